Context: an optimization exercise on an open-source flow, tuned for small area, a short achievable clock period and few clock cycles. The choices shown serve that exercise and are no tape-out recipe. At most, simulation tests tie the RTL to the original design; equivalence was not proved. Order is by start time. A run may have started before the one above it ended, and the first run may already hold edits. Some runs may be left out. An edit can pass the tests and still lose a function that they never use. For runs 3 to 11, 13 to 17 and 19, only the layout was checked, not whether the RTL still works. Power figures rest on the tool's default switching activity, not on a simulated workload.

--- flow/constraint.sdc ---
create_clock -name core_clock -period 5.0 [get_ports {clk}]
set_input_delay 1.0000 -clock core_clock [delete_from_list [all_inputs] [get_ports {clk}]]
set_output_delay 1.0000 -clock core_clock [all_outputs]
set_load 0.01 [all_outputs]
--- flow/config.mk ---
export PLATFORM = sky130hd
export DESIGN_NAME = h1_codec
export DESIGN_NICKNAME = h1_codec
export VERILOG_FILES = /design/flow/design.v
export SDC_FILE = /design/flow/constraint.sdc
export NUM_CORES = 4
export LEC_CHECK = 0
export CAP_MARGIN = 20
export CORE_MARGIN = 2
export CORE_UTILIZATION = 40
export PLACE_DENSITY = 0.6
export SLEW_MARGIN = 20
--- flow/run.sh ---
#!/bin/bash
# synth_recipe.tcl (not shown) runs the flow's synth.tcl, then flattens the netlist and writes it again
# the make line also repeats each setting of config.mk as NAME=value (left out here)
make -C /OpenROAD-flow-scripts/flow DESIGN_CONFIG=/design/flow/config.mk WORK_HOME=/design/flow/orfs CLKGATE_MAP_FILE= SYNTH_SCRIPT=/design/flow/synth_recipe.tcl finish
--- flow/design.v ---
module h1_crc8 (
    input  wire [31:0] crc_in,
    input  wire [7:0]  data,
    output wire [31:0] crc_out
);
    wire [31:0] s0 = crc_in ^ {24'd0, data};
    wire [31:0] s1 = s0[0] ? ((s0 >> 1) ^ 32'hEDB88320) : (s0 >> 1);
    wire [31:0] s2 = s1[0] ? ((s1 >> 1) ^ 32'hEDB88320) : (s1 >> 1);
    wire [31:0] s3 = s2[0] ? ((s2 >> 1) ^ 32'hEDB88320) : (s2 >> 1);
    wire [31:0] s4 = s3[0] ? ((s3 >> 1) ^ 32'hEDB88320) : (s3 >> 1);
    wire [31:0] s5 = s4[0] ? ((s4 >> 1) ^ 32'hEDB88320) : (s4 >> 1);
    wire [31:0] s6 = s5[0] ? ((s5 >> 1) ^ 32'hEDB88320) : (s5 >> 1);
    wire [31:0] s7 = s6[0] ? ((s6 >> 1) ^ 32'hEDB88320) : (s6 >> 1);
    wire [31:0] s8 = s7[0] ? ((s7 >> 1) ^ 32'hEDB88320) : (s7 >> 1);
    assign crc_out = s8;
endmodule
module h1_codec (
    input  wire        clk,
    input  wire        rst,
    input  wire        cmd_valid,
    output wire        cmd_ready,
    input  wire [3:0]  cmd_code,
    input  wire        cmd_is_server,
    input  wire [2:0]  cmd_n,
    input  wire [15:0] cmd_len,
    input  wire [31:0] cmd_a,
    input  wire [31:0] cmd_b,
    input  wire        din_valid,
    output wire        din_ready,
    input  wire [31:0] din_data,
    output wire        rsp_valid,
    input  wire        rsp_ready,
    output reg  [2:0]  rsp_status,
    output reg  [31:0] rsp_data,
    output reg  [31:0] rsp_data2,
    output reg  [4:0]  rsp_info
);
    localparam [3:0] C_CFG_LOAD = 4'h1, C_CFG_READ = 4'h2, C_SEQ_DIST = 4'h5,
                     C_CRC_COMPUTE = 4'h6, C_CRC_VERIFY = 4'h7;
    localparam [2:0] ST_OK = 3'd0, ST_TRUNCATED = 3'd2, ST_INVALID = 3'd6,
                     ST_ILLEGAL = 3'd7;
    localparam [1:0] S_IDLE = 2'd0, S_SEED = 2'd1, S_DATA = 2'd2, S_RESP = 2'd3;
    reg        cfg_is_server;
    reg [31:0] cfg_proto;
    reg [31:0] cfg_seed;
    reg [2:0]  cfg_len;
    reg [1:0]  state;
    reg        is_verify;
    reg [2:0]  vn;           
    reg [2:0]  err;          
    reg [31:0] crc;
    reg [31:0] seed_sr;      
    reg [1:0]  seed_cnt;
    reg [15:0] load_left;    
    reg [15:0] proc_left;    
    reg [15:0] cov_left;     
    reg [31:0] buf_data;     
    reg [2:0]  buf_cnt;
    reg [31:0] trl;          
    assign cmd_ready = (state == S_IDLE);
    assign rsp_valid = (state == S_RESP);
    wire consume = (state == S_DATA) && (buf_cnt != 3'd0);
    assign din_ready = ((state == S_SEED) || (state == S_DATA)) && (load_left != 16'd0) &&
                       ((buf_cnt == 3'd0) || ((buf_cnt == 3'd1) && consume));
    wire din_fire = din_valid && din_ready;
    wire [7:0]  crc_byte = (state == S_SEED) ? seed_sr[7:0] : buf_data[7:0];
    wire [31:0] crc_next;
    h1_crc8 u_crc8 (.crc_in(crc), .data(crc_byte), .crc_out(crc_next));
    wire [15:0] seq_d    = cmd_b[15:0] - cmd_a[15:0];
    wire        seq_neg  = seq_d[15] && (seq_d[14:0] != 15'd0);
    wire        seq_zero = (seq_d == 16'd0);
    wire        v_bad_n  = (cmd_n > 3'd4);
    wire        v_short  = ({13'd0, cmd_n} > cmd_len);
    wire [31:0] crc_final = ~crc;
    reg  [31:0] trl_mask;
    always @(*) begin
        case (vn)
            3'd0:    trl_mask = 32'h00000000;
            3'd1:    trl_mask = 32'h000000FF;
            3'd2:    trl_mask = 32'h0000FFFF;
            3'd3:    trl_mask = 32'h00FFFFFF;
            default: trl_mask = 32'hFFFFFFFF;
        endcase
    end
    wire trl_ok = (((trl ^ crc_final) & trl_mask) == 32'd0);
    always @(posedge clk) begin
        if (rst) begin
            cfg_is_server <= 1'b0;
            cfg_proto     <= 32'd0;
            cfg_seed      <= 32'd0;
            cfg_len       <= 3'd0;
            state         <= S_IDLE;
            is_verify     <= 1'b0;
            vn            <= 3'd0;
            err           <= ST_OK;
            crc           <= 32'd0;
            seed_sr       <= 32'd0;
            seed_cnt      <= 2'd0;
            load_left     <= 16'd0;
            proc_left     <= 16'd0;
            cov_left      <= 16'd0;
            buf_data      <= 32'd0;
            buf_cnt       <= 3'd0;
            trl           <= 32'd0;
            rsp_status    <= 3'd0;
            rsp_data      <= 32'd0;
            rsp_data2     <= 32'd0;
            rsp_info      <= 5'd0;
        end else begin
            if (din_fire) begin
                buf_data  <= din_data;
                if (load_left >= 16'd4) begin
                    buf_cnt   <= 3'd4;
                    load_left <= load_left - 16'd4;
                end else begin
                    buf_cnt   <= load_left[2:0];
                    load_left <= 16'd0;
                end
            end else if (consume) begin
                buf_data <= buf_data >> 8;
                buf_cnt  <= buf_cnt - 3'd1;
            end
            case (state)
                S_IDLE: begin
                    if (cmd_valid) begin
                        rsp_status <= ST_OK;
                        rsp_data   <= 32'd0;
                        rsp_data2  <= 32'd0;
                        rsp_info   <= 5'd0;
                        state      <= S_RESP;
                        case (cmd_code)
                            C_CFG_LOAD: begin
                                if (cmd_n > 3'd4) begin
                                    rsp_status <= ST_INVALID;
                                end else begin
                                    cfg_is_server <= cmd_is_server;
                                    cfg_proto     <= cmd_b;
                                    cfg_seed      <= cmd_a;
                                    cfg_len       <= cmd_n;
                                end
                            end
                            C_CFG_READ: begin
                                rsp_data  <= cfg_seed;
                                rsp_data2 <= cfg_proto;
                                rsp_info  <= {(cfg_len != 3'd0), cfg_len, cfg_is_server};
                            end
                            C_SEQ_DIST: begin
                                rsp_data <= {{15{seq_neg}}, seq_neg, seq_d};
                                rsp_info <= {2'b00, seq_neg, seq_zero, !seq_neg && !seq_zero};
                            end
                            C_CRC_COMPUTE, C_CRC_VERIFY: begin
                                is_verify <= (cmd_code == C_CRC_VERIFY);
                                vn        <= cmd_n;
                                crc       <= 32'hFFFFFFFF;
                                seed_sr   <= cmd_a;
                                seed_cnt  <= 2'd0;
                                load_left <= cmd_len;
                                proc_left <= cmd_len;
                                buf_cnt   <= 3'd0;
                                trl       <= 32'd0;
                                state     <= S_SEED;
                                if (cmd_code == C_CRC_COMPUTE) begin
                                    err      <= ST_OK;
                                    cov_left <= cmd_len;
                                end else if (v_bad_n) begin
                                    err      <= ST_INVALID;
                                    cov_left <= cmd_len;
                                end else if (v_short) begin
                                    err      <= ST_TRUNCATED;
                                    cov_left <= 16'd0;
                                end else begin
                                    err      <= ST_OK;
                                    cov_left <= cmd_len - {13'd0, cmd_n};
                                end
                            end
                            default: begin
                                rsp_status <= ST_ILLEGAL;
                            end
                        endcase
                    end
                end
                S_SEED: begin
                    crc      <= crc_next;
                    seed_sr  <= seed_sr >> 8;
                    seed_cnt <= seed_cnt + 2'd1;
                    if (seed_cnt == 2'd3)
                        state <= S_DATA;
                end
                S_DATA: begin
                    if (proc_left == 16'd0) begin
                        state      <= S_RESP;
                        rsp_status <= err;
                        if (err == ST_OK) begin
                            if (is_verify)
                                rsp_info <= {4'd0, trl_ok};
                            else
                                rsp_data <= crc_final;
                        end
                    end else if (consume) begin
                        proc_left <= proc_left - 16'd1;
                        if (cov_left != 16'd0) begin
                            crc      <= crc_next;
                            cov_left <= cov_left - 16'd1;
                        end else begin
                            trl <= {trl[23:0], buf_data[7:0]};
                        end
                    end
                end
                S_RESP: begin
                    if (rsp_ready)
                        state <= S_IDLE;
                end
            endcase
        end
    end
endmodule
==> impl_metrics.tcl, run 1 <==
set metrics [dict create \
    status "complete, no violations" \
    fin_crit_ps 3950 \
    fill_cells 4004 \
    clkTransAtPathRegs_ps 60 \
    pwr_density_cell_nw_per_um2 636 \
    place.detailed.instances 2674 \
    clock-skew-final_ps 14.4 \
    critPathMaxStageDelay_ps 530 \
    grt_first_pass_wirelength_microns 84000 \
    cp.buffers_inverters 4 \
    final_layout_size_suffix_gt1_share_pct 5.80 \
    power.ir.vdd_worst_uv 538 \
    detailedPlacementHpwl_microns 39400 \
    portBuffers 199 \
    number_of_routed_nets_with_antenna_violations 0 \
    detailed_route_drc_error_count 0 \
    worstSetupEndpointType "output pin" \
    rsz0062_at_grt "no" \
    timing.critical_path.cells "inv_1 > ha_1 > buf_4 > inv_2 > nor3_2 > and2_1 > clkdlybuf4s50_1" \
    combinational_family_with_the_most_area_after_synthesis "compound AO/OA/AOI/OAI gates" \
    cp.arrival_ps 2950 \
    post_cts.resized_instances 0 \
    timing.setup.tns_ps 0 \
    ys_top_cells_by_count "sky130_fd_sc_hd__dfxtp_1, sky130_fd_sc_hd__nand2_1, sky130_fd_sc_hd__nor2_1" \
    post-synth-top-area-cell "sky130_fd_sc_hd__dfxtp_1" \
    launching_element_type_of_the_critical_path "register" \
    chipWidth_microns 207 \
    tightest_slew_ps 1050 \
    post-place-ws_ps 661 \
    antenna_found_initial 0 \
    hp-start "cfg_proto[15]" \
    crit_fanout 27 \
    report.final.setup_viol 0 \
    synth_area_per_cell_sq_um 7.98 \
    cp_slowest_cell "sky130_fd_sc_hd__clkdlybuf4s50_1" \
    place_congestion 0.860 \
    post_drt_wl_per_cell_microns 20.0 \
    grtUsageTotal_pct 25.4 \
    synthSimpleGateAreaFrac_pct 21.3 \
    yosysWarnings 1 \
    yosysSeqAreaShare_pct 40.1 \
    detail_route.iter0.violations 1303 \
    max_cap_violations 0 \
    cts.hold.buffers_added 0 \
    crit-reg2reg-launch "state[1]" \
    async_reset_ff_share_pct 0 \
    critPathRequiredTime_ps 4000 \
    area_taken_by_multi_input_logic_gates_sq_um 9160 \
    synth-adder-area-share_pct 2.68 \
    net_count_after_synthesis 2220 \
    synthMostInstantiatedCell "sky130_fd_sc_hd__dfxtp_1" \
    netlist_area_sq_um 16400 \
    flow.area_growth_from_synthesis_pct 22.2 \
    grt_start_max_net_pins 105 \
    worst_hold_path_type "reg -> reg" \
    core_region_area_sq_um 40700 \
    hold_depth 2 \
    first_global_vias 14400 \
    final_max_slew_viol_count 0 \
    maxClockFrequency_mhz 253 \
    synth_compound_gate_area_share_pct 21.5 \
    cts_root_buf "sky130_fd_sc_hd__clkbuf_16" \
    seqCellArea_sq_um 6590 \
    floorplan.initialDensity_pct 40.4 \
    clk_path_buf_depth 3 \
    r2r_slack_ps 1390 \
    worst-setup-path-type "reg -> out" \
    via_density_per_instance 5.62 \
    cts_buffers 38 \
    synth_flop_cell "sky130_fd_sc_hd__dfxtp_1" \
    finalHoldViolations 0 \
    num-nets-final 2341 \
    instances_no_fill 2741 \
    worst_slew_margin_rel_pct 29.8 \
    synth_xor_xnor_area_share_pct 7.71 \
    worst-r2r-cell-count 9 \
    worstReg2RegEnd "crc[23]" \
    synth.area.mux_share_pct 2.18 \
    drtPass1Iterations 6 \
    clkLatencyLatePin_ps 550 \
    post_cts_buffers 0 \
    synth_top_area_share_pct 40.1 \
    synth-edff-count 0 \
    wirelength_microns 54900 \
    critical_path.top_delay_family "buffers and inverters" \
    die-height_microns 207 \
    end_of_the_worst_hold_path "cfg_proto[15]" \
    clock_tree_from_tritoncts "built" \
    die_area_sq_um 42700 \
    leakage_uw 0.00696 \
    fin_crit_sh_pct 78.9 \
    io_pins 200 \
    setup_ws_ps 1050 \
    grt_overflow 0 \
    synthTopCellsByArea "sky130_fd_sc_hd__dfxtp_1, sky130_fd_sc_hd__nand2_1, sky130_fd_sc_hd__a21oi_1" \
    report.power.total_uw 12800 \
    dr_total_vias 15400 \
    clock_sink_count 329 \
    yosysUniqueCellTypes 76 \
    rows 74 \
    synthesis.instances 2061 \
    synth.ff_latch_count 329 \
    cts-htree-levels 2 \
]
## registers in the layout (all words and copies together) (netlist names), 3 cells and up
| name | count |
|---|---|
| rsp_info | 5 |
| proc_left | 16 |
| rsp_status | 3 |
| buf_cnt | 3 |
| rsp_data2 | 32 |
| cov_left | 16 |
| cfg_seed | 32 |
| load_left | 16 |
| cfg_proto | 32 |
| seed_sr | 32 |
| trl | 32 |
| crc | 32 |
| rsp_data | 32 |
| buf_data | 32 |
| cfg_len | 3 |
| vn | 3 |
## metal layers
metal	vias to the layer above	track usage (%)	part of all wire, %
li1	7520	-	-
met1	7342	36.5	47
met2	469	38.3	44
met3	78	4.02	5.8
met4	0	9.25	3.2
met5	-	0	0
## placed cells by master (no fill, tap or decap), types with 54 or more instances in the layout
cell type,netlist,layout
sky130_fd_sc_hd__dfxtp_1,329,329
sky130_fd_sc_hd__a211oi_1,76,76
sky130_fd_sc_hd__clkdlybuf4s50_1,0,198
sky130_fd_sc_hd__xnor2_1,71,71
sky130_fd_sc_hd__nand2_1,320,320
sky130_fd_sc_hd__o21ai_0,54,54
sky130_fd_sc_hd__a22oi_1,60,60
sky130_fd_sc_hd__a21oi_1,189,189
sky130_fd_sc_hd__nand3_1,107,107
sky130_fd_sc_hd__nor2_1,234,233
## final cells by class
class | instances | area share [%]
multi-input combinational | 1540 | 45.6
sequential | 329 | 32.8
timing repair buffer | 230 | 11.1
clock buffer | 56 | 5.73
tap | 532 | 3.31
inverter | 43 | 0.804
clock inverter | 9 | 0.629
antenna | 2 | 0.0249
## kinds of logic after synthesis
family	count (synthesis)
xor+xnor	131
buf+inv	192
simple gates	798
flops	329
fa+ha+maj	34
mux	35
compound gates	542
## stage by stage
step           instance area [sq um]  hold slack [ps]  utilization, %
6_report                       20100              455            49.3
5_1_grt                        20100              470            49.3
4_1_cts                        20100              455            49.3
3_5_place_dp                   18800              443            46.1
3_3_place_gp                   18800              441            46.1
2_1_floorplan                  16400              432               -
## where the power goes
group | switching [uW] | internal, uW | total (uW)
combinational | 3620 | 2500 | 6120
clock | 1130 | 1740 | 2870
sequential | 607 | 3180 | 3790
total | 5360 | 7420 | 12800
## worst reg2reg max path: cells and delay by family, from the launching register on
kind / cells / cell delay [ps]
compound gates: 1 / 260
xor+xnor: 5 / 1630
fa+ha+maj: 1 / 770
buf+inv: 1 / 110
flops: 1 / 370
mux: 1 / 360
## worst max path at each step
stage / start / end / cells after the start
after floorplan: cmd_a[4] / rsp_data[16] / 12
after global placement: cmd_a[4] / rsp_data[16] / 12
after detailed placement: cmd_a[4] / rsp_data[23] / 12
after CTS: state[0] / din_ready / 6
after global routing: state[0] / din_ready / 6
final: state[0] / din_ready / 7
Testbench counts, summed over its fixed seeds: cycles 296,539.
==> run 2: changes to the inputs <==
==> flow/design.v (replaced) <==
module h1_t32 (
    input  wire [31:0] y,
    output wire [31:0] t
);
    assign t[0] = y[0] ^ y[1] ^ y[2] ^ y[3] ^ y[4] ^ y[6] ^ y[7] ^ y[8] ^ y[16] ^ y[20] ^ y[22] ^ y[23] ^ y[26];
    assign t[1] = y[1] ^ y[2] ^ y[3] ^ y[4] ^ y[5] ^ y[7] ^ y[8] ^ y[9] ^ y[17] ^ y[21] ^ y[23] ^ y[24] ^ y[27];
    assign t[2] = y[0] ^ y[2] ^ y[3] ^ y[4] ^ y[5] ^ y[6] ^ y[8] ^ y[9] ^ y[10] ^ y[18] ^ y[22] ^ y[24] ^ y[25] ^ y[28];
    assign t[3] = y[1] ^ y[3] ^ y[4] ^ y[5] ^ y[6] ^ y[7] ^ y[9] ^ y[10] ^ y[11] ^ y[19] ^ y[23] ^ y[25] ^ y[26] ^ y[29];
    assign t[4] = y[2] ^ y[4] ^ y[5] ^ y[6] ^ y[7] ^ y[8] ^ y[10] ^ y[11] ^ y[12] ^ y[20] ^ y[24] ^ y[26] ^ y[27] ^ y[30];
    assign t[5] = y[0] ^ y[3] ^ y[5] ^ y[6] ^ y[7] ^ y[8] ^ y[9] ^ y[11] ^ y[12] ^ y[13] ^ y[21] ^ y[25] ^ y[27] ^ y[28] ^ y[31];
    assign t[6] = y[0] ^ y[2] ^ y[3] ^ y[9] ^ y[10] ^ y[12] ^ y[13] ^ y[14] ^ y[16] ^ y[20] ^ y[23] ^ y[28] ^ y[29];
    assign t[7] = y[1] ^ y[3] ^ y[4] ^ y[10] ^ y[11] ^ y[13] ^ y[14] ^ y[15] ^ y[17] ^ y[21] ^ y[24] ^ y[29] ^ y[30];
    assign t[8] = y[0] ^ y[2] ^ y[4] ^ y[5] ^ y[11] ^ y[12] ^ y[14] ^ y[15] ^ y[16] ^ y[18] ^ y[22] ^ y[25] ^ y[30] ^ y[31];
    assign t[9] = y[0] ^ y[2] ^ y[4] ^ y[5] ^ y[7] ^ y[8] ^ y[12] ^ y[13] ^ y[15] ^ y[17] ^ y[19] ^ y[20] ^ y[22] ^ y[31];
    assign t[10] = y[0] ^ y[2] ^ y[4] ^ y[5] ^ y[7] ^ y[9] ^ y[13] ^ y[14] ^ y[18] ^ y[21] ^ y[22] ^ y[26];
    assign t[11] = y[1] ^ y[3] ^ y[5] ^ y[6] ^ y[8] ^ y[10] ^ y[14] ^ y[15] ^ y[19] ^ y[22] ^ y[23] ^ y[27];
    assign t[12] = y[2] ^ y[4] ^ y[6] ^ y[7] ^ y[9] ^ y[11] ^ y[15] ^ y[16] ^ y[20] ^ y[23] ^ y[24] ^ y[28];
    assign t[13] = y[0] ^ y[3] ^ y[5] ^ y[7] ^ y[8] ^ y[10] ^ y[12] ^ y[16] ^ y[17] ^ y[21] ^ y[24] ^ y[25] ^ y[29];
    assign t[14] = y[0] ^ y[1] ^ y[4] ^ y[6] ^ y[8] ^ y[9] ^ y[11] ^ y[13] ^ y[17] ^ y[18] ^ y[22] ^ y[25] ^ y[26] ^ y[30];
    assign t[15] = y[1] ^ y[2] ^ y[5] ^ y[7] ^ y[9] ^ y[10] ^ y[12] ^ y[14] ^ y[18] ^ y[19] ^ y[23] ^ y[26] ^ y[27] ^ y[31];
    assign t[16] = y[1] ^ y[4] ^ y[7] ^ y[10] ^ y[11] ^ y[13] ^ y[15] ^ y[16] ^ y[19] ^ y[22] ^ y[23] ^ y[24] ^ y[26] ^ y[27] ^ y[28];
    assign t[17] = y[2] ^ y[5] ^ y[8] ^ y[11] ^ y[12] ^ y[14] ^ y[16] ^ y[17] ^ y[20] ^ y[23] ^ y[24] ^ y[25] ^ y[27] ^ y[28] ^ y[29];
    assign t[18] = y[0] ^ y[3] ^ y[6] ^ y[9] ^ y[12] ^ y[13] ^ y[15] ^ y[17] ^ y[18] ^ y[21] ^ y[24] ^ y[25] ^ y[26] ^ y[28] ^ y[29] ^ y[30];
    assign t[19] = y[0] ^ y[1] ^ y[4] ^ y[7] ^ y[10] ^ y[13] ^ y[14] ^ y[16] ^ y[18] ^ y[19] ^ y[22] ^ y[25] ^ y[26] ^ y[27] ^ y[29] ^ y[30] ^ y[31];
    assign t[20] = y[0] ^ y[3] ^ y[4] ^ y[5] ^ y[6] ^ y[7] ^ y[11] ^ y[14] ^ y[15] ^ y[16] ^ y[17] ^ y[19] ^ y[22] ^ y[27] ^ y[28] ^ y[30] ^ y[31];
    assign t[21] = y[0] ^ y[2] ^ y[3] ^ y[5] ^ y[12] ^ y[15] ^ y[17] ^ y[18] ^ y[22] ^ y[26] ^ y[28] ^ y[29] ^ y[31];
    assign t[22] = y[2] ^ y[7] ^ y[8] ^ y[13] ^ y[18] ^ y[19] ^ y[20] ^ y[22] ^ y[26] ^ y[27] ^ y[29] ^ y[30];
    assign t[23] = y[0] ^ y[3] ^ y[8] ^ y[9] ^ y[14] ^ y[19] ^ y[20] ^ y[21] ^ y[23] ^ y[27] ^ y[28] ^ y[30] ^ y[31];
    assign t[24] = y[2] ^ y[3] ^ y[6] ^ y[7] ^ y[8] ^ y[9] ^ y[10] ^ y[15] ^ y[16] ^ y[21] ^ y[23] ^ y[24] ^ y[26] ^ y[28] ^ y[29] ^ y[31];
    assign t[25] = y[1] ^ y[2] ^ y[6] ^ y[9] ^ y[10] ^ y[11] ^ y[17] ^ y[20] ^ y[23] ^ y[24] ^ y[25] ^ y[26] ^ y[27] ^ y[29] ^ y[30];
    assign t[26] = y[2] ^ y[3] ^ y[7] ^ y[10] ^ y[11] ^ y[12] ^ y[18] ^ y[21] ^ y[24] ^ y[25] ^ y[26] ^ y[27] ^ y[28] ^ y[30] ^ y[31];
    assign t[27] = y[0] ^ y[1] ^ y[2] ^ y[6] ^ y[7] ^ y[11] ^ y[12] ^ y[13] ^ y[16] ^ y[19] ^ y[20] ^ y[23] ^ y[25] ^ y[27] ^ y[28] ^ y[29] ^ y[31];
    assign t[28] = y[0] ^ y[4] ^ y[6] ^ y[12] ^ y[13] ^ y[14] ^ y[16] ^ y[17] ^ y[21] ^ y[22] ^ y[23] ^ y[24] ^ y[28] ^ y[29] ^ y[30];
    assign t[29] = y[0] ^ y[1] ^ y[5] ^ y[7] ^ y[13] ^ y[14] ^ y[15] ^ y[17] ^ y[18] ^ y[22] ^ y[23] ^ y[24] ^ y[25] ^ y[29] ^ y[30] ^ y[31];
    assign t[30] = y[3] ^ y[4] ^ y[7] ^ y[14] ^ y[15] ^ y[18] ^ y[19] ^ y[20] ^ y[22] ^ y[24] ^ y[25] ^ y[30] ^ y[31];
    assign t[31] = y[0] ^ y[1] ^ y[2] ^ y[3] ^ y[5] ^ y[6] ^ y[7] ^ y[15] ^ y[19] ^ y[21] ^ y[22] ^ y[25] ^ y[31];
endmodule
module h1_crc8 (
    input  wire [31:0] crc_in,
    input  wire [7:0]  data,
    output wire [31:0] crc_out
);
    wire [7:0] x = crc_in[7:0] ^ data;
    assign crc_out[0] = crc_in[8] ^ x[2];
    assign crc_out[1] = crc_in[9] ^ x[0] ^ x[3];
    assign crc_out[2] = crc_in[10] ^ x[0] ^ x[1] ^ x[4];
    assign crc_out[3] = crc_in[11] ^ x[1] ^ x[2] ^ x[5];
    assign crc_out[4] = crc_in[12] ^ x[0] ^ x[2] ^ x[3] ^ x[6];
    assign crc_out[5] = crc_in[13] ^ x[1] ^ x[3] ^ x[4] ^ x[7];
    assign crc_out[6] = crc_in[14] ^ x[4] ^ x[5];
    assign crc_out[7] = crc_in[15] ^ x[0] ^ x[5] ^ x[6];
    assign crc_out[8] = crc_in[16] ^ x[1] ^ x[6] ^ x[7];
    assign crc_out[9] = crc_in[17] ^ x[7];
    assign crc_out[10] = crc_in[18] ^ x[2];
    assign crc_out[11] = crc_in[19] ^ x[3];
    assign crc_out[12] = crc_in[20] ^ x[0] ^ x[4];
    assign crc_out[13] = crc_in[21] ^ x[0] ^ x[1] ^ x[5];
    assign crc_out[14] = crc_in[22] ^ x[1] ^ x[2] ^ x[6];
    assign crc_out[15] = crc_in[23] ^ x[2] ^ x[3] ^ x[7];
    assign crc_out[16] = crc_in[24] ^ x[0] ^ x[2] ^ x[3] ^ x[4];
    assign crc_out[17] = crc_in[25] ^ x[0] ^ x[1] ^ x[3] ^ x[4] ^ x[5];
    assign crc_out[18] = crc_in[26] ^ x[0] ^ x[1] ^ x[2] ^ x[4] ^ x[5] ^ x[6];
    assign crc_out[19] = crc_in[27] ^ x[1] ^ x[2] ^ x[3] ^ x[5] ^ x[6] ^ x[7];
    assign crc_out[20] = crc_in[28] ^ x[3] ^ x[4] ^ x[6] ^ x[7];
    assign crc_out[21] = crc_in[29] ^ x[2] ^ x[4] ^ x[5] ^ x[7];
    assign crc_out[22] = crc_in[30] ^ x[2] ^ x[3] ^ x[5] ^ x[6];
    assign crc_out[23] = crc_in[31] ^ x[3] ^ x[4] ^ x[6] ^ x[7];
    assign crc_out[24] = x[0] ^ x[2] ^ x[4] ^ x[5] ^ x[7];
    assign crc_out[25] = x[0] ^ x[1] ^ x[2] ^ x[3] ^ x[5] ^ x[6];
    assign crc_out[26] = x[0] ^ x[1] ^ x[2] ^ x[3] ^ x[4] ^ x[6] ^ x[7];
    assign crc_out[27] = x[1] ^ x[3] ^ x[4] ^ x[5] ^ x[7];
    assign crc_out[28] = x[0] ^ x[4] ^ x[5] ^ x[6];
    assign crc_out[29] = x[0] ^ x[1] ^ x[5] ^ x[6] ^ x[7];
    assign crc_out[30] = x[0] ^ x[1] ^ x[6] ^ x[7];
    assign crc_out[31] = x[1] ^ x[7];
endmodule
module h1_codec (
    input  wire        clk,
    input  wire        rst,
    input  wire        cmd_valid,
    output wire        cmd_ready,
    input  wire [3:0]  cmd_code,
    input  wire        cmd_is_server,
    input  wire [2:0]  cmd_n,
    input  wire [15:0] cmd_len,
    input  wire [31:0] cmd_a,
    input  wire [31:0] cmd_b,
    input  wire        din_valid,
    output wire        din_ready,
    input  wire [31:0] din_data,
    output wire        rsp_valid,
    input  wire        rsp_ready,
    output wire [2:0]  rsp_status,
    output wire [31:0] rsp_data,
    output wire [31:0] rsp_data2,
    output wire [4:0]  rsp_info
);
    localparam [3:0] C_CFG_LOAD = 4'h1, C_CFG_READ = 4'h2, C_SEQ_DIST = 4'h5,
                     C_CRC_COMPUTE = 4'h6, C_CRC_VERIFY = 4'h7;
    localparam [2:0] ST_OK = 3'd0, ST_TRUNCATED = 3'd2, ST_INVALID = 3'd6,
                     ST_ILLEGAL = 3'd7;
    localparam [2:0] S_IDLE = 3'd0, S_DATA = 3'd1, S_EXEC = 3'd2,
                     S_RESP = 3'd3, S_PEND = 3'd4;
    reg        cfg_vld;
    reg        cfg_srv;
    reg [31:0] cfg_proto;
    reg [31:0] cfg_seed;
    reg [2:0]  cfg_len;
    reg [2:0]  state;
    reg        op_crc, op_ver, op_seq, op_load, op_read;
    reg [2:0]  nreg;         
    reg        drain;        
    reg [2:0]  err;
    reg [31:0] crc;
    reg [31:0] dreg;         
    reg        dvalid, dfull, dseed;
    reg [1:0]  dlane;        
    reg [15:0] rem_load;     
    reg [15:0] rem_proc;     
    reg        ok_r;
    reg        rsp_valid_r, cmd_ready_r, din_ready_r;
    reg [2:0]  rsp_status_r;
    reg [4:0]  rsp_info_r;
    reg        sel_crc, sel_cfg, rsp_is_read;
    assign cmd_ready  = cmd_ready_r;
    assign din_ready  = din_ready_r;
    assign rsp_valid  = rsp_valid_r;
    assign rsp_status = rsp_status_r;
    assign rsp_info   = rsp_info_r;
    assign rsp_data   = ({32{sel_crc}} & ~crc) | ({32{sel_cfg}} & cfg_seed);
    assign rsp_data2  = {32{sel_cfg}} & cfg_proto;
    wire take     = cmd_valid & cmd_ready_r;
    wire rtake    = rsp_valid_r & rsp_ready;
    wire din_fire = din_valid & din_ready_r;
    wire i_load = (cmd_code == C_CFG_LOAD);
    wire i_read = (cmd_code == C_CFG_READ);
    wire i_seq  = (cmd_code == C_SEQ_DIST);
    wire i_crc  = (cmd_code == C_CRC_COMPUTE) || (cmd_code == C_CRC_VERIFY);
    wire i_ver  = (cmd_code == C_CRC_VERIFY);
    wire i_nbad = (cmd_n > 3'd4);
    wire i_short = (cmd_len[15:3] == 13'd0) && (cmd_len[2:0] < cmd_n);
    wire i_drain = i_ver && (i_nbad || i_short);
    wire [2:0] i_err = !i_ver ? ST_OK : i_nbad ? ST_INVALID : i_short ? ST_TRUNCATED : ST_OK;
    wire [2:0] i_status = i_load ? (i_nbad ? ST_INVALID : ST_OK) :
                          i_read ? ST_OK : ST_ILLEGAL;
    wire [4:0] cfg_info = {cfg_vld && (cfg_len != 3'd0), cfg_vld ? cfg_len : 3'd0,
                           cfg_vld && cfg_srv};
    wire [31:0] t32_out;
    h1_t32 u_t32 (.y(crc ^ dreg), .t(t32_out));
    wire [31:0] byte_out;
    h1_crc8 u_crc8 (.crc_in(crc), .data(dreg[7:0]), .crc_out(byte_out));
    wire        in_data  = (state == S_DATA) && dvalid;
    wire        full_now = in_data && dfull;
    wire        byte_now = in_data && !dfull;
    wire        cov_byte = byte_now && (rem_proc[2:0] > nreg);
    wire        trl_byte = byte_now && !(rem_proc[2:0] > nreg);
    wire [1:0]  trl_idx  = rem_proc[1:0] - 2'd1;
    wire [7:0]  crc_sel  = crc[8 * trl_idx +: 8];
    wire        trl_eq   = (dreg[7:0] == ~crc_sel);
    wire        ok_next  = ok_r && !(trl_byte && !trl_eq);
    wire        wdone    = full_now || (byte_now && ((dlane == 2'd3) || (rem_proc[2:0] == 3'd1)));
    wire [15:0] proc_dec4 = rem_proc - 16'd4;
    wire [15:0] proc_dec1 = rem_proc - 16'd1;
    wire [15:0] proc_nx   = (full_now && !dseed && !drain) ? proc_dec4 :
                            byte_now ? proc_dec1 : rem_proc;
    wire [15:0] load_nx   = din_fire ? ((rem_load > 16'd4) ? rem_load - 16'd4 : 16'd0) : rem_load;
    wire [3:0]  nplus4    = {1'b0, nreg} + 4'd4;
    wire        next_full = drain || (proc_nx[15:4] != 12'd0) || (proc_nx[3:0] >= nplus4);
    wire        data_end  = (state == S_DATA) && (rem_load == 16'd0) && (!dvalid || wdone);
    wire [15:0] seq_d    = rem_load - dreg[15:0];
    wire        seq_neg  = seq_d[15] && (seq_d[14:0] != 15'd0);
    wire        seq_zero = (seq_d == 16'd0);
    reg  [2:0]  state_nx;
    reg         dvalid_nx, dfull_nx;
    reg  [1:0]  dlane_nx;
    always @(*) begin
        state_nx = state;
        case (state)
            S_DATA: if (data_end) state_nx = S_RESP;
            S_EXEC: state_nx = S_RESP;
            S_RESP: if (rtake) state_nx = S_IDLE;
            S_PEND: if (rtake) state_nx = op_crc ? S_DATA : S_EXEC;
            default: ;
        endcase
        if (take) begin
            if (state == S_RESP && !rsp_ready)
                state_nx = S_PEND;
            else
                state_nx = i_crc ? S_DATA : i_seq ? S_EXEC : S_RESP;
        end
        dvalid_nx = dvalid && !wdone;
        dfull_nx  = dfull;
        dlane_nx  = byte_now ? dlane + 2'd1 : dlane;
        if (din_fire) begin
            dvalid_nx = 1'b1;
            dfull_nx  = next_full;
            dlane_nx  = 2'd0;
        end
        if (take) begin
            dvalid_nx = 1'b1;
            dfull_nx  = 1'b1;
            dlane_nx  = 2'd0;
        end
    end
    wire rem_load_nz_nx = take ? (cmd_len != 16'd0) : (load_nx != 16'd0);
    wire dnext_done     = !dvalid_nx || dfull_nx || (dlane_nx == 2'd3) ||
                          ((take ? 3'd0 : proc_nx[2:0]) == 3'd1);
    wire din_ready_nx   = (state_nx == S_DATA) && (take ? i_crc : 1'b1) &&
                          rem_load_nz_nx && dnext_done;
    always @(posedge clk) begin
        if (rst) begin
            cfg_vld      <= 1'b0;
            state        <= S_IDLE;
            crc          <= 32'hFFFFFFFF;
            dvalid       <= 1'b0;
            rsp_valid_r  <= 1'b0;
            cmd_ready_r  <= 1'b0;
            din_ready_r  <= 1'b0;
        end else begin
            state       <= state_nx;
            dvalid      <= dvalid_nx;
            rsp_valid_r <= (state_nx == S_RESP) || (state_nx == S_PEND);
            din_ready_r <= din_ready_nx;
            if (take && i_load && !i_nbad) begin
                cfg_vld <= 1'b1;
            end
            if (rtake)
                crc <= 32'hFFFFFFFF;
            else if (full_now && !drain)
                crc <= t32_out;
            else if (cov_byte && !drain)
                crc <= byte_out;
            else if (state == S_EXEC && op_seq)
                crc <= ~{{16{seq_neg}}, seq_d};
            if (state == S_DATA && data_end) begin
                rsp_status_r <= err;
                rsp_info_r   <= {4'd0, op_ver && (err == ST_OK) && ok_next};
                sel_crc      <= !op_ver;
                sel_cfg      <= 1'b0;
                rsp_is_read  <= 1'b0;
            end
            if (state == S_EXEC) begin
                rsp_status_r <= op_load ? ((nreg > 3'd4) ? ST_INVALID : ST_OK) :
                                (op_read || op_seq) ? ST_OK : ST_ILLEGAL;
                rsp_info_r   <= op_read ? cfg_info :
                                op_seq ? {2'b00, seq_neg, seq_zero, !seq_neg && !seq_zero} : 5'd0;
                sel_crc      <= op_seq;
                sel_cfg      <= op_read && cfg_vld;
                rsp_is_read  <= op_read;
            end
            if (take && !(state == S_RESP && !rsp_ready) && !i_crc && !i_seq) begin
                rsp_status_r <= i_status;
                rsp_info_r   <= i_read ? cfg_info : 5'd0;
                sel_crc      <= 1'b0;
                sel_cfg      <= i_read && cfg_vld;
                rsp_is_read  <= i_read;
            end
            cmd_ready_r <= (state_nx == S_IDLE) ||
                           ((state_nx == S_RESP) && !(
                               (state == S_EXEC) ? op_read :
                               (state == S_DATA) ? 1'b0 :
                               (take ? i_read : rsp_is_read)));
        end
        if (take && i_load && !i_nbad) begin
            cfg_srv   <= cmd_is_server;
            cfg_proto <= cmd_b;
            cfg_seed  <= cmd_a;
            cfg_len   <= cmd_n;
        end
        if (take) begin
            op_crc   <= i_crc;
            op_ver   <= i_ver;
            op_seq   <= i_seq;
            op_load  <= i_load;
            op_read  <= i_read;
            nreg     <= (i_crc && !i_ver) ? 3'd0 : cmd_n;
            drain    <= i_drain;
            err      <= i_err;
            ok_r     <= 1'b1;
            dreg     <= cmd_a;
            dseed    <= 1'b1;
            rem_load <= i_seq ? cmd_b[15:0] : cmd_len;
            rem_proc <= cmd_len;
        end else begin
            if (state == S_DATA) begin
                rem_proc <= proc_nx;
                rem_load <= load_nx;
                ok_r     <= ok_next;
            end
            if (din_fire) begin
                dreg  <= din_data;
                dseed <= 1'b0;
            end else if (byte_now) begin
                dreg  <= dreg >> 8;
            end
        end
        dfull <= dfull_nx;
        dlane <= dlane_nx;
    end
endmodule
==> impl_metrics.tcl, run 2 <==
set metrics [dict create \
    synth.ff_latch_count 199 \
    grtUsageTotal_pct 27.8 \
    antenna_found_initial 0 \
    cp_slowest_cell "sky130_fd_sc_hd__edfxtp_1" \
    status "complete, no violations" \
    cts_buffers 17 \
    die_area_sq_um 36800 \
    place_area_sq_um 16700 \
    final_layout_size_suffix_gt1_share_pct 6.63 \
    post_drt_wl_per_cell_microns 24.1 \
    critical-path-top-cell-by-count "sky130_fd_sc_hd__nand2_1" \
    first_global_vias 11500 \
    maxClockFrequency_mhz 248 \
    via_density_per_instance 5.69 \
    yosysWarnings 1 \
    worst_slew_margin_rel_pct 27.4 \
    rows 68 \
    num-nets-final 1789 \
    synth-edff-count 154 \
    floorplan.initialDensity_pct 40.8 \
    core_region_area_sq_um 34600 \
    report.final.setup_viol 0 \
    io_pins 200 \
    die-height_microns 192 \
    cts-htree-levels 4 \
    layout.cells.most_common_list "sky130_fd_sc_hd__xnor2_1, sky130_fd_sc_hd__clkdlybuf4s50_1, sky130_fd_sc_hd__nand2_1" \
    fin_crit_sh_pct 80.7 \
    clkLatencyLatePin_ps 450 \
    final_max_slew_viol_count 0 \
    cts_root_buf "sky130_fd_sc_hd__clkbuf_16" \
    detailedPlacementHpwl_microns 39600 \
    flow.area_growth_from_synthesis_pct 22.4 \
    post_cts.resized_instances 0 \
    worstSetupEndpointType "register" \
    max_cap_violations 0 \
    synth_area_per_cell_sq_um 9.75 \
    yosysSeqAreaShare_pct 39.1 \
    use_met3_pct 4.22 \
    clkTransAtPathRegs_ps 80 \
    finalHoldViolations 0 \
    grt_use_met2_pct 44.5 \
    launching_element_type_of_the_critical_path "register" \
    clock_tree_from_tritoncts "built" \
    synthesis.instances 1449 \
    portBuffers 199 \
    cp.buffers_inverters 2 \
    yosysUniqueCellTypes 79 \
    drtPass1Iterations 5 \
    worst-setup-path-type "reg -> reg" \
    wirelength_microns 50500 \
    async_reset_ff_share_pct 0 \
    detailed_route_drc_error_count 0 \
    place_congestion 0.943 \
    timing.critical_path.cells "inv_1 > ha_1 > nor2b_1 > o21ai_0 > a2111oi_2 > buf_4 > nor2_1 > nand2_1 > nand2_1 > o32ai_2 > a21oi_1" \
    ys_top_cells_by_count "sky130_fd_sc_hd__xnor2_1, sky130_fd_sc_hd__nand2_1, sky130_fd_sc_hd__edfxtp_1" \
    globalRouteMet1Util_pct 38.2 \
    critPathMaxStageDelay_ps 730 \
    place.detailed.instances 2066 \
    grt_first_pass_wirelength_microns 74700 \
    grt_overflow 0 \
    synth_top_area_share_pct 32.7 \
    final_instance_area_sq_um 17300 \
    post-place-ws_ps 1010 \
    grt_busiest_layer "met2" \
    cp.arrival_ps 4340 \
    crit_fanout 21 \
    rsz0062_at_grt "no" \
    net_count_after_synthesis 1607 \
    worst_hold_path_type "reg -> reg" \
    fin_crit_ps 4040 \
    setup_ws_ps 964 \
    area_taken_by_multi_input_logic_gates_sq_um 8230 \
    netlist_area_sq_um 14100 \
    fill_cells 3252 \
    critPathRequiredTime_ps 5300 \
    grt_start_max_net_pins 53 \
    tightest_slew_ps 1080 \
    number_of_routed_nets_with_antenna_violations 0 \
    synthTopCellsByArea "sky130_fd_sc_hd__edfxtp_1, sky130_fd_sc_hd__xnor2_1, sky130_fd_sc_hd__dfxtp_1" \
    synth_flop_cell "sky130_fd_sc_hd__edfxtp_1" \
    critical_path.top_delay_family "compound AO/OA/AOI/OAI gates" \
    clock_sink_count 199 \
    post_cts_buffers 0 \
    seqCellArea_sq_um 5530 \
    dr_total_vias 11900 \
    cts.hold.buffers_added 0 \
    clock-skew-final_ps 15.8 \
    synthMostInstantiatedCell "sky130_fd_sc_hd__xnor2_1" \
    timing.setup.tns_ps 0 \
    instances_no_fill 2099 \
    layout_commonest_cell "sky130_fd_sc_hd__xnor2_1" \
    post-synth-top-area-cell "sky130_fd_sc_hd__edfxtp_1" \
    detail_route.iter0.violations 1283 \
    clk_path_buf_depth 2 \
    chipWidth_microns 192 \
    n_antenna_cell 0 \
]
run 2: cell types whose count changed after synthesis, sizes merged, moves of 43 or more:
cell / previous run / this run
a211oi: 76 / 15
a311oi: 46 / 3
nand3: 107 / 26
dfxtp: 329 / 45
nand2: 320 / 161
a22oi: 60 / 13
nor2: 234 / 111
edfxtp: 0 / 154
a21oi: 191 / 51
clkbuf: 121 / 54
xnor2: 80 / 264
run 2: worst paths after layout:
path                from  endpoint  slack (ps)  cells past startpoint
max          rem_proc[0]   crc[23]         960                     11
min                dseed     dseed         490                      2
max reg2reg  rem_proc[0]   crc[23]         960                     11
min reg2reg        dseed     dseed         490                      2
run 2: kinds of logic after synthesis:
family                     after synthesis  share of synthesized area, %
buffers and inverters                  102                          2.76
DFF                                    199                          39.1
adders and majority gates               33                          2.98
muxes                                   24                          2.45
and+or+nand+nor                        434                          14.4
xor gates and xnor gates               358                          24.5
AOI/OAI and AO/OA                      299                          13.8
run 2: area by class of cell:
class | count | share of cell area (%)
sequential | 199 | 32.0
inverter | 40 | 0.869
clock buffer | 19 | 2.62
multi-input combinational | 1148 | 47.6
tap | 455 | 3.29
clock inverter | 13 | 0.796
timing repair buffer | 225 | 12.8
run 2: worst reg2reg max path: cells and delay by family (launching register included):
family / cells / cell delay (ps)
flops: 1 / 730
fa+ha+maj: 1 / 240
simple gates: 4 / 1170
compound gates: 4 / 1180
buf+inv: 2 / 560
run 2: through the flow:
stage	hold WS (ps)	utilization, %
after detailed placement	478	48.1
after global routing	559	49.9
after CTS	494	49.8
final	493	49.9
after floorplan	444	-
after global placement	473	48.1
run 2: routing by layer:
metal	vias to the layer above	wire length, microns
li1	5501	-
met1	5817	21700
met2	548	23700
met3	80	3410
met4	0	1710
met5	-	0
Testbench counts for the RTL of run 2, summed over its fixed seeds: cycles 77,295.
Power of run 2 is not shown: the default activity estimate is doubtful for this run.
==> run 3: changes to the inputs <==
--- a/flow/design.v
+++ b/flow/design.v
@@ -2,38 +2,110 @@
     input  wire [31:0] y,
     output wire [31:0] t
 );
-    assign t[0] = y[0] ^ y[1] ^ y[2] ^ y[3] ^ y[4] ^ y[6] ^ y[7] ^ y[8] ^ y[16] ^ y[20] ^ y[22] ^ y[23] ^ y[26];
-    assign t[1] = y[1] ^ y[2] ^ y[3] ^ y[4] ^ y[5] ^ y[7] ^ y[8] ^ y[9] ^ y[17] ^ y[21] ^ y[23] ^ y[24] ^ y[27];
-    assign t[2] = y[0] ^ y[2] ^ y[3] ^ y[4] ^ y[5] ^ y[6] ^ y[8] ^ y[9] ^ y[10] ^ y[18] ^ y[22] ^ y[24] ^ y[25] ^ y[28];
-    assign t[3] = y[1] ^ y[3] ^ y[4] ^ y[5] ^ y[6] ^ y[7] ^ y[9] ^ y[10] ^ y[11] ^ y[19] ^ y[23] ^ y[25] ^ y[26] ^ y[29];
-    assign t[4] = y[2] ^ y[4] ^ y[5] ^ y[6] ^ y[7] ^ y[8] ^ y[10] ^ y[11] ^ y[12] ^ y[20] ^ y[24] ^ y[26] ^ y[27] ^ y[30];
-    assign t[5] = y[0] ^ y[3] ^ y[5] ^ y[6] ^ y[7] ^ y[8] ^ y[9] ^ y[11] ^ y[12] ^ y[13] ^ y[21] ^ y[25] ^ y[27] ^ y[28] ^ y[31];
-    assign t[6] = y[0] ^ y[2] ^ y[3] ^ y[9] ^ y[10] ^ y[12] ^ y[13] ^ y[14] ^ y[16] ^ y[20] ^ y[23] ^ y[28] ^ y[29];
-    assign t[7] = y[1] ^ y[3] ^ y[4] ^ y[10] ^ y[11] ^ y[13] ^ y[14] ^ y[15] ^ y[17] ^ y[21] ^ y[24] ^ y[29] ^ y[30];
-    assign t[8] = y[0] ^ y[2] ^ y[4] ^ y[5] ^ y[11] ^ y[12] ^ y[14] ^ y[15] ^ y[16] ^ y[18] ^ y[22] ^ y[25] ^ y[30] ^ y[31];
-    assign t[9] = y[0] ^ y[2] ^ y[4] ^ y[5] ^ y[7] ^ y[8] ^ y[12] ^ y[13] ^ y[15] ^ y[17] ^ y[19] ^ y[20] ^ y[22] ^ y[31];
-    assign t[10] = y[0] ^ y[2] ^ y[4] ^ y[5] ^ y[7] ^ y[9] ^ y[13] ^ y[14] ^ y[18] ^ y[21] ^ y[22] ^ y[26];
-    assign t[11] = y[1] ^ y[3] ^ y[5] ^ y[6] ^ y[8] ^ y[10] ^ y[14] ^ y[15] ^ y[19] ^ y[22] ^ y[23] ^ y[27];
-    assign t[12] = y[2] ^ y[4] ^ y[6] ^ y[7] ^ y[9] ^ y[11] ^ y[15] ^ y[16] ^ y[20] ^ y[23] ^ y[24] ^ y[28];
-    assign t[13] = y[0] ^ y[3] ^ y[5] ^ y[7] ^ y[8] ^ y[10] ^ y[12] ^ y[16] ^ y[17] ^ y[21] ^ y[24] ^ y[25] ^ y[29];
-    assign t[14] = y[0] ^ y[1] ^ y[4] ^ y[6] ^ y[8] ^ y[9] ^ y[11] ^ y[13] ^ y[17] ^ y[18] ^ y[22] ^ y[25] ^ y[26] ^ y[30];
-    assign t[15] = y[1] ^ y[2] ^ y[5] ^ y[7] ^ y[9] ^ y[10] ^ y[12] ^ y[14] ^ y[18] ^ y[19] ^ y[23] ^ y[26] ^ y[27] ^ y[31];
-    assign t[16] = y[1] ^ y[4] ^ y[7] ^ y[10] ^ y[11] ^ y[13] ^ y[15] ^ y[16] ^ y[19] ^ y[22] ^ y[23] ^ y[24] ^ y[26] ^ y[27] ^ y[28];
-    assign t[17] = y[2] ^ y[5] ^ y[8] ^ y[11] ^ y[12] ^ y[14] ^ y[16] ^ y[17] ^ y[20] ^ y[23] ^ y[24] ^ y[25] ^ y[27] ^ y[28] ^ y[29];
-    assign t[18] = y[0] ^ y[3] ^ y[6] ^ y[9] ^ y[12] ^ y[13] ^ y[15] ^ y[17] ^ y[18] ^ y[21] ^ y[24] ^ y[25] ^ y[26] ^ y[28] ^ y[29] ^ y[30];
-    assign t[19] = y[0] ^ y[1] ^ y[4] ^ y[7] ^ y[10] ^ y[13] ^ y[14] ^ y[16] ^ y[18] ^ y[19] ^ y[22] ^ y[25] ^ y[26] ^ y[27] ^ y[29] ^ y[30] ^ y[31];
-    assign t[20] = y[0] ^ y[3] ^ y[4] ^ y[5] ^ y[6] ^ y[7] ^ y[11] ^ y[14] ^ y[15] ^ y[16] ^ y[17] ^ y[19] ^ y[22] ^ y[27] ^ y[28] ^ y[30] ^ y[31];
-    assign t[21] = y[0] ^ y[2] ^ y[3] ^ y[5] ^ y[12] ^ y[15] ^ y[17] ^ y[18] ^ y[22] ^ y[26] ^ y[28] ^ y[29] ^ y[31];
-    assign t[22] = y[2] ^ y[7] ^ y[8] ^ y[13] ^ y[18] ^ y[19] ^ y[20] ^ y[22] ^ y[26] ^ y[27] ^ y[29] ^ y[30];
-    assign t[23] = y[0] ^ y[3] ^ y[8] ^ y[9] ^ y[14] ^ y[19] ^ y[20] ^ y[21] ^ y[23] ^ y[27] ^ y[28] ^ y[30] ^ y[31];
-    assign t[24] = y[2] ^ y[3] ^ y[6] ^ y[7] ^ y[8] ^ y[9] ^ y[10] ^ y[15] ^ y[16] ^ y[21] ^ y[23] ^ y[24] ^ y[26] ^ y[28] ^ y[29] ^ y[31];
-    assign t[25] = y[1] ^ y[2] ^ y[6] ^ y[9] ^ y[10] ^ y[11] ^ y[17] ^ y[20] ^ y[23] ^ y[24] ^ y[25] ^ y[26] ^ y[27] ^ y[29] ^ y[30];
-    assign t[26] = y[2] ^ y[3] ^ y[7] ^ y[10] ^ y[11] ^ y[12] ^ y[18] ^ y[21] ^ y[24] ^ y[25] ^ y[26] ^ y[27] ^ y[28] ^ y[30] ^ y[31];
-    assign t[27] = y[0] ^ y[1] ^ y[2] ^ y[6] ^ y[7] ^ y[11] ^ y[12] ^ y[13] ^ y[16] ^ y[19] ^ y[20] ^ y[23] ^ y[25] ^ y[27] ^ y[28] ^ y[29] ^ y[31];
-    assign t[28] = y[0] ^ y[4] ^ y[6] ^ y[12] ^ y[13] ^ y[14] ^ y[16] ^ y[17] ^ y[21] ^ y[22] ^ y[23] ^ y[24] ^ y[28] ^ y[29] ^ y[30];
-    assign t[29] = y[0] ^ y[1] ^ y[5] ^ y[7] ^ y[13] ^ y[14] ^ y[15] ^ y[17] ^ y[18] ^ y[22] ^ y[23] ^ y[24] ^ y[25] ^ y[29] ^ y[30] ^ y[31];
-    assign t[30] = y[3] ^ y[4] ^ y[7] ^ y[14] ^ y[15] ^ y[18] ^ y[19] ^ y[20] ^ y[22] ^ y[24] ^ y[25] ^ y[30] ^ y[31];
-    assign t[31] = y[0] ^ y[1] ^ y[2] ^ y[3] ^ y[5] ^ y[6] ^ y[7] ^ y[15] ^ y[19] ^ y[21] ^ y[22] ^ y[25] ^ y[31];
+    wire g0 = y[2] ^ y[7];
+    wire g1 = y[0] ^ y[22];
+    wire g2 = y[1] ^ y[23];
+    wire g3 = y[3] ^ y[21];
+    wire g4 = y[4] ^ g1;
+    wire g5 = y[12] ^ y[28];
+    wire g6 = y[25] ^ y[31];
+    wire g7 = y[24] ^ y[29];
+    wire g8 = y[11] ^ y[27];
+    wire g9 = y[14] ^ y[30];
+    wire g10 = y[10] ^ y[26];
+    wire g11 = y[5] ^ y[8];
+    wire g12 = y[6] ^ y[9];
+    wire g13 = y[17] ^ g7;
+    wire g14 = y[13] ^ y[18];
+    wire g15 = y[15] ^ y[19];
+    wire g16 = y[20] ^ g0;
+    wire g17 = y[4] ^ y[24];
+    wire g18 = y[16] ^ y[23];
+    wire g19 = y[25] ^ g12;
+    wire g20 = y[19] ^ y[29];
+    wire g21 = y[7] ^ y[16];
+    wire g22 = g2 ^ g10;
+    wire g23 = y[26] ^ g14;
+    wire g24 = g5 ^ g8;
+    wire g25 = y[0] ^ g3;
+    wire g26 = g6 ^ g9;
+    wire g27 = g0 ^ g3;
+    wire g28 = y[3] ^ y[10];
+    wire g29 = y[17] ^ y[31];
+    wire g30 = y[5] ^ y[15];
+    wire g31 = y[9] ^ y[27];
+    wire g32 = y[2] ^ y[20];
+    wire g33 = y[2] ^ y[18];
+    wire g34 = y[6] ^ g2;
+    wire g35 = y[12] ^ g11;
+    wire g36 = y[22] ^ g15;
+    wire g37 = g6 ^ g24;
+    wire g38 = y[30] ^ g23;
+    wire g39 = y[11] ^ y[15];
+    wire g40 = y[28] ^ y[31];
+    wire g41 = y[5] ^ y[14];
+    wire g42 = y[0] ^ y[13];
+    wire g43 = y[5] ^ y[6];
+    wire g44 = y[3] ^ y[26];
+    wire g45 = y[3] ^ y[7];
+    wire g46 = g18 ^ g32;
+    wire g47 = y[30] ^ g8;
+    wire g48 = y[14] ^ g11;
+    wire g49 = y[27] ^ g20;
+    wire g50 = g8 ^ g21;
+    wire g51 = y[28] ^ g17;
+    wire g52 = y[29] ^ g5;
+    wire g53 = y[19] ^ g31;
+    wire g54 = g30 ^ g33;
+    wire g55 = y[8] ^ g40;
+    wire g56 = y[13] ^ g9;
+    wire g57 = g15 ^ g29;
+    wire g58 = g12 ^ g18;
+    wire g59 = g0 ^ g41;
+    wire g60 = y[21] ^ g4;
+    wire g61 = g13 ^ g19;
+    wire g62 = y[25] ^ g13;
+    wire g63 = y[11] ^ g4;
+    wire g64 = g14 ^ g26;
+    wire g65 = g4 ^ g57;
+    wire g66 = g16 ^ g35;
+    wire g67 = g13 ^ g56;
+    wire g68 = y[16] ^ g16;
+    wire g69 = g10 ^ g27;
+    wire g70 = g34 ^ g68;
+    wire g71 = y[8] ^ g38;
+    assign t[0] = y[8] ^ g44 ^ g4 ^ g70;
+    assign t[1] = y[17] ^ g2 ^ g11 ^ g17 ^ g31 ^ g27;
+    assign t[2] = y[24] ^ y[28] ^ g11 ^ g28 ^ g33 ^ g4 ^ g19;
+    assign t[3] = y[4] ^ y[5] ^ y[11] ^ g20 ^ g45 ^ g19 ^ g22;
+    assign t[4] = y[6] ^ g10 ^ g17 ^ g47 ^ g66;
+    assign t[5] = y[7] ^ y[13] ^ g11 ^ g12 ^ g25 ^ g37;
+    assign t[6] = y[9] ^ y[14] ^ g28 ^ g42 ^ g46 ^ g52;
+    assign t[7] = y[1] ^ y[4] ^ y[10] ^ g3 ^ g39 ^ g67;
+    assign t[8] = y[12] ^ y[16] ^ g26 ^ g54 ^ g63;
+    assign t[9] = y[13] ^ g65 ^ g66;
+    assign t[10] = y[9] ^ g23 ^ g59 ^ g60;
+    assign t[11] = y[27] ^ g28 ^ g34 ^ g36 ^ g48;
+    assign t[12] = g39 ^ g16 ^ g51 ^ g58;
+    assign t[13] = y[10] ^ g21 ^ g25 ^ g35 ^ g62;
+    assign t[14] = y[1] ^ y[17] ^ g19 ^ g63 ^ g71;
+    assign t[15] = y[12] ^ y[18] ^ y[31] ^ g22 ^ g53 ^ g59;
+    assign t[16] = y[13] ^ g22 ^ g36 ^ g50 ^ g51;
+    assign t[17] = g24 ^ g46 ^ g48 ^ g62;
+    assign t[18] = y[15] ^ g5 ^ g25 ^ g38 ^ g61;
+    assign t[19] = y[1] ^ g10 ^ g21 ^ g4 ^ g49 ^ g64;
+    assign t[20] = y[3] ^ y[28] ^ g9 ^ g43 ^ g50 ^ g65;
+    assign t[21] = g1 ^ g29 ^ g44 ^ g52 ^ g54;
+    assign t[22] = y[22] ^ g16 ^ g49 ^ g71;
+    assign t[23] = y[20] ^ y[23] ^ g9 ^ g25 ^ g53 ^ g55;
+    assign t[24] = y[15] ^ g7 ^ g55 ^ g58 ^ g69;
+    assign t[25] = g32 ^ g22 ^ g47 ^ g61;
+    assign t[26] = y[18] ^ y[24] ^ y[30] ^ g37 ^ g69;
+    assign t[27] = g20 ^ g42 ^ g37 ^ g70;
+    assign t[28] = y[6] ^ g5 ^ g18 ^ g60 ^ g67;
+    assign t[29] = y[7] ^ g1 ^ g2 ^ g30 ^ g13 ^ g64;
+    assign t[30] = y[18] ^ y[20] ^ g17 ^ g45 ^ g26 ^ g36;
+    assign t[31] = y[1] ^ g1 ^ g6 ^ g15 ^ g43 ^ g27;
 endmodule
 module h1_crc8 (
     input  wire [31:0] crc_in,
@@ -41,38 +113,56 @@
     output wire [31:0] crc_out
 );
     wire [7:0] x = crc_in[7:0] ^ data;
+    wire h0 = x[1] ^ x[7];
+    wire h1 = x[0] ^ x[4];
+    wire h2 = x[2] ^ x[3];
+    wire h3 = x[5] ^ x[6];
+    wire h4 = x[3] ^ x[4];
+    wire h5 = x[1] ^ x[2];
+    wire h6 = h2 ^ h3;
+    wire h7 = x[6] ^ h0;
+    wire h8 = x[2] ^ x[5];
+    wire h9 = x[6] ^ x[7];
+    wire h10 = x[0] ^ x[1];
+    wire h11 = h1 ^ h2;
+    wire h12 = x[0] ^ h3;
+    wire h13 = h4 ^ h9;
+    wire h14 = x[7] ^ h8;
+    wire h15 = h0 ^ h4;
+    wire h16 = h1 ^ h3;
+    wire h17 = x[1] ^ h1;
     assign crc_out[0] = crc_in[8] ^ x[2];
     assign crc_out[1] = crc_in[9] ^ x[0] ^ x[3];
-    assign crc_out[2] = crc_in[10] ^ x[0] ^ x[1] ^ x[4];
-    assign crc_out[3] = crc_in[11] ^ x[1] ^ x[2] ^ x[5];
-    assign crc_out[4] = crc_in[12] ^ x[0] ^ x[2] ^ x[3] ^ x[6];
-    assign crc_out[5] = crc_in[13] ^ x[1] ^ x[3] ^ x[4] ^ x[7];
+    assign crc_out[2] = crc_in[10] ^ h17;
+    assign crc_out[3] = crc_in[11] ^ x[5] ^ h5;
+    assign crc_out[4] = crc_in[12] ^ x[0] ^ x[6] ^ h2;
+    assign crc_out[5] = crc_in[13] ^ h15;
     assign crc_out[6] = crc_in[14] ^ x[4] ^ x[5];
-    assign crc_out[7] = crc_in[15] ^ x[0] ^ x[5] ^ x[6];
-    assign crc_out[8] = crc_in[16] ^ x[1] ^ x[6] ^ x[7];
+    assign crc_out[7] = crc_in[15] ^ h12;
+    assign crc_out[8] = crc_in[16] ^ h7;
     assign crc_out[9] = crc_in[17] ^ x[7];
     assign crc_out[10] = crc_in[18] ^ x[2];
     assign crc_out[11] = crc_in[19] ^ x[3];
-    assign crc_out[12] = crc_in[20] ^ x[0] ^ x[4];
-    assign crc_out[13] = crc_in[21] ^ x[0] ^ x[1] ^ x[5];
-    assign crc_out[14] = crc_in[22] ^ x[1] ^ x[2] ^ x[6];
-    assign crc_out[15] = crc_in[23] ^ x[2] ^ x[3] ^ x[7];
-    assign crc_out[16] = crc_in[24] ^ x[0] ^ x[2] ^ x[3] ^ x[4];
-    assign crc_out[17] = crc_in[25] ^ x[0] ^ x[1] ^ x[3] ^ x[4] ^ x[5];
-    assign crc_out[18] = crc_in[26] ^ x[0] ^ x[1] ^ x[2] ^ x[4] ^ x[5] ^ x[6];
-    assign crc_out[19] = crc_in[27] ^ x[1] ^ x[2] ^ x[3] ^ x[5] ^ x[6] ^ x[7];
-    assign crc_out[20] = crc_in[28] ^ x[3] ^ x[4] ^ x[6] ^ x[7];
-    assign crc_out[21] = crc_in[29] ^ x[2] ^ x[4] ^ x[5] ^ x[7];
-    assign crc_out[22] = crc_in[30] ^ x[2] ^ x[3] ^ x[5] ^ x[6];
-    assign crc_out[23] = crc_in[31] ^ x[3] ^ x[4] ^ x[6] ^ x[7];
-    assign crc_out[24] = x[0] ^ x[2] ^ x[4] ^ x[5] ^ x[7];
-    assign crc_out[25] = x[0] ^ x[1] ^ x[2] ^ x[3] ^ x[5] ^ x[6];
-    assign crc_out[26] = x[0] ^ x[1] ^ x[2] ^ x[3] ^ x[4] ^ x[6] ^ x[7];
-    assign crc_out[27] = x[1] ^ x[3] ^ x[4] ^ x[5] ^ x[7];
-    assign crc_out[28] = x[0] ^ x[4] ^ x[5] ^ x[6];
-    assign crc_out[29] = x[0] ^ x[1] ^ x[5] ^ x[6] ^ x[7];
-    assign crc_out[30] = x[0] ^ x[1] ^ x[6] ^ x[7];
-    assign crc_out[31] = x[1] ^ x[7];
+    assign crc_out[12] = crc_in[20] ^ h1;
+    assign crc_out[13] = crc_in[21] ^ x[5] ^ h10;
+    assign crc_out[14] = crc_in[22] ^ x[6] ^ h5;
+    assign crc_out[15] = crc_in[23] ^ x[7] ^ h2;
+    assign crc_out[16] = crc_in[24] ^ h11;
+    assign crc_out[17] = crc_in[25] ^ x[3] ^ x[5] ^ h17;
+    assign crc_out[18] = crc_in[26] ^ h5 ^ h16;
+    assign crc_out[19] = crc_in[27] ^ h0 ^ h6;
+    assign crc_out[20] = crc_in[28] ^ h13;
+    assign crc_out[21] = crc_in[29] ^ x[4] ^ h14;
+    assign crc_out[22] = crc_in[30] ^ h6;
+    assign crc_out[23] = crc_in[31] ^ h13;
+    assign crc_out[24] = h1 ^ h14;
+    assign crc_out[25] = h10 ^ h6;
+    assign crc_out[26] = h7 ^ h11;
+    assign crc_out[27] = x[5] ^ h15;
+    assign crc_out[28] = h16;
+    assign crc_out[29] = h0 ^ h12;
+    assign crc_out[30] = x[0] ^ h7;
+    assign crc_out[31] = h0;
 endmodule
 module h1_codec (
     input  wire        clk,
@@ -115,7 +205,6 @@
     reg [31:0] dreg;         
     reg        dvalid, dfull, dseed;
     reg [1:0]  dlane;        
-    reg [15:0] rem_load;     
     reg [15:0] rem_proc;     
     reg        ok_r;
     reg        rsp_valid_r, cmd_ready_r, din_ready_r;
@@ -161,13 +250,14 @@
     wire        wdone    = full_now || (byte_now && ((dlane == 2'd3) || (rem_proc[2:0] == 3'd1)));
     wire [15:0] proc_dec4 = rem_proc - 16'd4;
     wire [15:0] proc_dec1 = rem_proc - 16'd1;
-    wire [15:0] proc_nx   = (full_now && !dseed && !drain) ? proc_dec4 :
+    wire        proc_gt4  = (rem_proc[15:3] != 13'd0) || (rem_proc[2:0] > 3'd4);
+    wire [15:0] proc_nx   = (full_now && !dseed) ? (proc_gt4 ? proc_dec4 : 16'd0) :
                             byte_now ? proc_dec1 : rem_proc;
-    wire [15:0] load_nx   = din_fire ? ((rem_load > 16'd4) ? rem_load - 16'd4 : 16'd0) : rem_load;
     wire [3:0]  nplus4    = {1'b0, nreg} + 4'd4;
     wire        next_full = drain || (proc_nx[15:4] != 12'd0) || (proc_nx[3:0] >= nplus4);
-    wire        data_end  = (state == S_DATA) && (rem_load == 16'd0) && (!dvalid || wdone);
-    wire [15:0] seq_d    = rem_load - dreg[15:0];
+    wire        data_end  = in_data && wdone &&
+                            (dseed ? (rem_proc == 16'd0) : dfull ? !proc_gt4 : (rem_proc[2:0] == 3'd1));
+    wire [15:0] seq_d    = rem_proc - dreg[15:0];
     wire        seq_neg  = seq_d[15] && (seq_d[14:0] != 15'd0);
     wire        seq_zero = (seq_d == 16'd0);
     reg  [2:0]  state_nx;
@@ -202,7 +292,10 @@
             dlane_nx  = 2'd0;
         end
     end
-    wire rem_load_nz_nx = take ? (cmd_len != 16'd0) : (load_nx != 16'd0);
+    wire [2:0] held_nx  = (!dvalid_nx || (dseed && !din_fire) || take) ? 3'd0 :
+                          dfull_nx ? 3'd4 : 3'd4 - {1'b0, dlane_nx};
+    wire rem_load_nz_nx = take ? (cmd_len != 16'd0) :
+                          ((proc_nx[15:3] != 13'd0) || (proc_nx[2:0] > held_nx));
     wire dnext_done     = !dvalid_nx || dfull_nx || (dlane_nx == 2'd3) ||
                           ((take ? 3'd0 : proc_nx[2:0]) == 3'd1);
     wire din_ready_nx   = (state_nx == S_DATA) && (take ? i_crc : 1'b1) &&
@@ -279,12 +372,10 @@
             ok_r     <= 1'b1;
             dreg     <= cmd_a;
             dseed    <= 1'b1;
-            rem_load <= i_seq ? cmd_b[15:0] : cmd_len;
-            rem_proc <= cmd_len;
+            rem_proc <= i_seq ? cmd_b[15:0] : cmd_len;
         end else begin
             if (state == S_DATA) begin
                 rem_proc <= proc_nx;
-                rem_load <= load_nx;
                 ok_r     <= ok_next;
             end
             if (din_fire) begin
--- a/flow/config.mk
+++ b/flow/config.mk
@@ -5,8 +5,10 @@
 export SDC_FILE = /design/flow/constraint.sdc
 export NUM_CORES = 4
 export LEC_CHECK = 0
+export ABC_CLOCK_PERIOD_IN_PS = 2000
 export CAP_MARGIN = 20
 export CORE_MARGIN = 2
 export CORE_UTILIZATION = 40
 export PLACE_DENSITY = 0.6
+export SETUP_SLACK_MARGIN = 2.5
 export SLEW_MARGIN = 20
==> impl_metrics.tcl, run 3 <==
set metrics [dict create \
    status "complete, no violations" \
    clk_path_buf_depth 2 \
    timing.setup.tns_ps 0 \
    wirelength_microns 51300 \
    net_count_after_synthesis 1477 \
    floorplan.initialDensity_pct 40.4 \
    grt_first_pass_wirelength_microns 73700 \
    post-synth-top-area-cell "sky130_fd_sc_hd__edfxtp_1" \
    rows 65 \
    grt_start_max_net_pins 81 \
    fin_crit_ps 4210 \
    grtUsageTotal_pct 30.1 \
    worst-setup-path-type "reg -> reg" \
    netlist_area_sq_um 12700 \
    num-nets-final 1800 \
    portBuffers 199 \
    launching_element_type_of_the_critical_path "register" \
    fin_crit_sh_pct 84.1 \
    yosysWarnings 1 \
    first_global_vias 11500 \
    critPathMaxStageDelay_ps 560 \
    number_of_routed_nets_with_antenna_violations 0 \
    maxClockFrequency_mhz 238 \
    drtPass1Iterations 5 \
    flow.area_growth_from_synthesis_pct 48.9 \
    detailedPlacementHpwl_microns 35900 \
    die-height_microns 182 \
    grt_overflow 0 \
    cts_buffers 17 \
    cts-htree-levels 4 \
    chipWidth_microns 182 \
    clkTransAtPathRegs_ps 80 \
    clkLatencyLatePin_ps 460 \
    cp.arrival_ps 4590 \
    final_layout_size_suffix_gt1_share_pct 32.0 \
    yosysUniqueCellTypes 79 \
    ys_top_cells_by_count "sky130_fd_sc_hd__xnor2_1, sky130_fd_sc_hd__nand2_1, sky130_fd_sc_hd__edfxtp_1" \
    io_pins 200 \
    finalHoldViolations 0 \
    crit_fanout 7 \
    final_max_slew_viol_count 0 \
    report.final.setup_viol 0 \
    clock-skew-final_ps 16.5 \
    critical-path-top-cell-by-count "sky130_fd_sc_hd__or4_4" \
    hold_slack_ps 510 \
    place_congestion 0.962 \
    n_antenna_cell 0 \
    cts.hold.buffers_added 0 \
    die_area_sq_um 33200 \
    async_reset_ff_share_pct 0 \
    worst_hold_path_type "reg -> reg" \
    post_drt_wl_per_cell_microns 25.0 \
    clock_sink_count 183 \
    cts_root_buf "sky130_fd_sc_hd__clkbuf_16" \
    max_cap_violations 0 \
    synth_flop_cell "sky130_fd_sc_hd__edfxtp_1" \
    core_region_area_sq_um 31400 \
    cp_slowest_cell "sky130_fd_sc_hd__or4_4" \
    detailed_route_drc_error_count 0 \
    synth_top_area_share_pct 32.6 \
    synth.ff_latch_count 183 \
    critPathRequiredTime_ps 5380 \
    worstSetupEndpointType "register" \
    layout.cells.most_common_list "sky130_fd_sc_hd__xnor2_1, sky130_fd_sc_hd__edfxtp_1, sky130_fd_sc_hd__clkdlybuf4s50_1" \
    dr_total_vias 11800 \
    via_density_per_instance 5.73 \
    detail_route.iter0.violations 1263 \
    synth-edff-count 138 \
    synthMostInstantiatedCell "sky130_fd_sc_hd__xnor2_1" \
    yosysSeqAreaShare_pct 39.7 \
    tightest_slew_ps 773 \
    synthTopCellsByArea "sky130_fd_sc_hd__edfxtp_1, sky130_fd_sc_hd__xnor2_1, sky130_fd_sc_hd__dfxtp_1" \
    synth_area_per_cell_sq_um 9.64 \
    layout_commonest_cell "sky130_fd_sc_hd__xnor2_1" \
    worst_slew_margin_rel_pct 48.5 \
    rsz0062_at_grt "yes" \
    antenna_found_initial 0 \
    clock_tree_from_tritoncts "built" \
    timing.critical_path.cells "or4_4 > or4_4 > buf_6 > o21ai_4 > and2_4 > o31ai_1 > or4_4 > nor4_4 > buf_4 > a21oi_4 > nand3b_1 > ha_4 > a21o_1 > a21oi_2 > a31oi_1 > o2bb2ai_1 > a21oi_1" \
    synthesis.instances 1317 \
]
[run 3: kinds of logic after synthesis]
family / Yosys count / synth area share (%)
simple gates: 362 / 13.9
xor+xnor: 321 / 22.3
compound gates: 289 / 14.1
flops: 183 / 39.7
buf+inv: 90 / 2.73
mux: 37 / 3.73
fa+ha+maj: 35 / 3.51
[run 3: final cells by class]
class	instances	area, sq um
inverter	39	160
sequential	183	5050
clock inverter	15	201
timing repair buffer	350	3520
tap	402	503
clock buffer	17	425
timing repair inverter	3	20.0
fill	2635	12500
multi-input combinational	1046	9020
[run 3: final timing paths]
| path | from | to | slack, ps | depth (start not counted) |
|---|---|---|---|---|
| hold reg to reg | cfg_vld | cfg_vld | 510 | 2 |
| setup / recovery | rem_proc[9] | din_ready_r | 790 | 17 |
| hold / removal | cfg_vld | cfg_vld | 510 | 2 |
| setup reg to reg | rem_proc[9] | din_ready_r | 790 | 17 |
[run 3: through the flow]
step,cell area [sq um],worst slack [ps],std cells,utilization (%)
6_report,18900,793,2055,60.2
5_1_grt,18900,676,2055,60.2
3_5_place_dp,15500,434,1902,49.4
4_1_cts,17500,660,2016,55.7
2_1_floorplan,12900,730,1317,-
3_3_place_gp,15500,540,1902,49.4
[run 3: critical path: cells and delay by family, from the launching register on]
family / cells / cell delay (ps)
buf+inv: 2 / 340
compound gates: 8 / 880
flops: 1 / 400
simple gates: 6 / 2230
fa+ha+maj: 1 / 300
[run 3: routing by layer]
layer  wire (microns)  global-route usage [%]  vias up
li1                 -                       -     5338
met1            21400                    41.2     5681
met2            23300                    47.1      633
met3             4610                    5.89      121
met4             2010                    11.6        0
met5                0                       0        -
[run 3: repair_timing]
action                     CTS  global route
cloned                      10             4
resized for setup          500           235
setup endpoints to repair  273           186
setup buffers               72            35
pin swaps                   36            61
Power of run 3 is not shown: the default activity estimate is doubtful for this run.
==> run 4: changes to the inputs <==
--- a/flow/design.v
+++ b/flow/design.v
@@ -207,6 +207,10 @@
     reg [1:0]  dlane;        
     reg [15:0] rem_proc;     
     reg        ok_r;
+    reg        c_full;       
+    reg        c_byte;       
+    reg        c_trl;        
+    reg        c_seq;        
     reg        rsp_valid_r, cmd_ready_r, din_ready_r;
     reg [2:0]  rsp_status_r;
     reg [4:0]  rsp_info_r;
@@ -234,34 +238,37 @@
                           i_read ? ST_OK : ST_ILLEGAL;
     wire [4:0] cfg_info = {cfg_vld && (cfg_len != 3'd0), cfg_vld ? cfg_len : 3'd0,
                            cfg_vld && cfg_srv};
+    wire direct = (state != S_RESP) || rsp_ready;    
     wire [31:0] t32_out;
     h1_t32 u_t32 (.y(crc ^ dreg), .t(t32_out));
     wire [31:0] byte_out;
     h1_crc8 u_crc8 (.crc_in(crc), .data(dreg[7:0]), .crc_out(byte_out));
-    wire        in_data  = (state == S_DATA) && dvalid;
-    wire        full_now = in_data && dfull;
-    wire        byte_now = in_data && !dfull;
-    wire        cov_byte = byte_now && (rem_proc[2:0] > nreg);
-    wire        trl_byte = byte_now && !(rem_proc[2:0] > nreg);
     wire [1:0]  trl_idx  = rem_proc[1:0] - 2'd1;
     wire [7:0]  crc_sel  = crc[8 * trl_idx +: 8];
     wire        trl_eq   = (dreg[7:0] == ~crc_sel);
-    wire        ok_next  = ok_r && !(trl_byte && !trl_eq);
+    wire        ok_next  = ok_r && !(c_trl && !trl_eq);
+    wire        in_data  = (state == S_DATA) && dvalid;
+    wire        full_now = in_data && dfull;
+    wire        byte_now = in_data && !dfull;
     wire        wdone    = full_now || (byte_now && ((dlane == 2'd3) || (rem_proc[2:0] == 3'd1)));
-    wire [15:0] proc_dec4 = rem_proc - 16'd4;
-    wire [15:0] proc_dec1 = rem_proc - 16'd1;
-    wire        proc_gt4  = (rem_proc[15:3] != 13'd0) || (rem_proc[2:0] > 3'd4);
-    wire [15:0] proc_nx   = (full_now && !dseed) ? (proc_gt4 ? proc_dec4 : 16'd0) :
-                            byte_now ? proc_dec1 : rem_proc;
-    wire [3:0]  nplus4    = {1'b0, nreg} + 4'd4;
-    wire        next_full = drain || (proc_nx[15:4] != 12'd0) || (proc_nx[3:0] >= nplus4);
-    wire        data_end  = in_data && wdone &&
-                            (dseed ? (rem_proc == 16'd0) : dfull ? !proc_gt4 : (rem_proc[2:0] == 3'd1));
+    wire        hi_nz    = (rem_proc[15:4] != 12'd0);
+    wire [3:0]  lo       = rem_proc[3:0];
+    wire        proc_gt4 = hi_nz || (lo > 4'd4);
+    wire        dec4     = full_now && !dseed;
+    wire [3:0]  dec      = dec4 ? 4'd4 : byte_now ? 4'd1 : 4'd0;
+    wire [15:0] proc_nx  = dec4 ? (proc_gt4 ? rem_proc - 16'd4 : 16'd0) :
+                           byte_now ? rem_proc - 16'd1 : rem_proc;
+    wire [3:0]  lo_nx    = lo - dec;
+    wire [4:0]  full_thr = {2'd0, nreg} + 5'd4 + {1'b0, dec};
+    wire        next_full = drain || hi_nz || ({1'b0, lo} >= full_thr);
+    wire        data_end = in_data && wdone &&
+                           (dseed ? (!hi_nz && lo == 4'd0) : dfull ? !proc_gt4 : (lo[2:0] == 3'd1));
     wire [15:0] seq_d    = rem_proc - dreg[15:0];
-    wire        seq_neg  = seq_d[15] && (seq_d[14:0] != 15'd0);
-    wire        seq_zero = (seq_d == 16'd0);
+    wire        seq_ne   = (rem_proc[14:0] != dreg[14:0]);
+    wire        seq_neg  = seq_d[15] && seq_ne;
+    wire        seq_zero = !seq_ne && (rem_proc[15] == dreg[15]);
     reg  [2:0]  state_nx;
-    reg         dvalid_nx, dfull_nx;
+    reg         dvalid_nx, dfull_nx, dseed_nx;
     reg  [1:0]  dlane_nx;
     always @(*) begin
         state_nx = state;
@@ -273,33 +280,38 @@
             default: ;
         endcase
         if (take) begin
-            if (state == S_RESP && !rsp_ready)
+            if (!direct)
                 state_nx = S_PEND;
             else
                 state_nx = i_crc ? S_DATA : i_seq ? S_EXEC : S_RESP;
         end
         dvalid_nx = dvalid && !wdone;
         dfull_nx  = dfull;
+        dseed_nx  = dseed;
         dlane_nx  = byte_now ? dlane + 2'd1 : dlane;
         if (din_fire) begin
             dvalid_nx = 1'b1;
             dfull_nx  = next_full;
+            dseed_nx  = 1'b0;
             dlane_nx  = 2'd0;
         end
         if (take) begin
             dvalid_nx = 1'b1;
             dfull_nx  = 1'b1;
+            dseed_nx  = 1'b1;
             dlane_nx  = 2'd0;
         end
     end
-    wire [2:0] held_nx  = (!dvalid_nx || (dseed && !din_fire) || take) ? 3'd0 :
-                          dfull_nx ? 3'd4 : 3'd4 - {1'b0, dlane_nx};
-    wire rem_load_nz_nx = take ? (cmd_len != 16'd0) :
-                          ((proc_nx[15:3] != 13'd0) || (proc_nx[2:0] > held_nx));
-    wire dnext_done     = !dvalid_nx || dfull_nx || (dlane_nx == 2'd3) ||
-                          ((take ? 3'd0 : proc_nx[2:0]) == 3'd1);
-    wire din_ready_nx   = (state_nx == S_DATA) && (take ? i_crc : 1'b1) &&
-                          rem_load_nz_nx && dnext_done;
+    wire       drain_nx = take ? i_drain : drain;
+    wire [2:0] nreg_nx  = take ? ((i_crc && !i_ver) ? 3'd0 : cmd_n) : nreg;
+    wire       dat_nx   = (state_nx == S_DATA) && dvalid_nx;
+    wire       cov_nx   = (lo_nx > {1'b0, nreg});
+    wire [3:0] held_nx  = (!dvalid_nx || dseed_nx) ? 4'd0 :
+                          dfull_nx ? 4'd4 : 4'd4 - {2'd0, dlane_nx};
+    wire [4:0] need_thr = {1'b0, held_nx} + {1'b0, dec};
+    wire       need_nx  = take ? (cmd_len != 16'd0) : (hi_nz || ({1'b0, lo} > need_thr));
+    wire       dnext_done = !dvalid_nx || dfull_nx || (dlane_nx == 2'd3) || (lo_nx[2:0] == 3'd1);
+    wire       din_ready_nx = (state_nx == S_DATA) && need_nx && dnext_done;
     always @(posedge clk) begin
         if (rst) begin
             cfg_vld      <= 1'b0;
@@ -309,23 +321,31 @@
             rsp_valid_r  <= 1'b0;
             cmd_ready_r  <= 1'b0;
             din_ready_r  <= 1'b0;
+            c_full       <= 1'b0;
+            c_byte       <= 1'b0;
+            c_trl        <= 1'b0;
+            c_seq        <= 1'b0;
         end else begin
             state       <= state_nx;
             dvalid      <= dvalid_nx;
             rsp_valid_r <= (state_nx == S_RESP) || (state_nx == S_PEND);
             din_ready_r <= din_ready_nx;
+            c_full      <= dat_nx && dfull_nx && !drain_nx;
+            c_byte      <= dat_nx && !dfull_nx && cov_nx;
+            c_trl       <= dat_nx && !dfull_nx && !cov_nx;
+            c_seq       <= (state_nx == S_EXEC) && (take ? i_seq : op_seq);
             if (take && i_load && !i_nbad) begin
                 cfg_vld <= 1'b1;
             end
             if (rtake)
                 crc <= 32'hFFFFFFFF;
-            else if (full_now && !drain)
+            else if (c_full)
                 crc <= t32_out;
-            else if (cov_byte && !drain)
+            else if (c_byte)
                 crc <= byte_out;
-            else if (state == S_EXEC && op_seq)
+            else if (c_seq)
                 crc <= ~{{16{seq_neg}}, seq_d};
-            if (state == S_DATA && data_end) begin
+            if (data_end) begin
                 rsp_status_r <= err;
                 rsp_info_r   <= {4'd0, op_ver && (err == ST_OK) && ok_next};
                 sel_crc      <= !op_ver;
@@ -341,7 +361,7 @@
                 sel_cfg      <= op_read && cfg_vld;
                 rsp_is_read  <= op_read;
             end
-            if (take && !(state == S_RESP && !rsp_ready) && !i_crc && !i_seq) begin
+            if (take && direct && !i_crc && !i_seq) begin
                 rsp_status_r <= i_status;
                 rsp_info_r   <= i_read ? cfg_info : 5'd0;
                 sel_crc      <= 1'b0;
@@ -366,26 +386,24 @@
             op_seq   <= i_seq;
             op_load  <= i_load;
             op_read  <= i_read;
-            nreg     <= (i_crc && !i_ver) ? 3'd0 : cmd_n;
-            drain    <= i_drain;
             err      <= i_err;
             ok_r     <= 1'b1;
             dreg     <= cmd_a;
-            dseed    <= 1'b1;
             rem_proc <= i_seq ? cmd_b[15:0] : cmd_len;
         end else begin
             if (state == S_DATA) begin
                 rem_proc <= proc_nx;
                 ok_r     <= ok_next;
             end
-            if (din_fire) begin
-                dreg  <= din_data;
-                dseed <= 1'b0;
-            end else if (byte_now) begin
-                dreg  <= dreg >> 8;
-            end
+            if (din_fire)
+                dreg <= din_data;
+            else if (byte_now)
+                dreg <= dreg >> 8;
         end
+        nreg  <= nreg_nx;
+        drain <= drain_nx;
         dfull <= dfull_nx;
+        dseed <= dseed_nx;
         dlane <= dlane_nx;
     end
 endmodule
==> impl_metrics.tcl, run 4 <==
set metrics [dict create \
    status "complete, no violations" \
    crit_start "state[0]" \
    launching_element_type_of_the_critical_path "register" \
    place_congestion 0.939 \
    post-synth-top-area-cell "sky130_fd_sc_hd__edfxtp_1" \
    synth_top_area_share_pct 30.8 \
    die-height_microns 186 \
    chipWidth_microns 186 \
    clkLatencyLatePin_ps 460 \
    cts-htree-levels 4 \
    detailedPlacementHpwl_microns 32800 \
    clkTransAtPathRegs_ps 80 \
    yosysSeqAreaShare_pct 38.5 \
    dr_total_vias 12500 \
    first_global_vias 11600 \
    grtUsageTotal_pct 28.6 \
    number_of_routed_nets_with_antenna_violations 0 \
    clock-skew-final_ps 14.3 \
    grt_overflow 0 \
    wirelength_microns 52900 \
    yosysWarnings 1 \
    synth.ff_latch_count 187 \
    layout_commonest_cell "sky130_fd_sc_hd__xnor2_1" \
    place_area_sq_um 15900 \
    cts.hold.buffers_added 0 \
    cts_root_buf "sky130_fd_sc_hd__clkbuf_16" \
    rows 66 \
    core_region_area_sq_um 32600 \
    die_area_sq_um 34600 \
    post_drt_wl_per_cell_microns 24.4 \
    critPathRequiredTime_ps 5340 \
    drtPass1Iterations 6 \
    ys_top_cells_by_count "sky130_fd_sc_hd__xnor2_1, sky130_fd_sc_hd__edfxtp_1, sky130_fd_sc_hd__nand2_1" \
    crit-reg2reg-launch "state[0]" \
    detailed_route_drc_error_count 0 \
    final_instance_area_sq_um 21100 \
    hold_slack_ps 466 \
    synthMostInstantiatedCell "sky130_fd_sc_hd__xnor2_1" \
    worst-setup-path-type "reg -> reg" \
    portBuffers 199 \
    via_density_per_instance 5.77 \
    synthTopCellsByArea "sky130_fd_sc_hd__edfxtp_1, sky130_fd_sc_hd__xnor2_1, sky130_fd_sc_hd__dfxtp_1" \
    fill_cells 2436 \
    area_taken_by_multi_input_logic_gates_sq_um 9900 \
    worst_slew_margin_rel_pct 26.4 \
    io_pins 200 \
    netlist_area_sq_um 13300 \
    num-nets-final 1886 \
    final_max_slew_viol_count 0 \
    layout.cells.most_common_list "sky130_fd_sc_hd__xnor2_1, sky130_fd_sc_hd__buf_4, sky130_fd_sc_hd__edfxtp_1" \
    post-place-ws_ps 238 \
    grt_first_pass_wirelength_microns 72800 \
    timing.setup.tns_ps 0 \
    cp_slowest_cell "sky130_fd_sc_hd__a2111o_1" \
    finalHoldViolations 0 \
    worst_hold_path_type "reg -> reg" \
    report.final.setup_viol 0 \
    clock_tree_from_tritoncts "built" \
    cts_buffers 17 \
    grt_start_max_net_pins 60 \
    hp-start "ok_r" \
    critPathMaxStageDelay_ps 420 \
    synthesis.instances 1285 \
    max_cap_violations 0 \
    clk_path_buf_depth 2 \
    setup_ws_ps 465 \
    async_reset_ff_share_pct 0 \
    floorplan.initialDensity_pct 40.6 \
    tightest_slew_ps 1100 \
    crit_fanout 3 \
    cp.arrival_ps 4870 \
    synth_flop_cell "sky130_fd_sc_hd__edfxtp_1" \
    critical-path-top-cell-by-count "sky130_fd_sc_hd__ha_4" \
    final_layout_size_suffix_gt1_share_pct 41.0 \
    timing.critical_path.cells "or2b_4 > nand4bb_4 > ha_4 > inv_2 > ha_4 > inv_2 > ha_4 > a21o_1 > a21o_1 > a2111o_1 > a211oi_4 > and3_4 > ha_4 > ha_4 > inv_4 > ha_4 > nor2b_1 > o21a_1 > o21a_1 > o21ai_1 > a21oi_1 > a21oi_1 > a211oi_1" \
    rsz0062_at_grt "yes" \
    fin_crit_ps 4540 \
    maxClockFrequency_mhz 220 \
    seqCellArea_sq_um 5130 \
    detail_route.iter0.violations 1472 \
    n_antenna_cell 0 \
    antenna_found_initial 1 \
    worstSetupEndpointType "register" \
    synth-edff-count 136 \
    fin_crit_sh_pct 90.7 \
    synth_area_per_cell_sq_um 10.3 \
    net_count_after_synthesis 1458 \
    yosysUniqueCellTypes 82 \
    flow.area_growth_from_synthesis_pct 58.8 \
    clock_sink_count 187 \
]
-- run 4: changes by cell type after synthesis, moves of 12 or more --
cell                      delta
sky130_fd_sc_hd__mux2i_1    +17
sky130_fd_sc_hd__nand2_1    -29
sky130_fd_sc_hd__inv_1      +12
sky130_fd_sc_hd__o21ai_0    -14
sky130_fd_sc_hd__nor2_1     -29
sky130_fd_sc_hd__xnor2_1    -48
sky130_fd_sc_hd__ha_1       +13
sky130_fd_sc_hd__xnor3_1    +23
-- run 4: path summary, 6_finish.rpt --
path,end,slack [ps],cells after the start
worst max-delay path,din_ready_r,460,23
worst min-delay path,ok_r,470,2
worst max register to register,din_ready_r,460,23
worst min register to register,ok_r,470,2
-- run 4: what timing repair did --
item,CTS,global route
resized for setup,576,296
setup buffers,143,83
pin swaps,74,77
setup endpoints to repair,231,254
gates cloned,10,6
-- run 4: through the flow --
step                      std cells  util [%]
after floorplan                1285         -
after global placement         1894      48.8
after detailed placement       1894      48.8
after CTS                      2079      58.5
after global routing           2168      64.6
final                          2168      64.6
-- run 4: logic make-up after synthesis --
logic type	Yosys count	synth area share, %
adder cells (fa/ha/maj)	48	4.59
AO/OA/AOI/OAI	294	14.1
AND/OR/NAND/NOR	283	10.7
multiplexers	52	4.68
flip-flops	187	38.5
XOR/XNOR	312	23.8
buffers and inverters	109	3.56
-- run 4: final cells by class --
type                            instances  area share (%)
Clock inverter                         15           0.927
Timing Repair inverter                  1          0.0356
Multi-Input combinational cell        992            47.0
Inverter                               49           0.998
Sequential cell                       187            24.4
Tap cell                              442            2.63
Timing Repair Buffer                  465            22.0
Clock buffer                           17            2.02
-- run 4: layer usage --
metal | vias up | wire length [microns] | track usage (%) | share of wire, %
li1 | 5474 | - | - | -
met1 | 6123 | 21600 | 41.0 | 41
met2 | 769 | 24200 | 44.3 | 46
met3 | 142 | 5380 | 5.18 | 10
met4 | 2 | 1720 | 7.94 | 3.2
met5 | - | 13 | 0 | 0.025
-- run 4: worst max-delay path: cells and delay by family (launching register included) --
| kind | cells | cell delay [ps] |
|---|---|---|
| simple gates | 4 | 900 |
| flops | 1 | 330 |
| buf+inv | 3 | 130 |
| compound gates | 10 | 1780 |
| fa+ha+maj | 6 | 1290 |
Power of run 4 is not shown: the default activity estimate is doubtful for this run.
==> run 5: changes to the inputs <==
--- a/flow/design.v
+++ b/flow/design.v
@@ -189,22 +189,21 @@
                      C_CRC_COMPUTE = 4'h6, C_CRC_VERIFY = 4'h7;
     localparam [2:0] ST_OK = 3'd0, ST_TRUNCATED = 3'd2, ST_INVALID = 3'd6,
                      ST_ILLEGAL = 3'd7;
-    localparam [2:0] S_IDLE = 3'd0, S_DATA = 3'd1, S_EXEC = 3'd2,
-                     S_RESP = 3'd3, S_PEND = 3'd4;
     reg        cfg_vld;
     reg        cfg_srv;
     reg [31:0] cfg_proto;
     reg [31:0] cfg_seed;
     reg [2:0]  cfg_len;
-    reg [2:0]  state;
+    reg        s_idle, s_data, s_exec, s_resp, s_pend;
     reg        op_crc, op_ver, op_seq, op_load, op_read;
     reg [2:0]  nreg;         
     reg        drain;        
     reg [2:0]  err;
-    reg [31:0] crc;
+    reg [31:0] crc_n;
     reg [31:0] dreg;         
     reg        dvalid, dfull, dseed;
     reg [1:0]  dlane;        
+    reg [15:0] rem_load;     
     reg [15:0] rem_proc;     
     reg        ok_r;
     reg        c_full;       
@@ -214,13 +213,13 @@
     reg        rsp_valid_r, cmd_ready_r, din_ready_r;
     reg [2:0]  rsp_status_r;
     reg [4:0]  rsp_info_r;
-    reg        sel_crc, sel_cfg, rsp_is_read;
+    reg        sel_cfg, rsp_is_read;
     assign cmd_ready  = cmd_ready_r;
     assign din_ready  = din_ready_r;
     assign rsp_valid  = rsp_valid_r;
     assign rsp_status = rsp_status_r;
     assign rsp_info   = rsp_info_r;
-    assign rsp_data   = ({32{sel_crc}} & ~crc) | ({32{sel_cfg}} & cfg_seed);
+    assign rsp_data   = crc_n;
     assign rsp_data2  = {32{sel_cfg}} & cfg_proto;
     wire take     = cmd_valid & cmd_ready_r;
     wire rtake    = rsp_valid_r & rsp_ready;
@@ -238,85 +237,71 @@
                           i_read ? ST_OK : ST_ILLEGAL;
     wire [4:0] cfg_info = {cfg_vld && (cfg_len != 3'd0), cfg_vld ? cfg_len : 3'd0,
                            cfg_vld && cfg_srv};
-    wire direct = (state != S_RESP) || rsp_ready;    
+    wire [31:0] cfg_seed_v = cfg_vld ? cfg_seed : 32'd0;
+    wire i_len_nz = (cmd_len != 16'd0);
+    wire direct = !s_resp || rsp_ready;
+    wire [31:0] crc = ~crc_n;
     wire [31:0] t32_out;
     h1_t32 u_t32 (.y(crc ^ dreg), .t(t32_out));
     wire [31:0] byte_out;
     h1_crc8 u_crc8 (.crc_in(crc), .data(dreg[7:0]), .crc_out(byte_out));
     wire [1:0]  trl_idx  = rem_proc[1:0] - 2'd1;
-    wire [7:0]  crc_sel  = crc[8 * trl_idx +: 8];
-    wire        trl_eq   = (dreg[7:0] == ~crc_sel);
+    wire [7:0]  crc_sel  = crc_n[8 * trl_idx +: 8];
+    wire        trl_eq   = (dreg[7:0] == crc_sel);
     wire        ok_next  = ok_r && !(c_trl && !trl_eq);
-    wire        in_data  = (state == S_DATA) && dvalid;
-    wire        full_now = in_data && dfull;
-    wire        byte_now = in_data && !dfull;
-    wire        wdone    = full_now || (byte_now && ((dlane == 2'd3) || (rem_proc[2:0] == 3'd1)));
+    wire        full_now = s_data && dvalid && dfull;
+    wire        byte_now = s_data && dvalid && !dfull;
     wire        hi_nz    = (rem_proc[15:4] != 12'd0);
     wire [3:0]  lo       = rem_proc[3:0];
     wire        proc_gt4 = hi_nz || (lo > 4'd4);
+    wire        wdone    = full_now || (byte_now && ((dlane == 2'd3) || (lo[2:0] == 3'd1)));
     wire        dec4     = full_now && !dseed;
     wire [3:0]  dec      = dec4 ? 4'd4 : byte_now ? 4'd1 : 4'd0;
     wire [15:0] proc_nx  = dec4 ? (proc_gt4 ? rem_proc - 16'd4 : 16'd0) :
                            byte_now ? rem_proc - 16'd1 : rem_proc;
     wire [3:0]  lo_nx    = lo - dec;
     wire [4:0]  full_thr = {2'd0, nreg} + 5'd4 + {1'b0, dec};
-    wire        next_full = drain || hi_nz || ({1'b0, lo} >= full_thr);
-    wire        data_end = in_data && wdone &&
+    wire        nf_full  = drain || hi_nz || ({1'b0, lo} >= full_thr);
+    wire        data_end = s_data && dvalid && wdone &&
                            (dseed ? (!hi_nz && lo == 4'd0) : dfull ? !proc_gt4 : (lo[2:0] == 3'd1));
+    wire        load_nz  = (rem_load != 16'd0);
+    wire        load_gt4 = (rem_load[15:3] != 13'd0) || (rem_load[2:0] > 3'd4);
+    wire [15:0] load_nx  = load_gt4 ? rem_load - 16'd4 : 16'd0;
+    wire        dvalid_n = dvalid && !wdone;
+    wire [1:0]  dlane_n  = byte_now ? dlane + 2'd1 : dlane;
+    wire        cov_n    = (lo_nx > {1'b0, nreg});      
+    wire        dat_n    = s_data && !data_end && dvalid_n;
+    wire        c_full_n = dat_n && dfull && !drain;
+    wire        c_byte_n = dat_n && !dfull && cov_n;
+    wire        c_trl_n  = dat_n && !dfull && !cov_n;
+    wire        c_full_f = nf_full && !drain;
+    wire        c_byte_f = !nf_full && cov_n;
+    wire        c_trl_f  = !nf_full && !cov_n;
+    wire        wdone_nn = !dvalid_n || (dfull || (dlane_n == 2'd3) || (lo_nx[2:0] == 3'd1));
+    wire        rdy_n    = s_data && !data_end && load_nz && wdone_nn;
+    wire        rdy_f    = load_gt4 && nf_full;
     wire [15:0] seq_d    = rem_proc - dreg[15:0];
     wire        seq_ne   = (rem_proc[14:0] != dreg[14:0]);
     wire        seq_neg  = seq_d[15] && seq_ne;
     wire        seq_zero = !seq_ne && (rem_proc[15] == dreg[15]);
-    reg  [2:0]  state_nx;
-    reg         dvalid_nx, dfull_nx, dseed_nx;
-    reg  [1:0]  dlane_nx;
-    always @(*) begin
-        state_nx = state;
-        case (state)
-            S_DATA: if (data_end) state_nx = S_RESP;
-            S_EXEC: state_nx = S_RESP;
-            S_RESP: if (rtake) state_nx = S_IDLE;
-            S_PEND: if (rtake) state_nx = op_crc ? S_DATA : S_EXEC;
-            default: ;
-        endcase
-        if (take) begin
-            if (!direct)
-                state_nx = S_PEND;
-            else
-                state_nx = i_crc ? S_DATA : i_seq ? S_EXEC : S_RESP;
-        end
-        dvalid_nx = dvalid && !wdone;
-        dfull_nx  = dfull;
-        dseed_nx  = dseed;
-        dlane_nx  = byte_now ? dlane + 2'd1 : dlane;
-        if (din_fire) begin
-            dvalid_nx = 1'b1;
-            dfull_nx  = next_full;
-            dseed_nx  = 1'b0;
-            dlane_nx  = 2'd0;
-        end
-        if (take) begin
-            dvalid_nx = 1'b1;
-            dfull_nx  = 1'b1;
-            dseed_nx  = 1'b1;
-            dlane_nx  = 2'd0;
-        end
-    end
-    wire       drain_nx = take ? i_drain : drain;
-    wire [2:0] nreg_nx  = take ? ((i_crc && !i_ver) ? 3'd0 : cmd_n) : nreg;
-    wire       dat_nx   = (state_nx == S_DATA) && dvalid_nx;
-    wire       cov_nx   = (lo_nx > {1'b0, nreg});
-    wire [3:0] held_nx  = (!dvalid_nx || dseed_nx) ? 4'd0 :
-                          dfull_nx ? 4'd4 : 4'd4 - {2'd0, dlane_nx};
-    wire [4:0] need_thr = {1'b0, held_nx} + {1'b0, dec};
-    wire       need_nx  = take ? (cmd_len != 16'd0) : (hi_nz || ({1'b0, lo} > need_thr));
-    wire       dnext_done = !dvalid_nx || dfull_nx || (dlane_nx == 2'd3) || (lo_nx[2:0] == 3'd1);
-    wire       din_ready_nx = (state_nx == S_DATA) && need_nx && dnext_done;
+    wire go_n     = s_pend && rsp_ready;            
+    wire t_direct = take && direct;
+    wire s_data_nx = t_direct ? i_crc :
+                     (s_data && !data_end) || (go_n && op_crc);
+    wire s_exec_nx = t_direct ? i_seq : (go_n && !op_crc);
+    wire s_pend_nx = (take && !direct) || (s_pend && !rsp_ready);
+    wire s_resp_nx = t_direct ? !i_crc && !i_seq :
+                     !take && ((s_data && data_end) || s_exec || (s_resp && !rsp_ready));
+    wire s_idle_nx = !take && ((s_idle) || (s_resp && rsp_ready));
     always @(posedge clk) begin
         if (rst) begin
             cfg_vld      <= 1'b0;
-            state        <= S_IDLE;
-            crc          <= 32'hFFFFFFFF;
+            s_idle       <= 1'b1;
+            s_data       <= 1'b0;
+            s_exec       <= 1'b0;
+            s_resp       <= 1'b0;
+            s_pend       <= 1'b0;
+            crc_n        <= 32'd0;
             dvalid       <= 1'b0;
             rsp_valid_r  <= 1'b0;
             cmd_ready_r  <= 1'b0;
@@ -326,53 +311,92 @@
             c_trl        <= 1'b0;
             c_seq        <= 1'b0;
         end else begin
-            state       <= state_nx;
-            dvalid      <= dvalid_nx;
-            rsp_valid_r <= (state_nx == S_RESP) || (state_nx == S_PEND);
-            din_ready_r <= din_ready_nx;
-            c_full      <= dat_nx && dfull_nx && !drain_nx;
-            c_byte      <= dat_nx && !dfull_nx && cov_nx;
-            c_trl       <= dat_nx && !dfull_nx && !cov_nx;
-            c_seq       <= (state_nx == S_EXEC) && (take ? i_seq : op_seq);
-            if (take && i_load && !i_nbad) begin
-                cfg_vld <= 1'b1;
+            s_idle      <= s_idle_nx;
+            s_data      <= s_data_nx;
+            s_exec      <= s_exec_nx;
+            s_resp      <= s_resp_nx;
+            s_pend      <= s_pend_nx;
+            rsp_valid_r <= s_resp_nx || s_pend_nx;
+            if (take)
+                dvalid <= 1'b1;
+            else if (din_fire)
+                dvalid <= 1'b1;
+            else
+                dvalid <= dvalid_n;
+            if (take) begin
+                c_full <= t_direct && i_crc;
+                c_byte <= 1'b0;
+                c_trl  <= 1'b0;
+            end else if (din_fire) begin
+                c_full <= c_full_f;
+                c_byte <= c_byte_f;
+                c_trl  <= c_trl_f;
+            end else if (go_n) begin
+                c_full <= op_crc && !drain;
+                c_byte <= 1'b0;
+                c_trl  <= 1'b0;
+            end else begin
+                c_full <= c_full_n;
+                c_byte <= c_byte_n;
+                c_trl  <= c_trl_n;
             end
-            if (rtake)
-                crc <= 32'hFFFFFFFF;
+            c_seq <= t_direct ? i_seq : (go_n && op_seq);
+            if (take)
+                din_ready_r <= t_direct && i_crc && i_len_nz;
+            else if (din_fire)
+                din_ready_r <= rdy_f;
+            else if (go_n)
+                din_ready_r <= op_crc && load_nz;
+            else
+                din_ready_r <= rdy_n;
+            if (take && i_load && !i_nbad)
+                cfg_vld <= 1'b1;
+            if (t_direct && i_read)
+                crc_n <= cfg_seed_v;
+            else if (rtake)
+                crc_n <= 32'd0;
+            else if (data_end && op_ver)
+                crc_n <= 32'd0;
             else if (c_full)
-                crc <= t32_out;
+                crc_n <= ~t32_out;
             else if (c_byte)
-                crc <= byte_out;
+                crc_n <= ~byte_out;
             else if (c_seq)
-                crc <= ~{{16{seq_neg}}, seq_d};
+                crc_n <= {{16{seq_neg}}, seq_d};
+            else if (s_exec && op_read)
+                crc_n <= cfg_seed_v;
             if (data_end) begin
                 rsp_status_r <= err;
                 rsp_info_r   <= {4'd0, op_ver && (err == ST_OK) && ok_next};
-                sel_crc      <= !op_ver;
                 sel_cfg      <= 1'b0;
                 rsp_is_read  <= 1'b0;
             end
-            if (state == S_EXEC) begin
+            if (s_exec) begin
                 rsp_status_r <= op_load ? ((nreg > 3'd4) ? ST_INVALID : ST_OK) :
                                 (op_read || op_seq) ? ST_OK : ST_ILLEGAL;
                 rsp_info_r   <= op_read ? cfg_info :
                                 op_seq ? {2'b00, seq_neg, seq_zero, !seq_neg && !seq_zero} : 5'd0;
-                sel_crc      <= op_seq;
                 sel_cfg      <= op_read && cfg_vld;
                 rsp_is_read  <= op_read;
             end
-            if (take && direct && !i_crc && !i_seq) begin
+            if (t_direct && !i_crc && !i_seq) begin
                 rsp_status_r <= i_status;
                 rsp_info_r   <= i_read ? cfg_info : 5'd0;
-                sel_crc      <= 1'b0;
                 sel_cfg      <= i_read && cfg_vld;
                 rsp_is_read  <= i_read;
             end
-            cmd_ready_r <= (state_nx == S_IDLE) ||
-                           ((state_nx == S_RESP) && !(
-                               (state == S_EXEC) ? op_read :
-                               (state == S_DATA) ? 1'b0 :
-                               (take ? i_read : rsp_is_read)));
+            if (take)
+                cmd_ready_r <= t_direct && !i_crc && !i_seq && !i_read;
+            else if (s_data)
+                cmd_ready_r <= data_end;
+            else if (s_exec)
+                cmd_ready_r <= !op_read;
+            else if (s_resp)
+                cmd_ready_r <= rsp_ready || !rsp_is_read;
+            else if (s_idle)
+                cmd_ready_r <= 1'b1;
+            else
+                cmd_ready_r <= 1'b0;
         end
         if (take && i_load && !i_nbad) begin
             cfg_srv   <= cmd_is_server;
@@ -387,23 +411,30 @@
             op_load  <= i_load;
             op_read  <= i_read;
             err      <= i_err;
+            nreg     <= (i_crc && !i_ver) ? 3'd0 : cmd_n;
+            drain    <= i_drain;
             ok_r     <= 1'b1;
             dreg     <= cmd_a;
+            dfull    <= 1'b1;
+            dseed    <= 1'b1;
+            dlane    <= 2'd0;
+            rem_load <= cmd_len;
             rem_proc <= i_seq ? cmd_b[15:0] : cmd_len;
         end else begin
-            if (state == S_DATA) begin
+            if (s_data) begin
                 rem_proc <= proc_nx;
                 ok_r     <= ok_next;
             end
-            if (din_fire)
-                dreg <= din_data;
-            else if (byte_now)
-                dreg <= dreg >> 8;
+            if (din_fire) begin
+                dreg     <= din_data;
+                dfull    <= nf_full;
+                dseed    <= 1'b0;
+                dlane    <= 2'd0;
+                rem_load <= load_nx;
+            end else if (byte_now) begin
+                dreg     <= dreg >> 8;
+                dlane    <= dlane + 2'd1;
+            end
         end
-        nreg  <= nreg_nx;
-        drain <= drain_nx;
-        dfull <= dfull_nx;
-        dseed <= dseed_nx;
-        dlane <= dlane_nx;
     end
 endmodule
==> flow/config.mk (replaced) <==
export PLATFORM = sky130hd
export DESIGN_NAME = h1_codec
export DESIGN_NICKNAME = h1_codec
export VERILOG_FILES = /design/flow/design.v
export SDC_FILE = /design/flow/constraint.sdc
export NUM_CORES = 4
export LEC_CHECK = 0
export CAP_MARGIN = 20
export CORE_MARGIN = 2
export CORE_UTILIZATION = 40
export PLACE_DENSITY = 0.6
export SLEW_MARGIN = 20
==> impl_metrics.tcl, run 5 <==
set metrics [dict create \
    worst-setup-path-type "reg -> reg" \
    flow.area_growth_from_synthesis_pct 24.7 \
    place_area_sq_um 16800 \
    yosysSeqAreaShare_pct 39.4 \
    worstReg2RegEnd "crc_n[14]" \
    synthSimpleGateAreaFrac_pct 13.1 \
    grt_first_pass_wirelength_microns 74100 \
    rows 69 \
    post-synth-top-area-cell "sky130_fd_sc_hd__edfxtp_1" \
    leakage_uw 0.00625 \
    final_instance_area_sq_um 17800 \
    critical-path-top-cell-by-count "sky130_fd_sc_hd__inv_1" \
    final_max_slew_viol_count 0 \
    die-height_microns 193 \
    synth.ff_latch_count 204 \
    timing.setup.tns_ps 0 \
    crit-reg2reg-launch "rem_proc[0]" \
    maxClockFrequency_mhz 249 \
    cp.arrival_ps 4380 \
    yosysUniqueCellTypes 78 \
    hold_slack_ps 467 \
    launching_element_type_of_the_critical_path "register" \
    ys_top_cells_by_count "sky130_fd_sc_hd__xnor2_1, sky130_fd_sc_hd__edfxtp_1, sky130_fd_sc_hd__nand2_1" \
    post-place-ws_ps 905 \
    power.ir.vdd_worst_uv 474 \
    num-nets-final 1757 \
    synth_area_per_cell_sq_um 10.2 \
    finalHoldViolations 0 \
    detail_route.iter0.violations 1363 \
    pwr_density_cell_nw_per_um2 443 \
    first_global_vias 11300 \
    post_drt_wl_per_cell_microns 24.7 \
    wirelength_microns 51100 \
    grt_start_max_net_pins 80 \
    clock_sink_count 204 \
    worst-r2r-cell-count 12 \
    detailed_route_drc_error_count 0 \
    layout_commonest_cell "sky130_fd_sc_hd__xnor2_1" \
    grtUsageTotal_pct 27.1 \
    n_antenna_cell 0 \
    instances_no_fill 2071 \
    floorplan.initialDensity_pct 40.4 \
    worst_hold_path_type "reg -> reg" \
    synth.area.mux_share_pct 4.24 \
    synthMostInstantiatedCell "sky130_fd_sc_hd__xnor2_1" \
    core_region_area_sq_um 35300 \
    cts_root_buf "sky130_fd_sc_hd__clkbuf_16" \
    crit_fanout 12 \
    clock-skew-final_ps 13.8 \
    critPathRequiredTime_ps 5360 \
    cts_buffers 24 \
    layout.cells.most_common_list "sky130_fd_sc_hd__xnor2_1, sky130_fd_sc_hd__clkdlybuf4s50_1, sky130_fd_sc_hd__edfxtp_1" \
    clkLatencyLatePin_ps 530 \
    status "complete, no violations" \
    async_reset_ff_share_pct 0 \
    place_congestion 0.976 \
    fin_crit_sh_pct 80.4 \
    detailedPlacementHpwl_microns 38900 \
    cp_slowest_cell "sky130_fd_sc_hd__edfxtp_1" \
    netlist_area_sq_um 14300 \
    synth-adder-area-share_pct 3.56 \
    synthesis.instances 1399 \
    crit_start "rem_proc[0]" \
    via_density_per_instance 5.71 \
    die_area_sq_um 37200 \
    cts-htree-levels 1 \
    place.detailed.instances 2026 \
    end_of_the_critical_path "crc_n[14]" \
    clock_tree_from_tritoncts "built" \
    final_layout_size_suffix_gt1_share_pct 7.33 \
    io_pins 200 \
    portBuffers 199 \
    report.final.setup_viol 0 \
    grt_overflow 0 \
    synth_xor_xnor_area_share_pct 23.6 \
    synth_flop_cell "sky130_fd_sc_hd__edfxtp_1" \
    setup_ws_ps 982 \
    critPathMaxStageDelay_ps 690 \
    cts.hold.buffers_added 0 \
    tightest_slew_ps 1110 \
    drtPass1Iterations 5 \
    dr_total_vias 11800 \
    post_cts_buffers 0 \
    worstSetupEndpointType "register" \
    rsz0062_at_grt "no" \
    number_of_routed_nets_with_antenna_violations 0 \
    yosysWarnings 1 \
    net_count_after_synthesis 1564 \
    synth-edff-count 153 \
    post_cts.resized_instances 0 \
    clkTransAtPathRegs_ps 70 \
    antenna_found_initial 0 \
    combinational_family_with_the_most_area_after_synthesis "XOR/XNOR gates" \
    synth_top_area_share_pct 32.2 \
    worst_slew_margin_rel_pct 26.0 \
    synthTopCellsByArea "sky130_fd_sc_hd__edfxtp_1, sky130_fd_sc_hd__xnor2_1, sky130_fd_sc_hd__dfxtp_1" \
    chipWidth_microns 193 \
    fin_crit_ps 4020 \
    r2r_slack_ps 980 \
    clk_path_buf_depth 3 \
    timing.critical_path.cells "inv_1 > ha_1 > inv_1 > fa_1 > a21o_1 > a221oi_1 > o31ai_1 > a31oi_1 > mux2i_1 > a211oi_1 > a2111oi_0 > nor3_1" \
    max_cap_violations 0 \
    synth_compound_gate_area_share_pct 13.4 \
]
run 5: changes by cell type in the layout (fill, tap and decap cells not counted), sizes merged, moves of 16 or more:
cell / before / now
nand3: 11 / 30
buf: 328 / 29
a211oi: 9 / 25
clkdlybuf4s50: 129 / 198
o21ai: 102 / 86
edfxtp: 136 / 153
nor2: 44 / 87
run 5: worst min path at each step:
stage,start,to,slack [ps],cells past startpoint
after floorplan,ok_r,ok_r,440,2
after global placement,ok_r,ok_r,450,2
after detailed placement,ok_r,ok_r,460,2
after CTS,ok_r,ok_r,470,2
after global routing,ok_r,ok_r,500,2
final,ok_r,ok_r,470,2
run 5: cell families (layout without fill, tap and decap cells):
group,Yosys count,after routing
xor gates and xnor gates,326,326
AOI/OAI and AO/OA,296,296
DFF,204,204
adders and majority gates,40,40
muxes,50,50
buffers and inverters,100,311
and+or+nand+nor,383,383
run 5: worst max-delay path, delay by kind of cell, from the launching register on:
| kind | cells | cell delay (ps) |
|---|---|---|
| AO/OA/AOI/OAI | 6 | 1770 |
| flip-flops | 1 | 690 |
| adder cells (fa/ha/maj) | 2 | 610 |
| buffers and inverters | 2 | 400 |
| multiplexers | 1 | 300 |
| AND/OR/NAND/NOR | 1 | 90 |
run 5: final cells by class:
class,count,area (sq um)
Clock buffer,27,633
Clock inverter,17,295
Fill cell,3291,17500
Inverter,40,150
Multi-Input combinational cell,1095,8300
Sequential cell,204,5620
Tap cell,461,577
Timing Repair Buffer,227,2220
run 5: stage by stage:
step,utilization (%),power [uW]
final,50.4,7880
after global routing,50.4,8170
after CTS,50.3,7800
after detailed placement,47.7,5700
after global placement,47.7,5710
after floorplan,-,4590
run 5: report_power, final:
| group | total (uW) | switching (uW) | leakage (uW) | internal [uW] |
|---|---|---|---|---|
| registers | 2100 | 159 | 0.00182 | 1940 |
| logic | 3710 | 2070 | 0.00399 | 1650 |
| clock network | 2070 | 746 | 0.000437 | 1320 |
run 5: metal layers:
layer	up-vias	part of all wire, %	track usage (%)
li1	5438	-	-
met1	5748	44	39.8
met2	562	44	40.8
met3	70	9.1	5.29
met4	0	2.1	6.75
met5	-	0	0
==> run 6: changes to the inputs <==
--- a/flow/config.mk
+++ b/flow/config.mk
@@ -5,8 +5,10 @@
 export SDC_FILE = /design/flow/constraint.sdc
 export NUM_CORES = 4
 export LEC_CHECK = 0
+export ABC_CLOCK_PERIOD_IN_PS = 2000
 export CAP_MARGIN = 20
 export CORE_MARGIN = 2
 export CORE_UTILIZATION = 40
 export PLACE_DENSITY = 0.6
+export SETUP_SLACK_MARGIN = 2.8
 export SLEW_MARGIN = 20
==> impl_metrics.tcl, run 6 <==
set metrics [dict create \
    chipWidth_microns 193 \
    synthesis.instances 1399 \
    layout.cells.most_common_list "sky130_fd_sc_hd__xnor2_1, sky130_fd_sc_hd__edfxtp_1, sky130_fd_sc_hd__buf_4" \
    synth_area_per_cell_sq_um 10.2 \
    setup_ws_ps 1890 \
    netlist_area_sq_um 14300 \
    clock-skew-final_ps 25.1 \
    die-height_microns 193 \
    critical_path.top_delay_family "compound AO/OA/AOI/OAI gates" \
    synth_flop_cell "sky130_fd_sc_hd__edfxtp_1" \
    finalHoldViolations 0 \
    async_reset_ff_share_pct 0 \
    clk_path_buf_depth 3 \
    clock_sink_count 204 \
    core_region_area_sq_um 35300 \
    rows 69 \
    fin_crit_ps 3110 \
    yosysSeqAreaShare_pct 39.4 \
    net_count_after_synthesis 1564 \
    worst_hold_path_type "reg -> reg" \
    synth.ff_latch_count 204 \
    timing.critical_path.cells "ha_4 > a21o_1 > a211o_1 > o211a_1 > or4_4 > a31oi_4 > buf_12 > buf_16 > a221oi_2 > a211oi_2 > nor3_2" \
    maxClockFrequency_mhz 322 \
    worst-setup-path-type "reg -> reg" \
    status "complete, no violations" \
    cts-htree-levels 1 \
    detailedPlacementHpwl_microns 38700 \
    post-place-ws_ps 545 \
    grtUsageTotal_pct 30.4 \
    clock_tree_from_tritoncts "built" \
    post-synth-top-area-cell "sky130_fd_sc_hd__edfxtp_1" \
    number_of_routed_nets_with_antenna_violations 0 \
    final_instance_area_sq_um 21000 \
    crit_fanout 6 \
    final_layout_size_suffix_gt1_share_pct 31.4 \
    critPathMaxStageDelay_ps 570 \
    synthMostInstantiatedCell "sky130_fd_sc_hd__xnor2_1" \
    detail_route.iter0.violations 1552 \
    worst_slew_margin_rel_pct 25.7 \
    power.ir.vdd_worst_uv 445 \
    max_cap_violations 0 \
    critPathRequiredTime_ps 5380 \
    place_congestion 0.939 \
    cts_buffers 23 \
    portBuffers 199 \
    dr_total_vias 13200 \
    hold_slack_ps 486 \
    io_pins 200 \
    die_area_sq_um 37200 \
    synth_top_area_share_pct 32.2 \
    num-nets-final 1939 \
    drtPass1Iterations 6 \
    cp.arrival_ps 3480 \
    fill_cells 2870 \
    clkLatencyLatePin_ps 530 \
    final_max_slew_viol_count 0 \
    first_global_vias 12800 \
    report.final.setup_viol 0 \
    synth-edff-count 153 \
    grt_overflow 0 \
    leakage_uw 0.00784 \
    cp.buffers_inverters 2 \
    pwr_density_cell_nw_per_um2 393 \
    via_density_per_instance 5.84 \
    fin_crit_sh_pct 62.1 \
    clkTransAtPathRegs_ps 70 \
    cp_slowest_cell "sky130_fd_sc_hd__or4_4" \
    antenna_found_initial 2 \
    flow.area_growth_from_synthesis_pct 46.9 \
    place_area_sq_um 17000 \
    worstSetupEndpointType "register" \
    post_drt_wl_per_cell_microns 25.8 \
    detailed_route_drc_error_count 0 \
    yosysUniqueCellTypes 78 \
    timing.setup.tns_ps 0 \
    grt_start_max_net_pins 46 \
    grt_first_pass_wirelength_microns 83200 \
    tightest_slew_ps 1110 \
    yosysWarnings 1 \
    launching_element_type_of_the_critical_path "register" \
    fin_util_pct 59.3 \
    floorplan.initialDensity_pct 40.4 \
    ys_top_cells_by_count "sky130_fd_sc_hd__xnor2_1, sky130_fd_sc_hd__edfxtp_1, sky130_fd_sc_hd__nand2_1" \
    cts_root_buf "sky130_fd_sc_hd__clkbuf_16" \
    synthTopCellsByArea "sky130_fd_sc_hd__edfxtp_1, sky130_fd_sc_hd__xnor2_1, sky130_fd_sc_hd__dfxtp_1" \
    wirelength_microns 58100 \
    layout_commonest_cell "sky130_fd_sc_hd__xnor2_1" \
    rsz0062_at_grt "yes" \
]
==> run 6: where the power goes <==
group | leakage [uW] | internal (uW) | switching [uW]
clock | 0.000389 | 1110 | 727
combinational | 0.00561 | 1970 | 2350
sequential | 0.00185 | 1940 | 150
==> run 6: path summary, 6_finish.rpt <==
kind | start | to | slack (ps) | cells past startpoint
worst max-delay path | rem_proc[4] | crc_n[20] | 1890 | 11
worst min-delay path | ok_r | ok_r | 490 | 2
worst max register to register | rem_proc[4] | crc_n[20] | 1890 | 11
worst min register to register | ok_r | ok_r | 490 | 2
==> run 6: worst min-delay path, cell delays in order, from the launching register on <==
cell	delay (ps)
sky130_fd_sc_hd__dfxtp_1	310
sky130_fd_sc_hd__o21ai_0	80
sky130_fd_sc_hd__nand2_1	50
==> run 6: repair_timing <==
item,CTS,global route
endpoints found under the setup margin,332,213
setup buffers,133,34
gates cloned,21,0
hold buffers,0,0
gates resized for setup,501,134
pin swaps,81,44
endpoints found under the hold margin,0,0
==> run 6: layout make-up <==
class | count | area [sq um] | share of cell area [%]
diodes | 2 | 5.00 | 0.0239
clock buffers | 30 | 602 | 2.87
clock inverters | 12 | 195 | 0.932
inverters | 40 | 188 | 0.896
multi-input cells | 1106 | 9630 | 46.0
flip-flops and latches | 204 | 5730 | 27.3
well taps | 461 | 577 | 2.75
repair buffers | 398 | 4010 | 19.2
repair inverters | 1 | 8.76 | 0.0418
==> run 6: per-stage QoR <==
step	instances	power [uW]
after floorplan	1399	4620
after global placement	2022	5750
after detailed placement	2022	5740
after CTS	2218	7980
after global routing	2253	8480
final	2254	8240
==> run 6: kinds of logic (layout without fill, tap and decap cells) <==
family	Yosys count	after routing	share of synthesized area, %
other	0	2	0
DFF	204	204	39.4
buffers and inverters	100	481	2.68
adders and majority gates	40	40	3.56
xor gates and xnor gates	326	326	23.6
and+or+nand+nor	383	392	13.1
AOI/OAI and AO/OA	296	298	13.4
muxes	50	50	4.24
==> run 6: routing by layer <==
layer / share of wire [%] / global-route usage [%] / up-vias
met5: 0.022 / 0 / -
met4: 3.9 / 11.1 / 2
met3: 10 / 7.00 / 155
met2: 45 / 47.4 / 772
met1: 41 / 41.3 / 6411
li1: - / - / 5831
==> run 7: changes to the inputs <==
==> flow/flow/run.sh (new file) <==
#!/bin/bash
# Layout flow: the standard flow (standard.sh: ORFS synthesis to the
# final layout, unchanged), with the I/O port buffers that global placement
# inserts made from sky130_fd_sc_hd__buf_2 instead of the resizer's default
# pick. Every port still gets its own buffer. The full output of the ORFS
# run goes to flow_standard.log in this folder; each tool's own log is kept
# by ORFS under orfs/logs/.
set -euo pipefail
export BUFFER_PORTS_ARGS="-buffer_cell sky130_fd_sc_hd__buf_2"
bash standard.sh > flow_standard.log 2>&1
==> flow/standard.sh (new file) <==
#!/bin/bash
# synth_recipe.tcl (not shown) runs the flow's synth.tcl, then flattens the netlist and writes it again
# the make line also repeats each setting of config.mk as NAME=value (left out here)
make -C /OpenROAD-flow-scripts/flow DESIGN_CONFIG=/design/flow/config.mk WORK_HOME=/design/flow/orfs CLKGATE_MAP_FILE= SYNTH_SCRIPT=/design/flow/synth_recipe.tcl "${@:-finish}"
==> flow/config.mk (replaced) <==
export PLATFORM = sky130hd
export DESIGN_NAME = h1_codec
export DESIGN_NICKNAME = h1_codec
export VERILOG_FILES = /design/flow/design.v
export SDC_FILE = /design/flow/constraint.sdc
export NUM_CORES = 4
export LEC_CHECK = 0
export CAP_MARGIN = 20
export CORE_MARGIN = 2
export CORE_UTILIZATION = 40
export PLACE_DENSITY = 0.6
export SLEW_MARGIN = 20
removed: flow/run.sh
==> impl_metrics.tcl, run 7 <==
set metrics [dict create \
    worst-setup-path-type "reg -> reg" \
    cp.buffers_inverters 1 \
    grt_overflow 0 \
    hold_depth 2 \
    final_layout_size_suffix_gt1_share_pct 19.0 \
    timing.critical_path.cells "inv_1 > ha_1 > nand3b_1 > a21boi_1 > o211a_1 > or4_1 > a31oi_2 > a221oi_1 > a211oi_1 > nor3_1" \
    synthesis.instances 1399 \
    cp.arrival_ps 4320 \
    fill_cells 3391 \
    status "complete, no violations" \
    power.ir.vdd_worst_uv 278 \
    synth_flop_cell "sky130_fd_sc_hd__edfxtp_1" \
    post_cts_buffers 0 \
    worstReg2RegEnd "crc_n[21]" \
    hp-start "ok_r" \
    n_antenna_cell 0 \
    fraction_of_power_consumed_by_the_clock_network_pct 22.2 \
    fin_util_pct 46.8 \
    number_of_routed_nets_with_antenna_violations 0 \
    pwr_density_cell_nw_per_um2 445 \
    power_switching_uw 2920 \
    clk_path_buf_depth 3 \
    synthMostInstantiatedCell "sky130_fd_sc_hd__xnor2_1" \
    grt_busiest_layer "met2" \
    die-height_microns 193 \
    num-nets-final 1751 \
    post-synth-top-area-cell "sky130_fd_sc_hd__edfxtp_1" \
    yosysWarnings 1 \
    rsz0062_at_grt "no" \
    final_instance_area_sq_um 16500 \
    post_cts.resized_instances 0 \
    yosysSeqAreaShare_pct 39.4 \
    post_drt_wl_per_cell_microns 23.8 \
    final_max_slew_viol_count 0 \
    yosysUniqueCellTypes 78 \
    first_global_vias 11300 \
    crit-reg2reg-launch "rem_proc[0]" \
    cts_buffers 23 \
    clock_tree_from_tritoncts "built" \
    core_region_area_sq_um 35300 \
    launching_element_type_of_the_critical_path "register" \
    layout.cells.most_common_list "sky130_fd_sc_hd__xnor2_1, sky130_fd_sc_hd__buf_2, sky130_fd_sc_hd__edfxtp_1" \
    cp_slowest_cell "sky130_fd_sc_hd__a31oi_2" \
    synth-edff-count 153 \
    portBuffers 199 \
    end_of_the_worst_hold_path "ok_r" \
    crit_fanout 16 \
    report.final.setup_viol 0 \
    net_count_after_synthesis 1564 \
    fin_crit_ps 3940 \
    synth.ff_latch_count 204 \
    detailed_route_drc_error_count 0 \
    critPathRequiredTime_ps 5380 \
    max_cap_violations 0 \
    detail_route.iter0.violations 1545 \
    floorplan.initialDensity_pct 40.4 \
    ys_top_cells_by_count "sky130_fd_sc_hd__xnor2_1, sky130_fd_sc_hd__edfxtp_1, sky130_fd_sc_hd__nand2_1" \
    grt_start_max_net_pins 70 \
    synth_top_area_share_pct 32.2 \
    place_area_sq_um 15800 \
    post-place-ws_ps 1030 \
    chipWidth_microns 193 \
    worst_slew_margin_rel_pct 25.2 \
    cts_root_buf "sky130_fd_sc_hd__clkbuf_16" \
    wirelength_microns 49000 \
    layout_commonest_cell "sky130_fd_sc_hd__xnor2_1" \
    async_reset_ff_share_pct 0 \
    internal_power_uw 4440 \
    r2r_slack_ps 1060 \
    tightest_slew_ps 1120 \
    fin_crit_sh_pct 78.8 \
    place_congestion 0.962 \
    worst_hold_path_type "reg -> reg" \
    detailedPlacementHpwl_microns 37400 \
    setup_ws_ps 1060 \
    power.combinational.fraction_pct 49.3 \
    rows 69 \
    dr_total_vias 11900 \
    grt_use_met2_pct 40.0 \
    clock_sink_count 204 \
    power_switching_share_pct 39.7 \
    share_seq_of_total_power_pct 28.5 \
    synth_area_per_cell_sq_um 10.2 \
    flow.area_growth_from_synthesis_pct 16.0 \
    grt_first_pass_wirelength_microns 72100 \
    finalHoldViolations 0 \
    maxClockFrequency_mhz 254 \
    timing.setup.tns_ps 0 \
    netlist_area_sq_um 14300 \
    cts.hold.buffers_added 0 \
    io_pins 200 \
    worst-r2r-cell-count 10 \
    synthTopCellsByArea "sky130_fd_sc_hd__edfxtp_1, sky130_fd_sc_hd__xnor2_1, sky130_fd_sc_hd__dfxtp_1" \
    critical_path.top_delay_family "compound AO/OA/AOI/OAI gates" \
    use_met3_pct 3.66 \
    critPathMaxStageDelay_ps 890 \
    cts-htree-levels 1 \
    drtPass1Iterations 7 \
    clock-skew-final_ps 27.1 \
    clkTransAtPathRegs_ps 60 \
    clkLatencyLatePin_ps 520 \
    leakage_uw 0.00624 \
    globalRouteMet1Util_pct 38.5 \
    grtUsageTotal_pct 26.1 \
    worstSetupEndpointType "register" \
    antenna_found_initial 0 \
    die_area_sq_um 37200 \
    via_density_per_instance 5.77 \
]
run 7: cell counts after synthesis:
Identical to the previous run, type by type.
run 7: routing by layer:
layer	routed length [microns]	vias up
met5	0	-
met4	1480	0
met2	21900	639
li1	-	5422
met3	4540	96
met1	21100	5737
run 7: worst max path at each step:
stage / start / cells past startpoint / slack [ps] / endpoint
floorplan: cmd_valid / 4 / 1350 / cfg_len[0]
global placement: rem_proc[0] / 12 / 1170 / crc_n[14]
detailed placement: cmd_code[3] / 13 / 1030 / crc_n[31]
CTS: rem_proc[0] / 12 / 1070 / crc_n[14]
global route: rem_proc[0] / 12 / 670 / crc_n[14]
finish: rem_proc[0] / 10 / 1060 / crc_n[21]
run 7: through the flow:
stage,std cells,power (uW),hold WS (ps)
finish,2063,7360,479
global route,2063,7620,508
CTS,2062,7260,469
detailed placement,2021,5600,454
global placement,2021,5620,451
floorplan,1399,4590,440
run 7: cell type report:
| class | count | area (sq um) | area share [%] |
|---|---|---|---|
| Inverter | 40 | 150 | 0.908 |
| Clock inverter | 9 | 78.8 | 0.477 |
| Sequential cell | 204 | 5620 | 34.0 |
| Multi-Input combinational cell | 1095 | 8300 | 50.2 |
| Clock buffer | 32 | 629 | 3.81 |
| Timing Repair Buffer | 222 | 1190 | 7.19 |
| Tap cell | 461 | 577 | 3.49 |
run 7: kinds of logic (layout without fill, tap and decap cells):
kind of cell	after synthesis	count (layout)	share of synthesized area (%)
simple gates	383	383	13.1
compound gates	296	296	13.4
xor+xnor	326	326	23.6
fa+ha+maj	40	40	3.56
buf+inv	100	303	2.68
flops	204	204	39.4
mux	50	50	4.24
run 7: power groups by stage:
stage / clock (uW) / combinational [uW] / sequential [uW]
4_1_cts: 1660 / 3510 / 2090
2_1_floorplan: 0 / 2520 / 2070
5_1_grt: 1730 / 3790 / 2100
3_5_place_dp: 0 / 3470 / 2120
3_3_place_gp: 0 / 3490 / 2130
6_report: 1640 / 3630 / 2100
run 7: worst min-delay path: stages (launching register included):
cell and delay (ps):
sky130_fd_sc_hd__dfxtp_1 310, sky130_fd_sc_hd__o21ai_0 70, sky130_fd_sc_hd__nand2_1 60
==> run 8: changes to the inputs <==
--- a/flow/design.v
+++ b/flow/design.v
@@ -194,14 +194,15 @@
     reg [31:0] cfg_proto;
     reg [31:0] cfg_seed;
     reg [2:0]  cfg_len;
-    reg        s_idle, s_data, s_exec, s_resp, s_pend;
+    reg        s_idle, s_data, s_exec, s_exec2, s_resp, s_pend;
     reg        op_crc, op_ver, op_seq, op_load, op_read;
     reg [2:0]  nreg;         
     reg        drain;        
     reg [2:0]  err;
     reg [31:0] crc_n;
     reg [31:0] dreg;         
-    reg        dvalid, dfull, dseed;
+    reg        dvalid;       
+    reg        dfull, dseed;
     reg [1:0]  dlane;        
     reg [15:0] rem_load;     
     reg [15:0] rem_proc;     
@@ -209,7 +210,7 @@
     reg        c_full;       
     reg        c_byte;       
     reg        c_trl;        
-    reg        c_seq;        
+    reg        seq_ne, seq_eq;
     reg        rsp_valid_r, cmd_ready_r, din_ready_r;
     reg [2:0]  rsp_status_r;
     reg [4:0]  rsp_info_r;
@@ -231,7 +232,7 @@
     wire i_ver  = (cmd_code == C_CRC_VERIFY);
     wire i_nbad = (cmd_n > 3'd4);
     wire i_short = (cmd_len[15:3] == 13'd0) && (cmd_len[2:0] < cmd_n);
-    wire i_drain = i_ver && (i_nbad || i_short);
+    wire i_drain = i_ver && (i_nbad || i_short || (cmd_n == 3'd0));
     wire [2:0] i_err = !i_ver ? ST_OK : i_nbad ? ST_INVALID : i_short ? ST_TRUNCATED : ST_OK;
     wire [2:0] i_status = i_load ? (i_nbad ? ST_INVALID : ST_OK) :
                           i_read ? ST_OK : ST_ILLEGAL;
@@ -239,7 +240,9 @@
                            cfg_vld && cfg_srv};
     wire [31:0] cfg_seed_v = cfg_vld ? cfg_seed : 32'd0;
     wire i_len_nz = (cmd_len != 16'd0);
-    wire direct = !s_resp || rsp_ready;
+    wire direct   = !s_resp || rsp_ready;
+    wire t_direct = take && direct;
+    wire go_n     = s_pend && rsp_ready;             
     wire [31:0] crc = ~crc_n;
     wire [31:0] t32_out;
     h1_t32 u_t32 (.y(crc ^ dreg), .t(t32_out));
@@ -249,56 +252,61 @@
     wire [7:0]  crc_sel  = crc_n[8 * trl_idx +: 8];
     wire        trl_eq   = (dreg[7:0] == crc_sel);
     wire        ok_next  = ok_r && !(c_trl && !trl_eq);
-    wire        full_now = s_data && dvalid && dfull;
-    wire        byte_now = s_data && dvalid && !dfull;
+    wire        full_now = dvalid && dfull;
+    wire        byte_now = dvalid && !dfull;
     wire        hi_nz    = (rem_proc[15:4] != 12'd0);
     wire [3:0]  lo       = rem_proc[3:0];
     wire        proc_gt4 = hi_nz || (lo > 4'd4);
-    wire        wdone    = full_now || (byte_now && ((dlane == 2'd3) || (lo[2:0] == 3'd1)));
     wire        dec4     = full_now && !dseed;
-    wire [3:0]  dec      = dec4 ? 4'd4 : byte_now ? 4'd1 : 4'd0;
+    wire        wdone    = full_now || (byte_now && ((dlane == 2'd3) || (lo[2:0] == 3'd1)));
     wire [15:0] proc_nx  = dec4 ? (proc_gt4 ? rem_proc - 16'd4 : 16'd0) :
                            byte_now ? rem_proc - 16'd1 : rem_proc;
-    wire [3:0]  lo_nx    = lo - dec;
-    wire [4:0]  full_thr = {2'd0, nreg} + 5'd4 + {1'b0, dec};
-    wire        nf_full  = drain || hi_nz || ({1'b0, lo} >= full_thr);
-    wire        data_end = s_data && dvalid && wdone &&
-                           (dseed ? (!hi_nz && lo == 4'd0) : dfull ? !proc_gt4 : (lo[2:0] == 3'd1));
+    wire [3:0]  n4       = {1'b0, nreg} + 4'd4;
+    wire        ge_n4_0  = hi_nz || (lo >= n4);
+    wire        ge_n4_1  = hi_nz || (lo > n4);
+    wire        ge_n4_4  = hi_nz || ({1'b0, lo} >= {1'b0, n4} + 5'd4);
+    wire        gt_n_0   = (lo > {1'b0, nreg});
+    wire        gt_n_1   = (lo > {1'b0, nreg} + 4'd1);
+    wire        gt_n_4   = (lo > n4);
+    wire        eq1_0    = (lo[2:0] == 3'd1);
+    wire        eq1_1    = (lo[2:0] == 3'd2);
+    wire        eq1_4    = (lo[2:0] == 3'd5);
+    wire        nf_full  = drain || (dec4 ? ge_n4_4 : byte_now ? ge_n4_1 : ge_n4_0);
+    wire        cov_n    = dec4 ? gt_n_4 : byte_now ? gt_n_1 : gt_n_0;
+    wire        one_n    = dec4 ? eq1_4 : byte_now ? eq1_1 : eq1_0;
+    wire        data_end = dvalid && wdone &&
+                           (dseed ? (!hi_nz && lo == 4'd0) : dfull ? !proc_gt4 : eq1_0);
     wire        load_nz  = (rem_load != 16'd0);
     wire        load_gt4 = (rem_load[15:3] != 13'd0) || (rem_load[2:0] > 3'd4);
     wire [15:0] load_nx  = load_gt4 ? rem_load - 16'd4 : 16'd0;
     wire        dvalid_n = dvalid && !wdone;
     wire [1:0]  dlane_n  = byte_now ? dlane + 2'd1 : dlane;
-    wire        cov_n    = (lo_nx > {1'b0, nreg});      
-    wire        dat_n    = s_data && !data_end && dvalid_n;
-    wire        c_full_n = dat_n && dfull && !drain;
-    wire        c_byte_n = dat_n && !dfull && cov_n;
-    wire        c_trl_n  = dat_n && !dfull && !cov_n;
+    wire        c_full_n = 1'b0;                      
+    wire        c_byte_n = dvalid_n && cov_n;
+    wire        c_trl_n  = dvalid_n && !cov_n;
     wire        c_full_f = nf_full && !drain;
     wire        c_byte_f = !nf_full && cov_n;
     wire        c_trl_f  = !nf_full && !cov_n;
-    wire        wdone_nn = !dvalid_n || (dfull || (dlane_n == 2'd3) || (lo_nx[2:0] == 3'd1));
-    wire        rdy_n    = s_data && !data_end && load_nz && wdone_nn;
+    wire        rdy_n    = s_data && !data_end && load_nz &&
+                           (!dvalid_n || (dlane_n == 2'd3) || one_n);
     wire        rdy_f    = load_gt4 && nf_full;
     wire [15:0] seq_d    = rem_proc - dreg[15:0];
-    wire        seq_ne   = (rem_proc[14:0] != dreg[14:0]);
-    wire        seq_neg  = seq_d[15] && seq_ne;
-    wire        seq_zero = !seq_ne && (rem_proc[15] == dreg[15]);
-    wire go_n     = s_pend && rsp_ready;            
-    wire t_direct = take && direct;
-    wire s_data_nx = t_direct ? i_crc :
-                     (s_data && !data_end) || (go_n && op_crc);
-    wire s_exec_nx = t_direct ? i_seq : (go_n && !op_crc);
-    wire s_pend_nx = (take && !direct) || (s_pend && !rsp_ready);
-    wire s_resp_nx = t_direct ? !i_crc && !i_seq :
-                     !take && ((s_data && data_end) || s_exec || (s_resp && !rsp_ready));
-    wire s_idle_nx = !take && ((s_idle) || (s_resp && rsp_ready));
+    wire        seq_neg  = crc_n[15] && seq_ne;      
+    wire s_data_nx  = t_direct ? i_crc : (s_data && !data_end) || (go_n && op_crc);
+    wire s_exec_nx  = t_direct ? i_seq : (go_n && !op_crc);
+    wire s_exec2_nx = s_exec && op_seq;
+    wire s_pend_nx  = (take && !direct) || (s_pend && !rsp_ready);
+    wire s_resp_nx  = t_direct ? !i_crc && !i_seq :
+                      !take && ((s_data && data_end) || (s_exec && !op_seq) || s_exec2 ||
+                                (s_resp && !rsp_ready));
+    wire s_idle_nx  = !take && (s_idle || (s_resp && rsp_ready));
     always @(posedge clk) begin
         if (rst) begin
             cfg_vld      <= 1'b0;
             s_idle       <= 1'b1;
             s_data       <= 1'b0;
             s_exec       <= 1'b0;
+            s_exec2      <= 1'b0;
             s_resp       <= 1'b0;
             s_pend       <= 1'b0;
             crc_n        <= 32'd0;
@@ -309,62 +317,57 @@
             c_full       <= 1'b0;
             c_byte       <= 1'b0;
             c_trl        <= 1'b0;
-            c_seq        <= 1'b0;
         end else begin
             s_idle      <= s_idle_nx;
             s_data      <= s_data_nx;
             s_exec      <= s_exec_nx;
+            s_exec2     <= s_exec2_nx;
             s_resp      <= s_resp_nx;
             s_pend      <= s_pend_nx;
             rsp_valid_r <= s_resp_nx || s_pend_nx;
-            if (take)
-                dvalid <= 1'b1;
-            else if (din_fire)
-                dvalid <= 1'b1;
-            else
-                dvalid <= dvalid_n;
             if (take) begin
-                c_full <= t_direct && i_crc;
+                dvalid <= t_direct && i_crc;
+                c_full <= t_direct && i_crc && !i_drain;
                 c_byte <= 1'b0;
                 c_trl  <= 1'b0;
-            end else if (din_fire) begin
-                c_full <= c_full_f;
-                c_byte <= c_byte_f;
-                c_trl  <= c_trl_f;
             end else if (go_n) begin
+                dvalid <= op_crc;
                 c_full <= op_crc && !drain;
                 c_byte <= 1'b0;
                 c_trl  <= 1'b0;
+            end else if (din_fire) begin
+                dvalid <= 1'b1;
+                c_full <= c_full_f;
+                c_byte <= c_byte_f;
+                c_trl  <= c_trl_f;
             end else begin
+                dvalid <= dvalid_n;
                 c_full <= c_full_n;
                 c_byte <= c_byte_n;
                 c_trl  <= c_trl_n;
             end
-            c_seq <= t_direct ? i_seq : (go_n && op_seq);
             if (take)
                 din_ready_r <= t_direct && i_crc && i_len_nz;
-            else if (din_fire)
-                din_ready_r <= rdy_f;
             else if (go_n)
                 din_ready_r <= op_crc && load_nz;
+            else if (din_fire)
+                din_ready_r <= rdy_f;
             else
                 din_ready_r <= rdy_n;
             if (take && i_load && !i_nbad)
                 cfg_vld <= 1'b1;
-            if (t_direct && i_read)
-                crc_n <= cfg_seed_v;
-            else if (rtake)
-                crc_n <= 32'd0;
-            else if (data_end && op_ver)
-                crc_n <= 32'd0;
-            else if (c_full)
+            if (c_full)
                 crc_n <= ~t32_out;
             else if (c_byte)
                 crc_n <= ~byte_out;
-            else if (c_seq)
-                crc_n <= {{16{seq_neg}}, seq_d};
-            else if (s_exec && op_read)
+            else if (s_exec && op_seq)
+                crc_n <= {16'd0, seq_d};
+            else if (s_exec2)
+                crc_n <= {{16{seq_neg}}, crc_n[15:0]};
+            else if ((t_direct && i_read) || (s_exec && op_read))
                 crc_n <= cfg_seed_v;
+            else if (rtake || (data_end && op_ver))
+                crc_n <= 32'd0;
             if (data_end) begin
                 rsp_status_r <= err;
                 rsp_info_r   <= {4'd0, op_ver && (err == ST_OK) && ok_next};
@@ -374,11 +377,12 @@
             if (s_exec) begin
                 rsp_status_r <= op_load ? ((nreg > 3'd4) ? ST_INVALID : ST_OK) :
                                 (op_read || op_seq) ? ST_OK : ST_ILLEGAL;
-                rsp_info_r   <= op_read ? cfg_info :
-                                op_seq ? {2'b00, seq_neg, seq_zero, !seq_neg && !seq_zero} : 5'd0;
+                rsp_info_r   <= op_read ? cfg_info : 5'd0;
                 sel_cfg      <= op_read && cfg_vld;
                 rsp_is_read  <= op_read;
             end
+            if (s_exec2)
+                rsp_info_r   <= {2'b00, seq_neg, seq_eq, !seq_neg && !seq_eq};
             if (t_direct && !i_crc && !i_seq) begin
                 rsp_status_r <= i_status;
                 rsp_info_r   <= i_read ? cfg_info : 5'd0;
@@ -390,7 +394,9 @@
             else if (s_data)
                 cmd_ready_r <= data_end;
             else if (s_exec)
-                cmd_ready_r <= !op_read;
+                cmd_ready_r <= !op_read && !op_seq;
+            else if (s_exec2)
+                cmd_ready_r <= 1'b1;
             else if (s_resp)
                 cmd_ready_r <= rsp_ready || !rsp_is_read;
             else if (s_idle)
@@ -404,6 +410,10 @@
             cfg_seed  <= cmd_a;
             cfg_len   <= cmd_n;
         end
+        if (s_exec) begin
+            seq_ne <= (rem_proc[14:0] != dreg[14:0]);
+            seq_eq <= (rem_proc == dreg[15:0]);
+        end
         if (take) begin
             op_crc   <= i_crc;
             op_ver   <= i_ver;
@@ -433,7 +443,7 @@
                 rem_load <= load_nx;
             end else if (byte_now) begin
                 dreg     <= dreg >> 8;
-                dlane    <= dlane + 2'd1;
+                dlane    <= dlane_n;
             end
         end
     end
==> flow/run.sh (new file) <==
#!/bin/bash
# synth_recipe.tcl (not shown) runs the flow's synth.tcl, then flattens the netlist and writes it again
# the make line also repeats each setting of config.mk as NAME=value (left out here)
make -C /OpenROAD-flow-scripts/flow DESIGN_CONFIG=/design/flow/config.mk WORK_HOME=/design/flow/orfs CLKGATE_MAP_FILE= SYNTH_SCRIPT=/design/flow/synth_recipe.tcl finish
--- a/flow/config.mk
+++ b/flow/config.mk
@@ -5,8 +5,10 @@
 export SDC_FILE = /design/flow/constraint.sdc
 export NUM_CORES = 4
 export LEC_CHECK = 0
+export ABC_CLOCK_PERIOD_IN_PS = 2000
 export CAP_MARGIN = 20
 export CORE_MARGIN = 2
 export CORE_UTILIZATION = 40
 export PLACE_DENSITY = 0.6
+export SETUP_SLACK_MARGIN = 2.6
 export SLEW_MARGIN = 20
removed: flow/flow/run.sh
removed: flow/standard.sh
==> impl_metrics.tcl, run 8 <==
set metrics [dict create \
    report.final.setup_viol 0 \
    detailedPlacementHpwl_microns 38100 \
    die_area_sq_um 37200 \
    cp_slowest_cell "sky130_fd_sc_hd__edfxtp_1" \
    final_layout_size_suffix_gt1_share_pct 30.0 \
    clk_path_buf_depth 3 \
    yosysUniqueCellTypes 77 \
    synth.ff_latch_count 206 \
    die-height_microns 193 \
    antenna_found_initial 0 \
    layout_commonest_cell "sky130_fd_sc_hd__xnor2_1" \
    first_global_vias 12200 \
    worstSetupEndpointType "register" \
    synthMostInstantiatedCell "sky130_fd_sc_hd__xnor2_1" \
    wirelength_microns 55500 \
    worst_hold_path_type "reg -> reg" \
    route.met2.wl_microns 25400 \
    maxClockFrequency_mhz 370 \
    cts_buffers 25 \
    layout.cells.most_common_list "sky130_fd_sc_hd__xnor2_1, sky130_fd_sc_hd__edfxtp_1, sky130_fd_sc_hd__buf_4" \
    critical_path.top_delay_family "compound AO/OA/AOI/OAI gates" \
    fin_crit_ps 2700 \
    place.detailed.instances 2010 \
    rsz0062_at_grt "yes" \
    crit_fanout 4 \
    synthesis.instances 1403 \
    post_drt_wl_per_cell_microns 25.2 \
    io_pins 200 \
    grt_first_pass_wirelength_microns 78900 \
    cts-htree-levels 1 \
    floorplan.initialDensity_pct 40.4 \
    met3RoutedLength_microns 5400 \
    worst_slew_margin_rel_pct 24.6 \
    clock_sink_count 206 \
    clock-skew-final_ps 19.8 \
    instances_no_fill 2205 \
    timing.critical_path.cells "buf_12 > clkinvlp_4 > ha_4 > fa_2 > nor2b_2 > o31a_1 > buf_4 > o21a_1 > o22ai_2 > mux2i_1 > a221o_1 > a21oi_1" \
    fin_crit_sh_pct 54.1 \
    timing.setup.tns_ps 0 \
    met1_length_microns 22500 \
    yosysWarnings 1 \
    async_reset_ff_share_pct 0 \
    clock_tree_from_tritoncts "built" \
    hold_slack_ps 462 \
    route.top_layer_used "met4" \
    rows 69 \
    net_count_after_synthesis 1566 \
    core_region_area_sq_um 35400 \
    num-nets-final 1888 \
    power.ir.vdd_worst_uv 552 \
    tightest_slew_ps 1130 \
    grt_overflow 0 \
    synth_area_per_cell_sq_um 10.2 \
    cts_root_buf "sky130_fd_sc_hd__clkbuf_16" \
    chipWidth_microns 193 \
    max_cap_violations 0 \
    detailed_route_drc_error_count 0 \
    flow.area_growth_from_synthesis_pct 43.0 \
    drtPass1Iterations 6 \
    synth_top_area_share_pct 32.6 \
    clkTransAtPathRegs_ps 60 \
    detail_route.iter0.violations 1598 \
    dr_total_vias 13200 \
    portBuffers 199 \
    grtUsageTotal_pct 28.6 \
    synth_flop_cell "sky130_fd_sc_hd__edfxtp_1" \
    yosysSeqAreaShare_pct 39.7 \
    post-synth-top-area-cell "sky130_fd_sc_hd__edfxtp_1" \
    grt_start_max_net_pins 65 \
    pwr_density_cell_nw_per_um2 369 \
    ys_top_cells_by_count "sky130_fd_sc_hd__xnor2_1, sky130_fd_sc_hd__edfxtp_1, sky130_fd_sc_hd__nand2_1" \
    via_density_per_instance 5.99 \
    final_max_slew_viol_count 0 \
    cp.buffers_inverters 3 \
    netlist_area_sq_um 14300 \
    cp.arrival_ps 3150 \
    synth-edff-count 155 \
    clkLatencyLatePin_ps 550 \
    leakage_uw 0.00765 \
    finalHoldViolations 0 \
    n_antenna_cell 0 \
    synthTopCellsByArea "sky130_fd_sc_hd__edfxtp_1, sky130_fd_sc_hd__xnor2_1, sky130_fd_sc_hd__dfxtp_1" \
    worst-setup-path-type "reg -> reg" \
    critPathRequiredTime_ps 5450 \
    place_congestion 0.949 \
    critPathMaxStageDelay_ps 380 \
    launching_element_type_of_the_critical_path "register" \
    status "complete, no violations" \
    number_of_routed_nets_with_antenna_violations 0 \
]
## run 8: cell count changes after synthesis, sizes merged, moves of 9 or more
cell / delta
a31oi: +25
mux2i: -22
xor2: -9
xnor3: -10
nand2: +13
nand3: -12
o21ai: -44
o22ai: +11
o31ai: +16
## run 8: path summary, 6_finish.rpt
check / to / cells past startpoint / slack, ps / startpoint
worst min-delay path: dlane[1] / 2 / 460 / dlane[1]
worst min register to register: dlane[1] / 2 / 460 / dlane[1]
worst max-delay path: crc_n[8] / 12 / 2300 / rem_proc[0]
worst max register to register: crc_n[8] / 12 / 2300 / rem_proc[0]
## run 8: final cells by class
cell class                      instances  area, sq um
Tap cell                              461          577
Clock buffer                           29          671
Sequential cell                       206         5790
Timing Repair Buffer                  353         3430
Clock inverter                         17          181
Fill cell                            2997        15000
Multi-Input combinational cell       1096         9610
Inverter                               43          170
## run 8: timing repair
action / in CTS / in global routing
gates cloned: 9 / 2
endpoints found under the setup margin: 274 / 168
setup buffers: 89 / 49
pin swaps: 67 / 72
hold buffers: 0 / 0
gates resized for setup: 449 / 112
## run 8: metal layers
layer,vias up,track usage (%)
li1,5779,-
met1,6477,39.8
met2,804,45.1
met3,138,5.45
met4,0,8.65
met5,-,0
## run 8: power breakdown
part / internal (uW) / total (uW) / switching (uW)
registers: 1940 / 2060 / 122
logic: 1620 / 3600 / 1980
clock network: 1080 / 1880 / 800
total: 4640 / 7540 / 2900
## run 8: cells by family (layout without fill, tap and decap cells)
logic type,Yosys count,count (layout),share of synthesized area [%]
flops,206,206,39.7
xor+xnor,314,314,22.8
simple gates,382,389,13.0
compound gates,326,327,15.5
mux,28,28,2.66
buf+inv,109,442,2.93
fa+ha+maj,38,38,3.38
## run 8: worst register-to-register path, cell delays in order, from the launching register on
cell	delay (ps)
sky130_fd_sc_hd__edfxtp_1	380
sky130_fd_sc_hd__buf_12	120
sky130_fd_sc_hd__clkinvlp_4	90
sky130_fd_sc_hd__ha_4	180
sky130_fd_sc_hd__fa_2	380
sky130_fd_sc_hd__nor2b_2	150
sky130_fd_sc_hd__o31a_1	210
sky130_fd_sc_hd__buf_4	130
sky130_fd_sc_hd__o21a_1	180
sky130_fd_sc_hd__o22ai_2	120
sky130_fd_sc_hd__mux2i_1	140
sky130_fd_sc_hd__a221o_1	360
sky130_fd_sc_hd__a21oi_1	160
## run 8: per-stage QoR
stage | setup slack, ps | utilization, % | instance area (sq um) | total power, uW
after floorplan | 2210 | - | 14600 | 4120
after global placement | 1020 | 47.7 | 16900 | 5060
after detailed placement | 947 | 47.7 | 16900 | 5040
after CTS | 2310 | 55.0 | 19500 | 7190
after global routing | 2240 | 57.7 | 20400 | 7750
final | 2300 | 57.7 | 20400 | 7540
==> run 9: changes to the inputs <==
==> flow/flow/run.sh (new file) <==
#!/bin/bash
# Layout flow: the standard flow (standard.sh: ORFS synthesis to the
# final layout, unchanged), with the I/O port buffers that global placement
# inserts made from sky130_fd_sc_hd__buf_2 instead of the resizer's default
# pick. Every port still gets its own buffer. The full output of the ORFS
# run goes to flow_standard.log in this folder; each tool's own log is kept
# by ORFS under orfs/logs/.
set -euo pipefail
export BUFFER_PORTS_ARGS="-buffer_cell sky130_fd_sc_hd__buf_2"
bash standard.sh > flow_standard.log 2>&1
==> flow/standard.sh (new file) <==
#!/bin/bash
# synth_recipe.tcl (not shown) runs the flow's synth.tcl, then flattens the netlist and writes it again
# the make line also repeats each setting of config.mk as NAME=value (left out here)
make -C /OpenROAD-flow-scripts/flow DESIGN_CONFIG=/design/flow/config.mk WORK_HOME=/design/flow/orfs CLKGATE_MAP_FILE= SYNTH_SCRIPT=/design/flow/synth_recipe.tcl "${@:-finish}"
removed: flow/run.sh
==> impl_metrics.tcl, run 9 <==
set metrics [dict create \
    num-nets-final 1867 \
    r2r_slack_ps 2380 \
    power_switching_share_pct 37.0 \
    dr_total_vias 12800 \
    max_cap_violations 0 \
    report.final.setup_viol 0 \
    cp_slowest_cell "sky130_fd_sc_hd__or4b_4" \
    portBuffers 199 \
    cts_buffers 25 \
    fin_util_pct 55.0 \
    report.power.total_uw 7590 \
    grt_first_pass_wirelength_microns 76100 \
    timing.critical_path.cells "buf_8 > or4b_4 > inv_4 > nand4_1 > buf_4 > o22ai_4 > buf_12 > buf_16 > buf_6 > a311oi_2 > a21o_1 > a31oi_1" \
    number_of_routed_nets_with_antenna_violations 0 \
    crit-reg2reg-launch "rem_proc[0]" \
    worstReg2RegEnd "crc_n[19]" \
    power.combinational.fraction_pct 45.9 \
    cp.arrival_ps 3150 \
    fin_crit_ps 2700 \
    drtPass1Iterations 5 \
    status "complete, no violations" \
    chipWidth_microns 193 \
    yosysUniqueCellTypes 77 \
    worst-setup-path-type "in -> reg" \
    floorplan.initialDensity_pct 40.4 \
    detail_route.iter0.violations 1412 \
    fin_crit_sh_pct 53.9 \
    synthTopCellsByArea "sky130_fd_sc_hd__edfxtp_1, sky130_fd_sc_hd__xnor2_1, sky130_fd_sc_hd__dfxtp_1" \
    final_max_slew_viol_count 0 \
    first_global_vias 12200 \
    cts_root_buf "sky130_fd_sc_hd__clkbuf_16" \
    clkLatencyLatePin_ps 540 \
    worst_slew_margin_rel_pct 23.4 \
    netlist_area_sq_um 14300 \
    clock_sink_count 206 \
    crit_fanout 6 \
    power.ir.vdd_worst_uv 349 \
    yosysWarnings 1 \
    n_antenna_cell 0 \
    detailed_route_drc_error_count 0 \
    via_density_per_instance 5.87 \
    die_area_sq_um 37200 \
    synth_top_area_share_pct 32.6 \
    critical_path.top_delay_family "buffers and inverters" \
    pwr_density_cell_nw_per_um2 390 \
    grtUsageTotal_pct 27.4 \
    tightest_slew_ps 1150 \
    clock-skew-final_ps 25.2 \
    grt_start_max_net_pins 70 \
    ys_top_cells_by_count "sky130_fd_sc_hd__xnor2_1, sky130_fd_sc_hd__edfxtp_1, sky130_fd_sc_hd__nand2_1" \
    yosysSeqAreaShare_pct 39.7 \
    hold_depth 2 \
    layout.cells.most_common_list "sky130_fd_sc_hd__xnor2_1, sky130_fd_sc_hd__buf_2, sky130_fd_sc_hd__edfxtp_1" \
    synth_flop_cell "sky130_fd_sc_hd__edfxtp_1" \
    synthesis.instances 1403 \
    cts-htree-levels 1 \
    cp.buffers_inverters 6 \
    synthMostInstantiatedCell "sky130_fd_sc_hd__xnor2_1" \
    rsz0062_at_grt "yes" \
    flow.area_growth_from_synthesis_pct 36.3 \
    launching_element_type_of_the_critical_path "primary input" \
    core_region_area_sq_um 35400 \
    post_drt_wl_per_cell_microns 24.4 \
    clk_path_buf_depth 3 \
    leakage_uw 0.00742 \
    worst-r2r-cell-count 12 \
    post-synth-top-area-cell "sky130_fd_sc_hd__edfxtp_1" \
    rows 69 \
    power_switching_uw 2810 \
    antenna_found_initial 2 \
    clkTransAtPathRegs_ps 60 \
    grt_overflow 0 \
    layout_commonest_cell "sky130_fd_sc_hd__xnor2_1" \
    synth.ff_latch_count 206 \
    synth-edff-count 155 \
    fill_cells 3060 \
    finalHoldViolations 0 \
    place_congestion 0.933 \
    critPathRequiredTime_ps 5450 \
    internal_power_uw 4780 \
    maxClockFrequency_mhz 371 \
    synth_area_per_cell_sq_um 10.2 \
    final_layout_size_suffix_gt1_share_pct 36.3 \
    die-height_microns 193 \
    clock_tree_from_tritoncts "built" \
    detailedPlacementHpwl_microns 36700 \
    fraction_of_power_consumed_by_the_clock_network_pct 26.7 \
    share_seq_of_total_power_pct 27.4 \
    io_pins 200 \
    worst_hold_path_type "reg -> reg" \
    timing.setup.tns_ps 0 \
    async_reset_ff_share_pct 0 \
    worstSetupEndpointType "register" \
    end_of_the_worst_hold_path "dlane[1]" \
    net_count_after_synthesis 1566 \
    wirelength_microns 53300 \
    hp-start "dlane[1]" \
    critPathMaxStageDelay_ps 590 \
]
==> run 9: changes by cell type in the layout (fill, tap and decap cells not counted), sizes merged, moves of 5 or more <==
cell / change
clkbuf: +8
clkinvlp: -5
buf: +142
clkdlybuf4s50: -108
dlymetal6s2s: -6
dlygate4sd2: -47
==> run 9: worst max-delay path by stage <==
stage,from,slack [ps],depth (start not counted),end
after floorplan,cmd_code[3],2210,10,crc_n[21]
after global placement,cmd_valid,1290,9,crc_n[2]
after detailed placement,cmd_valid,1160,8,crc_n[10]
after CTS,cmd_code[0],2400,11,crc_n[8]
after global routing,cmd_code[2],2250,12,crc_n[12]
final,cmd_code[2],2300,12,crc_n[12]
==> run 9: through the flow <==
stage | setup WS, ps | instances | hold slack [ps] | area, sq um
floorplan | 2210 | 1403 | 440 | 14600
global placement | 1290 | 2006 | 450 | 15900
detailed placement | 1160 | 2006 | 455 | 15900
CTS | 2400 | 2153 | 464 | 18600
global route | 2250 | 2184 | 495 | 19500
finish | 2300 | 2184 | 465 | 19500
==> run 9: layout make-up <==
| cell class | instances | area, sq um | share of cell area, % |
|---|---|---|---|
| clock buffers | 36 | 727 | 3.73 |
| well taps | 461 | 577 | 2.96 |
| inverters | 43 | 176 | 0.906 |
| multi-input cells | 1093 | 9600 | 49.3 |
| clock inverters | 10 | 181 | 0.932 |
| flip-flops and latches | 206 | 5690 | 29.2 |
| repair buffers | 335 | 2520 | 12.9 |
==> run 9: logic make-up after synthesis <==
group	Yosys count	share of synthesized area [%]
buffers and inverters	109	2.93
flip-flops	206	39.7
AND/OR/NAND/NOR	382	13.0
adder cells (fa/ha/maj)	38	3.38
XOR/XNOR	314	22.8
AO/OA/AOI/OAI	326	15.5
multiplexers	28	2.66
==> run 9: repair_timing <==
action,in CTS,in global routing
setup buffers,95,29
endpoints found under the setup margin,194,183
pin swaps,66,48
hold buffers,0,0
resized for setup,161,135
gates cloned,6,2
==> run 9: power by group through the flow <==
stage / Sequential, uW / Clock [uW] / Combinational, uW
3_5_place_dp: 2120 / 0 / 2830
4_1_cts: 2080 / 2030 / 3270
5_1_grt: 2090 / 2100 / 3640
6_report: 2080 / 2020 / 3480
2_1_floorplan: 2060 / 0 / 2060
3_3_place_gp: 2120 / 0 / 2840
==> run 9: worst reg2reg max path: cells and delay by family (launching register included) <==
kind	cells	cell delay, ps
AO/OA/AOI/OAI	4	960
flip-flops	1	420
adder cells (fa/ha/maj)	1	150
AND/OR/NAND/NOR	3	510
buffers and inverters	4	500
==> run 9: metal layers <==
metal / vias to the layer above / routed length, microns / global-route usage (%)
li1: 5718 / - / -
met1: 6295 / 22000 / 37.4
met2: 674 / 24900 / 43.2
met3: 126 / 4430 / 5.03
met4: 4 / 1910 / 10.5
met5: - / 22 / 0
==> run 10: changes to the inputs <==
--- a/flow/design.v
+++ b/flow/design.v
@@ -211,6 +211,7 @@
     reg        c_byte;       
     reg        c_trl;        
     reg        seq_ne, seq_eq;
+    reg [1:0]  trl_idx;      
     reg        rsp_valid_r, cmd_ready_r, din_ready_r;
     reg [2:0]  rsp_status_r;
     reg [4:0]  rsp_info_r;
@@ -248,7 +249,6 @@
     h1_t32 u_t32 (.y(crc ^ dreg), .t(t32_out));
     wire [31:0] byte_out;
     h1_crc8 u_crc8 (.crc_in(crc), .data(dreg[7:0]), .crc_out(byte_out));
-    wire [1:0]  trl_idx  = rem_proc[1:0] - 2'd1;
     wire [7:0]  crc_sel  = crc_n[8 * trl_idx +: 8];
     wire        trl_eq   = (dreg[7:0] == crc_sel);
     wire        ok_next  = ok_r && !(c_trl && !trl_eq);
@@ -291,7 +291,7 @@
                            (!dvalid_n || (dlane_n == 2'd3) || one_n);
     wire        rdy_f    = load_gt4 && nf_full;
     wire [15:0] seq_d    = rem_proc - dreg[15:0];
-    wire        seq_neg  = crc_n[15] && seq_ne;      
+    wire        seq_neg  = rem_proc[15] && seq_ne;   
     wire s_data_nx  = t_direct ? i_crc : (s_data && !data_end) || (go_n && op_crc);
     wire s_exec_nx  = t_direct ? i_seq : (go_n && !op_crc);
     wire s_exec2_nx = s_exec && op_seq;
@@ -360,10 +360,8 @@
                 crc_n <= ~t32_out;
             else if (c_byte)
                 crc_n <= ~byte_out;
-            else if (s_exec && op_seq)
-                crc_n <= {16'd0, seq_d};
             else if (s_exec2)
-                crc_n <= {{16{seq_neg}}, crc_n[15:0]};
+                crc_n <= {{16{seq_neg}}, rem_proc};
             else if ((t_direct && i_read) || (s_exec && op_read))
                 crc_n <= cfg_seed_v;
             else if (rtake || (data_end && op_ver))
@@ -410,6 +408,7 @@
             cfg_seed  <= cmd_a;
             cfg_len   <= cmd_n;
         end
+        trl_idx <= proc_nx[1:0] - 2'd1;
         if (s_exec) begin
             seq_ne <= (rem_proc[14:0] != dreg[14:0]);
             seq_eq <= (rem_proc == dreg[15:0]);
@@ -435,6 +434,8 @@
                 rem_proc <= proc_nx;
                 ok_r     <= ok_next;
             end
+            if (s_exec && op_seq)
+                rem_proc <= seq_d;
             if (din_fire) begin
                 dreg     <= din_data;
                 dfull    <= nf_full;
==> impl_metrics.tcl, run 10 <==
set metrics [dict create \
    status "complete, no violations" \
    critical_path.top_delay_family "simple AND/OR/NAND/NOR gates" \
    power.ir.vdd_worst_uv 233 \
    flow.area_growth_from_synthesis_pct 28.8 \
    max_cap_violations 0 \
    critPathMaxStageDelay_ps 580 \
    tightest_slew_ps 1080 \
    hold_depth 2 \
    number_of_routed_nets_with_antenna_violations 0 \
    fraction_of_power_consumed_by_the_clock_network_pct 25.6 \
    layout.cells.most_common_list "sky130_fd_sc_hd__xnor2_1, sky130_fd_sc_hd__buf_2, sky130_fd_sc_hd__edfxtp_1" \
    post-synth-top-area-cell "sky130_fd_sc_hd__edfxtp_1" \
    worst-setup-path-type "reg -> reg" \
    portBuffers 199 \
    crit_fanout 7 \
    timing.critical_path.cells "or4_4 > nor3_4 > nand3_2 > a211o_4 > o2111a_2 > buf_12 > a221oi_2 > nor2_1" \
    net_count_after_synthesis 1531 \
    clock-skew-final_ps 28.2 \
    worstReg2RegEnd "crc_n[24]" \
    cts-htree-levels 1 \
    synth_top_area_share_pct 33.1 \
    final_max_slew_viol_count 0 \
    die_area_sq_um 36600 \
    cts.hold.buffers_added 0 \
    cts_buffers 25 \
    synth_area_per_cell_sq_um 10.3 \
    n_antenna_cell 0 \
    finalHoldViolations 0 \
    final_instance_area_sq_um 18100 \
    place_congestion 0.971 \
    setup_ws_ps 2140 \
    cp.buffers_inverters 1 \
    ys_top_cells_by_count "sky130_fd_sc_hd__xnor2_1, sky130_fd_sc_hd__edfxtp_1, sky130_fd_sc_hd__nand2_1" \
    worst_slew_margin_rel_pct 27.8 \
    cp_slowest_cell "sky130_fd_sc_hd__or4_4" \
    floorplan.initialDensity_pct 40.6 \
    detail_route.iter0.violations 1015 \
    dr_total_vias 12100 \
    layout_commonest_cell "sky130_fd_sc_hd__xnor2_1" \
    power.combinational.fraction_pct 45.6 \
    launching_element_type_of_the_critical_path "register" \
    cts_root_buf "sky130_fd_sc_hd__clkbuf_16" \
    clk_path_buf_depth 3 \
    pwr_density_cell_nw_per_um2 403 \
    async_reset_ff_share_pct 0 \
    worst-path-stages 8 \
    clkLatencyLatePin_ps 540 \
    globalRouteMet1Util_pct 39.2 \
    grt_overflow 0 \
    grt_first_pass_wirelength_microns 74800 \
    place_area_sq_um 15700 \
    chipWidth_microns 191 \
    clock_sink_count 208 \
    via_density_per_instance 5.76 \
    power_switching_uw 2780 \
    cp.arrival_ps 3240 \
    post_drt_wl_per_cell_microns 24.2 \
    clock_tree_from_tritoncts "built" \
    synth_flop_cell "sky130_fd_sc_hd__edfxtp_1" \
    crit-reg2reg-launch "rem_proc[4]" \
    final_layout_size_suffix_gt1_share_pct 31.2 \
    maxClockFrequency_mhz 349 \
    yosysUniqueCellTypes 71 \
    antenna_found_initial 0 \
    grtUsageTotal_pct 27.5 \
    worst_hold_path_type "reg -> reg" \
    rows 68 \
    internal_power_uw 4510 \
    yosysSeqAreaShare_pct 40.7 \
    core_region_area_sq_um 34500 \
    synth-edff-count 155 \
    rsz0062_at_grt "yes" \
    drtPass1Iterations 5 \
    netlist_area_sq_um 14000 \
    critPathRequiredTime_ps 5380 \
    hp-start "dlane[1]" \
    leakage_uw 0.00660 \
    die-height_microns 191 \
    clkTransAtPathRegs_ps 60 \
    end_of_the_worst_hold_path "dlane[1]" \
    wirelength_microns 51000 \
    worst-r2r-cell-count 8 \
    grt_busiest_layer "met2" \
    use_met3_pct 5.89 \
    r2r_slack_ps 2140 \
    report.final.setup_viol 0 \
    grt_use_met2_pct 41.2 \
    post-place-ws_ps 1140 \
    detailedPlacementHpwl_microns 36200 \
    fin_crit_sh_pct 57.2 \
    fin_crit_ps 2860 \
    yosysWarnings 1 \
    grt_start_max_net_pins 70 \
    share_seq_of_total_power_pct 28.8 \
    synth.ff_latch_count 208 \
    synthesis.instances 1368 \
    worstSetupEndpointType "register" \
    power_switching_share_pct 38.1 \
    synthTopCellsByArea "sky130_fd_sc_hd__edfxtp_1, sky130_fd_sc_hd__xnor2_1, sky130_fd_sc_hd__dfxtp_1" \
    timing.setup.tns_ps 0 \
    first_global_vias 11700 \
    hold_slack_ps 464 \
    num-nets-final 1799 \
    detailed_route_drc_error_count 0 \
    synthMostInstantiatedCell "sky130_fd_sc_hd__xnor2_1" \
    io_pins 200 \
]
==> run 10: timing repair <==
action	CTS	global route
setup buffers	57	22
gates cloned	5	0
setup endpoints to repair	205	198
gates resized for setup	83	81
pin swaps	46	46
==> run 10: cell families after synthesis <==
group	share of synthesized area (%)
simple gates	11.9
buf+inv	2.76
compound gates	15.5
flops	40.7
mux	3.43
fa+ha+maj	3.44
xor+xnor	22.3
==> run 10: per-stage QoR <==
step	utilization, %	total power [uW]	cells
final	52.4	7290	2109
after global routing	52.4	7550	2109
after CTS	50.7	7130	2087
after detailed placement	45.5	5110	1980
after global placement	45.5	5160	1980
after floorplan	-	4270	1368
==> run 10: layer usage <==
layer	share of wire (%)	vias up
met3	9.2	97
met2	44	587
met4	3.6	0
met1	43	5928
li1	-	5537
met5	0	-
==> run 10: power by group through the flow <==
stage | logic (uW) | registers [uW] | clock network (uW)
after floorplan | 2190 | 2080 | 0
after global placement | 3010 | 2150 | 0
after detailed placement | 2960 | 2150 | 0
after CTS | 3160 | 2090 | 1880
after global routing | 3490 | 2110 | 1960
final | 3320 | 2100 | 1870
==> run 10: how the worst max path moves through the flow <==
stage	start	to
final	rem_proc[4]	crc_n[24]
after global routing	rem_proc[4]	crc_n[17]
after floorplan	cmd_code[2]	crc_n[1]
after detailed placement	cmd_code[0]	crc_n[0]
after global placement	cmd_code[0]	crc_n[1]
after CTS	rem_proc[7]	crc_n[1]
==> run 10: layout make-up <==
cell class	instances	area [sq um]
Fill cell	3190	16500
Multi-Input combinational cell	1068	8970
Sequential cell	208	5720
Timing Repair Buffer	295	1850
Clock buffer	33	686
Tap cell	455	569
Inverter	38	155
Clock inverter	12	139
==> run 10: worst min-delay path, delay by kind of cell, from the launching register on <==
kind | cells | cell delay [ps]
AO/OA/AOI/OAI | 1 | 50
flip-flops | 1 | 310
AND/OR/NAND/NOR | 1 | 50
==> run 11: changes to the inputs <==
--- a/flow/design.v
+++ b/flow/design.v
@@ -204,12 +204,12 @@
     reg        dvalid;       
     reg        dfull, dseed;
     reg [1:0]  dlane;        
-    reg [15:0] rem_load;     
     reg [15:0] rem_proc;     
     reg        ok_r;
     reg        c_full;       
     reg        c_byte;       
     reg        c_trl;        
+    reg        d_last;       
     reg        seq_ne, seq_eq;
     reg [1:0]  trl_idx;      
     reg        rsp_valid_r, cmd_ready_r, din_ready_r;
@@ -274,22 +274,25 @@
     wire        nf_full  = drain || (dec4 ? ge_n4_4 : byte_now ? ge_n4_1 : ge_n4_0);
     wire        cov_n    = dec4 ? gt_n_4 : byte_now ? gt_n_1 : gt_n_0;
     wire        one_n    = dec4 ? eq1_4 : byte_now ? eq1_1 : eq1_0;
-    wire        data_end = dvalid && wdone &&
-                           (dseed ? (!hi_nz && lo == 4'd0) : dfull ? !proc_gt4 : eq1_0);
-    wire        load_nz  = (rem_load != 16'd0);
-    wire        load_gt4 = (rem_load[15:3] != 13'd0) || (rem_load[2:0] > 3'd4);
-    wire [15:0] load_nx  = load_gt4 ? rem_load - 16'd4 : 16'd0;
+    wire        data_end = d_last;
+    wire        gt_1     = hi_nz || (lo > 4'd1);
+    wire        gt_5     = hi_nz || (lo > 4'd5);
+    wire        gt_8     = hi_nz || (lo > 4'd8);
+    wire        pnz      = hi_nz || (lo != 4'd0);
+    wire        need_f   = dec4 ? gt_8 : byte_now ? gt_5 : proc_gt4;
+    wire        need_e   = dec4 ? proc_gt4 : byte_now ? gt_1 : pnz;
     wire        dvalid_n = dvalid && !wdone;
     wire [1:0]  dlane_n  = byte_now ? dlane + 2'd1 : dlane;
+    wire        need_c   = (lo > 4'd5 - {2'd0, dlane_n});
     wire        c_full_n = 1'b0;                      
     wire        c_byte_n = dvalid_n && cov_n;
     wire        c_trl_n  = dvalid_n && !cov_n;
     wire        c_full_f = nf_full && !drain;
     wire        c_byte_f = !nf_full && cov_n;
     wire        c_trl_f  = !nf_full && !cov_n;
-    wire        rdy_n    = s_data && !data_end && load_nz &&
-                           (!dvalid_n || (dlane_n == 2'd3) || one_n);
-    wire        rdy_f    = load_gt4 && nf_full;
+    wire        rdy_n    = s_data && !data_end &&
+                           (dvalid_n ? (need_c && ((dlane_n == 2'd3) || one_n)) : need_e);
+    wire        rdy_f    = need_f && nf_full;
     wire [15:0] seq_d    = rem_proc - dreg[15:0];
     wire        seq_neg  = rem_proc[15] && seq_ne;   
     wire s_data_nx  = t_direct ? i_crc : (s_data && !data_end) || (go_n && op_crc);
@@ -317,6 +320,7 @@
             c_full       <= 1'b0;
             c_byte       <= 1'b0;
             c_trl        <= 1'b0;
+            d_last       <= 1'b0;
         end else begin
             s_idle      <= s_idle_nx;
             s_data      <= s_data_nx;
@@ -325,6 +329,14 @@
             s_resp      <= s_resp_nx;
             s_pend      <= s_pend_nx;
             rsp_valid_r <= s_resp_nx || s_pend_nx;
+            if (take)
+                d_last <= t_direct && i_crc && !i_len_nz;
+            else if (go_n)
+                d_last <= op_crc && !pnz;
+            else if (din_fire)
+                d_last <= nf_full ? !need_f : one_n;
+            else
+                d_last <= dvalid_n && one_n && s_data && !data_end;
             if (take) begin
                 dvalid <= t_direct && i_crc;
                 c_full <= t_direct && i_crc && !i_drain;
@@ -349,7 +361,7 @@
             if (take)
                 din_ready_r <= t_direct && i_crc && i_len_nz;
             else if (go_n)
-                din_ready_r <= op_crc && load_nz;
+                din_ready_r <= op_crc && pnz;
             else if (din_fire)
                 din_ready_r <= rdy_f;
             else
@@ -364,7 +376,7 @@
                 crc_n <= {{16{seq_neg}}, rem_proc};
             else if ((t_direct && i_read) || (s_exec && op_read))
                 crc_n <= cfg_seed_v;
-            else if (rtake || (data_end && op_ver))
+            else if (rtake || (c_trl && d_last))
                 crc_n <= 32'd0;
             if (data_end) begin
                 rsp_status_r <= err;
@@ -427,7 +439,6 @@
             dfull    <= 1'b1;
             dseed    <= 1'b1;
             dlane    <= 2'd0;
-            rem_load <= cmd_len;
             rem_proc <= i_seq ? cmd_b[15:0] : cmd_len;
         end else begin
             if (s_data) begin
@@ -441,7 +452,6 @@
                 dfull    <= nf_full;
                 dseed    <= 1'b0;
                 dlane    <= 2'd0;
-                rem_load <= load_nx;
             end else if (byte_now) begin
                 dreg     <= dreg >> 8;
                 dlane    <= dlane_n;
==> impl_metrics.tcl, run 11 <==
set metrics [dict create \
    finalHoldViolations 0 \
    globalRouteMet1Util_pct 37.5 \
    synth_top_area_share_pct 30.7 \
    clock-skew-final_ps 12.8 \
    synth_area_per_cell_sq_um 10.1 \
    power.ir.vdd_worst_uv 262 \
    pwr_density_cell_nw_per_um2 358 \
    end_of_the_worst_hold_path "ok_r" \
    clkTransAtPathRegs_ps 80 \
    hold_depth 2 \
    yosysWarnings 1 \
    cp.arrival_ps 3090 \
    synth-edff-count 139 \
    hold_slack_ps 475 \
    die-height_microns 188 \
    antenna_found_initial 1 \
    num-nets-final 1871 \
    place_congestion 0.982 \
    layout.cells.most_common_list "sky130_fd_sc_hd__buf_2, sky130_fd_sc_hd__xnor2_1, sky130_fd_sc_hd__buf_4" \
    clock_sink_count 193 \
    clock_tree_from_tritoncts "built" \
    power_switching_share_pct 39.2 \
    synth_flop_cell "sky130_fd_sc_hd__edfxtp_1" \
    net_count_after_synthesis 1504 \
    clk_path_buf_depth 2 \
    detailedPlacementHpwl_microns 35200 \
    fraction_of_power_consumed_by_the_clock_network_pct 20.4 \
    layout_commonest_cell "sky130_fd_sc_hd__buf_2" \
    timing.setup.tns_ps 0 \
    worst_hold_path_type "reg -> reg" \
    post-synth-top-area-cell "sky130_fd_sc_hd__edfxtp_1" \
    post_drt_wl_per_cell_microns 23.8 \
    power_switching_uw 2750 \
    grt_busiest_layer "met2" \
    final_layout_size_suffix_gt1_share_pct 42.9 \
    grt_use_met2_pct 44.6 \
    worst-r2r-cell-count 14 \
    critPathRequiredTime_ps 5200 \
    use_met3_pct 5.14 \
    worst-setup-path-type "reg -> reg" \
    clkLatencyLatePin_ps 460 \
    grt_overflow 0 \
    synthTopCellsByArea "sky130_fd_sc_hd__edfxtp_1, sky130_fd_sc_hd__xnor2_1, sky130_fd_sc_hd__dfxtp_1" \
    wirelength_microns 51700 \
    yosysUniqueCellTypes 70 \
    area_taken_by_multi_input_logic_gates_sq_um 9940 \
    seqCellArea_sq_um 5280 \
    number_of_routed_nets_with_antenna_violations 0 \
    grt_first_pass_wirelength_microns 73600 \
    worstSetupEndpointType "register" \
    via_density_per_instance 5.77 \
    power.combinational.fraction_pct 52.2 \
    ys_top_cells_by_count "sky130_fd_sc_hd__xnor2_1, sky130_fd_sc_hd__edfxtp_1, sky130_fd_sc_hd__nand2_1" \
    core_region_area_sq_um 33500 \
    report.final.setup_viol 0 \
    worst_slew_margin_rel_pct 40.3 \
    internal_power_uw 4260 \
    portBuffers 199 \
    crit-reg2reg-launch "rem_proc[0]" \
    fill_cells 2790 \
    worstReg2RegEnd "rem_proc[6]" \
    netlist_area_sq_um 13600 \
    max_cap_violations 0 \
    cts_root_buf "sky130_fd_sc_hd__clkbuf_16" \
    grt_start_max_net_pins 58 \
    flow.area_growth_from_synthesis_pct 44.2 \
    tightest_slew_ps 896 \
    synthMostInstantiatedCell "sky130_fd_sc_hd__xnor2_1" \
    final_max_slew_viol_count 0 \
    crit_start "rem_proc[0]" \
    detailed_route_drc_error_count 0 \
    launching_element_type_of_the_critical_path "register" \
    fin_crit_sh_pct 57.8 \
    detail_route.iter0.violations 1235 \
    grtUsageTotal_pct 27.7 \
    drtPass1Iterations 6 \
    rsz0062_at_grt "yes" \
    cts_buffers 17 \
    status "complete, no violations" \
    dr_total_vias 12500 \
    first_global_vias 11600 \
    synthesis.instances 1340 \
    async_reset_ff_share_pct 0 \
    maxClockFrequency_mhz 346 \
    fin_crit_ps 2890 \
    floorplan.initialDensity_pct 40.5 \
    rows 67 \
    leakage_uw 0.00742 \
    hp-start "ok_r" \
    r2r_slack_ps 2110 \
    crit_fanout 2 \
    yosysSeqAreaShare_pct 38.7 \
    n_antenna_cell 0 \
    io_pins 200 \
    die_area_sq_um 35500 \
    chipWidth_microns 188 \
    cts-htree-levels 4 \
    share_seq_of_total_power_pct 27.4 \
    synth.ff_latch_count 193 \
]
## run 11: critical path: stages (launching register included)
cell	delay, ps
sky130_fd_sc_hd__edfxtp_1	490
sky130_fd_sc_hd__inv_4	100
sky130_fd_sc_hd__ha_4	130
sky130_fd_sc_hd__inv_2	30
sky130_fd_sc_hd__fa_2	330
sky130_fd_sc_hd__a21o_1	180
sky130_fd_sc_hd__a21o_1	180
sky130_fd_sc_hd__buf_4	140
sky130_fd_sc_hd__buf_6	100
sky130_fd_sc_hd__buf_6	110
sky130_fd_sc_hd__a21o_1	160
sky130_fd_sc_hd__a21oi_2	190
sky130_fd_sc_hd__xnor2_2	120
sky130_fd_sc_hd__a221oi_2	270
sky130_fd_sc_hd__a31oi_1	80
## run 11: timing repair
| action | in CTS | in global routing |
|---|---|---|
| hold buffers | 0 | 0 |
| endpoints found under the setup margin | 203 | 134 |
| cloned | 2 | 2 |
| resized for setup | 159 | 169 |
| hold endpoints to repair | 0 | 0 |
| setup buffers | 114 | 81 |
| pin swaps | 48 | 101 |
## run 11: power groups by stage
stage / Clock, uW / Sequential (uW) / Combinational [uW]
after floorplan: 0 / 1910 / 2070
after global placement: 0 / 1970 / 2720
after detailed placement: 0 / 1970 / 2720
after CTS: 1440 / 1920 / 3140
after global routing: 1500 / 1930 / 3830
final: 1430 / 1920 / 3660
## run 11: final cells by class
cell class / instances / area share (%)
timing repair buffer: 410 / 15.5
sequential: 193 / 26.9
inverter: 43 / 0.849
tap: 448 / 2.86
clock inverter: 13 / 0.651
clock buffer: 19 / 2.43
multi-input combinational: 1042 / 50.7
## run 11: worst max-delay path by stage
| stage | slack (ps) | to |
|---|---|---|
| global placement | 1280 | rsp_info_r[4] |
| detailed placement | 1220 | rsp_info_r[3] |
| global route | 1980 | rem_proc[14] |
| CTS | 2160 | rem_proc[14] |
| floorplan | 2260 | rem_proc[14] |
| finish | 2110 | rem_proc[6] |
## run 11: logic make-up after synthesis
| family | share of synthesized area (%) |
|---|---|
| AO/OA/AOI/OAI | 15.6 |
| AND/OR/NAND/NOR | 11.5 |
| buffers and inverters | 2.96 |
| XOR/XNOR | 24.1 |
| multiplexers | 3.49 |
| flip-flops | 38.7 |
| adder cells (fa/ha/maj) | 3.72 |
## run 11: layer usage
layer | up-vias | part of all wire (%)
li1 | 5595 | -
met1 | 6099 | 42
met2 | 673 | 46
met3 | 146 | 7.8
met4 | 2 | 4.2
met5 | - | 0.023
## run 11: stage by stage
| step | std cells | instance area (sq um) | utilization [%] | setup WS [ps] | power (uW) |
|---|---|---|---|---|---|
| finish | 2168 | 19600 | 58.5 | 2110 | 7010 |
| global route | 2168 | 19600 | 58.5 | 1980 | 7260 |
| CTS | 2085 | 17900 | 53.3 | 2160 | 6500 |
| detailed placement | 1937 | 15400 | 45.8 | 1220 | 4690 |
| global placement | 1937 | 15400 | 45.8 | 1280 | 4700 |
| floorplan | 1340 | 14000 | - | 2260 | 3970 |
==> run 12: changes to the inputs <==
--- a/flow/design.v
+++ b/flow/design.v
@@ -209,7 +209,6 @@
     reg        c_full;       
     reg        c_byte;       
     reg        c_trl;        
-    reg        d_last;       
     reg        seq_ne, seq_eq;
     reg [1:0]  trl_idx;      
     reg        rsp_valid_r, cmd_ready_r, din_ready_r;
@@ -274,7 +273,8 @@
     wire        nf_full  = drain || (dec4 ? ge_n4_4 : byte_now ? ge_n4_1 : ge_n4_0);
     wire        cov_n    = dec4 ? gt_n_4 : byte_now ? gt_n_1 : gt_n_0;
     wire        one_n    = dec4 ? eq1_4 : byte_now ? eq1_1 : eq1_0;
-    wire        data_end = d_last;
+    wire        data_end = dvalid && wdone &&
+                           (dseed ? (!hi_nz && lo == 4'd0) : dfull ? !proc_gt4 : eq1_0);
     wire        gt_1     = hi_nz || (lo > 4'd1);
     wire        gt_5     = hi_nz || (lo > 4'd5);
     wire        gt_8     = hi_nz || (lo > 4'd8);
@@ -320,7 +320,6 @@
             c_full       <= 1'b0;
             c_byte       <= 1'b0;
             c_trl        <= 1'b0;
-            d_last       <= 1'b0;
         end else begin
             s_idle      <= s_idle_nx;
             s_data      <= s_data_nx;
@@ -329,14 +328,6 @@
             s_resp      <= s_resp_nx;
             s_pend      <= s_pend_nx;
             rsp_valid_r <= s_resp_nx || s_pend_nx;
-            if (take)
-                d_last <= t_direct && i_crc && !i_len_nz;
-            else if (go_n)
-                d_last <= op_crc && !pnz;
-            else if (din_fire)
-                d_last <= nf_full ? !need_f : one_n;
-            else
-                d_last <= dvalid_n && one_n && s_data && !data_end;
             if (take) begin
                 dvalid <= t_direct && i_crc;
                 c_full <= t_direct && i_crc && !i_drain;
@@ -376,7 +367,7 @@
                 crc_n <= {{16{seq_neg}}, rem_proc};
             else if ((t_direct && i_read) || (s_exec && op_read))
                 crc_n <= cfg_seed_v;
-            else if (rtake || (c_trl && d_last))
+            else if (rtake || (data_end && op_ver))
                 crc_n <= 32'd0;
             if (data_end) begin
                 rsp_status_r <= err;
==> impl_metrics.tcl, run 12 <==
set metrics [dict create \
    grt_first_pass_wirelength_microns 74300 \
    post-synth-top-area-cell "sky130_fd_sc_hd__edfxtp_1" \
    launching_element_type_of_the_critical_path "primary input" \
    leakage_uw 0.00692 \
    async_reset_ff_share_pct 0 \
    critical_path.top_delay_family "compound AO/OA/AOI/OAI gates" \
    antenna_found_initial 1 \
    crit-reg2reg-launch "dreg[1]" \
    chipWidth_microns 188 \
    die_area_sq_um 35300 \
    r2r_slack_ps 2360 \
    worst-setup-path-type "in -> reg" \
    cp.arrival_ps 3030 \
    synthTopCellsByArea "sky130_fd_sc_hd__edfxtp_1, sky130_fd_sc_hd__xnor2_1, sky130_fd_sc_hd__dfxtp_1" \
    status "complete, no violations" \
    synth_flop_cell "sky130_fd_sc_hd__edfxtp_1" \
    synth_top_area_share_pct 30.9 \
    synth_area_per_cell_sq_um 10.0 \
    worstSetupEndpointType "register" \
    yosysWarnings 1 \
    floorplan.initialDensity_pct 40.5 \
    io_pins 200 \
    tightest_slew_ps 917 \
    ys_top_cells_by_count "sky130_fd_sc_hd__xnor2_1, sky130_fd_sc_hd__edfxtp_1, sky130_fd_sc_hd__nand2_1" \
    timing.setup.tns_ps 0 \
    netlist_area_sq_um 13500 \
    dr_total_vias 12400 \
    clkTransAtPathRegs_ps 80 \
    net_count_after_synthesis 1516 \
    pwr_density_cell_nw_per_um2 392 \
    worst_slew_margin_rel_pct 38.7 \
    critPathMaxStageDelay_ps 560 \
    clock_sink_count 192 \
    timing.critical_path.cells "buf_8 > or4b_4 > inv_4 > nand4_1 > buf_6 > buf_6 > a21oi_4 > buf_6 > a21oi_1 > a211oi_2 > a21oi_2 > o22ai_1" \
    hold_depth 2 \
    cp_slowest_cell "sky130_fd_sc_hd__or4b_4" \
    critPathRequiredTime_ps 5350 \
    number_of_routed_nets_with_antenna_violations 0 \
    cts_buffers 17 \
    clk_path_buf_depth 2 \
    yosysSeqAreaShare_pct 38.8 \
    crit_fanout 4 \
    final_instance_area_sq_um 18300 \
    synth.ff_latch_count 192 \
    cts-htree-levels 4 \
    synthMostInstantiatedCell "sky130_fd_sc_hd__xnor2_1" \
    worst-r2r-cell-count 8 \
    worst_hold_path_type "reg -> reg" \
    wirelength_microns 51200 \
    critical-path-top-cell-by-count "sky130_fd_sc_hd__buf_6" \
    report.final.setup_viol 0 \
    detailedPlacementHpwl_microns 34800 \
    post_drt_wl_per_cell_microns 24.1 \
    final_max_slew_viol_count 0 \
    worstReg2RegEnd "crc_n[27]" \
    first_global_vias 11800 \
    hold_slack_ps 476 \
    place_congestion 0.967 \
    rsz0062_at_grt "yes" \
    portBuffers 199 \
    fin_crit_ps 2670 \
    via_density_per_instance 5.84 \
    clock_tree_from_tritoncts "built" \
    synthesis.instances 1351 \
    clock-skew-final_ps 15.3 \
    grt_start_max_net_pins 68 \
    power.ir.vdd_worst_uv 288 \
    clkLatencyLatePin_ps 450 \
    end_of_the_worst_hold_path "ok_r" \
    die-height_microns 188 \
    hp-start "ok_r" \
    yosysUniqueCellTypes 80 \
    flow.area_growth_from_synthesis_pct 35.5 \
    grt_overflow 0 \
    cp.buffers_inverters 5 \
    layout.cells.most_common_list "sky130_fd_sc_hd__xnor2_1, sky130_fd_sc_hd__buf_2, sky130_fd_sc_hd__edfxtp_1" \
    maxClockFrequency_mhz 374 \
    core_region_area_sq_um 33400 \
    fin_crit_sh_pct 53.5 \
    grtUsageTotal_pct 28.1 \
    num-nets-final 1825 \
    detailed_route_drc_error_count 0 \
    detail_route.iter0.violations 1357 \
    place_area_sq_um 15100 \
    cts_root_buf "sky130_fd_sc_hd__clkbuf_16" \
    layout_commonest_cell "sky130_fd_sc_hd__xnor2_1" \
    max_cap_violations 0 \
    finalHoldViolations 0 \
    synth-edff-count 139 \
    drtPass1Iterations 6 \
    final_layout_size_suffix_gt1_share_pct 37.4 \
    rows 67 \
]
-- run 12: power breakdown --
part / internal [uW] / switching (uW) / leakage (uW)
clock network: 725 / 729 / 0.000294
logic: 1670 / 2100 / 0.00492
registers: 1800 / 139 / 0.00171
total: 4200 / 2970 / 0.00692
-- run 12: cell type report --
class	instances	area, sq um
Antenna cell	1	2.50
Clock buffer	17	425
Clock inverter	15	188
Fill cell	2957	15100
Inverter	39	159
Multi-Input combinational cell	1057	9220
Sequential cell	192	5250
Tap cell	448	561
Timing Repair Buffer	353	2500
-- run 12: cell families after synthesis --
group	count (synthesis)	synth area share, %
AOI/OAI and AO/OA	322	16.0
muxes	13	1.73
adders and majority gates	40	3.76
xor gates and xnor gates	306	23.3
DFF	192	38.8
buffers and inverters	103	3.15
and+or+nand+nor	375	13.4
-- run 12: worst max-delay path by stage --
stage           startpoint         end  slack [ps]  cells past startpoint
4_1_cts        cmd_code[2]    crc_n[7]        2390                     11
2_1_floorplan  cmd_code[1]  cfg_len[0]        2180                      4
3_3_place_gp   cmd_code[3]    crc_n[7]        1290                     10
3_5_place_dp   cmd_code[3]    crc_n[7]        1250                     10
6_report       cmd_code[0]   crc_n[22]        2330                     12
5_1_grt        cmd_code[0]   crc_n[22]        2260                     12
-- run 12: through the flow --
step | setup slack [ps] | total power [uW] | util, % | cells
after floorplan | 2180 | 4220 | - | 1351
after global placement | 1290 | 5110 | 45.2 | 1954
after CTS | 2390 | 6960 | 53.0 | 2094
final | 2330 | 7170 | 54.8 | 2122
after detailed placement | 1250 | 5090 | 45.2 | 1954
after global routing | 2260 | 7440 | 54.8 | 2121
-- run 12: routing by layer --
layer	up-vias	part of all wire [%]	global-route usage [%]	wire length [microns]
met3	141	10	5.52	5150
li1	5525	-	-	-
met2	757	44	42.8	22700
met5	-	0	0	0
met4	0	4.3	12.1	2200
met1	5963	41	39.0	21100
-- run 12: what timing repair did --
| action | in CTS | in global routing |
|---|---|---|
| cloned | 5 | 0 |
| pin swaps | 83 | 59 |
| setup buffers | 103 | 27 |
| resized for setup | 187 | 82 |
| hold buffers | 0 | 0 |
| endpoints found under the setup margin | 127 | 66 |
-- run 12: worst reg2reg max path, cell delays in order, from the launching register on --
cell and delay [ps]:
sky130_fd_sc_hd__edfxtp_1 380, sky130_fd_sc_hd__buf_6 160, sky130_fd_sc_hd__xnor2_4 420, sky130_fd_sc_hd__xnor2_2 230, sky130_fd_sc_hd__xnor2_1 460, sky130_fd_sc_hd__xor2_1 200
sky130_fd_sc_hd__a2111oi_2 580, sky130_fd_sc_hd__a31oi_4 50, sky130_fd_sc_hd__o21ai_2 80
Testbench counts for the RTL of run 12, summed over its fixed seeds: cycles 77,406.
==> run 13: changes to the inputs <==
--- a/flow/design.v
+++ b/flow/design.v
@@ -209,6 +209,7 @@
     reg        c_full;       
     reg        c_byte;       
     reg        c_trl;        
+    reg        d_last;       
     reg        seq_ne, seq_eq;
     reg [1:0]  trl_idx;      
     reg        rsp_valid_r, cmd_ready_r, din_ready_r;
@@ -234,8 +235,7 @@
     wire i_short = (cmd_len[15:3] == 13'd0) && (cmd_len[2:0] < cmd_n);
     wire i_drain = i_ver && (i_nbad || i_short || (cmd_n == 3'd0));
     wire [2:0] i_err = !i_ver ? ST_OK : i_nbad ? ST_INVALID : i_short ? ST_TRUNCATED : ST_OK;
-    wire [2:0] i_status = i_load ? (i_nbad ? ST_INVALID : ST_OK) :
-                          i_read ? ST_OK : ST_ILLEGAL;
+    wire [2:0] i_status = i_load ? (i_nbad ? ST_INVALID : ST_OK) : ST_ILLEGAL;
     wire [4:0] cfg_info = {cfg_vld && (cfg_len != 3'd0), cfg_vld ? cfg_len : 3'd0,
                            cfg_vld && cfg_srv};
     wire [31:0] cfg_seed_v = cfg_vld ? cfg_seed : 32'd0;
@@ -273,8 +273,7 @@
     wire        nf_full  = drain || (dec4 ? ge_n4_4 : byte_now ? ge_n4_1 : ge_n4_0);
     wire        cov_n    = dec4 ? gt_n_4 : byte_now ? gt_n_1 : gt_n_0;
     wire        one_n    = dec4 ? eq1_4 : byte_now ? eq1_1 : eq1_0;
-    wire        data_end = dvalid && wdone &&
-                           (dseed ? (!hi_nz && lo == 4'd0) : dfull ? !proc_gt4 : eq1_0);
+    wire        data_end = d_last;
     wire        gt_1     = hi_nz || (lo > 4'd1);
     wire        gt_5     = hi_nz || (lo > 4'd5);
     wire        gt_8     = hi_nz || (lo > 4'd8);
@@ -296,10 +295,10 @@
     wire [15:0] seq_d    = rem_proc - dreg[15:0];
     wire        seq_neg  = rem_proc[15] && seq_ne;   
     wire s_data_nx  = t_direct ? i_crc : (s_data && !data_end) || (go_n && op_crc);
-    wire s_exec_nx  = t_direct ? i_seq : (go_n && !op_crc);
+    wire s_exec_nx  = t_direct ? (i_seq || i_read) : (go_n && !op_crc);
     wire s_exec2_nx = s_exec && op_seq;
     wire s_pend_nx  = (take && !direct) || (s_pend && !rsp_ready);
-    wire s_resp_nx  = t_direct ? !i_crc && !i_seq :
+    wire s_resp_nx  = t_direct ? !i_crc && !i_seq && !i_read :
                       !take && ((s_data && data_end) || (s_exec && !op_seq) || s_exec2 ||
                                 (s_resp && !rsp_ready));
     wire s_idle_nx  = !take && (s_idle || (s_resp && rsp_ready));
@@ -320,6 +319,7 @@
             c_full       <= 1'b0;
             c_byte       <= 1'b0;
             c_trl        <= 1'b0;
+            d_last       <= 1'b0;
         end else begin
             s_idle      <= s_idle_nx;
             s_data      <= s_data_nx;
@@ -328,6 +328,14 @@
             s_resp      <= s_resp_nx;
             s_pend      <= s_pend_nx;
             rsp_valid_r <= s_resp_nx || s_pend_nx;
+            if (take)
+                d_last <= t_direct && i_crc && !i_len_nz;
+            else if (go_n)
+                d_last <= op_crc && !pnz;
+            else if (din_fire)
+                d_last <= nf_full ? !need_f : one_n;
+            else
+                d_last <= dvalid_n && one_n && s_data && !data_end;
             if (take) begin
                 dvalid <= t_direct && i_crc;
                 c_full <= t_direct && i_crc && !i_drain;
@@ -365,9 +373,9 @@
                 crc_n <= ~byte_out;
             else if (s_exec2)
                 crc_n <= {{16{seq_neg}}, rem_proc};
-            else if ((t_direct && i_read) || (s_exec && op_read))
+            else if (s_exec && op_read)
                 crc_n <= cfg_seed_v;
-            else if (rtake || (data_end && op_ver))
+            else if (rtake || (c_trl && d_last))
                 crc_n <= 32'd0;
             if (data_end) begin
                 rsp_status_r <= err;
@@ -384,11 +392,11 @@
             end
             if (s_exec2)
                 rsp_info_r   <= {2'b00, seq_neg, seq_eq, !seq_neg && !seq_eq};
-            if (t_direct && !i_crc && !i_seq) begin
+            if (t_direct && !i_crc && !i_seq && !i_read) begin
                 rsp_status_r <= i_status;
-                rsp_info_r   <= i_read ? cfg_info : 5'd0;
-                sel_cfg      <= i_read && cfg_vld;
-                rsp_is_read  <= i_read;
+                rsp_info_r   <= 5'd0;
+                sel_cfg      <= 1'b0;
+                rsp_is_read  <= 1'b0;
             end
             if (take)
                 cmd_ready_r <= t_direct && !i_crc && !i_seq && !i_read;
==> impl_metrics.tcl, run 13 <==
set metrics [dict create \
    status "complete, no violations" \
    pwr_density_cell_nw_per_um2 385 \
    clkTransAtPathRegs_ps 80 \
    die-height_microns 189 \
    place_congestion 0.954 \
    detailedPlacementHpwl_microns 34800 \
    synth_top_area_share_pct 30.6 \
    synth-edff-count 139 \
    ys_top_cells_by_count "sky130_fd_sc_hd__xnor2_1, sky130_fd_sc_hd__edfxtp_1, sky130_fd_sc_hd__nand2_1" \
    rsz0062_at_grt "yes" \
    yosysSeqAreaShare_pct 38.5 \
    post-synth-top-area-cell "sky130_fd_sc_hd__edfxtp_1" \
    post_drt_wl_per_cell_microns 24.2 \
    final_layout_size_suffix_gt1_share_pct 39.5 \
    cts_root_buf "sky130_fd_sc_hd__clkbuf_16" \
    synth.ff_latch_count 193 \
    layout_commonest_cell "sky130_fd_sc_hd__buf_2" \
    worst-setup-path-type "reg -> reg" \
    r2r_slack_ps 2440 \
    num-nets-final 1848 \
    grtUsageTotal_pct 26.9 \
    netlist_area_sq_um 13600 \
    core_region_area_sq_um 33500 \
    clock_sink_count 193 \
    synthMostInstantiatedCell "sky130_fd_sc_hd__xnor2_1" \
    grt_first_pass_wirelength_microns 72200 \
    hp-start "ok_r" \
    clock-skew-final_ps 12.9 \
    clkLatencyLatePin_ps 460 \
    number_of_routed_nets_with_antenna_violations 0 \
    antenna_found_initial 1 \
    post-place-ws_ps 1870 \
    fill_cells 2796 \
    max_cap_violations 0 \
    detailed_route_drc_error_count 0 \
    synthesis.instances 1338 \
    clk_path_buf_depth 2 \
    dr_total_vias 12400 \
    grt_start_max_net_pins 62 \
    portBuffers 199 \
    grt_overflow 0 \
    setup_ws_ps 2440 \
    n_antenna_cell 0 \
    rows 67 \
    synth_flop_cell "sky130_fd_sc_hd__edfxtp_1" \
    first_global_vias 11600 \
    layout.cells.most_common_list "sky130_fd_sc_hd__buf_2, sky130_fd_sc_hd__buf_4, sky130_fd_sc_hd__xnor2_1" \
    clock_tree_from_tritoncts "built" \
    net_count_after_synthesis 1502 \
    fin_crit_ps 2560 \
    end_of_the_worst_hold_path "ok_r" \
    synthTopCellsByArea "sky130_fd_sc_hd__edfxtp_1, sky130_fd_sc_hd__xnor2_1, sky130_fd_sc_hd__dfxtp_1" \
    launching_element_type_of_the_critical_path "register" \
    tightest_slew_ps 1060 \
    place.detailed.instances 1937 \
    worstReg2RegEnd "rem_proc[0]" \
    crit-reg2reg-launch "rem_proc[13]" \
    power.ir.vdd_worst_uv 265 \
    via_density_per_instance 5.79 \
    worst_hold_path_type "reg -> reg" \
    leakage_uw 0.00734 \
    worst_slew_margin_rel_pct 29.0 \
    yosysUniqueCellTypes 75 \
    timing.setup.tns_ps 0 \
    hold_depth 2 \
    floorplan.initialDensity_pct 40.7 \
    instances_no_fill 2145 \
    drtPass1Iterations 6 \
    worst-r2r-cell-count 9 \
    final_max_slew_viol_count 0 \
    wirelength_microns 52000 \
    crit_fanout 4 \
    cts-htree-levels 4 \
    io_pins 200 \
    synth_area_per_cell_sq_um 10.2 \
    cts.hold.buffers_added 0 \
    critPathRequiredTime_ps 5190 \
    fin_crit_sh_pct 51.2 \
    chipWidth_microns 189 \
    worstSetupEndpointType "register" \
    detail_route.iter0.violations 1269 \
    yosysWarnings 1 \
    maxClockFrequency_mhz 390 \
    cts_buffers 17 \
    cp.arrival_ps 2750 \
    flow.area_growth_from_synthesis_pct 39.5 \
    finalHoldViolations 0 \
    report.final.setup_viol 0 \
    async_reset_ff_share_pct 0 \
    die_area_sq_um 35600 \
]
==> run 13: per-layer routing <==
layer	vias to the layer above	routed length (microns)	global-route usage (%)
met5	-	0	0
met4	0	2150	8.47
met3	151	4300	6.09
met2	614	24200	42.3
met1	6119	21300	36.9
li1	5544	-	-
==> run 13: area by class of cell <==
| type | instances | area [sq um] | area share (%) |
|---|---|---|---|
| Clock buffer | 18 | 429 | 2.25 |
| Clock inverter | 14 | 165 | 0.867 |
| Inverter | 42 | 165 | 0.867 |
| Multi-Input combinational cell | 1041 | 9800 | 51.5 |
| Sequential cell | 193 | 5270 | 27.7 |
| Tap cell | 448 | 561 | 2.94 |
| Timing Repair Buffer | 389 | 2650 | 13.9 |
==> run 13: worst max path at each step <==
| stage | to | depth (start not counted) | start |
|---|---|---|---|
| after detailed placement | cfg_seed[17] | 4 | cmd_valid |
| after global routing | rem_proc[11] | 9 | rem_proc[14] |
| final | rem_proc[0] | 9 | rem_proc[13] |
| after CTS | rem_proc[0] | 9 | rem_proc[7] |
| after global placement | cfg_seed[30] | 4 | cmd_valid |
| after floorplan | rem_proc[13] | 7 | rem_proc[13] |
==> run 13: worst max-delay path, cell delays in order, from the launching register on <==
cell,delay (ps)
sky130_fd_sc_hd__edfxtp_1,410
sky130_fd_sc_hd__or4_4,570
sky130_fd_sc_hd__nor4_4,250
sky130_fd_sc_hd__buf_6,170
sky130_fd_sc_hd__buf_6,110
sky130_fd_sc_hd__nand2_1,90
sky130_fd_sc_hd__nor3_1,270
sky130_fd_sc_hd__nor3_1,110
sky130_fd_sc_hd__nor3_2,240
sky130_fd_sc_hd__a31oi_1,80
==> run 13: logic make-up (layout without fill, tap and decap cells) <==
kind of cell | Yosys count | count (layout) | share of synthesized area, %
simple gates | 335 | 336 | 12.0
fa+ha+maj | 40 | 40 | 3.70
buf+inv | 105 | 463 | 2.91
mux | 38 | 38 | 3.55
xor+xnor | 311 | 311 | 23.5
flops | 193 | 193 | 38.5
compound gates | 316 | 316 | 15.9
==> run 13: repair_timing <==
item | in CTS | in global routing
setup buffers | 100 | 75
pin swaps | 47 | 71
gates cloned | 1 | 0
gates resized for setup | 149 | 129
endpoints found under the setup margin | 194 | 172
==> run 13: stage by stage <==
step	hold slack (ps)	cell area [sq um]	utilization, %	power (uW)
2_1_floorplan	434	13700	-	4020
3_3_place_gp	448	15200	45.2	4730
3_5_place_dp	451	15200	45.2	4740
4_1_cts	461	17600	52.5	6570
5_1_grt	552	19000	56.8	7570
6_report	464	19000	56.8	7330
==> run 13: power breakdown <==
part	total (uW)	switching, uW	internal (uW)
clock network	1410	699	716
registers	1920	119	1800
logic	3990	2120	1870
==> run 14: changes to the inputs <==
--- a/flow/design.v
+++ b/flow/design.v
@@ -210,7 +210,7 @@
     reg        c_byte;       
     reg        c_trl;        
     reg        d_last;       
-    reg        seq_ne, seq_eq;
+    reg        seq_ne, seq_eq, seq_bo;
     reg [1:0]  trl_idx;      
     reg        rsp_valid_r, cmd_ready_r, din_ready_r;
     reg [2:0]  rsp_status_r;
@@ -258,8 +258,8 @@
     wire        proc_gt4 = hi_nz || (lo > 4'd4);
     wire        dec4     = full_now && !dseed;
     wire        wdone    = full_now || (byte_now && ((dlane == 2'd3) || (lo[2:0] == 3'd1)));
-    wire [15:0] proc_nx  = dec4 ? (proc_gt4 ? rem_proc - 16'd4 : 16'd0) :
-                           byte_now ? rem_proc - 16'd1 : rem_proc;
+    wire [15:0] proc_nx  = dec4 ? (proc_gt4 ? {rem_proc[15:2] - 14'd1, rem_proc[1:0]} : 16'd0) :
+                           byte_now ? {12'd0, lo - 4'd1} : rem_proc;
     wire [3:0]  n4       = {1'b0, nreg} + 4'd4;
     wire        ge_n4_0  = hi_nz || (lo >= n4);
     wire        ge_n4_1  = hi_nz || (lo > n4);
@@ -292,8 +292,9 @@
     wire        rdy_n    = s_data && !data_end &&
                            (dvalid_n ? (need_c && ((dlane_n == 2'd3) || one_n)) : need_e);
     wire        rdy_f    = need_f && nf_full;
-    wire [15:0] seq_d    = rem_proc - dreg[15:0];
-    wire        seq_neg  = rem_proc[15] && seq_ne;   
+    wire [8:0]  seq_lo   = {1'b0, rem_proc[7:0]} - {1'b0, dreg[7:0]};
+    wire [7:0]  seq_hi   = rem_proc[15:8] - dreg[15:8] - {7'd0, seq_bo};
+    wire        seq_neg  = seq_hi[7] && seq_ne;
     wire s_data_nx  = t_direct ? i_crc : (s_data && !data_end) || (go_n && op_crc);
     wire s_exec_nx  = t_direct ? (i_seq || i_read) : (go_n && !op_crc);
     wire s_exec2_nx = s_exec && op_seq;
@@ -372,7 +373,7 @@
             else if (c_byte)
                 crc_n <= ~byte_out;
             else if (s_exec2)
-                crc_n <= {{16{seq_neg}}, rem_proc};
+                crc_n <= {{16{seq_neg}}, seq_hi, rem_proc[7:0]};
             else if (s_exec && op_read)
                 crc_n <= cfg_seed_v;
             else if (rtake || (c_trl && d_last))
@@ -423,6 +424,7 @@
         if (s_exec) begin
             seq_ne <= (rem_proc[14:0] != dreg[14:0]);
             seq_eq <= (rem_proc == dreg[15:0]);
+            seq_bo <= seq_lo[8];
         end
         if (take) begin
             op_crc   <= i_crc;
@@ -445,7 +447,7 @@
                 ok_r     <= ok_next;
             end
             if (s_exec && op_seq)
-                rem_proc <= seq_d;
+                rem_proc[7:0] <= seq_lo[7:0];
             if (din_fire) begin
                 dreg     <= din_data;
                 dfull    <= nf_full;
==> impl_metrics.tcl, run 14 <==
set metrics [dict create \
    status "complete, no violations" \
    drtPass1Iterations 5 \
    yosysWarnings 1 \
    worstSetupEndpointType "register" \
    clock_sink_count 194 \
    cts_root_buf "sky130_fd_sc_hd__clkbuf_16" \
    combinational_family_with_the_most_area_after_synthesis "XOR/XNOR gates" \
    layout_commonest_cell "sky130_fd_sc_hd__xnor2_1" \
    internal_power_uw 3990 \
    worst_hold_path_type "reg -> reg" \
    synthesis.instances 1320 \
    detailedPlacementHpwl_microns 34900 \
    num-nets-final 1765 \
    rows 67 \
    number_of_routed_nets_with_antenna_violations 0 \
    crit-reg2reg-launch "dreg[12]" \
    dr_total_vias 11800 \
    cts_buffers 17 \
    fin_crit_ps 2800 \
    cts-htree-levels 4 \
    fin_crit_sh_pct 56.0 \
    finalHoldViolations 0 \
    detail_route.iter0.violations 1209 \
    clk_path_buf_depth 2 \
    io_pins 200 \
    worst_slew_margin_rel_pct 44.9 \
    clkLatencyLatePin_ps 460 \
    synth.ff_latch_count 194 \
    synth_area_per_cell_sq_um 10.4 \
    portBuffers 199 \
    cp.buffers_inverters 1 \
    power_switching_uw 2430 \
    worst-setup-path-type "reg -> reg" \
    worst-r2r-cell-count 10 \
    synth-edff-count 140 \
    worstReg2RegEnd "crc_n[25]" \
    post_drt_wl_per_cell_microns 23.9 \
    net_count_after_synthesis 1492 \
    post-synth-top-area-cell "sky130_fd_sc_hd__edfxtp_1" \
    report.power.total_uw 6420 \
    flow.area_growth_from_synthesis_pct 30.0 \
    chipWidth_microns 189 \
    critPathMaxStageDelay_ps 500 \
    grt_first_pass_wirelength_microns 69900 \
    critical_path.top_delay_family "compound AO/OA/AOI/OAI gates" \
    yosysSeqAreaShare_pct 38.6 \
    end_of_the_worst_hold_path "ok_r" \
    final_max_slew_viol_count 0 \
    detailed_route_drc_error_count 0 \
    synthMostInstantiatedCell "sky130_fd_sc_hd__xnor2_1" \
    clock_tree_from_tritoncts "built" \
    tightest_slew_ps 827 \
    synthTopCellsByArea "sky130_fd_sc_hd__edfxtp_1, sky130_fd_sc_hd__xnor2_1, sky130_fd_sc_hd__dfxtp_1" \
    share_seq_of_total_power_pct 29.9 \
    synth_top_area_share_pct 30.7 \
    hp-start "ok_r" \
    clock-skew-final_ps 15.9 \
    critical-path-top-cell-by-count "sky130_fd_sc_hd__ha_4" \
    grt_start_max_net_pins 87 \
    rsz0062_at_grt "yes" \
    synth.area.mux_share_pct 2.47 \
    die_area_sq_um 35700 \
    async_reset_ff_share_pct 0 \
    hold_depth 2 \
    power_switching_share_pct 37.9 \
    grtUsageTotal_pct 26.4 \
    crit_fanout 6 \
    first_global_vias 11000 \
    synth_flop_cell "sky130_fd_sc_hd__edfxtp_1" \
    cp.arrival_ps 3180 \
    clkTransAtPathRegs_ps 90 \
    maxClockFrequency_mhz 357 \
    fill_cells 2970 \
    place_congestion 0.964 \
    timing.setup.tns_ps 0 \
    wirelength_microns 49200 \
    die-height_microns 189 \
    max_cap_violations 0 \
    pwr_density_cell_nw_per_um2 361 \
    yosysUniqueCellTypes 74 \
    grt_overflow 0 \
    n_antenna_cell 0 \
    floorplan.initialDensity_pct 40.7 \
    final_layout_size_suffix_gt1_share_pct 33.6 \
    ys_top_cells_by_count "sky130_fd_sc_hd__xnor2_1, sky130_fd_sc_hd__edfxtp_1, sky130_fd_sc_hd__nand2_1" \
    layout.cells.most_common_list "sky130_fd_sc_hd__xnor2_1, sky130_fd_sc_hd__buf_2, sky130_fd_sc_hd__edfxtp_1" \
    synth_xor_xnor_area_share_pct 25.2 \
    synthSimpleGateAreaFrac_pct 11.7 \
    core_region_area_sq_um 33600 \
    antenna_found_initial 0 \
    launching_element_type_of_the_critical_path "register" \
    cts.hold.buffers_added 0 \
    power.combinational.fraction_pct 47.7 \
    synth_compound_gate_area_share_pct 14.4 \
    synth-adder-area-share_pct 4.46 \
    r2r_slack_ps 2200 \
    power.ir.vdd_worst_uv 239 \
    netlist_area_sq_um 13700 \
    timing.critical_path.cells "ha_4 > inv_2 > ha_4 > o21a_1 > o21ai_2 > a21oi_4 > or4b_4 > and2_4 > a221o_1 > a221oi_2" \
    cp_slowest_cell "sky130_fd_sc_hd__or4b_4" \
    leakage_uw 0.00689 \
    report.final.setup_viol 0 \
    via_density_per_instance 5.73 \
    critPathRequiredTime_ps 5380 \
    fraction_of_power_consumed_by_the_clock_network_pct 22.4 \
]
run 14: worst reg2reg max path: stages, from the launching register on:
cell and delay (ps):
sky130_fd_sc_hd__edfxtp_1 490, sky130_fd_sc_hd__ha_4 320, sky130_fd_sc_hd__inv_2 40, sky130_fd_sc_hd__ha_4 230, sky130_fd_sc_hd__o21a_1 170, sky130_fd_sc_hd__o21ai_2 170
sky130_fd_sc_hd__a21oi_4 50, sky130_fd_sc_hd__or4b_4 500, sky130_fd_sc_hd__and2_4 190, sky130_fd_sc_hd__a221o_1 310, sky130_fd_sc_hd__a221oi_2 240
run 14: cell families after synthesis:
group,count (synthesis)
adders and majority gates,47
muxes,23
AOI/OAI and AO/OA,292
DFF,194
xor gates and xnor gates,323
and+or+nand+nor,325
buffers and inverters,116
run 14: worst max-delay path by stage:
| stage | to | depth (start not counted) | slack (ps) | start |
|---|---|---|---|---|
| after floorplan | crc_n[18] | 11 | 2300 | dreg[8] |
| after global placement | rsp_status_r[0] | 6 | 1880 | cmd_valid |
| after detailed placement | rsp_is_read | 6 | 1820 | cmd_valid |
| after CTS | crc_n[25] | 10 | 2210 | dreg[8] |
| after global routing | crc_n[23] | 11 | 2160 | dreg[12] |
| final | crc_n[25] | 10 | 2200 | dreg[12] |
run 14: power by group through the flow:
stage | combinational [uW] | sequential (uW) | clock [uW]
after floorplan | 1910 | 1910 | 0
final | 3070 | 1920 | 1440
after global routing | 3230 | 1930 | 1510
after detailed placement | 2560 | 1970 | 0
after CTS | 2720 | 1910 | 1440
after global placement | 2570 | 1970 | 0
run 14: per-layer routing:
layer	GRT usage, %	routed length [microns]	share of wire, %
met5	0	0	0
met4	7.63	1280	2.6
met3	5.26	4240	8.6
met1	37.3	21300	43
met2	41.0	22400	46
run 14: final cells by class:
cell class / count / area (sq um) / share of cell area, %
clock buffer: 19 / 433 / 2.43
clock inverter: 13 / 153 / 0.858
inverter: 54 / 209 / 1.17
multi-input combinational: 1013 / 8950 / 50.3
sequential: 194 / 5300 / 29.8
tap: 448 / 561 / 3.15
timing repair buffer: 313 / 2180 / 12.3
run 14: per-stage QoR:
step | instances | util (%) | cell area [sq um] | hold slack [ps] | setup slack, ps
after floorplan | 1320 | - | 13800 | 434 | 2300
after global placement | 1918 | 45.2 | 15200 | 478 | 1880
after detailed placement | 1918 | 45.2 | 15200 | 476 | 1820
after CTS | 1994 | 48.9 | 16400 | 489 | 2210
after global routing | 2054 | 52.9 | 17800 | 533 | 2160
final | 2054 | 52.9 | 17800 | 499 | 2200
run 14: what timing repair did:
item,4_1_cts,5_1_grt
endpoints found under the setup margin,208,114
resized for setup,53,161
endpoints found under the hold margin,0,0
pin swaps,19,47
setup buffers,42,57
cloned,2,3
==> run 15: changes to the inputs <==
--- a/flow/design.v
+++ b/flow/design.v
@@ -210,7 +210,7 @@
     reg        c_byte;       
     reg        c_trl;        
     reg        d_last;       
-    reg        seq_ne, seq_eq, seq_bo;
+    reg        seq_neg, seq_eq, seq_bo;
     reg [1:0]  trl_idx;      
     reg        rsp_valid_r, cmd_ready_r, din_ready_r;
     reg [2:0]  rsp_status_r;
@@ -294,7 +294,8 @@
     wire        rdy_f    = need_f && nf_full;
     wire [8:0]  seq_lo   = {1'b0, rem_proc[7:0]} - {1'b0, dreg[7:0]};
     wire [7:0]  seq_hi   = rem_proc[15:8] - dreg[15:8] - {7'd0, seq_bo};
-    wire        seq_neg  = seq_hi[7] && seq_ne;
+    wire        seq_lt   = (rem_proc[14:0] < dreg[14:0]);
+    wire        seq_ne   = (rem_proc[14:0] != dreg[14:0]);
     wire s_data_nx  = t_direct ? i_crc : (s_data && !data_end) || (go_n && op_crc);
     wire s_exec_nx  = t_direct ? (i_seq || i_read) : (go_n && !op_crc);
     wire s_exec2_nx = s_exec && op_seq;
@@ -422,7 +423,7 @@
         end
         trl_idx <= proc_nx[1:0] - 2'd1;
         if (s_exec) begin
-            seq_ne <= (rem_proc[14:0] != dreg[14:0]);
+            seq_neg <= (rem_proc[15] ^ dreg[15] ^ seq_lt) && seq_ne;
             seq_eq <= (rem_proc == dreg[15:0]);
             seq_bo <= seq_lo[8];
         end
==> impl_metrics.tcl, run 15 <==
set metrics [dict create \
    route.top_layer_used "met4" \
    tightest_slew_ps 1160 \
    cts-htree-levels 4 \
    final_max_slew_viol_count 0 \
    synthTopCellsByArea "sky130_fd_sc_hd__edfxtp_1, sky130_fd_sc_hd__xnor2_1, sky130_fd_sc_hd__dfxtp_1" \
    die-height_microns 187 \
    clock-skew-final_ps 10.5 \
    core_region_area_sq_um 32700 \
    post_drt_wl_per_cell_microns 22.9 \
    worst-setup-path-type "reg -> reg" \
    detailedPlacementHpwl_microns 33800 \
    synth_top_area_share_pct 31.5 \
    fin_util_pct 57.3 \
    cp_slowest_cell "sky130_fd_sc_hd__edfxtp_1" \
    antenna_found_initial 0 \
    share_seq_of_total_power_pct 26.9 \
    report.final.setup_viol 0 \
    floorplan.initialDensity_pct 40.8 \
    place_congestion 0.960 \
    timing.setup.tns_ps 0 \
    clkTransAtPathRegs_ps 80 \
    launching_element_type_of_the_critical_path "register" \
    synth_flop_cell "sky130_fd_sc_hd__edfxtp_1" \
    final_layout_size_suffix_gt1_share_pct 38.2 \
    leakage_uw 0.00726 \
    fin_crit_ps 2570 \
    worstSetupEndpointType "register" \
    layout_commonest_cell "sky130_fd_sc_hd__buf_2" \
    first_global_vias 11200 \
    worst_slew_margin_rel_pct 22.5 \
    clock_tree_from_tritoncts "built" \
    number_of_routed_nets_with_antenna_violations 0 \
    ys_top_cells_by_count "sky130_fd_sc_hd__xnor2_1, sky130_fd_sc_hd__edfxtp_1, sky130_fd_sc_hd__nor2_1" \
    crit_fanout 4 \
    detail_route.iter0.violations 1318 \
    portBuffers 199 \
    rsz0062_at_grt "yes" \
    wirelength_microns 49100 \
    num-nets-final 1867 \
    grt_first_pass_wirelength_microns 70600 \
    dr_total_vias 11900 \
    layout.cells.most_common_list "sky130_fd_sc_hd__buf_2, sky130_fd_sc_hd__xnor2_1, sky130_fd_sc_hd__buf_4" \
    pwr_density_cell_nw_per_um2 384 \
    yosysSeqAreaShare_pct 39.6 \
    status "complete, no violations" \
    power_switching_share_pct 39.0 \
    report.power.total_uw 7190 \
    met1_length_microns 20800 \
    power.combinational.fraction_pct 54.5 \
    synthesis.instances 1342 \
    net_count_after_synthesis 1521 \
    grt_start_max_net_pins 73 \
    grt_overflow 0 \
    grtUsageTotal_pct 27.0 \
    internal_power_uw 4390 \
    io_pins 200 \
    power_switching_uw 2810 \
    power.ir.vdd_worst_uv 225 \
    drtPass1Iterations 7 \
    timing.critical_path.cells "buf_4 > xnor2_4 > buf_12 > xnor2_4 > buf_4 > xnor2_1 > xnor2_2 > xnor2_1 > a21oi_1 > a21oi_1 > nor2_1" \
    route.met2.wl_microns 22600 \
    rows 66 \
    synth-edff-count 140 \
    n_antenna_cell 0 \
    finalHoldViolations 0 \
    synth.ff_latch_count 194 \
    cts_root_buf "sky130_fd_sc_hd__clkbuf_16" \
    synthMostInstantiatedCell "sky130_fd_sc_hd__xnor2_1" \
    fin_crit_sh_pct 51.4 \
    yosysUniqueCellTypes 59 \
    fraction_of_power_consumed_by_the_clock_network_pct 18.6 \
    detailed_route_drc_error_count 0 \
    critPathRequiredTime_ps 5290 \
    flow.area_growth_from_synthesis_pct 40.3 \
    clock_sink_count 194 \
    cts_buffers 17 \
    netlist_area_sq_um 13400 \
    worst_hold_path_type "reg -> reg" \
    die_area_sq_um 34900 \
    maxClockFrequency_mhz 389 \
    critPathMaxStageDelay_ps 410 \
    cp.arrival_ps 2860 \
    clkLatencyLatePin_ps 460 \
    chipWidth_microns 187 \
    post-synth-top-area-cell "sky130_fd_sc_hd__edfxtp_1" \
    synth_area_per_cell_sq_um 9.95 \
    yosysWarnings 1 \
    async_reset_ff_share_pct 0 \
    r2r_slack_ps 2430 \
    met3RoutedLength_microns 4280 \
    clk_path_buf_depth 2 \
    max_cap_violations 0 \
    via_density_per_instance 5.56 \
]
## run 15: cell types whose count changed after synthesis, moves of 13 or more
cell | before | now
sky130_fd_sc_hd__xnor2_2 | 25 | 11
sky130_fd_sc_hd__xnor3_1 | 13 | 0
sky130_fd_sc_hd__nor2_1 | 74 | 104
sky130_fd_sc_hd__a221oi_1 | 17 | 35
sky130_fd_sc_hd__xnor2_1 | 215 | 261
## run 15: per-stage QoR
step	hold slack, ps	std cells	worst slack, ps	instance area (sq um)
floorplan	431	1342	2580	13400
global placement	455	1937	1810	14900
detailed placement	456	1937	1790	14900
CTS	470	2071	2410	17300
global route	504	2143	2350	18700
finish	476	2143	2430	18700
## run 15: path summary, 6_finish.rpt
check,cells past startpoint,startpoint,to
setup reg to reg,11,dreg[8],crc_n[1]
hold reg to reg,2,ok_r,ok_r
setup / recovery,11,dreg[8],crc_n[1]
hold / removal,2,ok_r,ok_r
## run 15: cell families after synthesis
kind of cell / count (synthesis) / share of synthesized area (%)
AO/OA/AOI/OAI: 276 / 13.7
multiplexers: 28 / 2.86
XOR/XNOR: 331 / 23.4
AND/OR/NAND/NOR: 340 / 11.9
flip-flops: 194 / 39.6
adder cells (fa/ha/maj): 54 / 5.23
buffers and inverters: 119 / 3.35
## run 15: timing repair
item / CTS / global route
cloned: 1 / 1
hold buffers: 0 / 0
gates resized for setup: 153 / 144
setup buffers: 101 / 71
setup endpoints to repair: 201 / 99
pin swaps: 55 / 91
## run 15: power groups by stage
| stage | clock network (uW) | registers, uW | logic [uW] |
|---|---|---|---|
| 6_report | 1340 | 1940 | 3920 |
| 5_1_grt | 1410 | 1940 | 4110 |
| 4_1_cts | 1360 | 1930 | 3260 |
| 3_5_place_dp | 0 | 1980 | 2730 |
| 3_3_place_gp | 0 | 1980 | 2750 |
| 2_1_floorplan | 0 | 1920 | 2080 |
## run 15: worst max-delay path: cells and delay by family, from the launching register on
kind / cells / cell delay [ps]
simple gates: 1 / 80
buf+inv: 3 / 540
compound gates: 2 / 320
flops: 1 / 410
xor+xnor: 5 / 1060
## run 15: cell type report
class | instances | area, sq um
clock buffer | 19 | 443
clock inverter | 13 | 104
fill | 2817 | 14000
inverter | 57 | 228
multi-input combinational | 1031 | 9440
sequential | 194 | 5300
tap | 442 | 553
timing repair buffer | 387 | 2670
## run 15: metal layers
metal  vias up  track usage (%)
met2       575             42.3
met4         0             9.04
li1       5459                -
met1      5805             36.6
met5         -                0
met3        82             6.70
==> run 16: changes to the inputs <==
--- a/flow/config.mk
+++ b/flow/config.mk
@@ -5,7 +5,7 @@
 export SDC_FILE = /design/flow/constraint.sdc
 export NUM_CORES = 4
 export LEC_CHECK = 0
-export ABC_CLOCK_PERIOD_IN_PS = 2000
+export ABC_CLOCK_PERIOD_IN_PS = 1500
 export CAP_MARGIN = 20
 export CORE_MARGIN = 2
 export CORE_UTILIZATION = 40
==> impl_metrics.tcl, run 16 <==
set metrics [dict create \
    status "complete, no violations" \
    grt_first_pass_wirelength_microns 70600 \
    synth_top_area_share_pct 31.5 \
    io_pins 200 \
    post_drt_wl_per_cell_microns 22.9 \
    critPathMaxStageDelay_ps 410 \
    critPathRequiredTime_ps 5290 \
    final_layout_size_suffix_gt1_share_pct 38.2 \
    clkTransAtPathRegs_ps 80 \
    leakage_uw 0.00726 \
    detailedPlacementHpwl_microns 33800 \
    crit_fanout 4 \
    synthMostInstantiatedCell "sky130_fd_sc_hd__xnor2_1" \
    clock-skew-final_ps 10.5 \
    clkLatencyLatePin_ps 460 \
    dr_total_vias 11900 \
    worst_hold_path_type "reg -> reg" \
    pwr_density_cell_nw_per_um2 384 \
    synth.ff_latch_count 194 \
    worst_slew_margin_rel_pct 22.5 \
    cp.buffers_inverters 3 \
    maxClockFrequency_mhz 389 \
    cp.arrival_ps 2860 \
    cts.hold.buffers_added 0 \
    die_area_sq_um 34900 \
    timing.critical_path.cells "buf_4 > xnor2_4 > buf_12 > xnor2_4 > buf_4 > xnor2_1 > xnor2_2 > xnor2_1 > a21oi_1 > a21oi_1 > nor2_1" \
    critical_path.top_delay_family "XOR/XNOR gates" \
    fin_crit_ps 2570 \
    synth_flop_cell "sky130_fd_sc_hd__edfxtp_1" \
    wirelength_microns 49100 \
    tightest_slew_ps 1160 \
    synth-edff-count 140 \
    cts_buffers 17 \
    antenna_found_initial 0 \
    rsz0062_at_grt "yes" \
    drtPass1Iterations 7 \
    cts_root_buf "sky130_fd_sc_hd__clkbuf_16" \
    post-synth-top-area-cell "sky130_fd_sc_hd__edfxtp_1" \
    number_of_routed_nets_with_antenna_violations 0 \
    fill_cells 2817 \
    yosysSeqAreaShare_pct 39.6 \
    chipWidth_microns 187 \
    grt_start_max_net_pins 73 \
    cts-htree-levels 4 \
    yosysWarnings 1 \
    net_count_after_synthesis 1521 \
    fin_util_pct 57.3 \
    place_congestion 0.960 \
    yosysUniqueCellTypes 59 \
    report.final.setup_viol 0 \
    rows 66 \
    synth_area_per_cell_sq_um 9.95 \
    power.ir.vdd_worst_uv 225 \
    layout_commonest_cell "sky130_fd_sc_hd__buf_2" \
    fin_crit_sh_pct 51.4 \
    max_cap_violations 0 \
    ys_top_cells_by_count "sky130_fd_sc_hd__xnor2_1, sky130_fd_sc_hd__edfxtp_1, sky130_fd_sc_hd__nor2_1" \
    grt_overflow 0 \
    portBuffers 199 \
    grtUsageTotal_pct 27.0 \
    via_density_per_instance 5.56 \
    core_region_area_sq_um 32700 \
    timing.setup.tns_ps 0 \
    detailed_route_drc_error_count 0 \
    detail_route.iter0.violations 1318 \
    die-height_microns 187 \
    num-nets-final 1867 \
    synthTopCellsByArea "sky130_fd_sc_hd__edfxtp_1, sky130_fd_sc_hd__xnor2_1, sky130_fd_sc_hd__dfxtp_1" \
    first_global_vias 11200 \
    final_max_slew_viol_count 0 \
    floorplan.initialDensity_pct 40.8 \
    finalHoldViolations 0 \
    clock_tree_from_tritoncts "built" \
    worstSetupEndpointType "register" \
    netlist_area_sq_um 13400 \
    cp_slowest_cell "sky130_fd_sc_hd__edfxtp_1" \
    flow.area_growth_from_synthesis_pct 40.3 \
    n_antenna_cell 0 \
    async_reset_ff_share_pct 0 \
    layout.cells.most_common_list "sky130_fd_sc_hd__buf_2, sky130_fd_sc_hd__xnor2_1, sky130_fd_sc_hd__buf_4" \
    worst-setup-path-type "reg -> reg" \
    clk_path_buf_depth 2 \
    synthesis.instances 1342 \
    clock_sink_count 194 \
    launching_element_type_of_the_critical_path "register" \
]
-- run 16: cell counts after synthesis --
No cell type changed its count.
-- run 16: cell type report --
type	count	area (sq um)	area share, %
clock buffer	19	443	2.36
tap	442	553	2.95
multi-input combinational	1031	9440	50.3
clock inverter	13	104	0.554
inverter	57	228	1.22
timing repair buffer	387	2670	14.3
sequential	194	5300	28.3
-- run 16: path summary, 6_finish.rpt --
| kind | slack [ps] | end | cells past startpoint | startpoint |
|---|---|---|---|---|
| setup / recovery | 2430 | crc_n[1] | 11 | dreg[8] |
| hold / removal | 480 | ok_r | 2 | ok_r |
| setup reg to reg | 2430 | crc_n[1] | 11 | dreg[8] |
| hold reg to reg | 480 | ok_r | 2 | ok_r |
-- run 16: per-stage QoR --
step	power (uW)	hold WS, ps	setup WS [ps]	std cells	area, sq um
detailed placement	4710	456	1790	1937	14900
finish	7190	476	2430	2143	18700
global placement	4730	455	1810	1937	14900
floorplan	3990	431	2580	1342	13400
global route	7460	504	2350	2143	18700
CTS	6550	470	2410	2071	17300
-- run 16: worst min-delay path: cells and delay by family, from the launching register on --
family,cells,cell delay [ps]
flip-flops,1,320
AO/OA/AOI/OAI,1,70
AND/OR/NAND/NOR,1,50
-- run 16: routing by layer --
metal,GRT usage (%),vias to the layer above,wire (microns)
li1,-,5459,-
met1,36.6,5805,20800
met2,42.3,575,22600
met3,6.70,82,4280
met4,9.04,0,1450
met5,0,-,0
-- run 16: timing repair --
action	4_1_cts	5_1_grt
endpoints found under the hold margin	0	0
setup endpoints to repair	201	99
gates cloned	1	1
pin swaps	55	91
resized for setup	153	144
setup buffers	101	71
-- run 16: logic make-up (layout without fill, tap and decap cells) --
family	Yosys count	in the layout	share of synthesized area (%)
flops	194	194	39.6
buf+inv	119	476	3.35
xor+xnor	331	331	23.4
mux	28	28	2.86
simple gates	340	342	11.9
compound gates	276	276	13.7
fa+ha+maj	54	54	5.23
-- run 16: where the power goes --
| group | switching [uW] | leakage (uW) | internal [uW] |
|---|---|---|---|
| registers | 123 | 0.00173 | 1810 |
| clock network | 680 | 0.000258 | 659 |
| logic | 2000 | 0.00527 | 1920 |
==> run 17: changes to the inputs <==
==> flow/config.mk (replaced) <==
export PLATFORM = sky130hd
export DESIGN_NAME = h1_codec
export DESIGN_NICKNAME = h1_codec
export VERILOG_FILES = /design/flow/design.v
export SDC_FILE = /design/flow/constraint.sdc
export NUM_CORES = 4
export LEC_CHECK = 0
export ABC_CLOCK_PERIOD_IN_PS = 2000
export CAP_MARGIN = 20
export CORE_MARGIN = 2
export CORE_UTILIZATION = 40
export PLACE_DENSITY = 0.6
export SETUP_SLACK_MARGIN = 2.9
export SLEW_MARGIN = 20
==> impl_metrics.tcl, run 17 <==
set metrics [dict create \
    place.detailed.instances 1934 \
    report.final.setup_viol 0 \
    grt_use_met2_pct 46.8 \
    synth_flop_cell "sky130_fd_sc_hd__edfxtp_1" \
    flow.area_growth_from_synthesis_pct 53.4 \
    worst_hold_path_type "reg -> reg" \
    async_reset_ff_share_pct 0 \
    yosysWarnings 1 \
    pwr_density_cell_nw_per_um2 398 \
    max_cap_violations 0 \
    detailedPlacementHpwl_microns 34800 \
    synth.ff_latch_count 194 \
    net_count_after_synthesis 1521 \
    dr_total_vias 13000 \
    report.power.total_uw 8150 \
    synth_top_area_share_pct 31.5 \
    yosysSeqAreaShare_pct 39.6 \
    synth_area_per_cell_sq_um 9.95 \
    cts.hold.buffers_added 0 \
    worst_slew_margin_rel_pct 49.5 \
    worst-setup-path-type "reg -> reg" \
    rows 66 \
    cts_buffers 17 \
    place_area_sq_um 15200 \
    via_density_per_instance 5.88 \
    grtUsageTotal_pct 29.8 \
    wirelength_microns 56300 \
    synthTopCellsByArea "sky130_fd_sc_hd__edfxtp_1, sky130_fd_sc_hd__xnor2_1, sky130_fd_sc_hd__dfxtp_1" \
    clock_tree_from_tritoncts "built" \
    grt_busiest_layer "met2" \
    final_layout_size_suffix_gt1_share_pct 45.7 \
    die_area_sq_um 34900 \
    rsz0062_at_grt "yes" \
    fin_crit_ps 2760 \
    worstSetupEndpointType "register" \
    chipWidth_microns 187 \
    netlist_area_sq_um 13400 \
    die-height_microns 187 \
    post_drt_wl_per_cell_microns 25.6 \
    cp.arrival_ps 3060 \
    crit_fanout 5 \
    grt_start_max_net_pins 66 \
    clkLatencyLatePin_ps 470 \
    fin_crit_sh_pct 55.2 \
    post-synth-top-area-cell "sky130_fd_sc_hd__edfxtp_1" \
    timing.setup.tns_ps 0 \
    antenna_found_initial 2 \
    status "complete, no violations" \
    layout.cells.most_common_list "sky130_fd_sc_hd__buf_2, sky130_fd_sc_hd__buf_4, sky130_fd_sc_hd__xnor2_1" \
    portBuffers 199 \
    detailed_route_drc_error_count 0 \
    synthMostInstantiatedCell "sky130_fd_sc_hd__xnor2_1" \
    synth-edff-count 140 \
    tightest_slew_ps 758 \
    use_met3_pct 6.81 \
    maxClockFrequency_mhz 362 \
    clkTransAtPathRegs_ps 80 \
    clk_path_buf_depth 2 \
    synthesis.instances 1342 \
    clock-skew-final_ps 20.8 \
    cts_root_buf "sky130_fd_sc_hd__clkbuf_16" \
    ys_top_cells_by_count "sky130_fd_sc_hd__xnor2_1, sky130_fd_sc_hd__edfxtp_1, sky130_fd_sc_hd__nor2_1" \
    instances_no_fill 2203 \
    floorplan.initialDensity_pct 40.8 \
    first_global_vias 12400 \
    final_max_slew_viol_count 0 \
    grt_first_pass_wirelength_microns 77900 \
    launching_element_type_of_the_critical_path "register" \
    drtPass1Iterations 5 \
    final_instance_area_sq_um 20500 \
    critPathRequiredTime_ps 5300 \
    layout_commonest_cell "sky130_fd_sc_hd__buf_2" \
    grt_overflow 0 \
    io_pins 200 \
    cts-htree-levels 4 \
    power.ir.vdd_worst_uv 284 \
    finalHoldViolations 0 \
    leakage_uw 0.00793 \
    detail_route.iter0.violations 1457 \
    number_of_routed_nets_with_antenna_violations 0 \
    core_region_area_sq_um 32700 \
    globalRouteMet1Util_pct 39.1 \
    num-nets-final 1925 \
    clock_sink_count 194 \
    yosysUniqueCellTypes 59 \
    place_congestion 0.980 \
]
## run 17: cell counts after synthesis
Identical to the previous run, type by type.
## run 17: cell families after synthesis
logic type	Yosys count	synth area share [%]
simple gates	340	11.9
flops	194	39.6
compound gates	276	13.7
xor+xnor	331	23.4
fa+ha+maj	54	5.23
mux	28	2.86
buf+inv	119	3.35
## run 17: report_power, final
part / internal, uW / total, uW / switching (uW)
Clock: 760 / 1440 / 680
Sequential: 1810 / 1940 / 133
Combinational: 2340 / 4770 / 2430
Total: 4900 / 8150 / 3240
## run 17: path summary, 6_finish.rpt
path	cells after the start	end	slack (ps)	from
setup reg to reg	9	crc_n[5]	2240	dreg[13]
hold / removal	1	c_full	480	drain
hold reg to reg	1	c_full	480	drain
setup / recovery	9	crc_n[5]	2240	dreg[13]
## run 17: through the flow
step	hold slack (ps)	util, %	setup slack (ps)
6_report	477	62.7	2240
5_1_grt	507	62.7	2250
4_1_cts	477	58.5	2480
3_5_place_dp	453	46.6	2100
3_3_place_gp	453	46.6	2070
2_1_floorplan	431	-	2580
## run 17: critical path, stage by stage, from the launching register on
cell and delay [ps]:
sky130_fd_sc_hd__edfxtp_1 560, sky130_fd_sc_hd__buf_6 210, sky130_fd_sc_hd__xnor2_4 230, sky130_fd_sc_hd__buf_12 180, sky130_fd_sc_hd__xnor2_4 90, sky130_fd_sc_hd__xnor2_1 260
sky130_fd_sc_hd__xnor2_1 200, sky130_fd_sc_hd__xnor2_1 170, sky130_fd_sc_hd__xnor2_1 170, sky130_fd_sc_hd__a2111oi_1 530
## run 17: what timing repair did
| action | in CTS | in global routing |
|---|---|---|
| cloned | 4 | 0 |
| resized for setup | 289 | 143 |
| setup endpoints to repair | 235 | 194 |
| hold endpoints to repair | 0 | 0 |
| pin swaps | 123 | 103 |
| setup buffers | 170 | 61 |
## run 17: per-layer routing
metal	routed length, microns	part of all wire [%]
met4	3310	5.9
met1	21300	38
met5	0	0
met2	25700	46
met3	5970	11
## run 17: cell type report
class / instances / area [sq um]
fill: 2480 / 12200
multi-input combinational: 1033 / 10300
sequential: 194 / 5400
timing repair buffer: 443 / 3380
tap: 442 / 553
clock buffer: 19 / 443
inverter: 57 / 225
clock inverter: 13 / 151
antenna: 2 / 5.00
==> run 18: changes to the inputs <==
--- a/flow/design.v
+++ b/flow/design.v
@@ -427,7 +427,7 @@
             seq_eq <= (rem_proc == dreg[15:0]);
             seq_bo <= seq_lo[8];
         end
-        if (take) begin
+        if (cmd_ready_r) begin
             op_crc   <= i_crc;
             op_ver   <= i_ver;
             op_seq   <= i_seq;
@@ -449,7 +449,7 @@
             end
             if (s_exec && op_seq)
                 rem_proc[7:0] <= seq_lo[7:0];
-            if (din_fire) begin
+            if (din_ready_r) begin
                 dreg     <= din_data;
                 dfull    <= nf_full;
                 dseed    <= 1'b0;
--- a/flow/config.mk
+++ b/flow/config.mk
@@ -10,5 +10,5 @@
 export CORE_MARGIN = 2
 export CORE_UTILIZATION = 40
 export PLACE_DENSITY = 0.6
-export SETUP_SLACK_MARGIN = 2.9
+export SETUP_SLACK_MARGIN = 2.6
 export SLEW_MARGIN = 20
==> impl_metrics.tcl, run 18 <==
set metrics [dict create \
    worstSetupEndpointType "register" \
    hold_depth 2 \
    grt_first_pass_wirelength_microns 68900 \
    leakage_uw 0.00709 \
    clock_tree_from_tritoncts "built" \
    pwr_density_cell_nw_per_um2 658 \
    antenna_found_initial 2 \
    clock_sink_count 194 \
    synth_top_area_share_pct 30.8 \
    report.final.setup_viol 0 \
    max_cap_violations 0 \
    die_area_sq_um 35600 \
    grt_overflow 0 \
    fin_crit_sh_pct 50.9 \
    rows 67 \
    synth-edff-count 140 \
    cts_root_buf "sky130_fd_sc_hd__clkbuf_16" \
    critPathMaxStageDelay_ps 520 \
    yosysSeqAreaShare_pct 38.8 \
    fin_crit_ps 2550 \
    io_pins 200 \
    chipWidth_microns 189 \
    fin_util_pct 54.6 \
    synthesis.instances 1315 \
    dr_total_vias 11600 \
    floorplan.initialDensity_pct 40.6 \
    critical_path.top_delay_family "XOR/XNOR gates" \
    detail_route.iter0.violations 1191 \
    drtPass1Iterations 6 \
    clkTransAtPathRegs_ps 80 \
    synth.ff_latch_count 194 \
    fill_cells 2941 \
    worst-path-stages 9 \
    synth_area_per_cell_sq_um 10.4 \
    synthMostInstantiatedCell "sky130_fd_sc_hd__xnor2_1" \
    tightest_slew_ps 891 \
    detailed_route_drc_error_count 0 \
    post-synth-top-area-cell "sky130_fd_sc_hd__edfxtp_1" \
    worst_slew_margin_rel_pct 40.6 \
    place_area_sq_um 15100 \
    hold_slack_ps 483 \
    launching_element_type_of_the_critical_path "register" \
    crit_fanout 4 \
    cp_slowest_cell "sky130_fd_sc_hd__edfxtp_1" \
    cts.hold.buffers_added 0 \
    worst-setup-path-type "reg -> reg" \
    synthTopCellsByArea "sky130_fd_sc_hd__edfxtp_1, sky130_fd_sc_hd__xnor2_1, sky130_fd_sc_hd__dfxtp_1" \
    clk_path_buf_depth 2 \
    yosysUniqueCellTypes 65 \
    cts_buffers 17 \
    final_layout_size_suffix_gt1_share_pct 36.2 \
    detailedPlacementHpwl_microns 33300 \
    portBuffers 199 \
    grtUsageTotal_pct 25.7 \
    via_density_per_instance 5.59 \
    flow.area_growth_from_synthesis_pct 34.4 \
    power.combinational.fraction_pct 69.8 \
    share_seq_of_total_power_pct 18.2 \
    ys_top_cells_by_count "sky130_fd_sc_hd__xnor2_1, sky130_fd_sc_hd__edfxtp_1, sky130_fd_sc_hd__a21oi_1" \
    grt_start_max_net_pins 70 \
    rsz0062_at_grt "yes" \
    synth_flop_cell "sky130_fd_sc_hd__edfxtp_1" \
    final_instance_area_sq_um 18300 \
    post-place-ws_ps 1950 \
    async_reset_ff_share_pct 0 \
    fraction_of_power_consumed_by_the_clock_network_pct 12.0 \
    cp.buffers_inverters 1 \
    wirelength_microns 48300 \
    worst_hold_path_type "reg -> reg" \
    setup_ws_ps 2450 \
    power_switching_uw 5340 \
    worst-r2r-cell-count 9 \
    num-nets-final 1794 \
    maxClockFrequency_mhz 393 \
    layout.cells.most_common_list "sky130_fd_sc_hd__buf_2, sky130_fd_sc_hd__xnor2_1, sky130_fd_sc_hd__edfxtp_1" \
    net_count_after_synthesis 1494 \
    yosysWarnings 1 \
    clkLatencyLatePin_ps 440 \
    layout_commonest_cell "sky130_fd_sc_hd__buf_2" \
    critPathRequiredTime_ps 5300 \
    internal_power_uw 6720 \
    timing.setup.tns_ps 0 \
    first_global_vias 11100 \
    die-height_microns 189 \
    core_region_area_sq_um 33500 \
    clock-skew-final_ps 14.0 \
    cts-htree-levels 4 \
    finalHoldViolations 0 \
    power.ir.vdd_worst_uv 440 \
    number_of_routed_nets_with_antenna_violations 0 \
    timing.critical_path.cells "xnor2_4 > buf_12 > xor2_4 > xor2_4 > xnor2_1 > xnor2_1 > xor2_1 > a22oi_1 > o21ai_1" \
    power_switching_share_pct 44.3 \
    cp.arrival_ps 2850 \
    post_drt_wl_per_cell_microns 23.3 \
    status "complete, no violations" \
    netlist_area_sq_um 13600 \
    final_max_slew_viol_count 0 \
    place_congestion 0.947 \
]
==> run 18: cell count changes in the layout (fill, tap and decap cells not counted), moves of 23 or more <==
cell                      delta
sky130_fd_sc_hd__buf_4      -44
sky130_fd_sc_hd__dfxtp_4    -24
sky130_fd_sc_hd__xor2_1     +24
sky130_fd_sc_hd__dfxtp_1    +23
sky130_fd_sc_hd__xnor2_4    -27
sky130_fd_sc_hd__buf_6      -45
sky130_fd_sc_hd__nor2_1     -35
sky130_fd_sc_hd__o21ai_0    +27
==> run 18: cells by family (layout without fill, tap and decap cells) <==
group / count (synthesis) / count (layout) / synth area share, %
AOI/OAI and AO/OA: 280 / 280 / 13.6
adders and majority gates: 54 / 54 / 5.12
buffers and inverters: 115 / 428 / 3.19
DFF: 194 / 194 / 38.8
xor gates and xnor gates: 338 / 338 / 24.4
other: 0 / 1 / 0
and+or+nand+nor: 282 / 282 / 10.2
muxes: 52 / 52 / 4.66
==> run 18: power groups by stage <==
| stage | clock [uW] | sequential (uW) | combinational [uW] |
|---|---|---|---|
| floorplan | 0 | 2110 | 4720 |
| global placement | 0 | 2260 | 6140 |
| detailed placement | 0 | 2270 | 6110 |
| CTS | 1460 | 2190 | 6970 |
| global route | 1520 | 2210 | 8840 |
| finish | 1450 | 2200 | 8410 |
==> run 18: final timing paths <==
kind | startpoint | endpoint | slack (ps)
hold / removal | ok_r | ok_r | 480
setup reg to reg | dreg[23] | crc_n[15] | 2450
hold reg to reg | ok_r | ok_r | 480
setup / recovery | dreg[23] | crc_n[15] | 2450
==> run 18: layout make-up <==
type	instances	area [sq um]	share of cell area (%)
repair buffers	343	2320	12.7
well taps	448	561	3.06
inverters	53	201	1.10
clock buffers	23	489	2.67
multi-input cells	1006	9320	50.9
clock inverters	9	114	0.622
diodes	1	2.50	0.0137
flip-flops and latches	194	5310	29.0
==> run 18: repair_timing <==
item	4_1_cts	5_1_grt
resized for setup	99	127
setup endpoints to repair	207	124
setup buffers	70	59
pin swaps	24	66
cloned	0	1
==> run 18: metrics by stage <==
step | std cells | total power, uW
final | 2077 | 12100
after global routing | 2077 | 12600
after CTS | 2016 | 10600
after detailed placement | 1914 | 8370
after global placement | 1914 | 8410
after floorplan | 1315 | 6830
==> run 18: routing by layer <==
layer	vias up	part of all wire (%)	GRT usage [%]
met5	-	0.027	0
li1	5298	-	-
met4	2	3.4	10.0
met3	93	7.7	4.38
met1	5716	42	35.9
met2	507	46	39.8
==> run 18: worst min-delay path, stage by stage, from the launching register on <==
cell	delay, ps
sky130_fd_sc_hd__dfxtp_1	310
sky130_fd_sc_hd__o21ai_0	70
sky130_fd_sc_hd__nand2b_1	60
Testbench counts for the RTL of run 18, summed over its fixed seeds: cycles 77,486.
==> run 19: changes to the inputs <==
--- a/flow/design.v
+++ b/flow/design.v
@@ -226,13 +226,43 @@
     wire take     = cmd_valid & cmd_ready_r;
     wire rtake    = rsp_valid_r & rsp_ready;
     wire din_fire = din_valid & din_ready_r;
+    function automatic mgt(input [4:0] a, input [4:0] b);
+        integer i;
+        reg r, e;
+        begin
+            r = 1'b0;
+            e = 1'b1;
+            for (i = 4; i >= 0; i = i - 1) begin
+                r = r | (e & a[i] & !b[i]);
+                e = e & !(a[i] ^ b[i]);
+            end
+            mgt = r;
+        end
+    endfunction
+    function automatic gtn(input [3:0] u, input [2:0] n, input [4:0] c);
+        gtn = (n == 3'd0) ? mgt({1'b0, u}, c) :
+              (n == 3'd1) ? mgt({1'b0, u}, c + 5'd1) :
+              (n == 3'd2) ? mgt({1'b0, u}, c + 5'd2) :
+              (n == 3'd3) ? mgt({1'b0, u}, c + 5'd3) : mgt({1'b0, u}, c + 5'd4);
+    endfunction
+    function automatic [13:0] dec14(input [13:0] x);
+        integer i;
+        reg z;
+        begin
+            z = 1'b1;
+            for (i = 0; i < 14; i = i + 1) begin
+                dec14[i] = x[i] ^ z;
+                z = z & !x[i];
+            end
+        end
+    endfunction
     wire i_load = (cmd_code == C_CFG_LOAD);
     wire i_read = (cmd_code == C_CFG_READ);
     wire i_seq  = (cmd_code == C_SEQ_DIST);
     wire i_crc  = (cmd_code == C_CRC_COMPUTE) || (cmd_code == C_CRC_VERIFY);
     wire i_ver  = (cmd_code == C_CRC_VERIFY);
-    wire i_nbad = (cmd_n > 3'd4);
-    wire i_short = (cmd_len[15:3] == 13'd0) && (cmd_len[2:0] < cmd_n);
+    wire i_nbad = cmd_n[2] && (cmd_n[1] || cmd_n[0]);
+    wire i_short = (cmd_len[15:3] == 13'd0) && mgt({2'b00, cmd_n}, {2'b00, cmd_len[2:0]});
     wire i_drain = i_ver && (i_nbad || i_short || (cmd_n == 3'd0));
     wire [2:0] i_err = !i_ver ? ST_OK : i_nbad ? ST_INVALID : i_short ? ST_TRUNCATED : ST_OK;
     wire [2:0] i_status = i_load ? (i_nbad ? ST_INVALID : ST_OK) : ST_ILLEGAL;
@@ -255,18 +285,19 @@
     wire        byte_now = dvalid && !dfull;
     wire        hi_nz    = (rem_proc[15:4] != 12'd0);
     wire [3:0]  lo       = rem_proc[3:0];
-    wire        proc_gt4 = hi_nz || (lo > 4'd4);
+    wire        proc_gt4 = hi_nz || mgt({1'b0, lo}, 5'd4);
     wire        dec4     = full_now && !dseed;
     wire        wdone    = full_now || (byte_now && ((dlane == 2'd3) || (lo[2:0] == 3'd1)));
-    wire [15:0] proc_nx  = dec4 ? (proc_gt4 ? {rem_proc[15:2] - 14'd1, rem_proc[1:0]} : 16'd0) :
-                           byte_now ? {12'd0, lo - 4'd1} : rem_proc;
-    wire [3:0]  n4       = {1'b0, nreg} + 4'd4;
-    wire        ge_n4_0  = hi_nz || (lo >= n4);
-    wire        ge_n4_1  = hi_nz || (lo > n4);
-    wire        ge_n4_4  = hi_nz || ({1'b0, lo} >= {1'b0, n4} + 5'd4);
-    wire        gt_n_0   = (lo > {1'b0, nreg});
-    wire        gt_n_1   = (lo > {1'b0, nreg} + 4'd1);
-    wire        gt_n_4   = (lo > n4);
+    wire [13:0] hi_dec   = dec14(rem_proc[15:2]);
+    wire [13:0] lo_dec   = dec14({10'd0, lo});
+    wire [15:0] proc_nx  = dec4 ? (proc_gt4 ? {hi_dec, rem_proc[1:0]} : 16'd0) :
+                           byte_now ? {12'd0, lo_dec[3:0]} : rem_proc;
+    wire        ge_n4_0  = hi_nz || gtn(lo, nreg, 5'd3);
+    wire        ge_n4_1  = hi_nz || gtn(lo, nreg, 5'd4);
+    wire        ge_n4_4  = hi_nz || gtn(lo, nreg, 5'd7);
+    wire        gt_n_0   = gtn(lo, nreg, 5'd0);
+    wire        gt_n_1   = gtn(lo, nreg, 5'd1);
+    wire        gt_n_4   = gtn(lo, nreg, 5'd4);
     wire        eq1_0    = (lo[2:0] == 3'd1);
     wire        eq1_1    = (lo[2:0] == 3'd2);
     wire        eq1_4    = (lo[2:0] == 3'd5);
@@ -274,15 +305,17 @@
     wire        cov_n    = dec4 ? gt_n_4 : byte_now ? gt_n_1 : gt_n_0;
     wire        one_n    = dec4 ? eq1_4 : byte_now ? eq1_1 : eq1_0;
     wire        data_end = d_last;
-    wire        gt_1     = hi_nz || (lo > 4'd1);
-    wire        gt_5     = hi_nz || (lo > 4'd5);
-    wire        gt_8     = hi_nz || (lo > 4'd8);
+    wire        gt_1     = hi_nz || mgt({1'b0, lo}, 5'd1);
+    wire        gt_5     = hi_nz || mgt({1'b0, lo}, 5'd5);
+    wire        gt_8     = hi_nz || mgt({1'b0, lo}, 5'd8);
     wire        pnz      = hi_nz || (lo != 4'd0);
     wire        need_f   = dec4 ? gt_8 : byte_now ? gt_5 : proc_gt4;
     wire        need_e   = dec4 ? proc_gt4 : byte_now ? gt_1 : pnz;
     wire        dvalid_n = dvalid && !wdone;
-    wire [1:0]  dlane_n  = byte_now ? dlane + 2'd1 : dlane;
-    wire        need_c   = (lo > 4'd5 - {2'd0, dlane_n});
+    wire [1:0]  dlane_n  = byte_now ? {dlane[1] ^ dlane[0], !dlane[0]} : dlane;
+    wire        need_c   = (dlane_n == 2'd0) ? mgt({1'b0, lo}, 5'd5) :
+                           (dlane_n == 2'd1) ? mgt({1'b0, lo}, 5'd4) :
+                           (dlane_n == 2'd2) ? mgt({1'b0, lo}, 5'd3) : mgt({1'b0, lo}, 5'd2);
     wire        c_full_n = 1'b0;                      
     wire        c_byte_n = dvalid_n && cov_n;
     wire        c_trl_n  = dvalid_n && !cov_n;
@@ -296,6 +329,8 @@
     wire [7:0]  seq_hi   = rem_proc[15:8] - dreg[15:8] - {7'd0, seq_bo};
     wire        seq_lt   = (rem_proc[14:0] < dreg[14:0]);
     wire        seq_ne   = (rem_proc[14:0] != dreg[14:0]);
+    wire crc_hold = !(c_full || c_byte || s_exec2 || (s_exec && op_read) ||
+                      s_idle || rtake || (c_trl && d_last));
     wire s_data_nx  = t_direct ? i_crc : (s_data && !data_end) || (go_n && op_crc);
     wire s_exec_nx  = t_direct ? (i_seq || i_read) : (go_n && !op_crc);
     wire s_exec2_nx = s_exec && op_seq;
@@ -313,7 +348,6 @@
             s_exec2      <= 1'b0;
             s_resp       <= 1'b0;
             s_pend       <= 1'b0;
-            crc_n        <= 32'd0;
             dvalid       <= 1'b0;
             rsp_valid_r  <= 1'b0;
             cmd_ready_r  <= 1'b0;
@@ -369,16 +403,6 @@
                 din_ready_r <= rdy_n;
             if (take && i_load && !i_nbad)
                 cfg_vld <= 1'b1;
-            if (c_full)
-                crc_n <= ~t32_out;
-            else if (c_byte)
-                crc_n <= ~byte_out;
-            else if (s_exec2)
-                crc_n <= {{16{seq_neg}}, seq_hi, rem_proc[7:0]};
-            else if (s_exec && op_read)
-                crc_n <= cfg_seed_v;
-            else if (rtake || (c_trl && d_last))
-                crc_n <= 32'd0;
             if (data_end) begin
                 rsp_status_r <= err;
                 rsp_info_r   <= {4'd0, op_ver && (err == ST_OK) && ok_next};
@@ -415,13 +439,18 @@
             else
                 cmd_ready_r <= 1'b0;
         end
+        crc_n <= ({32{c_full}} & ~t32_out) |
+                 ({32{c_byte}} & ~byte_out) |
+                 ({32{s_exec2}} & {{16{seq_neg}}, seq_hi, rem_proc[7:0]}) |
+                 ({32{s_exec && op_read}} & cfg_seed_v) |
+                 ({32{crc_hold}} & crc_n);
         if (take && i_load && !i_nbad) begin
             cfg_srv   <= cmd_is_server;
             cfg_proto <= cmd_b;
             cfg_seed  <= cmd_a;
             cfg_len   <= cmd_n;
         end
-        trl_idx <= proc_nx[1:0] - 2'd1;
+        trl_idx <= {proc_nx[1] ^ !proc_nx[0], !proc_nx[0]};
         if (s_exec) begin
             seq_neg <= (rem_proc[15] ^ dreg[15] ^ seq_lt) && seq_ne;
             seq_eq <= (rem_proc == dreg[15:0]);
==> impl_metrics.tcl, run 19 <==
set metrics [dict create \
    critPathRequiredTime_ps 5270 \
    worst_hold_path_type "reg -> reg" \
    synth.ff_latch_count 194 \
    area_taken_by_multi_input_logic_gates_sq_um 8620 \
    dr_total_vias 11000 \
    ys_top_cells_by_count "sky130_fd_sc_hd__xnor2_1, sky130_fd_sc_hd__edfxtp_1, sky130_fd_sc_hd__nand2_1" \
    cts_root_buf "sky130_fd_sc_hd__clkbuf_16" \
    clock_sink_count 194 \
    end_of_the_worst_hold_path "ok_r" \
    portBuffers 199 \
    synthTopCellsByArea "sky130_fd_sc_hd__edfxtp_1, sky130_fd_sc_hd__xnor2_1, sky130_fd_sc_hd__dfxtp_1" \
    rows 66 \
    netlist_area_sq_um 13200 \
    fill_cells 2856 \
    power.combinational.fraction_pct 63.3 \
    instances_no_fill 1958 \
    layout.cells.most_common_list "sky130_fd_sc_hd__buf_2, sky130_fd_sc_hd__xnor2_1, sky130_fd_sc_hd__edfxtp_1" \
    power_switching_share_pct 43.1 \
    number_of_routed_nets_with_antenna_violations 0 \
    internal_power_uw 5630 \
    finalHoldViolations 0 \
    net_count_after_synthesis 1413 \
    report.power.total_uw 9900 \
    first_global_vias 10600 \
    grt_use_met2_pct 41.7 \
    die-height_microns 185 \
    flow.area_growth_from_synthesis_pct 30.8 \
    cts_buffers 17 \
    via_density_per_instance 5.60 \
    synth_flop_cell "sky130_fd_sc_hd__edfxtp_1" \
    synth_area_per_cell_sq_um 10.6 \
    clock_tree_from_tritoncts "built" \
    max_cap_violations 0 \
    worst-r2r-cell-count 15 \
    critPathMaxStageDelay_ps 490 \
    crit-reg2reg-launch "rem_proc[3]" \
    critical_path.top_delay_family "adder cells" \
    report.final.setup_viol 0 \
    globalRouteMet1Util_pct 37.6 \
    clk_path_buf_depth 2 \
    drtPass1Iterations 9 \
    synthMostInstantiatedCell "sky130_fd_sc_hd__xnor2_1" \
    critical-path-top-cell-by-count "sky130_fd_sc_hd__ha_4" \
    worst-setup-path-type "reg -> reg" \
    n_antenna_cell 0 \
    synthesis.instances 1236 \
    worstReg2RegEnd "rem_proc[15]" \
    pwr_density_cell_nw_per_um2 575 \
    grt_first_pass_wirelength_microns 67400 \
    antenna_found_initial 1 \
    clock-skew-final_ps 15.7 \
    post-synth-top-area-cell "sky130_fd_sc_hd__edfxtp_1" \
    detailedPlacementHpwl_microns 33100 \
    fraction_of_power_consumed_by_the_clock_network_pct 15.0 \
    wirelength_microns 46000 \
    grt_start_max_net_pins 48 \
    seqCellArea_sq_um 5300 \
    place.detailed.instances 1834 \
    crit_start "rem_proc[3]" \
    launching_element_type_of_the_critical_path "register" \
    place_congestion 0.987 \
    die_area_sq_um 34400 \
    cts-htree-levels 4 \
    core_region_area_sq_um 32500 \
    layout_commonest_cell "sky130_fd_sc_hd__buf_2" \
    grtUsageTotal_pct 26.7 \
    status "complete, no violations" \
    grt_overflow 0 \
    use_met3_pct 5.37 \
    synth_top_area_share_pct 32.0 \
    final_layout_size_suffix_gt1_share_pct 34.8 \
    yosysWarnings 1 \
    io_pins 200 \
    detailed_route_drc_error_count 0 \
    cp_slowest_cell "sky130_fd_sc_hd__edfxtp_1" \
    rsz0062_at_grt "yes" \
    floorplan.initialDensity_pct 40.5 \
    chipWidth_microns 185 \
    final_max_slew_viol_count 0 \
    cp.arrival_ps 3210 \
    async_reset_ff_share_pct 0 \
    detail_route.iter0.violations 1161 \
    yosysSeqAreaShare_pct 40.2 \
    timing.critical_path.cells "inv_6 > ha_4 > ha_4 > ha_4 > ha_4 > ha_4 > ha_4 > ha_4 > ha_4 > ha_4 > ha_4 > ha_4 > ha_4 > xnor2_4 > o31ai_2" \
    maxClockFrequency_mhz 340 \
    yosysUniqueCellTypes 68 \
    fin_crit_sh_pct 58.8 \
    power_switching_uw 4270 \
    post_drt_wl_per_cell_microns 23.5 \
    share_seq_of_total_power_pct 21.8 \
    clkLatencyLatePin_ps 460 \
    worst-path-stages 15 \
    leakage_uw 0.00656 \
    grt_busiest_layer "met2" \
    hp-start "ok_r" \
    power.ir.vdd_worst_uv 359 \
    cts.hold.buffers_added 0 \
    timing.setup.tns_ps 0 \
    clkTransAtPathRegs_ps 80 \
    tightest_slew_ps 862 \
    crit_fanout 2 \
    worst_slew_margin_rel_pct 42.5 \
    cp.buffers_inverters 1 \
    fin_crit_ps 2940 \
    num-nets-final 1680 \
    hold_depth 2 \
    worstSetupEndpointType "register" \
    synth-edff-count 140 \
    r2r_slack_ps 2060 \
]
[run 19: power groups by stage]
stage                     Clock [uW]  Combinational, uW  Sequential, uW
final                           1480               6260            2150
after global routing            1550               6590            2160
after CTS                       1500               5580            2140
after detailed placement           0               5090            2190
after global placement             0               5150            2200
after floorplan                    0               3980            2050
[run 19: cell families after synthesis]
| family | count (synthesis) | share of synthesized area [%] |
|---|---|---|
| buffers and inverters | 109 | 3.48 |
| XOR/XNOR | 318 | 23.8 |
| AND/OR/NAND/NOR | 263 | 10.1 |
| multiplexers | 49 | 4.57 |
| adder cells (fa/ha/maj) | 52 | 5.12 |
| flip-flops | 194 | 40.2 |
| AO/OA/AOI/OAI | 251 | 12.8 |
[run 19: cell type report]
class / instances / share of cell area, %
Clock buffer: 21 / 2.68
Clock inverter: 11 / 0.814
Inverter: 53 / 1.21
Multi-Input combinational cell: 933 / 50.1
Sequential cell: 194 / 30.8
Tap cell: 442 / 3.21
Timing Repair Buffer: 304 / 11.2
[run 19: routing by layer]
metal | vias to the layer above | wire (microns)
li1 | 4970 | -
met1 | 5382 | 19800
met2 | 528 | 21000
met3 | 79 | 4130
met4 | 2 | 1070
met5 | - | 13
[run 19: worst max-delay path by stage]
stage / end / slack (ps)
final: rem_proc[15] / 2060
after global placement: rem_proc[15] / 1860
after global routing: rem_proc[15] / 2020
after detailed placement: rem_proc[15] / 1780
after floorplan: rem_proc[15] / 2100
after CTS: rem_proc[15] / 2090
[run 19: metrics by stage]
stage | hold WS, ps | util, % | setup WS (ps) | cell area (sq um)
after floorplan | 429 | - | 2100 | 13400
after detailed placement | 466 | 45.5 | 1780 | 14800
after CTS | 476 | 50.2 | 2090 | 16300
final | 474 | 53.0 | 2060 | 17200
after global routing | 528 | 53.0 | 2020 | 17200
after global placement | 457 | 45.5 | 1860 | 14800
[run 19: worst reg2reg max path: stages, from the launching register on]
cell                       delay, ps
sky130_fd_sc_hd__edfxtp_1        490
sky130_fd_sc_hd__inv_6            50
sky130_fd_sc_hd__ha_4            180
sky130_fd_sc_hd__ha_4            160
sky130_fd_sc_hd__ha_4            160
sky130_fd_sc_hd__ha_4            150
sky130_fd_sc_hd__ha_4            150
sky130_fd_sc_hd__ha_4            160
sky130_fd_sc_hd__ha_4            150
sky130_fd_sc_hd__ha_4            150
sky130_fd_sc_hd__ha_4            150
sky130_fd_sc_hd__ha_4            150
sky130_fd_sc_hd__ha_4            150
sky130_fd_sc_hd__ha_4            170
sky130_fd_sc_hd__xnor2_4         120
sky130_fd_sc_hd__o31ai_2         210
[run 19: repair_timing]
item	CTS	global route
setup endpoints to repair	121	129
pin swaps	32	41
cloned	0	0
setup buffers	50	42
resized for setup	77	98
==> run 20: changes to the inputs <==
--- a/flow/design.v
+++ b/flow/design.v
@@ -226,43 +226,13 @@
     wire take     = cmd_valid & cmd_ready_r;
     wire rtake    = rsp_valid_r & rsp_ready;
     wire din_fire = din_valid & din_ready_r;
-    function automatic mgt(input [4:0] a, input [4:0] b);
-        integer i;
-        reg r, e;
-        begin
-            r = 1'b0;
-            e = 1'b1;
-            for (i = 4; i >= 0; i = i - 1) begin
-                r = r | (e & a[i] & !b[i]);
-                e = e & !(a[i] ^ b[i]);
-            end
-            mgt = r;
-        end
-    endfunction
-    function automatic gtn(input [3:0] u, input [2:0] n, input [4:0] c);
-        gtn = (n == 3'd0) ? mgt({1'b0, u}, c) :
-              (n == 3'd1) ? mgt({1'b0, u}, c + 5'd1) :
-              (n == 3'd2) ? mgt({1'b0, u}, c + 5'd2) :
-              (n == 3'd3) ? mgt({1'b0, u}, c + 5'd3) : mgt({1'b0, u}, c + 5'd4);
-    endfunction
-    function automatic [13:0] dec14(input [13:0] x);
-        integer i;
-        reg z;
-        begin
-            z = 1'b1;
-            for (i = 0; i < 14; i = i + 1) begin
-                dec14[i] = x[i] ^ z;
-                z = z & !x[i];
-            end
-        end
-    endfunction
     wire i_load = (cmd_code == C_CFG_LOAD);
     wire i_read = (cmd_code == C_CFG_READ);
     wire i_seq  = (cmd_code == C_SEQ_DIST);
     wire i_crc  = (cmd_code == C_CRC_COMPUTE) || (cmd_code == C_CRC_VERIFY);
     wire i_ver  = (cmd_code == C_CRC_VERIFY);
-    wire i_nbad = cmd_n[2] && (cmd_n[1] || cmd_n[0]);
-    wire i_short = (cmd_len[15:3] == 13'd0) && mgt({2'b00, cmd_n}, {2'b00, cmd_len[2:0]});
+    wire i_nbad = (cmd_n > 3'd4);
+    wire i_short = (cmd_len[15:3] == 13'd0) && (cmd_len[2:0] < cmd_n);
     wire i_drain = i_ver && (i_nbad || i_short || (cmd_n == 3'd0));
     wire [2:0] i_err = !i_ver ? ST_OK : i_nbad ? ST_INVALID : i_short ? ST_TRUNCATED : ST_OK;
     wire [2:0] i_status = i_load ? (i_nbad ? ST_INVALID : ST_OK) : ST_ILLEGAL;
@@ -285,19 +255,18 @@
     wire        byte_now = dvalid && !dfull;
     wire        hi_nz    = (rem_proc[15:4] != 12'd0);
     wire [3:0]  lo       = rem_proc[3:0];
-    wire        proc_gt4 = hi_nz || mgt({1'b0, lo}, 5'd4);
+    wire        proc_gt4 = hi_nz || (lo > 4'd4);
     wire        dec4     = full_now && !dseed;
     wire        wdone    = full_now || (byte_now && ((dlane == 2'd3) || (lo[2:0] == 3'd1)));
-    wire [13:0] hi_dec   = dec14(rem_proc[15:2]);
-    wire [13:0] lo_dec   = dec14({10'd0, lo});
-    wire [15:0] proc_nx  = dec4 ? (proc_gt4 ? {hi_dec, rem_proc[1:0]} : 16'd0) :
-                           byte_now ? {12'd0, lo_dec[3:0]} : rem_proc;
-    wire        ge_n4_0  = hi_nz || gtn(lo, nreg, 5'd3);
-    wire        ge_n4_1  = hi_nz || gtn(lo, nreg, 5'd4);
-    wire        ge_n4_4  = hi_nz || gtn(lo, nreg, 5'd7);
-    wire        gt_n_0   = gtn(lo, nreg, 5'd0);
-    wire        gt_n_1   = gtn(lo, nreg, 5'd1);
-    wire        gt_n_4   = gtn(lo, nreg, 5'd4);
+    wire [15:0] proc_nx  = dec4 ? (proc_gt4 ? {rem_proc[15:2] - 14'd1, rem_proc[1:0]} : 16'd0) :
+                           byte_now ? {12'd0, lo - 4'd1} : rem_proc;
+    wire [3:0]  n4       = {1'b0, nreg} + 4'd4;
+    wire        ge_n4_0  = hi_nz || (lo >= n4);
+    wire        ge_n4_1  = hi_nz || (lo > n4);
+    wire        ge_n4_4  = hi_nz || ({1'b0, lo} >= {1'b0, n4} + 5'd4);
+    wire        gt_n_0   = (lo > {1'b0, nreg});
+    wire        gt_n_1   = (lo > {1'b0, nreg} + 4'd1);
+    wire        gt_n_4   = (lo > n4);
     wire        eq1_0    = (lo[2:0] == 3'd1);
     wire        eq1_1    = (lo[2:0] == 3'd2);
     wire        eq1_4    = (lo[2:0] == 3'd5);
@@ -305,17 +274,15 @@
     wire        cov_n    = dec4 ? gt_n_4 : byte_now ? gt_n_1 : gt_n_0;
     wire        one_n    = dec4 ? eq1_4 : byte_now ? eq1_1 : eq1_0;
     wire        data_end = d_last;
-    wire        gt_1     = hi_nz || mgt({1'b0, lo}, 5'd1);
-    wire        gt_5     = hi_nz || mgt({1'b0, lo}, 5'd5);
-    wire        gt_8     = hi_nz || mgt({1'b0, lo}, 5'd8);
+    wire        gt_1     = hi_nz || (lo > 4'd1);
+    wire        gt_5     = hi_nz || (lo > 4'd5);
+    wire        gt_8     = hi_nz || (lo > 4'd8);
     wire        pnz      = hi_nz || (lo != 4'd0);
     wire        need_f   = dec4 ? gt_8 : byte_now ? gt_5 : proc_gt4;
     wire        need_e   = dec4 ? proc_gt4 : byte_now ? gt_1 : pnz;
     wire        dvalid_n = dvalid && !wdone;
-    wire [1:0]  dlane_n  = byte_now ? {dlane[1] ^ dlane[0], !dlane[0]} : dlane;
-    wire        need_c   = (dlane_n == 2'd0) ? mgt({1'b0, lo}, 5'd5) :
-                           (dlane_n == 2'd1) ? mgt({1'b0, lo}, 5'd4) :
-                           (dlane_n == 2'd2) ? mgt({1'b0, lo}, 5'd3) : mgt({1'b0, lo}, 5'd2);
+    wire [1:0]  dlane_n  = byte_now ? dlane + 2'd1 : dlane;
+    wire        need_c   = (lo > 4'd5 - {2'd0, dlane_n});
     wire        c_full_n = 1'b0;                      
     wire        c_byte_n = dvalid_n && cov_n;
     wire        c_trl_n  = dvalid_n && !cov_n;
@@ -450,7 +417,7 @@
             cfg_seed  <= cmd_a;
             cfg_len   <= cmd_n;
         end
-        trl_idx <= {proc_nx[1] ^ !proc_nx[0], !proc_nx[0]};
+        trl_idx <= proc_nx[1:0] - 2'd1;
         if (s_exec) begin
             seq_neg <= (rem_proc[15] ^ dreg[15] ^ seq_lt) && seq_ne;
             seq_eq <= (rem_proc == dreg[15:0]);
==> impl_metrics.tcl, run 20 <==
set metrics [dict create \
    status "complete, no violations" \
    floorplan.initialDensity_pct 40.9 \
    worst_slew_margin_rel_pct 42.5 \
    yosysUniqueCellTypes 75 \
    clkLatencyLatePin_ps 460 \
    pwr_density_cell_nw_per_um2 597 \
    rows 66 \
    cp.arrival_ps 2850 \
    cts_buffers 17 \
    drtPass1Iterations 7 \
    final_layout_size_suffix_gt1_share_pct 34.9 \
    portBuffers 199 \
    yosysSeqAreaShare_pct 39.6 \
    worst_hold_path_type "reg -> reg" \
    number_of_routed_nets_with_antenna_violations 0 \
    post-place-ws_ps 2010 \
    timing.setup.tns_ps 0 \
    leakage_uw 0.00686 \
    chipWidth_microns 187 \
    worst-setup-path-type "reg -> reg" \
    antenna_found_initial 0 \
    grtUsageTotal_pct 26.4 \
    fin_crit_ps 2490 \
    clock_tree_from_tritoncts "built" \
    clk_path_buf_depth 2 \
    worstSetupEndpointType "register" \
    grt_start_max_net_pins 62 \
    synthTopCellsByArea "sky130_fd_sc_hd__edfxtp_1, sky130_fd_sc_hd__xnor2_1, sky130_fd_sc_hd__dfxtp_1" \
    layout.cells.most_common_list "sky130_fd_sc_hd__buf_2, sky130_fd_sc_hd__xnor2_1, sky130_fd_sc_hd__edfxtp_1" \
    wirelength_microns 47000 \
    finalHoldViolations 0 \
    synthMostInstantiatedCell "sky130_fd_sc_hd__xnor2_1" \
    report.final.setup_viol 0 \
    core_region_area_sq_um 32700 \
    hold_depth 2 \
    clock-skew-final_ps 15.2 \
    power.ir.vdd_worst_uv 377 \
    netlist_area_sq_um 13400 \
    cts-htree-levels 4 \
    crit_fanout 4 \
    setup_ws_ps 2510 \
    post-synth-top-area-cell "sky130_fd_sc_hd__edfxtp_1" \
    detail_route.iter0.violations 1208 \
    seqCellArea_sq_um 5310 \
    rsz0062_at_grt "yes" \
    cts.hold.buffers_added 0 \
    grt_overflow 0 \
    num-nets-final 1721 \
    io_pins 200 \
    ys_top_cells_by_count "sky130_fd_sc_hd__xnor2_1, sky130_fd_sc_hd__edfxtp_1, sky130_fd_sc_hd__nand2_1" \
    place_congestion 0.959 \
    post_drt_wl_per_cell_microns 23.5 \
    async_reset_ff_share_pct 0 \
    hold_slack_ps 491 \
    worst-r2r-cell-count 7 \
    clock_sink_count 194 \
    synth_area_per_cell_sq_um 10.7 \
    layout_commonest_cell "sky130_fd_sc_hd__buf_2" \
    yosysWarnings 1 \
    detailed_route_drc_error_count 0 \
    detailedPlacementHpwl_microns 33000 \
    first_global_vias 10900 \
    via_density_per_instance 5.62 \
    critPathRequiredTime_ps 5360 \
    fin_crit_sh_pct 49.8 \
    synthesis.instances 1248 \
    synth-edff-count 140 \
    synth_top_area_share_pct 31.5 \
    grt_first_pass_wirelength_microns 68900 \
    final_max_slew_viol_count 0 \
    maxClockFrequency_mhz 401 \
    die-height_microns 187 \
    max_cap_violations 0 \
    tightest_slew_ps 863 \
    synth_flop_cell "sky130_fd_sc_hd__edfxtp_1" \
    synth.ff_latch_count 194 \
    flow.area_growth_from_synthesis_pct 31.2 \
    area_taken_by_multi_input_logic_gates_sq_um 8730 \
    net_count_after_synthesis 1427 \
    die_area_sq_um 34900 \
    fill_cells 2865 \
    launching_element_type_of_the_critical_path "register" \
    clkTransAtPathRegs_ps 90 \
    cts_root_buf "sky130_fd_sc_hd__clkbuf_16" \
    dr_total_vias 11200 \
]
## run 20: final timing paths
path / startpoint / slack, ps / to
max: crc_n[4] / 2510 / crc_n[30]
min: ok_r / 490 / ok_r
max reg2reg: crc_n[4] / 2510 / crc_n[30]
min reg2reg: ok_r / 490 / ok_r
## run 20: through the flow
step,cell area [sq um],cells,util [%],total power [uW]
CTS,16700,1947,50.9,9620
floorplan,13500,1248,-,6030
global placement,14800,1844,45.3,7560
detailed placement,14800,1844,45.3,7480
finish,17500,1998,53.6,10500
global route,17500,1997,53.6,10800
## run 20: layout make-up
cell class,instances,area share [%]
repair inverters,1,0.0285
inverters,59,1.31
clock buffers,21,2.75
multi-input cells,943,49.8
flip-flops and latches,194,30.3
clock inverters,11,0.942
repair buffers,326,11.7
well taps,442,3.15
diodes,1,0.0143
## run 20: where the power goes
part | switching, uW | internal (uW)
Clock | 690 | 860
Sequential | 260 | 1890
Combinational | 3650 | 3120
Total | 4600 | 5870
## run 20: worst max-delay path, stage by stage, from the launching register on
cell and delay (ps):
sky130_fd_sc_hd__dfxtp_1 610, sky130_fd_sc_hd__xnor2_4 180, sky130_fd_sc_hd__buf_4 230, sky130_fd_sc_hd__xnor2_2 390
sky130_fd_sc_hd__xnor2_1 180, sky130_fd_sc_hd__xnor2_1 280, sky130_fd_sc_hd__xnor2_1 160, sky130_fd_sc_hd__a221o_1 360
## run 20: timing repair
| item | in CTS | in global routing |
|---|---|---|
| resized for setup | 97 | 83 |
| setup buffers | 69 | 50 |
| cloned | 2 | 0 |
| setup endpoints to repair | 206 | 50 |
| pin swaps | 27 | 42 |
## run 20: cells by family (layout without fill, tap and decap cells)
kind of cell / count (synthesis) / count (layout) / synth area share, %
xor+xnor: 321 / 321 / 24.1
buf+inv: 112 / 418 / 3.36
mux: 52 / 52 / 4.77
compound gates: 251 / 251 / 12.7
simple gates: 263 / 264 / 10.2
fa+ha+maj: 55 / 55 / 5.30
other cells: 0 / 1 / 0
flops: 194 / 194 / 39.6
## run 20: routing by layer
| layer | wire, microns | track usage, % | vias to the layer above |
|---|---|---|---|
| met2 | 21300 | 40.7 | 506 |
| li1 | - | - | 5066 |
| met1 | 20300 | 36.6 | 5550 |
| met3 | 3880 | 5.83 | 107 |
| met4 | 1560 | 9.10 | 0 |
| met5 | 0 | 0 | - |
Testbench counts for the RTL of run 20, summed over its fixed seeds: cycles 77,486.
==> run 21: changes to the inputs <==
--- a/flow/config.mk
+++ b/flow/config.mk
@@ -10,5 +10,5 @@
 export CORE_MARGIN = 2
 export CORE_UTILIZATION = 40
 export PLACE_DENSITY = 0.6
-export SETUP_SLACK_MARGIN = 2.6
+export SETUP_SLACK_MARGIN = 2.45
 export SLEW_MARGIN = 20
==> impl_metrics.tcl, run 21 <==
set metrics [dict create \
    status "complete, no violations" \
    portBuffers 199 \
    worst_hold_path_type "reg -> reg" \
    yosysUniqueCellTypes 75 \
    cts.hold.buffers_added 0 \
    power_switching_uw 4330 \
    post-place-ws_ps 1970 \
    max_cap_violations 0 \
    cts-htree-levels 4 \
    r2r_slack_ps 2350 \
    crit_fanout 5 \
    setup_ws_ps 2350 \
    n_antenna_cell 0 \
    final_instance_area_sq_um 16600 \
    synth-edff-count 140 \
    fin_crit_sh_pct 53.0 \
    post_drt_wl_per_cell_microns 23.3 \
    place.detailed.instances 1844 \
    number_of_routed_nets_with_antenna_violations 0 \
    worst-r2r-cell-count 7 \
    cp.arrival_ps 2970 \
    hold_depth 2 \
    core_region_area_sq_um 32700 \
    clkTransAtPathRegs_ps 70 \
    io_pins 200 \
    detailed_route_drc_error_count 0 \
    grt_overflow 0 \
    final_max_slew_viol_count 0 \
    wirelength_microns 45500 \
    layout_commonest_cell "sky130_fd_sc_hd__buf_2" \
    antenna_found_initial 0 \
    instances_no_fill 1953 \
    flow.area_growth_from_synthesis_pct 24.6 \
    net_count_after_synthesis 1427 \
    worstReg2RegEnd "crc_n[30]" \
    num-nets-final 1677 \
    post-synth-top-area-cell "sky130_fd_sc_hd__edfxtp_1" \
    fill_cells 2986 \
    power_switching_share_pct 44.6 \
    timing.setup.tns_ps 0 \
    final_layout_size_suffix_gt1_share_pct 29.1 \
    maxClockFrequency_mhz 377 \
    die_area_sq_um 34900 \
    synth_area_per_cell_sq_um 10.7 \
    clock_tree_from_tritoncts "built" \
    grtUsageTotal_pct 25.1 \
    drtPass1Iterations 9 \
    internal_power_uw 5370 \
    via_density_per_instance 5.54 \
    async_reset_ff_share_pct 0 \
    ys_top_cells_by_count "sky130_fd_sc_hd__xnor2_1, sky130_fd_sc_hd__edfxtp_1, sky130_fd_sc_hd__nand2_1" \
    cts_buffers 17 \
    grt_start_max_net_pins 70 \
    yosysWarnings 1 \
    synthMostInstantiatedCell "sky130_fd_sc_hd__xnor2_1" \
    pwr_density_cell_nw_per_um2 583 \
    clkLatencyLatePin_ps 440 \
    cts_root_buf "sky130_fd_sc_hd__clkbuf_16" \
    report.final.setup_viol 0 \
    tightest_slew_ps 845 \
    fin_crit_ps 2650 \
    end_of_the_worst_hold_path "ok_r" \
    finalHoldViolations 0 \
    synthTopCellsByArea "sky130_fd_sc_hd__edfxtp_1, sky130_fd_sc_hd__xnor2_1, sky130_fd_sc_hd__dfxtp_1" \
    rows 66 \
    crit-reg2reg-launch "crc_n[22]" \
    power.ir.vdd_worst_uv 411 \
    hp-start "ok_r" \
    yosysSeqAreaShare_pct 39.6 \
    die-height_microns 187 \
    detailedPlacementHpwl_microns 32800 \
    chipWidth_microns 187 \
    first_global_vias 10400 \
    synth.ff_latch_count 194 \
    clock-skew-final_ps 11.7 \
    detail_route.iter0.violations 1140 \
    clk_path_buf_depth 2 \
    synth_top_area_share_pct 31.5 \
    dr_total_vias 10800 \
    critPathRequiredTime_ps 5320 \
    place_congestion 0.971 \
    share_seq_of_total_power_pct 22.3 \
    place_area_sq_um 14800 \
    rsz0062_at_grt "yes" \
    clock_sink_count 194 \
    grt_first_pass_wirelength_microns 66000 \
    synth_flop_cell "sky130_fd_sc_hd__edfxtp_1" \
    worst-setup-path-type "reg -> reg" \
    power.combinational.fraction_pct 63.1 \
    netlist_area_sq_um 13400 \
    launching_element_type_of_the_critical_path "register" \
    synthesis.instances 1248 \
    fraction_of_power_consumed_by_the_clock_network_pct 14.6 \
    worst_slew_margin_rel_pct 43.7 \
    floorplan.initialDensity_pct 40.9 \
    leakage_uw 0.00644 \
    layout.cells.most_common_list "sky130_fd_sc_hd__buf_2, sky130_fd_sc_hd__xnor2_1, sky130_fd_sc_hd__edfxtp_1" \
    worstSetupEndpointType "register" \
]
[run 21: cell types whose count changed in the layout (fill, tap and decap cells not counted), sizes merged]
cell	previous run	this run
clkbuf	21	19
bufinv	3	2
and3	10	11
clkinvlp	4	5
buf	326	281
diode	1	0
inv	60	62
[run 21: timing repair]
item | 4_1_cts | 5_1_grt
resized for setup | 43 | 55
setup endpoints to repair | 183 | 114
setup buffers | 37 | 37
pin swaps | 9 | 23
cloned | 1 | 2
[run 21: cell type report]
type / instances / area, sq um / share of cell area, %
clock inverters: 13 / 149 / 0.894
clock buffers: 19 / 443 / 2.66
well taps: 442 / 553 / 3.32
repair inverters: 1 / 5.00 / 0.0301
multi-input cells: 944 / 8250 / 49.5
flip-flops and latches: 194 / 5310 / 31.9
inverters: 59 / 229 / 1.38
repair buffers: 281 / 1710 / 10.3
[run 21: worst max path at each step]
| stage | startpoint | to | slack (ps) |
|---|---|---|---|
| 5_1_grt | dreg[14] | crc_n[30] | 2340 |
| 3_3_place_gp | dreg[15] | crc_n[30] | 1960 |
| 4_1_cts | dreg[14] | crc_n[30] | 2420 |
| 3_5_place_dp | rem_proc[9] | rem_proc[2] | 1970 |
| 6_report | crc_n[22] | crc_n[30] | 2350 |
| 2_1_floorplan | cmd_code[1] | rsp_status_r[0] | 2450 |
[run 21: critical path: stages, from the launching register on]
cell and delay, ps:
sky130_fd_sc_hd__dfxtp_1 630, sky130_fd_sc_hd__xnor2_4 190, sky130_fd_sc_hd__xnor2_1 370, sky130_fd_sc_hd__xor2_2 300, sky130_fd_sc_hd__xnor2_1 180, sky130_fd_sc_hd__xnor2_1 350
sky130_fd_sc_hd__xnor2_1 150, sky130_fd_sc_hd__a221o_1 370
[run 21: kinds of logic after synthesis]
kind of cell             after synthesis  synth area share [%]
AO/OA/AOI/OAI                        251                  12.7
AND/OR/NAND/NOR                      263                  10.2
buffers and inverters                112                  3.36
multiplexers                          52                  4.77
adder cells (fa/ha/maj)               55                  5.30
XOR/XNOR                             321                  24.1
flip-flops                           194                  39.6
[run 21: power by group through the flow]
stage | logic, uW | clock network [uW] | registers [uW]
after floorplan | 3950 | 0 | 2070
after global placement | 5350 | 0 | 2210
after detailed placement | 5270 | 0 | 2210
after CTS | 5580 | 1430 | 2160
after global routing | 6410 | 1490 | 2180
final | 6120 | 1410 | 2170
[run 21: stage by stage]
| stage | utilization, % | hold WS [ps] | power, uW |
|---|---|---|---|
| after floorplan | - | 438 | 6020 |
| after global placement | 45.2 | 465 | 7560 |
| after detailed placement | 45.2 | 470 | 7480 |
| after CTS | 48.9 | 481 | 9180 |
| after global routing | 50.9 | 494 | 10100 |
| final | 50.9 | 487 | 9700 |
[run 21: layer usage]
metal | GRT usage [%] | wire, microns | vias up
li1 | - | - | 4982
met1 | 35.6 | 20300 | 5325
met2 | 38.2 | 20600 | 460
met3 | 6.15 | 3640 | 58
met4 | 6.99 | 1020 | 0
met5 | 0 | 0 | -
==> run 22: changes to the inputs <==
--- a/flow/design.v
+++ b/flow/design.v
@@ -226,13 +226,39 @@
     wire take     = cmd_valid & cmd_ready_r;
     wire rtake    = rsp_valid_r & rsp_ready;
     wire din_fire = din_valid & din_ready_r;
+    function automatic mgt(input [4:0] a, input [4:0] b);
+        integer i;
+        reg r, e;
+        begin
+            r = 1'b0;
+            e = 1'b1;
+            for (i = 4; i >= 0; i = i - 1) begin
+                r = r | (e & a[i] & !b[i]);
+                e = e & !(a[i] ^ b[i]);
+            end
+            mgt = r;
+        end
+    endfunction
+    function automatic gtn(input [3:0] u, input [2:0] n, input [4:0] c);
+        gtn = (n == 3'd0) ? mgt({1'b0, u}, c) :
+              (n == 3'd1) ? mgt({1'b0, u}, c + 5'd1) :
+              (n == 3'd2) ? mgt({1'b0, u}, c + 5'd2) :
+              (n == 3'd3) ? mgt({1'b0, u}, c + 5'd3) : mgt({1'b0, u}, c + 5'd4);
+    endfunction
+    function automatic [13:0] dec14(input [13:0] x);
+        integer i;
+        begin
+            for (i = 0; i < 14; i = i + 1)
+                dec14[i] = x[i] ^ ((x & ((14'd1 << i) - 14'd1)) == 14'd0);
+        end
+    endfunction
     wire i_load = (cmd_code == C_CFG_LOAD);
     wire i_read = (cmd_code == C_CFG_READ);
     wire i_seq  = (cmd_code == C_SEQ_DIST);
     wire i_crc  = (cmd_code == C_CRC_COMPUTE) || (cmd_code == C_CRC_VERIFY);
     wire i_ver  = (cmd_code == C_CRC_VERIFY);
-    wire i_nbad = (cmd_n > 3'd4);
-    wire i_short = (cmd_len[15:3] == 13'd0) && (cmd_len[2:0] < cmd_n);
+    wire i_nbad = cmd_n[2] && (cmd_n[1] || cmd_n[0]);
+    wire i_short = (cmd_len[15:3] == 13'd0) && mgt({2'b00, cmd_n}, {2'b00, cmd_len[2:0]});
     wire i_drain = i_ver && (i_nbad || i_short || (cmd_n == 3'd0));
     wire [2:0] i_err = !i_ver ? ST_OK : i_nbad ? ST_INVALID : i_short ? ST_TRUNCATED : ST_OK;
     wire [2:0] i_status = i_load ? (i_nbad ? ST_INVALID : ST_OK) : ST_ILLEGAL;
@@ -255,18 +281,19 @@
     wire        byte_now = dvalid && !dfull;
     wire        hi_nz    = (rem_proc[15:4] != 12'd0);
     wire [3:0]  lo       = rem_proc[3:0];
-    wire        proc_gt4 = hi_nz || (lo > 4'd4);
+    wire        proc_gt4 = hi_nz || mgt({1'b0, lo}, 5'd4);
     wire        dec4     = full_now && !dseed;
     wire        wdone    = full_now || (byte_now && ((dlane == 2'd3) || (lo[2:0] == 3'd1)));
-    wire [15:0] proc_nx  = dec4 ? (proc_gt4 ? {rem_proc[15:2] - 14'd1, rem_proc[1:0]} : 16'd0) :
-                           byte_now ? {12'd0, lo - 4'd1} : rem_proc;
-    wire [3:0]  n4       = {1'b0, nreg} + 4'd4;
-    wire        ge_n4_0  = hi_nz || (lo >= n4);
-    wire        ge_n4_1  = hi_nz || (lo > n4);
-    wire        ge_n4_4  = hi_nz || ({1'b0, lo} >= {1'b0, n4} + 5'd4);
-    wire        gt_n_0   = (lo > {1'b0, nreg});
-    wire        gt_n_1   = (lo > {1'b0, nreg} + 4'd1);
-    wire        gt_n_4   = (lo > n4);
+    wire [13:0] hi_dec   = dec14(rem_proc[15:2]);
+    wire [13:0] lo_dec   = dec14({10'd0, lo});
+    wire [15:0] proc_nx  = dec4 ? (proc_gt4 ? {hi_dec, rem_proc[1:0]} : 16'd0) :
+                           byte_now ? {12'd0, lo_dec[3:0]} : rem_proc;
+    wire        ge_n4_0  = hi_nz || gtn(lo, nreg, 5'd3);
+    wire        ge_n4_1  = hi_nz || gtn(lo, nreg, 5'd4);
+    wire        ge_n4_4  = hi_nz || gtn(lo, nreg, 5'd7);
+    wire        gt_n_0   = gtn(lo, nreg, 5'd0);
+    wire        gt_n_1   = gtn(lo, nreg, 5'd1);
+    wire        gt_n_4   = gtn(lo, nreg, 5'd4);
     wire        eq1_0    = (lo[2:0] == 3'd1);
     wire        eq1_1    = (lo[2:0] == 3'd2);
     wire        eq1_4    = (lo[2:0] == 3'd5);
@@ -274,15 +301,17 @@
     wire        cov_n    = dec4 ? gt_n_4 : byte_now ? gt_n_1 : gt_n_0;
     wire        one_n    = dec4 ? eq1_4 : byte_now ? eq1_1 : eq1_0;
     wire        data_end = d_last;
-    wire        gt_1     = hi_nz || (lo > 4'd1);
-    wire        gt_5     = hi_nz || (lo > 4'd5);
-    wire        gt_8     = hi_nz || (lo > 4'd8);
+    wire        gt_1     = hi_nz || mgt({1'b0, lo}, 5'd1);
+    wire        gt_5     = hi_nz || mgt({1'b0, lo}, 5'd5);
+    wire        gt_8     = hi_nz || mgt({1'b0, lo}, 5'd8);
     wire        pnz      = hi_nz || (lo != 4'd0);
     wire        need_f   = dec4 ? gt_8 : byte_now ? gt_5 : proc_gt4;
     wire        need_e   = dec4 ? proc_gt4 : byte_now ? gt_1 : pnz;
     wire        dvalid_n = dvalid && !wdone;
-    wire [1:0]  dlane_n  = byte_now ? dlane + 2'd1 : dlane;
-    wire        need_c   = (lo > 4'd5 - {2'd0, dlane_n});
+    wire [1:0]  dlane_n  = byte_now ? {dlane[1] ^ dlane[0], !dlane[0]} : dlane;
+    wire        need_c   = (dlane_n == 2'd0) ? mgt({1'b0, lo}, 5'd5) :
+                           (dlane_n == 2'd1) ? mgt({1'b0, lo}, 5'd4) :
+                           (dlane_n == 2'd2) ? mgt({1'b0, lo}, 5'd3) : mgt({1'b0, lo}, 5'd2);
     wire        c_full_n = 1'b0;                      
     wire        c_byte_n = dvalid_n && cov_n;
     wire        c_trl_n  = dvalid_n && !cov_n;
@@ -417,7 +446,7 @@
             cfg_seed  <= cmd_a;
             cfg_len   <= cmd_n;
         end
-        trl_idx <= proc_nx[1:0] - 2'd1;
+        trl_idx <= {proc_nx[1] ^ !proc_nx[0], !proc_nx[0]};
         if (s_exec) begin
             seq_neg <= (rem_proc[15] ^ dreg[15] ^ seq_lt) && seq_ne;
             seq_eq <= (rem_proc == dreg[15:0]);
--- a/flow/config.mk
+++ b/flow/config.mk
@@ -10,5 +10,5 @@
 export CORE_MARGIN = 2
 export CORE_UTILIZATION = 40
 export PLACE_DENSITY = 0.6
-export SETUP_SLACK_MARGIN = 2.45
+export SETUP_SLACK_MARGIN = 2.6
 export SLEW_MARGIN = 20
==> impl_metrics.tcl, run 22 <==
set metrics [dict create \
    status "complete, no violations" \
    power.ir.vdd_worst_uv 341 \
    critical-path-top-cell-by-count "sky130_fd_sc_hd__fa_2" \
    synthTopCellsByArea "sky130_fd_sc_hd__edfxtp_1, sky130_fd_sc_hd__xnor2_1, sky130_fd_sc_hd__dfxtp_1" \
    clock-skew-final_ps 12.5 \
    synth_top_area_share_pct 32.2 \
    rsz0062_at_grt "yes" \
    grt_start_max_net_pins 97 \
    yosysSeqAreaShare_pct 40.5 \
    worst_hold_path_type "reg -> reg" \
    grtUsageTotal_pct 27.2 \
    grt_first_pass_wirelength_microns 66900 \
    drtPass1Iterations 7 \
    worstSetupEndpointType "register" \
    wirelength_microns 46300 \
    synth_xor_xnor_area_share_pct 24.0 \
    die-height_microns 185 \
    synthesis.instances 1232 \
    clock_sink_count 194 \
    worst-path-stages 6 \
    tightest_slew_ps 952 \
    cts_root_buf "sky130_fd_sc_hd__clkbuf_16" \
    rows 66 \
    timing.setup.tns_ps 0 \
    critPathRequiredTime_ps 5310 \
    timing.critical_path.cells "inv_2 > fa_2 > fa_2 > xor2_1 > a222oi_1 > o211ai_1" \
    core_region_area_sq_um 32400 \
    post-synth-top-area-cell "sky130_fd_sc_hd__edfxtp_1" \
    crit_fanout 2 \
    final_max_slew_viol_count 0 \
    layout.cells.most_common_list "sky130_fd_sc_hd__buf_2, sky130_fd_sc_hd__xnor2_1, sky130_fd_sc_hd__edfxtp_1" \
    flow.area_growth_from_synthesis_pct 30.5 \
    synth.area.mux_share_pct 4.53 \
    detailedPlacementHpwl_microns 33300 \
    synthMostInstantiatedCell "sky130_fd_sc_hd__xnor2_1" \
    clkLatencyLatePin_ps 460 \
    synth-adder-area-share_pct 4.47 \
    netlist_area_sq_um 13100 \
    report.final.setup_viol 0 \
    cts-htree-levels 4 \
    instances_no_fill 1960 \
    dr_total_vias 10800 \
    grt_overflow 0 \
    max_cap_violations 0 \
    via_density_per_instance 5.53 \
    cts_buffers 17 \
    worst-setup-path-type "reg -> reg" \
    launching_element_type_of_the_critical_path "register" \
    number_of_routed_nets_with_antenna_violations 0 \
    cp_slowest_cell "sky130_fd_sc_hd__a222oi_1" \
    synthSimpleGateAreaFrac_pct 9.98 \
    place_congestion 0.985 \
    yosysUniqueCellTypes 66 \
    die_area_sq_um 34100 \
    hold_depth 2 \
    critical_path.top_delay_family "compound AO/OA/AOI/OAI gates" \
    synth_flop_cell "sky130_fd_sc_hd__edfxtp_1" \
    cp.buffers_inverters 1 \
    final_layout_size_suffix_gt1_share_pct 34.0 \
    io_pins 200 \
    clk_path_buf_depth 2 \
    cp.arrival_ps 2820 \
    synth.ff_latch_count 194 \
    antenna_found_initial 0 \
    synth_compound_gate_area_share_pct 13.3 \
    portBuffers 199 \
    fin_crit_sh_pct 50.2 \
    combinational_family_with_the_most_area_after_synthesis "XOR/XNOR gates" \
    synth_area_per_cell_sq_um 10.6 \
    async_reset_ff_share_pct 0 \
    ys_top_cells_by_count "sky130_fd_sc_hd__xnor2_1, sky130_fd_sc_hd__edfxtp_1, sky130_fd_sc_hd__nand2_1" \
    net_count_after_synthesis 1401 \
    worst-r2r-cell-count 6 \
    layout_commonest_cell "sky130_fd_sc_hd__buf_2" \
    leakage_uw 0.00653 \
    synth-edff-count 140 \
    maxClockFrequency_mhz 399 \
    place.detailed.instances 1838 \
    worst_slew_margin_rel_pct 36.3 \
    pwr_density_cell_nw_per_um2 585 \
    fin_crit_ps 2510 \
    chipWidth_microns 185 \
    detailed_route_drc_error_count 0 \
    clock_tree_from_tritoncts "built" \
    clkTransAtPathRegs_ps 90 \
    floorplan.initialDensity_pct 40.3 \
    finalHoldViolations 0 \
    critPathMaxStageDelay_ps 790 \
    fill_cells 2902 \
    yosysWarnings 1 \
    detail_route.iter0.violations 1189 \
    num-nets-final 1672 \
    first_global_vias 10300 \
    post_drt_wl_per_cell_microns 23.6 \
]
==> run 22: final cells by class <==
cell class | count | area, sq um | share of cell area [%]
diodes | 2 | 5.00 | 0.0294
clock inverters | 12 | 133 | 0.779
repair buffers | 304 | 1930 | 11.3
inverters | 49 | 188 | 1.10
multi-input cells | 937 | 8440 | 49.6
well taps | 442 | 553 | 3.25
flip-flops and latches | 194 | 5310 | 31.2
clock buffers | 20 | 478 | 2.81
==> run 22: worst min-delay path, cell delays in order (launching register included) <==
cell and delay (ps):
sky130_fd_sc_hd__dfxtp_1 320, sky130_fd_sc_hd__nor2_1 40, sky130_fd_sc_hd__nor2_1 70
==> run 22: cells by family (layout without fill, tap and decap cells) <==
| kind of cell | after synthesis | after routing |
|---|---|---|
| fa+ha+maj | 45 | 45 |
| xor+xnor | 323 | 323 |
| compound gates | 260 | 260 |
| simple gates | 260 | 261 |
| mux | 48 | 48 |
| flops | 194 | 194 |
| buf+inv | 102 | 385 |
| other cells | 0 | 2 |
==> run 22: power breakdown <==
part           internal (uW)  switching (uW)  total, uW
Clock                    723             732       1450
Sequential              1880             246       2130
Combinational           2920            3460       6380
Total                   5530            4440       9970
==> run 22: timing repair <==
action,in CTS,in global routing
hold buffers,0,0
pin swaps,23,41
setup buffers,50,37
endpoints found under the setup margin,174,133
resized for setup,91,89
cloned,1,0
==> run 22: layer usage <==
layer | track usage (%) | part of all wire (%) | up-vias
met5 | 0 | 0 | -
met4 | 8.98 | 2.9 | 0
li1 | - | - | 4965
met1 | 38.1 | 44 | 5304
met2 | 41.1 | 45 | 484
met3 | 6.54 | 8.2 | 78
==> run 22: path summary, 6_finish.rpt <==
| kind | start | end | slack, ps |
|---|---|---|---|
| min reg2reg | cfg_vld | cfg_vld | 470 |
| max reg2reg | dreg[8] | crc_n[10] | 2490 |
| min | cfg_vld | cfg_vld | 470 |
| max | dreg[8] | crc_n[10] | 2490 |
==> run 22: stage by stage <==
step	area (sq um)	utilization, %	power, uW	hold WS (ps)	setup slack [ps]
after CTS	16200	50.2	9360	473	2480
after global routing	17000	52.6	10400	521	2490
final	17000	52.6	9970	468	2490
after floorplan	13100	-	5960	432	2610
after global placement	14600	45.0	7470	452	1950
after detailed placement	14600	45.0	7370	454	1920
Testbench counts for the RTL of run 22, summed over its fixed seeds: cycles 77,486.
==> run 23: changes to the inputs <==
==> flow/flow/run.sh (replaced) <==
#!/bin/bash
# Layout flow: the standard flow (standard.sh: ORFS synthesis to the
# final layout, unchanged), with the I/O port buffers that global placement
# inserts made from sky130_fd_sc_hd__buf_1 instead of the resizer's default
# pick. Every port still gets its own buffer. The full output of the ORFS
# run goes to flow_standard.log in this folder; each tool's own log is kept
# by ORFS under orfs/logs/.
set -euo pipefail
export BUFFER_PORTS_ARGS="-buffer_cell sky130_fd_sc_hd__buf_1"
bash standard.sh > flow_standard.log 2>&1
--- a/flow/config.mk
+++ b/flow/config.mk
@@ -8,7 +8,7 @@
 export ABC_CLOCK_PERIOD_IN_PS = 2000
 export CAP_MARGIN = 20
 export CORE_MARGIN = 2
-export CORE_UTILIZATION = 40
-export PLACE_DENSITY = 0.6
+export CORE_UTILIZATION = 55
+export PLACE_DENSITY = 0.7
 export SETUP_SLACK_MARGIN = 2.6
 export SLEW_MARGIN = 20
==> impl_metrics.tcl, run 23 <==
set metrics [dict create \
    combinational_family_with_the_most_area_after_synthesis "XOR/XNOR gates" \
    place_congestion 1.01 \
    cts-htree-levels 4 \
    layout.cells.most_common_list "sky130_fd_sc_hd__buf_1, sky130_fd_sc_hd__xnor2_1, sky130_fd_sc_hd__edfxtp_1" \
    async_reset_ff_share_pct 0 \
    antenna_found_initial 1 \
    hold_slack_ps 473 \
    grt_first_pass_wirelength_microns 62100 \
    n_antenna_cell 0 \
    drtPass1Iterations 5 \
    chipWidth_microns 158 \
    clkTransAtPathRegs_ps 80 \
    yosysSeqAreaShare_pct 40.5 \
    fraction_of_power_consumed_by_the_clock_network_pct 14.7 \
    fin_crit_ps 2470 \
    synth_top_area_share_pct 32.2 \
    cts_root_buf "sky130_fd_sc_hd__clkbuf_16" \
    tightest_slew_ps 915 \
    pwr_density_cell_nw_per_um2 583 \
    rsz0062_at_grt "yes" \
    synth_xor_xnor_area_share_pct 24.0 \
    portBuffers 199 \
    cts_buffers 17 \
    ys_top_cells_by_count "sky130_fd_sc_hd__xnor2_1, sky130_fd_sc_hd__edfxtp_1, sky130_fd_sc_hd__nand2_1" \
    yosysUniqueCellTypes 66 \
    share_seq_of_total_power_pct 22.3 \
    worst-setup-path-type "reg -> reg" \
    cp.arrival_ps 2780 \
    synthSimpleGateAreaFrac_pct 9.98 \
    worst_slew_margin_rel_pct 38.6 \
    floorplan.initialDensity_pct 55.8 \
    synthMostInstantiatedCell "sky130_fd_sc_hd__xnor2_1" \
    detailed_route_drc_error_count 0 \
    num-nets-final 1674 \
    io_pins 200 \
    core_region_area_sq_um 23400 \
    via_density_per_instance 6.10 \
    die-height_microns 158 \
    wirelength_microns 43900 \
    net_count_after_synthesis 1401 \
    die_area_sq_um 25000 \
    rows 56 \
    instances_no_fill 1837 \
    synth-edff-count 140 \
    grt_overflow 0 \
    status "complete, no violations" \
    clkLatencyLatePin_ps 450 \
    internal_power_uw 5310 \
    fin_crit_sh_pct 49.5 \
    synthesis.instances 1232 \
    clock-skew-final_ps 14.2 \
    dr_total_vias 11200 \
    detailedPlacementHpwl_microns 30600 \
    post-synth-top-area-cell "sky130_fd_sc_hd__edfxtp_1" \
    fill_cells 1755 \
    worstSetupEndpointType "register" \
    synth_area_per_cell_sq_um 10.6 \
    power.ir.vdd_worst_uv 422 \
    synth_flop_cell "sky130_fd_sc_hd__edfxtp_1" \
    clk_path_buf_depth 2 \
    synth.ff_latch_count 194 \
    power.combinational.fraction_pct 63.0 \
    netlist_area_sq_um 13100 \
    cts.hold.buffers_added 0 \
    critPathRequiredTime_ps 5310 \
    final_layout_size_suffix_gt1_share_pct 19.6 \
    timing.setup.tns_ps 0 \
    number_of_routed_nets_with_antenna_violations 0 \
    crit_fanout 4 \
    power_switching_uw 4300 \
    clock_sink_count 194 \
    flow.area_growth_from_synthesis_pct 26.3 \
    leakage_uw 0.00584 \
    layout_commonest_cell "sky130_fd_sc_hd__buf_1" \
    place.detailed.instances 1712 \
    worst_hold_path_type "reg -> reg" \
    max_cap_violations 0 \
    synth-adder-area-share_pct 4.47 \
    post_drt_wl_per_cell_microns 23.9 \
    grtUsageTotal_pct 33.8 \
    maxClockFrequency_mhz 404 \
    fin_util_pct 70.4 \
    synthTopCellsByArea "sky130_fd_sc_hd__edfxtp_1, sky130_fd_sc_hd__xnor2_1, sky130_fd_sc_hd__dfxtp_1" \
    first_global_vias 10200 \
    detail_route.iter0.violations 1370 \
    grt_start_max_net_pins 70 \
    power_switching_share_pct 44.7 \
    synth_compound_gate_area_share_pct 13.3 \
    launching_element_type_of_the_critical_path "register" \
    synth.area.mux_share_pct 4.53 \
    clock_tree_from_tritoncts "built" \
    yosysWarnings 1 \
    report.final.setup_viol 0 \
    finalHoldViolations 0 \
    final_max_slew_viol_count 0 \
]
[run 23: cell count changes in the layout (fill, tap and decap cells not counted), sizes merged]
cell	change
clkinv	+1
buf	-2
diode	-2
inv	+1
clkinvlp	+2
[run 23: per-stage QoR]
stage	setup slack, ps	instance area, sq um	total power, uW
after floorplan	2610	13100	5960
after global placement	2070	14100	7300
after detailed placement	1930	14100	7220
after CTS	2470	15500	8990
after global routing	2450	16500	9940
final	2530	16500	9610
[run 23: cell families (layout without fill, tap and decap cells)]
family,count (synthesis),count (layout)
AND/OR/NAND/NOR,260,261
buffers and inverters,102,387
multiplexers,48,48
AO/OA/AOI/OAI,260,260
adder cells (fa/ha/maj),45,45
flip-flops,194,194
XOR/XNOR,323,323
[run 23: final timing paths]
check	from	slack [ps]	to	depth (start not counted)
max	dreg[20]	2530	crc_n[9]	7
min	cfg_vld	470	cfg_vld	2
max reg2reg	dreg[20]	2530	crc_n[9]	7
min reg2reg	cfg_vld	470	cfg_vld	2
[run 23: power by group through the flow]
stage / combinational, uW / sequential [uW] / clock (uW)
3_3_place_gp: 5120 / 2180 / 0
5_1_grt: 6320 / 2150 / 1470
6_report: 6050 / 2140 / 1420
3_5_place_dp: 5040 / 2180 / 0
2_1_floorplan: 3920 / 2040 / 0
4_1_cts: 5440 / 2140 / 1410
[run 23: layout make-up]
class                   instances  area [sq um]  area share [%]
clock buffers                  17           425            2.58
clock inverters                15           164           0.995
inverters                      49           194            1.18
multi-input cells             937          8300            50.4
flip-flops and latches        194          5300            32.2
well taps                     319           399            2.42
repair buffers                305          1690            10.2
repair inverters                1          5.00          0.0304
[run 23: per-layer routing]
metal / GRT usage, % / up-vias / part of all wire, %
li1: - / 4970 / -
met1: 49.6 / 5398 / 42
met2: 51.7 / 726 / 45
met3: 6.76 / 105 / 11
met4: 8.02 / 0 / 2.7
met5: 0 / - / 0
[run 23: timing repair]
action                                  CTS  global route
endpoints found under the setup margin  122           117
resized for setup                        71            88
gates cloned                              1             1
setup buffers                            43            48
pin swaps                                14            38
[run 23: critical path, stage by stage, from the launching register on]
cell,delay [ps]
sky130_fd_sc_hd__edfxtp_1,570
sky130_fd_sc_hd__xnor2_2,450
sky130_fd_sc_hd__xnor2_4,180
sky130_fd_sc_hd__xnor2_2,260
sky130_fd_sc_hd__xor2_1,320
sky130_fd_sc_hd__xnor2_1,190
sky130_fd_sc_hd__xor2_1,260
sky130_fd_sc_hd__o211ai_1,110
==> run 24: changes to the inputs <==
--- a/flow/config.mk
+++ b/flow/config.mk
@@ -8,7 +8,7 @@
 export ABC_CLOCK_PERIOD_IN_PS = 2000
 export CAP_MARGIN = 20
 export CORE_MARGIN = 2
-export CORE_UTILIZATION = 55
-export PLACE_DENSITY = 0.7
+export CORE_UTILIZATION = 40
+export PLACE_DENSITY = 0.6
 export SETUP_SLACK_MARGIN = 2.6
 export SLEW_MARGIN = 20
==> impl_metrics.tcl, run 24 <==
set metrics [dict create \
    n_antenna_cell 0 \
    worstReg2RegEnd "crc_n[18]" \
    num-nets-final 1667 \
    cts-htree-levels 4 \
    fin_crit_ps 2400 \
    cts.hold.buffers_added 0 \
    fin_crit_sh_pct 48.1 \
    place_congestion 1.02 \
    finalHoldViolations 0 \
    leakage_uw 0.00584 \
    clk_path_buf_depth 2 \
    synth_area_per_cell_sq_um 10.6 \
    drtPass1Iterations 5 \
    synthesis.instances 1232 \
    synth_top_area_share_pct 32.2 \
    via_density_per_instance 5.57 \
    timing.setup.tns_ps 0 \
    yosysUniqueCellTypes 66 \
    report.final.setup_viol 0 \
    netlist_area_sq_um 13100 \
    clock-skew-final_ps 17.2 \
    critPathRequiredTime_ps 5330 \
    report.power.total_uw 9720 \
    clock_tree_from_tritoncts "built" \
    cp.arrival_ps 2740 \
    worst-setup-path-type "reg -> reg" \
    core_region_area_sq_um 32400 \
    chipWidth_microns 185 \
    post-synth-top-area-cell "sky130_fd_sc_hd__edfxtp_1" \
    fill_cells 2938 \
    ys_top_cells_by_count "sky130_fd_sc_hd__xnor2_1, sky130_fd_sc_hd__edfxtp_1, sky130_fd_sc_hd__nand2_1" \
    end_of_the_critical_path "crc_n[18]" \
    async_reset_ff_share_pct 0 \
    dr_total_vias 10900 \
    floorplan.initialDensity_pct 40.3 \
    crit_fanout 4 \
    io_pins 200 \
    grt_start_max_net_pins 93 \
    flow.area_growth_from_synthesis_pct 26.9 \
    maxClockFrequency_mhz 416 \
    crit_start "dreg[5]" \
    synthMostInstantiatedCell "sky130_fd_sc_hd__xnor2_1" \
    antenna_found_initial 0 \
    tightest_slew_ps 984 \
    r2r_slack_ps 2600 \
    worst-r2r-cell-count 9 \
    max_cap_violations 0 \
    layout_commonest_cell "sky130_fd_sc_hd__buf_1" \
    final_instance_area_sq_um 16600 \
    yosysSeqAreaShare_pct 40.5 \
    detail_route.iter0.violations 940 \
    yosysWarnings 1 \
    clkLatencyLatePin_ps 460 \
    first_global_vias 10300 \
    worst_slew_margin_rel_pct 34.1 \
    grtUsageTotal_pct 26.1 \
    synth_flop_cell "sky130_fd_sc_hd__edfxtp_1" \
    crit-reg2reg-launch "dreg[5]" \
    detailedPlacementHpwl_microns 31800 \
    die-height_microns 185 \
    power.ir.vdd_worst_uv 342 \
    post_drt_wl_per_cell_microns 22.6 \
    number_of_routed_nets_with_antenna_violations 0 \
    layout.cells.most_common_list "sky130_fd_sc_hd__buf_1, sky130_fd_sc_hd__xnor2_1, sky130_fd_sc_hd__edfxtp_1" \
    rows 66 \
    cts_root_buf "sky130_fd_sc_hd__clkbuf_16" \
    place_area_sq_um 14300 \
    grt_overflow 0 \
    worst_hold_path_type "reg -> reg" \
    grt_first_pass_wirelength_microns 65100 \
    cts_buffers 17 \
    synth-edff-count 140 \
    pwr_density_cell_nw_per_um2 587 \
    clkTransAtPathRegs_ps 80 \
    die_area_sq_um 34100 \
    final_layout_size_suffix_gt1_share_pct 20.3 \
    clock_sink_count 194 \
    synth.ff_latch_count 194 \
    detailed_route_drc_error_count 0 \
    launching_element_type_of_the_critical_path "register" \
    rsz0062_at_grt "yes" \
    portBuffers 199 \
    setup_ws_ps 2600 \
    status "complete, no violations" \
    final_max_slew_viol_count 0 \
    worstSetupEndpointType "register" \
    post-place-ws_ps 1900 \
    net_count_after_synthesis 1401 \
    wirelength_microns 44100 \
    synthTopCellsByArea "sky130_fd_sc_hd__edfxtp_1, sky130_fd_sc_hd__xnor2_1, sky130_fd_sc_hd__dfxtp_1" \
]
-- run 24: logic make-up (layout without fill, tap and decap cells) --
group           count (synthesis)  after routing  synth area share, %
xor+xnor                      323            323                 24.0
compound gates                260            260                 13.3
simple gates                  260            261                 9.98
flops                         194            194                 40.5
buf+inv                       102            380                 3.18
mux                            48             48                 4.53
fa+ha+maj                      45             45                 4.47
-- run 24: how the worst min path moves through the flow --
stage / from / to / slack [ps] / cells past startpoint
after floorplan: cfg_vld / cfg_vld / 430 / 2
after CTS: cfg_vld / cfg_vld / 490 / 2
after detailed placement: cfg_vld / cfg_vld / 470 / 2
after global placement: cfg_vld / cfg_vld / 440 / 2
final: cfg_vld / cfg_vld / 480 / 2
after global routing: cfg_vld / cfg_vld / 510 / 2
-- run 24: worst max-delay path, stage by stage (launching register included) --
cell and delay (ps):
sky130_fd_sc_hd__edfxtp_1 490, sky130_fd_sc_hd__xnor2_4 260, sky130_fd_sc_hd__buf_4 200, sky130_fd_sc_hd__buf_4 160, sky130_fd_sc_hd__xor2_4 340, sky130_fd_sc_hd__xnor2_4 220
sky130_fd_sc_hd__xnor2_2 170, sky130_fd_sc_hd__xnor2_1 110, sky130_fd_sc_hd__a21oi_1 230, sky130_fd_sc_hd__o21ai_1 90
-- run 24: repair_timing --
action | in CTS | in global routing
setup buffers | 59 | 27
pin swaps | 19 | 32
endpoints found under the setup margin | 168 | 120
gates resized for setup | 76 | 87
hold endpoints to repair | 0 | 0
cloned | 1 | 0
-- run 24: layout make-up --
class | count | area (sq um) | area share, %
Sequential cell | 194 | 5310 | 32.0
Clock inverter | 11 | 88.8 | 0.536
Tap cell | 442 | 553 | 3.34
Inverter | 49 | 184 | 1.11
Clock buffer | 21 | 503 | 3.04
Timing Repair Buffer | 299 | 1610 | 9.71
Multi-Input combinational cell | 937 | 8320 | 50.2
-- run 24: power by group --
group          leakage, uW  internal [uW]  switching (uW)  total [uW]
Clock             0.000291            735             676        1410
Sequential         0.00176           1880             234        2120
Combinational      0.00379           2850            3340        6190
-- run 24: through the flow --
stage	std cells	utilization [%]	hold slack [ps]
floorplan	1232	-	432
global placement	1833	44.1	445
detailed placement	1834	44.2	471
CTS	1926	49.1	490
global route	1953	51.2	514
finish	1953	51.2	484
-- run 24: metal layers --
layer  track usage [%]  routed length, microns  part of all wire (%)
met5                 0                       0                     0
met4              9.49                    1460                   3.3
met3              5.39                    3750                   8.5
met2              40.0                   19800                    45
met1              36.4                   19100                    43
==> run 25: changes to the inputs <==
--- a/flow/config.mk
+++ b/flow/config.mk
@@ -9,6 +9,8 @@
 export CAP_MARGIN = 20
 export CORE_MARGIN = 2
 export CORE_UTILIZATION = 40
+export CTS_CLUSTER_DIAMETER = 120
+export CTS_CLUSTER_SIZE = 40
 export PLACE_DENSITY = 0.6
 export SETUP_SLACK_MARGIN = 2.6
 export SLEW_MARGIN = 20
==> impl_metrics.tcl, run 25 <==
set metrics [dict create \
    detail_route.iter0.violations 940 \
    clock_tree_from_tritoncts "built" \
    seqCellArea_sq_um 5310 \
    worst-setup-path-type "reg -> reg" \
    timing.setup.tns_ps 0 \
    fin_crit_sh_pct 48.1 \
    grtUsageTotal_pct 26.1 \
    cts_buffers 17 \
    dr_total_vias 10900 \
    clkTransAtPathRegs_ps 80 \
    crit_fanout 4 \
    post-synth-top-area-cell "sky130_fd_sc_hd__edfxtp_1" \
    synth-edff-count 140 \
    status "complete, no violations" \
    portBuffers 199 \
    finalHoldViolations 0 \
    clock_sink_count 194 \
    final_layout_size_suffix_gt1_share_pct 20.3 \
    max_cap_violations 0 \
    fin_crit_ps 2400 \
    netlist_area_sq_um 13100 \
    power.ir.vdd_worst_uv 342 \
    grt_overflow 0 \
    place_area_sq_um 14300 \
    core_region_area_sq_um 32400 \
    chipWidth_microns 185 \
    net_count_after_synthesis 1401 \
    n_antenna_cell 0 \
    launching_element_type_of_the_critical_path "register" \
    hold_depth 2 \
    place_congestion 1.02 \
    number_of_routed_nets_with_antenna_violations 0 \
    via_density_per_instance 5.57 \
    critPathMaxStageDelay_ps 490 \
    yosysSeqAreaShare_pct 40.5 \
    grt_first_pass_wirelength_microns 65100 \
    io_pins 200 \
    cts_root_buf "sky130_fd_sc_hd__clkbuf_16" \
    internal_power_uw 5470 \
    post_drt_wl_per_cell_microns 22.6 \
    power.combinational.fraction_pct 63.7 \
    num-nets-final 1667 \
    cts-htree-levels 4 \
    floorplan.initialDensity_pct 40.3 \
    final_max_slew_viol_count 0 \
    leakage_uw 0.00584 \
    drtPass1Iterations 5 \
    cp.arrival_ps 2740 \
    synth_area_per_cell_sq_um 10.6 \
    critPathRequiredTime_ps 5330 \
    instances_no_fill 1953 \
    synth.ff_latch_count 194 \
    cp.buffers_inverters 2 \
    worst_slew_margin_rel_pct 34.1 \
    clkLatencyLatePin_ps 460 \
    area_taken_by_multi_input_logic_gates_sq_um 8320 \
    worstSetupEndpointType "register" \
    share_seq_of_total_power_pct 21.8 \
    die-height_microns 185 \
    fill_cells 2938 \
    tightest_slew_ps 984 \
    clock-skew-final_ps 17.2 \
    cp_slowest_cell "sky130_fd_sc_hd__edfxtp_1" \
    power_switching_share_pct 43.7 \
    async_reset_ff_share_pct 0 \
    die_area_sq_um 34100 \
    pwr_density_cell_nw_per_um2 587 \
    synthTopCellsByArea "sky130_fd_sc_hd__edfxtp_1, sky130_fd_sc_hd__xnor2_1, sky130_fd_sc_hd__dfxtp_1" \
    worst-r2r-cell-count 9 \
    yosysUniqueCellTypes 66 \
    ys_top_cells_by_count "sky130_fd_sc_hd__xnor2_1, sky130_fd_sc_hd__edfxtp_1, sky130_fd_sc_hd__nand2_1" \
    synth_flop_cell "sky130_fd_sc_hd__edfxtp_1" \
    detailedPlacementHpwl_microns 31800 \
    final_instance_area_sq_um 16600 \
    fraction_of_power_consumed_by_the_clock_network_pct 14.5 \
    synth_top_area_share_pct 32.2 \
    layout_commonest_cell "sky130_fd_sc_hd__buf_1" \
    critical_path.top_delay_family "XOR/XNOR gates" \
    layout.cells.most_common_list "sky130_fd_sc_hd__buf_1, sky130_fd_sc_hd__xnor2_1, sky130_fd_sc_hd__edfxtp_1" \
    grt_start_max_net_pins 93 \
    worst_hold_path_type "reg -> reg" \
    rows 66 \
    antenna_found_initial 0 \
    clk_path_buf_depth 2 \
    detailed_route_drc_error_count 0 \
    flow.area_growth_from_synthesis_pct 26.9 \
    worst-path-stages 9 \
    report.final.setup_viol 0 \
    synthMostInstantiatedCell "sky130_fd_sc_hd__xnor2_1" \
    hold_slack_ps 484 \
    maxClockFrequency_mhz 416 \
    rsz0062_at_grt "yes" \
    place.detailed.instances 1834 \
    power_switching_uw 4250 \
    wirelength_microns 44100 \
    timing.critical_path.cells "xnor2_4 > buf_4 > buf_4 > xor2_4 > xnor2_4 > xnor2_2 > xnor2_1 > a21oi_1 > o21ai_1" \
    yosysWarnings 1 \
    first_global_vias 10300 \
    synthesis.instances 1232 \
]
## run 25: final cells by class
cell class / count / share of cell area, %
Inverter: 49 / 1.11
Tap cell: 442 / 3.34
Multi-Input combinational cell: 937 / 50.2
Sequential cell: 194 / 32.0
Clock buffer: 21 / 3.04
Clock inverter: 11 / 0.536
Timing Repair Buffer: 299 / 9.71
## run 25: worst register-to-register path, delay by kind of cell, from the launching register on
| kind | cells | cell delay, ps |
|---|---|---|
| XOR/XNOR | 5 | 1110 |
| flip-flops | 1 | 490 |
| buffers and inverters | 2 | 360 |
| AO/OA/AOI/OAI | 2 | 320 |
## run 25: timing repair
| item | in CTS | in global routing |
|---|---|---|
| gates cloned | 1 | 0 |
| resized for setup | 76 | 87 |
| setup endpoints to repair | 168 | 120 |
| hold endpoints to repair | 0 | 0 |
| pin swaps | 19 | 32 |
| hold buffers | 0 | 0 |
| setup buffers | 59 | 27 |
## run 25: worst paths after layout
path	startpoint	end	slack, ps
setup / recovery	dreg[5]	crc_n[18]	2600
hold / removal	cfg_vld	cfg_vld	480
setup reg to reg	dreg[5]	crc_n[18]	2600
hold reg to reg	cfg_vld	cfg_vld	480
## run 25: metrics by stage
stage               util [%]  setup WS (ps)  power, uW
detailed placement      44.2           1900       7270
floorplan                  -           2610       5960
global placement        44.1           1990       7300
finish                  51.2           2600       9720
CTS                     49.1           2550       9230
global route            51.2           2480      10200
## run 25: kinds of logic (layout without fill, tap and decap cells)
family | Yosys count | in the layout | synth area share [%]
AOI/OAI and AO/OA | 260 | 260 | 13.3
xor gates and xnor gates | 323 | 323 | 24.0
DFF | 194 | 194 | 40.5
muxes | 48 | 48 | 4.53
buffers and inverters | 102 | 380 | 3.18
and+or+nand+nor | 260 | 261 | 9.98
adders and majority gates | 45 | 45 | 4.47
## run 25: metal layers
layer	global-route usage, %	wire length [microns]	vias up
li1	-	-	4950
met1	36.4	19100	5319
met2	40.0	19800	534
met3	5.39	3750	74
met4	9.49	1460	0
met5	0	0	-
## run 25: power groups by stage
| stage | Combinational (uW) | Sequential [uW] | Clock (uW) |
|---|---|---|---|
| 2_1_floorplan | 3920 | 2040 | 0 |
| 3_3_place_gp | 5140 | 2160 | 0 |
| 3_5_place_dp | 5110 | 2160 | 0 |
| 4_1_cts | 5680 | 2110 | 1440 |
| 5_1_grt | 6550 | 2130 | 1490 |
| 6_report | 6190 | 2120 | 1410 |
==> run 26: changes to the inputs <==
--- a/flow/config.mk
+++ b/flow/config.mk
@@ -9,8 +9,6 @@
 export CAP_MARGIN = 20
 export CORE_MARGIN = 2
 export CORE_UTILIZATION = 40
-export CTS_CLUSTER_DIAMETER = 120
-export CTS_CLUSTER_SIZE = 40
 export PLACE_DENSITY = 0.6
-export SETUP_SLACK_MARGIN = 2.6
+export SETUP_SLACK_MARGIN = 2.7
 export SLEW_MARGIN = 20
==> impl_metrics.tcl, run 26 <==
set metrics [dict create \
    status "complete, no violations" \
    chipWidth_microns 185 \
    critical-path-top-cell-by-count "sky130_fd_sc_hd__inv_2" \
    rows 66 \
    fin_util_pct 54.1 \
    final_instance_area_sq_um 17500 \
    yosysWarnings 1 \
    cts_root_buf "sky130_fd_sc_hd__clkbuf_16" \
    wirelength_microns 46200 \
    antenna_found_initial 3 \
    layout_commonest_cell "sky130_fd_sc_hd__buf_1" \
    worst-setup-path-type "reg -> reg" \
    synth_top_area_share_pct 32.2 \
    r2r_slack_ps 2600 \
    io_pins 200 \
    post_drt_wl_per_cell_microns 23.0 \
    fill_cells 2881 \
    grt_first_pass_wirelength_microns 66400 \
    place_area_sq_um 14400 \
    timing.setup.tns_ps 0 \
    synth_area_per_cell_sq_um 10.6 \
    final_max_slew_viol_count 0 \
    netlist_area_sq_um 13100 \
    drtPass1Iterations 9 \
    max_cap_violations 0 \
    die_area_sq_um 34100 \
    synth.ff_latch_count 194 \
    critPathRequiredTime_ps 5310 \
    detail_route.iter0.violations 947 \
    hp-start "ok_r" \
    cp.buffers_inverters 2 \
    grt_start_max_net_pins 66 \
    clkTransAtPathRegs_ps 80 \
    num-nets-final 1721 \
    synthMostInstantiatedCell "sky130_fd_sc_hd__xnor2_1" \
    async_reset_ff_share_pct 0 \
    rsz0062_at_grt "yes" \
    post-synth-top-area-cell "sky130_fd_sc_hd__edfxtp_1" \
    finalHoldViolations 0 \
    synthTopCellsByArea "sky130_fd_sc_hd__edfxtp_1, sky130_fd_sc_hd__xnor2_1, sky130_fd_sc_hd__dfxtp_1" \
    worstSetupEndpointType "register" \
    synth-edff-count 140 \
    crit_start "dreg[8]" \
    critical_path.top_delay_family "adder cells" \
    maxClockFrequency_mhz 417 \
    launching_element_type_of_the_critical_path "register" \
    crit_fanout 3 \
    cp_slowest_cell "sky130_fd_sc_hd__fa_2" \
    detailed_route_drc_error_count 0 \
    floorplan.initialDensity_pct 40.3 \
    net_count_after_synthesis 1401 \
    grtUsageTotal_pct 26.7 \
    clk_path_buf_depth 2 \
    synthesis.instances 1232 \
    clkLatencyLatePin_ps 460 \
    yosysSeqAreaShare_pct 40.5 \
    cts_buffers 17 \
    grt_overflow 0 \
    leakage_uw 0.00625 \
    place_congestion 1.01 \
    clock_sink_count 194 \
    pwr_density_cell_nw_per_um2 580 \
    power.ir.vdd_worst_uv 314 \
    clock_tree_from_tritoncts "built" \
    flow.area_growth_from_synthesis_pct 34.3 \
    critPathMaxStageDelay_ps 560 \
    n_antenna_cell 0 \
    clock-skew-final_ps 11.5 \
    portBuffers 199 \
    ys_top_cells_by_count "sky130_fd_sc_hd__xnor2_1, sky130_fd_sc_hd__edfxtp_1, sky130_fd_sc_hd__nand2_1" \
    worst_hold_path_type "reg -> reg" \
    core_region_area_sq_um 32400 \
    first_global_vias 10600 \
    cts.hold.buffers_added 0 \
    yosysUniqueCellTypes 66 \
    cts-htree-levels 4 \
    layout.cells.most_common_list "sky130_fd_sc_hd__buf_1, sky130_fd_sc_hd__xnor2_1, sky130_fd_sc_hd__edfxtp_1" \
    fin_crit_sh_pct 48.0 \
    crit-reg2reg-launch "dreg[8]" \
    timing.critical_path.cells "inv_2 > fa_2 > inv_2 > ha_4 > o21ai_1 > nand2_1 > a21o_1 > a21oi_2 > xor2_1 > o221ai_1" \
    number_of_routed_nets_with_antenna_violations 0 \
    tightest_slew_ps 961 \
    cp.arrival_ps 2710 \
    die-height_microns 185 \
    report.final.setup_viol 0 \
    final_layout_size_suffix_gt1_share_pct 25.0 \
    detailedPlacementHpwl_microns 32300 \
    dr_total_vias 11100 \
    fin_crit_ps 2400 \
    worst_slew_margin_rel_pct 36.0 \
    synth_flop_cell "sky130_fd_sc_hd__edfxtp_1" \
    via_density_per_instance 5.52 \
]
run 26: logic make-up (layout without fill, tap and decap cells):
logic type,after synthesis,in the layout,synth area share (%)
muxes,48,48,4.53
AOI/OAI and AO/OA,260,260,13.3
buffers and inverters,102,432,3.18
and+or+nand+nor,260,263,9.98
DFF,194,194,40.5
adders and majority gates,45,45,4.47
xor gates and xnor gates,323,323,24.0
run 26: path summary, 6_finish.rpt:
| kind | to | cells past startpoint |
|---|---|---|
| setup reg to reg | crc_n[13] | 10 |
| hold reg to reg | ok_r | 2 |
| setup / recovery | crc_n[13] | 10 |
| hold / removal | ok_r | 2 |
run 26: power by group:
| part | internal [uW] | switching [uW] | total (uW) | leakage, uW |
|---|---|---|---|---|
| combinational | 3230 | 3440 | 6670 | 0.00423 |
| sequential | 1890 | 243 | 2130 | 0.00176 |
| clock | 708 | 666 | 1370 | 0.000268 |
run 26: stage by stage:
step	instances	power, uW	setup WS (ps)	hold WS (ps)
after floorplan	1232	5970	2640	432
after global placement	1839	7270	1860	456
after detailed placement	1839	7230	1780	466
after CTS	1944	9270	2550	477
after global routing	2007	10600	2520	500
final	2007	10200	2600	478
run 26: final cells by class:
| cell class | count | area (sq um) | area share (%) |
|---|---|---|---|
| timing repair buffer | 351 | 2140 | 12.2 |
| clock inverter | 13 | 125 | 0.714 |
| inverter | 49 | 193 | 1.10 |
| clock buffer | 19 | 443 | 2.53 |
| sequential | 194 | 5310 | 30.3 |
| tap | 442 | 553 | 3.16 |
| multi-input combinational | 939 | 8770 | 50.0 |
run 26: worst register-to-register path, delay by kind of cell, from the launching register on:
kind	cells	cell delay, ps
buffers and inverters	2	140
AO/OA/AOI/OAI	4	600
adder cells (fa/ha/maj)	2	710
XOR/XNOR	1	270
flip-flops	1	480
AND/OR/NAND/NOR	1	70
run 26: routing by layer:
metal	GRT usage, %	wire (microns)	vias to the layer above
met3	6.54	3960	85
met5	0	0	-
met1	35.9	19500	5371
li1	-	-	5076
met2	42.3	21400	547
met4	8.22	1400	0
run 26: repair_timing:
item                                    CTS  global route
gates cloned                              1             2
setup buffers                            72            61
pin swaps                                52            65
hold endpoints to repair                  0             0
gates resized for setup                 125           109
endpoints found under the setup margin  217           163
==> run 27: changes to the inputs <==
--- a/flow/config.mk
+++ b/flow/config.mk
@@ -10,5 +10,6 @@
 export CORE_MARGIN = 2
 export CORE_UTILIZATION = 40
 export PLACE_DENSITY = 0.6
-export SETUP_SLACK_MARGIN = 2.7
+export SETUP_SLACK_MARGIN = 2.6
 export SLEW_MARGIN = 20
+export TNS_END_PERCENT = 10
==> impl_metrics.tcl, run 27 <==
set metrics [dict create \
    status "complete, no violations" \
    chipWidth_microns 185 \
    fin_crit_ps 2490 \
    hold_depth 2 \
    cp_slowest_cell "sky130_fd_sc_hd__and3_2" \
    num-nets-final 1650 \
    wirelength_microns 43400 \
    timing.critical_path.cells "buf_1 > o21ai_1 > and3_2" \
    synthesis.instances 1232 \
    worst_hold_path_type "reg -> reg" \
    synthMostInstantiatedCell "sky130_fd_sc_hd__xnor2_1" \
    fin_crit_sh_pct 49.7 \
    layout_commonest_cell "sky130_fd_sc_hd__buf_1" \
    combinational_family_with_the_most_area_after_synthesis "XOR/XNOR gates" \
    drtPass1Iterations 8 \
    hp-start "cfg_vld" \
    ys_top_cells_by_count "sky130_fd_sc_hd__xnor2_1, sky130_fd_sc_hd__edfxtp_1, sky130_fd_sc_hd__nand2_1" \
    worstReg2RegEnd "rem_proc[6]" \
    antenna_found_initial 0 \
    yosysSeqAreaShare_pct 40.5 \
    report.power.total_uw 9490 \
    power_switching_share_pct 43.6 \
    post_drt_wl_per_cell_microns 22.4 \
    report.final.setup_viol 0 \
    power_switching_uw 4130 \
    internal_power_uw 5350 \
    synth.area.mux_share_pct 4.53 \
    io_pins 200 \
    cts-htree-levels 4 \
    power.combinational.fraction_pct 62.2 \
    finalHoldViolations 0 \
    clock_sink_count 194 \
    timing.setup.tns_ps 0 \
    async_reset_ff_share_pct 0 \
    critical_path.top_delay_family "simple AND/OR/NAND/NOR gates" \
    crit_fanout 17 \
    net_count_after_synthesis 1401 \
    synth-edff-count 140 \
    netlist_area_sq_um 13100 \
    grt_start_max_net_pins 93 \
    worst-r2r-cell-count 11 \
    fraction_of_power_consumed_by_the_clock_network_pct 15.4 \
    route.met2.wl_microns 19800 \
    post-synth-top-area-cell "sky130_fd_sc_hd__edfxtp_1" \
    cp.buffers_inverters 1 \
    met1_length_microns 19400 \
    cp.arrival_ps 2580 \
    final_layout_size_suffix_gt1_share_pct 15.8 \
    detailedPlacementHpwl_microns 31800 \
    launching_element_type_of_the_critical_path "primary input" \
    pwr_density_cell_nw_per_um2 589 \
    rows 66 \
    critPathMaxStageDelay_ps 740 \
    synth_compound_gate_area_share_pct 13.3 \
    r2r_slack_ps 2520 \
    detail_route.iter0.violations 1046 \
    synth_flop_cell "sky130_fd_sc_hd__edfxtp_1" \
    clk_path_buf_depth 2 \
    crit-reg2reg-launch "dreg[0]" \
    clock-skew-final_ps 16.0 \
    floorplan.initialDensity_pct 40.3 \
    yosysUniqueCellTypes 66 \
    clkTransAtPathRegs_ps 70 \
    synth_xor_xnor_area_share_pct 24.0 \
    cts_buffers 17 \
    cts_root_buf "sky130_fd_sc_hd__clkbuf_16" \
    maxClockFrequency_mhz 402 \
    share_seq_of_total_power_pct 22.4 \
    cts.hold.buffers_added 0 \
    place_congestion 0.947 \
    core_region_area_sq_um 32400 \
    rsz0062_at_grt "yes" \
    synth-adder-area-share_pct 4.47 \
    synthSimpleGateAreaFrac_pct 9.98 \
    power.ir.vdd_worst_uv 307 \
    detailed_route_drc_error_count 0 \
    grt_first_pass_wirelength_microns 64000 \
    critPathRequiredTime_ps 5090 \
    worst-setup-path-type "in -> reg" \
    place.detailed.instances 1839 \
    worstSetupEndpointType "register" \
    grtUsageTotal_pct 25.5 \
    clock_tree_from_tritoncts "built" \
    flow.area_growth_from_synthesis_pct 23.4 \
    fin_util_pct 49.7 \
    dr_total_vias 10600 \
    synthTopCellsByArea "sky130_fd_sc_hd__edfxtp_1, sky130_fd_sc_hd__xnor2_1, sky130_fd_sc_hd__dfxtp_1" \
    portBuffers 199 \
    die-height_microns 185 \
    tightest_slew_ps 913 \
    synth.ff_latch_count 194 \
    synth_area_per_cell_sq_um 10.6 \
    yosysWarnings 1 \
    clkLatencyLatePin_ps 460 \
    fill_cells 3058 \
    number_of_routed_nets_with_antenna_violations 0 \
    die_area_sq_um 34100 \
    met3RoutedLength_microns 3320 \
    worst_slew_margin_rel_pct 38.9 \
    instances_no_fill 1937 \
    leakage_uw 0.00565 \
    via_density_per_instance 5.47 \
    route.top_layer_used "met4" \
    end_of_the_worst_hold_path "cfg_vld" \
    max_cap_violations 0 \
    synth_top_area_share_pct 32.2 \
    grt_overflow 0 \
    first_global_vias 10100 \
    final_max_slew_viol_count 0 \
    layout.cells.most_common_list "sky130_fd_sc_hd__buf_1, sky130_fd_sc_hd__xnor2_1, sky130_fd_sc_hd__edfxtp_1" \
]
run 27: cell counts after synthesis:
No cell type changed its count.
run 27: through the flow:
step                setup WS [ps]  cell area [sq um]  hold slack (ps)
global placement             1870              14300              454
global route                 2390              16100              495
CTS                          2290              15700              473
floorplan                    2560              13100              432
detailed placement           1810              14300              456
finish                       2510              16100              468
run 27: cells by family after synthesis:
logic type / count (synthesis)
buf+inv: 102
flops: 194
xor+xnor: 323
fa+ha+maj: 45
simple gates: 260
compound gates: 260
mux: 48
run 27: worst max path at each step:
stage / from / endpoint / slack, ps / cells past startpoint
after detailed placement: cmd_code[2] / rem_proc[5] / 1810 / 6
final: cmd_n[1] / cfg_proto[10] / 2510 / 3
after floorplan: rem_proc[1] / rem_proc[6] / 2560 / 11
after global placement: cmd_code[2] / rem_proc[5] / 1870 / 6
after CTS: dreg[3] / crc_n[26] / 2290 / 8
after global routing: rem_proc[2] / din_ready_r / 2390 / 9
run 27: repair_timing:
item	in CTS	in global routing
pin swaps	16	12
gates cloned	0	2
setup buffers	39	24
gates resized for setup	55	40
setup endpoints to repair	179	209
hold endpoints to repair	0	0
run 27: tightest hold or removal path: cells and delay by family (launching register included):
family           cells  cell delay [ps]
and+or+nand+nor      2              110
DFF                  1              330
run 27: power groups by stage:
stage	Clock, uW	Sequential [uW]	Combinational [uW]
after detailed placement	0	2160	5170
after CTS	1480	2130	5560
final	1460	2130	5900
after global placement	0	2160	5210
after floorplan	0	2040	3920
after global routing	1540	2140	6260
run 27: cell type report:
type | count | area, sq um | area share (%)
Multi-Input combinational cell | 938 | 7990 | 49.6
Sequential cell | 194 | 5300 | 32.9
Timing Repair Buffer | 281 | 1460 | 9.08
Tap cell | 442 | 553 | 3.43
Clock buffer | 20 | 467 | 2.90
Inverter | 49 | 184 | 1.14
Clock inverter | 12 | 145 | 0.901
Antenna cell | 1 | 2.50 | 0.0155
run 27: metal layers:
layer  global-route usage, %  vias up
met4                    6.89        0
met3                    5.35       49
met1                    35.8     5182
met2                    39.9      441
li1                        -     4922
met5                       0        -
==> run 28: changes to the inputs <==
--- a/flow/config.mk
+++ b/flow/config.mk
@@ -6,10 +6,9 @@
 export NUM_CORES = 4
 export LEC_CHECK = 0
 export ABC_CLOCK_PERIOD_IN_PS = 2000
-export CAP_MARGIN = 20
+export CAP_MARGIN = 5
 export CORE_MARGIN = 2
 export CORE_UTILIZATION = 40
 export PLACE_DENSITY = 0.6
 export SETUP_SLACK_MARGIN = 2.6
-export SLEW_MARGIN = 20
-export TNS_END_PERCENT = 10
+export SLEW_MARGIN = 5
==> impl_metrics.tcl, run 28 <==
set metrics [dict create \
    status "complete, no violations" \
    net_count_after_synthesis 1401 \
    clk_path_buf_depth 2 \
    antenna_found_initial 0 \
    worstSetupEndpointType "output pin" \
    tightest_slew_ps 889 \
    synth.ff_latch_count 194 \
    pwr_density_cell_nw_per_um2 567 \
    worst_hold_path_type "reg -> reg" \
    detailedPlacementHpwl_microns 31700 \
    worst_slew_margin_rel_pct 40.5 \
    yosysUniqueCellTypes 66 \
    finalHoldViolations 0 \
    grt_start_max_net_pins 93 \
    rows 66 \
    synth_flop_cell "sky130_fd_sc_hd__edfxtp_1" \
    yosysSeqAreaShare_pct 40.5 \
    clkLatencyLatePin_ps 470 \
    report.final.setup_viol 0 \
    num-nets-final 1673 \
    n_antenna_cell 0 \
    max_cap_violations 0 \
    portBuffers 199 \
    drtPass1Iterations 6 \
    cp.arrival_ps 1460 \
    fin_crit_ps 2460 \
    place_congestion 1.02 \
    timing.setup.tns_ps 0 \
    detail_route.iter0.violations 1239 \
    wirelength_microns 45200 \
    layout_commonest_cell "sky130_fd_sc_hd__xnor2_1" \
    cp_slowest_cell "sky130_fd_sc_hd__edfxtp_1" \
    grtUsageTotal_pct 26.1 \
    io_pins 200 \
    instances_no_fill 1959 \
    cts_root_buf "sky130_fd_sc_hd__clkbuf_16" \
    post_drt_wl_per_cell_microns 23.1 \
    ys_top_cells_by_count "sky130_fd_sc_hd__xnor2_1, sky130_fd_sc_hd__edfxtp_1, sky130_fd_sc_hd__nand2_1" \
    chipWidth_microns 185 \
    layout.cells.most_common_list "sky130_fd_sc_hd__xnor2_1, sky130_fd_sc_hd__buf_1, sky130_fd_sc_hd__edfxtp_1" \
    cts_buffers 17 \
    clock_sink_count 194 \
    cts-htree-levels 4 \
    launching_element_type_of_the_critical_path "register" \
    place.detailed.instances 1833 \
    setup_ws_ps 2540 \
    critPathMaxStageDelay_ps 420 \
    via_density_per_instance 5.55 \
    synth-edff-count 140 \
    critical-path-top-cell-by-count "sky130_fd_sc_hd__buf_6" \
    yosysWarnings 1 \
    crit_fanout 8 \
    worst-setup-path-type "reg -> out" \
    grt_first_pass_wirelength_microns 65100 \
    clock-skew-final_ps 33.1 \
    fin_util_pct 52.6 \
    fin_crit_sh_pct 49.2 \
    leakage_uw 0.00608 \
    clock_tree_from_tritoncts "built" \
    report.power.total_uw 9650 \
    final_max_slew_viol_count 0 \
    post-synth-top-area-cell "sky130_fd_sc_hd__edfxtp_1" \
    post-place-ws_ps 1900 \
    cts.hold.buffers_added 0 \
    timing.critical_path.cells "buf_6 > clkbuf_16 > and2_4 > buf_6" \
    die_area_sq_um 34100 \
    maxClockFrequency_mhz 406 \
    clkTransAtPathRegs_ps 70 \
    critPathRequiredTime_ps 4000 \
    synthesis.instances 1232 \
    floorplan.initialDensity_pct 40.3 \
    core_region_area_sq_um 32400 \
    number_of_routed_nets_with_antenna_violations 0 \
    synth_top_area_share_pct 32.2 \
    rsz0062_at_grt "yes" \
    final_layout_size_suffix_gt1_share_pct 24.3 \
    detailed_route_drc_error_count 0 \
    die-height_microns 185 \
    dr_total_vias 10900 \
    synth_area_per_cell_sq_um 10.6 \
    synthMostInstantiatedCell "sky130_fd_sc_hd__xnor2_1" \
    async_reset_ff_share_pct 0 \
    flow.area_growth_from_synthesis_pct 30.5 \
    synthTopCellsByArea "sky130_fd_sc_hd__edfxtp_1, sky130_fd_sc_hd__xnor2_1, sky130_fd_sc_hd__dfxtp_1" \
    first_global_vias 10300 \
    grt_overflow 0 \
    netlist_area_sq_um 13100 \
    power.ir.vdd_worst_uv 347 \
]
run 28: worst max-delay path, delay by kind of cell, from the launching register on:
kind                   cells  cell delay, ps
DFF                        1             420
buffers and inverters      3             460
and+or+nand+nor            1             140
run 28: cell type report:
cell class | instances | area [sq um]
multi-input cells | 937 | 8410
repair inverters | 1 | 5.00
clock inverters | 9 | 88.8
well taps | 442 | 553
repair buffers | 304 | 1950
clock buffers | 23 | 520
fillers | 2910 | 15300
inverters | 49 | 190
flip-flops and latches | 194 | 5310
run 28: metrics by stage:
step	hold slack (ps)	instance area, sq um
after detailed placement	478	14300
final	492	17000
after CTS	494	16000
after floorplan	432	13100
after global placement	445	14300
after global routing	526	17000
run 28: cell families (layout without fill, tap and decap cells):
family	after synthesis	count (layout)	synth area share [%]
AO/OA/AOI/OAI	260	260	13.3
AND/OR/NAND/NOR	260	261	9.98
adder cells (fa/ha/maj)	45	45	4.47
buffers and inverters	102	386	3.18
flip-flops	194	194	40.5
multiplexers	48	48	4.53
XOR/XNOR	323	323	24.0
run 28: report_power, final:
part / switching, uW / leakage, uW / total [uW] / internal (uW)
Combinational: 3270 / 0.00403 / 6070 / 2800
Clock: 665 / 0.000295 / 1460 / 791
Sequential: 243 / 0.00176 / 2130 / 1880
Total: 4180 / 0.00608 / 9650 / 5470
run 28: final timing paths:
kind | startpoint | to | slack (ps) | cells after the start
max | sel_cfg | rsp_data2[23] | 2540 | 4
min | ok_r | ok_r | 490 | 2
max reg2reg | rem_proc[2] | dfull | 2600 | 10
min reg2reg | ok_r | ok_r | 490 | 2
run 28: timing repair:
item                                    CTS  global route
setup buffers                            58            32
hold endpoints to repair                  0             0
gates resized for setup                  86           209
cloned                                    2             2
pin swaps                                30            34
endpoints found under the setup margin  168           123
run 28: per-layer routing:
metal | vias up | routed length [microns] | global-route usage [%]
li1 | 4970 | - | -
met1 | 5372 | 19900 | 36.8
met2 | 473 | 20800 | 40.5
met3 | 49 | 3510 | 5.65
met4 | 0 | 967 | 7.21
met5 | - | 0 | 0
==> run 29: changes to the inputs <==
--- a/flow/config.mk
+++ b/flow/config.mk
@@ -6,9 +6,10 @@
 export NUM_CORES = 4
 export LEC_CHECK = 0
 export ABC_CLOCK_PERIOD_IN_PS = 2000
-export CAP_MARGIN = 5
+export CAP_MARGIN = 20
 export CORE_MARGIN = 2
 export CORE_UTILIZATION = 40
 export PLACE_DENSITY = 0.6
-export SETUP_SLACK_MARGIN = 2.6
-export SLEW_MARGIN = 5
+export SETUP_SLACK_MARGIN = 2.75
+export SLEW_MARGIN = 20
+export TNS_END_PERCENT = 10
==> impl_metrics.tcl, run 29 <==
set metrics [dict create \
    yosysWarnings 1 \
    synth_area_per_cell_sq_um 10.6 \
    leakage_uw 0.00611 \
    worst-r2r-cell-count 8 \
    cts-htree-levels 4 \
    final_max_slew_viol_count 0 \
    cts_root_buf "sky130_fd_sc_hd__clkbuf_16" \
    clkLatencyLatePin_ps 460 \
    detailed_route_drc_error_count 0 \
    place_area_sq_um 14300 \
    fin_crit_sh_pct 50.5 \
    worst-setup-path-type "reg -> reg" \
    core_region_area_sq_um 32400 \
    post-synth-top-area-cell "sky130_fd_sc_hd__edfxtp_1" \
    chipWidth_microns 185 \
    maxClockFrequency_mhz 396 \
    synthMostInstantiatedCell "sky130_fd_sc_hd__xnor2_1" \
    clock_sink_count 194 \
    yosysUniqueCellTypes 66 \
    pwr_density_cell_nw_per_um2 588 \
    hp-start "cfg_vld" \
    worst_slew_margin_rel_pct 29.0 \
    floorplan.initialDensity_pct 40.3 \
    synth_flop_cell "sky130_fd_sc_hd__edfxtp_1" \
    grt_start_max_net_pins 57 \
    drtPass1Iterations 9 \
    finalHoldViolations 0 \
    final_layout_size_suffix_gt1_share_pct 22.1 \
    layout_commonest_cell "sky130_fd_sc_hd__buf_1" \
    clk_path_buf_depth 2 \
    critPathRequiredTime_ps 5300 \
    ys_top_cells_by_count "sky130_fd_sc_hd__xnor2_1, sky130_fd_sc_hd__edfxtp_1, sky130_fd_sc_hd__nand2_1" \
    layout.cells.most_common_list "sky130_fd_sc_hd__buf_1, sky130_fd_sc_hd__xnor2_1, sky130_fd_sc_hd__edfxtp_1" \
    report.final.setup_viol 0 \
    place_congestion 0.997 \
    setup_ws_ps 2480 \
    synthesis.instances 1232 \
    synth_top_area_share_pct 32.2 \
    timing.setup.tns_ps 0 \
    rsz0062_at_grt "yes" \
    post_drt_wl_per_cell_microns 23.3 \
    antenna_found_initial 1 \
    crit_fanout 4 \
    die-height_microns 185 \
    final_instance_area_sq_um 17200 \
    worst_hold_path_type "reg -> reg" \
    clock-skew-final_ps 22.5 \
    n_antenna_cell 0 \
    die_area_sq_um 34100 \
    max_cap_violations 0 \
    portBuffers 199 \
    fin_crit_ps 2520 \
    number_of_routed_nets_with_antenna_violations 0 \
    worstReg2RegEnd "crc_n[4]" \
    grt_overflow 0 \
    num-nets-final 1710 \
    clkTransAtPathRegs_ps 80 \
    rows 66 \
    net_count_after_synthesis 1401 \
    power.ir.vdd_worst_uv 307 \
    via_density_per_instance 5.60 \
    tightest_slew_ps 1060 \
    synth.ff_latch_count 194 \
    cts_buffers 17 \
    grt_first_pass_wirelength_microns 66700 \
    hold_depth 2 \
    post-place-ws_ps 1990 \
    detail_route.iter0.violations 1276 \
    cp.arrival_ps 2820 \
    first_global_vias 10700 \
    report.power.total_uw 10100 \
    synthTopCellsByArea "sky130_fd_sc_hd__edfxtp_1, sky130_fd_sc_hd__xnor2_1, sky130_fd_sc_hd__dfxtp_1" \
    clock_tree_from_tritoncts "built" \
    dr_total_vias 11200 \
    async_reset_ff_share_pct 0 \
    netlist_area_sq_um 13100 \
    wirelength_microns 46400 \
    detailedPlacementHpwl_microns 31900 \
    worstSetupEndpointType "register" \
    launching_element_type_of_the_critical_path "register" \
    end_of_the_worst_hold_path "cfg_vld" \
    synth-edff-count 140 \
    io_pins 200 \
    r2r_slack_ps 2480 \
    status "complete, no violations" \
    cts.hold.buffers_added 0 \
    crit-reg2reg-launch "dreg[4]" \
    flow.area_growth_from_synthesis_pct 32.0 \
    grtUsageTotal_pct 26.7 \
    yosysSeqAreaShare_pct 40.5 \
]
[run 29: timing repair]
action                                  4_1_cts  5_1_grt
pin swaps                                    40       31
setup buffers                                91       37
gates cloned                                  1        1
endpoints found under the setup margin      213      226
gates resized for setup                     116       66
[run 29: worst max-delay path by stage]
stage / start / to / slack [ps]
after floorplan: rem_proc[3] / dfull / 2630
after global placement: dreg[29] / crc_n[25] / 2050
after detailed placement: cmd_code[1] / rsp_status_r[0] / 1990
after CTS: dreg[3] / crc_n[26] / 2530
after global routing: rem_proc[1] / din_ready_r / 2440
final: dreg[4] / crc_n[4] / 2480
[run 29: power by group]
group / internal (uW) / total [uW] / leakage [uW] / switching, uW
Combinational: 3090 / 6560 / 0.00407 / 3470
Clock: 720 / 1450 / 0.000286 / 726
Sequential: 1880 / 2130 / 0.00175 / 246
Total: 5700 / 10100 / 0.00611 / 4440
[run 29: per-stage QoR]
step | util [%] | cells | hold WS (ps)
final | 53.2 | 1996 | 478
after global routing | 53.2 | 1996 | 499
after CTS | 51.0 | 1958 | 477
after detailed placement | 44.2 | 1834 | 462
after global placement | 44.2 | 1834 | 446
after floorplan | - | 1232 | 432
[run 29: final cells by class]
| class | instances | area, sq um |
|---|---|---|
| well taps | 442 | 553 |
| inverters | 49 | 190 |
| fillers | 2844 | 15100 |
| multi-input cells | 937 | 8510 |
| clock inverters | 14 | 174 |
| repair buffers | 342 | 2070 |
| flip-flops and latches | 194 | 5300 |
| clock buffers | 18 | 429 |
[run 29: worst max-delay path: stages (launching register included)]
cell,delay [ps]
sky130_fd_sc_hd__edfxtp_1,510
sky130_fd_sc_hd__xnor2_4,330
sky130_fd_sc_hd__buf_4,190
sky130_fd_sc_hd__xor2_2,290
sky130_fd_sc_hd__xor2_1,290
sky130_fd_sc_hd__xnor2_1,140
sky130_fd_sc_hd__xnor2_1,260
sky130_fd_sc_hd__xor2_1,240
sky130_fd_sc_hd__o211ai_1,120
[run 29: layer usage]
| layer | track usage (%) | wire, microns | vias to the layer above |
|---|---|---|---|
| li1 | - | - | 5038 |
| met1 | 36.5 | 19500 | 5465 |
| met2 | 40.9 | 21100 | 564 |
| met3 | 6.46 | 4270 | 101 |
| met4 | 10.0 | 1550 | 0 |
| met5 | 0 | 0 | - |
[run 29: kinds of logic (layout without fill, tap and decap cells)]
group	count (synthesis)	count (layout)	share of synthesized area, %
fa+ha+maj	45	45	4.47
flops	194	194	40.5
compound gates	260	260	13.3
simple gates	260	261	9.98
mux	48	48	4.53
buf+inv	102	423	3.18
xor+xnor	323	323	24.0
==> run 30: changes to the inputs <==
--- a/flow/design.v
+++ b/flow/design.v
@@ -327,6 +327,9 @@
     wire        seq_ne   = (rem_proc[14:0] != dreg[14:0]);
     wire crc_hold = !(c_full || c_byte || s_exec2 || (s_exec && op_read) ||
                       s_idle || rtake || (c_trl && d_last));
+    wire rp_hold = !(cmd_ready_r || s_data || (s_exec && op_seq));
+    wire d_shift = byte_now && !din_ready_r && !cmd_ready_r;
+    wire d_hold  = !(cmd_ready_r || din_ready_r || byte_now);
     wire s_data_nx  = t_direct ? i_crc : (s_data && !data_end) || (go_n && op_crc);
     wire s_exec_nx  = t_direct ? (i_seq || i_read) : (go_n && !op_crc);
     wire s_exec2_nx = s_exec && op_seq;
@@ -440,6 +443,14 @@
                  ({32{s_exec2}} & {{16{seq_neg}}, seq_hi, rem_proc[7:0]}) |
                  ({32{s_exec && op_read}} & cfg_seed_v) |
                  ({32{crc_hold}} & crc_n);
+        rem_proc <= ({16{cmd_ready_r}} & (i_seq ? cmd_b[15:0] : cmd_len)) |
+                    ({16{s_data}} & proc_nx) |
+                    ({16{s_exec && op_seq}} & {rem_proc[15:8], seq_lo[7:0]}) |
+                    ({16{rp_hold}} & rem_proc);
+        dreg     <= ({32{cmd_ready_r}} & cmd_a) |
+                    ({32{din_ready_r}} & din_data) |
+                    ({32{d_shift}} & {8'd0, dreg[31:8]}) |
+                    ({32{d_hold}} & dreg);
         if (take && i_load && !i_nbad) begin
             cfg_srv   <= cmd_is_server;
             cfg_proto <= cmd_b;
@@ -462,25 +473,17 @@
             nreg     <= (i_crc && !i_ver) ? 3'd0 : cmd_n;
             drain    <= i_drain;
             ok_r     <= 1'b1;
-            dreg     <= cmd_a;
             dfull    <= 1'b1;
             dseed    <= 1'b1;
             dlane    <= 2'd0;
-            rem_proc <= i_seq ? cmd_b[15:0] : cmd_len;
         end else begin
-            if (s_data) begin
-                rem_proc <= proc_nx;
+            if (s_data)
                 ok_r     <= ok_next;
-            end
-            if (s_exec && op_seq)
-                rem_proc[7:0] <= seq_lo[7:0];
             if (din_ready_r) begin
-                dreg     <= din_data;
                 dfull    <= nf_full;
                 dseed    <= 1'b0;
                 dlane    <= 2'd0;
             end else if (byte_now) begin
-                dreg     <= dreg >> 8;
                 dlane    <= dlane_n;
             end
         end
--- a/flow/config.mk
+++ b/flow/config.mk
@@ -10,6 +10,6 @@
 export CORE_MARGIN = 2
 export CORE_UTILIZATION = 40
 export PLACE_DENSITY = 0.6
-export SETUP_SLACK_MARGIN = 2.75
+export SETUP_SLACK_MARGIN = 2.6
 export SLEW_MARGIN = 20
 export TNS_END_PERCENT = 10
==> impl_metrics.tcl, run 30 <==
set metrics [dict create \
    status "complete, no violations" \
    die-height_microns 183 \
    place.detailed.instances 1829 \
    synth.ff_latch_count 194 \
    yosysWarnings 1 \
    grtUsageTotal_pct 26.3 \
    instances_no_fill 1898 \
    number_of_routed_nets_with_antenna_violations 0 \
    n_antenna_cell 0 \
    launching_element_type_of_the_critical_path "register" \
    report.final.setup_viol 0 \
    cts_root_buf "sky130_fd_sc_hd__clkbuf_16" \
    portBuffers 199 \
    synthesis.instances 1276 \
    yosysUniqueCellTypes 70 \
    synth-adder-area-share_pct 4.57 \
    via_density_per_instance 5.78 \
    detailed_route_drc_error_count 0 \
    wirelength_microns 44900 \
    grt_start_max_net_pins 70 \
    post-synth-top-area-cell "sky130_fd_sc_hd__edfxtp_1" \
    fin_crit_ps 2510 \
    worst_slew_margin_rel_pct 44.8 \
    synth_compound_gate_area_share_pct 16.3 \
    worst-setup-path-type "reg -> reg" \
    cp.arrival_ps 2810 \
    die_area_sq_um 33400 \
    detail_route.iter0.violations 1294 \
    clkLatencyLatePin_ps 460 \
    post_drt_wl_per_cell_microns 23.7 \
    cts_buffers 17 \
    clock_sink_count 194 \
    synth_xor_xnor_area_share_pct 23.8 \
    worst_hold_path_type "reg -> reg" \
    grt_first_pass_wirelength_microns 65700 \
    area_taken_by_multi_input_logic_gates_sq_um 8080 \
    grt_overflow 0 \
    combinational_family_with_the_most_area_after_synthesis "XOR/XNOR gates" \
    dr_total_vias 11000 \
    layout.cells.most_common_list "sky130_fd_sc_hd__buf_1, sky130_fd_sc_hd__xnor2_1, sky130_fd_sc_hd__edfxtp_1" \
    crit_fanout 5 \
    chipWidth_microns 183 \
    first_global_vias 10500 \
    ys_top_cells_by_count "sky130_fd_sc_hd__xnor2_1, sky130_fd_sc_hd__dfxtp_1, sky130_fd_sc_hd__edfxtp_1" \
    synth.area.mux_share_pct 3.07 \
    core_region_area_sq_um 31500 \
    cts.hold.buffers_added 0 \
    place_congestion 0.973 \
    finalHoldViolations 0 \
    rows 65 \
    tightest_slew_ps 828 \
    synth_area_per_cell_sq_um 10.0 \
    floorplan.initialDensity_pct 40.5 \
    flow.area_growth_from_synthesis_pct 20.6 \
    io_pins 200 \
    clock_tree_from_tritoncts "built" \
    timing.setup.tns_ps 0 \
    drtPass1Iterations 6 \
    synth_top_area_share_pct 21.6 \
    synthTopCellsByArea "sky130_fd_sc_hd__edfxtp_1, sky130_fd_sc_hd__dfxtp_1, sky130_fd_sc_hd__xnor2_1" \
    fin_util_pct 48.9 \
    max_cap_violations 0 \
    final_layout_size_suffix_gt1_share_pct 14.6 \
    detailedPlacementHpwl_microns 33200 \
    netlist_area_sq_um 12800 \
    layout_commonest_cell "sky130_fd_sc_hd__buf_1" \
    hold_slack_ps 473 \
    antenna_found_initial 0 \
    fin_crit_sh_pct 50.2 \
    rsz0062_at_grt "yes" \
    worstSetupEndpointType "register" \
    seqCellArea_sq_um 4840 \
    synth-edff-count 92 \
    synthSimpleGateAreaFrac_pct 10.9 \
    fill_cells 2910 \
    clock-skew-final_ps 13.0 \
    synthMostInstantiatedCell "sky130_fd_sc_hd__xnor2_1" \
    synth_flop_cell "sky130_fd_sc_hd__dfxtp_1" \
    clk_path_buf_depth 2 \
    final_max_slew_viol_count 0 \
    critPathRequiredTime_ps 5300 \
    maxClockFrequency_mhz 399 \
    num-nets-final 1652 \
    clkTransAtPathRegs_ps 80 \
    net_count_after_synthesis 1445 \
    async_reset_ff_share_pct 0 \
    yosysSeqAreaShare_pct 37.6 \
    cts-htree-levels 4 \
]
run 30: cell types whose count changed in the layout (fill, tap and decap cells not counted), sizes merged, moves of 19 or more:
cell    before  now
a22oi        2   22
buf        337  241
dfxtp       54  102
edfxtp     140   92
mux2i       32    2
xor2        91   72
run 30: worst max-delay path, stage by stage (launching register included):
cell and delay, ps:
sky130_fd_sc_hd__dfxtp_1 570, sky130_fd_sc_hd__xnor2_4 130, sky130_fd_sc_hd__buf_12 160, sky130_fd_sc_hd__xnor2_1 520, sky130_fd_sc_hd__xnor2_1 320, sky130_fd_sc_hd__xnor2_1 310, sky130_fd_sc_hd__xor2_1 180, sky130_fd_sc_hd__o221ai_1 150
run 30: layout make-up:
type / count / share of cell area [%]
clock buffer: 18 / 2.85
multi-input combinational: 964 / 52.5
clock inverter: 14 / 0.951
inverter: 61 / 1.54
tap: 402 / 3.27
sequential: 194 / 31.4
timing repair buffer: 244 / 7.41
timing repair inverter: 1 / 0.0325
run 30: cells by family after synthesis:
family | after synthesis
multiplexers | 27
AND/OR/NAND/NOR | 279
AO/OA/AOI/OAI | 301
flip-flops | 194
buffers and inverters | 120
XOR/XNOR | 310
adder cells (fa/ha/maj) | 45
run 30: layer usage:
| layer | routed length, microns | GRT usage (%) |
|---|---|---|
| met1 | 19200 | 36.3 |
| met2 | 20400 | 40.6 |
| met3 | 3950 | 6.13 |
| met4 | 1310 | 8.74 |
| met5 | 0 | 0 |
run 30: what timing repair did:
item                                    CTS  global route
pin swaps                                10             4
endpoints found under the setup margin  175           149
gates cloned                              1             2
gates resized for setup                  48            60
setup buffers                            20            14
run 30: final timing paths:
kind,end,start,cells after the start,slack [ps]
setup / recovery,crc_n[18],crc_n[6],7,2490
hold / removal,cfg_vld,cfg_vld,2,470
setup reg to reg,crc_n[18],crc_n[6],7,2490
hold reg to reg,cfg_vld,cfg_vld,2,470
run 30: metrics by stage:
step,worst slack (ps),cell area (sq um)
floorplan,2530,12800
global placement,1890,13900
detailed placement,1820,13900
CTS,2290,15000
global route,2420,15400
finish,2490,15400
Testbench counts for the RTL of run 30, summed over its fixed seeds: cycles 77,486.
Power of run 30 is not shown: the default activity estimate is doubtful for this run.
==> run 31: changes to the inputs <==
--- a/flow/config.mk
+++ b/flow/config.mk
@@ -12,4 +12,3 @@
 export PLACE_DENSITY = 0.6
 export SETUP_SLACK_MARGIN = 2.6
 export SLEW_MARGIN = 20
-export TNS_END_PERCENT = 10
==> impl_metrics.tcl, run 31 <==
set metrics [dict create \
    status "complete, no violations" \
    num-nets-final 1660 \
    combinational_family_with_the_most_area_after_synthesis "XOR/XNOR gates" \
    yosysWarnings 1 \
    clkLatencyLatePin_ps 460 \
    cts.hold.buffers_added 0 \
    async_reset_ff_share_pct 0 \
    synthMostInstantiatedCell "sky130_fd_sc_hd__xnor2_1" \
    synth-adder-area-share_pct 4.57 \
    first_global_vias 10500 \
    critPathRequiredTime_ps 5320 \
    clock_sink_count 194 \
    rows 65 \
    cp.arrival_ps 2740 \
    detail_route.iter0.violations 1648 \
    synth.area.mux_share_pct 3.07 \
    yosysSeqAreaShare_pct 37.6 \
    cts-htree-levels 4 \
    tightest_slew_ps 885 \
    floorplan.initialDensity_pct 40.5 \
    netlist_area_sq_um 12800 \
    launching_element_type_of_the_critical_path "register" \
    detailed_route_drc_error_count 0 \
    drtPass1Iterations 7 \
    hold_depth 2 \
    post_drt_wl_per_cell_microns 24.1 \
    worst_hold_path_type "reg -> reg" \
    fin_crit_ps 2420 \
    core_region_area_sq_um 31500 \
    via_density_per_instance 5.82 \
    timing.setup.tns_ps 0 \
    synth_area_per_cell_sq_um 10.0 \
    net_count_after_synthesis 1445 \
    flow.area_growth_from_synthesis_pct 23.1 \
    layout.cells.most_common_list "sky130_fd_sc_hd__buf_1, sky130_fd_sc_hd__xnor2_1, sky130_fd_sc_hd__edfxtp_1" \
    wirelength_microns 46000 \
    synth_xor_xnor_area_share_pct 23.8 \
    place_congestion 0.962 \
    area_taken_by_multi_input_logic_gates_sq_um 8320 \
    grt_first_pass_wirelength_microns 67000 \
    synth_flop_cell "sky130_fd_sc_hd__dfxtp_1" \
    maxClockFrequency_mhz 413 \
    synthSimpleGateAreaFrac_pct 10.9 \
    clock_tree_from_tritoncts "built" \
    worstSetupEndpointType "register" \
    report.final.setup_viol 0 \
    fin_crit_sh_pct 48.4 \
    crit_fanout 11 \
    final_layout_size_suffix_gt1_share_pct 17.7 \
    synth-edff-count 92 \
    portBuffers 199 \
    finalHoldViolations 0 \
    clk_path_buf_depth 2 \
    worst_slew_margin_rel_pct 41.0 \
    yosysUniqueCellTypes 70 \
    fill_cells 2877 \
    layout_commonest_cell "sky130_fd_sc_hd__buf_1" \
    clock-skew-final_ps 20.0 \
    cts_buffers 17 \
    detailedPlacementHpwl_microns 33400 \
    synth_compound_gate_area_share_pct 16.3 \
    dr_total_vias 11100 \
    worst-r2r-cell-count 7 \
    n_antenna_cell 0 \
    worst-setup-path-type "reg -> reg" \
    grt_overflow 0 \
    ys_top_cells_by_count "sky130_fd_sc_hd__xnor2_1, sky130_fd_sc_hd__dfxtp_1, sky130_fd_sc_hd__edfxtp_1" \
    final_max_slew_viol_count 0 \
    fin_util_pct 49.9 \
    die-height_microns 183 \
    die_area_sq_um 33400 \
    number_of_routed_nets_with_antenna_violations 0 \
    post-synth-top-area-cell "sky130_fd_sc_hd__edfxtp_1" \
    cts_root_buf "sky130_fd_sc_hd__clkbuf_16" \
    synthTopCellsByArea "sky130_fd_sc_hd__edfxtp_1, sky130_fd_sc_hd__dfxtp_1, sky130_fd_sc_hd__xnor2_1" \
    synth_top_area_share_pct 21.6 \
    grt_start_max_net_pins 37 \
    antenna_found_initial 1 \
    rsz0062_at_grt "yes" \
    clkTransAtPathRegs_ps 80 \
    synth.ff_latch_count 194 \
    io_pins 200 \
    chipWidth_microns 183 \
    max_cap_violations 0 \
    grtUsageTotal_pct 26.9 \
    seqCellArea_sq_um 4860 \
    synthesis.instances 1276 \
]
run 31: worst max-delay path, stage by stage, from the launching register on:
cell and delay [ps]:
sky130_fd_sc_hd__dfxtp_1 490, sky130_fd_sc_hd__xnor2_1 150, sky130_fd_sc_hd__buf_4 310, sky130_fd_sc_hd__xnor2_2 190, sky130_fd_sc_hd__xnor2_1 560, sky130_fd_sc_hd__xnor2_1 230, sky130_fd_sc_hd__xor2_1 200, sky130_fd_sc_hd__o221ai_1 140
run 31: per-stage QoR:
| step | cells | setup slack [ps] | area [sq um] | hold slack (ps) |
|---|---|---|---|---|
| floorplan | 1276 | 2570 | 12800 | 418 |
| global placement | 1828 | 1930 | 13900 | 442 |
| detailed placement | 1828 | 1830 | 13900 | 454 |
| CTS | 1890 | 2560 | 15200 | 472 |
| global route | 1906 | 2520 | 15700 | 490 |
| finish | 1906 | 2580 | 15700 | 476 |
run 31: cell type report:
| class | count | share of cell area, % |
|---|---|---|
| Timing Repair Buffer | 251 | 7.61 |
| Tap cell | 402 | 3.20 |
| Sequential cell | 194 | 31.0 |
| Timing Repair inverter | 1 | 0.0319 |
| Clock buffer | 17 | 2.71 |
| Multi-Input combinational cell | 965 | 53.0 |
| Clock inverter | 15 | 0.972 |
| Inverter | 61 | 1.55 |
run 31: path summary, 6_finish.rpt:
check,endpoint,from,slack (ps)
worst max-delay path,crc_n[18],crc_n[5],2580
worst min-delay path,ok_r,ok_r,480
worst max register to register,crc_n[18],crc_n[5],2580
worst min register to register,ok_r,ok_r,480
run 31: cell families (layout without fill, tap and decap cells):
kind of cell / count (synthesis) / in the layout
AOI/OAI and AO/OA: 301 / 301
xor gates and xnor gates: 310 / 310
adders and majority gates: 45 / 45
buffers and inverters: 120 / 345
DFF: 194 / 194
muxes: 27 / 27
and+or+nand+nor: 279 / 282
run 31: timing repair:
item	in CTS	in global routing
setup endpoints to repair	163	124
pin swaps	14	11
gates cloned	2	2
gates resized for setup	85	76
setup buffers	28	14
run 31: metal layers:
layer	routed length, microns	global-route usage (%)	share of wire [%]
met2	21000	41.7	46
met1	19800	37.7	43
met5	13	0	0.028
met3	3910	5.15	8.5
met4	1240	8.74	2.7
Power of run 31 is not shown: the default activity estimate is doubtful for this run.
==> run 32: changes to the inputs <==
--- a/flow/config.mk
+++ b/flow/config.mk
@@ -10,5 +10,5 @@
 export CORE_MARGIN = 2
 export CORE_UTILIZATION = 40
 export PLACE_DENSITY = 0.6
-export SETUP_SLACK_MARGIN = 2.6
+export SETUP_SLACK_MARGIN = 2.65
 export SLEW_MARGIN = 20
==> impl_metrics.tcl, run 32 <==
set metrics [dict create \
    post-place-ws_ps 1940 \
    layout_commonest_cell "sky130_fd_sc_hd__buf_1" \
    crit_fanout 5 \
    grtUsageTotal_pct 27.0 \
    synth_top_area_share_pct 21.6 \
    area_taken_by_multi_input_logic_gates_sq_um 8380 \
    rsz0062_at_grt "yes" \
    cts_buffers 17 \
    net_count_after_synthesis 1445 \
    max_cap_violations 0 \
    chipWidth_microns 183 \
    critPathRequiredTime_ps 5330 \
    portBuffers 199 \
    first_global_vias 10500 \
    detailedPlacementHpwl_microns 33500 \
    layout.cells.most_common_list "sky130_fd_sc_hd__buf_1, sky130_fd_sc_hd__xnor2_1, sky130_fd_sc_hd__edfxtp_1" \
    fill_cells 2881 \
    cts_root_buf "sky130_fd_sc_hd__clkbuf_16" \
    worst-r2r-cell-count 7 \
    wirelength_microns 45700 \
    synth-edff-count 92 \
    post-synth-top-area-cell "sky130_fd_sc_hd__edfxtp_1" \
    fin_crit_sh_pct 47.5 \
    number_of_routed_nets_with_antenna_violations 0 \
    r2r_slack_ps 2620 \
    tightest_slew_ps 864 \
    async_reset_ff_share_pct 0 \
    final_layout_size_suffix_gt1_share_pct 18.3 \
    hp-start "cfg_vld" \
    clock_sink_count 194 \
    synth_xor_xnor_area_share_pct 23.8 \
    antenna_found_initial 0 \
    grt_start_max_net_pins 37 \
    finalHoldViolations 0 \
    synth.ff_latch_count 194 \
    die-height_microns 183 \
    cp.arrival_ps 2710 \
    end_of_the_worst_hold_path "cfg_vld" \
    dr_total_vias 11200 \
    cts.hold.buffers_added 0 \
    grt_first_pass_wirelength_microns 67100 \
    synth_compound_gate_area_share_pct 16.3 \
    yosysSeqAreaShare_pct 37.6 \
    detail_route.iter0.violations 1343 \
    maxClockFrequency_mhz 421 \
    synthSimpleGateAreaFrac_pct 10.9 \
    num-nets-final 1669 \
    clock_tree_from_tritoncts "built" \
    worstSetupEndpointType "register" \
    die_area_sq_um 33400 \
    report.final.setup_viol 0 \
    place_congestion 0.996 \
    worstReg2RegEnd "crc_n[16]" \
    drtPass1Iterations 9 \
    cts-htree-levels 4 \
    setup_ws_ps 2620 \
    clkTransAtPathRegs_ps 80 \
    hold_depth 2 \
    io_pins 200 \
    combinational_family_with_the_most_area_after_synthesis "XOR/XNOR gates" \
    flow.area_growth_from_synthesis_pct 25.0 \
    floorplan.initialDensity_pct 40.5 \
    worst_slew_margin_rel_pct 42.4 \
    seqCellArea_sq_um 4870 \
    post_drt_wl_per_cell_microns 23.9 \
    via_density_per_instance 5.86 \
    crit-reg2reg-launch "crc_n[15]" \
    detailed_route_drc_error_count 0 \
    ys_top_cells_by_count "sky130_fd_sc_hd__xnor2_1, sky130_fd_sc_hd__dfxtp_1, sky130_fd_sc_hd__edfxtp_1" \
    synth.area.mux_share_pct 3.07 \
    n_antenna_cell 0 \
    synth_flop_cell "sky130_fd_sc_hd__dfxtp_1" \
    launching_element_type_of_the_critical_path "register" \
    grt_overflow 0 \
    fin_util_pct 50.7 \
    synth-adder-area-share_pct 4.57 \
    worst_hold_path_type "reg -> reg" \
    synth_area_per_cell_sq_um 10.0 \
    clk_path_buf_depth 2 \
    final_max_slew_viol_count 0 \
    clock-skew-final_ps 16.5 \
    clkLatencyLatePin_ps 450 \
    yosysWarnings 1 \
    fin_crit_ps 2380 \
    status "complete, no violations" \
    synthesis.instances 1276 \
    rows 65 \
    synthMostInstantiatedCell "sky130_fd_sc_hd__xnor2_1" \
    yosysUniqueCellTypes 70 \
    worst-setup-path-type "reg -> reg" \
    synthTopCellsByArea "sky130_fd_sc_hd__edfxtp_1, sky130_fd_sc_hd__dfxtp_1, sky130_fd_sc_hd__xnor2_1" \
    timing.setup.tns_ps 0 \
    core_region_area_sq_um 31500 \
    netlist_area_sq_um 12800 \
]
## run 32: cell counts after synthesis
Identical to the previous run, type by type.
## run 32: how the worst max path moves through the flow
| stage | from | end |
|---|---|---|
| 2_1_floorplan | cmd_code[0] | rsp_info_r[3] |
| 3_3_place_gp | cmd_code[0] | rsp_info_r[3] |
| 3_5_place_dp | cmd_code[0] | rsp_info_r[4] |
| 4_1_cts | cmd_ready_r | cmd_ready |
| 5_1_grt | sel_cfg | rsp_data2[6] |
| 6_report | crc_n[15] | crc_n[16] |
## run 32: area by class of cell
| cell class | instances | area share [%] |
|---|---|---|
| clock buffers | 22 | 2.85 |
| inverters | 61 | 1.53 |
| repair inverters | 1 | 0.0314 |
| repair buffers | 260 | 8.28 |
| multi-input cells | 965 | 52.5 |
| flip-flops and latches | 194 | 30.6 |
| well taps | 402 | 3.15 |
| clock inverters | 10 | 1.07 |
## run 32: critical path, stage by stage (launching register included)
cell	delay (ps)
sky130_fd_sc_hd__dfxtp_1	570
sky130_fd_sc_hd__xnor2_4	230
sky130_fd_sc_hd__xor2_1	290
sky130_fd_sc_hd__xnor2_2	170
sky130_fd_sc_hd__xor2_1	290
sky130_fd_sc_hd__xnor2_1	130
sky130_fd_sc_hd__xnor2_1	200
sky130_fd_sc_hd__a221o_1	370
## run 32: per-layer routing
metal | share of wire (%) | global-route usage, % | vias to the layer above
li1 | - | - | 5067
met1 | 42 | 38.0 | 5510
met2 | 46 | 41.7 | 574
met3 | 9.3 | 4.97 | 77
met4 | 3.0 | 9.13 | 0
met5 | 0 | 0 | -
## run 32: cells by family after synthesis
group / after synthesis
adders and majority gates: 45
buffers and inverters: 120
muxes: 27
AOI/OAI and AO/OA: 301
DFF: 194
xor gates and xnor gates: 310
and+or+nand+nor: 279
## run 32: through the flow
step / hold WS [ps] / area (sq um) / cells
3_3_place_gp: 443 / 13900 / 1828
2_1_floorplan: 418 / 12800 / 1276
6_report: 474 / 15900 / 1915
4_1_cts: 473 / 15400 / 1891
3_5_place_dp: 439 / 13900 / 1828
5_1_grt: 491 / 15900 / 1915
## run 32: timing repair
| item | 4_1_cts | 5_1_grt |
|---|---|---|
| setup buffers | 28 | 23 |
| resized for setup | 102 | 77 |
| endpoints found under the setup margin | 168 | 146 |
| pin swaps | 15 | 17 |
| endpoints found under the hold margin | 0 | 0 |
| cloned | 3 | 1 |
Power of run 32 is not shown: the default activity estimate is doubtful for this run.
==> run 33: changes to the inputs <==
--- a/flow/config.mk
+++ b/flow/config.mk
@@ -10,5 +10,5 @@
 export CORE_MARGIN = 2
 export CORE_UTILIZATION = 40
 export PLACE_DENSITY = 0.6
-export SETUP_SLACK_MARGIN = 2.65
+export SETUP_SLACK_MARGIN = 2.55
 export SLEW_MARGIN = 20
==> impl_metrics.tcl, run 33 <==
set metrics [dict create \
    yosysUniqueCellTypes 70 \
    clk_path_buf_depth 2 \
    worst-setup-path-type "reg -> reg" \
    synth-edff-count 92 \
    synthesis.instances 1276 \
    io_pins 200 \
    timing.setup.tns_ps 0 \
    crit-reg2reg-launch "dreg[15]" \
    chipWidth_microns 183 \
    cts_root_buf "sky130_fd_sc_hd__clkbuf_16" \
    synthTopCellsByArea "sky130_fd_sc_hd__edfxtp_1, sky130_fd_sc_hd__dfxtp_1, sky130_fd_sc_hd__xnor2_1" \
    critPathRequiredTime_ps 5330 \
    status "complete, no violations" \
    clkLatencyLatePin_ps 450 \
    hold_depth 2 \
    floorplan.initialDensity_pct 40.5 \
    first_global_vias 10400 \
    n_antenna_cell 0 \
    async_reset_ff_share_pct 0 \
    wirelength_microns 46000 \
    cts-htree-levels 4 \
    synth.ff_latch_count 194 \
    ys_top_cells_by_count "sky130_fd_sc_hd__xnor2_1, sky130_fd_sc_hd__dfxtp_1, sky130_fd_sc_hd__edfxtp_1" \
    synth_top_area_share_pct 21.6 \
    synthMostInstantiatedCell "sky130_fd_sc_hd__xnor2_1" \
    end_of_the_worst_hold_path "cfg_vld" \
    synth_area_per_cell_sq_um 10.0 \
    maxClockFrequency_mhz 398 \
    clock_sink_count 194 \
    num-nets-final 1656 \
    worst_hold_path_type "reg -> reg" \
    post-synth-top-area-cell "sky130_fd_sc_hd__edfxtp_1" \
    detailed_route_drc_error_count 0 \
    detailedPlacementHpwl_microns 33500 \
    instances_no_fill 1902 \
    final_max_slew_viol_count 0 \
    grt_first_pass_wirelength_microns 66000 \
    r2r_slack_ps 2490 \
    cts_buffers 17 \
    core_region_area_sq_um 31500 \
    worstSetupEndpointType "register" \
    die_area_sq_um 33400 \
    timing.critical_path.cells "xnor2_4 > xor2_1 > xnor2_2 > xor2_1 > xnor2_1 > xnor2_1 > a221o_1" \
    cp_slowest_cell "sky130_fd_sc_hd__dfxtp_1" \
    post_drt_wl_per_cell_microns 24.2 \
    rows 65 \
    worst_slew_margin_rel_pct 43.3 \
    flow.area_growth_from_synthesis_pct 21.6 \
    drtPass1Iterations 6 \
    portBuffers 199 \
    clock_tree_from_tritoncts "built" \
    yosysSeqAreaShare_pct 37.6 \
    tightest_slew_ps 851 \
    synth_flop_cell "sky130_fd_sc_hd__dfxtp_1" \
    via_density_per_instance 5.85 \
    launching_element_type_of_the_critical_path "register" \
    clkTransAtPathRegs_ps 80 \
    worstReg2RegEnd "crc_n[16]" \
    hp-start "cfg_vld" \
    detail_route.iter0.violations 1250 \
    max_cap_violations 0 \
    grt_overflow 0 \
    layout_commonest_cell "sky130_fd_sc_hd__buf_1" \
    cts.hold.buffers_added 0 \
    worst-r2r-cell-count 7 \
    die-height_microns 183 \
    grtUsageTotal_pct 26.6 \
    final_layout_size_suffix_gt1_share_pct 15.1 \
    netlist_area_sq_um 12800 \
    number_of_routed_nets_with_antenna_violations 0 \
    fin_crit_sh_pct 50.2 \
    grt_start_max_net_pins 44 \
    rsz0062_at_grt "yes" \
    net_count_after_synthesis 1445 \
    place.detailed.instances 1829 \
    dr_total_vias 11100 \
    report.final.setup_viol 0 \
    cp.arrival_ps 2840 \
    finalHoldViolations 0 \
    yosysWarnings 1 \
    crit_fanout 5 \
    place_congestion 0.980 \
    critPathMaxStageDelay_ps 580 \
    antenna_found_initial 0 \
    layout.cells.most_common_list "sky130_fd_sc_hd__buf_1, sky130_fd_sc_hd__xnor2_1, sky130_fd_sc_hd__edfxtp_1" \
    fin_crit_ps 2510 \
    clock-skew-final_ps 11.4 \
    fill_cells 2863 \
]
-- run 33: stage by stage --
stage | hold slack [ps] | worst slack, ps | utilization [%] | area (sq um)
3_5_place_dp | 447 | 1870 | 44.1 | 13900
4_1_cts | 482 | 2500 | 47.8 | 15000
5_1_grt | 516 | 2470 | 49.3 | 15500
6_report | 484 | 2490 | 49.3 | 15500
3_3_place_gp | 444 | 1950 | 44.1 | 13900
2_1_floorplan | 418 | 2550 | - | 12800
-- run 33: how the worst max path moves through the flow --
| stage | start | to | slack, ps | cells past startpoint |
|---|---|---|---|---|
| after floorplan | cmd_code[1] | rsp_info_r[3] | 2550 | 6 |
| after global placement | cmd_code[0] | rsp_status_r[0] | 1950 | 7 |
| final | dreg[15] | crc_n[16] | 2490 | 7 |
| after CTS | crc_n[24] | crc_n[25] | 2500 | 6 |
| after global routing | nreg[1] | d_last | 2470 | 6 |
| after detailed placement | cmd_code[0] | rsp_status_r[1] | 1870 | 7 |
-- run 33: layout make-up --
type | count | area (sq um) | share of cell area (%)
sequential | 194 | 4850 | 31.2
timing repair buffer | 248 | 1200 | 7.74
multi-input combinational | 964 | 8130 | 52.4
tap | 402 | 503 | 3.24
timing repair inverter | 1 | 5.00 | 0.0322
clock buffer | 17 | 425 | 2.74
clock inverter | 15 | 170 | 1.10
inverter | 61 | 236 | 1.52
-- run 33: cell families (layout without fill, tap and decap cells) --
logic type / count (synthesis) / in the layout / synth area share (%)
multiplexers: 27 / 27 / 3.07
XOR/XNOR: 310 / 310 / 23.8
adder cells (fa/ha/maj): 45 / 45 / 4.57
buffers and inverters: 120 / 342 / 3.68
AO/OA/AOI/OAI: 301 / 301 / 16.3
flip-flops: 194 / 194 / 37.6
AND/OR/NAND/NOR: 279 / 281 / 10.9
-- run 33: routing by layer --
metal / routed length (microns) / vias to the layer above / global-route usage (%)
li1: - / 5028 / -
met1: 19900 / 5426 / 36.9
met2: 20600 / 585 / 41.7
met3: 4010 / 97 / 5.23
met4: 1520 / 0 / 8.45
met5: 0 / - / 0
-- run 33: critical path, delay by kind of cell, from the launching register on --
kind | cells | cell delay (ps)
compound gates | 1 | 380
xor+xnor | 6 | 1430
flops | 1 | 580
-- run 33: what timing repair did --
action	in CTS	in global routing
setup endpoints to repair	172	122
gates cloned	2	2
resized for setup	58	63
pin swaps	12	13
setup buffers	21	16
Power of run 33 is not shown: the default activity estimate is doubtful for this run.

==> re-timing with driven ports <==
No port has a modelled driver above. Below, the same layouts with a new extraction and two added sets of constraints.
Step 1: set_driving_cell puts a clkbuf_16 on clk and a buf_2 on each other input, an assumption about the parent block.
Step 2, shift: input delay + t, output delay - t, t = (earliest + latest rising clock arrival at the registers) / 2. This alone moves slack from input paths to output paths.
Slacks: ideal ports / drivers / drivers and shift; pairs: ideal ports / drivers.
run	t, ns	slack for setup (ns)	hold slack, ns	worst data-port slew with drivers (ns)	cell pins on the clock port's net
run 1	0.599	1.053 / 0.998 / 0.557	0.455 / 0.455 / 0.455	0.08	1
run 2	0.494	0.964 / 0.964 / 0.964	0.493 / 0.493 / 0.493	0.06	1
run 3	0.508	0.793 / 0.793 / 0.793	0.510 / 0.510 / 0.510	0.07	1
run 4	0.507	0.465 / 0.465 / 0.465	0.466 / 0.466 / 0.466	0.05	1
run 5	0.568	0.982 / 0.982 / 0.770	0.467 / 0.467 / 0.467	0.07	1
run 6	0.567	1.894 / 1.894 / 1.698	0.486 / 0.486 / 0.486	0.09	1
run 7	0.559	1.061 / 1.061 / 0.937	0.479 / 0.479 / 0.479	0.07	1
run 8	0.591	2.296 / 2.296 / 1.763	0.462 / 0.462 / 0.462	0.07	1
run 9	0.583	2.303 / 2.317 / 1.734	0.465 / 0.465 / 0.465	0.05	1
run 10	0.577	2.138 / 2.138 / 1.786	0.464 / 0.464 / 0.464	0.07	1
run 11	0.508	2.109 / 2.109 / 1.988	0.475 / 0.475 / 0.475	0.06	1
run 12	0.498	2.325 / 2.339 / 1.841	0.476 / 0.476 / 0.476	0.05	1
run 13	0.502	2.438 / 2.438 / 2.046	0.464 / 0.464 / 0.464	0.05	1
run 14	0.512	2.199 / 2.199 / 2.128	0.499 / 0.499 / 0.499	0.06	1
run 15	0.499	2.429 / 2.429 / 2.136	0.476 / 0.476 / 0.476	0.06	1
run 16	0.499	2.429 / 2.429 / 2.136	0.476 / 0.476 / 0.476	0.06	1
run 17	0.510	2.239 / 2.239 / 2.056	0.477 / 0.477 / 0.477	0.12	1
run 18	0.487	2.455 / 2.455 / 2.207	0.483 / 0.483 / 0.483	0.09	1
run 19	0.502	2.061 / 2.061 / 2.061	0.474 / 0.474 / 0.474	0.05	1
run 20	0.504	2.508 / 2.508 / 2.153	0.491 / 0.491 / 0.491	0.07	1
run 21	0.486	2.349 / 2.349 / 2.072	0.487 / 0.487 / 0.487	0.05	1
run 22	0.506	2.491 / 2.491 / 2.158	0.468 / 0.468 / 0.468	0.04	1
run 23	0.493	2.527 / 2.527 / 2.233	0.473 / 0.473 / 0.473	0.04	1
run 24	0.494	2.595 / 2.588 / 2.242	0.484 / 0.484 / 0.484	0.04	1
run 25	0.494	2.595 / 2.588 / 2.242	0.484 / 0.484 / 0.484	0.04	1
run 26	0.499	2.602 / 2.602 / 2.199	0.478 / 0.478 / 0.478	0.08	1
run 27	0.505	2.514 / 2.522 / 2.031	0.468 / 0.468 / 0.468	0.04	1
run 28	0.516	2.538 / 2.480 / 2.203	0.492 / 0.492 / 0.492	0.04	1
run 29	0.502	2.475 / 2.475 / 2.078	0.478 / 0.478 / 0.478	0.04	1
run 30	0.508	2.491 / 2.491 / 2.080	0.473 / 0.473 / 0.473	0.06	1
run 31	0.496	2.581 / 2.581 / 2.203	0.476 / 0.476 / 0.476	0.05	1
run 32	0.494	2.624 / 2.610 / 2.265	0.474 / 0.474 / 0.474	0.07	1
run 33	0.498	2.490 / 2.490 / 2.108	0.484 / 0.484 / 0.484	0.05	1
After both steps every run listed still meets setup and hold. For run 9, which loses most, drivers alone change the setup slack by +0.014 ns; drivers and shift together by -0.569 ns.
